What follows belongs to an exercise in optimizing a design on an open flow for a short achievable clock period and few clock cycles; a production flow would make more cautious choices. At most, simulation tests tie the RTL to the original design; equivalence was not proved. The runs stand in the order in which they began. Some may have run side by side, so a run need not build on the results above it, and the first need not be the original design. Some runs may be left out. An edit can pass the tests and still lose a function that they never use. Function not checked in runs 2 to 14, 20 to 23, 30, 31, 35, 36, 38 and 39: the RTL went through the layout flow alone. Power and IR drop assume default switching activity.

--- design/flow/run.sh ---
#!/bin/bash
# synth_recipe.tcl (not shown) runs the flow's synth.tcl, then flattens the netlist and writes it again
# the make line also repeats each setting of config.mk as NAME=value (left out here)
make -C /OpenROAD-flow-scripts/flow DESIGN_CONFIG=/design/flow/config.mk WORK_HOME=/design/flow/orfs CLKGATE_MAP_FILE= SYNTH_SCRIPT=/design/flow/synth_recipe.tcl finish
--- design/flow/config.mk ---
export PLATFORM = sky130hd
export DESIGN_NAME = snappy_dec
export DESIGN_NICKNAME = snappy_dec
export VERILOG_FILES = /design/flow/design.v
export SDC_FILE = /design/flow/constraint.sdc
export NUM_CORES = 4
export LEC_CHECK = 0
export CAP_MARGIN = 20
export CORE_MARGIN = 2
export CORE_UTILIZATION = 40
export SLEW_MARGIN = 20
--- design/flow/constraint.sdc ---
create_clock -name core_clock -period 10.0 [get_ports {clk}]
set_input_delay 2.0000 -clock core_clock [delete_from_list [all_inputs] [get_ports {clk}]]
set_output_delay 2.0000 -clock core_clock [all_outputs]
set_load 0.01 [all_outputs]
--- design/flow/design.v ---
module snappy_dec (
    input  wire        clk,
    input  wire        rst,
    input  wire        start,
    input  wire [15:0] src_len,
    input  wire [15:0] dst_cap,
    output wire        busy,
    output reg         done,
    output reg  [7:0]  fault,
    output reg  [31:0] result,
    output reg  [31:0] info0,
    output reg  [31:0] info1,
    output wire        in_re,
    output wire [15:0] in_addr,
    input  wire [7:0]  in_rdata,
    output wire        out_re,
    output wire [15:0] out_raddr,
    input  wire [7:0]  out_rdata,
    output wire        out_we,
    output wire [15:0] out_waddr,
    output wire [7:0]  out_wdata
);
    localparam [7:0] F_NONE      = 8'h00;
    localparam [7:0] F_VARINT    = 8'h01;
    localparam [7:0] F_COPY_OFF  = 8'h02;
    localparam [7:0] F_LEN_MISM  = 8'h03;
    localparam [7:0] F_TRUNC     = 8'h04;
    localparam [7:0] F_OVERRUN   = 8'h05;
    localparam [7:0] F_DST_SMALL = 8'h21;
    localparam [3:0] S_IDLE     = 4'd0,
                     S_HDR_REQ  = 4'd1,
                     S_HDR_DATA = 4'd2,
                     S_DECL     = 4'd3,
                     S_TAG_REQ  = 4'd4,
                     S_TAG_DATA = 4'd5,
                     S_TRL_REQ  = 4'd6,
                     S_TRL_DATA = 4'd7,
                     S_EXEC     = 4'd8,
                     S_LIT_REQ  = 4'd9,
                     S_LIT_WR   = 4'd10,
                     S_CPY_REQ  = 4'd11,
                     S_CPY_WR   = 4'd12;
    reg [3:0]  state;
    reg [16:0] ip;         
    reg [16:0] ip_end;     
    reg [16:0] op;         
    reg [31:0] declared;   
    reg [2:0]  nbytes;     
    reg [7:0]  tag;
    reg [2:0]  tcount;     
    reg [2:0]  tidx;       
    reg [31:0] trailer;
    reg [32:0] cnt;        
    reg [31:0] copy_off;
    assign busy = (state != S_IDLE);
    assign in_re     = ((state == S_HDR_REQ || state == S_TAG_REQ) && ip != ip_end)
                       || state == S_TRL_REQ || state == S_LIT_REQ;
    assign in_addr   = ip[15:0];
    assign out_re    = (state == S_CPY_REQ);
    assign out_raddr = op[15:0] - copy_off[15:0];
    assign out_we    = (state == S_LIT_WR) || (state == S_CPY_WR);
    assign out_waddr = op[15:0];
    assign out_wdata = (state == S_LIT_WR) ? in_rdata : out_rdata;
    wire [1:0] tag_kind  = in_rdata[1:0];
    wire [5:0] tag_u     = in_rdata[7:2];
    reg  [2:0] dec_tcount;
    always @(*) begin
        case (tag_kind)
            2'b00:   dec_tcount = (tag_u >= 6'd60) ? ({1'b0, tag_u[1:0]} + 3'd1) : 3'd0;
            2'b01:   dec_tcount = 3'd1;
            2'b10:   dec_tcount = 3'd2;
            default: dec_tcount = 3'd4;
        endcase
    end
    wire        is_lit   = (tag[1:0] == 2'b00);
    wire [32:0] lit_len  = (tcount == 3'd0) ? {27'd0, tag[7:2]} + 33'd1
                                            : {1'b0, trailer} + 33'd1;
    wire [6:0]  cpy_len  = (tag[1:0] == 2'b01) ? {4'd0, tag[4:2]} + 7'd4
                                               : {1'b0, tag[7:2]} + 7'd1;
    wire [31:0] cpy_off  = (tag[1:0] == 2'b01) ? {21'd0, tag[7:5], trailer[7:0]} : trailer;
    wire [33:0] lit_in_end  = {17'd0, ip} + {1'b0, lit_len};
    wire [33:0] lit_out_end = {17'd0, op} + {1'b0, lit_len};
    wire [17:0] cpy_out_end = {1'b0, op} + {11'd0, cpy_len};
    wire [31:0] vbits = {25'd0, in_rdata[6:0]} << (7 * nbytes);
    task finish(input [7:0] f, input [31:0] r, input [31:0] i0, input [31:0] i1);
        begin
            state  <= S_IDLE;
            done   <= 1'b1;
            fault  <= f;
            result <= r;
            info0  <= i0;
            info1  <= i1;
        end
    endtask
    always @(posedge clk) begin
        if (rst) begin
            state    <= S_IDLE;
            done     <= 1'b0;
            fault    <= 8'd0;
            result   <= 32'd0;
            info0    <= 32'd0;
            info1    <= 32'd0;
            ip       <= 17'd0;
            ip_end   <= 17'd0;
            op       <= 17'd0;
            declared <= 32'd0;
            nbytes   <= 3'd0;
            tag      <= 8'd0;
            tcount   <= 3'd0;
            tidx     <= 3'd0;
            trailer  <= 32'd0;
            cnt      <= 33'd0;
            copy_off <= 32'd0;
        end else begin
            done   <= 1'b0;
            case (state)
                S_IDLE: begin
                    if (start) begin
                        ip       <= 17'd0;
                        ip_end   <= {1'b0, src_len};
                        op       <= 17'd0;
                        declared <= 32'd0;
                        nbytes   <= 3'd0;
                        fault    <= 8'd0;
                        result   <= 32'd0;
                        info0    <= 32'd0;
                        info1    <= 32'd0;
                        state    <= S_HDR_REQ;
                    end
                end
                S_HDR_REQ: begin
                    if (ip == ip_end) begin
                        finish(F_TRUNC, 32'd0, 32'd0, 32'd0);
                    end else begin
                        state   <= S_HDR_DATA;
                    end
                end
                S_HDR_DATA: begin
                    declared <= declared | vbits;
                    nbytes   <= nbytes + 3'd1;
                    ip       <= ip + 17'd1;
                    if (!in_rdata[7])
                        state <= S_DECL;
                    else if (nbytes == 3'd4)
                        finish(F_VARINT, 32'd0, {24'd0, in_rdata}, 32'd0);
                    else
                        state <= S_HDR_REQ;
                end
                S_DECL: begin
                    if (declared > {16'd0, dst_cap})
                        finish(F_DST_SMALL, 32'd0, declared, {16'd0, dst_cap});
                    else
                        state <= S_TAG_REQ;
                end
                S_TAG_REQ: begin
                    if (ip == ip_end) begin
                        if ({15'd0, op} == declared)
                            finish(F_NONE, declared, 32'd0, 32'd0);
                        else
                            finish(F_LEN_MISM, 32'd0, declared, {15'd0, op});
                    end else begin
                        state   <= S_TAG_DATA;
                    end
                end
                S_TAG_DATA: begin
                    tag     <= in_rdata;
                    tcount  <= dec_tcount;
                    tidx    <= 3'd0;
                    trailer <= 32'd0;
                    ip      <= ip + 17'd1;
                    if ({1'b0, ip} + 18'd1 + {15'd0, dec_tcount} > {1'b0, ip_end})
                        finish(F_TRUNC, 32'd0, declared, {15'd0, op});
                    else if (dec_tcount == 3'd0)
                        state <= S_EXEC;
                    else
                        state <= S_TRL_REQ;
                end
                S_TRL_REQ: begin
                    state   <= S_TRL_DATA;
                end
                S_TRL_DATA: begin
                    trailer <= trailer | ({24'd0, in_rdata} << (8 * tidx));
                    tidx    <= tidx + 3'd1;
                    ip      <= ip + 17'd1;
                    if (tidx + 3'd1 == tcount)
                        state <= S_EXEC;
                    else
                        state <= S_TRL_REQ;
                end
                S_EXEC: begin
                    if (is_lit) begin
                        if (lit_in_end > {17'd0, ip_end})
                            finish(F_TRUNC, 32'd0, declared, {15'd0, op});
                        else if (lit_out_end > {2'd0, declared})
                            finish(F_OVERRUN, 32'd0, declared, lit_out_end[31:0]);
                        else begin
                            cnt   <= lit_len;
                            state <= S_LIT_REQ;
                        end
                    end else begin
                        copy_off <= cpy_off;
                        if (cpy_off == 32'd0 || cpy_off > {15'd0, op})
                            finish(F_COPY_OFF, 32'd0, cpy_off, {15'd0, op});
                        else if ({14'd0, cpy_out_end} > {2'd0, declared})
                            finish(F_OVERRUN, 32'd0, declared, {14'd0, cpy_out_end});
                        else begin
                            cnt   <= {26'd0, cpy_len};
                            state <= S_CPY_REQ;
                        end
                    end
                end
                S_LIT_REQ: begin
                    state   <= S_LIT_WR;
                end
                S_LIT_WR: begin
                    op        <= op + 17'd1;
                    ip        <= ip + 17'd1;
                    cnt       <= cnt - 33'd1;
                    if (cnt == 33'd1)
                        state <= S_TAG_REQ;
                    else
                        state <= S_LIT_REQ;
                end
                S_CPY_REQ: begin
                    state     <= S_CPY_WR;
                end
                S_CPY_WR: begin
                    op        <= op + 17'd1;
                    cnt       <= cnt - 33'd1;
                    if (cnt == 33'd1)
                        state <= S_TAG_REQ;
                    else
                        state <= S_CPY_REQ;
                end
                default: state <= S_IDLE;
            endcase
        end
    end
endmodule
==> flow_summary.toml, run 1 <==
[clock_tree]
clock_path_buffers = 3
htree_levels = 2
numCtsBuffers = 35
cts_hold_buf = 0
cts_tree = "built"
clkLatencyLatePin_ns = 0.59
clk_pin_slew_ns = 0.07
post_cts_resized = 0
postCtsSetupBuffers = 0
root_buffer = "clkbuf_16"
numClockSinks = 285

[power]
netSwitchingPower_mw = 0.819
switching_share = 0.281
p_seq_frac = 0.402
p_leak_nw = 9.71
power_frac_comb = 0.129
p_clk_frac = 0.469
internal-power_mw = 2.09
powerDensity_nw_per_um2 = 119
ir_drop_mv = 0.100

[synthesis]
ys_types = 86
yosysTopAreaCell = "dfxtp_1"
synth-main-ff-cell = "dfxtp_1"
synth_common_cells = "285 x dfxtp_1, 284 x nor2_1, 234 x nand2_1"
syn_inst = 2667
syn_area_um2 = 20700
synth-edff-count = 0
yosysMostFrequentCell = "dfxtp_1"
ys_ff_latch = 285
yosys.area.top_type_share = 0.276
yosysSeqAreaShare = 0.276
synthArstFlopShare = 0
yosysWarnings = 1
synth_area_per_cell_um2 = 7.76
netlist_top_cells_area = "dfxtp_1 28%, ha_1 11%, nor2_1 5.2%, a21oi_1 5.1%, xnor2_1 4.9%"

[critical_path]
cp-end-kind = "register"
startpoint = "tcount[2]"
rr_endpoint = "info1[13]"
cp_slowest_cell = "nor3_2"
r2r.worst_path.cells = 33
crit_path_start_kind = "register"
cp_data_required_time_ns = 10.49
max_stage_delay_ns = 0.70
worst_path_most_repeated_cell = "nor2_1"
critPathKind = "reg2reg"
crit_fanout = 40
ff2ff_setup_slack_ns = 1.43
arrival_ns = 9.06
r2r_start = "tcount[2]"

[layout]
instances_no_fill = 3495
area_growth_pct = 18.6
num_antenna_cells = 0
layout.nets = 3032
drive_gt1_frac = 0.0629

[sta]
drv_slew = 0
setup_tns_ns = 0
rsz0062_at_grt = "false"
period_share = 0.857
finClkSkew_ns = 0.0490
max_freq_ghz = 0.117
slew_headroom = 0.303
setup_viol = 0
worstMarginPinSlew_ns = 1.04
fin_crit_ns = 8.57
hold_viol = 0

[global_route]
grt_pass1_vias = 20089
grt_max_degree = 69
antenna_found_initial = 2
overflow = 0
grt_pass1_wl_mm = 128
grt_usage = 0.315

[floorplan]
die_h_um = 231
core_um2 = 51200
rows = 83
start_util = 0.404
fp.dieW_um = 231
dieArea_um2 = 53600
io_pins = 216

[placement]
numPortBuffers = 211
placed_cells = 3432
routabilityCongestion = 1.01
post-dp-hpwl_mm = 65.3

[route]
wl_per_cell_um = 24.8
drcViolationCount = 0
dr.pass1.iters = 7
first_iter_violations = 2315
vias_per_cell = 6.10
num_vias = 21317
antenna_left = 0
routed_wirelength_mm = 86.8

[hold_path]
hold_depth = 2
holdCritStartpoint = "copy_off[3]"
hold_end = "copy_off[3]"
min_path_type = "reg2reg"

[outcome]
status = "timing/DRC/antenna clean"

[job]
max_cap_viol_count = 0
[per-stage QoR]
step           worst slack, ns  area (um^2)  utilization  power (mW)  hold WS, ns
6_report                  1.43        24600        0.480        2.91        0.453
5_1_grt                  0.937        24600        0.480        3.00        0.475
4_1_cts                   1.57        24500        0.479        2.92        0.457
3_5_place_dp              1.54        23300        0.455        1.56        0.449
3_3_place_gp              1.68        23300        0.455        1.56        0.444
2_1_floorplan             2.67        20700            -        1.39        0.433
[final cells by class]
type | count | area [um^2]
timing repair buffer | 277 | 2630
multi-input combinational | 2033 | 13500
inverter | 157 | 589
tap | 680 | 851
sequential | 285 | 5710
clock inverter | 16 | 255
fill | 4997 | 26600
clock buffer | 47 | 971
[critical path: cells and delay by family (launching register included)]
family                     cells  cell delay (ns)
buffers and inverters          5             0.82
xor gates and xnor gates       1             0.16
AOI/OAI and AO/OA              9             2.88
adders and majority gates      3             0.96
DFF                            1             0.34
and+or+nand+nor               15             3.30
[state kept, by name, summed over array words and instances (netlist names)]
signal and cells:
info0 32, ip 17, trailer 32, info1 32, fault 4, result 32, nbytes 3, tidx 3
tag 8, op 17, cnt 33, done 1, tcount 3, declared 32, state 4, ip_end 16
copy_off 16
[metal layers]
layer / wire [um] / up-vias / global-route usage
li1: - / 9787 / -
met1: 37800 / 10168 / 0.433
met2: 36900 / 1128 / 0.472
met3: 8620 / 230 / 0.0757
met4: 3490 / 4 / 0.122
met5: 27 / - / 0
[cell usage in the layout (no fill, tap or decap), types with 16 or more instances in the layout]
cell type        instances
nand2b_1                16
o211ai_1                16
ha_1                   187
or3_1                   25
nand3_1                 75
xor2_1                  58
o31ai_1                 22
a31oi_1                 26
a21o_1                  36
inv_1                  157
a21oi_1                210
o21a_1                  24
and2_1                  17
nor4_1                  27
nand4_1                 59
clkbuf_16               35
o21ai_0                103
dfxtp_1                285
nor3_1                  68
nand2_1                232
and3_1                  44
nor2_1                 283
a22o_1                  34
nor2b_1                 31
xnor2_1                116
o2bb2ai_1               33
clkdlybuf4s50_1        210
a211oi_1                32
a22oi_1                 38
buf_4                   65
[power groups by stage]
stage               registers, mW  logic, mW  clock network [mW]
floorplan                    1.18      0.206                   0
global placement             1.20      0.361                   0
detailed placement           1.19      0.364                   0
CTS                          1.17      0.365                1.39
global route                 1.17      0.396                1.44
finish                       1.17      0.374                1.37
[cell families (layout without fill, tap and decap cells)]
| logic type | count (synthesis) | after routing | share of synthesized area |
|---|---|---|---|
| flops | 285 | 285 | 0.276 |
| fa+ha+maj | 192 | 192 | 0.118 |
| simple gates | 953 | 953 | 0.227 |
| compound gates | 690 | 690 | 0.222 |
| other cells | 1 | 4 | 0.000181 |
| mux | 20 | 20 | 0.0105 |
| buf+inv | 352 | 497 | 0.0732 |
| xor+xnor | 174 | 174 | 0.0736 |
[worst max-delay path by stage]
| stage | endpoint | slack, ns |
|---|---|---|
| after floorplan | info1[0] | 2.67 |
| after global placement | result[14] | 1.68 |
| after detailed placement | result[3] | 1.54 |
| after CTS | info0[5] | 1.57 |
| after global routing | info0[10] | 0.94 |
| final | info1[13] | 1.43 |
Testbench counts, summed over its fixed seeds: cycles 327,597.
==> inputs of run 2 (changes only) <==
==> design/flow/design.v (replaced) <==
module snappy_dec (
    input  wire        clk,
    input  wire        rst,
    input  wire        start,
    input  wire [15:0] src_len,
    input  wire [15:0] dst_cap,
    output wire        busy,
    output reg         done,
    output reg  [7:0]  fault,
    output reg  [31:0] result,
    output reg  [31:0] info0,
    output reg  [31:0] info1,
    output reg         in_re,
    output reg  [15:0] in_addr,
    input  wire [7:0]  in_rdata,
    output reg         out_re,
    output reg  [15:0] out_raddr,
    input  wire [7:0]  out_rdata,
    output reg         out_we,
    output reg  [15:0] out_waddr,
    output reg  [7:0]  out_wdata
);
    localparam [7:0] F_NONE      = 8'h00;
    localparam [7:0] F_VARINT    = 8'h01;
    localparam [7:0] F_COPY_OFF  = 8'h02;
    localparam [7:0] F_LEN_MISM  = 8'h03;
    localparam [7:0] F_TRUNC     = 8'h04;
    localparam [7:0] F_OVERRUN   = 8'h05;
    localparam [7:0] F_DST_SMALL = 8'h21;
    localparam [3:0] S_IDLE = 4'd0,
                     S_HDR  = 4'd1,
                     S_DECL = 4'd2,
                     S_TAG  = 4'd3,
                     S_TRL  = 4'd4,
                     S_CCHK = 4'd5,    
                     S_LCHK = 4'd6,    
                     S_LCH2 = 4'd7,    
                     S_PAY  = 4'd8,    
                     S_END  = 4'd9,    
                     S_FLT  = 4'd10;   
    localparam [1:0] M_MEM = 2'd0, M_H1 = 2'd1, M_H2 = 2'd2;
    reg        busy_q;
    reg [3:0]  ps;
    reg [15:0] src_len_q;
    reg [15:0] dst_cap_q;
    assign busy = busy_q;
    wire go = start & ~busy_q;
    reg        fin;           
    reg        fin_ok;
    reg  [15:0] na;           
    reg         rd_pend;      
    reg  [7:0]  iq [0:3];
    reg  [1:0]  iq_wp, iq_rp;
    reg  [2:0]  iq_cnt;
    wire        iq_v  = (iq_cnt != 3'd0);
    wire [7:0]  hb    = iq[iq_rp];
    reg         pop;          
    wire [2:0]  iq_use = iq_cnt + {2'd0, in_re} + {2'd0, rd_pend};
    wire        fetch_en = busy_q && ps != S_FLT && ps != S_END && ps != S_IDLE;
    wire        issue = fetch_en && (iq_use < 3'd4) && (na != src_len_q);
    always @(posedge clk) begin
        if (rst) begin
            in_re   <= 1'b0;
            in_addr <= 16'd0;
            na      <= 16'd0;
            rd_pend <= 1'b0;
            iq_wp   <= 2'd0;
            iq_rp   <= 2'd0;
            iq_cnt  <= 3'd0;
        end else begin
            rd_pend <= in_re;
            if (!busy_q || fin) begin
                in_re   <= go & ~fin;
                in_addr <= 16'd0;
                na      <= (go & ~fin) ? 16'd1 : 16'd0;
            end else begin
                in_re <= issue;
                if (issue) begin
                    in_addr <= na;
                    na      <= na + 16'd1;
                end
            end
            if (fin) begin
                iq_wp  <= 2'd0;
                iq_rp  <= 2'd0;
                iq_cnt <= 3'd0;
            end else begin
                if (rd_pend) iq_wp <= iq_wp + 2'd1;
                if (pop)     iq_rp <= iq_rp + 2'd1;
                iq_cnt <= iq_cnt + {2'd0, rd_pend} - {2'd0, pop};
            end
        end
    end
    always @(posedge clk)
        if (rd_pend) iq[iq_wp] <= in_rdata;
    reg         cq_lit  [0:7];
    reg  [1:0]  cq_mode [0:7];
    reg  [15:0] cq_len  [0:7];
    reg  [15:0] cq_src  [0:7];
    reg         cq_one  [0:7];
    reg  [2:0]  cq_wp, cq_rp;
    reg  [3:0]  cq_cnt;
    wire        cq_full  = cq_cnt[3];
    wire        cq_v     = (cq_cnt != 4'd0);
    reg         cq_push;
    reg         cq_pop;
    reg         w_lit;
    reg  [1:0]  w_mode;
    reg  [15:0] w_len;
    reg  [15:0] w_src;
    reg         w_one;
    reg  [7:0]  lq [0:15];
    reg  [3:0]  lq_wp, lq_rp;
    reg  [4:0]  lq_cnt;
    wire        lq_full = lq_cnt[4];
    wire        lq_v    = (lq_cnt != 5'd0);
    reg         lq_push;
    reg         lq_pop;
    always @(posedge clk) begin
        if (!cq_full) begin
            cq_lit[cq_wp]  <= w_lit;
            cq_mode[cq_wp] <= w_mode;
            cq_len[cq_wp]  <= w_len;
            cq_src[cq_wp]  <= w_src;
            cq_one[cq_wp]  <= w_one;
        end
        if (!lq_full)
            lq[lq_wp]      <= hb;
    end
    always @(posedge clk) begin
        if (rst || fin) begin
            cq_wp <= 3'd0; cq_rp <= 3'd0; cq_cnt <= 4'd0;
            lq_wp <= 4'd0; lq_rp <= 4'd0; lq_cnt <= 5'd0;
        end else begin
            if (cq_push) cq_wp <= cq_wp + 3'd1;
            if (cq_pop)  cq_rp <= cq_rp + 3'd1;
            cq_cnt <= cq_cnt + {3'd0, cq_push} - {3'd0, cq_pop};
            if (lq_push) lq_wp <= lq_wp + 4'd1;
            if (lq_pop)  lq_rp <= lq_rp + 4'd1;
            lq_cnt <= lq_cnt + {4'd0, lq_push} - {4'd0, lq_pop};
        end
    end
    reg  [16:0] rem;          
    reg  [31:0] decl;         
    reg  [2:0]  vn;           
    reg  [16:0] P;            
    reg  [16:0] Pold;         
    reg  [16:0] room;         
    reg  [7:0]  tag;
    reg  [2:0]  tcnt;         
    reg  [2:0]  tidx;         
    reg  [31:0] trl;
    reg  [16:0] pay;          
    reg  [16:0] llen;         
    reg  [7:0]  hbyte;        
    reg  [7:0]  f_code;
    reg  [1:0]  f_i0;         
    reg  [1:0]  f_i1;         
    wire [1:0]  hk  = hb[1:0];
    wire [5:0]  hu  = hb[7:2];
    reg  [2:0]  h_tcnt;
    always @(*) begin
        case (hk)
            2'b00:   h_tcnt = (hu >= 6'd60) ? ({1'b0, hu[1:0]} + 3'd1) : 3'd0;
            2'b01:   h_tcnt = 3'd1;
            2'b10:   h_tcnt = 3'd2;
            default: h_tcnt = 3'd4;
        endcase
    end
    wire [6:0]  h_llen = {1'b0, hu} + 7'd1;                      
    wire        h_short = (hk == 2'b00) && (hu < 6'd60);
    wire        h_f04t = (rem[16:3] == 14'd0) && ({14'd0, h_tcnt} >= rem);
    wire        h_f04p = (rem[16:7] == 10'd0) && (h_llen >= rem[6:0]);
    wire        h_f05  = (room[16:7] == 10'd0) && (h_llen > room[6:0]);
    wire        c_t1  = (tag[1:0] == 2'b01);
    wire [31:0] c_off = c_t1 ? {21'd0, tag[7:5], trl[7:0]} : trl;
    wire [6:0]  c_len = c_t1 ? {4'd0, tag[4:2]} + 7'd4 : {1'b0, tag[7:2]} + 7'd1;
    wire        c_f02 = (c_off == 32'd0) || (c_off > {15'd0, P});
    wire        c_f05 = ({10'd0, c_len} > room);
    wire        l_f04 = (trl >= {15'd0, rem});
    wire        l_f05 = (llen > room);
    reg  [31:0] vbits;
    always @(*) begin
        case (vn)
            3'd0:    vbits = {25'd0, hb[6:0]};
            3'd1:    vbits = {18'd0, hb[6:0], 7'd0};
            3'd2:    vbits = {11'd0, hb[6:0], 14'd0};
            3'd3:    vbits = {4'd0, hb[6:0], 21'd0};
            default: vbits = {hb[3:0], 28'd0};
        endcase
    end
    reg         cur_v;
    reg         s1_v;
    reg         s2_v;
    wire        exec_idle = !cur_v && !cq_v && !s1_v && !s2_v;
    always @(*) begin
        pop     = 1'b0;
        cq_push = 1'b0;
        lq_push = 1'b0;
        w_lit   = 1'b1;
        w_mode  = M_MEM;
        w_len   = {9'd0, h_llen};
        w_src   = P[15:0] - c_off[15:0];
        w_one   = (hu == 6'd0);
        fin     = 1'b0;
        fin_ok  = 1'b0;
        case (ps)
            S_HDR:  pop = (rem != 17'd0) && iq_v;
            S_TAG:  pop = (rem != 17'd0) && iq_v && !cq_full;
            S_TRL:  pop = iq_v;
            S_PAY:  pop = iq_v && !lq_full;
            default: ;
        endcase
        case (ps)
            S_TAG: begin
                cq_push = pop && h_short && !h_f04p && !h_f05;
            end
            S_CCHK: begin
                w_lit   = 1'b0;
                w_len   = {9'd0, c_len};
                w_one   = (c_len == 7'd1);
                w_mode  = (c_off[15:0] == 16'd1) ? M_H1 : (c_off[15:0] == 16'd2) ? M_H2 : M_MEM;
                cq_push = !cq_full && !c_f02 && !c_f05;
            end
            S_LCH2: begin
                w_len   = llen[15:0];
                w_one   = (llen == 17'd1);
                cq_push = !cq_full && !l_f05;
            end
            S_PAY: lq_push = pop;
            S_END: begin
                fin    = exec_idle;
                fin_ok = 1'b1;
            end
            S_FLT: fin = !in_re && !rd_pend;
            default: ;
        endcase
    end
    always @(posedge clk) begin
        if (rst) begin
            ps     <= S_IDLE;
            busy_q <= 1'b0;
            rem    <= 17'd0;
            decl   <= 32'd0;
            vn     <= 3'd0;
            P      <= 17'd0;
            Pold   <= 17'd0;
            room   <= 17'd0;
            tag    <= 8'd0;
            tcnt   <= 3'd0;
            tidx   <= 3'd0;
            trl    <= 32'd0;
            pay    <= 17'd0;
            llen   <= 17'd0;
            hbyte  <= 8'd0;
            f_code <= 8'd0;
            f_i0   <= 2'd0;
            f_i1   <= 2'd0;
            src_len_q <= 16'd0;
            dst_cap_q <= 16'd0;
        end else begin
            if (!busy_q) begin
                src_len_q <= src_len;
                dst_cap_q <= dst_cap;
                rem       <= {1'b0, src_len};
                decl      <= 32'd0;
                vn        <= 3'd0;
                P         <= 17'd0;
                Pold      <= 17'd0;
                if (go) begin
                    busy_q <= 1'b1;
                    ps     <= S_HDR;
                end
            end else begin
                if (pop) rem <= rem - 17'd1;
                case (ps)
                    S_HDR: begin
                        if (rem == 17'd0) begin
                            ps <= S_FLT; f_code <= F_TRUNC; f_i0 <= 2'd0; f_i1 <= 2'd0;
                        end else if (iq_v) begin
                            decl  <= decl | vbits;
                            vn    <= vn + 3'd1;
                            hbyte <= hb;
                            if (!hb[7])
                                ps <= S_DECL;
                            else if (vn == 3'd4) begin
                                ps <= S_FLT; f_code <= F_VARINT; f_i0 <= 2'd1; f_i1 <= 2'd0;
                            end
                        end
                    end
                    S_DECL: begin
                        room <= decl[16:0];
                        if (decl > {16'd0, dst_cap_q}) begin
                            ps <= S_FLT; f_code <= F_DST_SMALL; f_i0 <= 2'd2; f_i1 <= 2'd1;
                        end else
                            ps <= S_TAG;
                    end
                    S_TAG: begin
                        if (rem == 17'd0) begin
                            if (room == 17'd0)
                                ps <= S_END;
                            else begin
                                ps <= S_FLT; f_code <= F_LEN_MISM; f_i0 <= 2'd2; f_i1 <= 2'd3;
                            end
                        end else if (pop) begin
                            tag  <= hb;
                            tcnt <= h_tcnt;
                            tidx <= 3'd0;
                            trl  <= 32'd0;
                            pay  <= {10'd0, h_llen};
                            if (h_short) begin
                                Pold <= P;
                                P    <= P + {10'd0, h_llen};
                                room <= room - {10'd0, h_llen};
                            end
                            if (h_f04t || (h_short && h_f04p)) begin
                                ps <= S_FLT; f_code <= F_TRUNC; f_i0 <= 2'd2;
                                f_i1 <= h_f04t ? 2'd3 : 2'd2;
                            end else if (h_short && h_f05) begin
                                ps <= S_FLT; f_code <= F_OVERRUN; f_i0 <= 2'd2; f_i1 <= 2'd3;
                            end else if (h_short)
                                ps <= S_PAY;
                            else
                                ps <= S_TRL;
                        end
                    end
                    S_TRL: begin
                        if (pop) begin
                            case (tidx)
                                3'd0:    trl[7:0]   <= hb;
                                3'd1:    trl[15:8]  <= hb;
                                3'd2:    trl[23:16] <= hb;
                                default: trl[31:24] <= hb;
                            endcase
                            tidx <= tidx + 3'd1;
                            if (tidx + 3'd1 == tcnt)
                                ps <= (tag[1:0] == 2'b00) ? S_LCHK : S_CCHK;
                        end
                    end
                    S_CCHK: begin
                        if (!cq_full) begin
                            Pold <= P;
                            P    <= P + {10'd0, c_len};
                            room <= room - {10'd0, c_len};
                            if (c_f02) begin
                                ps <= S_FLT; f_code <= F_COPY_OFF; f_i0 <= 2'd3; f_i1 <= 2'd2;
                            end else if (c_f05) begin
                                ps <= S_FLT; f_code <= F_OVERRUN; f_i0 <= 2'd2; f_i1 <= 2'd3;
                            end else
                                ps <= S_TAG;
                        end
                    end
                    S_LCHK: begin
                        llen <= trl[16:0] + 17'd1;
                        pay  <= trl[16:0] + 17'd1;
                        if (l_f04) begin
                            ps <= S_FLT; f_code <= F_TRUNC; f_i0 <= 2'd2; f_i1 <= 2'd3;
                        end else
                            ps <= S_LCH2;
                    end
                    S_LCH2: begin
                        if (!cq_full) begin
                            Pold <= P;
                            P    <= P + llen;
                            room <= room - llen;
                            if (l_f05) begin
                                ps <= S_FLT; f_code <= F_OVERRUN; f_i0 <= 2'd2; f_i1 <= 2'd3;
                            end else
                                ps <= S_PAY;
                        end
                    end
                    S_PAY: begin
                        if (pop) begin
                            pay <= pay - 17'd1;
                            if (pay == 17'd1) ps <= S_TAG;
                        end
                    end
                    default: ;
                endcase
                if (fin) begin
                    busy_q <= 1'b0;
                    ps     <= S_IDLE;
                end
            end
        end
    end
    always @(posedge clk) begin
        if (rst) begin
            done   <= 1'b0;
            fault  <= 8'd0;
            result <= 32'd0;
            info0  <= 32'd0;
            info1  <= 32'd0;
        end else begin
            done <= fin;
            if (fin) begin
                if (fin_ok) begin
                    fault  <= F_NONE;
                    result <= decl;
                    info0  <= 32'd0;
                    info1  <= 32'd0;
                end else begin
                    fault  <= f_code;
                    result <= 32'd0;
                    case (f_i0)
                        2'd0:    info0 <= 32'd0;
                        2'd1:    info0 <= {24'd0, hbyte};
                        2'd2:    info0 <= decl;
                        default: info0 <= c_off;
                    endcase
                    case (f_i1)
                        2'd0:    info1 <= 32'd0;
                        2'd1:    info1 <= {16'd0, dst_cap_q};
                        2'd2:    info1 <= {15'd0, Pold};
                        default: info1 <= {15'd0, P};
                    endcase
                end
            end
        end
    end
    reg         cur_lit;
    reg  [1:0]  cur_mode;
    reg  [15:0] cur_cnt;
    reg         cur_last;
    reg  [15:0] cur_src;
    wire        x_iss  = cur_v && (!cur_lit || lq_v);
    wire        x_free = !cur_v || (x_iss && cur_last);
    wire        x_ld   = x_free && cq_v;
    always @(*) begin
        cq_pop = x_ld;
        lq_pop = x_iss && cur_lit;
    end
    reg  [1:0]  s1_sel;       
    reg  [7:0]  s1_b;
    reg  [1:0]  s2_sel;
    reg  [7:0]  s2_b;
    reg  [7:0]  hist2;
    always @(posedge clk) begin
        if (rst || fin) begin
            cur_v    <= 1'b0;
            cur_lit  <= 1'b0;
            cur_mode <= 2'd0;
            cur_cnt  <= 16'd0;
            cur_last <= 1'b0;
            cur_src  <= 16'd0;
            s1_v     <= 1'b0;
            s2_v     <= 1'b0;
            out_re   <= 1'b0;
            out_we   <= 1'b0;
            out_waddr <= 16'hffff;
        end else begin
            if (x_ld) begin
                cur_v    <= 1'b1;
                cur_lit  <= cq_lit[cq_rp];
                cur_mode <= cq_mode[cq_rp];
                cur_cnt  <= cq_len[cq_rp];
                cur_last <= cq_one[cq_rp];
                cur_src  <= cq_src[cq_rp];
            end else if (x_iss) begin
                cur_cnt  <= cur_cnt - 16'd1;
                cur_last <= (cur_cnt == 16'd2);
                cur_src  <= cur_src + 16'd1;
                if (cur_last) cur_v <= 1'b0;
            end
            s1_v   <= x_iss;
            out_re <= x_iss && !cur_lit && (cur_mode == M_MEM);
            s2_v   <= s1_v;
            out_we <= s2_v;
            if (s2_v) out_waddr <= out_waddr + 16'd1;
        end
    end
    always @(posedge clk) begin
        out_raddr <= cur_src;
        s1_sel    <= cur_lit ? 2'd3 : cur_mode;
        s1_b      <= lq[lq_rp];
        s2_sel    <= s1_sel;
        s2_b      <= s1_b;
        if (s2_v) begin
            hist2 <= out_wdata;
            case (s2_sel)
                2'd0:    out_wdata <= out_rdata;
                2'd1:    out_wdata <= out_wdata;
                2'd2:    out_wdata <= hist2;
                default: out_wdata <= s2_b;
            endcase
        end
    end
endmodule
==> flow_summary.toml, run 2 <==
[outcome]
status = "timing/DRC/antenna clean"

[route]
num_vias = 30579
first_iter_violations = 3176
dr.pass1.iters = 6
antenna_left = 0
vias_per_cell = 5.56
drcViolationCount = 0
routed_wirelength_mm = 127
wl_per_cell_um = 23.1

[placement]
routabilityCongestion = 0.962
post-dp-hpwl_mm = 87.9
post_dp_cell_area_um2 = 46700
numPortBuffers = 196

[sta]
finClkSkew_ns = 0.0478
rsz0062_at_grt = "false"
slew_headroom = 0.224
hold_viol = 0
period_share = 0.611
fin_crit_ns = 6.11
worstMarginPinSlew_ns = 1.15
timing.hold.ws_ns = 0.327
max_freq_ghz = 0.164
setup_viol = 0
setup_tns_ns = 0
drv_slew = 0

[synthesis]
syn_area_um2 = 43300
synthArstFlopShare = 0
yosysWarnings = 1
synth-main-ff-cell = "dfxtp_1"
syn_inst = 3855
netlist_top_cells_area = "edfxtp_1 32%, dfxtp_1 22%, mux4_2 6.2%, ha_1 5.2%, nor2_1 3.4%"
synth_simple_gate_area_frac = 0.120
ys_types = 98
synth_common_cells = "484 x dfxtp_1, 464 x edfxtp_1, 392 x nor2_1"
synth_compound_area_frac = 0.108
synth_area_per_cell_um2 = 11.2
yosysSeqAreaShare = 0.546
synthAdderAreaFrac = 0.0558
synth_mux_area_frac = 0.0966
ys_ff_latch = 948
yosys.area.top_type_share = 0.322
yosysTopAreaCell = "edfxtp_1"
yosysMostFrequentCell = "dfxtp_1"
synth_comb_area_leader = "simple AND/OR/NAND/NOR gates"
synth-edff-count = 464
synth_xor_area_frac = 0.0366

[clock_tree]
post_cts_resized = 0
cts_hold_buf = 0
numClockSinks = 948
clock_path_buffers = 3
clkLatencyLatePin_ns = 0.70
cts_tree = "built"
root_buffer = "clkbuf_16"
numCtsBuffers = 101
clk_pin_slew_ns = 0.06
htree_levels = 3
postCtsSetupBuffers = 0

[floorplan]
io_pins = 216
die_h_um = 333
core_um2 = 107000
dieArea_um2 = 111000
start_util = 0.404
rows = 120
fp.dieW_um = 333

[global_route]
antenna_found_initial = 3
grt_pass1_vias = 29411
overflow = 0
grt_pass1_wl_mm = 188
grt_max_degree = 82
grt_usage = 0.225

[power]
total_power_mw = 10.1
p_leak_nw = 17.6
ir_drop_mv = 0.154
powerDensity_nw_per_um2 = 202

[critical_path]
crit_path_start_kind = "register"
worst_path_most_repeated_cell = "a21oi_1"
cp-end-kind = "register"
path_cells = "mux4_2 > ha_1 > xor2_1 > inv_1 > a21oi_1 > ha_1 > a211o_1 > a21oi_1 > o21ai_1 > nor4_1 > nor3_1 > a2111o_1 > a21oi_1 > xnor2_1 > or3_1 > a21oi_1"
cp_slowest_cell = "mux4_2"
critPathKind = "reg2reg"
crit_fanout = 31
arrival_ns = 6.73
cp_data_required_time_ns = 10.62
max_stage_delay_ns = 0.92

[hold_path]
holdCritStartpoint = "s1_b[4]"
min_path_type = "reg2reg"

[layout]
area_growth_pct = 15.6
mostFrequentLayoutCell = "dfxtp_1"
layout.nets = 4250
multiInputGateArea_um2 = 18200
ff_latch_area_um2 = 23600
drive_gt1_frac = 0.101
design_area_um2 = 50000
final_cell_mix = "479 x dfxtp_1, 464 x edfxtp_1, 389 x nor2_1"
fillers = 9920

[job]
max_cap_viol_count = 0
-- run 2: worst paths after layout --
path | slack [ns] | end | cells past startpoint
worst min register to register | 0.33 | s2_b[4] | 0
worst max register to register | 3.89 | P[16] | 16
worst min-delay path | 0.33 | s2_b[4] | 0
worst max-delay path | 3.89 | P[16] | 16
-- run 2: power by group --
part / internal, mW / leakage, nW / switching, mW / total, mW
Clock: 2.13 / 1.60 / 1.58 / 3.71
Sequential: 4.38 / 8.06 / 0.235 / 4.62
Combinational: 0.814 / 7.97 / 0.961 / 1.77
Total: 7.33 / 17.6 / 2.77 / 10.1
-- run 2: final cells by class --
type | count | share of cell area
repair buffers | 265 | 0.0496
inverters | 164 | 0.0123
diodes | 1 | 0.0000501
clock buffers | 148 | 0.0576
flip-flops and latches | 948 | 0.473
clock inverters | 41 | 0.00811
multi-input cells | 2531 | 0.365
well taps | 1403 | 0.0351
-- run 2: worst max-delay path, delay by kind of cell, from the launching register on --
kind / cells / cell delay [ns]
AOI/OAI and AO/OA: 7 / 2.14
muxes: 1 / 0.92
adders and majority gates: 2 / 0.81
DFF: 1 / 0.67
and+or+nand+nor: 3 / 0.67
xor gates and xnor gates: 2 / 0.67
buffers and inverters: 1 / 0.17
-- run 2: layer usage --
layer  part of all wire  vias up  track usage
li1                   -    14284            -
met1               0.44    14908        0.309
met2               0.45     1159        0.355
met3              0.075      228       0.0437
met4              0.036        0       0.0787
met5                  0        -            0
-- run 2: kinds of logic (layout without fill, tap and decap cells) --
logic type                 after synthesis  count (layout)
and+or+nand+nor                       1139            1139
adders and majority gates              188             188
other                                    1              20
AOI/OAI and AO/OA                      738             738
buffers and inverters                  394             618
muxes                                  266             266
DFF                                    948             948
xor gates and xnor gates               181             181
-- run 2: per-stage QoR --
| step | utilization | instances | worst slack (ns) |
|---|---|---|---|
| 2_1_floorplan | - | 3873 | 5.30 |
| 3_3_place_gp | 0.436 | 5311 | 4.20 |
| 3_5_place_dp | 0.436 | 5311 | 3.98 |
| 4_1_cts | 0.466 | 5500 | 3.95 |
| 5_1_grt | 0.466 | 5500 | 3.53 |
| 6_report | 0.466 | 5501 | 3.89 |
==> inputs of run 3 (changes only) <==
--- a/design/flow/config.mk
+++ b/design/flow/config.mk
@@ -5,7 +5,9 @@
 export SDC_FILE = /design/flow/constraint.sdc
 export NUM_CORES = 4
 export LEC_CHECK = 0
+export ABC_CLOCK_PERIOD_IN_PS = 3000
 export CAP_MARGIN = 20
 export CORE_MARGIN = 2
 export CORE_UTILIZATION = 40
+export SETUP_SLACK_MARGIN = 5
 export SLEW_MARGIN = 20
==> flow_summary.toml, run 3 <==
[synthesis]
yosys.area.top_type_share = 0.322
synth_area_per_cell_um2 = 11.2
ys_types = 98
syn_inst = 3855
synth_common_cells = "484 x dfxtp_1, 464 x edfxtp_1, 392 x nor2_1"
yosysTopAreaCell = "edfxtp_1"
synthArstFlopShare = 0
syn_area_um2 = 43300
yosysWarnings = 1
yosysMostFrequentCell = "dfxtp_1"
synth-edff-count = 464
netlist_top_cells_area = "edfxtp_1 32%, dfxtp_1 22%, mux4_2 6.2%, ha_1 5.2%, nor2_1 3.4%"
yosysSeqAreaShare = 0.546
synth-main-ff-cell = "dfxtp_1"
ys_ff_latch = 948

[critical_path]
arrival_ns = 5.41
crit_fanout = 9
max_stage_delay_ns = 0.60
crit_family = "compound AO/OA/AOI/OAI gates"
cp_data_required_time_ns = 10.62
cp_slowest_cell = "mux4_2"
critPathKind = "reg2reg"
path_cells = "mux4_2 > ha_1 > xor2_2 > inv_1 > a21oi_4 > ha_1 > a211o_1 > a21oi_1 > o21ai_1 > nor4_2 > nor3_1 > a2111o_1 > a21oi_1 > xnor2_1 > or3_1 > a21oi_1"
crit_path_start_kind = "register"
worst_path_most_repeated_cell = "a21oi_1"
cp-end-kind = "register"
crit_buf_inv = 1

[global_route]
antenna_found_initial = 3
grt_max_degree = 82
grt_usage = 0.231
grt_pass1_wl_mm = 192
grt_pass1_vias = 29696
overflow = 0

[clock_tree]
numCtsBuffers = 101
htree_levels = 3
clkLatencyLatePin_ns = 0.70
cts_hold_buf = 0
cts_tree = "built"
clk_pin_slew_ns = 0.06
numClockSinks = 948
root_buffer = "clkbuf_16"
clock_path_buffers = 3

[sta]
finClkSkew_ns = 0.0458
setup_tns_ns = 0
fin_crit_ns = 4.79
hold_viol = 0
slew_headroom = 0.279
period_share = 0.479
drv_slew = 0
max_freq_ghz = 0.209
setup_viol = 0
rsz0062_at_grt = "true"
worstMarginPinSlew_ns = 1.08

[layout]
mostFrequentLayoutCell = "dfxtp_1"
layout.nets = 4277
drive_gt1_frac = 0.111
multiInputGateArea_um2 = 18500
fillers = 9882
final_cell_mix = "476 x dfxtp_1, 464 x edfxtp_1, 389 x nor2_1"
ff_latch_area_um2 = 23600
area_growth_pct = 16.6
num_antenna_cells = 0

[floorplan]
dieArea_um2 = 111000
fp.dieW_um = 333
core_um2 = 107000
start_util = 0.404
rows = 120
io_pins = 216
die_h_um = 333

[hold_path]
min_path_type = "reg2reg"

[power]
powerDensity_nw_per_um2 = 202
total_power_mw = 10.2
ir_drop_mv = 0.154
p_leak_nw = 17.8

[placement]
post-dp-hpwl_mm = 87.9
numPortBuffers = 196
routabilityCongestion = 0.962

[outcome]
status = "timing/DRC/antenna clean"

[route]
wl_per_cell_um = 23.5
dr.pass1.iters = 5
first_iter_violations = 3116
routed_wirelength_mm = 130
drcViolationCount = 0
vias_per_cell = 5.60
antenna_left = 0
num_vias = 30931

[job]
max_cap_viol_count = 0
run 3: cells by family (layout without fill, tap and decap cells):
| logic type | count (synthesis) | count (layout) | share of synthesized area |
|---|---|---|---|
| AO/OA/AOI/OAI | 738 | 738 | 0.108 |
| XOR/XNOR | 181 | 181 | 0.0366 |
| adder cells (fa/ha/maj) | 188 | 188 | 0.0558 |
| buffers and inverters | 394 | 639 | 0.0369 |
| flip-flops | 948 | 948 | 0.546 |
| multiplexers | 266 | 272 | 0.0966 |
| other | 1 | 19 | 0.0000867 |
| AND/OR/NAND/NOR | 1139 | 1139 | 0.120 |
run 3: layout make-up:
cell class,count,area share
repair buffers,286,0.0523
clock inverters,41,0.00803
clock buffers,148,0.0570
flip-flops and latches,948,0.469
well taps,1403,0.0348
inverters,164,0.0122
multi-input cells,2537,0.367
run 3: power breakdown:
part           switching (mW)  leakage [nW]  internal [mW]
registers               0.237          8.06           4.38
logic                   0.984          8.15          0.845
clock network            1.58          1.60           2.13
total                    2.81          17.8           7.36
run 3: timing repair:
| action | 4_1_cts | 5_1_grt |
|---|---|---|
| gates cloned | 6 | 0 |
| gates resized for setup | 14 | 20 |
| setup endpoints to repair | 19 | 6 |
| pin swaps | 1 | 0 |
| setup buffers | 15 | 6 |
run 3: layer usage:
| layer | track usage | wire, um | vias up |
|---|---|---|---|
| met1 | 0.320 | 56200 | 15055 |
| met4 | 0.0847 | 4980 | 0 |
| met3 | 0.0429 | 10300 | 238 |
| met5 | 0 | 0 | - |
| met2 | 0.360 | 58500 | 1263 |
| li1 | - | - | 14375 |
run 3: worst reg2reg max path, stage by stage (launching register included):
cell	delay (ns)
edfxtp_1	0.46
mux4_2	0.61
ha_1	0.31
xor2_2	0.39
inv_1	0.18
a21oi_4	0.34
ha_1	0.34
a211o_1	0.36
a21oi_1	0.24
o21ai_1	0.13
nor4_2	0.20
nor3_1	0.08
a2111o_1	0.35
a21oi_1	0.19
xnor2_1	0.10
or3_1	0.32
a21oi_1	0.14
run 3: final timing paths:
path	from	endpoint	slack [ns]	cells past startpoint
setup / recovery	iq[2][2]	P[16]	5.21	16
hold / removal	s1_b[4]	s2_b[4]	0.33	0
setup reg to reg	iq[2][2]	P[16]	5.21	16
hold reg to reg	s1_b[4]	s2_b[4]	0.33	0
run 3: through the flow:
stage	hold slack [ns]	util	std cells	setup slack, ns	cell area (um^2)
after global routing	0.335	0.471	5527	4.95	50500
after floorplan	0.310	-	3873	5.30	43300
final	0.327	0.471	5527	5.21	50500
after CTS	0.329	0.469	5521	5.01	50300
after detailed placement	0.312	0.436	5311	3.98	46700
after global placement	0.310	0.436	5311	4.20	46700
==> inputs of run 4 (changes only) <==
--- a/design/flow/design.v
+++ b/design/flow/design.v
@@ -52,12 +52,16 @@
     reg  [7:0]  iq [0:3];
     reg  [1:0]  iq_wp, iq_rp;
     reg  [2:0]  iq_cnt;
-    wire        iq_v  = (iq_cnt != 3'd0);
-    wire [7:0]  hb    = iq[iq_rp];
+    reg  [7:0]  hb;           
+    reg         hv;           
     reg         pop;          
-    wire [2:0]  iq_use = iq_cnt + {2'd0, in_re} + {2'd0, rd_pend};
+    wire [2:0]  iq_use = iq_cnt + {2'd0, hv} + {2'd0, in_re} + {2'd0, rd_pend};
     wire        fetch_en = busy_q && ps != S_FLT && ps != S_END && ps != S_IDLE;
     wire        issue = fetch_en && (iq_use < 3'd4) && (na != src_len_q);
+    wire        h_take = !hv || pop;
+    wire        iq_v = (iq_cnt != 3'd0);
+    wire        iq_pop  = h_take && iq_v;
+    wire        iq_push = rd_pend && !(h_take && !iq_v);
     always @(posedge clk) begin
         if (rst) begin
             in_re   <= 1'b0;
@@ -67,6 +71,7 @@
             iq_wp   <= 2'd0;
             iq_rp   <= 2'd0;
             iq_cnt  <= 3'd0;
+            hv      <= 1'b0;
         end else begin
             rd_pend <= in_re;
             if (!busy_q || fin) begin
@@ -84,15 +89,19 @@
                 iq_wp  <= 2'd0;
                 iq_rp  <= 2'd0;
                 iq_cnt <= 3'd0;
+                hv     <= 1'b0;
             end else begin
-                if (rd_pend) iq_wp <= iq_wp + 2'd1;
-                if (pop)     iq_rp <= iq_rp + 2'd1;
-                iq_cnt <= iq_cnt + {2'd0, rd_pend} - {2'd0, pop};
+                if (iq_push) iq_wp <= iq_wp + 2'd1;
+                if (iq_pop)  iq_rp <= iq_rp + 2'd1;
+                iq_cnt <= iq_cnt + {2'd0, iq_push} - {2'd0, iq_pop};
+                if (h_take) hv <= iq_v || rd_pend;
             end
         end
     end
-    always @(posedge clk)
-        if (rd_pend) iq[iq_wp] <= in_rdata;
+    always @(posedge clk) begin
+        if (iq_push) iq[iq_wp] <= in_rdata;
+        if (h_take) hb <= iq_v ? iq[iq_rp] : in_rdata;
+    end
     reg         cq_lit  [0:7];
     reg  [1:0]  cq_mode [0:7];
     reg  [15:0] cq_len  [0:7];
@@ -152,6 +161,8 @@
     reg  [31:0] trl;
     reg  [16:0] pay;          
     reg  [16:0] llen;         
+    reg  [6:0]  tlen;         
+    reg         sl_chk;       
     reg  [7:0]  hbyte;        
     reg  [7:0]  f_code;
     reg  [1:0]  f_i0;         
@@ -167,18 +178,18 @@
             default: h_tcnt = 3'd4;
         endcase
     end
-    wire [6:0]  h_llen = {1'b0, hu} + 7'd1;                      
     wire        h_short = (hk == 2'b00) && (hu < 6'd60);
-    wire        h_f04t = (rem[16:3] == 14'd0) && ({14'd0, h_tcnt} >= rem);
-    wire        h_f04p = (rem[16:7] == 10'd0) && (h_llen >= rem[6:0]);
-    wire        h_f05  = (room[16:7] == 10'd0) && (h_llen > room[6:0]);
+    wire [6:0]  h_len   = (hk == 2'b01) ? {4'd0, hu[2:0]} + 7'd4 : {1'b0, hu} + 7'd1;
+    wire        h_f04t = (rem[16:3] == 14'd0) && (h_tcnt >= rem[2:0]);
+    wire        s_f04 = ({10'd0, tlen} > rem);
+    wire        s_f05 = ({10'd0, tlen} > room);
     wire        c_t1  = (tag[1:0] == 2'b01);
     wire [31:0] c_off = c_t1 ? {21'd0, tag[7:5], trl[7:0]} : trl;
-    wire [6:0]  c_len = c_t1 ? {4'd0, tag[4:2]} + 7'd4 : {1'b0, tag[7:2]} + 7'd1;
     wire        c_f02 = (c_off == 32'd0) || (c_off > {15'd0, P});
-    wire        c_f05 = ({10'd0, c_len} > room);
+    wire        c_f05 = ({10'd0, tlen} > room);
     wire        l_f04 = (trl >= {15'd0, rem});
     wire        l_f05 = (llen > room);
+    wire [16:0] add_len = (ps == S_LCH2) ? llen : {10'd0, tlen};
     reg  [31:0] vbits;
     always @(*) begin
         case (vn)
@@ -199,34 +210,30 @@
         lq_push = 1'b0;
         w_lit   = 1'b1;
         w_mode  = M_MEM;
-        w_len   = {9'd0, h_llen};
+        w_len   = {9'd0, tlen};
         w_src   = P[15:0] - c_off[15:0];
-        w_one   = (hu == 6'd0);
+        w_one   = (tlen == 7'd1);
         fin     = 1'b0;
         fin_ok  = 1'b0;
         case (ps)
-            S_HDR:  pop = (rem != 17'd0) && iq_v;
-            S_TAG:  pop = (rem != 17'd0) && iq_v && !cq_full;
-            S_TRL:  pop = iq_v;
-            S_PAY:  pop = iq_v && !lq_full;
+            S_HDR:  pop = (rem != 17'd0) && hv;
+            S_TAG:  pop = (rem != 17'd0) && hv && !cq_full;
+            S_TRL:  pop = hv;
+            S_PAY:  pop = hv && !lq_full;
             default: ;
         endcase
+        if (ps == S_CCHK) begin
+            w_lit   = 1'b0;
+            w_mode  = (c_off[15:0] == 16'd1) ? M_H1 : (c_off[15:0] == 16'd2) ? M_H2 : M_MEM;
+            cq_push = !cq_full && !c_f02 && !c_f05;
+        end else if (ps == S_LCH2) begin
+            w_len   = llen[15:0];
+            w_one   = (llen == 17'd1);
+            cq_push = !cq_full && !l_f05;
+        end else begin
+            cq_push = sl_chk && !s_f04 && !s_f05;
+        end
         case (ps)
-            S_TAG: begin
-                cq_push = pop && h_short && !h_f04p && !h_f05;
-            end
-            S_CCHK: begin
-                w_lit   = 1'b0;
-                w_len   = {9'd0, c_len};
-                w_one   = (c_len == 7'd1);
-                w_mode  = (c_off[15:0] == 16'd1) ? M_H1 : (c_off[15:0] == 16'd2) ? M_H2 : M_MEM;
-                cq_push = !cq_full && !c_f02 && !c_f05;
-            end
-            S_LCH2: begin
-                w_len   = llen[15:0];
-                w_one   = (llen == 17'd1);
-                cq_push = !cq_full && !l_f05;
-            end
             S_PAY: lq_push = pop;
             S_END: begin
                 fin    = exec_idle;
@@ -252,6 +259,8 @@
             trl    <= 32'd0;
             pay    <= 17'd0;
             llen   <= 17'd0;
+            tlen   <= 7'd0;
+            sl_chk <= 1'b0;
             hbyte  <= 8'd0;
             f_code <= 8'd0;
             f_i0   <= 2'd0;
@@ -259,6 +268,7 @@
             src_len_q <= 16'd0;
             dst_cap_q <= 16'd0;
         end else begin
+            sl_chk <= 1'b0;
             if (!busy_q) begin
                 src_len_q <= src_len;
                 dst_cap_q <= dst_cap;
@@ -273,11 +283,20 @@
                 end
             end else begin
                 if (pop) rem <= rem - 17'd1;
+                if (sl_chk || (ps == S_CCHK && !cq_full) || (ps == S_LCH2 && !cq_full)) begin
+                    Pold <= P;
+                    P    <= P + add_len;
+                    room <= room - add_len;
+                end
+                if (sl_chk && (s_f04 || s_f05)) begin
+                    ps <= S_FLT; f_code <= s_f04 ? F_TRUNC : F_OVERRUN; f_i0 <= 2'd2;
+                    f_i1 <= s_f04 ? 2'd2 : 2'd3;
+                end else
                 case (ps)
                     S_HDR: begin
                         if (rem == 17'd0) begin
                             ps <= S_FLT; f_code <= F_TRUNC; f_i0 <= 2'd0; f_i1 <= 2'd0;
-                        end else if (iq_v) begin
+                        end else if (hv) begin
                             decl  <= decl | vbits;
                             vn    <= vn + 3'd1;
                             hbyte <= hb;
@@ -303,21 +322,15 @@
                                 ps <= S_FLT; f_code <= F_LEN_MISM; f_i0 <= 2'd2; f_i1 <= 2'd3;
                             end
                         end else if (pop) begin
-                            tag  <= hb;
-                            tcnt <= h_tcnt;
-                            tidx <= 3'd0;
-                            trl  <= 32'd0;
-                            pay  <= {10'd0, h_llen};
-                            if (h_short) begin
-                                Pold <= P;
-                                P    <= P + {10'd0, h_llen};
-                                room <= room - {10'd0, h_llen};
-                            end
-                            if (h_f04t || (h_short && h_f04p)) begin
-                                ps <= S_FLT; f_code <= F_TRUNC; f_i0 <= 2'd2;
-                                f_i1 <= h_f04t ? 2'd3 : 2'd2;
-                            end else if (h_short && h_f05) begin
-                                ps <= S_FLT; f_code <= F_OVERRUN; f_i0 <= 2'd2; f_i1 <= 2'd3;
+                            tag    <= hb;
+                            tcnt   <= h_tcnt;
+                            tidx   <= 3'd0;
+                            trl    <= 32'd0;
+                            pay    <= {11'd0, hu};
+                            tlen   <= h_len;
+                            sl_chk <= h_short;
+                            if (h_f04t) begin
+                                ps <= S_FLT; f_code <= F_TRUNC; f_i0 <= 2'd2; f_i1 <= 2'd3;
                             end else if (h_short)
                                 ps <= S_PAY;
                             else
@@ -339,9 +352,6 @@
                     end
                     S_CCHK: begin
                         if (!cq_full) begin
-                            Pold <= P;
-                            P    <= P + {10'd0, c_len};
-                            room <= room - {10'd0, c_len};
                             if (c_f02) begin
                                 ps <= S_FLT; f_code <= F_COPY_OFF; f_i0 <= 2'd3; f_i1 <= 2'd2;
                             end else if (c_f05) begin
@@ -352,7 +362,7 @@
                     end
                     S_LCHK: begin
                         llen <= trl[16:0] + 17'd1;
-                        pay  <= trl[16:0] + 17'd1;
+                        pay  <= trl[16:0];
                         if (l_f04) begin
                             ps <= S_FLT; f_code <= F_TRUNC; f_i0 <= 2'd2; f_i1 <= 2'd3;
                         end else
@@ -360,9 +370,6 @@
                     end
                     S_LCH2: begin
                         if (!cq_full) begin
-                            Pold <= P;
-                            P    <= P + llen;
-                            room <= room - llen;
                             if (l_f05) begin
                                 ps <= S_FLT; f_code <= F_OVERRUN; f_i0 <= 2'd2; f_i1 <= 2'd3;
                             end else
@@ -372,7 +379,7 @@
                     S_PAY: begin
                         if (pop) begin
                             pay <= pay - 17'd1;
-                            if (pay == 17'd1) ps <= S_TAG;
+                            if (pay == 17'd0) ps <= S_TAG;
                         end
                     end
                     default: ;
@@ -435,6 +442,7 @@
     reg  [1:0]  s2_sel;
     reg  [7:0]  s2_b;
     reg  [7:0]  hist2;
+    reg  [15:0] wa;           
     always @(posedge clk) begin
         if (rst || fin) begin
             cur_v    <= 1'b0;
@@ -447,7 +455,7 @@
             s2_v     <= 1'b0;
             out_re   <= 1'b0;
             out_we   <= 1'b0;
-            out_waddr <= 16'hffff;
+            wa       <= 16'd0;
         end else begin
             if (x_ld) begin
                 cur_v    <= 1'b1;
@@ -466,7 +474,7 @@
             out_re <= x_iss && !cur_lit && (cur_mode == M_MEM);
             s2_v   <= s1_v;
             out_we <= s2_v;
-            if (s2_v) out_waddr <= out_waddr + 16'd1;
+            if (s2_v) wa <= wa + 16'd1;
         end
     end
     always @(posedge clk) begin
@@ -476,7 +484,8 @@
         s2_sel    <= s1_sel;
         s2_b      <= s1_b;
         if (s2_v) begin
-            hist2 <= out_wdata;
+            out_waddr <= wa;
+            hist2     <= out_wdata;
             case (s2_sel)
                 2'd0:    out_wdata <= out_rdata;
                 2'd1:    out_wdata <= out_wdata;
==> design/flow/config.mk (replaced) <==
export PLATFORM = sky130hd
export DESIGN_NAME = snappy_dec
export DESIGN_NICKNAME = snappy_dec
export VERILOG_FILES = /design/flow/design.v
export SDC_FILE = /design/flow/constraint.sdc
export NUM_CORES = 4
export LEC_CHECK = 0
export CAP_MARGIN = 20
export CORE_MARGIN = 2
export CORE_UTILIZATION = 40
export SLEW_MARGIN = 20
==> flow_summary.toml, run 4 <==
[outcome]
status = "timing/DRC/antenna clean"

[floorplan]
rows = 121
die_h_um = 336
start_util = 0.405
io_pins = 216
fp.dieW_um = 336
dieArea_um2 = 113000
core_um2 = 109000

[global_route]
grt_max_degree = 95
overflow = 0
grt_usage = 0.207
antenna_found_initial = 4
grt_pass1_wl_mm = 179
grt_pass1_vias = 28961

[synthesis]
yosysSeqAreaShare = 0.553
netlist_top_cells_area = "edfxtp_1 33%, dfxtp_1 22%, mux4_2 6.1%, ha_1 5.1%, mux2i_1 3.7%"
ys_types = 103
yosysMostFrequentCell = "dfxtp_1"
synth_area_per_cell_um2 = 11.6
yosysTopAreaCell = "edfxtp_1"
yosys.area.top_type_share = 0.332
synth-main-ff-cell = "dfxtp_1"
synthArstFlopShare = 0
synth_common_cells = "490 x dfxtp_1, 488 x edfxtp_1, 400 x nor2_1"
syn_inst = 3795
syn_area_um2 = 44200
yosysWarnings = 1
ys_ff_latch = 978
synth-edff-count = 488

[clock_tree]
clock_path_buffers = 3
root_buffer = "clkbuf_16"
clk_pin_slew_ns = 0.06
post_cts_resized = 0
numClockSinks = 978
htree_levels = 3
cts_hold_buf = 0
clkLatencyLatePin_ns = 0.70
numCtsBuffers = 104
cts_tree = "built"
postCtsSetupBuffers = 0

[route]
antenna_left = 0
vias_per_cell = 5.44
drcViolationCount = 0
routed_wirelength_mm = 119
first_iter_violations = 2276
dr.pass1.iters = 6
wl_per_cell_um = 21.5
num_vias = 30081

[hold_path]
min_path_type = "reg2reg"
hold_depth = 0
holdCritStartpoint = "s1_b[7]"
hold_end = "s2_b[7]"

[power]
switching_share = 0.284
p_leak_nw = 18.7
internal-power_mw = 7.89
powerDensity_nw_per_um2 = 215
netSwitchingPower_mw = 3.13
ir_drop_mv = 0.165
p_clk_frac = 0.363
p_seq_frac = 0.441
power_frac_comb = 0.196

[placement]
numPortBuffers = 196
post-dp-hpwl_mm = 79.9
routabilityCongestion = 0.917
placed_cells = 5329

[critical_path]
ff2ff_setup_slack_ns = 5.16
cp_data_required_time_ns = 10.59
arrival_ns = 5.42
r2r.worst_path.cells = 13
crit_path_start_kind = "register"
critPathKind = "reg2reg"
rr_endpoint = "room[16]"
cp-end-kind = "register"
crit_fanout = 19
r2r_start = "ps[2]"

[layout]
drive_gt1_frac = 0.115
mostFrequentLayoutCell = "edfxtp_1"
area_growth_pct = 16.2
instances_no_fill = 5528
final_cell_mix = "488 x edfxtp_1, 484 x dfxtp_1, 397 x nor2_1"
layout.nets = 4200

[sta]
rsz0062_at_grt = "false"
max_freq_ghz = 0.207
finClkSkew_ns = 0.0321
worstMarginPinSlew_ns = 1.06
hold_viol = 0
setup_viol = 0
fin_crit_ns = 4.84
slew_headroom = 0.289
period_share = 0.484
setup_tns_ns = 0
drv_slew = 0

[job]
max_cap_viol_count = 0
-- run 4: changes by cell type after synthesis, sizes merged, moves of 23 or more --
cell	change
o21ai	-23
a21oi	-100
xor2	-24
a31oi	+35
mux2	+25
mux2i	+31
nand2	-52
edfxtp	+24
-- run 4: power by group through the flow --
stage	Clock [mW]	Combinational, mW	Sequential, mW
floorplan	0	1.52	4.86
global placement	0	2.13	4.95
detailed placement	0	2.15	4.96
CTS	4.09	2.17	4.87
global route	4.24	2.35	4.91
finish	4.00	2.16	4.86
-- run 4: how the worst max path moves through the flow --
stage,startpoint,endpoint,cells past startpoint
final,ps[2],room[16],13
after global routing,ps[2],room[15],14
after CTS,ps[2],room[15],14
after detailed placement,rst,room[16],6
after global placement,rst,room[16],6
after floorplan,cq_wp[2],cq_len[0][0],1
-- run 4: layout make-up --
| class | instances | area, um^2 |
|---|---|---|
| Sequential cell | 978 | 24500 |
| Inverter | 175 | 657 |
| Clock buffer | 159 | 3080 |
| Multi-Input combinational cell | 2435 | 18300 |
| Clock inverter | 37 | 497 |
| Timing Repair Buffer | 267 | 2510 |
| Antenna cell | 1 | 2.50 |
| Tap cell | 1476 | 1850 |
| Fill cell | 9873 | 57800 |
-- run 4: routing by layer --
layer / routed length, um / global-route usage / vias up
met2: 54800 / 0.333 / 972
met1: 52900 / 0.287 / 14729
met4: 3870 / 0.0703 / 0
met3: 7080 / 0.0288 / 202
li1: - / - / 14178
met5: 0 / 0 / -
-- run 4: kinds of logic after synthesis --
logic type	Yosys count	share of synthesized area
AOI/OAI and AO/OA	647	0.0971
xor gates and xnor gates	159	0.0318
adders and majority gates	188	0.0544
buffers and inverters	400	0.0370
DFF	978	0.553
muxes	322	0.108
other	1	0.0000848
and+or+nand+nor	1100	0.118
-- run 4: worst max-delay path, stage by stage (launching register included) --
cell       delay (ns)
dfxtp_1          0.75
and3_1           0.49
and2_1           0.65
o21ai_0          0.31
ha_1             0.29
fa_1             0.39
nand2b_1         0.20
a21oi_1          0.28
o221ai_1         0.25
a31o_2           0.26
nor2b_1          0.15
o2111ai_1        0.28
a2111oi_0        0.15
a221o_1          0.29
-- run 4: through the flow --
| stage | total power [mW] | instance area, um^2 | util | hold slack, ns | setup WS, ns |
|---|---|---|---|---|---|
| floorplan | 6.38 | 44300 | - | 0.310 | 5.56 |
| global placement | 7.08 | 47700 | 0.437 | 0.314 | 5.08 |
| detailed placement | 7.11 | 47700 | 0.437 | 0.316 | 5.04 |
| CTS | 11.1 | 51300 | 0.470 | 0.325 | 5.24 |
| global route | 11.5 | 51300 | 0.470 | 0.338 | 4.84 |
| finish | 11.0 | 51300 | 0.470 | 0.325 | 5.16 |
==> inputs of run 5 (changes only) <==
--- a/design/flow/config.mk
+++ b/design/flow/config.mk
@@ -5,7 +5,9 @@
 export SDC_FILE = /design/flow/constraint.sdc
 export NUM_CORES = 4
 export LEC_CHECK = 0
+export ABC_CLOCK_PERIOD_IN_PS = 3000
 export CAP_MARGIN = 20
 export CORE_MARGIN = 2
 export CORE_UTILIZATION = 40
+export SETUP_SLACK_MARGIN = 5
 export SLEW_MARGIN = 20
==> flow_summary.toml, run 5 <==
[route]
vias_per_cell = 5.44
drcViolationCount = 0
antenna_left = 0
dr.pass1.iters = 5
routed_wirelength_mm = 119
first_iter_violations = 2279
num_vias = 30058
wl_per_cell_um = 21.5

[floorplan]
core_um2 = 109000
io_pins = 216
die_h_um = 336
rows = 121
start_util = 0.405
fp.dieW_um = 336
dieArea_um2 = 113000

[clock_tree]
htree_levels = 3
clk_pin_slew_ns = 0.06
numClockSinks = 978
cts_tree = "built"
numCtsBuffers = 104
cts_hold_buf = 0
root_buffer = "clkbuf_16"
clock_path_buffers = 3
clkLatencyLatePin_ns = 0.70

[critical_path]
max_stage_delay_ns = 0.75
crit_fanout = 19
path_cells = "and3_1 > and2_2 > nand2_1 > nand2_1 > inv_1 > ha_1 > nor2b_1 > o31a_1 > o21a_1 > a221oi_1 > o21ai_0 > o41ai_1 > o221ai_1 > a221oi_1"
crit_family = "compound AO/OA/AOI/OAI gates"
crit_path_start_kind = "register"
cp_slowest_cell = "dfxtp_1"
critPathKind = "reg2reg"
cp-end-kind = "register"
crit_buf_inv = 1
ff2ff_setup_slack_ns = 5.42
cp_data_required_time_ns = 10.60
arrival_ns = 5.18

[sta]
hold_viol = 0
timing.hold.ws_ns = 0.325
drv_slew = 0
rsz0062_at_grt = "false"
slew_headroom = 0.289
worstMarginPinSlew_ns = 1.06
fin_crit_ns = 4.58
period_share = 0.458
setup_tns_ns = 0
setup_viol = 0
finClkSkew_ns = 0.0345
max_freq_ghz = 0.218

[global_route]
grt_pass1_vias = 28961
grt_pass1_wl_mm = 179
grt_max_degree = 95
overflow = 0
grt_usage = 0.207
antenna_found_initial = 4

[power]
total_power_mw = 11.0
ir_drop_mv = 0.165
netSwitchingPower_mw = 3.13
switching_share = 0.284
internal-power_mw = 7.89
powerDensity_nw_per_um2 = 215
p_clk_frac = 0.363
p_seq_frac = 0.441
p_leak_nw = 18.7
power_frac_comb = 0.196

[synthesis]
yosys.area.top_type_share = 0.332
yosysSeqAreaShare = 0.553
syn_area_um2 = 44200
yosysMostFrequentCell = "dfxtp_1"
synth_area_per_cell_um2 = 11.6
synth-edff-count = 488
ys_ff_latch = 978
yosysWarnings = 1
synth-main-ff-cell = "dfxtp_1"
yosysTopAreaCell = "edfxtp_1"
syn_inst = 3795
synth_common_cells = "490 x dfxtp_1, 488 x edfxtp_1, 400 x nor2_1"
netlist_top_cells_area = "edfxtp_1 33%, dfxtp_1 22%, mux4_2 6.1%, ha_1 5.1%, mux2i_1 3.7%"
synthArstFlopShare = 0
ys_types = 103

[hold_path]
min_path_type = "reg2reg"

[layout]
area_growth_pct = 16.2
design_area_um2 = 51400
drive_gt1_frac = 0.116
mostFrequentLayoutCell = "edfxtp_1"
final_cell_mix = "488 x edfxtp_1, 484 x dfxtp_1, 397 x nor2_1"
layout.nets = 4200
fin_util = 0.470

[placement]
numPortBuffers = 196
post-dp-hpwl_mm = 79.9
routabilityCongestion = 0.917
post_dp_cell_area_um2 = 47700

[job]
max_cap_viol_count = 0

[outcome]
status = "timing/DRC/antenna clean"
run 5: cell counts after synthesis:
No cell type changed its count.
run 5: logic make-up after synthesis:
| logic type | Yosys count | share of synthesized area |
|---|---|---|
| buffers and inverters | 400 | 0.0370 |
| other | 1 | 0.0000848 |
| AO/OA/AOI/OAI | 647 | 0.0971 |
| adder cells (fa/ha/maj) | 188 | 0.0544 |
| AND/OR/NAND/NOR | 1100 | 0.118 |
| flip-flops | 978 | 0.553 |
| XOR/XNOR | 159 | 0.0318 |
| multiplexers | 322 | 0.108 |
run 5: worst paths after layout:
| check | start | endpoint | cells after the start |
|---|---|---|---|
| min reg2reg | s1_b[7] | s2_b[7] | 0 |
| max | ps[2] | room[15] | 14 |
| max reg2reg | ps[2] | room[15] | 14 |
| min | s1_b[7] | s2_b[7] | 0 |
run 5: what timing repair did:
action,CTS,global route
setup buffers,0,0
hold endpoints to repair,0,0
endpoints found under the setup margin,0,6
gates resized for setup,0,2
run 5: routing by layer:
| layer | track usage | part of all wire | vias to the layer above |
|---|---|---|---|
| met5 | 0 | 0 | - |
| met4 | 0.0703 | 0.032 | 0 |
| met3 | 0.0288 | 0.059 | 196 |
| met2 | 0.333 | 0.46 | 961 |
| met1 | 0.287 | 0.45 | 14727 |
| li1 | - | - | 14174 |
run 5: worst register-to-register path: cells and delay by family (launching register included):
kind	cells	cell delay [ns]
adders and majority gates	1	0.26
DFF	1	0.75
AOI/OAI and AO/OA	7	2.01
and+or+nand+nor	5	1.37
buffers and inverters	1	0.10
run 5: through the flow:
stage	cells	setup WS, ns
floorplan	3813	5.56
global placement	5329	5.08
detailed placement	5329	5.04
CTS	5525	5.24
global route	5527	5.11
finish	5528	5.42
run 5: power groups by stage:
stage / clock, mW / combinational [mW] / sequential, mW
after floorplan: 0 / 1.52 / 4.86
after global placement: 0 / 2.13 / 4.95
after detailed placement: 0 / 2.15 / 4.96
after CTS: 4.09 / 2.17 / 4.87
after global routing: 4.24 / 2.35 / 4.91
final: 4.00 / 2.16 / 4.86
run 5: layout make-up:
type | count | area, um^2
timing repair buffer | 267 | 2510
clock inverter | 37 | 497
tap | 1476 | 1850
sequential | 978 | 24500
multi-input combinational | 2435 | 18300
inverter | 175 | 657
fill | 9871 | 57800
clock buffer | 159 | 3080
antenna | 1 | 2.50
==> inputs of run 6 (changes only) <==
--- a/design/flow/design.v
+++ b/design/flow/design.v
@@ -27,20 +27,20 @@
     localparam [7:0] F_TRUNC     = 8'h04;
     localparam [7:0] F_OVERRUN   = 8'h05;
     localparam [7:0] F_DST_SMALL = 8'h21;
-    localparam [3:0] S_IDLE = 4'd0,
-                     S_HDR  = 4'd1,
-                     S_DECL = 4'd2,
-                     S_TAG  = 4'd3,
-                     S_TRL  = 4'd4,
-                     S_CCHK = 4'd5,    
-                     S_LCHK = 4'd6,    
-                     S_LCH2 = 4'd7,    
-                     S_PAY  = 4'd8,    
-                     S_END  = 4'd9,    
-                     S_FLT  = 4'd10;   
     localparam [1:0] M_MEM = 2'd0, M_H1 = 2'd1, M_H2 = 2'd2;
+    reg        st_hdr;        
+    reg        st_decl;       
+    reg        st_tag;        
+    reg        st_trl;        
+    reg        st_lchk;       
+    reg        st_pay;        
+    reg        st_end;        
+    reg        st_flt;        
+    reg        upd;           
+    reg        upd_sl;        
+    reg        upd_c;         
+    reg        upd_l;         
     reg        busy_q;
-    reg [3:0]  ps;
     reg [15:0] src_len_q;
     reg [15:0] dst_cap_q;
     assign busy = busy_q;
@@ -49,6 +49,7 @@
     reg        fin_ok;
     reg  [15:0] na;           
     reg         rd_pend;      
+    reg         fetch_en;
     reg  [7:0]  iq [0:3];
     reg  [1:0]  iq_wp, iq_rp;
     reg  [2:0]  iq_cnt;
@@ -56,7 +57,6 @@
     reg         hv;           
     reg         pop;          
     wire [2:0]  iq_use = iq_cnt + {2'd0, hv} + {2'd0, in_re} + {2'd0, rd_pend};
-    wire        fetch_en = busy_q && ps != S_FLT && ps != S_END && ps != S_IDLE;
     wire        issue = fetch_en && (iq_use < 3'd4) && (na != src_len_q);
     wire        h_take = !hv || pop;
     wire        iq_v = (iq_cnt != 3'd0);
@@ -113,11 +113,6 @@
     wire        cq_v     = (cq_cnt != 4'd0);
     reg         cq_push;
     reg         cq_pop;
-    reg         w_lit;
-    reg  [1:0]  w_mode;
-    reg  [15:0] w_len;
-    reg  [15:0] w_src;
-    reg         w_one;
     reg  [7:0]  lq [0:15];
     reg  [3:0]  lq_wp, lq_rp;
     reg  [4:0]  lq_cnt;
@@ -126,17 +121,6 @@
     reg         lq_push;
     reg         lq_pop;
     always @(posedge clk) begin
-        if (!cq_full) begin
-            cq_lit[cq_wp]  <= w_lit;
-            cq_mode[cq_wp] <= w_mode;
-            cq_len[cq_wp]  <= w_len;
-            cq_src[cq_wp]  <= w_src;
-            cq_one[cq_wp]  <= w_one;
-        end
-        if (!lq_full)
-            lq[lq_wp]      <= hb;
-    end
-    always @(posedge clk) begin
         if (rst || fin) begin
             cq_wp <= 3'd0; cq_rp <= 3'd0; cq_cnt <= 4'd0;
             lq_wp <= 4'd0; lq_rp <= 4'd0; lq_cnt <= 5'd0;
@@ -150,6 +134,7 @@
         end
     end
     reg  [16:0] rem;          
+    reg         rem_z;        
     reg  [31:0] decl;         
     reg  [2:0]  vn;           
     reg  [16:0] P;            
@@ -160,9 +145,8 @@
     reg  [2:0]  tidx;         
     reg  [31:0] trl;
     reg  [16:0] pay;          
-    reg  [16:0] llen;         
-    reg  [6:0]  tlen;         
-    reg         sl_chk;       
+    reg  [16:0] alen;         
+    reg         alen1;        
     reg  [7:0]  hbyte;        
     reg  [7:0]  f_code;
     reg  [1:0]  f_i0;         
@@ -181,15 +165,13 @@
     wire        h_short = (hk == 2'b00) && (hu < 6'd60);
     wire [6:0]  h_len   = (hk == 2'b01) ? {4'd0, hu[2:0]} + 7'd4 : {1'b0, hu} + 7'd1;
     wire        h_f04t = (rem[16:3] == 14'd0) && (h_tcnt >= rem[2:0]);
-    wire        s_f04 = ({10'd0, tlen} > rem);
-    wire        s_f05 = ({10'd0, tlen} > room);
+    wire        t_f04 = (alen > rem);
+    wire        t_f05 = (alen > room);
     wire        c_t1  = (tag[1:0] == 2'b01);
     wire [31:0] c_off = c_t1 ? {21'd0, tag[7:5], trl[7:0]} : trl;
     wire        c_f02 = (c_off == 32'd0) || (c_off > {15'd0, P});
-    wire        c_f05 = ({10'd0, tlen} > room);
+    wire        t_bad = (upd_sl && t_f04) || (upd_c && c_f02) || t_f05;
     wire        l_f04 = (trl >= {15'd0, rem});
-    wire        l_f05 = (llen > room);
-    wire [16:0] add_len = (ps == S_LCH2) ? llen : {10'd0, tlen};
     reg  [31:0] vbits;
     always @(*) begin
         case (vn)
@@ -205,49 +187,33 @@
     reg         s2_v;
     wire        exec_idle = !cur_v && !cq_v && !s1_v && !s2_v;
     always @(*) begin
-        pop     = 1'b0;
-        cq_push = 1'b0;
-        lq_push = 1'b0;
-        w_lit   = 1'b1;
-        w_mode  = M_MEM;
-        w_len   = {9'd0, tlen};
-        w_src   = P[15:0] - c_off[15:0];
-        w_one   = (tlen == 7'd1);
-        fin     = 1'b0;
-        fin_ok  = 1'b0;
-        case (ps)
-            S_HDR:  pop = (rem != 17'd0) && hv;
-            S_TAG:  pop = (rem != 17'd0) && hv && !cq_full;
-            S_TRL:  pop = hv;
-            S_PAY:  pop = hv && !lq_full;
-            default: ;
-        endcase
-        if (ps == S_CCHK) begin
-            w_lit   = 1'b0;
-            w_mode  = (c_off[15:0] == 16'd1) ? M_H1 : (c_off[15:0] == 16'd2) ? M_H2 : M_MEM;
-            cq_push = !cq_full && !c_f02 && !c_f05;
-        end else if (ps == S_LCH2) begin
-            w_len   = llen[15:0];
-            w_one   = (llen == 17'd1);
-            cq_push = !cq_full && !l_f05;
-        end else begin
-            cq_push = sl_chk && !s_f04 && !s_f05;
+        pop     = hv && ((st_hdr && !rem_z) || (st_tag && !rem_z && !cq_full) || (st_trl && !cq_full)
+                         || (st_pay && !lq_full));
+        cq_push = upd && !t_bad;
+        lq_push = st_pay && pop;
+        fin     = (st_end && exec_idle) || (st_flt && !in_re && !rd_pend);
+        fin_ok  = st_end;
+    end
+    always @(posedge clk) begin
+        if (!cq_full) begin
+            cq_lit[cq_wp]  <= !upd_c;
+            cq_mode[cq_wp] <= (c_off[15:0] == 16'd1) ? M_H1 : (c_off[15:0] == 16'd2) ? M_H2 : M_MEM;
+            cq_len[cq_wp]  <= alen[15:0];
+            cq_src[cq_wp]  <= P[15:0] - c_off[15:0];
+            cq_one[cq_wp]  <= alen1;
         end
-        case (ps)
-            S_PAY: lq_push = pop;
-            S_END: begin
-                fin    = exec_idle;
-                fin_ok = 1'b1;
-            end
-            S_FLT: fin = !in_re && !rd_pend;
-            default: ;
-        endcase
+        if (!lq_full)
+            lq[lq_wp]      <= hb;
     end
     always @(posedge clk) begin
         if (rst) begin
-            ps     <= S_IDLE;
+            st_hdr <= 1'b0; st_decl <= 1'b0; st_tag <= 1'b0; st_trl <= 1'b0;
+            st_lchk <= 1'b0; st_pay <= 1'b0; st_end <= 1'b0; st_flt <= 1'b0;
+            upd <= 1'b0; upd_sl <= 1'b0; upd_c <= 1'b0; upd_l <= 1'b0;
+            fetch_en <= 1'b0;
             busy_q <= 1'b0;
             rem    <= 17'd0;
+            rem_z  <= 1'b1;
             decl   <= 32'd0;
             vn     <= 3'd0;
             P      <= 17'd0;
@@ -258,9 +224,8 @@
             tidx   <= 3'd0;
             trl    <= 32'd0;
             pay    <= 17'd0;
-            llen   <= 17'd0;
-            tlen   <= 7'd0;
-            sl_chk <= 1'b0;
+            alen   <= 17'd0;
+            alen1  <= 1'b0;
             hbyte  <= 8'd0;
             f_code <= 8'd0;
             f_i0   <= 2'd0;
@@ -268,125 +233,142 @@
             src_len_q <= 16'd0;
             dst_cap_q <= 16'd0;
         end else begin
-            sl_chk <= 1'b0;
+            upd <= 1'b0; upd_sl <= 1'b0; upd_c <= 1'b0; upd_l <= 1'b0;
             if (!busy_q) begin
                 src_len_q <= src_len;
                 dst_cap_q <= dst_cap;
                 rem       <= {1'b0, src_len};
+                rem_z     <= (src_len == 16'd0);
                 decl      <= 32'd0;
                 vn        <= 3'd0;
                 P         <= 17'd0;
                 Pold      <= 17'd0;
                 if (go) begin
-                    busy_q <= 1'b1;
-                    ps     <= S_HDR;
+                    busy_q   <= 1'b1;
+                    st_hdr   <= 1'b1;
+                    fetch_en <= 1'b1;
                 end
+            end else if (fin) begin
+                busy_q   <= 1'b0;
+                st_end   <= 1'b0;
+                st_flt   <= 1'b0;
+                fetch_en <= 1'b0;
             end else begin
-                if (pop) rem <= rem - 17'd1;
-                if (sl_chk || (ps == S_CCHK && !cq_full) || (ps == S_LCH2 && !cq_full)) begin
+                if (pop) begin
+                    rem   <= rem - 17'd1;
+                    rem_z <= (rem == 17'd1);
+                end
+                if (upd) begin
                     Pold <= P;
-                    P    <= P + add_len;
-                    room <= room - add_len;
+                    P    <= P + alen;
+                    room <= room - alen;
                 end
-                if (sl_chk && (s_f04 || s_f05)) begin
-                    ps <= S_FLT; f_code <= s_f04 ? F_TRUNC : F_OVERRUN; f_i0 <= 2'd2;
-                    f_i1 <= s_f04 ? 2'd2 : 2'd3;
-                end else
-                case (ps)
-                    S_HDR: begin
-                        if (rem == 17'd0) begin
-                            ps <= S_FLT; f_code <= F_TRUNC; f_i0 <= 2'd0; f_i1 <= 2'd0;
+                if (upd && t_bad) begin
+                    st_tag <= 1'b0; st_pay <= 1'b0;
+                    st_flt <= 1'b1; fetch_en <= 1'b0;
+                    f_i0   <= (upd_c && c_f02) ? 2'd3 : 2'd2;
+                    if (upd_sl && t_f04) begin
+                        f_code <= F_TRUNC;    f_i1 <= 2'd2;
+                    end else if (upd_c && c_f02) begin
+                        f_code <= F_COPY_OFF; f_i1 <= 2'd2;
+                    end else begin
+                        f_code <= F_OVERRUN;  f_i1 <= 2'd3;
+                    end
+                end else begin
+                    if (upd_c) st_tag <= 1'b1;
+                    if (upd_l) st_pay <= 1'b1;
+                    if (st_hdr) begin
+                        if (rem_z) begin
+                            st_hdr <= 1'b0; st_flt <= 1'b1; fetch_en <= 1'b0;
+                            f_code <= F_TRUNC; f_i0 <= 2'd0; f_i1 <= 2'd0;
                         end else if (hv) begin
                             decl  <= decl | vbits;
                             vn    <= vn + 3'd1;
                             hbyte <= hb;
-                            if (!hb[7])
-                                ps <= S_DECL;
-                            else if (vn == 3'd4) begin
-                                ps <= S_FLT; f_code <= F_VARINT; f_i0 <= 2'd1; f_i1 <= 2'd0;
+                            if (!hb[7]) begin
+                                st_hdr <= 1'b0; st_decl <= 1'b1;
+                            end else if (vn == 3'd4) begin
+                                st_hdr <= 1'b0; st_flt <= 1'b1; fetch_en <= 1'b0;
+                                f_code <= F_VARINT; f_i0 <= 2'd1; f_i1 <= 2'd0;
                             end
                         end
                     end
-                    S_DECL: begin
-                        room <= decl[16:0];
+                    if (st_decl) begin
+                        room    <= decl[16:0];
+                        st_decl <= 1'b0;
                         if (decl > {16'd0, dst_cap_q}) begin
-                            ps <= S_FLT; f_code <= F_DST_SMALL; f_i0 <= 2'd2; f_i1 <= 2'd1;
+                            st_flt <= 1'b1; fetch_en <= 1'b0;
+                            f_code <= F_DST_SMALL; f_i0 <= 2'd2; f_i1 <= 2'd1;
                         end else
-                            ps <= S_TAG;
+                            st_tag <= 1'b1;
                     end
-                    S_TAG: begin
-                        if (rem == 17'd0) begin
+                    if (st_tag) begin
+                        if (rem_z) begin
+                            st_tag <= 1'b0; fetch_en <= 1'b0;
                             if (room == 17'd0)
-                                ps <= S_END;
+                                st_end <= 1'b1;
                             else begin
-                                ps <= S_FLT; f_code <= F_LEN_MISM; f_i0 <= 2'd2; f_i1 <= 2'd3;
+                                st_flt <= 1'b1;
+                                f_code <= F_LEN_MISM; f_i0 <= 2'd2; f_i1 <= 2'd3;
                             end
                         end else if (pop) begin
+                            st_tag <= 1'b0;
                             tag    <= hb;
                             tcnt   <= h_tcnt;
                             tidx   <= 3'd0;
                             trl    <= 32'd0;
                             pay    <= {11'd0, hu};
-                            tlen   <= h_len;
-                            sl_chk <= h_short;
+                            alen   <= {10'd0, h_len};
+                            alen1  <= (h_len == 7'd1);
                             if (h_f04t) begin
-                                ps <= S_FLT; f_code <= F_TRUNC; f_i0 <= 2'd2; f_i1 <= 2'd3;
-                            end else if (h_short)
-                                ps <= S_PAY;
-                            else
-                                ps <= S_TRL;
-                        end
-                    end
-                    S_TRL: begin
-                        if (pop) begin
-                            case (tidx)
-                                3'd0:    trl[7:0]   <= hb;
-                                3'd1:    trl[15:8]  <= hb;
-                                3'd2:    trl[23:16] <= hb;
-                                default: trl[31:24] <= hb;
-                            endcase
-                            tidx <= tidx + 3'd1;
-                            if (tidx + 3'd1 == tcnt)
-                                ps <= (tag[1:0] == 2'b00) ? S_LCHK : S_CCHK;
+                                st_flt <= 1'b1; fetch_en <= 1'b0;
+                                f_code <= F_TRUNC; f_i0 <= 2'd2; f_i1 <= 2'd3;
+                            end else if (h_short) begin
+                                st_pay <= 1'b1;
+                                upd    <= 1'b1;
+                                upd_sl <= 1'b1;
+                            end else
+                                st_trl <= 1'b1;
                         end
                     end
-                    S_CCHK: begin
-                        if (!cq_full) begin
-                            if (c_f02) begin
-                                ps <= S_FLT; f_code <= F_COPY_OFF; f_i0 <= 2'd3; f_i1 <= 2'd2;
-                            end else if (c_f05) begin
-                                ps <= S_FLT; f_code <= F_OVERRUN; f_i0 <= 2'd2; f_i1 <= 2'd3;
-                            end else
-                                ps <= S_TAG;
+                    if (st_trl && pop) begin
+                        case (tidx)
+                            3'd0:    trl[7:0]   <= hb;
+                            3'd1:    trl[15:8]  <= hb;
+                            3'd2:    trl[23:16] <= hb;
+                            default: trl[31:24] <= hb;
+                        endcase
+                        tidx <= tidx + 3'd1;
+                        if (tidx + 3'd1 == tcnt) begin
+                            st_trl <= 1'b0;
+                            if (tag[1:0] == 2'b00)
+                                st_lchk <= 1'b1;
+                            else begin
+                                upd   <= 1'b1;
+                                upd_c <= 1'b1;
+                            end
                         end
                     end
-                    S_LCHK: begin
-                        llen <= trl[16:0] + 17'd1;
-                        pay  <= trl[16:0];
+                    if (st_lchk) begin
+                        alen  <= trl[16:0] + 17'd1;
+                        alen1 <= (trl[16:0] == 17'd0);
+                        pay   <= trl[16:0];
                         if (l_f04) begin
-                            ps <= S_FLT; f_code <= F_TRUNC; f_i0 <= 2'd2; f_i1 <= 2'd3;
-                        end else
-                            ps <= S_LCH2;
-                    end
-                    S_LCH2: begin
-                        if (!cq_full) begin
-                            if (l_f05) begin
-                                ps <= S_FLT; f_code <= F_OVERRUN; f_i0 <= 2'd2; f_i1 <= 2'd3;
-                            end else
-                                ps <= S_PAY;
+                            st_lchk <= 1'b0; st_flt <= 1'b1; fetch_en <= 1'b0;
+                            f_code <= F_TRUNC; f_i0 <= 2'd2; f_i1 <= 2'd3;
+                        end else if (!cq_full) begin
+                            st_lchk <= 1'b0;
+                            upd     <= 1'b1;
+                            upd_l   <= 1'b1;
                         end
                     end
-                    S_PAY: begin
-                        if (pop) begin
-                            pay <= pay - 17'd1;
-                            if (pay == 17'd0) ps <= S_TAG;
+                    if (st_pay && pop) begin
+                        pay <= pay - 17'd1;
+                        if (pay == 17'd0) begin
+                            st_pay <= 1'b0;
+                            st_tag <= 1'b1;
                         end
                     end
-                    default: ;
-                endcase
-                if (fin) begin
-                    busy_q <= 1'b0;
-                    ps     <= S_IDLE;
                 end
             end
         end
==> flow_summary.toml, run 6 <==
[outcome]
status = "timing/DRC/antenna clean"

[route]
routed_wirelength_mm = 121
dr.pass1.iters = 6
drcViolationCount = 0
antenna_left = 0
first_iter_violations = 2484
wl_per_cell_um = 22.3
num_vias = 30419
vias_per_cell = 5.62

[synthesis]
yosysSeqAreaShare = 0.563
syn_area_um2 = 43900
synth_comb_area_leader = "compound AO/OA/AOI/OAI gates"
ys_ff_latch = 989
synthAdderAreaFrac = 0.0508
syn_inst = 3739
synth_area_per_cell_um2 = 11.7
yosysWarnings = 1
synth_common_cells = "501 x dfxtp_1, 488 x edfxtp_1, 328 x nor2_1"
yosysTopAreaCell = "edfxtp_1"
ys_types = 82
synth-main-ff-cell = "dfxtp_1"
synth_mux_area_frac = 0.0931
synthArstFlopShare = 0
synth_simple_gate_area_frac = 0.109
yosys.area.top_type_share = 0.334
synth_xor_area_frac = 0.0322
netlist_top_cells_area = "edfxtp_1 33%, dfxtp_1 23%, mux4_2 6.2%, ha_1 4.8%, nor2_1 2.8%"
synth_compound_area_frac = 0.116
synth-edff-count = 488
yosysMostFrequentCell = "dfxtp_1"

[global_route]
grt_max_degree = 82
grt_usage = 0.212
antenna_found_initial = 0
grt_pass1_wl_mm = 183
grt_pass1_vias = 29354
overflow = 0

[hold_path]
hold_depth = 0
min_path_type = "reg2reg"
holdCritStartpoint = "s1_b[0]"
hold_end = "s2_b[0]"

[placement]
routabilityCongestion = 0.917
post-dp-hpwl_mm = 80.0
pre_cts_ws_ns = 4.71
numPortBuffers = 200

[clock_tree]
clkLatencyLatePin_ns = 0.69
clk_pin_slew_ns = 0.06
numClockSinks = 989
htree_levels = 3
root_buffer = "clkbuf_16"
cts_tree = "built"
cts_hold_buf = 0
numCtsBuffers = 103
clock_path_buffers = 3

[layout]
mostFrequentLayoutCell = "dfxtp_1"
drive_gt1_frac = 0.111
area_growth_pct = 16.4
fillers = 9767
num_antenna_cells = 0
final_cell_mix = "496 x dfxtp_1, 488 x edfxtp_1, 325 x nor2_1"
layout.nets = 4131

[critical_path]
crit_path_start_kind = "register"
rr_endpoint = "trl[23]"
cp-end-kind = "register"
arrival_ns = 5.37
crit_fanout = 73
r2r.worst_path.cells = 13
critPathKind = "reg2reg"
cp_data_required_time_ns = 10.58
r2r_start = "tag[1]"
ff2ff_setup_slack_ns = 5.21

[sta]
slew_headroom = 0.281
timing.hold.ws_ns = 0.328
drv_slew = 0
fin_crit_ns = 4.79
setup_tns_ns = 0
setup_viol = 0
worstMarginPinSlew_ns = 1.07
finClkSkew_ns = 0.0196
hold_viol = 0
rsz0062_at_grt = "false"
max_freq_ghz = 0.209
period_share = 0.479
fin_ws_ns = 5.21

[power]
p_seq_frac = 0.440
p_leak_nw = 17.5
powerDensity_nw_per_um2 = 217
switching_share = 0.281
netSwitchingPower_mw = 3.11
internal-power_mw = 7.95
ir_drop_mv = 0.154
total_power_mw = 11.1
power_frac_comb = 0.187
p_clk_frac = 0.373

[floorplan]
io_pins = 216
dieArea_um2 = 112000
die_h_um = 335
fp.dieW_um = 335
core_um2 = 109000
rows = 121
start_util = 0.403

[job]
max_cap_viol_count = 0
-- run 6: cell count changes in the layout (fill, tap and decap cells not counted), moves of 19 or more --
cell / delta
o31ai_1: +25
o2bb2ai_1: +26
inv_1: -19
mux2i_1: -52
nor4_1: +21
a41oi_1: +34
nor2_1: -72
-- run 6: metrics by stage --
step / util / cells / instance area [um^2]
floorplan: - / 3753 / 43900
global placement: 0.435 / 5214 / 47300
detailed placement: 0.435 / 5214 / 47300
CTS: 0.469 / 5410 / 51000
global route: 0.469 / 5410 / 51100
finish: 0.469 / 5410 / 51100
-- run 6: worst max-delay path by stage --
stage	start	end	depth (start not counted)
floorplan	cq_wp[0]	cq_len[0][0]	1
global placement	tag[1]	hbyte[0]	13
detailed placement	tag[1]	hbyte[0]	13
CTS	tag[1]	cq_cnt[2]	17
global route	tag[1]	cq_cnt[2]	16
finish	tag[1]	trl[23]	13
-- run 6: critical path: stages (launching register included) --
cell	delay [ns]
dfxtp_1	0.36
nand2b_2	0.34
mux2i_1	0.37
inv_1	0.09
ha_1	0.38
nand4_1	0.17
nor2_1	0.06
a2111o_1	0.36
a211o_1	0.25
a221o_2	0.47
o21ai_4	0.48
buf_6	0.53
a31oi_1	0.41
a32o_1	0.33
-- run 6: area by class of cell --
type / instances / area, um^2 / area share
timing repair buffer: 272 / 2540 / 0.0498
clock buffer: 128 / 2780 / 0.0545
sequential: 989 / 24700 / 0.484
inverter: 159 / 597 / 0.0117
multi-input combinational: 2381 / 17800 / 0.348
clock inverter: 67 / 900 / 0.0176
tap: 1414 / 1770 / 0.0347
-- run 6: kinds of logic after synthesis --
| group | count (synthesis) |
|---|---|
| compound gates | 741 |
| xor+xnor | 161 |
| fa+ha+maj | 174 |
| buf+inv | 384 |
| flops | 989 |
| mux | 255 |
| other cells | 1 |
| simple gates | 1034 |
-- run 6: routing by layer --
metal | track usage | share of wire | up-vias
li1 | - | - | 14224
met1 | 0.300 | 0.45 | 14847
met2 | 0.332 | 0.45 | 1130
met3 | 0.0345 | 0.065 | 218
met4 | 0.0710 | 0.032 | 0
met5 | 0 | 0 | -
-- run 6: power by group through the flow --
stage	logic [mW]	registers, mW	clock network, mW
floorplan	1.39	4.90	0
global placement	2.04	4.95	0
detailed placement	2.07	4.96	0
CTS	2.08	4.87	4.21
global route	2.25	4.91	4.36
finish	2.07	4.86	4.13
-- run 6: what timing repair did --
action | in CTS | in global routing
setup buffers | 0 | 0
endpoints found under the hold margin | 0 | 0
setup endpoints to repair | 45 | 43
gates resized for setup | 1 | 1
gates cloned | 1 | 0
pin swaps | 1 | 0
==> inputs of run 7 (changes only) <==
==> design/flow/flow/run.sh (new file) <==
#!/bin/bash
set -euo pipefail
bash standard.sh SETUP_SLACK_MARGIN=6.8 finish > flow_make.log 2>&1
==> design/flow/standard.sh (new file) <==
#!/bin/bash
# synth_recipe.tcl (not shown) runs the flow's synth.tcl, then flattens the netlist and writes it again
# the make line also repeats each setting of config.mk as NAME=value (left out here)
make -C /OpenROAD-flow-scripts/flow DESIGN_CONFIG=/design/flow/config.mk WORK_HOME=/design/flow/orfs CLKGATE_MAP_FILE= SYNTH_SCRIPT=/design/flow/synth_recipe.tcl "${@:-finish}"
--- a/design/flow/config.mk
+++ b/design/flow/config.mk
@@ -9,5 +9,4 @@
 export CAP_MARGIN = 20
 export CORE_MARGIN = 2
 export CORE_UTILIZATION = 40
-export SETUP_SLACK_MARGIN = 5
 export SLEW_MARGIN = 20
removed: design/flow/run.sh
==> flow_summary.toml, run 7 <==
[route]
dr.pass1.iters = 5
antenna_left = 0
first_iter_violations = 2798
vias_per_cell = 5.66
drcViolationCount = 0
wl_per_cell_um = 23.2
routed_wirelength_mm = 128
num_vias = 31256

[synthesis]
yosysSeqAreaShare = 0.563
netlist_top_cells_area = "edfxtp_1 33%, dfxtp_1 23%, mux4_2 6.2%, ha_1 4.8%, nor2_1 2.8%"
synth-edff-count = 488
syn_area_um2 = 43900
yosysTopAreaCell = "edfxtp_1"
yosys.area.top_type_share = 0.334
syn_inst = 3739
ys_types = 82
ys_ff_latch = 989
synthArstFlopShare = 0
yosysMostFrequentCell = "dfxtp_1"
synth_common_cells = "501 x dfxtp_1, 488 x edfxtp_1, 328 x nor2_1"
synth-main-ff-cell = "dfxtp_1"
synth_area_per_cell_um2 = 11.7
yosysWarnings = 1

[critical_path]
startpoint = "trl[12]"
cp_slowest_cell = "dfxtp_1"
max_stage_delay_ns = 0.62
crit_fanout = 8
crit_path_start_kind = "register"
cp_data_required_time_ns = 10.53
cp-end-kind = "register"
critPathKind = "reg2reg"
path_cells = "and2_4 > ha_4 > nand4_1 > nor2_1 > a2111o_1 > a211o_1 > a221o_2 > buf_4 > buf_6 > buf_12 > o21ai_4 > buf_6 > buf_12 > buf_16 > buf_8 > o211a_1 > a221oi_1"
arrival_ns = 4.56
r2r_start = "trl[12]"

[placement]
routabilityCongestion = 0.899
post_dp_cell_area_um2 = 47800
post-dp-hpwl_mm = 80.9
pre_cts_ws_ns = 4.77
placed_cells = 5210
numPortBuffers = 200

[sta]
rsz0062_at_grt = "true"
drv_slew = 0
hold_viol = 0
slew_headroom = 0.293
finClkSkew_ns = 0.0462
setup_tns_ns = 0
worstMarginPinSlew_ns = 1.05
setup_viol = 0
period_share = 0.403
timing.hold.ws_ns = 0.327
fin_crit_ns = 4.03
max_freq_ghz = 0.248
fin_ws_ns = 5.97

[floorplan]
fp.dieW_um = 335
rows = 121
core_um2 = 109000
start_util = 0.403
io_pins = 216
die_h_um = 335
dieArea_um2 = 112000

[power]
total_power_mw = 10.9
p_leak_nw = 18.8
ir_drop_mv = 0.170
powerDensity_nw_per_um2 = 204

[global_route]
grt_pass1_vias = 30859
antenna_found_initial = 0
grt_usage = 0.224
grt_max_degree = 84
overflow = 0
grt_pass1_wl_mm = 193

[layout]
instances_no_fill = 5524
area_growth_pct = 22.1
mostFrequentLayoutCell = "edfxtp_1"
design_area_um2 = 53500
final_cell_mix = "488 x edfxtp_1, 373 x dfxtp_1, 317 x nor2_1"
fin_util = 0.492
drive_gt1_frac = 0.243
layout.nets = 4240

[clock_tree]
numCtsBuffers = 105
root_buffer = "clkbuf_16"
cts_tree = "built"
clock_path_buffers = 3
cts_hold_buf = 0
clkLatencyLatePin_ns = 0.71
clk_pin_slew_ns = 0.06
numClockSinks = 989
htree_levels = 3

[hold_path]
holdCritStartpoint = "s1_b[3]"
min_path_type = "reg2reg"

[job]
max_cap_viol_count = 0

[outcome]
status = "timing/DRC/antenna clean"
run 7: worst max-delay path, delay by kind of cell (launching register included):
family / cells / cell delay [ns]
fa+ha+maj: 1 / 0.23
compound gates: 6 / 1.49
flops: 1 / 0.62
buf+inv: 7 / 0.95
simple gates: 3 / 0.56
run 7: report_power, final:
group          total, mW  switching (mW)  internal, mW
Sequential          4.86           0.235          4.63
Clock               3.90            1.68          2.22
Combinational       2.14            1.25         0.890
Total               10.9            3.17          7.74
run 7: cell families (layout without fill, tap and decap cells):
logic type | after synthesis | after routing | synth area share
mux | 255 | 255 | 0.0931
flops | 989 | 989 | 0.563
compound gates | 741 | 743 | 0.116
simple gates | 1034 | 1036 | 0.109
xor+xnor | 161 | 161 | 0.0322
other cells | 1 | 19 | 0.0000855
buf+inv | 384 | 733 | 0.0353
fa+ha+maj | 174 | 174 | 0.0508
run 7: area by class of cell:
type / instances / area (um^2)
Multi-Input combinational cell: 2384 / 19200
Timing Repair Buffer: 376 / 3630
Fill cell: 9537 / 55300
Clock inverter: 62 / 597
Antenna cell: 4 / 10.0
Sequential cell: 989 / 24900
Inverter: 159 / 627
Clock buffer: 136 / 2870
Tap cell: 1414 / 1770
run 7: repair_timing:
item                                    CTS  global route
setup buffers                            73            17
gates resized for setup                 898           134
gates cloned                             19             3
endpoints found under the setup margin  563           395
pin swaps                                70            60
run 7: path summary, 6_finish.rpt:
check              endpoint  slack, ns  depth (start not counted)
setup reg to reg  f_code[2]       5.97                         17
setup / recovery  f_code[2]       5.97                         17
hold / removal      s2_b[3]       0.33                          0
hold reg to reg     s2_b[3]       0.33                          0
run 7: layer usage:
metal	vias up	global-route usage	wire length [um]
li1	14490	-	-
met1	15167	0.306	55500
met2	1278	0.350	57500
met3	321	0.0398	9230
met4	0	0.0939	5720
met5	-	0	0
==> inputs of run 8 (changes only) <==
--- a/design/flow/design.v
+++ b/design/flow/design.v
@@ -102,35 +102,35 @@
         if (iq_push) iq[iq_wp] <= in_rdata;
         if (h_take) hb <= iq_v ? iq[iq_rp] : in_rdata;
     end
-    reg         cq_lit  [0:7];
-    reg  [1:0]  cq_mode [0:7];
-    reg  [15:0] cq_len  [0:7];
-    reg  [15:0] cq_src  [0:7];
-    reg         cq_one  [0:7];
-    reg  [2:0]  cq_wp, cq_rp;
-    reg  [3:0]  cq_cnt;
-    wire        cq_full  = cq_cnt[3];
-    wire        cq_v     = (cq_cnt != 4'd0);
+    reg         cq_lit  [0:3];
+    reg  [1:0]  cq_mode [0:3];
+    reg  [15:0] cq_len  [0:3];
+    reg  [15:0] cq_src  [0:3];
+    reg         cq_one  [0:3];
+    reg  [1:0]  cq_wp, cq_rp;
+    reg  [2:0]  cq_cnt;
+    wire        cq_full  = cq_cnt[2];
+    wire        cq_v     = (cq_cnt != 0);
     reg         cq_push;
     reg         cq_pop;
     reg  [7:0]  lq [0:15];
     reg  [3:0]  lq_wp, lq_rp;
     reg  [4:0]  lq_cnt;
     wire        lq_full = lq_cnt[4];
-    wire        lq_v    = (lq_cnt != 5'd0);
+    wire        lq_v    = (lq_cnt != 0);
     reg         lq_push;
     reg         lq_pop;
     always @(posedge clk) begin
         if (rst || fin) begin
-            cq_wp <= 3'd0; cq_rp <= 3'd0; cq_cnt <= 4'd0;
-            lq_wp <= 4'd0; lq_rp <= 4'd0; lq_cnt <= 5'd0;
+            cq_wp <= 0; cq_rp <= 0; cq_cnt <= 0;
+            lq_wp <= 0; lq_rp <= 0; lq_cnt <= 0;
         end else begin
-            if (cq_push) cq_wp <= cq_wp + 3'd1;
-            if (cq_pop)  cq_rp <= cq_rp + 3'd1;
-            cq_cnt <= cq_cnt + {3'd0, cq_push} - {3'd0, cq_pop};
-            if (lq_push) lq_wp <= lq_wp + 4'd1;
-            if (lq_pop)  lq_rp <= lq_rp + 4'd1;
-            lq_cnt <= lq_cnt + {4'd0, lq_push} - {4'd0, lq_pop};
+            if (cq_push) cq_wp <= cq_wp + 1'd1;
+            if (cq_pop)  cq_rp <= cq_rp + 1'd1;
+            cq_cnt <= cq_cnt + cq_push - cq_pop;
+            if (lq_push) lq_wp <= lq_wp + 1'd1;
+            if (lq_pop)  lq_rp <= lq_rp + 1'd1;
+            lq_cnt <= lq_cnt + lq_push - lq_pop;
         end
     end
     reg  [16:0] rem;          
@@ -167,8 +167,7 @@
     wire        h_f04t = (rem[16:3] == 14'd0) && (h_tcnt >= rem[2:0]);
     wire        t_f04 = (alen > rem);
     wire        t_f05 = (alen > room);
-    wire        c_t1  = (tag[1:0] == 2'b01);
-    wire [31:0] c_off = c_t1 ? {21'd0, tag[7:5], trl[7:0]} : trl;
+    wire [31:0] c_off = trl;    
     wire        c_f02 = (c_off == 32'd0) || (c_off > {15'd0, P});
     wire        t_bad = (upd_sl && t_f04) || (upd_c && c_f02) || t_f05;
     wire        l_f04 = (trl >= {15'd0, rem});
@@ -263,18 +262,7 @@
                     P    <= P + alen;
                     room <= room - alen;
                 end
-                if (upd && t_bad) begin
-                    st_tag <= 1'b0; st_pay <= 1'b0;
-                    st_flt <= 1'b1; fetch_en <= 1'b0;
-                    f_i0   <= (upd_c && c_f02) ? 2'd3 : 2'd2;
-                    if (upd_sl && t_f04) begin
-                        f_code <= F_TRUNC;    f_i1 <= 2'd2;
-                    end else if (upd_c && c_f02) begin
-                        f_code <= F_COPY_OFF; f_i1 <= 2'd2;
-                    end else begin
-                        f_code <= F_OVERRUN;  f_i1 <= 2'd3;
-                    end
-                end else begin
+                begin
                     if (upd_c) st_tag <= 1'b1;
                     if (upd_l) st_pay <= 1'b1;
                     if (st_hdr) begin
@@ -316,7 +304,7 @@
                             tag    <= hb;
                             tcnt   <= h_tcnt;
                             tidx   <= 3'd0;
-                            trl    <= 32'd0;
+                            trl    <= (hk == 2'b01) ? {21'd0, hb[7:5], 8'd0} : 32'd0;
                             pay    <= {11'd0, hu};
                             alen   <= {10'd0, h_len};
                             alen1  <= (h_len == 7'd1);
@@ -370,6 +358,18 @@
                         end
                     end
                 end
+                if (upd && t_bad) begin
+                    st_tag <= 1'b0; st_pay <= 1'b0;
+                    st_flt <= 1'b1; fetch_en <= 1'b0;
+                    f_i0   <= (upd_c && c_f02) ? 2'd3 : 2'd2;
+                    if (upd_sl && t_f04) begin
+                        f_code <= F_TRUNC;    f_i1 <= 2'd2;
+                    end else if (upd_c && c_f02) begin
+                        f_code <= F_COPY_OFF; f_i1 <= 2'd2;
+                    end else begin
+                        f_code <= F_OVERRUN;  f_i1 <= 2'd3;
+                    end
+                end
             end
         end
     end
==> flow_summary.toml, run 8 <==
[outcome]
status = "timing/DRC/antenna clean"

[sta]
hold_viol = 0
period_share = 0.352
setup_viol = 0
fin_crit_ns = 3.52
fin_ws_ns = 6.48
max_freq_ghz = 0.284
rsz0062_at_grt = "true"
drv_slew = 0
worstMarginPinSlew_ns = 1.09
setup_tns_ns = 0
timing.hold.ws_ns = 0.325
finClkSkew_ns = 0.0231
slew_headroom = 0.267

[floorplan]
rows = 112
core_um2 = 92900
fp.dieW_um = 310
die_h_um = 310
io_pins = 216
start_util = 0.402
dieArea_um2 = 95800

[layout]
ff_latch_area_um2 = 20400
drive_gt1_frac = 0.210
largest_reg_flops = 128
mostFrequentLayoutCell = "nor2_1"
multiInputGateArea_um2 = 16400
num_antenna_cells = 0
final_cell_mix = "387 x nor2_1, 379 x dfxtp_1, 344 x edfxtp_1"
layout.nets = 3892
area_growth_pct = 19.9
fillers = 8412

[power]
switching_share = 0.278
p_leak_nw = 16.4
total_power_mw = 9.37
ir_drop_mv = 0.141
power_frac_comb = 0.183
internal-power_mw = 6.76
netSwitchingPower_mw = 2.61
p_seq_frac = 0.442
powerDensity_nw_per_um2 = 209
p_clk_frac = 0.375

[synthesis]
ys_ff_latch = 838
yosysSeqAreaShare = 0.541
netlist_top_cells_area = "edfxtp_1 28%, dfxtp_1 26%, ha_1 5.6%, mux4_2 5.1%, nor2_1 4.0%"
synth_area_per_cell_um2 = 11.0
synth-main-ff-cell = "dfxtp_1"
syn_inst = 3410
yosys.area.top_type_share = 0.277
ys_types = 71
yosysTopAreaCell = "edfxtp_1"
yosysMostFrequentCell = "dfxtp_1"
syn_area_um2 = 37300
synth-edff-count = 344
synthArstFlopShare = 0
yosysWarnings = 1
synth_common_cells = "494 x dfxtp_1, 394 x nor2_1, 344 x edfxtp_1"

[clock_tree]
cts_tree = "built"
numClockSinks = 838
htree_levels = 3
clkLatencyLatePin_ns = 0.67
clk_pin_slew_ns = 0.06
clock_path_buffers = 3
cts_hold_buf = 0
root_buffer = "clkbuf_16"
numCtsBuffers = 92

[route]
wl_per_cell_um = 20.6
vias_per_cell = 5.33
routed_wirelength_mm = 103
antenna_left = 0
first_iter_violations = 2077
num_vias = 26651
drcViolationCount = 0
dr.pass1.iters = 5

[hold_path]
min_path_type = "reg2reg"

[placement]
post-dp-hpwl_mm = 68.0
routabilityCongestion = 0.863
pre_cts_ws_ns = 5.73
numPortBuffers = 200

[job]
max_cap_viol_count = 0

[global_route]
antenna_found_initial = 0
grt_max_degree = 85
overflow = 0
grt_pass1_vias = 26004
grt_usage = 0.213
grt_pass1_wl_mm = 157

[critical_path]
cp_data_required_time_ns = 10.50
worst_path_most_repeated_cell = "nand4_1"
arrival_ns = 4.03
cp-end-kind = "register"
max_stage_delay_ns = 0.37
crit_fanout = 7
critPathKind = "reg2reg"
cp_slowest_cell = "fa_2"
path_cells = "buf_8 > ha_4 > and4_4 > nand4_1 > o21a_1 > o31a_1 > a21oi_4 > nand4_1 > ha_1 > inv_1 > ha_2 > inv_2 > fa_2 > xnor2_2 > xnor2_1 > nor2_1"
crit_path_start_kind = "register"
run 8: what timing repair did:
| action | CTS | global route |
|---|---|---|
| gates cloned | 1 | 0 |
| pin swaps | 21 | 25 |
| resized for setup | 757 | 116 |
| setup buffers | 54 | 35 |
| endpoints found under the setup margin | 292 | 146 |
run 8: area by class of cell:
class                   instances  area share
multi-input cells            2233       0.366
inverters                     155      0.0131
flip-flops and latches        838       0.457
well taps                    1254      0.0350
clock buffers                 129      0.0600
repair buffers                348      0.0582
clock inverters                43      0.0108
run 8: path summary, 6_finish.rpt:
kind / end / from / slack, ns / cells past startpoint
worst max-delay path: cq_cnt[2] / trl[14] / 6.48 / 16
worst min-delay path: s2_b[1] / s1_b[1] / 0.32 / 0
worst max register to register: cq_cnt[2] / trl[14] / 6.48 / 16
worst min register to register: s2_b[1] / s1_b[1] / 0.32 / 0
run 8: power by group through the flow:
stage,combinational (mW),sequential [mW],clock (mW)
global placement,1.65,4.24,0
finish,1.72,4.14,3.51
CTS,1.70,4.15,3.59
detailed placement,1.67,4.24,0
global route,1.88,4.19,3.72
floorplan,1.09,4.21,0
run 8: routing by layer:
| layer | share of wire | routed length (um) | up-vias | global-route usage |
|---|---|---|---|---|
| met5 | 0 | 0 | - | 0 |
| met3 | 0.058 | 5930 | 191 | 0.0337 |
| li1 | - | - | 12782 | - |
| met1 | 0.44 | 45700 | 12839 | 0.290 |
| met2 | 0.46 | 47700 | 839 | 0.345 |
| met4 | 0.035 | 3650 | 0 | 0.0739 |
run 8: kinds of logic after synthesis:
logic type,share of synthesized area
and+or+nand+nor,0.123
adders and majority gates,0.0594
xor gates and xnor gates,0.0366
muxes,0.0882
buffers and inverters,0.0376
AOI/OAI and AO/OA,0.114
other,0.000100
DFF,0.541
run 8: worst max-delay path, delay by kind of cell (launching register included):
| family | cells | cell delay (ns) |
|---|---|---|
| compound gates | 3 | 0.68 |
| xor+xnor | 2 | 0.30 |
| fa+ha+maj | 4 | 1.12 |
| buf+inv | 3 | 0.24 |
| flops | 1 | 0.34 |
| simple gates | 4 | 0.66 |
run 8: metrics by stage:
step,cells,utilization,cell area (um^2)
final,5000,0.482,44800
after global routing,5000,0.482,44800
after CTS,4965,0.475,44100
after detailed placement,4738,0.440,40900
after global placement,4738,0.440,40900
after floorplan,3424,-,37600
==> inputs of run 9 (changes only) <==
==> design/flow/design.v (replaced) <==
module snappy_dec (
    input  wire        clk,
    input  wire        rst,
    input  wire        start,
    input  wire [15:0] src_len,
    input  wire [15:0] dst_cap,
    output wire        busy,
    output reg         done,
    output reg  [7:0]  fault,
    output reg  [31:0] result,
    output reg  [31:0] info0,
    output reg  [31:0] info1,
    output reg         in_re,
    output reg  [15:0] in_addr,
    input  wire [7:0]  in_rdata,
    output reg         out_re,
    output reg  [15:0] out_raddr,
    input  wire [7:0]  out_rdata,
    output reg         out_we,
    output reg  [15:0] out_waddr,
    output reg  [7:0]  out_wdata
);
    localparam [7:0] F_NONE      = 8'h00;
    localparam [7:0] F_VARINT    = 8'h01;
    localparam [7:0] F_COPY_OFF  = 8'h02;
    localparam [7:0] F_LEN_MISM  = 8'h03;
    localparam [7:0] F_TRUNC     = 8'h04;
    localparam [7:0] F_OVERRUN   = 8'h05;
    localparam [7:0] F_DST_SMALL = 8'h21;
    localparam [1:0] M_MEM = 2'd0, M_H1 = 2'd1, M_H2 = 2'd2;
    reg        st_hdr;        
    reg        st_decl;       
    reg        st_tag;        
    reg        st_trl;        
    reg        st_lchk;       
    reg        st_pay;        
    reg        st_end;        
    reg        st_flt;        
    reg        upd;           
    reg        upd_sl;        
    reg        upd_c;         
    reg        upd_l;         
    reg        busy_q;
    reg [15:0] src_len_q;
    reg [15:0] dst_cap_q;
    assign busy = busy_q;
    wire go = start & ~busy_q;
    reg        fin;           
    reg        fin_ok;
    reg  [15:0] na;           
    reg         rd_pend;      
    reg         fetch_en;
    reg  [7:0]  iq [0:3];
    reg  [1:0]  iq_wp, iq_rp;
    reg  [2:0]  iq_cnt;
    reg  [7:0]  hb;           
    reg         hv;           
    reg         pop;          
    wire [2:0]  iq_use = iq_cnt + {2'd0, hv} + {2'd0, in_re} + {2'd0, rd_pend};
    wire        issue = fetch_en && (iq_use < 3'd4) && (na != src_len_q);
    wire        h_take = !hv || pop;
    wire        iq_v = (iq_cnt != 3'd0);
    wire        iq_pop  = h_take && iq_v;
    wire        iq_push = rd_pend && !(h_take && !iq_v);
    always @(posedge clk) begin
        if (!busy_q || fin) begin
            in_addr <= 16'd0;
            na      <= (go & ~fin) ? 16'd1 : 16'd0;
        end else if (issue) begin
            in_addr <= na;
            na      <= na + 16'd1;
        end
    end
    always @(posedge clk) begin
        if (rst) begin
            in_re   <= 1'b0;
            rd_pend <= 1'b0;
            iq_wp   <= 2'd0;
            iq_rp   <= 2'd0;
            iq_cnt  <= 3'd0;
            hv      <= 1'b0;
        end else begin
            rd_pend <= in_re;
            if (!busy_q || fin)
                in_re <= go & ~fin;
            else
                in_re <= issue;
            if (fin) begin
                iq_wp  <= 2'd0;
                iq_rp  <= 2'd0;
                iq_cnt <= 3'd0;
                hv     <= 1'b0;
            end else begin
                if (iq_push) iq_wp <= iq_wp + 2'd1;
                if (iq_pop)  iq_rp <= iq_rp + 2'd1;
                if (iq_push && !iq_pop)      iq_cnt <= iq_cnt + 3'd1;
                else if (!iq_push && iq_pop) iq_cnt <= iq_cnt - 3'd1;
                if (h_take) hv <= iq_v || rd_pend;
            end
        end
    end
    always @(posedge clk) begin
        if (iq_push) iq[iq_wp] <= in_rdata;
        if (h_take) hb <= iq_v ? iq[iq_rp] : in_rdata;
    end
    reg         cq_lit  [0:3];
    reg  [1:0]  cq_mode [0:3];
    reg  [15:0] cq_len  [0:3];
    reg  [15:0] cq_src  [0:3];
    reg         cq_one  [0:3];
    reg  [1:0]  cq_wp, cq_rp;
    reg  [2:0]  cq_cnt;
    wire        cq_full  = cq_cnt[2];
    wire        cq_v     = (cq_cnt != 3'd0);
    reg         cq_push;
    reg         cq_pop;
    reg  [7:0]  lq [0:15];
    reg  [3:0]  lq_wp, lq_rp;
    reg  [4:0]  lq_cnt;
    wire        lq_full = lq_cnt[4];
    wire        lq_v    = (lq_cnt != 5'd0);
    reg         lq_push;
    reg         lq_pop;
    always @(posedge clk) begin
        if (rst || fin) begin
            cq_wp <= 2'd0; cq_rp <= 2'd0; cq_cnt <= 3'd0;
            lq_wp <= 4'd0; lq_rp <= 4'd0; lq_cnt <= 5'd0;
        end else begin
            if (cq_push) cq_wp <= cq_wp + 2'd1;
            if (cq_pop)  cq_rp <= cq_rp + 2'd1;
            if (cq_push && !cq_pop)      cq_cnt <= cq_cnt + 3'd1;
            else if (!cq_push && cq_pop) cq_cnt <= cq_cnt - 3'd1;
            if (lq_push) lq_wp <= lq_wp + 4'd1;
            if (lq_pop)  lq_rp <= lq_rp + 4'd1;
            if (lq_push && !lq_pop)      lq_cnt <= lq_cnt + 5'd1;
            else if (!lq_push && lq_pop) lq_cnt <= lq_cnt - 5'd1;
        end
    end
    reg  [16:0] rem;          
    reg         rem_z;        
    reg  [31:0] decl;         
    reg  [2:0]  vn;           
    reg  [16:0] P;            
    reg  [16:0] Pold;         
    reg  [16:0] room;         
    reg  [7:0]  tag;
    reg  [2:0]  tcnt;         
    reg  [2:0]  tidx;         
    reg  [31:0] trl;          
    reg  [16:0] pay;          
    reg  [16:0] alen;         
    reg         alen1;        
    reg  [7:0]  hbyte;        
    reg  [7:0]  f_code;
    reg  [1:0]  f_i0;         
    reg  [1:0]  f_i1;         
    wire [1:0]  hk  = hb[1:0];
    wire [5:0]  hu  = hb[7:2];
    reg  [2:0]  h_tcnt;
    always @(*) begin
        case (hk)
            2'b00:   h_tcnt = (hu >= 6'd60) ? ({1'b0, hu[1:0]} + 3'd1) : 3'd0;
            2'b01:   h_tcnt = 3'd1;
            2'b10:   h_tcnt = 3'd2;
            default: h_tcnt = 3'd4;
        endcase
    end
    wire        h_short = (hk == 2'b00) && (hu < 6'd60);
    wire [6:0]  h_len   = (hk == 2'b01) ? {4'd0, hu[2:0]} + 7'd4 : {1'b0, hu} + 7'd1;
    wire        h_f04t = (rem[16:3] == 14'd0) && (h_tcnt >= rem[2:0]);
    wire        t_f04 = (alen > rem);
    wire        t_f05 = (alen > room);
    wire [31:0] c_off = trl;
    wire        c_f02 = (c_off == 32'd0) || (c_off > {15'd0, P});
    wire        t_bad = (upd_sl && t_f04) || (upd_c && c_f02) || t_f05;
    wire        l_f04 = (trl >= {15'd0, rem});
    reg  [31:0] vbits;
    always @(*) begin
        case (vn)
            3'd0:    vbits = {25'd0, hb[6:0]};
            3'd1:    vbits = {18'd0, hb[6:0], 7'd0};
            3'd2:    vbits = {11'd0, hb[6:0], 14'd0};
            3'd3:    vbits = {4'd0, hb[6:0], 21'd0};
            default: vbits = {hb[3:0], 28'd0};
        endcase
    end
    reg         cur_v;
    reg         s1_v;
    reg         s2_v;
    wire        exec_idle = !cur_v && !cq_v && !s1_v && !s2_v;
    always @(*) begin
        pop     = hv && ((st_hdr && !rem_z) || (st_tag && !rem_z && !cq_full) || (st_trl && !cq_full)
                         || (st_pay && !lq_full));
        cq_push = upd && !t_bad;
        lq_push = st_pay && pop;
        fin     = (st_end && exec_idle) || (st_flt && !in_re && !rd_pend);
        fin_ok  = st_end;
    end
    always @(posedge clk) begin
        if (!cq_full) begin
            cq_lit[cq_wp]  <= !upd_c;
            cq_mode[cq_wp] <= (c_off[15:0] == 16'd1) ? M_H1 : (c_off[15:0] == 16'd2) ? M_H2 : M_MEM;
            cq_len[cq_wp]  <= alen[15:0];
            cq_src[cq_wp]  <= P[15:0] - c_off[15:0];
            cq_one[cq_wp]  <= alen1;
        end
        if (!lq_full)
            lq[lq_wp]      <= hb;
    end
    always @(posedge clk) begin
        if (rst) begin
            st_hdr <= 1'b0; st_decl <= 1'b0; st_tag <= 1'b0; st_trl <= 1'b0;
            st_lchk <= 1'b0; st_pay <= 1'b0; st_end <= 1'b0; st_flt <= 1'b0;
            upd <= 1'b0; upd_sl <= 1'b0; upd_c <= 1'b0; upd_l <= 1'b0;
            fetch_en <= 1'b0;
            busy_q <= 1'b0;
        end else begin
            upd <= 1'b0; upd_sl <= 1'b0; upd_c <= 1'b0; upd_l <= 1'b0;
            if (!busy_q) begin
                if (go) begin
                    busy_q   <= 1'b1;
                    st_hdr   <= 1'b1;
                    fetch_en <= 1'b1;
                end
            end else if (fin) begin
                busy_q   <= 1'b0;
                st_end   <= 1'b0;
                st_flt   <= 1'b0;
                fetch_en <= 1'b0;
            end else begin
                if (upd_c) st_tag <= 1'b1;
                if (upd_l) st_pay <= 1'b1;
                if (st_hdr) begin
                    if (rem_z) begin
                        st_hdr <= 1'b0; st_flt <= 1'b1; fetch_en <= 1'b0;
                    end else if (hv) begin
                        if (!hb[7]) begin
                            st_hdr <= 1'b0; st_decl <= 1'b1;
                        end else if (vn == 3'd4) begin
                            st_hdr <= 1'b0; st_flt <= 1'b1; fetch_en <= 1'b0;
                        end
                    end
                end
                if (st_decl) begin
                    st_decl <= 1'b0;
                    if (decl > {16'd0, dst_cap_q}) begin
                        st_flt <= 1'b1; fetch_en <= 1'b0;
                    end else
                        st_tag <= 1'b1;
                end
                if (st_tag) begin
                    if (rem_z) begin
                        st_tag <= 1'b0; fetch_en <= 1'b0;
                        if (room == 17'd0)
                            st_end <= 1'b1;
                        else
                            st_flt <= 1'b1;
                    end else if (pop) begin
                        st_tag <= 1'b0;
                        if (h_f04t) begin
                            st_flt <= 1'b1; fetch_en <= 1'b0;
                        end else if (h_short) begin
                            st_pay <= 1'b1;
                            upd    <= 1'b1;
                            upd_sl <= 1'b1;
                        end else
                            st_trl <= 1'b1;
                    end
                end
                if (st_trl && pop && tidx + 3'd1 == tcnt) begin
                    st_trl <= 1'b0;
                    if (tag[1:0] == 2'b00)
                        st_lchk <= 1'b1;
                    else begin
                        upd   <= 1'b1;
                        upd_c <= 1'b1;
                    end
                end
                if (st_lchk) begin
                    if (l_f04) begin
                        st_lchk <= 1'b0; st_flt <= 1'b1; fetch_en <= 1'b0;
                    end else if (!cq_full) begin
                        st_lchk <= 1'b0;
                        upd     <= 1'b1;
                        upd_l   <= 1'b1;
                    end
                end
                if (st_pay && pop && pay == 17'd0) begin
                    st_pay <= 1'b0;
                    st_tag <= 1'b1;
                end
                if (upd && t_bad) begin
                    st_tag <= 1'b0; st_pay <= 1'b0;
                    st_flt <= 1'b1; fetch_en <= 1'b0;
                end
            end
        end
    end
    always @(posedge clk) begin
        if (!busy_q) begin
            src_len_q <= src_len;
            dst_cap_q <= dst_cap;
            rem       <= {1'b0, src_len};
            rem_z     <= (src_len == 16'd0);
            decl      <= 32'd0;
            vn        <= 3'd0;
            P         <= 17'd0;
            Pold      <= 17'd0;
        end else begin
            if (pop) begin
                rem   <= rem - 17'd1;
                rem_z <= (rem == 17'd1);
            end
            if (upd) begin
                Pold <= P;
                P    <= P + alen;
                room <= room - alen;
            end
            if (st_hdr && hv) begin
                decl  <= decl | vbits;
                vn    <= vn + 3'd1;
                hbyte <= hb;
            end
            if (st_decl)
                room <= decl[16:0];
            if (st_tag) begin
                tag    <= hb;
                tcnt   <= h_tcnt;
                tidx   <= 3'd0;
                trl    <= (hk == 2'b01) ? {21'd0, hb[7:5], 8'd0} : 32'd0;
                pay    <= {11'd0, hu};
                alen   <= {10'd0, h_len};
                alen1  <= (h_len == 7'd1);
            end
            if (st_trl && pop) begin
                case (tidx)
                    3'd0:    trl[7:0]   <= hb;
                    3'd1:    trl[15:8]  <= hb;
                    3'd2:    trl[23:16] <= hb;
                    default: trl[31:24] <= hb;
                endcase
                tidx <= tidx + 3'd1;
            end
            if (st_lchk) begin
                alen  <= trl[16:0] + 17'd1;
                alen1 <= (trl[16:0] == 17'd0);
                pay   <= trl[16:0];
            end
            if (st_pay && pop)
                pay <= pay - 17'd1;
        end
    end
    always @(posedge clk) begin
        if (st_hdr && rem_z) begin
            f_code <= F_TRUNC; f_i0 <= 2'd0; f_i1 <= 2'd0;
        end
        if (st_hdr && !rem_z && hv) begin
            f_code <= F_VARINT; f_i0 <= 2'd1; f_i1 <= 2'd0;
        end
        if (st_decl) begin
            f_code <= F_DST_SMALL; f_i0 <= 2'd2; f_i1 <= 2'd1;
        end
        if (st_tag && rem_z) begin
            f_code <= F_LEN_MISM; f_i0 <= 2'd2; f_i1 <= 2'd3;
        end
        if (st_tag && !rem_z) begin
            f_code <= F_TRUNC; f_i0 <= 2'd2; f_i1 <= 2'd3;
        end
        if (st_lchk) begin
            f_code <= F_TRUNC; f_i0 <= 2'd2; f_i1 <= 2'd3;
        end
        if (upd) begin
            f_i0 <= (upd_c && c_f02) ? 2'd3 : 2'd2;
            if (upd_sl && t_f04) begin
                f_code <= F_TRUNC;    f_i1 <= 2'd2;
            end else if (upd_c && c_f02) begin
                f_code <= F_COPY_OFF; f_i1 <= 2'd2;
            end else begin
                f_code <= F_OVERRUN;  f_i1 <= 2'd3;
            end
        end
    end
    always @(posedge clk) begin
        if (rst)
            done <= 1'b0;
        else
            done <= fin;
    end
    always @(posedge clk) begin
        if (fin) begin
            if (fin_ok) begin
                fault  <= F_NONE;
                result <= decl;
                info0  <= 32'd0;
                info1  <= 32'd0;
            end else begin
                fault  <= f_code;
                result <= 32'd0;
                case (f_i0)
                    2'd0:    info0 <= 32'd0;
                    2'd1:    info0 <= {24'd0, hbyte};
                    2'd2:    info0 <= decl;
                    default: info0 <= c_off;
                endcase
                case (f_i1)
                    2'd0:    info1 <= 32'd0;
                    2'd1:    info1 <= {16'd0, dst_cap_q};
                    2'd2:    info1 <= {15'd0, Pold};
                    default: info1 <= {15'd0, P};
                endcase
            end
        end
    end
    reg         cur_lit;
    reg  [1:0]  cur_mode;
    reg  [15:0] cur_cnt;
    reg         cur_last;
    reg  [15:0] cur_src;
    wire        x_iss  = cur_v && (!cur_lit || lq_v);
    wire        x_free = !cur_v || (x_iss && cur_last);
    wire        x_ld   = x_free && cq_v;
    always @(*) begin
        cq_pop = x_ld;
        lq_pop = x_iss && cur_lit;
    end
    reg  [1:0]  s1_sel;       
    reg  [7:0]  s1_b;
    reg  [1:0]  s2_sel;
    reg  [7:0]  s2_b;
    reg  [7:0]  hist2;
    reg  [15:0] wa;           
    always @(posedge clk) begin
        if (rst || fin) begin
            cur_v    <= 1'b0;
            s1_v     <= 1'b0;
            s2_v     <= 1'b0;
            out_re   <= 1'b0;
            out_we   <= 1'b0;
        end else begin
            if (x_ld)
                cur_v <= 1'b1;
            else if (x_iss && cur_last)
                cur_v <= 1'b0;
            s1_v   <= x_iss;
            out_re <= x_iss && !cur_lit && (cur_mode == M_MEM);
            s2_v   <= s1_v;
            out_we <= s2_v;
        end
    end
    always @(posedge clk) begin
        if (x_ld) begin
            cur_lit  <= cq_lit[cq_rp];
            cur_mode <= cq_mode[cq_rp];
            cur_cnt  <= cq_len[cq_rp];
            cur_last <= cq_one[cq_rp];
            cur_src  <= cq_src[cq_rp];
        end else if (x_iss) begin
            cur_cnt  <= cur_cnt - 16'd1;
            cur_last <= (cur_cnt == 16'd2);
            cur_src  <= cur_src + 16'd1;
        end
        if (!busy_q)
            wa <= 16'd0;
        else if (s2_v)
            wa <= wa + 16'd1;
        out_raddr <= cur_src;
        s1_sel    <= cur_lit ? 2'd3 : cur_mode;
        s1_b      <= lq[lq_rp];
        s2_sel    <= s1_sel;
        s2_b      <= s1_b;
        if (s2_v) begin
            out_waddr <= wa;
            hist2     <= out_wdata;
            case (s2_sel)
                2'd0:    out_wdata <= out_rdata;
                2'd1:    out_wdata <= out_wdata;
                2'd2:    out_wdata <= hist2;
                default: out_wdata <= s2_b;
            endcase
        end
    end
endmodule
--- a/design/flow/config.mk
+++ b/design/flow/config.mk
@@ -9,4 +9,6 @@
 export CAP_MARGIN = 20
 export CORE_MARGIN = 2
 export CORE_UTILIZATION = 40
+export CTS_CLUSTER_DIAMETER = 100
+export CTS_CLUSTER_SIZE = 30
 export SLEW_MARGIN = 20
==> flow_summary.toml, run 9 <==
[global_route]
grt_pass1_vias = 23501
grt_pass1_wl_mm = 146
grt_usage = 0.195
overflow = 0
grt_max_degree = 72
antenna_found_initial = 3

[route]
first_iter_violations = 2267
num_vias = 23884
vias_per_cell = 5.27
antenna_left = 0
drcViolationCount = 0
wl_per_cell_um = 21.5
routed_wirelength_mm = 97.4
dr.pass1.iters = 6

[layout]
drive_gt1_frac = 0.174
layout.nets = 3461
largest_reg_flops = 128
fillers = 8576
area_growth_pct = 13.0
mostFrequentLayoutCell = "edfxtp_1"
final_cell_mix = "638 x edfxtp_1, 338 x nor2_1, 232 x nand2_1"

[critical_path]
crit_path_start_kind = "register"
path_cells = "ha_4 > nand4_1 > nor4_4 > nand4_1 > a211o_1 > a32o_2 > a211o_4 > nor2_4 > ha_4 > inv_2 > fa_2 > xor2_1 > nor2_1 > xnor2_1 > nor2_1"
cp_data_required_time_ns = 10.47
r2r.worst_path.cells = 15
cp_slowest_cell = "edfxtp_1"
startpoint = "trl[15]"
max_stage_delay_ns = 0.50
r2r_start = "trl[15]"
critPathKind = "reg2reg"
arrival_ns = 4.13
cp-end-kind = "register"
crit_fanout = 3

[sta]
max_freq_ghz = 0.274
finClkSkew_ns = 0.0203
setup_viol = 0
rsz0062_at_grt = "true"
drv_slew = 0
worstMarginPinSlew_ns = 1.06
period_share = 0.365
hold_viol = 0
fin_crit_ns = 3.65
slew_headroom = 0.285
setup_tns_ns = 0

[synthesis]
yosys.area.top_type_share = 0.504
syn_inst = 3020
ys_ff_latch = 830
synth-edff-count = 638
synth_common_cells = "638 x edfxtp_1, 342 x nor2_1, 233 x nand2_1"
synth-main-ff-cell = "edfxtp_1"
yosysMostFrequentCell = "edfxtp_1"
netlist_top_cells_area = "edfxtp_1 50%, dfxtp_1 10%, ha_1 5.3%, mux4_2 5.0%, nor2_1 3.4%"
syn_area_um2 = 38000
ys_types = 89
yosysWarnings = 1
yosysTopAreaCell = "edfxtp_1"
yosysSeqAreaShare = 0.605
synth_area_per_cell_um2 = 12.6
synthArstFlopShare = 0

[floorplan]
dieArea_um2 = 97500
rows = 113
io_pins = 216
die_h_um = 312
core_um2 = 94600
fp.dieW_um = 312
start_util = 0.402

[clock_tree]
cts_tree = "built"
clk_pin_slew_ns = 0.11
numCtsBuffers = 37
numClockSinks = 830
clkLatencyLatePin_ns = 0.60
htree_levels = 2
root_buffer = "clkbuf_16"
clock_path_buffers = 3

[hold_path]
hold_depth = 0
holdCritStartpoint = "s1_b[1]"
min_path_type = "reg2reg"

[power]
total_power_mw = 8.46
p_leak_nw = 15.3
powerDensity_nw_per_um2 = 197
ir_drop_mv = 0.149

[placement]
routabilityCongestion = 0.897
post-dp-hpwl_mm = 67.6
numPortBuffers = 196

[job]
max_cap_viol_count = 0

[outcome]
status = "timing/DRC/antenna clean"
run 9: changes by cell type after synthesis, sizes merged, moves of 26 or more:
cell | before | now
a211oi | 75 | 13
a21oi | 178 | 124
a22o | 59 | 1
a22oi | 46 | 20
clkbuf | 151 | 103
dfxtp | 494 | 192
edfxtp | 344 | 638
nand2 | 292 | 235
nor2 | 394 | 342
run 9: critical path: cells and delay by family (launching register included):
kind / cells / cell delay (ns)
compound gates: 3 / 0.89
flops: 1 / 0.50
buf+inv: 1 / 0.03
xor+xnor: 2 / 0.28
simple gates: 6 / 1.03
fa+ha+maj: 3 / 0.80
run 9: routing by layer:
| layer | part of all wire | up-vias | track usage |
|---|---|---|---|
| met2 | 0.47 | 659 | 0.320 |
| met5 | 0.00013 | - | 0 |
| li1 | - | 11359 | - |
| met4 | 0.036 | 2 | 0.0685 |
| met3 | 0.053 | 147 | 0.0263 |
| met1 | 0.44 | 11717 | 0.267 |
run 9: logic make-up after synthesis:
| group | after synthesis | synth area share |
|---|---|---|
| simple gates | 930 | 0.115 |
| flops | 830 | 0.605 |
| compound gates | 427 | 0.0704 |
| buf+inv | 296 | 0.0322 |
| mux | 201 | 0.0816 |
| fa+ha+maj | 168 | 0.0567 |
| xor+xnor | 167 | 0.0385 |
| other cells | 1 | 0.0000987 |
run 9: what timing repair did:
item	in CTS	in global routing
hold buffers	0	0
setup buffers	28	39
resized for setup	604	79
pin swaps	9	25
gates cloned	0	4
endpoints found under the hold margin	0	0
setup endpoints to repair	216	115
run 9: per-stage QoR:
stage / util / cells / instance area (um^2) / setup WS (ns) / hold WS, ns
2_1_floorplan: - / 3038 / 38200 / 6.04 / 0.310
3_3_place_gp: 0.438 / 4396 / 41400 / 5.93 / 0.313
3_5_place_dp: 0.438 / 4397 / 41400 / 5.91 / 0.313
4_1_cts: 0.449 / 4490 / 42400 / 6.29 / 0.339
5_1_grt: 0.454 / 4533 / 42900 / 6.20 / 0.346
6_report: 0.454 / 4534 / 42900 / 6.35 / 0.339
run 9: where the power goes:
| group | switching [mW] | internal (mW) | total (mW) | leakage, nW |
|---|---|---|---|---|
| clock network | 1.12 | 0.734 | 1.85 | 0.548 |
| registers | 0.266 | 4.27 | 4.54 | 7.53 |
| logic | 1.20 | 0.868 | 2.07 | 7.23 |
run 9: final cells by class:
type	instances	area [um^2]	area share
clock buffers	52	982	0.0229
multi-input cells	1912	14300	0.332
inverters	147	558	0.0130
flip-flops and latches	830	23100	0.537
well taps	1265	1580	0.0369
clock inverters	13	163	0.00379
repair buffers	314	2320	0.0540
diodes	1	2.50	0.0000583
run 9: worst paths after layout:
check        slack [ns]         to
max                6.35  cq_cnt[2]
min                0.34    s2_b[1]
max reg2reg        6.35  cq_cnt[2]
min reg2reg        0.34    s2_b[1]
==> inputs of run 10 (changes only) <==
--- a/design/flow/config.mk
+++ b/design/flow/config.mk
@@ -9,6 +9,4 @@
 export CAP_MARGIN = 20
 export CORE_MARGIN = 2
 export CORE_UTILIZATION = 40
-export CTS_CLUSTER_DIAMETER = 100
-export CTS_CLUSTER_SIZE = 30
 export SLEW_MARGIN = 20
==> flow_summary.toml, run 10 <==
[synthesis]
yosysMostFrequentCell = "edfxtp_1"
netlist_top_cells_area = "edfxtp_1 50%, dfxtp_1 10%, ha_1 5.3%, mux4_2 5.0%, nor2_1 3.4%"
synth_area_per_cell_um2 = 12.6
synthArstFlopShare = 0
yosysSeqAreaShare = 0.605
ys_types = 89
yosys.area.top_type_share = 0.504
synth-edff-count = 638
synth_common_cells = "638 x edfxtp_1, 342 x nor2_1, 233 x nand2_1"
yosysWarnings = 1
ys_ff_latch = 830
syn_inst = 3020
syn_area_um2 = 38000
yosysTopAreaCell = "edfxtp_1"
synth-main-ff-cell = "edfxtp_1"

[power]
internal-power_mw = 7.05
p_clk_frac = 0.332
netSwitchingPower_mw = 2.86
p_leak_nw = 16.2
powerDensity_nw_per_um2 = 222
power_frac_comb = 0.210
p_seq_frac = 0.458
ir_drop_mv = 0.147
switching_share = 0.289

[outcome]
status = "timing/DRC/antenna clean"

[layout]
instances_no_fill = 4626
design_area_um2 = 44600
final_cell_mix = "638 x edfxtp_1, 338 x nor2_1, 232 x nand2_1"
layout.nets = 3505
num_antenna_cells = 0
drive_gt1_frac = 0.190
largest_reg_flops = 128
area_growth_pct = 17.4
mostFrequentLayoutCell = "edfxtp_1"

[global_route]
overflow = 0
grt_pass1_vias = 24092
grt_pass1_wl_mm = 148
antenna_found_initial = 3
grt_max_degree = 72
grt_usage = 0.200

[floorplan]
core_um2 = 94600
io_pins = 216
rows = 113
dieArea_um2 = 97500
die_h_um = 312
fp.dieW_um = 312
start_util = 0.402

[clock_tree]
clk_pin_slew_ns = 0.07
numCtsBuffers = 89
cts_tree = "built"
cts_hold_buf = 0
clock_path_buffers = 3
root_buffer = "clkbuf_16"
clkLatencyLatePin_ns = 0.66
numClockSinks = 830
htree_levels = 3

[job]
max_cap_viol_count = 0

[sta]
drv_slew = 0
setup_tns_ns = 0
timing.hold.ws_ns = 0.327
finClkSkew_ns = 0.0326
setup_viol = 0
worstMarginPinSlew_ns = 1.06
hold_viol = 0
period_share = 0.365
rsz0062_at_grt = "true"
fin_crit_ns = 3.65
max_freq_ghz = 0.274
slew_headroom = 0.288

[route]
num_vias = 24393
dr.pass1.iters = 8
routed_wirelength_mm = 99.2
antenna_left = 0
drcViolationCount = 0
wl_per_cell_um = 21.4
first_iter_violations = 2188
vias_per_cell = 5.27

[placement]
placed_cells = 4397
numPortBuffers = 196
routabilityCongestion = 0.897
post_dp_cell_area_um2 = 41400
post-dp-hpwl_mm = 67.6

[critical_path]
cp_data_required_time_ns = 10.52
critPathKind = "reg2reg"
crit_fanout = 3
cp-end-kind = "register"
arrival_ns = 4.18
crit_path_start_kind = "register"

[hold_path]
min_path_type = "reg2reg"
==> run 10: cell type report <==
class / instances / area [um^2]
inverters: 147 / 558
clock inverters: 48 / 508
fillers: 8434 / 50000
multi-input cells: 1912 / 14200
repair buffers: 306 / 2270
well taps: 1265 / 1580
flip-flops and latches: 830 / 23100
clock buffers: 118 / 2400
==> run 10: through the flow <==
step	setup slack, ns	total power [mW]	util
after global placement	5.93	6.55	0.438
final	6.35	9.92	0.472
after floorplan	6.04	5.84	-
after CTS	6.33	9.88	0.466
after detailed placement	5.91	6.58	0.438
after global routing	6.19	10.4	0.472
==> run 10: timing repair <==
item | in CTS | in global routing
gates cloned | 0 | 4
setup buffers | 28 | 31
endpoints found under the setup margin | 226 | 173
pin swaps | 6 | 12
gates resized for setup | 641 | 64
==> run 10: logic make-up after synthesis <==
group	synth area share
buffers and inverters	0.0322
AOI/OAI and AO/OA	0.0704
adders and majority gates	0.0567
DFF	0.605
muxes	0.0816
xor gates and xnor gates	0.0385
other	0.0000987
and+or+nand+nor	0.115
==> run 10: power by group through the flow <==
stage	registers (mW)	logic (mW)	clock network (mW)
6_report	4.54	2.08	3.29
3_3_place_gp	4.62	1.94	0
2_1_floorplan	4.59	1.25	0
3_5_place_dp	4.62	1.96	0
4_1_cts	4.55	1.97	3.36
5_1_grt	4.59	2.28	3.51
==> run 10: critical path: stages (launching register included) <==
cell and delay [ns]:
edfxtp_1 0.50, ha_4 0.32, nand4_1 0.18, nor4_4 0.35, nand4_1 0.17, or2_1 0.26, a32o_2 0.31, a211o_4 0.31
nor2_4 0.13, ha_4 0.16, inv_2 0.03, fa_2 0.33, xor2_1 0.17, nor2_1 0.11, xnor2_1 0.13, nor2_1 0.07
==> run 10: metal layers <==
| metal | up-vias | share of wire | track usage |
|---|---|---|---|
| met4 | 2 | 0.037 | 0.0793 |
| met1 | 11979 | 0.43 | 0.269 |
| met3 | 175 | 0.057 | 0.0318 |
| li1 | 11515 | - | - |
| met5 | - | 0.00013 | 0 |
| met2 | 722 | 0.47 | 0.324 |
==> run 10: path summary, 6_finish.rpt <==
check	start	slack, ns	to	cells past startpoint
setup / recovery	trl[15]	6.35	cq_cnt[2]	15
hold / removal	s1_b[4]	0.33	s2_b[4]	0
setup reg to reg	trl[15]	6.35	cq_cnt[2]	15
hold reg to reg	s1_b[4]	0.33	s2_b[4]	0
==> inputs of run 11 (changes only) <==
--- a/design/flow/design.v
+++ b/design/flow/design.v
@@ -40,6 +40,9 @@
     reg        upd_sl;        
     reg        upd_c;         
     reg        upd_l;         
+    reg        chk;           
+    reg        chk_bad;       
+    reg        big;           
     reg        busy_q;
     reg [15:0] src_len_q;
     reg [15:0] dst_cap_q;
@@ -108,32 +111,27 @@
     reg  [15:0] cq_len  [0:3];
     reg  [15:0] cq_src  [0:3];
     reg         cq_one  [0:3];
-    reg  [1:0]  cq_wp, cq_rp;
-    reg  [2:0]  cq_cnt;
-    wire        cq_full  = cq_cnt[2];
-    wire        cq_v     = (cq_cnt != 3'd0);
+    reg  [2:0]  cq_wp, cq_rp;     
+    wire [2:0]  cq_used  = cq_wp - cq_rp;
+    wire        cq_v     = (cq_wp != cq_rp);
+    wire        cq_stall = cq_used[2] || (cq_used[1:0] == 2'd3);
     reg         cq_push;
     reg         cq_pop;
     reg  [7:0]  lq [0:15];
-    reg  [3:0]  lq_wp, lq_rp;
-    reg  [4:0]  lq_cnt;
-    wire        lq_full = lq_cnt[4];
-    wire        lq_v    = (lq_cnt != 5'd0);
+    reg  [4:0]  lq_wp, lq_rp;     
+    wire        lq_full = (lq_wp[3:0] == lq_rp[3:0]) && (lq_wp[4] != lq_rp[4]);
+    wire        lq_v    = (lq_wp != lq_rp);
     reg         lq_push;
     reg         lq_pop;
     always @(posedge clk) begin
         if (rst || fin) begin
-            cq_wp <= 2'd0; cq_rp <= 2'd0; cq_cnt <= 3'd0;
-            lq_wp <= 4'd0; lq_rp <= 4'd0; lq_cnt <= 5'd0;
+            cq_wp <= 3'd0; cq_rp <= 3'd0;
+            lq_wp <= 5'd0; lq_rp <= 5'd0;
         end else begin
-            if (cq_push) cq_wp <= cq_wp + 2'd1;
-            if (cq_pop)  cq_rp <= cq_rp + 2'd1;
-            if (cq_push && !cq_pop)      cq_cnt <= cq_cnt + 3'd1;
-            else if (!cq_push && cq_pop) cq_cnt <= cq_cnt - 3'd1;
-            if (lq_push) lq_wp <= lq_wp + 4'd1;
-            if (lq_pop)  lq_rp <= lq_rp + 4'd1;
-            if (lq_push && !lq_pop)      lq_cnt <= lq_cnt + 5'd1;
-            else if (!lq_push && lq_pop) lq_cnt <= lq_cnt - 5'd1;
+            if (cq_push) cq_wp <= cq_wp + 3'd1;
+            if (cq_pop)  cq_rp <= cq_rp + 3'd1;
+            if (lq_push) lq_wp <= lq_wp + 5'd1;
+            if (lq_pop)  lq_rp <= lq_rp + 5'd1;
         end
     end
     reg  [16:0] rem;          
@@ -154,6 +152,9 @@
     reg  [7:0]  f_code;
     reg  [1:0]  f_i0;         
     reg  [1:0]  f_i1;         
+    reg  [7:0]  t_code;       
+    reg  [1:0]  t_i0;
+    reg  [1:0]  t_i1;
     wire [1:0]  hk  = hb[1:0];
     wire [5:0]  hu  = hb[7:2];
     reg  [2:0]  h_tcnt;
@@ -172,8 +173,9 @@
     wire        t_f05 = (alen > room);
     wire [31:0] c_off = trl;
     wire        c_f02 = (c_off == 32'd0) || (c_off > {15'd0, P});
-    wire        t_bad = (upd_sl && t_f04) || (upd_c && c_f02) || t_f05;
-    wire        l_f04 = (trl >= {15'd0, rem});
+    wire        t_f04l = (upd_sl || upd_l) && (t_f04 || big);
+    wire        t_f02c = upd_c && c_f02;
+    wire        t_bad  = t_f04l || t_f02c || t_f05;
     reg  [31:0] vbits;
     always @(*) begin
         case (vn)
@@ -189,33 +191,36 @@
     reg         s2_v;
     wire        exec_idle = !cur_v && !cq_v && !s1_v && !s2_v;
     always @(*) begin
-        pop     = hv && ((st_hdr && !rem_z) || (st_tag && !rem_z && !cq_full) || (st_trl && !cq_full)
+        pop     = hv && ((st_hdr && !rem_z) || (st_tag && !rem_z && !cq_stall) || (st_trl && !cq_stall)
                          || (st_pay && !lq_full));
-        cq_push = upd && !t_bad;
+        cq_push = chk && !chk_bad;
         lq_push = st_pay && pop;
         fin     = (st_end && exec_idle) || (st_flt && !in_re && !rd_pend);
         fin_ok  = st_end;
     end
     always @(posedge clk) begin
-        if (!cq_full) begin
-            cq_lit[cq_wp]  <= !upd_c;
-            cq_mode[cq_wp] <= (c_off[15:0] == 16'd1) ? M_H1 : (c_off[15:0] == 16'd2) ? M_H2 : M_MEM;
-            cq_len[cq_wp]  <= alen[15:0];
-            cq_src[cq_wp]  <= P[15:0] - c_off[15:0];
-            cq_one[cq_wp]  <= alen1;
+        if (upd) begin
+            cq_lit[cq_wp[1:0]]  <= !upd_c;
+            cq_mode[cq_wp[1:0]] <= (c_off[15:0] == 16'd1) ? M_H1 : (c_off[15:0] == 16'd2) ? M_H2 : M_MEM;
+            cq_len[cq_wp[1:0]]  <= alen[15:0];
+            cq_src[cq_wp[1:0]]  <= P[15:0] - c_off[15:0];
+            cq_one[cq_wp[1:0]]  <= alen1;
         end
         if (!lq_full)
-            lq[lq_wp]      <= hb;
+            lq[lq_wp[3:0]]      <= hb;
     end
     always @(posedge clk) begin
         if (rst) begin
             st_hdr <= 1'b0; st_decl <= 1'b0; st_tag <= 1'b0; st_trl <= 1'b0;
             st_lchk <= 1'b0; st_pay <= 1'b0; st_end <= 1'b0; st_flt <= 1'b0;
             upd <= 1'b0; upd_sl <= 1'b0; upd_c <= 1'b0; upd_l <= 1'b0;
+            chk <= 1'b0; chk_bad <= 1'b0;
             fetch_en <= 1'b0;
             busy_q <= 1'b0;
         end else begin
             upd <= 1'b0; upd_sl <= 1'b0; upd_c <= 1'b0; upd_l <= 1'b0;
+            chk     <= upd && busy_q && !fin;
+            chk_bad <= t_bad;
             if (!busy_q) begin
                 if (go) begin
                     busy_q   <= 1'b1;
@@ -277,9 +282,7 @@
                     end
                 end
                 if (st_lchk) begin
-                    if (l_f04) begin
-                        st_lchk <= 1'b0; st_flt <= 1'b1; fetch_en <= 1'b0;
-                    end else if (!cq_full) begin
+                    if (!cq_stall) begin
                         st_lchk <= 1'b0;
                         upd     <= 1'b1;
                         upd_l   <= 1'b1;
@@ -289,8 +292,10 @@
                     st_pay <= 1'b0;
                     st_tag <= 1'b1;
                 end
-                if (upd && t_bad) begin
-                    st_tag <= 1'b0; st_pay <= 1'b0;
+                if (chk && chk_bad) begin
+                    st_hdr <= 1'b0; st_decl <= 1'b0; st_tag <= 1'b0; st_trl <= 1'b0;
+                    st_lchk <= 1'b0; st_pay <= 1'b0; st_end <= 1'b0;
+                    upd <= 1'b0; upd_sl <= 1'b0; upd_c <= 1'b0; upd_l <= 1'b0;
                     st_flt <= 1'b1; fetch_en <= 1'b0;
                 end
             end
@@ -327,14 +332,14 @@
                 tag    <= hb;
                 tcnt   <= h_tcnt;
                 tidx   <= 3'd0;
-                trl    <= (hk == 2'b01) ? {21'd0, hb[7:5], 8'd0} : 32'd0;
                 pay    <= {11'd0, hu};
                 alen   <= {10'd0, h_len};
                 alen1  <= (h_len == 7'd1);
+                big    <= 1'b0;
             end
             if (st_trl && pop) begin
                 case (tidx)
-                    3'd0:    trl[7:0]   <= hb;
+                    3'd0:    trl <= {21'd0, (tag[1:0] == 2'b01) ? tag[7:5] : 3'd0, hb};
                     3'd1:    trl[15:8]  <= hb;
                     3'd2:    trl[23:16] <= hb;
                     default: trl[31:24] <= hb;
@@ -345,6 +350,7 @@
                 alen  <= trl[16:0] + 17'd1;
                 alen1 <= (trl[16:0] == 17'd0);
                 pay   <= trl[16:0];
+                big   <= (trl[31:17] != 15'd0) || (trl[16:0] == 17'h1ffff);
             end
             if (st_pay && pop)
                 pay <= pay - 17'd1;
@@ -366,19 +372,19 @@
         if (st_tag && !rem_z) begin
             f_code <= F_TRUNC; f_i0 <= 2'd2; f_i1 <= 2'd3;
         end
-        if (st_lchk) begin
-            f_code <= F_TRUNC; f_i0 <= 2'd2; f_i1 <= 2'd3;
-        end
         if (upd) begin
-            f_i0 <= (upd_c && c_f02) ? 2'd3 : 2'd2;
-            if (upd_sl && t_f04) begin
-                f_code <= F_TRUNC;    f_i1 <= 2'd2;
-            end else if (upd_c && c_f02) begin
-                f_code <= F_COPY_OFF; f_i1 <= 2'd2;
+            t_i0 <= t_f02c ? 2'd3 : 2'd2;
+            if (t_f04l) begin
+                t_code <= F_TRUNC;    t_i1 <= 2'd2;
+            end else if (t_f02c) begin
+                t_code <= F_COPY_OFF; t_i1 <= 2'd2;
             end else begin
-                f_code <= F_OVERRUN;  f_i1 <= 2'd3;
+                t_code <= F_OVERRUN;  t_i1 <= 2'd3;
             end
         end
+        if (chk && chk_bad) begin
+            f_code <= t_code; f_i0 <= t_i0; f_i1 <= t_i1;
+        end
     end
     always @(posedge clk) begin
         if (rst)
@@ -449,11 +455,11 @@
     end
     always @(posedge clk) begin
         if (x_ld) begin
-            cur_lit  <= cq_lit[cq_rp];
-            cur_mode <= cq_mode[cq_rp];
-            cur_cnt  <= cq_len[cq_rp];
-            cur_last <= cq_one[cq_rp];
-            cur_src  <= cq_src[cq_rp];
+            cur_lit  <= cq_lit[cq_rp[1:0]];
+            cur_mode <= cq_mode[cq_rp[1:0]];
+            cur_cnt  <= cq_len[cq_rp[1:0]];
+            cur_last <= cq_one[cq_rp[1:0]];
+            cur_src  <= cq_src[cq_rp[1:0]];
         end else if (x_iss) begin
             cur_cnt  <= cur_cnt - 16'd1;
             cur_last <= (cur_cnt == 16'd2);
@@ -465,7 +471,7 @@
             wa <= wa + 16'd1;
         out_raddr <= cur_src;
         s1_sel    <= cur_lit ? 2'd3 : cur_mode;
-        s1_b      <= lq[lq_rp];
+        s1_b      <= lq[lq_rp[3:0]];
         s2_sel    <= s1_sel;
         s2_b      <= s1_b;
         if (s2_v) begin
==> flow_summary.toml, run 11 <==
[critical_path]
cp_slowest_cell = "dfxtp_1"
timing.critical_path.depth = 1
path_cells = "clkbuf_2"
critPathKind = "reg2out"
r2r_start = "cq_rp[0]"
r2r.worst_path.cells = 10
arrival_ns = 1.30
ff2ff_setup_slack_ns = 6.90
crit_buf_inv = 1
startpoint = "in_re"
cp_data_required_time_ns = 8.00
crit_end = "in_re"
cp-end-kind = "primary output"
crit_fanout = 4
crit_path_start_kind = "register"
max_stage_delay_ns = 0.43
rr_endpoint = "trl[26]"
crit_family = "flip-flops"

[synthesis]
yosysWarnings = 1
ys_ff_latch = 836
yosysTopAreaCell = "edfxtp_1"
netlist_top_cells_area = "edfxtp_1 52%, dfxtp_1 10%, mux4_2 5.0%, ha_1 4.8%, nor2_1 3.5%"
synth_common_cells = "646 x edfxtp_1, 350 x nor2_1, 227 x nand2_1"
syn_area_um2 = 37500
synth-main-ff-cell = "edfxtp_1"
yosysMostFrequentCell = "edfxtp_1"
synthArstFlopShare = 0
synth-edff-count = 646
synth_area_per_cell_um2 = 12.7
syn_inst = 2964
yosys.area.top_type_share = 0.517
yosysSeqAreaShare = 0.619
ys_types = 78

[sta]
drv_slew = 0
fin_crit_ns = 3.30
setup_tns_ns = 0
period_share = 0.330
hold_viol = 0
max_freq_ghz = 0.303
worstMarginPinSlew_ns = 1.01
setup_viol = 0
timing.hold.ws_ns = 0.323
slew_headroom = 0.330
finClkSkew_ns = 0.0284
fin_ws_ns = 6.70
rsz0062_at_grt = "true"

[floorplan]
start_util = 0.403
rows = 112
fp.dieW_um = 310
die_h_um = 310
dieArea_um2 = 96200
io_pins = 216
core_um2 = 93000

[job]
max_cap_viol_count = 0

[layout]
layout.nets = 3373
instances_no_fill = 4503
largest_reg_flops = 128
mostFrequentLayoutCell = "edfxtp_1"
drive_gt1_frac = 0.149
num_antenna_cells = 0
fin_util = 0.467
final_cell_mix = "646 x edfxtp_1, 348 x nor2_1, 227 x nand2_1"
design_area_um2 = 43400
area_growth_pct = 15.9

[clock_tree]
numClockSinks = 836
clkLatencyLatePin_ns = 0.66
clk_pin_slew_ns = 0.07
numCtsBuffers = 90
clock_path_buffers = 3
cts_hold_buf = 0
htree_levels = 3
cts_tree = "built"
root_buffer = "clkbuf_16"

[placement]
post_dp_cell_area_um2 = 40900
placed_cells = 4329
pre_cts_ws_ns = 6.19
numPortBuffers = 196
routabilityCongestion = 0.867
post-dp-hpwl_mm = 63.4

[route]
first_iter_violations = 1948
wl_per_cell_um = 20.5
vias_per_cell = 5.19
routed_wirelength_mm = 92.5
antenna_left = 0
drcViolationCount = 0
dr.pass1.iters = 5
num_vias = 23377

[power]
ir_drop_mv = 0.116
total_power_mw = 8.82
powerDensity_nw_per_um2 = 203
p_leak_nw = 15.5

[hold_path]
min_path_type = "reg2reg"

[global_route]
grt_usage = 0.191
antenna_found_initial = 1
grt_pass1_vias = 22818
grt_max_degree = 74
overflow = 0
grt_pass1_wl_mm = 140

[outcome]
status = "timing/DRC/antenna clean"
-- run 11: worst register-to-register path, cell delays in order (launching register included) --
cell and delay, ns:
dfxtp_4 0.41, ha_4 0.14, inv_1 0.04, fa_1 0.36
xor3_1 0.19, o21ai_1 0.18, a2bb2oi_4 0.24, a21boi_4 0.15
buf_4 0.22, nand3_1 0.31, nor3_4 0.52
-- run 11: where the power goes --
part,total (mW),internal [mW],switching (mW)
logic,1.14,0.442,0.697
clock network,3.44,2.04,1.40
registers,4.24,4.08,0.156
-- run 11: what timing repair did --
action                                  in CTS  in global routing
gates cloned                                 0                  1
setup buffers                                1                  4
resized for setup                          601                 35
endpoints found under the setup margin     198                330
-- run 11: how the worst min path moves through the flow --
stage               slack (ns)         to  cells after the start      start
global route              0.33    s2_b[1]                      0    s1_b[1]
CTS                       0.32    s2_b[7]                      0    s1_b[7]
finish                    0.32    s2_b[7]                      0    s1_b[7]
floorplan                 0.31    s2_b[0]                      0    s1_b[0]
detailed placement        0.31    s2_b[7]                      0    s1_b[7]
global placement          0.31  s2_sel[1]                      0  s1_sel[1]
-- run 11: cell families after synthesis --
family	share of synthesized area
adder cells (fa/ha/maj)	0.0509
buffers and inverters	0.0314
XOR/XNOR	0.0389
AO/OA/AOI/OAI	0.0674
AND/OR/NAND/NOR	0.118
flip-flops	0.619
other	0.000100
multiplexers	0.0748
-- run 11: routing by layer --
layer	GRT usage	share of wire
met5	0	0.00017
met1	0.274	0.46
met4	0.0548	0.024
met3	0.0298	0.054
met2	0.300	0.46
-- run 11: layout make-up --
class,count,area [um^2]
inverters,146,558
multi-input cells,1856,13300
flip-flops and latches,836,23200
fillers,8444,49600
repair buffers,243,1680
clock buffers,116,2440
well taps,1254,1570
clock inverters,52,617
==> inputs of run 12 (changes only) <==
--- a/design/flow/config.mk
+++ b/design/flow/config.mk
@@ -9,4 +9,6 @@
 export CAP_MARGIN = 20
 export CORE_MARGIN = 2
 export CORE_UTILIZATION = 40
+export CTS_CLUSTER_DIAMETER = 80
+export CTS_CLUSTER_SIZE = 20
 export SLEW_MARGIN = 20
==> flow_summary.toml, run 12 <==
[floorplan]
die_h_um = 310
dieArea_um2 = 96200
rows = 112
io_pins = 216
core_um2 = 93000
start_util = 0.403
fp.dieW_um = 310

[global_route]
grt_max_degree = 74
antenna_found_initial = 2
overflow = 0
grt_usage = 0.187
grt_pass1_wl_mm = 137
grt_pass1_vias = 22298

[sta]
slew_headroom = 0.327
drv_slew = 0
hold_viol = 0
finClkSkew_ns = 0.0591
max_freq_ghz = 0.301
setup_tns_ns = 0
rsz0062_at_grt = "true"
setup_viol = 0
worstMarginPinSlew_ns = 1.01
fin_ws_ns = 6.68
fin_crit_ns = 3.32
period_share = 0.332

[synthesis]
yosysWarnings = 1
synth_common_cells = "646 x edfxtp_1, 350 x nor2_1, 227 x nand2_1"
synth-main-ff-cell = "edfxtp_1"
synthArstFlopShare = 0
syn_inst = 2964
synth_area_per_cell_um2 = 12.7
ys_types = 78
yosys.area.top_type_share = 0.517
yosysTopAreaCell = "edfxtp_1"
netlist_top_cells_area = "edfxtp_1 52%, dfxtp_1 10%, mux4_2 5.0%, ha_1 4.8%, nor2_1 3.5%"
synth-edff-count = 646
yosysMostFrequentCell = "edfxtp_1"
yosysSeqAreaShare = 0.619
ys_ff_latch = 836
syn_area_um2 = 37500

[critical_path]
crit_buf_inv = 1
cp_slowest_cell = "edfxtp_1"
arrival_ns = 1.32
crit_family = "flip-flops"
crit_path_start_kind = "register"
ff2ff_setup_slack_ns = 6.90
critPathKind = "reg2out"
crit_fanout = 1
timing.critical_path.depth = 1
cp_data_required_time_ns = 8.00
r2r.worst_path.cells = 6
cp-end-kind = "primary output"
max_stage_delay_ns = 0.47
path_cells = "buf_2"

[clock_tree]
clkLatencyLatePin_ns = 0.67
clock_path_buffers = 3
numClockSinks = 836
htree_levels = 2
cts_tree = "built"
clk_pin_slew_ns = 0.09
numCtsBuffers = 50
root_buffer = "clkbuf_16"

[placement]
numPortBuffers = 196
post-dp-hpwl_mm = 63.4
pre_cts_ws_ns = 6.19
routabilityCongestion = 0.867
placed_cells = 4329

[route]
drcViolationCount = 0
dr.pass1.iters = 5
routed_wirelength_mm = 91.4
vias_per_cell = 5.24
wl_per_cell_um = 20.6
antenna_left = 0
num_vias = 23187
first_iter_violations = 1944

[layout]
drive_gt1_frac = 0.133
instances_no_fill = 4428
layout.nets = 3333
final_cell_mix = "646 x edfxtp_1, 348 x nor2_1, 227 x nand2_1"
fillers = 8580
num_antenna_cells = 0
largest_reg_flops = 128
area_growth_pct = 11.9
mostFrequentLayoutCell = "edfxtp_1"

[hold_path]
min_path_type = "reg2reg"
hold_depth = 0

[job]
max_cap_viol_count = 0

[power]
total_power_mw = 7.55
powerDensity_nw_per_um2 = 180
ir_drop_mv = 0.133
p_leak_nw = 14.7

[outcome]
status = "timing/DRC/antenna clean"
==> run 12: cell counts after synthesis <==
No cell type changed its count.
==> run 12: cell type report <==
cell class	count	area, um^2	area share
clock buffer	82	1420	0.0337
clock inverter	11	145	0.00346
inverter	146	558	0.0133
multi-input combinational	1856	13300	0.318
sequential	836	23300	0.554
tap	1254	1570	0.0374
timing repair buffer	243	1700	0.0404
==> run 12: through the flow <==
stage | area [um^2] | hold slack [ns] | util
floorplan | 37600 | 0.310 | -
global placement | 40900 | 0.313 | 0.439
detailed placement | 40900 | 0.312 | 0.439
CTS | 41800 | 0.332 | 0.449
global route | 42000 | 0.339 | 0.451
finish | 42000 | 0.328 | 0.451
==> run 12: logic make-up after synthesis <==
| kind of cell | Yosys count | share of synthesized area |
|---|---|---|
| fa+ha+maj | 149 | 0.0509 |
| mux | 174 | 0.0748 |
| other cells | 1 | 0.000100 |
| simple gates | 945 | 0.118 |
| xor+xnor | 165 | 0.0389 |
| flops | 836 | 0.619 |
| compound gates | 404 | 0.0674 |
| buf+inv | 290 | 0.0314 |
==> run 12: worst paths after layout <==
path	from	end
worst max-delay path	info0[0]	info0[0]
worst max register to register	hv	na[8]
worst min-delay path	s1_b[1]	s2_b[1]
worst min register to register	s1_b[1]	s2_b[1]
==> run 12: metal layers <==
metal,vias to the layer above,share of wire,global-route usage
li1,10997,-,-
met1,11430,0.47,0.273
met2,624,0.45,0.293
met3,132,0.050,0.0225
met4,4,0.031,0.0591
met5,-,0.00028,0
==> run 12: repair_timing <==
action	in CTS	in global routing
gates cloned	0	1
endpoints found under the hold margin	0	0
setup buffers	1	4
endpoints found under the setup margin	198	334
hold buffers	0	0
gates resized for setup	605	45
pin swaps	0	0
==> run 12: report_power, final <==
part / internal, mW / switching [mW]
clock network: 0.999 / 1.18
registers: 4.07 / 0.156
logic: 0.442 / 0.698
==> inputs of run 13 (changes only) <==
--- a/design/flow/design.v
+++ b/design/flow/design.v
@@ -69,9 +69,9 @@
         if (!busy_q || fin) begin
             in_addr <= 16'd0;
             na      <= (go & ~fin) ? 16'd1 : 16'd0;
-        end else if (issue) begin
-            in_addr <= na;
-            na      <= na + 16'd1;
+        end else begin
+            in_addr <= na;               
+            if (issue) na <= na + 16'd1;
         end
     end
     always @(posedge clk) begin
@@ -393,7 +393,7 @@
             done <= fin;
     end
     always @(posedge clk) begin
-        if (fin) begin
+        begin
             if (fin_ok) begin
                 fault  <= F_NONE;
                 result <= decl;
@@ -433,8 +433,18 @@
     reg  [7:0]  s1_b;
     reg  [1:0]  s2_sel;
     reg  [7:0]  s2_b;
-    reg  [7:0]  hist2;
+    reg  [7:0]  hist1;        
+    reg  [7:0]  hist2;        
+    reg  [7:0]  nbyte;
     reg  [15:0] wa;           
+    always @(*) begin
+        case (s2_sel)
+            2'd0:    nbyte = out_rdata;
+            2'd1:    nbyte = hist1;
+            2'd2:    nbyte = hist2;
+            default: nbyte = s2_b;
+        endcase
+    end
     always @(posedge clk) begin
         if (rst || fin) begin
             cur_v    <= 1'b0;
@@ -474,15 +484,11 @@
         s1_b      <= lq[lq_rp[3:0]];
         s2_sel    <= s1_sel;
         s2_b      <= s1_b;
+        out_waddr <= wa;
+        out_wdata <= nbyte;
         if (s2_v) begin
-            out_waddr <= wa;
-            hist2     <= out_wdata;
-            case (s2_sel)
-                2'd0:    out_wdata <= out_rdata;
-                2'd1:    out_wdata <= out_wdata;
-                2'd2:    out_wdata <= hist2;
-                default: out_wdata <= s2_b;
-            endcase
+            hist1 <= nbyte;
+            hist2 <= hist1;
         end
     end
 endmodule
==> design/flow/flow/run.sh (replaced) <==
#!/bin/bash
set -euo pipefail
bash standard.sh SETUP_SLACK_MARGIN=7.2 finish > flow_make.log 2>&1
--- a/design/flow/config.mk
+++ b/design/flow/config.mk
@@ -8,7 +8,7 @@
 export ABC_CLOCK_PERIOD_IN_PS = 3000
 export CAP_MARGIN = 20
 export CORE_MARGIN = 2
-export CORE_UTILIZATION = 40
+export CORE_UTILIZATION = 60
 export CTS_CLUSTER_DIAMETER = 80
 export CTS_CLUSTER_SIZE = 20
 export SLEW_MARGIN = 20
==> flow_summary.toml, run 13 <==
[global_route]
grt-busiest-layer = "met2"
antenna_found_initial = 5
grt_pass1_vias = 23019
gr-usage-met1 = 0.397
overflow = 0
grt_util_met3 = 0.0486
grt_max_degree = 85
grt_usage = 0.284
grt_pass1_wl_mm = 136
met2_usage = 0.458

[floorplan]
fp.dieW_um = 251
io_pins = 216
start_util = 0.607
core_um2 = 60200
rows = 90
die_h_um = 251
dieArea_um2 = 62900

[sta]
setup_tns_ns = 0
fin_ws_ns = 6.89
period_share = 0.311
fin_crit_ns = 3.11
max_freq_ghz = 0.322
rsz0062_at_grt = "true"
finClkSkew_ns = 0.0183
setup_viol = 0
drv_slew = 0
hold_viol = 0
slew_headroom = 0.282
worstMarginPinSlew_ns = 1.07

[route]
drcViolationCount = 0
dr.pass1.iters = 5
routed_wirelength_mm = 90.5
first_iter_violations = 2035
antenna_left = 0
num_vias = 23550
vias_per_cell = 5.97
wl_per_cell_um = 22.9

[layout]
largest_reg_flops = 128
layout.nets = 3326
fillers = 4250
final_cell_mix = "545 x edfxtp_1, 293 x nor2_1, 204 x dfxtp_1"
num_antenna_cells = 0
drive_gt1_frac = 0.209
design_area_um2 = 42000
area_growth_pct = 14.9
mostFrequentLayoutCell = "edfxtp_1"

[critical_path]
cp_data_required_time_ns = 8.00
cp-end-kind = "primary output"
crit_buf_inv = 1
crit_fanout = 2
rr_endpoint = "fetch_en"
cp_slowest_cell = "dfxtp_4"
crit_family = "flip-flops"
critPathKind = "reg2out"
ff2ff_setup_slack_ns = 7.08
crit_path_start_kind = "register"
arrival_ns = 1.11
path_cells = "buf_6"
max_stage_delay_ns = 0.37
r2r_start = "hb[5]"
r2r.worst_path.cells = 14

[synthesis]
yosysMostFrequentCell = "edfxtp_1"
yosys.area.top_type_share = 0.448
syn_inst = 2880
syn_area_um2 = 36600
ys_ff_latch = 844
synth_area_per_cell_um2 = 12.7
yosysTopAreaCell = "edfxtp_1"
synth-edff-count = 545
ys_types = 90
synth_common_cells = "545 x edfxtp_1, 300 x nor2_1, 299 x dfxtp_1"
yosysSeqAreaShare = 0.611
yosysWarnings = 1
synthArstFlopShare = 0
synth-main-ff-cell = "edfxtp_1"
netlist_top_cells_area = "edfxtp_1 45%, dfxtp_1 16%, mux4_2 5.7%, ha_1 4.9%, nor2_1 3.1%"

[clock_tree]
clock_path_buffers = 3
clkLatencyLatePin_ns = 0.62
htree_levels = 2
clk_pin_slew_ns = 0.09
cts_tree = "built"
numCtsBuffers = 48
root_buffer = "clkbuf_16"
numClockSinks = 844

[placement]
routabilityCongestion = 0.919
post-dp-hpwl_mm = 60.5
pre_cts_ws_ns = 6.34
post_dp_cell_area_um2 = 39300
numPortBuffers = 196

[outcome]
status = "timing/DRC/antenna clean"

[power]
powerDensity_nw_per_um2 = 173
p_leak_nw = 15.4
ir_drop_mv = 0.162

[job]
max_cap_viol_count = 0

[hold_path]
hold_depth = 0
holdCritStartpoint = "s1_b[5]"
hold_end = "s2_b[5]"
min_path_type = "reg2reg"
## run 13: stage by stage
stage,std cells,hold slack [ns],util,power [mW]
final,3947,0.332,0.698,7.29
after global routing,3947,0.340,0.698,7.54
after CTS,3908,0.335,0.685,7.24
after detailed placement,3761,0.312,0.652,5.07
after global placement,3761,0.314,0.652,5.03
after floorplan,2898,0.310,-,4.70
## run 13: worst max-delay path by stage
| stage | end | startpoint | slack [ns] | cells past startpoint |
|---|---|---|---|---|
| 2_1_floorplan | rem_z | src_len[14] | 7.07 | 4 |
| 3_3_place_gp | rem_z | src_len[5] | 6.32 | 5 |
| 3_5_place_dp | rem_z | src_len[5] | 6.34 | 5 |
| 4_1_cts | in_re | in_re | 6.86 | 1 |
| 5_1_grt | in_re | in_re | 6.86 | 1 |
| 6_report | in_re | in_re | 6.89 | 1 |
## run 13: power by group
part	internal (mW)	total, mW	switching [mW]
Sequential	3.98	4.11	0.129
Combinational	0.492	1.13	0.642
Clock	0.953	2.05	1.09
Total	5.42	7.29	1.86
## run 13: logic make-up (layout without fill, tap and decap cells)
family,Yosys count,after routing,share of synthesized area
AOI/OAI and AO/OA,401,401,0.0690
xor gates and xnor gates,172,172,0.0416
adders and majority gates,149,149,0.0522
buffers and inverters,276,542,0.0311
DFF,844,844,0.611
muxes,178,178,0.0810
other,1,19,0.000103
and+or+nand+nor,859,860,0.114
## run 13: area by class of cell
cell class / count / area [um^2] / area share
clock buffers: 86 / 1400 / 0.0332
multi-input cells: 1779 / 13700 / 0.326
clock inverters: 3 / 33.8 / 0.000804
inverters: 127 / 494 / 0.0118
repair buffers: 326 / 2960 / 0.0704
flip-flops and latches: 844 / 22500 / 0.535
well taps: 782 / 978 / 0.0233
## run 13: what timing repair did
action / in CTS / in global routing
endpoints found under the setup margin: 358 / 300
cloned: 4 / 4
hold buffers: 0 / 0
setup buffers: 54 / 34
gates resized for setup: 787 / 131
pin swaps: 27 / 35
## run 13: layer usage
layer,part of all wire,up-vias
met5,0.00030,-
met4,0.034,6
met3,0.077,197
met2,0.47,910
met1,0.42,11579
li1,-,10858
==> inputs of run 14 (changes only) <==
--- a/design/flow/config.mk
+++ b/design/flow/config.mk
@@ -8,7 +8,7 @@
 export ABC_CLOCK_PERIOD_IN_PS = 3000
 export CAP_MARGIN = 20
 export CORE_MARGIN = 2
-export CORE_UTILIZATION = 60
+export CORE_UTILIZATION = 40
 export CTS_CLUSTER_DIAMETER = 80
 export CTS_CLUSTER_SIZE = 20
 export SLEW_MARGIN = 20
==> flow_summary.toml, run 14 <==
[clock_tree]
clkLatencyLatePin_ns = 0.64
numCtsBuffers = 51
clk_pin_slew_ns = 0.09
root_buffer = "clkbuf_16"
htree_levels = 2
numClockSinks = 844
clock_path_buffers = 3
cts_tree = "built"
cts_hold_buf = 0

[hold_path]
min_path_type = "reg2reg"
holdCritStartpoint = "s1_b[0]"

[synthesis]
syn_area_um2 = 36600
synth_common_cells = "545 x edfxtp_1, 300 x nor2_1, 299 x dfxtp_1"
synth_area_per_cell_um2 = 12.7
yosysWarnings = 1
yosysMostFrequentCell = "edfxtp_1"
synth-edff-count = 545
yosysSeqAreaShare = 0.611
yosysTopAreaCell = "edfxtp_1"
synth-main-ff-cell = "edfxtp_1"
yosys.area.top_type_share = 0.448
netlist_top_cells_area = "edfxtp_1 45%, dfxtp_1 16%, mux4_2 5.7%, ha_1 4.9%, nor2_1 3.1%"
syn_inst = 2880
ys_types = 90
ys_ff_latch = 844
synthArstFlopShare = 0

[sta]
rsz0062_at_grt = "true"
period_share = 0.313
fin_crit_ns = 3.13
hold_viol = 0
finClkSkew_ns = 0.0329
worstMarginPinSlew_ns = 1.11
setup_viol = 0
max_freq_ghz = 0.320
fin_ws_ns = 6.87
setup_tns_ns = 0
slew_headroom = 0.259
drv_slew = 0

[power]
ir_drop_mv = 0.116
total_power_mw = 7.44
powerDensity_nw_per_um2 = 173
p_leak_nw = 15.5

[global_route]
grt_max_degree = 84
grt_pass1_vias = 23280
grt_usage = 0.199
grt_pass1_wl_mm = 143
overflow = 0
antenna_found_initial = 8

[route]
wl_per_cell_um = 21.9
routed_wirelength_mm = 95.4
drcViolationCount = 0
vias_per_cell = 5.43
num_vias = 23622
first_iter_violations = 1995
antenna_left = 0
dr.pass1.iters = 5

[critical_path]
critPathKind = "reg2out"
crit_path_start_kind = "register"
cp_data_required_time_ns = 8.00
arrival_ns = 1.13
cp-end-kind = "primary output"
path_cells = "buf_6"
max_stage_delay_ns = 0.36
cp_slowest_cell = "dfxtp_4"
crit_fanout = 2
crit_buf_inv = 1
startpoint = "in_re"
r2r_start = "alen[0]"
crit_family = "flip-flops"

[layout]
instances_no_fill = 4350
final_cell_mix = "545 x edfxtp_1, 292 x nor2_1, 187 x dfxtp_1"
ff_latch_area_um2 = 22500
largest_reg_flops = 128
fillers = 7948
area_growth_pct = 17.5
layout.nets = 3330
drive_gt1_frac = 0.222
design_area_um2 = 43000
multiInputGateArea_um2 = 13800
mostFrequentLayoutCell = "edfxtp_1"

[placement]
placed_cells = 4156
numPortBuffers = 196
routabilityCongestion = 0.899
post_dp_cell_area_um2 = 39800
pre_cts_ws_ns = 6.18
post-dp-hpwl_mm = 65.2

[floorplan]
rows = 110
start_util = 0.405
io_pins = 216
dieArea_um2 = 93800
core_um2 = 90300
die_h_um = 306
fp.dieW_um = 306

[outcome]
status = "timing/DRC/antenna clean"

[job]
max_cap_viol_count = 0
-- run 14: repair_timing --
action                     CTS  global route
gates resized for setup    829           140
pin swaps                   25            33
setup buffers               52            39
setup endpoints to repair  530           336
gates cloned                 6             0
-- run 14: metal layers --
| layer | part of all wire | GRT usage | wire length [um] | vias to the layer above |
|---|---|---|---|---|
| li1 | - | - | - | 10857 |
| met5 | 0 | 0 | 0 | - |
| met2 | 0.48 | 0.330 | 45900 | 755 |
| met4 | 0.026 | 0.0544 | 2450 | 0 |
| met3 | 0.058 | 0.0243 | 5520 | 133 |
| met1 | 0.44 | 0.275 | 41600 | 11877 |
-- run 14: final timing paths --
path                                  to  slack, ns  depth (start not counted)
worst max-delay path               in_re       6.87                          1
worst min-delay path             s2_b[0]       0.33                          0
worst max register to register  room[16]       7.05                         10
worst min register to register   s2_b[0]       0.33                          0
-- run 14: cell type report --
class	count	share of cell area
antenna	1	0.0000582
clock buffer	86	0.0341
clock inverter	10	0.00268
inverter	127	0.0114
multi-input combinational	1779	0.322
sequential	844	0.524
tap	1176	0.0342
timing repair buffer	327	0.0716
-- run 14: per-stage QoR --
step           hold slack, ns   util
6_report                0.332  0.476
5_1_grt                 0.340  0.476
4_1_cts                 0.333  0.466
3_5_place_dp            0.314  0.441
3_3_place_gp            0.316  0.441
2_1_floorplan           0.310      -
-- run 14: worst register-to-register path: stages (launching register included) --
cell	delay, ns
edfxtp_1	0.53
ha_2	0.27
fa_2	0.23
nor2b_2	0.05
o31a_1	0.29
o221a_4	0.26
a2111oi_4	0.33
o31ai_2	0.13
o41ai_2	0.28
xnor2_1	0.10
mux2_2	0.26
-- run 14: power breakdown --
| group | switching, mW | internal, mW |
|---|---|---|
| Sequential | 0.126 | 3.98 |
| Combinational | 0.631 | 0.510 |
| Clock | 1.17 | 1.02 |
-- run 14: kinds of logic after synthesis --
family,share of synthesized area
xor+xnor,0.0416
other cells,0.000103
simple gates,0.114
mux,0.0810
fa+ha+maj,0.0522
buf+inv,0.0311
compound gates,0.0690
flops,0.611
==> inputs of run 15 (changes only) <==
--- a/design/flow/design.v
+++ b/design/flow/design.v
@@ -176,6 +176,7 @@
     wire        t_f04l = (upd_sl || upd_l) && (t_f04 || big);
     wire        t_f02c = upd_c && c_f02;
     wire        t_bad  = t_f04l || t_f02c || t_f05;
+    wire        decl_big = (decl > {16'd0, dst_cap_q});
     reg  [31:0] vbits;
     always @(*) begin
         case (vn)
@@ -233,6 +234,7 @@
                 st_flt   <= 1'b0;
                 fetch_en <= 1'b0;
             end else begin
+                st_decl <= 1'b0;
                 if (upd_c) st_tag <= 1'b1;
                 if (upd_l) st_pay <= 1'b1;
                 if (st_hdr) begin
@@ -240,19 +242,12 @@
                         st_hdr <= 1'b0; st_flt <= 1'b1; fetch_en <= 1'b0;
                     end else if (hv) begin
                         if (!hb[7]) begin
-                            st_hdr <= 1'b0; st_decl <= 1'b1;
+                            st_hdr <= 1'b0; st_decl <= 1'b1; st_tag <= 1'b1;
                         end else if (vn == 3'd4) begin
                             st_hdr <= 1'b0; st_flt <= 1'b1; fetch_en <= 1'b0;
                         end
                     end
                 end
-                if (st_decl) begin
-                    st_decl <= 1'b0;
-                    if (decl > {16'd0, dst_cap_q}) begin
-                        st_flt <= 1'b1; fetch_en <= 1'b0;
-                    end else
-                        st_tag <= 1'b1;
-                end
                 if (st_tag) begin
                     if (rem_z) begin
                         st_tag <= 1'b0; fetch_en <= 1'b0;
@@ -298,6 +293,11 @@
                     upd <= 1'b0; upd_sl <= 1'b0; upd_c <= 1'b0; upd_l <= 1'b0;
                     st_flt <= 1'b1; fetch_en <= 1'b0;
                 end
+                if (st_decl && decl_big) begin
+                    st_tag <= 1'b0; st_trl <= 1'b0; st_pay <= 1'b0; st_end <= 1'b0;
+                    upd <= 1'b0; upd_sl <= 1'b0; upd_c <= 1'b0; upd_l <= 1'b0;
+                    st_flt <= 1'b1; fetch_en <= 1'b0;
+                end
             end
         end
     end
@@ -323,11 +323,10 @@
             end
             if (st_hdr && hv) begin
                 decl  <= decl | vbits;
+                room  <= decl[16:0] | vbits[16:0];
                 vn    <= vn + 3'd1;
                 hbyte <= hb;
             end
-            if (st_decl)
-                room <= decl[16:0];
             if (st_tag) begin
                 tag    <= hb;
                 tcnt   <= h_tcnt;
@@ -363,15 +362,15 @@
         if (st_hdr && !rem_z && hv) begin
             f_code <= F_VARINT; f_i0 <= 2'd1; f_i1 <= 2'd0;
         end
-        if (st_decl) begin
-            f_code <= F_DST_SMALL; f_i0 <= 2'd2; f_i1 <= 2'd1;
-        end
         if (st_tag && rem_z) begin
             f_code <= F_LEN_MISM; f_i0 <= 2'd2; f_i1 <= 2'd3;
         end
         if (st_tag && !rem_z) begin
             f_code <= F_TRUNC; f_i0 <= 2'd2; f_i1 <= 2'd3;
         end
+        if (st_decl && decl_big) begin
+            f_code <= F_DST_SMALL; f_i0 <= 2'd2; f_i1 <= 2'd1;
+        end
         if (upd) begin
             t_i0 <= t_f02c ? 2'd3 : 2'd2;
             if (t_f04l) begin
@@ -424,7 +423,7 @@
     reg  [15:0] cur_src;
     wire        x_iss  = cur_v && (!cur_lit || lq_v);
     wire        x_free = !cur_v || (x_iss && cur_last);
-    wire        x_ld   = x_free && cq_v;
+    wire        x_ld   = x_free && (cq_v || cq_push);    
     always @(*) begin
         cq_pop = x_ld;
         lq_pop = x_iss && cur_lit;
--- a/design/flow/config.mk
+++ b/design/flow/config.mk
@@ -8,7 +8,7 @@
 export ABC_CLOCK_PERIOD_IN_PS = 3000
 export CAP_MARGIN = 20
 export CORE_MARGIN = 2
-export CORE_UTILIZATION = 40
+export CORE_UTILIZATION = 60
 export CTS_CLUSTER_DIAMETER = 80
 export CTS_CLUSTER_SIZE = 20
 export SLEW_MARGIN = 20
==> flow_summary.toml, run 15 <==
[outcome]
status = "timing/DRC/antenna clean"

[global_route]
overflow = 0
grt_max_degree = 74
grt_pass1_vias = 22678
antenna_found_initial = 2
grt_pass1_wl_mm = 137
grt_usage = 0.287

[power]
p_leak_nw = 15.5
powerDensity_nw_per_um2 = 175
ir_drop_mv = 0.158

[sta]
fin_crit_ns = 3.21
drv_slew = 0
worstMarginPinSlew_ns = 0.951
finClkSkew_ns = 0.0244
max_freq_ghz = 0.311
setup_viol = 0
fin_ws_ns = 6.79
hold_viol = 0
timing.hold.ws_ns = 0.331
slew_headroom = 0.365
setup_tns_ns = 0
period_share = 0.321
rsz0062_at_grt = "true"

[synthesis]
ys_ff_latch = 844
yosysWarnings = 1
synth_common_cells = "545 x edfxtp_1, 299 x dfxtp_1, 292 x nor2_1"
yosys.area.top_type_share = 0.447
yosysMostFrequentCell = "edfxtp_1"
syn_area_um2 = 36600
yosysSeqAreaShare = 0.610
yosysTopAreaCell = "edfxtp_1"
synth-main-ff-cell = "edfxtp_1"
syn_inst = 2872
synth_area_per_cell_um2 = 12.8
synthArstFlopShare = 0
ys_types = 79
netlist_top_cells_area = "edfxtp_1 45%, dfxtp_1 16%, mux4_2 5.7%, ha_1 4.9%, nor2_1 3.0%"
synth-edff-count = 545

[critical_path]
path_cells = "buf_12 > buf_6"
cp_slowest_cell = "dfxtp_4"
critPathKind = "reg2out"
max_stage_delay_ns = 0.36
crit_fanout = 2
arrival_ns = 1.21
cp-end-kind = "primary output"
crit_path_start_kind = "register"
cp_data_required_time_ns = 8.00
ff2ff_setup_slack_ns = 7.20

[floorplan]
die_h_um = 251
io_pins = 216
core_um2 = 60400
start_util = 0.607
rows = 90
dieArea_um2 = 63000
fp.dieW_um = 251

[layout]
final_cell_mix = "545 x edfxtp_1, 287 x nor2_1, 197 x dfxtp_1"
fillers = 4338
mostFrequentLayoutCell = "edfxtp_1"
largest_reg_flops = 128
ff_latch_area_um2 = 22500
num_antenna_cells = 0
design_area_um2 = 42000
area_growth_pct = 14.8
fin_util = 0.697
multiInputGateArea_um2 = 13700
layout.nets = 3307
drive_gt1_frac = 0.212

[route]
routed_wirelength_mm = 91.7
first_iter_violations = 1923
antenna_left = 0
wl_per_cell_um = 23.3
num_vias = 23493
dr.pass1.iters = 5
drcViolationCount = 0
vias_per_cell = 5.98

[clock_tree]
clkLatencyLatePin_ns = 0.63
cts_tree = "built"
clk_pin_slew_ns = 0.09
clock_path_buffers = 3
cts_hold_buf = 0
numCtsBuffers = 49
htree_levels = 2
numClockSinks = 844
root_buffer = "clkbuf_16"

[job]
max_cap_viol_count = 0

[placement]
routabilityCongestion = 0.900
post_dp_cell_area_um2 = 39300
numPortBuffers = 196
pre_cts_ws_ns = 6.17
post-dp-hpwl_mm = 60.9

[hold_path]
min_path_type = "reg2reg"
## run 15: changes by cell type after synthesis, sizes merged, moves of 12 or more
cell / previous run / this run
a22oi: 11 / 25
o21ai: 114 / 98
and2: 79 / 98
a21oi: 132 / 119
nor3: 34 / 55
nand2: 167 / 137
or3: 21 / 9
## run 15: repair_timing
item                       CTS  global route
resized for setup          765           164
setup endpoints to repair  427           290
gates cloned                 7             1
setup buffers               44            35
pin swaps                   18            33
## run 15: critical path, delay by kind of cell (launching register included)
family	cells	cell delay (ns)
buf+inv	2	0.23
flops	1	0.36
## run 15: final timing paths
kind / start / endpoint / cells past startpoint
worst max-delay path: busy_q / busy / 2
worst min-delay path: s1_b[7] / s2_b[7] / 0
worst max register to register: rem_z / iq[0][2] / 9
worst min register to register: s1_b[7] / s2_b[7] / 0
## run 15: layer usage
layer / global-route usage / vias up / part of all wire
met5: 0 / - / 0
met2: 0.465 / 823 / 0.48
met1: 0.406 / 11672 / 0.43
met4: 0.0963 / 0 / 0.033
li1: - / 10833 / -
met3: 0.0371 / 165 / 0.065
## run 15: kinds of logic after synthesis
kind of cell / after synthesis / synth area share
flip-flops: 844 / 0.610
XOR/XNOR: 172 / 0.0411
buffers and inverters: 283 / 0.0316
AO/OA/AOI/OAI: 387 / 0.0657
other: 1 / 0.000102
multiplexers: 189 / 0.0842
AND/OR/NAND/NOR: 847 / 0.115
adder cells (fa/ha/maj): 149 / 0.0521
## run 15: area by class of cell
class	count	area share
Inverter	131	0.0120
Multi-Input combinational cell	1765	0.326
Clock buffer	86	0.0343
Sequential cell	844	0.535
Timing Repair Buffer	316	0.0688
Tap cell	782	0.0233
Clock inverter	5	0.00104
## run 15: power breakdown
group          leakage (nW)  internal, mW  switching (mW)
Sequential             7.51          3.98           0.133
Combinational          7.31         0.465           0.653
Clock                 0.714         0.991            1.12
## run 15: metrics by stage
| stage | std cells | power, mW |
|---|---|---|
| 3_3_place_gp | 3751 | 5.13 |
| 5_1_grt | 3929 | 7.59 |
| 4_1_cts | 3893 | 7.32 |
| 3_5_place_dp | 3751 | 5.16 |
| 6_report | 3929 | 7.35 |
| 2_1_floorplan | 2890 | 4.76 |
Testbench counts for the RTL of run 15, summed over its fixed seeds: cycles 151,834.
==> inputs of run 16 (changes only) <==
==> design/flow/run.sh (new file) <==
#!/bin/bash
# synth_recipe.tcl (not shown) runs the flow's synth.tcl, then flattens the netlist and writes it again
# the make line also repeats each setting of config.mk as NAME=value (left out here)
make -C /OpenROAD-flow-scripts/flow DESIGN_CONFIG=/design/flow/config.mk WORK_HOME=/design/flow/orfs CLKGATE_MAP_FILE= SYNTH_SCRIPT=/design/flow/synth_recipe.tcl finish
--- a/design/flow/config.mk
+++ b/design/flow/config.mk
@@ -11,4 +11,5 @@
 export CORE_UTILIZATION = 60
 export CTS_CLUSTER_DIAMETER = 80
 export CTS_CLUSTER_SIZE = 20
+export SETUP_SLACK_MARGIN = 5
 export SLEW_MARGIN = 20
removed: design/flow/flow/run.sh
removed: design/flow/standard.sh
==> flow_summary.toml, run 16 <==
[outcome]
status = "timing/DRC/antenna clean"

[layout]
design_area_um2 = 40800
final_cell_mix = "545 x edfxtp_1, 294 x dfxtp_1, 292 x nor2_1"
num_antenna_cells = 0
area_growth_pct = 11.3
fillers = 4366
mostFrequentLayoutCell = "edfxtp_1"
drive_gt1_frac = 0.0838
fin_util = 0.675
largest_reg_flops = 128
layout.nets = 3225

[power]
total_power_mw = 7.20
p_leak_nw = 14.6
ir_drop_mv = 0.152
powerDensity_nw_per_um2 = 177

[route]
wl_per_cell_um = 23.1
dr.pass1.iters = 7
num_vias = 23001
drcViolationCount = 0
routed_wirelength_mm = 88.9
first_iter_violations = 2135
vias_per_cell = 5.98
antenna_left = 0

[clock_tree]
postCtsSetupBuffers = 0
post_cts_resized = 0
numClockSinks = 844
clkLatencyLatePin_ns = 0.62
clk_pin_slew_ns = 0.09
numCtsBuffers = 50
htree_levels = 2
root_buffer = "clkbuf_16"
clock_path_buffers = 3
cts_hold_buf = 0
cts_tree = "built"

[synthesis]
ys_types = 79
syn_area_um2 = 36600
synth-edff-count = 545
syn_inst = 2872
synth_area_per_cell_um2 = 12.8
synth-main-ff-cell = "edfxtp_1"
netlist_top_cells_area = "edfxtp_1 45%, dfxtp_1 16%, mux4_2 5.7%, ha_1 4.9%, nor2_1 3.0%"
ys_ff_latch = 844
yosysTopAreaCell = "edfxtp_1"
yosysSeqAreaShare = 0.610
yosysMostFrequentCell = "edfxtp_1"
yosysWarnings = 1
synth_common_cells = "545 x edfxtp_1, 299 x dfxtp_1, 292 x nor2_1"
synthArstFlopShare = 0
yosys.area.top_type_share = 0.447

[sta]
drv_slew = 0
setup_tns_ns = 0
max_freq_ghz = 0.272
period_share = 0.367
fin_crit_ns = 3.67
worstMarginPinSlew_ns = 1.10
rsz0062_at_grt = "false"
finClkSkew_ns = 0.0232
hold_viol = 0
fin_ws_ns = 6.33
setup_viol = 0
slew_headroom = 0.260

[floorplan]
rows = 90
die_h_um = 251
core_um2 = 60400
io_pins = 216
start_util = 0.607
fp.dieW_um = 251
dieArea_um2 = 63000

[global_route]
antenna_found_initial = 1
grt_pass1_vias = 22705
grt_pass1_wl_mm = 135
grt_usage = 0.283
grt_max_degree = 73
overflow = 0

[critical_path]
critPathKind = "reg2out"
max_stage_delay_ns = 0.61
arrival_ns = 1.67
crit_path_start_kind = "register"
crit_fanout = 4
cp-end-kind = "primary output"
path_cells = "clkdlybuf4s50_1"
crit_buf_inv = 1
cp_data_required_time_ns = 8.00
crit_family = "buffers and inverters"
cp_slowest_cell = "clkdlybuf4s50_1"

[job]
max_cap_viol_count = 0

[placement]
post-dp-hpwl_mm = 61.1
numPortBuffers = 196
post_dp_cell_area_um2 = 39300
routabilityCongestion = 0.910
pre_cts_ws_ns = 6.25

[hold_path]
min_path_type = "reg2reg"
run 16: stage by stage:
stage,hold WS [ns],cells
after floorplan,0.310,2890
after global placement,0.310,3755
after detailed placement,0.312,3755
after CTS,0.330,3847
after global routing,0.337,3847
final,0.329,3847
run 16: path summary, 6_finish.rpt:
path / slack (ns) / start / end / depth (start not counted)
setup / recovery: 6.33 / in_re / in_re / 1
hold / removal: 0.33 / s1_b[2] / s2_b[2] / 0
setup reg to reg: 6.34 / cq_rp[0] / trl[9] / 8
hold reg to reg: 0.33 / s1_b[2] / s2_b[2] / 0
run 16: cell families (layout without fill, tap and decap cells):
kind of cell | count (synthesis) | after routing | share of synthesized area
AND/OR/NAND/NOR | 847 | 847 | 0.115
multiplexers | 189 | 189 | 0.0842
flip-flops | 844 | 844 | 0.610
adder cells (fa/ha/maj) | 149 | 149 | 0.0521
buffers and inverters | 283 | 458 | 0.0316
XOR/XNOR | 172 | 172 | 0.0411
other | 1 | 19 | 0.000102
AO/OA/AOI/OAI | 387 | 387 | 0.0657
run 16: final cells by class:
class                      instances  area [um^2]  share of cell area
multi-input combinational       1763        13200               0.324
clock buffer                      83         1390              0.0340
clock inverter                     9          106             0.00261
timing repair buffer             235         2250              0.0553
sequential                       844        22400               0.548
tap                              782          978              0.0240
inverter                         131          494              0.0121
run 16: where the power goes:
part	switching, mW	internal, mW	leakage, nW
Combinational	0.610	0.372	6.39
Sequential	0.124	3.98	7.47
Clock	1.13	0.977	0.720
Total	1.86	5.33	14.6
run 16: metal layers:
metal	GRT usage	vias up	part of all wire
met4	0.0847	0	0.030
met1	0.398	11393	0.43
met2	0.466	816	0.48
li1	-	10653	-
met3	0.0353	139	0.066
met5	0	-	0
==> inputs of run 17 (changes only) <==
--- a/design/flow/design.v
+++ b/design/flow/design.v
@@ -43,11 +43,12 @@
     reg        chk;           
     reg        chk_bad;       
     reg        big;           
-    reg        busy_q;
+    reg        busy_q;        
+    reg        idle;          
     reg [15:0] src_len_q;
     reg [15:0] dst_cap_q;
     assign busy = busy_q;
-    wire go = start & ~busy_q;
+    wire go = start & idle;
     reg        fin;           
     reg        fin_ok;
     reg  [15:0] na;           
@@ -66,7 +67,7 @@
     wire        iq_pop  = h_take && iq_v;
     wire        iq_push = rd_pend && !(h_take && !iq_v);
     always @(posedge clk) begin
-        if (!busy_q || fin) begin
+        if (idle || fin) begin
             in_addr <= 16'd0;
             na      <= (go & ~fin) ? 16'd1 : 16'd0;
         end else begin
@@ -84,7 +85,7 @@
             hv      <= 1'b0;
         end else begin
             rd_pend <= in_re;
-            if (!busy_q || fin)
+            if (idle || fin)
                 in_re <= go & ~fin;
             else
                 in_re <= issue;
@@ -218,18 +219,21 @@
             chk <= 1'b0; chk_bad <= 1'b0;
             fetch_en <= 1'b0;
             busy_q <= 1'b0;
+            idle   <= 1'b1;
         end else begin
             upd <= 1'b0; upd_sl <= 1'b0; upd_c <= 1'b0; upd_l <= 1'b0;
-            chk     <= upd && busy_q && !fin;
+            chk     <= upd && !idle && !fin;
             chk_bad <= t_bad;
-            if (!busy_q) begin
+            if (idle) begin
                 if (go) begin
                     busy_q   <= 1'b1;
+                    idle     <= 1'b0;
                     st_hdr   <= 1'b1;
                     fetch_en <= 1'b1;
                 end
             end else if (fin) begin
                 busy_q   <= 1'b0;
+                idle     <= 1'b1;
                 st_end   <= 1'b0;
                 st_flt   <= 1'b0;
                 fetch_en <= 1'b0;
@@ -302,7 +306,7 @@
         end
     end
     always @(posedge clk) begin
-        if (!busy_q) begin
+        if (idle) begin
             src_len_q <= src_len;
             dst_cap_q <= dst_cap;
             rem       <= {1'b0, src_len};
@@ -474,7 +478,7 @@
             cur_last <= (cur_cnt == 16'd2);
             cur_src  <= cur_src + 16'd1;
         end
-        if (!busy_q)
+        if (idle)
             wa <= 16'd0;
         else if (s2_v)
             wa <= wa + 16'd1;
==> design/flow/flow/run.sh (new file) <==
#!/bin/bash
set -euo pipefail
bash standard.sh SETUP_SLACK_MARGIN=7.2 finish > flow_make.log 2>&1
==> design/flow/standard.sh (new file) <==
#!/bin/bash
# synth_recipe.tcl (not shown) runs the flow's synth.tcl, then flattens the netlist and writes it again
# the make line also repeats each setting of config.mk as NAME=value (left out here)
make -C /OpenROAD-flow-scripts/flow DESIGN_CONFIG=/design/flow/config.mk WORK_HOME=/design/flow/orfs CLKGATE_MAP_FILE= SYNTH_SCRIPT=/design/flow/synth_recipe.tcl "${@:-finish}"
--- a/design/flow/config.mk
+++ b/design/flow/config.mk
@@ -9,7 +9,6 @@
 export CAP_MARGIN = 20
 export CORE_MARGIN = 2
 export CORE_UTILIZATION = 60
-export CTS_CLUSTER_DIAMETER = 80
-export CTS_CLUSTER_SIZE = 20
-export SETUP_SLACK_MARGIN = 5
+export CTS_CLUSTER_DIAMETER = 60
+export CTS_CLUSTER_SIZE = 30
 export SLEW_MARGIN = 20
removed: design/flow/run.sh
==> flow_summary.toml, run 17 <==
[outcome]
status = "timing/DRC/antenna clean"

[synthesis]
yosysWarnings = 1
yosysSeqAreaShare = 0.612
synthAdderAreaFrac = 0.0526
ys_ff_latch = 845
yosys.area.top_type_share = 0.448
yosysTopAreaCell = "edfxtp_1"
synth_mux_area_frac = 0.0828
synth_xor_area_frac = 0.0438
synth_compound_area_frac = 0.0663
synth_simple_gate_area_frac = 0.109
synth_area_per_cell_um2 = 12.7
synthArstFlopShare = 0
yosysMostFrequentCell = "edfxtp_1"
synth-edff-count = 545
syn_inst = 2877
synth_comb_area_leader = "simple AND/OR/NAND/NOR gates"
netlist_top_cells_area = "edfxtp_1 45%, dfxtp_1 16%, mux4_2 5.7%, ha_1 4.9%, nor2_1 2.8%"
synth-main-ff-cell = "edfxtp_1"
synth_common_cells = "545 x edfxtp_1, 300 x dfxtp_1, 270 x nor2_1"
syn_area_um2 = 36600
ys_types = 71

[layout]
layout.nets = 3315
num_antenna_cells = 0
area_growth_pct = 15.5
final_cell_mix = "545 x edfxtp_1, 268 x nor2_1, 209 x dfxtp_1"
drive_gt1_frac = 0.215
largest_reg_flops = 128
mostFrequentLayoutCell = "edfxtp_1"
design_area_um2 = 42200

[sta]
slew_headroom = 0.272
drv_slew = 0
setup_tns_ns = 0
worstMarginPinSlew_ns = 1.09
rsz0062_at_grt = "true"
hold_viol = 0
fin_crit_ns = 3.14
max_freq_ghz = 0.318
timing.hold.ws_ns = 0.335
period_share = 0.314
finClkSkew_ns = 0.0329
setup_viol = 0

[critical_path]
arrival_ns = 1.14
crit_path_start_kind = "register"
critPathKind = "reg2out"
crit_buf_inv = 1
cp_data_required_time_ns = 8.00
crit_fanout = 1
cp_slowest_cell = "dfxtp_4"
cp-end-kind = "primary output"
path_cells = "buf_6"
max_stage_delay_ns = 0.38
crit_family = "flip-flops"
ff2ff_setup_slack_ns = 7.02

[route]
first_iter_violations = 2091
antenna_left = 0
routed_wirelength_mm = 90.5
num_vias = 23415
dr.pass1.iters = 7
wl_per_cell_um = 23.0
vias_per_cell = 5.95
drcViolationCount = 0

[global_route]
gr-usage-met1 = 0.404
met2_usage = 0.464
grt_max_degree = 92
antenna_found_initial = 2
grt-busiest-layer = "met2"
grt_pass1_vias = 22793
grt_pass1_wl_mm = 136
grt_util_met3 = 0.0402
overflow = 0
grt_usage = 0.285

[clock_tree]
clkLatencyLatePin_ns = 0.63
clock_path_buffers = 3
cts_tree = "built"
htree_levels = 2
clk_pin_slew_ns = 0.10
numClockSinks = 845
numCtsBuffers = 48
root_buffer = "clkbuf_16"
cts_hold_buf = 0

[power]
p_clk_frac = 0.300
power_frac_comb = 0.157
p_seq_frac = 0.542
p_leak_nw = 15.8
powerDensity_nw_per_um2 = 180
netSwitchingPower_mw = 2.08
ir_drop_mv = 0.174
internal-power_mw = 5.52
switching_share = 0.273

[floorplan]
fp.dieW_um = 251
start_util = 0.607
io_pins = 216
dieArea_um2 = 62900
rows = 90
core_um2 = 60200
die_h_um = 251

[placement]
post-dp-hpwl_mm = 59.8
routabilityCongestion = 0.886
post_dp_cell_area_um2 = 39200
numPortBuffers = 196

[job]
max_cap_viol_count = 0

[hold_path]
min_path_type = "reg2reg"
==> run 17: changes by cell type after synthesis, sizes merged, moves of 6 or more <==
| cell | previous run | this run |
|---|---|---|
| o21ai | 98 | 108 |
| nand2 | 137 | 168 |
| a22oi | 25 | 11 |
| nor2 | 292 | 270 |
| inv | 130 | 143 |
| nand4 | 33 | 26 |
| a21oi | 119 | 133 |
| mux2 | 33 | 27 |
| o211ai | 11 | 5 |
| nor3 | 55 | 36 |
| a31oi | 21 | 14 |
| o21bai | 3 | 10 |
| xnor2 | 92 | 104 |
==> run 17: cell type report <==
type | instances | area (um^2)
sequential | 845 | 22500
tap | 782 | 978
fill | 4193 | 18000
clock inverter | 35 | 434
multi-input combinational | 1753 | 13600
clock buffer | 55 | 1270
inverter | 143 | 552
timing repair buffer | 323 | 2880
==> run 17: logic make-up (layout without fill, tap and decap cells) <==
logic type | Yosys count | in the layout
simple gates | 821 | 822
other cells | 1 | 19
flops | 845 | 845
fa+ha+maj | 150 | 150
mux | 184 | 184
xor+xnor | 183 | 183
buf+inv | 298 | 556
compound gates | 395 | 395
==> run 17: final timing paths <==
path	depth (start not counted)	from	to
worst max-delay path	1	out_we	out_we
worst min-delay path	0	s1_b[3]	s2_b[3]
worst max register to register	12	room[0]	room[16]
worst min register to register	0	s1_b[3]	s2_b[3]
==> run 17: stage by stage <==
| stage | cells | utilization | total power, mW | setup WS (ns) |
|---|---|---|---|---|
| 2_1_floorplan | 2895 | - | 4.78 | 7.01 |
| 3_3_place_gp | 3750 | 0.651 | 5.16 | 5.74 |
| 3_5_place_dp | 3750 | 0.651 | 5.19 | 5.70 |
| 4_1_cts | 3896 | 0.687 | 7.58 | 6.82 |
| 5_1_grt | 3936 | 0.701 | 7.85 | 6.83 |
| 6_report | 3936 | 0.701 | 7.60 | 6.86 |
==> run 17: what timing repair did <==
item                                    in CTS  in global routing
resized for setup                          769                141
gates cloned                                 3                  2
endpoints found under the hold margin        0                  0
endpoints found under the setup margin     391                361
pin swaps                                   27                 47
setup buffers                               53                 38
==> run 17: power groups by stage <==
stage / clock, mW / sequential, mW / combinational (mW)
2_1_floorplan: 0 / 4.20 / 0.581
3_3_place_gp: 0 / 4.18 / 0.974
3_5_place_dp: 0 / 4.19 / 1.00
4_1_cts: 2.33 / 4.12 / 1.14
5_1_grt: 2.44 / 4.14 / 1.27
6_report: 2.28 / 4.12 / 1.20
==> run 17: per-layer routing <==
layer  vias up  routed length, um
met1     11577              38400
met4         2               2600
li1      10793                  -
met2       880              43300
met5         -                 10
met3       163               6200
Testbench counts for the RTL of run 17, summed over its fixed seeds: cycles 151,834.
==> inputs of run 18 (changes only) <==
--- a/design/flow/config.mk
+++ b/design/flow/config.mk
@@ -9,6 +9,6 @@
 export CAP_MARGIN = 20
 export CORE_MARGIN = 2
 export CORE_UTILIZATION = 60
-export CTS_CLUSTER_DIAMETER = 60
-export CTS_CLUSTER_SIZE = 30
+export CTS_CLUSTER_DIAMETER = 80
+export CTS_CLUSTER_SIZE = 20
 export SLEW_MARGIN = 20
==> flow_summary.toml, run 18 <==
[route]
routed_wirelength_mm = 90.7
first_iter_violations = 2112
num_vias = 23342
dr.pass1.iters = 5
antenna_left = 0
vias_per_cell = 5.94
wl_per_cell_um = 23.1
drcViolationCount = 0

[clock_tree]
htree_levels = 2
clkLatencyLatePin_ns = 0.64
cts_tree = "built"
numCtsBuffers = 49
cts_hold_buf = 0
clock_path_buffers = 3
numClockSinks = 845
root_buffer = "clkbuf_16"
clk_pin_slew_ns = 0.09

[layout]
instances_no_fill = 3927
layout.nets = 3308
final_cell_mix = "545 x edfxtp_1, 267 x nor2_1, 214 x dfxtp_1"
fin_util = 0.695
mostFrequentLayoutCell = "edfxtp_1"
fillers = 4232
ff_latch_area_um2 = 22500
area_growth_pct = 14.6
multiInputGateArea_um2 = 13600
largest_reg_flops = 128
num_antenna_cells = 0
drive_gt1_frac = 0.202

[critical_path]
crit_buf_inv = 1
timing.critical_path.depth = 1
critPathKind = "reg2out"
crit_family = "flip-flops"
arrival_ns = 1.14
cp_data_required_time_ns = 8.00
cp_slowest_cell = "dfxtp_4"
r2r_start = "room[0]"
crit_end = "out_we"
path_cells = "buf_6"
crit_fanout = 1
ff2ff_setup_slack_ns = 7.04
rr_endpoint = "room[16]"
cp-end-kind = "primary output"
crit_path_start_kind = "register"
max_stage_delay_ns = 0.38
r2r.worst_path.cells = 12
startpoint = "out_we"

[global_route]
grt_pass1_vias = 22673
grt_max_degree = 92
overflow = 0
antenna_found_initial = 3
grt_usage = 0.285
grt_pass1_wl_mm = 136

[sta]
fin_crit_ns = 3.14
period_share = 0.314
hold_viol = 0
rsz0062_at_grt = "true"
drv_slew = 0
max_freq_ghz = 0.318
finClkSkew_ns = 0.0377
worstMarginPinSlew_ns = 1.09
fin_ws_ns = 6.86
setup_tns_ns = 0
slew_headroom = 0.276
setup_viol = 0

[floorplan]
fp.dieW_um = 251
start_util = 0.607
dieArea_um2 = 62900
core_um2 = 60200
die_h_um = 251
rows = 90
io_pins = 216

[outcome]
status = "timing/DRC/antenna clean"

[placement]
pre_cts_ws_ns = 5.70
numPortBuffers = 196
post-dp-hpwl_mm = 59.8
routabilityCongestion = 0.886
placed_cells = 3750

[synthesis]
yosysTopAreaCell = "edfxtp_1"
synthArstFlopShare = 0
yosysWarnings = 1
ys_types = 71
synth_area_per_cell_um2 = 12.7
syn_inst = 2877
ys_ff_latch = 845
syn_area_um2 = 36600
netlist_top_cells_area = "edfxtp_1 45%, dfxtp_1 16%, mux4_2 5.7%, ha_1 4.9%, nor2_1 2.8%"
synth_common_cells = "545 x edfxtp_1, 300 x dfxtp_1, 270 x nor2_1"
synth-main-ff-cell = "edfxtp_1"
yosys.area.top_type_share = 0.448
synth-edff-count = 545
yosysSeqAreaShare = 0.612
yosysMostFrequentCell = "edfxtp_1"

[power]
p_leak_nw = 15.6
powerDensity_nw_per_um2 = 177
ir_drop_mv = 0.145
total_power_mw = 7.42

[hold_path]
min_path_type = "reg2reg"

[job]
max_cap_viol_count = 0
==> run 18: cell counts after synthesis <==
No cell type changed its count.
==> run 18: report_power, final <==
| part | total, mW | internal (mW) | switching (mW) |
|---|---|---|---|
| Clock | 2.10 | 0.987 | 1.11 |
| Combinational | 1.20 | 0.511 | 0.689 |
| Sequential | 4.12 | 3.99 | 0.131 |
| Total | 7.42 | 5.49 | 1.93 |
==> run 18: cell type report <==
| type | count | area share |
|---|---|---|
| Timing Repair Buffer | 315 | 0.0668 |
| Sequential cell | 845 | 0.537 |
| Clock inverter | 6 | 0.00179 |
| Clock buffer | 83 | 0.0333 |
| Inverter | 143 | 0.0131 |
| Multi-Input combinational cell | 1753 | 0.324 |
| Tap cell | 782 | 0.0234 |
==> run 18: cell families after synthesis <==
logic type | Yosys count | share of synthesized area
adders and majority gates | 150 | 0.0526
and+or+nand+nor | 821 | 0.109
xor gates and xnor gates | 183 | 0.0438
other | 1 | 0.000103
muxes | 184 | 0.0828
AOI/OAI and AO/OA | 395 | 0.0663
DFF | 845 | 0.612
buffers and inverters | 298 | 0.0332
==> run 18: how the worst min path moves through the flow <==
stage | start | to | slack [ns] | cells after the start
2_1_floorplan | s1_b[0] | s2_b[0] | 0.31 | 0
3_5_place_dp | s1_b[6] | s2_b[6] | 0.31 | 0
5_1_grt | s1_b[0] | s2_b[0] | 0.34 | 0
6_report | s1_b[7] | s2_b[7] | 0.33 | 0
3_3_place_gp | s1_b[5] | s2_b[5] | 0.31 | 0
4_1_cts | s1_b[6] | s2_b[6] | 0.33 | 0
==> run 18: what timing repair did <==
action                                  4_1_cts  5_1_grt
gates resized for setup                     754      140
pin swaps                                    29       51
gates cloned                                  3        2
endpoints found under the hold margin         0        0
setup buffers                                45       38
endpoints found under the setup margin      387      373
==> run 18: layer usage <==
metal,share of wire,wire length (um),vias up,global-route usage
li1,-,-,10746,-
met1,0.43,38800,11637,0.406
met2,0.48,43400,821,0.464
met3,0.067,6040,138,0.0385
met4,0.027,2410,0,0.0782
met5,0,0,-,0
==> run 18: through the flow <==
stage,hold WS [ns],cell area (um^2)
floorplan,0.310,36700
global placement,0.314,39200
detailed placement,0.313,39200
CTS,0.333,41000
global route,0.339,41900
finish,0.332,41900
==> inputs of run 19 (changes only) <==
--- a/design/flow/config.mk
+++ b/design/flow/config.mk
@@ -8,7 +8,7 @@
 export ABC_CLOCK_PERIOD_IN_PS = 3000
 export CAP_MARGIN = 20
 export CORE_MARGIN = 2
-export CORE_UTILIZATION = 60
+export CORE_UTILIZATION = 75
 export CTS_CLUSTER_DIAMETER = 80
 export CTS_CLUSTER_SIZE = 20
 export SLEW_MARGIN = 20
==> flow_summary.toml, run 19 <==
[hold_path]
min_path_type = "reg2reg"

[synthesis]
synthAdderAreaFrac = 0.0526
yosysTopAreaCell = "edfxtp_1"
synth_compound_area_frac = 0.0663
yosys.area.top_type_share = 0.448
netlist_top_cells_area = "edfxtp_1 45%, dfxtp_1 16%, mux4_2 5.7%, ha_1 4.9%, nor2_1 2.8%"
synthArstFlopShare = 0
yosysWarnings = 1
synth_common_cells = "545 x edfxtp_1, 300 x dfxtp_1, 270 x nor2_1"
synth_xor_area_frac = 0.0438
yosysMostFrequentCell = "edfxtp_1"
yosysSeqAreaShare = 0.612
synth-main-ff-cell = "edfxtp_1"
synth_mux_area_frac = 0.0828
syn_area_um2 = 36600
ys_types = 71
ys_ff_latch = 845
synth_simple_gate_area_frac = 0.109
syn_inst = 2877
synth_area_per_cell_um2 = 12.7
synth_comb_area_leader = "simple AND/OR/NAND/NOR gates"
synth-edff-count = 545

[outcome]
status = "timing/DRC/antenna clean"

[sta]
slew_headroom = 0.187
setup_viol = 0
drv_slew = 0
rsz0062_at_grt = "true"
max_freq_ghz = 0.311
finClkSkew_ns = 0.0292
setup_tns_ns = 0
fin_crit_ns = 3.22
worstMarginPinSlew_ns = 1.22
period_share = 0.322
hold_viol = 0

[route]
antenna_left = 0
first_iter_violations = 3997
drcViolationCount = 0
vias_per_cell = 6.87
routed_wirelength_mm = 105
wl_per_cell_um = 27.9
num_vias = 25910
dr.pass1.iters = 8

[power]
p_leak_nw = 15.7
internal-power_mw = 5.47
ir_drop_mv = 0.172
p_clk_frac = 0.277
power_frac_comb = 0.169
switching_share = 0.270
p_seq_frac = 0.553
netSwitchingPower_mw = 2.02
powerDensity_nw_per_um2 = 179

[critical_path]
path_cells = "inv_4 > ha_4 > inv_2 > fa_1 > nand2b_1 > o211ai_1 > o221ai_2 > inv_2 > nand2_4 > a21oi_4 > ha_4 > inv_2 > fa_2 > xor2_1 > nor2_1 > xnor2_1 > nor2_1"
crit_buf_inv = 4
cp_slowest_cell = "fa_1"
critPathKind = "reg2reg"
max_stage_delay_ns = 0.48
crit_family = "adder cells"
crit_path_start_kind = "register"
worst_path_most_repeated_cell = "inv_2"
cp-end-kind = "register"
crit_fanout = 4
arrival_ns = 3.73
cp_data_required_time_ns = 10.51

[layout]
fillers = 2045
layout.nets = 3316
final_cell_mix = "545 x edfxtp_1, 265 x nor2_1, 184 x dfxtp_1"
area_growth_pct = 14.5
drive_gt1_frac = 0.214
fin_util = 0.873
mostFrequentLayoutCell = "edfxtp_1"
instances_no_fill = 3772
largest_reg_flops = 128

[clock_tree]
root_buffer = "clkbuf_16"
numCtsBuffers = 48
numClockSinks = 845
clkLatencyLatePin_ns = 0.63
htree_levels = 2
cts_hold_buf = 0
clk_pin_slew_ns = 0.08
cts_tree = "built"
clock_path_buffers = 3

[placement]
post-dp-hpwl_mm = 61.1
numPortBuffers = 196
routabilityCongestion = 0.946
placed_cells = 3585

[global_route]
overflow = 0
grt_pass1_wl_mm = 150
antenna_found_initial = 4
grt_pass1_vias = 25106
grt_max_degree = 73
grt_usage = 0.401

[floorplan]
core_um2 = 47900
start_util = 0.763
rows = 80
io_pins = 216
fp.dieW_um = 225
dieArea_um2 = 50500
die_h_um = 225

[job]
max_cap_viol_count = 0
-- run 19: cell types whose count changed in the layout (fill, tap and decap cells not counted), sizes merged --
cell           delta
buf               +9
clkbuf            +3
diode             +3
bufbuf            +1
bufinv            -1
clkdlybuf4s50     +1
clkinv            -1
dlygate4sd2       -1
dlymetal6s2s      -1
inv               -1
-- run 19: power groups by stage --
stage / clock network (mW) / registers, mW / logic (mW)
6_report: 2.08 / 4.14 / 1.27
5_1_grt: 2.17 / 4.16 / 1.31
4_1_cts: 2.04 / 4.13 / 1.15
3_5_place_dp: 0 / 4.19 / 0.984
3_3_place_gp: 0 / 4.18 / 0.943
2_1_floorplan: 0 / 4.20 / 0.581
-- run 19: final cells by class --
cell class / count / area, um^2 / share of cell area
tap: 615 / 769 / 0.0184
multi-input combinational: 1753 / 13600 / 0.325
sequential: 845 / 22500 / 0.538
clock buffer: 86 / 1380 / 0.0328
inverter: 143 / 547 / 0.0131
antenna: 3 / 7.51 / 0.000179
clock inverter: 3 / 33.8 / 0.000807
timing repair buffer: 324 / 2990 / 0.0714
-- run 19: stage by stage --
stage / total power [mW] / area, um^2 / worst slack [ns] / hold slack, ns
CTS: 7.32 / 41000 / 6.86 / 0.331
floorplan: 4.78 / 36700 / 7.01 / 0.310
global route: 7.63 / 41900 / 6.76 / 0.340
global placement: 5.12 / 39000 / 5.69 / 0.312
detailed placement: 5.18 / 39000 / 5.65 / 0.312
finish: 7.49 / 41900 / 6.78 / 0.331
-- run 19: worst paths after layout --
check	start	end	slack [ns]	cells after the start
max	cq_wp[0]	iq_cnt[2]	6.78	17
min	s1_b[3]	s2_b[3]	0.33	0
max reg2reg	cq_wp[0]	iq_cnt[2]	6.78	17
min reg2reg	s1_b[3]	s2_b[3]	0.33	0
-- run 19: layer usage --
layer	wire (um)	vias to the layer above	track usage
li1	-	10769	-
met1	35900	12499	0.516
met2	50500	2121	0.655
met3	12300	519	0.0803
met4	6500	2	0.202
met5	13	-	0
-- run 19: logic make-up after synthesis --
family,count (synthesis)
AO/OA/AOI/OAI,395
XOR/XNOR,183
adder cells (fa/ha/maj),150
buffers and inverters,298
flip-flops,845
multiplexers,184
other,1
AND/OR/NAND/NOR,821
-- run 19: repair_timing --
item	4_1_cts	5_1_grt
cloned	4	1
setup buffers	51	39
endpoints found under the setup margin	413	397
pin swaps	28	42
endpoints found under the hold margin	0	0
gates resized for setup	802	155
-- run 19: worst reg2reg max path: stages, from the launching register on --
cell	delay, ns
dfxtp_4	0.36
inv_4	0.06
ha_4	0.12
inv_2	0.03
fa_1	0.48
nand2b_1	0.14
o211ai_1	0.19
o221ai_2	0.19
inv_2	0.14
nand2_4	0.11
a21oi_4	0.21
ha_4	0.16
inv_2	0.04
fa_2	0.35
xor2_1	0.17
nor2_1	0.16
xnor2_1	0.14
nor2_1	0.06
==> inputs of run 20 (changes only) <==
--- a/design/flow/design.v
+++ b/design/flow/design.v
@@ -36,9 +36,6 @@
     reg        st_pay;        
     reg        st_end;        
     reg        st_flt;        
-    reg        upd;           
-    reg        upd_sl;        
-    reg        upd_c;         
     reg        upd_l;         
     reg        chk;           
     reg        chk_bad;       
@@ -112,6 +109,7 @@
     reg  [15:0] cq_len  [0:3];
     reg  [15:0] cq_src  [0:3];
     reg         cq_one  [0:3];
+    reg         cq_two  [0:3];
     reg  [2:0]  cq_wp, cq_rp;     
     wire [2:0]  cq_used  = cq_wp - cq_rp;
     wire        cq_v     = (cq_wp != cq_rp);
@@ -170,12 +168,25 @@
     wire        h_short = (hk == 2'b00) && (hu < 6'd60);
     wire [6:0]  h_len   = (hk == 2'b01) ? {4'd0, hu[2:0]} + 7'd4 : {1'b0, hu} + 7'd1;
     wire        h_f04t = (rem[16:3] == 14'd0) && (h_tcnt >= rem[2:0]);
-    wire        t_f04 = (alen > rem);
-    wire        t_f05 = (alen > room);
     wire [31:0] c_off = trl;
-    wire        c_f02 = (c_off == 32'd0) || (c_off > {15'd0, P});
-    wire        t_f04l = (upd_sl || upd_l) && (t_f04 || big);
-    wire        t_f02c = upd_c && c_f02;
+    wire        trl_last = (tidx + 3'd1 == tcnt);
+    wire        ce_sl = st_tag && pop && h_short;
+    wire        ce_cp = st_trl && pop && trl_last && (tag[1:0] != 2'b00);
+    wire        ce_ll = upd_l;
+    wire        ce    = ce_sl || ce_cp || ce_ll;
+    wire        kill  = (chk && chk_bad) || (st_decl && decl_big);
+    reg  [31:0] off_n;
+    always @(*) begin
+        case (tag[1:0])
+            2'b01:   off_n = {21'd0, tag[7:5], hb};
+            2'b10:   off_n = {16'd0, hb, trl[7:0]};
+            default: off_n = {hb, trl[23:0]};
+        endcase
+    end
+    wire [16:0] len_ce = ce_sl ? {10'd0, h_len} : alen;
+    wire        t_f04l = ce_sl ? ({10'd0, h_len} >= rem) : (ce_ll && ((alen > rem) || big));
+    wire        t_f02c = ce_cp && ((off_n == 32'd0) || (off_n > {15'd0, P}));
+    wire        t_f05  = (len_ce > room);
     wire        t_bad  = t_f04l || t_f02c || t_f05;
     wire        decl_big = (decl > {16'd0, dst_cap_q});
     reg  [31:0] vbits;
@@ -200,13 +211,15 @@
         fin     = (st_end && exec_idle) || (st_flt && !in_re && !rd_pend);
         fin_ok  = st_end;
     end
+    wire [1:0]  cq_wa = cq_wp[1:0] + {1'b0, cq_push};
     always @(posedge clk) begin
-        if (upd) begin
-            cq_lit[cq_wp[1:0]]  <= !upd_c;
-            cq_mode[cq_wp[1:0]] <= (c_off[15:0] == 16'd1) ? M_H1 : (c_off[15:0] == 16'd2) ? M_H2 : M_MEM;
-            cq_len[cq_wp[1:0]]  <= alen[15:0];
-            cq_src[cq_wp[1:0]]  <= P[15:0] - c_off[15:0];
-            cq_one[cq_wp[1:0]]  <= alen1;
+        if (ce) begin
+            cq_lit[cq_wa]  <= !ce_cp;
+            cq_mode[cq_wa] <= (off_n[15:0] == 16'd1) ? M_H1 : (off_n[15:0] == 16'd2) ? M_H2 : M_MEM;
+            cq_len[cq_wa]  <= len_ce[15:0];
+            cq_src[cq_wa]  <= P[15:0] - off_n[15:0];
+            cq_one[cq_wa]  <= ce_sl ? (h_len == 7'd1) : alen1;
+            cq_two[cq_wa]  <= ce_sl ? (h_len == 7'd2) : (alen == 17'd2);
         end
         if (!lq_full)
             lq[lq_wp[3:0]]      <= hb;
@@ -215,14 +228,14 @@
         if (rst) begin
             st_hdr <= 1'b0; st_decl <= 1'b0; st_tag <= 1'b0; st_trl <= 1'b0;
             st_lchk <= 1'b0; st_pay <= 1'b0; st_end <= 1'b0; st_flt <= 1'b0;
-            upd <= 1'b0; upd_sl <= 1'b0; upd_c <= 1'b0; upd_l <= 1'b0;
+            upd_l <= 1'b0;
             chk <= 1'b0; chk_bad <= 1'b0;
             fetch_en <= 1'b0;
             busy_q <= 1'b0;
             idle   <= 1'b1;
         end else begin
-            upd <= 1'b0; upd_sl <= 1'b0; upd_c <= 1'b0; upd_l <= 1'b0;
-            chk     <= upd && !idle && !fin;
+            upd_l   <= 1'b0;
+            chk     <= ce && !kill && !idle && !fin;
             chk_bad <= t_bad;
             if (idle) begin
                 if (go) begin
@@ -239,7 +252,6 @@
                 fetch_en <= 1'b0;
             end else begin
                 st_decl <= 1'b0;
-                if (upd_c) st_tag <= 1'b1;
                 if (upd_l) st_pay <= 1'b1;
                 if (st_hdr) begin
                     if (rem_z) begin
@@ -263,27 +275,22 @@
                         st_tag <= 1'b0;
                         if (h_f04t) begin
                             st_flt <= 1'b1; fetch_en <= 1'b0;
-                        end else if (h_short) begin
+                        end else if (h_short)
                             st_pay <= 1'b1;
-                            upd    <= 1'b1;
-                            upd_sl <= 1'b1;
-                        end else
+                        else
                             st_trl <= 1'b1;
                     end
                 end
-                if (st_trl && pop && tidx + 3'd1 == tcnt) begin
+                if (st_trl && pop && trl_last) begin
                     st_trl <= 1'b0;
                     if (tag[1:0] == 2'b00)
                         st_lchk <= 1'b1;
-                    else begin
-                        upd   <= 1'b1;
-                        upd_c <= 1'b1;
-                    end
+                    else
+                        st_tag  <= 1'b1;
                 end
                 if (st_lchk) begin
                     if (!cq_stall) begin
                         st_lchk <= 1'b0;
-                        upd     <= 1'b1;
                         upd_l   <= 1'b1;
                     end
                 end
@@ -294,12 +301,12 @@
                 if (chk && chk_bad) begin
                     st_hdr <= 1'b0; st_decl <= 1'b0; st_tag <= 1'b0; st_trl <= 1'b0;
                     st_lchk <= 1'b0; st_pay <= 1'b0; st_end <= 1'b0;
-                    upd <= 1'b0; upd_sl <= 1'b0; upd_c <= 1'b0; upd_l <= 1'b0;
+                    upd_l <= 1'b0;
                     st_flt <= 1'b1; fetch_en <= 1'b0;
                 end
                 if (st_decl && decl_big) begin
                     st_tag <= 1'b0; st_trl <= 1'b0; st_pay <= 1'b0; st_end <= 1'b0;
-                    upd <= 1'b0; upd_sl <= 1'b0; upd_c <= 1'b0; upd_l <= 1'b0;
+                    upd_l <= 1'b0;
                     st_flt <= 1'b1; fetch_en <= 1'b0;
                 end
             end
@@ -320,10 +327,10 @@
                 rem   <= rem - 17'd1;
                 rem_z <= (rem == 17'd1);
             end
-            if (upd) begin
+            if (ce && !kill) begin
                 Pold <= P;
-                P    <= P + alen;
-                room <= room - alen;
+                P    <= P + len_ce;
+                room <= room - len_ce;
             end
             if (st_hdr && hv) begin
                 decl  <= decl | vbits;
@@ -375,7 +382,7 @@
         if (st_decl && decl_big) begin
             f_code <= F_DST_SMALL; f_i0 <= 2'd2; f_i1 <= 2'd1;
         end
-        if (upd) begin
+        if (ce) begin
             t_i0 <= t_f02c ? 2'd3 : 2'd2;
             if (t_f04l) begin
                 t_code <= F_TRUNC;    t_i1 <= 2'd2;
@@ -425,12 +432,22 @@
     reg  [15:0] cur_cnt;
     reg         cur_last;
     reg  [15:0] cur_src;
-    wire        x_iss  = cur_v && (!cur_lit || lq_v);
-    wire        x_free = !cur_v || (x_iss && cur_last);
-    wire        x_ld   = x_free && (cq_v || cq_push);    
+    wire        h_av   = cq_v || cq_push;
+    wire        h_lit  = cq_lit[cq_rp[1:0]];
+    wire [1:0]  h_mode = cq_mode[cq_rp[1:0]];
+    wire [15:0] h_cnt  = cq_len[cq_rp[1:0]];
+    wire        h_one  = cq_one[cq_rp[1:0]];
+    wire        h_two  = cq_two[cq_rp[1:0]];
+    wire [15:0] h_src  = cq_src[cq_rp[1:0]];
+    wire        i_lit  = cur_v ? cur_lit  : h_lit;
+    wire [1:0]  i_mode = cur_v ? cur_mode : h_mode;
+    wire [15:0] i_src  = cur_v ? cur_src  : h_src;
+    wire        x_iss  = (cur_v || h_av) && (!i_lit || lq_v);
+    wire        x_ld   = cur_v && x_iss && cur_last && h_av;    
+    wire        x_dir  = !cur_v && x_iss;                       
     always @(*) begin
-        cq_pop = x_ld;
-        lq_pop = x_iss && cur_lit;
+        cq_pop = x_ld || x_dir;
+        lq_pop = x_iss && i_lit;
     end
     reg  [1:0]  s1_sel;       
     reg  [7:0]  s1_b;
@@ -458,21 +475,29 @@
         end else begin
             if (x_ld)
                 cur_v <= 1'b1;
+            else if (x_dir)
+                cur_v <= !h_one;
             else if (x_iss && cur_last)
                 cur_v <= 1'b0;
             s1_v   <= x_iss;
-            out_re <= x_iss && !cur_lit && (cur_mode == M_MEM);
+            out_re <= x_iss && !i_lit && (i_mode == M_MEM);
             s2_v   <= s1_v;
             out_we <= s2_v;
         end
     end
     always @(posedge clk) begin
         if (x_ld) begin
-            cur_lit  <= cq_lit[cq_rp[1:0]];
-            cur_mode <= cq_mode[cq_rp[1:0]];
-            cur_cnt  <= cq_len[cq_rp[1:0]];
-            cur_last <= cq_one[cq_rp[1:0]];
-            cur_src  <= cq_src[cq_rp[1:0]];
+            cur_lit  <= h_lit;
+            cur_mode <= h_mode;
+            cur_cnt  <= h_cnt;
+            cur_last <= h_one;
+            cur_src  <= h_src;
+        end else if (x_dir) begin
+            cur_lit  <= h_lit;
+            cur_mode <= h_mode;
+            cur_cnt  <= h_cnt - 16'd1;
+            cur_last <= h_two;
+            cur_src  <= h_src + 16'd1;
         end else if (x_iss) begin
             cur_cnt  <= cur_cnt - 16'd1;
             cur_last <= (cur_cnt == 16'd2);
@@ -482,8 +507,8 @@
             wa <= 16'd0;
         else if (s2_v)
             wa <= wa + 16'd1;
-        out_raddr <= cur_src;
-        s1_sel    <= cur_lit ? 2'd3 : cur_mode;
+        out_raddr <= i_src;
+        s1_sel    <= i_lit ? 2'd3 : i_mode;
         s1_b      <= lq[lq_rp[3:0]];
         s2_sel    <= s1_sel;
         s2_b      <= s1_b;
--- a/design/flow/config.mk
+++ b/design/flow/config.mk
@@ -8,7 +8,7 @@
 export ABC_CLOCK_PERIOD_IN_PS = 3000
 export CAP_MARGIN = 20
 export CORE_MARGIN = 2
-export CORE_UTILIZATION = 75
+export CORE_UTILIZATION = 60
 export CTS_CLUSTER_DIAMETER = 80
 export CTS_CLUSTER_SIZE = 20
 export SLEW_MARGIN = 20
==> flow_summary.toml, run 20 <==
[outcome]
status = "timing/DRC/antenna clean"

[floorplan]
core_um2 = 63200
io_pins = 216
rows = 92
start_util = 0.608
fp.dieW_um = 257
dieArea_um2 = 66100
die_h_um = 257

[clock_tree]
numCtsBuffers = 50
clk_pin_slew_ns = 0.09
clkLatencyLatePin_ns = 0.65
cts_tree = "built"
root_buffer = "clkbuf_16"
numClockSinks = 846
htree_levels = 2
clock_path_buffers = 3

[hold_path]
min_path_type = "reg2reg"

[synthesis]
ys_ff_latch = 846
yosysWarnings = 1
synth-main-ff-cell = "edfxtp_1"
synth_common_cells = "549 x edfxtp_1, 300 x nand2_1, 297 x dfxtp_1"
syn_area_um2 = 38400
syn_inst = 3216
synth_area_per_cell_um2 = 12.0
netlist_top_cells_area = "edfxtp_1 43%, dfxtp_1 15%, mux4_2 5.4%, ha_1 4.7%, nand2_1 2.9%"
yosysMostFrequentCell = "edfxtp_1"
ys_types = 87
synthArstFlopShare = 0
yosysSeqAreaShare = 0.583
yosys.area.top_type_share = 0.429
yosysTopAreaCell = "edfxtp_1"
synth-edff-count = 549

[global_route]
gr-usage-met1 = 0.461
antenna_found_initial = 1
grt_util_met3 = 0.0496
grt_pass1_wl_mm = 167
grt-busiest-layer = "met2"
met2_usage = 0.532
grt_usage = 0.331
overflow = 0
grt_max_degree = 65
grt_pass1_vias = 27523

[layout]
fillers = 3750
design_area_um2 = 48500
mostFrequentLayoutCell = "edfxtp_1"
layout.nets = 3856
ff_latch_area_um2 = 22600
area_growth_pct = 26.1
drive_gt1_frac = 0.313
multiInputGateArea_um2 = 17000
fin_util = 0.767
instances_no_fill = 4546
final_cell_mix = "549 x edfxtp_1, 268 x nand2_1, 229 x nor2_1"
largest_reg_flops = 128

[sta]
period_share = 0.451
fin_ws_ns = 5.49
timing.hold.ws_ns = 0.330
hold_viol = 0
max_freq_ghz = 0.222
finClkSkew_ns = 0.0365
fin_crit_ns = 4.51
setup_viol = 0
drv_slew = 0
rsz0062_at_grt = "true"
worstMarginPinSlew_ns = 1.15
slew_headroom = 0.232
setup_tns_ns = 0

[route]
routed_wirelength_mm = 117
antenna_left = 0
wl_per_cell_um = 25.7
drcViolationCount = 0
dr.pass1.iters = 8
first_iter_violations = 3443
vias_per_cell = 6.23
num_vias = 28330

[critical_path]
cp_data_required_time_ns = 10.56
cp-end-kind = "register"
crit_path_start_kind = "register"
crit_fanout = 5
critPathKind = "reg2reg"
ff2ff_setup_slack_ns = 5.49
arrival_ns = 5.07

[placement]
numPortBuffers = 196
routabilityCongestion = 0.932
post_dp_cell_area_um2 = 41600
post-dp-hpwl_mm = 70.6
pre_cts_ws_ns = 4.91
placed_cells = 4141

[power]
p_leak_nw = 18.0
ir_drop_mv = 0.151
total_power_mw = 7.67
powerDensity_nw_per_um2 = 158

[job]
max_cap_viol_count = 0
run 20: cell types whose count changed in the layout (fill, tap and decap cells not counted), moves of 21 or more:
cell	previous run	this run
buf_12	7	36
nand2_1	161	268
o21ai_0	101	64
nor2_1	265	229
buf_4	113	201
inv_1	132	111
ha_4	6	31
a21oi_2	12	36
buf_6	96	159
and3_1	46	20
ha_1	130	107
run 20: cell families (layout without fill, tap and decap cells):
| family | Yosys count | after routing | synth area share |
|---|---|---|---|
| multiplexers | 178 | 178 | 0.0778 |
| AO/OA/AOI/OAI | 515 | 515 | 0.0847 |
| AND/OR/NAND/NOR | 1015 | 1016 | 0.127 |
| buffers and inverters | 322 | 785 | 0.0343 |
| other | 1 | 21 | 0.0000975 |
| adder cells (fa/ha/maj) | 149 | 149 | 0.0492 |
| flip-flops | 846 | 846 | 0.583 |
| XOR/XNOR | 190 | 190 | 0.0437 |
run 20: worst paths after layout:
path	cells after the start	end	startpoint
max	22	P[16]	cq_wp[0]
min	0	s2_b[6]	s1_b[6]
max reg2reg	22	P[16]	cq_wp[0]
min reg2reg	0	s2_b[6]	s1_b[6]
run 20: power breakdown:
group | leakage, nW | internal [mW] | switching [mW]
Combinational | 9.77 | 0.530 | 0.800
Sequential | 7.52 | 4.00 | 0.129
Clock | 0.747 | 1.02 | 1.19
Total | 18.0 | 5.55 | 2.12
run 20: metal layers:
metal	vias to the layer above	wire length (um)
met5	-	0
met4	0	5200
met3	345	10900
met2	1685	55000
met1	13829	45700
li1	12471	-
run 20: cell type report:
class | count | share of cell area
Timing Repair Buffer | 543 | 0.116
Multi-Input combinational cell | 2067 | 0.351
Antenna cell | 2 | 0.000103
Timing Repair inverter | 2 | 0.000284
Clock buffer | 84 | 0.0302
Clock inverter | 8 | 0.00188
Sequential cell | 846 | 0.465
Tap cell | 846 | 0.0218
Inverter | 148 | 0.0129
run 20: what timing repair did:
| item | 4_1_cts | 5_1_grt |
|---|---|---|
| gates resized for setup | 1075 | 274 |
| pin swaps | 161 | 131 |
| endpoints found under the setup margin | 726 | 654 |
| hold endpoints to repair | 0 | 0 |
| gates cloned | 19 | 10 |
| hold buffers | 0 | 0 |
| setup buffers | 176 | 106 |
run 20: critical path, cell delays in order, from the launching register on:
cell	delay, ns
dfxtp_2	0.34
inv_2	0.07
ha_4	0.13
inv_2	0.04
fa_2	0.33
xor3_1	0.27
o211ai_4	0.11
a21oi_4	0.18
buf_12	0.15
mux2i_4	0.30
inv_2	0.08
ha_4	0.26
o21a_1	0.12
o21a_4	0.21
nand4_1	0.13
a211oi_2	0.06
nand3b_1	0.23
a221o_1	0.34
a311o_1	0.35
a21oi_2	0.18
xnor2_1	0.09
or3_1	0.33
a21oi_2	0.12
==> inputs of run 21 (changes only) <==
--- a/design/flow/design.v
+++ b/design/flow/design.v
@@ -109,7 +109,6 @@
     reg  [15:0] cq_len  [0:3];
     reg  [15:0] cq_src  [0:3];
     reg         cq_one  [0:3];
-    reg         cq_two  [0:3];
     reg  [2:0]  cq_wp, cq_rp;     
     wire [2:0]  cq_used  = cq_wp - cq_rp;
     wire        cq_v     = (cq_wp != cq_rp);
@@ -219,7 +218,6 @@
             cq_len[cq_wa]  <= len_ce[15:0];
             cq_src[cq_wa]  <= P[15:0] - off_n[15:0];
             cq_one[cq_wa]  <= ce_sl ? (h_len == 7'd1) : alen1;
-            cq_two[cq_wa]  <= ce_sl ? (h_len == 7'd2) : (alen == 17'd2);
         end
         if (!lq_full)
             lq[lq_wp[3:0]]      <= hb;
@@ -432,22 +430,12 @@
     reg  [15:0] cur_cnt;
     reg         cur_last;
     reg  [15:0] cur_src;
-    wire        h_av   = cq_v || cq_push;
-    wire        h_lit  = cq_lit[cq_rp[1:0]];
-    wire [1:0]  h_mode = cq_mode[cq_rp[1:0]];
-    wire [15:0] h_cnt  = cq_len[cq_rp[1:0]];
-    wire        h_one  = cq_one[cq_rp[1:0]];
-    wire        h_two  = cq_two[cq_rp[1:0]];
-    wire [15:0] h_src  = cq_src[cq_rp[1:0]];
-    wire        i_lit  = cur_v ? cur_lit  : h_lit;
-    wire [1:0]  i_mode = cur_v ? cur_mode : h_mode;
-    wire [15:0] i_src  = cur_v ? cur_src  : h_src;
-    wire        x_iss  = (cur_v || h_av) && (!i_lit || lq_v);
-    wire        x_ld   = cur_v && x_iss && cur_last && h_av;    
-    wire        x_dir  = !cur_v && x_iss;                       
+    wire        x_iss  = cur_v && (!cur_lit || lq_v);
+    wire        x_free = !cur_v || (x_iss && cur_last);
+    wire        x_ld   = x_free && (cq_v || cq_push);    
     always @(*) begin
-        cq_pop = x_ld || x_dir;
-        lq_pop = x_iss && i_lit;
+        cq_pop = x_ld;
+        lq_pop = x_iss && cur_lit;
     end
     reg  [1:0]  s1_sel;       
     reg  [7:0]  s1_b;
@@ -475,29 +463,21 @@
         end else begin
             if (x_ld)
                 cur_v <= 1'b1;
-            else if (x_dir)
-                cur_v <= !h_one;
             else if (x_iss && cur_last)
                 cur_v <= 1'b0;
             s1_v   <= x_iss;
-            out_re <= x_iss && !i_lit && (i_mode == M_MEM);
+            out_re <= x_iss && !cur_lit && (cur_mode == M_MEM);
             s2_v   <= s1_v;
             out_we <= s2_v;
         end
     end
     always @(posedge clk) begin
         if (x_ld) begin
-            cur_lit  <= h_lit;
-            cur_mode <= h_mode;
-            cur_cnt  <= h_cnt;
-            cur_last <= h_one;
-            cur_src  <= h_src;
-        end else if (x_dir) begin
-            cur_lit  <= h_lit;
-            cur_mode <= h_mode;
-            cur_cnt  <= h_cnt - 16'd1;
-            cur_last <= h_two;
-            cur_src  <= h_src + 16'd1;
+            cur_lit  <= cq_lit[cq_rp[1:0]];
+            cur_mode <= cq_mode[cq_rp[1:0]];
+            cur_cnt  <= cq_len[cq_rp[1:0]];
+            cur_last <= cq_one[cq_rp[1:0]];
+            cur_src  <= cq_src[cq_rp[1:0]];
         end else if (x_iss) begin
             cur_cnt  <= cur_cnt - 16'd1;
             cur_last <= (cur_cnt == 16'd2);
@@ -507,8 +487,8 @@
             wa <= 16'd0;
         else if (s2_v)
             wa <= wa + 16'd1;
-        out_raddr <= i_src;
-        s1_sel    <= i_lit ? 2'd3 : i_mode;
+        out_raddr <= cur_src;
+        s1_sel    <= cur_lit ? 2'd3 : cur_mode;
         s1_b      <= lq[lq_rp[3:0]];
         s2_sel    <= s1_sel;
         s2_b      <= s1_b;
==> flow_summary.toml, run 21 <==
[job]
max_cap_viol_count = 0

[layout]
num_antenna_cells = 0
largest_reg_flops = 128
fillers = 4003
layout.nets = 3600
area_growth_pct = 23.9
drive_gt1_frac = 0.281
mostFrequentLayoutCell = "edfxtp_1"
final_cell_mix = "545 x edfxtp_1, 226 x nor2_1, 216 x nand2_1"

[route]
antenna_left = 0
wl_met2_mm = 50.4
dr.pass1.iters = 7
routed_wirelength_mm = 107
vias_per_cell = 6.15
wl_met3_mm = 7.67
wl_per_cell_um = 25.2
first_iter_violations = 2837
met1_length_mm = 44.6
drcViolationCount = 0
num_vias = 26051
highest_layer = "met4"

[hold_path]
holdCritStartpoint = "s1_sel[1]"
hold_depth = 0
min_path_type = "reg2reg"

[global_route]
grt_pass1_vias = 25291
grt_pass1_wl_mm = 156
antenna_found_initial = 1
overflow = 0
grt_usage = 0.323
grt_max_degree = 73

[floorplan]
start_util = 0.605
io_pins = 216
fp.dieW_um = 253
dieArea_um2 = 64000
core_um2 = 61500
die_h_um = 253
rows = 91

[synthesis]
yosysWarnings = 1
syn_area_um2 = 37200
ys_ff_latch = 842
synth_area_per_cell_um2 = 12.2
synth-main-ff-cell = "edfxtp_1"
syn_inst = 3047
yosysSeqAreaShare = 0.600
yosys.area.top_type_share = 0.440
synth_common_cells = "545 x edfxtp_1, 297 x dfxtp_1, 264 x nand2_1"
ys_types = 78
synth-edff-count = 545
yosysTopAreaCell = "edfxtp_1"
yosysMostFrequentCell = "edfxtp_1"
netlist_top_cells_area = "edfxtp_1 44%, dfxtp_1 16%, mux4_2 5.6%, ha_1 4.8%, nand2_1 2.7%"
synthArstFlopShare = 0

[power]
ir_drop_mv = 0.176
powerDensity_nw_per_um2 = 166
total_power_mw = 7.64
p_leak_nw = 17.3

[critical_path]
critPathKind = "reg2reg"
cp-end-kind = "register"
crit_fanout = 7
arrival_ns = 5.01
r2r_start = "st_pay"
startpoint = "st_pay"
cp_data_required_time_ns = 10.36
r2r.worst_path.cells = 12
crit_path_start_kind = "register"

[sta]
finClkSkew_ns = 0.0309
hold_viol = 0
fin_crit_ns = 4.65
setup_viol = 0
rsz0062_at_grt = "true"
worstMarginPinSlew_ns = 1.15
slew_headroom = 0.235
drv_slew = 0
setup_tns_ns = 0
max_freq_ghz = 0.215
period_share = 0.465

[clock_tree]
clkLatencyLatePin_ns = 0.63
clk_pin_slew_ns = 0.09
numClockSinks = 842
numCtsBuffers = 50
cts_hold_buf = 0
htree_levels = 2
root_buffer = "clkbuf_16"
clock_path_buffers = 3
cts_tree = "built"

[outcome]
status = "timing/DRC/antenna clean"

[placement]
post-dp-hpwl_mm = 65.5
routabilityCongestion = 0.929
numPortBuffers = 196
[run 21: final timing paths]
kind               end  slack [ns]
max           room[11]        5.35
min          s2_sel[1]        0.33
max reg2reg   room[11]        5.35
min reg2reg  s2_sel[1]        0.33
[run 21: repair_timing]
item / CTS / global route
cloned: 33 / 7
gates resized for setup: 1070 / 233
endpoints found under the hold margin: 0 / 0
pin swaps: 91 / 92
setup buffers: 117 / 65
endpoints found under the setup margin: 770 / 671
[run 21: metrics by stage]
| step | std cells | setup slack, ns | area (um^2) | hold WS [ns] | utilization |
|---|---|---|---|---|---|
| final | 4233 | 5.35 | 46100 | 0.331 | 0.749 |
| after global routing | 4233 | 5.32 | 46100 | 0.332 | 0.749 |
| after CTS | 4161 | 5.48 | 44500 | 0.330 | 0.723 |
| after detailed placement | 3917 | 4.91 | 40100 | 0.312 | 0.652 |
| after global placement | 3917 | 5.01 | 40100 | 0.311 | 0.652 |
| after floorplan | 3065 | 5.39 | 37700 | 0.310 | - |
[run 21: logic make-up (layout without fill, tap and decap cells)]
family / Yosys count / after routing / synth area share
DFF: 842 / 842 / 0.600
AOI/OAI and AO/OA: 468 / 468 / 0.0764
buffers and inverters: 316 / 688 / 0.0344
other: 1 / 19 / 0.000101
xor gates and xnor gates: 188 / 188 / 0.0447
muxes: 149 / 149 / 0.0717
and+or+nand+nor: 932 / 938 / 0.121
adders and majority gates: 151 / 151 / 0.0515
[run 21: per-layer routing]
layer  track usage  up-vias
met2         0.515     1161
met1         0.460    13034
met5             0        -
met3        0.0409      233
li1              -    11623
met4         0.115        0
[run 21: area by class of cell]
type | instances | area, um^2 | share of cell area
Clock buffer | 89 | 1490 | 0.0324
Tap cell | 790 | 988 | 0.0215
Inverter | 152 | 598 | 0.0130
Clock inverter | 5 | 58.8 | 0.00128
Timing Repair Buffer | 442 | 5080 | 0.110
Sequential cell | 842 | 22500 | 0.488
Multi-Input combinational cell | 1913 | 15400 | 0.334
[run 21: worst max-delay path, stage by stage (launching register included)]
cell	delay (ns)
dfxtp_1	1.01
o41ai_2	0.35
o211a_4	0.28
o21ai_1	0.49
o211ai_1	0.33
o311a_1	0.21
a2111o_1	0.42
maj3_2	0.35
a211o_4	0.37
a211o_1	0.28
xnor2_1	0.13
nand2_1	0.09
o21ai_2	0.06
[run 21: power breakdown]
| part | leakage, nW | total [mW] | internal (mW) | switching, mW |
|---|---|---|---|---|
| clock | 0.745 | 2.19 | 1.03 | 1.16 |
| combinational | 9.09 | 1.33 | 0.524 | 0.801 |
| sequential | 7.51 | 4.13 | 3.99 | 0.140 |
==> inputs of run 22 (changes only) <==
--- a/design/flow/design.v
+++ b/design/flow/design.v
@@ -36,9 +36,12 @@
     reg        st_pay;        
     reg        st_end;        
     reg        st_flt;        
+    reg        upd;           
+    reg        upd_c;         
     reg        upd_l;         
     reg        chk;           
     reg        chk_bad;       
+    reg        chk_sl;        
     reg        big;           
     reg        busy_q;        
     reg        idle;          
@@ -109,6 +112,7 @@
     reg  [15:0] cq_len  [0:3];
     reg  [15:0] cq_src  [0:3];
     reg         cq_one  [0:3];
+    reg         cq_two  [0:3];
     reg  [2:0]  cq_wp, cq_rp;     
     wire [2:0]  cq_used  = cq_wp - cq_rp;
     wire        cq_v     = (cq_wp != cq_rp);
@@ -134,6 +138,7 @@
     end
     reg  [16:0] rem;          
     reg         rem_z;        
+    reg  [16:0] remm1;        
     reg  [31:0] decl;         
     reg  [2:0]  vn;           
     reg  [16:0] P;            
@@ -167,25 +172,15 @@
     wire        h_short = (hk == 2'b00) && (hu < 6'd60);
     wire [6:0]  h_len   = (hk == 2'b01) ? {4'd0, hu[2:0]} + 7'd4 : {1'b0, hu} + 7'd1;
     wire        h_f04t = (rem[16:3] == 14'd0) && (h_tcnt >= rem[2:0]);
+    wire        sl_tag = st_tag && pop && h_short;
+    wire        sl_f04 = (remm1[16:6] == 11'd0) && (hu >= remm1[5:0]);
+    wire        sl_f05 = (room[16:6] == 11'd0) && (hu >= room[5:0]);
+    wire        t_f04 = (alen > rem);
+    wire        t_f05 = (alen > room);
     wire [31:0] c_off = trl;
-    wire        trl_last = (tidx + 3'd1 == tcnt);
-    wire        ce_sl = st_tag && pop && h_short;
-    wire        ce_cp = st_trl && pop && trl_last && (tag[1:0] != 2'b00);
-    wire        ce_ll = upd_l;
-    wire        ce    = ce_sl || ce_cp || ce_ll;
-    wire        kill  = (chk && chk_bad) || (st_decl && decl_big);
-    reg  [31:0] off_n;
-    always @(*) begin
-        case (tag[1:0])
-            2'b01:   off_n = {21'd0, tag[7:5], hb};
-            2'b10:   off_n = {16'd0, hb, trl[7:0]};
-            default: off_n = {hb, trl[23:0]};
-        endcase
-    end
-    wire [16:0] len_ce = ce_sl ? {10'd0, h_len} : alen;
-    wire        t_f04l = ce_sl ? ({10'd0, h_len} >= rem) : (ce_ll && ((alen > rem) || big));
-    wire        t_f02c = ce_cp && ((off_n == 32'd0) || (off_n > {15'd0, P}));
-    wire        t_f05  = (len_ce > room);
+    wire        c_f02 = (c_off == 32'd0) || (c_off > {15'd0, P});
+    wire        t_f04l = upd_l && (t_f04 || big);
+    wire        t_f02c = upd_c && c_f02;
     wire        t_bad  = t_f04l || t_f02c || t_f05;
     wire        decl_big = (decl > {16'd0, dst_cap_q});
     reg  [31:0] vbits;
@@ -212,12 +207,18 @@
     end
     wire [1:0]  cq_wa = cq_wp[1:0] + {1'b0, cq_push};
     always @(posedge clk) begin
-        if (ce) begin
-            cq_lit[cq_wa]  <= !ce_cp;
-            cq_mode[cq_wa] <= (off_n[15:0] == 16'd1) ? M_H1 : (off_n[15:0] == 16'd2) ? M_H2 : M_MEM;
-            cq_len[cq_wa]  <= len_ce[15:0];
-            cq_src[cq_wa]  <= P[15:0] - off_n[15:0];
-            cq_one[cq_wa]  <= ce_sl ? (h_len == 7'd1) : alen1;
+        if (upd) begin
+            cq_lit[cq_wa]  <= !upd_c;
+            cq_mode[cq_wa] <= (c_off[15:0] == 16'd1) ? M_H1 : (c_off[15:0] == 16'd2) ? M_H2 : M_MEM;
+            cq_len[cq_wa]  <= alen[15:0];
+            cq_src[cq_wa]  <= P[15:0] - c_off[15:0];
+            cq_one[cq_wa]  <= alen1;
+            cq_two[cq_wa]  <= (alen == 17'd2);
+        end else if (sl_tag) begin
+            cq_lit[cq_wa]  <= 1'b1;
+            cq_len[cq_wa]  <= {9'd0, h_len};
+            cq_one[cq_wa]  <= (hu == 6'd0);
+            cq_two[cq_wa]  <= (hu == 6'd1);
         end
         if (!lq_full)
             lq[lq_wp[3:0]]      <= hb;
@@ -226,15 +227,16 @@
         if (rst) begin
             st_hdr <= 1'b0; st_decl <= 1'b0; st_tag <= 1'b0; st_trl <= 1'b0;
             st_lchk <= 1'b0; st_pay <= 1'b0; st_end <= 1'b0; st_flt <= 1'b0;
-            upd_l <= 1'b0;
-            chk <= 1'b0; chk_bad <= 1'b0;
+            upd <= 1'b0; upd_c <= 1'b0; upd_l <= 1'b0;
+            chk <= 1'b0; chk_bad <= 1'b0; chk_sl <= 1'b0;
             fetch_en <= 1'b0;
             busy_q <= 1'b0;
             idle   <= 1'b1;
         end else begin
-            upd_l   <= 1'b0;
-            chk     <= ce && !kill && !idle && !fin;
-            chk_bad <= t_bad;
+            upd <= 1'b0; upd_c <= 1'b0; upd_l <= 1'b0;
+            chk     <= (upd || sl_tag) && !idle && !fin && !(chk && chk_bad) && !(st_decl && decl_big);
+            chk_bad <= upd ? t_bad : (sl_f04 || sl_f05);
+            chk_sl  <= sl_tag && !(chk && chk_bad) && !(st_decl && decl_big);
             if (idle) begin
                 if (go) begin
                     busy_q   <= 1'b1;
@@ -250,6 +252,7 @@
                 fetch_en <= 1'b0;
             end else begin
                 st_decl <= 1'b0;
+                if (upd_c) st_tag <= 1'b1;
                 if (upd_l) st_pay <= 1'b1;
                 if (st_hdr) begin
                     if (rem_z) begin
@@ -279,16 +282,19 @@
                             st_trl <= 1'b1;
                     end
                 end
-                if (st_trl && pop && trl_last) begin
+                if (st_trl && pop && tidx + 3'd1 == tcnt) begin
                     st_trl <= 1'b0;
                     if (tag[1:0] == 2'b00)
                         st_lchk <= 1'b1;
-                    else
-                        st_tag  <= 1'b1;
+                    else begin
+                        upd   <= 1'b1;
+                        upd_c <= 1'b1;
+                    end
                 end
                 if (st_lchk) begin
                     if (!cq_stall) begin
                         st_lchk <= 1'b0;
+                        upd     <= 1'b1;
                         upd_l   <= 1'b1;
                     end
                 end
@@ -299,12 +305,12 @@
                 if (chk && chk_bad) begin
                     st_hdr <= 1'b0; st_decl <= 1'b0; st_tag <= 1'b0; st_trl <= 1'b0;
                     st_lchk <= 1'b0; st_pay <= 1'b0; st_end <= 1'b0;
-                    upd_l <= 1'b0;
+                    upd <= 1'b0; upd_c <= 1'b0; upd_l <= 1'b0;
                     st_flt <= 1'b1; fetch_en <= 1'b0;
                 end
                 if (st_decl && decl_big) begin
                     st_tag <= 1'b0; st_trl <= 1'b0; st_pay <= 1'b0; st_end <= 1'b0;
-                    upd_l <= 1'b0;
+                    upd <= 1'b0; upd_c <= 1'b0; upd_l <= 1'b0;
                     st_flt <= 1'b1; fetch_en <= 1'b0;
                 end
             end
@@ -316,6 +322,7 @@
             dst_cap_q <= dst_cap;
             rem       <= {1'b0, src_len};
             rem_z     <= (src_len == 16'd0);
+            remm1     <= {1'b0, src_len} - 17'd1;
             decl      <= 32'd0;
             vn        <= 3'd0;
             P         <= 17'd0;
@@ -324,11 +331,12 @@
             if (pop) begin
                 rem   <= rem - 17'd1;
                 rem_z <= (rem == 17'd1);
+                remm1 <= remm1 - 17'd1;
             end
-            if (ce && !kill) begin
+            if (upd || chk_sl) begin
                 Pold <= P;
-                P    <= P + len_ce;
-                room <= room - len_ce;
+                P    <= P + alen;
+                room <= room - alen;
             end
             if (st_hdr && hv) begin
                 decl  <= decl | vbits;
@@ -380,7 +388,12 @@
         if (st_decl && decl_big) begin
             f_code <= F_DST_SMALL; f_i0 <= 2'd2; f_i1 <= 2'd1;
         end
-        if (ce) begin
+        if (sl_tag) begin
+            t_i0   <= 2'd2;
+            t_code <= sl_f04 ? F_TRUNC : F_OVERRUN;
+            t_i1   <= sl_f04 ? 2'd2 : 2'd3;
+        end
+        if (upd) begin
             t_i0 <= t_f02c ? 2'd3 : 2'd2;
             if (t_f04l) begin
                 t_code <= F_TRUNC;    t_i1 <= 2'd2;
@@ -430,12 +443,22 @@
     reg  [15:0] cur_cnt;
     reg         cur_last;
     reg  [15:0] cur_src;
-    wire        x_iss  = cur_v && (!cur_lit || lq_v);
-    wire        x_free = !cur_v || (x_iss && cur_last);
-    wire        x_ld   = x_free && (cq_v || cq_push);    
+    wire        h_av   = cq_v || cq_push;
+    wire        h_lit  = cq_lit[cq_rp[1:0]];
+    wire [1:0]  h_mode = cq_mode[cq_rp[1:0]];
+    wire [15:0] h_cnt  = cq_len[cq_rp[1:0]];
+    wire        h_one  = cq_one[cq_rp[1:0]];
+    wire        h_two  = cq_two[cq_rp[1:0]];
+    wire [15:0] h_src  = cq_src[cq_rp[1:0]];
+    wire        i_lit  = cur_v ? cur_lit  : h_lit;
+    wire [1:0]  i_mode = cur_v ? cur_mode : h_mode;
+    wire [15:0] i_src  = cur_v ? cur_src  : h_src;
+    wire        x_iss  = (cur_v || h_av) && (!i_lit || lq_v);
+    wire        x_ld   = cur_v && x_iss && cur_last && h_av;    
+    wire        x_dir  = !cur_v && x_iss;                       
     always @(*) begin
-        cq_pop = x_ld;
-        lq_pop = x_iss && cur_lit;
+        cq_pop = x_ld || x_dir;
+        lq_pop = x_iss && i_lit;
     end
     reg  [1:0]  s1_sel;       
     reg  [7:0]  s1_b;
@@ -463,21 +486,29 @@
         end else begin
             if (x_ld)
                 cur_v <= 1'b1;
+            else if (x_dir)
+                cur_v <= !h_one;
             else if (x_iss && cur_last)
                 cur_v <= 1'b0;
             s1_v   <= x_iss;
-            out_re <= x_iss && !cur_lit && (cur_mode == M_MEM);
+            out_re <= x_iss && !i_lit && (i_mode == M_MEM);
             s2_v   <= s1_v;
             out_we <= s2_v;
         end
     end
     always @(posedge clk) begin
         if (x_ld) begin
-            cur_lit  <= cq_lit[cq_rp[1:0]];
-            cur_mode <= cq_mode[cq_rp[1:0]];
-            cur_cnt  <= cq_len[cq_rp[1:0]];
-            cur_last <= cq_one[cq_rp[1:0]];
-            cur_src  <= cq_src[cq_rp[1:0]];
+            cur_lit  <= h_lit;
+            cur_mode <= h_mode;
+            cur_cnt  <= h_cnt;
+            cur_last <= h_one;
+            cur_src  <= h_src;
+        end else if (x_dir) begin
+            cur_lit  <= h_lit;
+            cur_mode <= h_mode;
+            cur_cnt  <= h_cnt - 16'd1;
+            cur_last <= h_two;
+            cur_src  <= h_src + 16'd1;
         end else if (x_iss) begin
             cur_cnt  <= cur_cnt - 16'd1;
             cur_last <= (cur_cnt == 16'd2);
@@ -487,8 +518,8 @@
             wa <= 16'd0;
         else if (s2_v)
             wa <= wa + 16'd1;
-        out_raddr <= cur_src;
-        s1_sel    <= cur_lit ? 2'd3 : cur_mode;
+        out_raddr <= i_src;
+        s1_sel    <= i_lit ? 2'd3 : i_mode;
         s1_b      <= lq[lq_rp[3:0]];
         s2_sel    <= s1_sel;
         s2_b      <= s1_b;
==> flow_summary.toml, run 22 <==
[placement]
numPortBuffers = 196
post_dp_cell_area_um2 = 42200
placed_cells = 4221
routabilityCongestion = 0.918
post-dp-hpwl_mm = 70.8

[sta]
finClkSkew_ns = 0.0243
drv_slew = 0
hold_viol = 0
fin_crit_ns = 3.41
slew_headroom = 0.280
worstMarginPinSlew_ns = 1.08
period_share = 0.341
setup_tns_ns = 0
setup_viol = 0
max_freq_ghz = 0.293
timing.hold.ws_ns = 0.331
rsz0062_at_grt = "true"

[layout]
final_cell_mix = "566 x edfxtp_1, 267 x nor2_1, 244 x nand2_1"
drive_gt1_frac = 0.286
area_growth_pct = 23.0
mostFrequentLayoutCell = "edfxtp_1"
instances_no_fill = 4597
largest_reg_flops = 128
layout.nets = 3907
design_area_um2 = 48400
fillers = 4174

[critical_path]
rr_endpoint = "cur_cnt[12]"
cp_data_required_time_ns = 10.46
ff2ff_setup_slack_ns = 6.59
critPathKind = "reg2reg"
crit_fanout = 6
cp-end-kind = "register"
arrival_ns = 3.87
r2r.worst_path.cells = 13
crit_path_start_kind = "register"

[synthesis]
yosysSeqAreaShare = 0.584
synth_area_per_cell_um2 = 12.0
synth-main-ff-cell = "edfxtp_1"
synthArstFlopShare = 0
yosysWarnings = 1
ys_types = 81
yosysTopAreaCell = "edfxtp_1"
netlist_top_cells_area = "edfxtp_1 43%, dfxtp_1 15%, mux4_2 5.3%, ha_1 4.9%, nor2_1 2.9%"
syn_inst = 3282
yosysMostFrequentCell = "edfxtp_1"
synth_common_cells = "566 x edfxtp_1, 303 x nor2_1, 300 x dfxtp_1"
ys_ff_latch = 866
syn_area_um2 = 39400
yosys.area.top_type_share = 0.432
synth-edff-count = 566

[global_route]
grt_usage = 0.325
grt_max_degree = 87
grt_pass1_wl_mm = 166
grt_pass1_vias = 27548
antenna_found_initial = 2
overflow = 0

[power]
p_seq_frac = 0.535
p_clk_frac = 0.285
internal-power_mw = 5.76
total_power_mw = 7.95
powerDensity_nw_per_um2 = 164
switching_share = 0.276
netSwitchingPower_mw = 2.19
power_frac_comb = 0.180
ir_drop_mv = 0.146
p_leak_nw = 18.1

[floorplan]
start_util = 0.609
rows = 93
dieArea_um2 = 67700
die_h_um = 260
io_pins = 216
fp.dieW_um = 260
core_um2 = 64700

[route]
drcViolationCount = 0
routed_wirelength_mm = 114
dr.pass1.iters = 8
wl_per_cell_um = 24.8
antenna_left = 0
vias_per_cell = 6.19
first_iter_violations = 3040
num_vias = 28466

[clock_tree]
numClockSinks = 866
clk_pin_slew_ns = 0.08
numCtsBuffers = 52
clkLatencyLatePin_ns = 0.64
root_buffer = "clkbuf_16"
cts_tree = "built"
clock_path_buffers = 3
htree_levels = 2

[outcome]
status = "timing/DRC/antenna clean"

[hold_path]
holdCritStartpoint = "s1_sel[1]"
min_path_type = "reg2reg"
hold_end = "s2_sel[1]"
hold_depth = 0

[job]
max_cap_viol_count = 0
-- run 22: cell count changes in the layout (fill, tap and decap cells not counted), moves of 19 or more --
cell      delta
buf_4      +103
nor2_1      +41
a21oi_1     +33
a21oi_2     -29
nand2_1     +28
xor2_1      +24
buf_16      -22
dfxtp_1     -22
edfxtp_1    +21
dfxtp_2     +19
nand3_1     +19
-- run 22: how the worst max path moves through the flow --
stage	start	to
floorplan	src_len[0]	remm1[16]
global placement	src_len[0]	remm1[16]
detailed placement	src_len[0]	remm1[16]
CTS	register	cur_cnt[12]
global route	register	cur_cnt[12]
finish	register	cur_cnt[12]
-- run 22: repair_timing --
item,in CTS,in global routing
hold buffers,0,0
cloned,19,8
setup endpoints to repair,685,588
setup buffers,148,100
resized for setup,1036,287
pin swaps,75,87
-- run 22: logic make-up (layout without fill, tap and decap cells) --
group / after synthesis / count (layout) / synth area share
compound gates: 497 / 501 / 0.0787
xor+xnor: 212 / 212 / 0.0475
fa+ha+maj: 161 / 161 / 0.0523
buf+inv: 318 / 749 / 0.0331
flops: 866 / 866 / 0.584
mux: 181 / 181 / 0.0768
other cells: 1 / 22 / 0.0000952
simple gates: 1046 / 1050 / 0.127
-- run 22: final cells by class --
type	instances	area [um^2]	area share
tap	855	1070	0.0221
clock inverter	13	134	0.00276
timing repair buffer	506	5110	0.106
clock buffer	85	1470	0.0303
multi-input combinational	2124	16900	0.348
sequential	866	23200	0.479
inverter	145	569	0.0118
antenna	3	7.51	0.000155
-- run 22: power groups by stage --
stage	combinational [mW]	sequential [mW]	clock, mW
floorplan	0.641	4.34	0
global placement	1.06	4.31	0
detailed placement	1.10	4.32	0
CTS	1.33	4.25	2.28
global route	1.50	4.27	2.41
finish	1.43	4.25	2.26
-- run 22: per-stage QoR --
stage	util	worst slack (ns)
after CTS	0.716	6.69
after detailed placement	0.653	5.56
final	0.749	6.59
after floorplan	-	6.39
after global placement	0.653	5.62
after global routing	0.748	6.47
-- run 22: routing by layer --
| layer | wire length (um) | GRT usage | vias up |
|---|---|---|---|
| met5 | 0 | 0 | - |
| met4 | 5260 | 0.121 | 0 |
| met3 | 8050 | 0.0413 | 305 |
| met2 | 55700 | 0.549 | 1254 |
| met1 | 44900 | 0.430 | 14220 |
| li1 | - | - | 12687 |
-- run 22: critical path: stages, from the launching register on --
cell	delay, ns
dfxtp_4	0.37
buf_12	0.10
mux4_2	0.53
mux2i_4	0.22
o311a_4	0.32
mux2i_4	0.29
ha_4	0.19
nor2b_4	0.17
nand2_2	0.09
mux2_4	0.31
nor2_4	0.10
nand3_2	0.10
xor2_1	0.16
a221oi_2	0.28
==> inputs of run 23 (changes only) <==
--- a/design/flow/design.v
+++ b/design/flow/design.v
@@ -37,11 +37,11 @@
     reg        st_end;        
     reg        st_flt;        
     reg        upd;           
+    reg        upd_sl;        
     reg        upd_c;         
     reg        upd_l;         
     reg        chk;           
     reg        chk_bad;       
-    reg        chk_sl;        
     reg        big;           
     reg        busy_q;        
     reg        idle;          
@@ -138,7 +138,6 @@
     end
     reg  [16:0] rem;          
     reg         rem_z;        
-    reg  [16:0] remm1;        
     reg  [31:0] decl;         
     reg  [2:0]  vn;           
     reg  [16:0] P;            
@@ -172,14 +171,11 @@
     wire        h_short = (hk == 2'b00) && (hu < 6'd60);
     wire [6:0]  h_len   = (hk == 2'b01) ? {4'd0, hu[2:0]} + 7'd4 : {1'b0, hu} + 7'd1;
     wire        h_f04t = (rem[16:3] == 14'd0) && (h_tcnt >= rem[2:0]);
-    wire        sl_tag = st_tag && pop && h_short;
-    wire        sl_f04 = (remm1[16:6] == 11'd0) && (hu >= remm1[5:0]);
-    wire        sl_f05 = (room[16:6] == 11'd0) && (hu >= room[5:0]);
     wire        t_f04 = (alen > rem);
     wire        t_f05 = (alen > room);
     wire [31:0] c_off = trl;
     wire        c_f02 = (c_off == 32'd0) || (c_off > {15'd0, P});
-    wire        t_f04l = upd_l && (t_f04 || big);
+    wire        t_f04l = (upd_sl || upd_l) && (t_f04 || big);
     wire        t_f02c = upd_c && c_f02;
     wire        t_bad  = t_f04l || t_f02c || t_f05;
     wire        decl_big = (decl > {16'd0, dst_cap_q});
@@ -205,20 +201,14 @@
         fin     = (st_end && exec_idle) || (st_flt && !in_re && !rd_pend);
         fin_ok  = st_end;
     end
-    wire [1:0]  cq_wa = cq_wp[1:0] + {1'b0, cq_push};
     always @(posedge clk) begin
         if (upd) begin
-            cq_lit[cq_wa]  <= !upd_c;
-            cq_mode[cq_wa] <= (c_off[15:0] == 16'd1) ? M_H1 : (c_off[15:0] == 16'd2) ? M_H2 : M_MEM;
-            cq_len[cq_wa]  <= alen[15:0];
-            cq_src[cq_wa]  <= P[15:0] - c_off[15:0];
-            cq_one[cq_wa]  <= alen1;
-            cq_two[cq_wa]  <= (alen == 17'd2);
-        end else if (sl_tag) begin
-            cq_lit[cq_wa]  <= 1'b1;
-            cq_len[cq_wa]  <= {9'd0, h_len};
-            cq_one[cq_wa]  <= (hu == 6'd0);
-            cq_two[cq_wa]  <= (hu == 6'd1);
+            cq_lit[cq_wp[1:0]]  <= !upd_c;
+            cq_mode[cq_wp[1:0]] <= (c_off[15:0] == 16'd1) ? M_H1 : (c_off[15:0] == 16'd2) ? M_H2 : M_MEM;
+            cq_len[cq_wp[1:0]]  <= alen[15:0];
+            cq_src[cq_wp[1:0]]  <= P[15:0] - c_off[15:0];
+            cq_one[cq_wp[1:0]]  <= alen1;
+            cq_two[cq_wp[1:0]]  <= (alen == 17'd2);
         end
         if (!lq_full)
             lq[lq_wp[3:0]]      <= hb;
@@ -227,16 +217,15 @@
         if (rst) begin
             st_hdr <= 1'b0; st_decl <= 1'b0; st_tag <= 1'b0; st_trl <= 1'b0;
             st_lchk <= 1'b0; st_pay <= 1'b0; st_end <= 1'b0; st_flt <= 1'b0;
-            upd <= 1'b0; upd_c <= 1'b0; upd_l <= 1'b0;
-            chk <= 1'b0; chk_bad <= 1'b0; chk_sl <= 1'b0;
+            upd <= 1'b0; upd_sl <= 1'b0; upd_c <= 1'b0; upd_l <= 1'b0;
+            chk <= 1'b0; chk_bad <= 1'b0;
             fetch_en <= 1'b0;
             busy_q <= 1'b0;
             idle   <= 1'b1;
         end else begin
-            upd <= 1'b0; upd_c <= 1'b0; upd_l <= 1'b0;
-            chk     <= (upd || sl_tag) && !idle && !fin && !(chk && chk_bad) && !(st_decl && decl_big);
-            chk_bad <= upd ? t_bad : (sl_f04 || sl_f05);
-            chk_sl  <= sl_tag && !(chk && chk_bad) && !(st_decl && decl_big);
+            upd <= 1'b0; upd_sl <= 1'b0; upd_c <= 1'b0; upd_l <= 1'b0;
+            chk     <= upd && !idle && !fin;
+            chk_bad <= t_bad;
             if (idle) begin
                 if (go) begin
                     busy_q   <= 1'b1;
@@ -276,9 +265,11 @@
                         st_tag <= 1'b0;
                         if (h_f04t) begin
                             st_flt <= 1'b1; fetch_en <= 1'b0;
-                        end else if (h_short)
+                        end else if (h_short) begin
                             st_pay <= 1'b1;
-                        else
+                            upd    <= 1'b1;
+                            upd_sl <= 1'b1;
+                        end else
                             st_trl <= 1'b1;
                     end
                 end
@@ -305,12 +296,12 @@
                 if (chk && chk_bad) begin
                     st_hdr <= 1'b0; st_decl <= 1'b0; st_tag <= 1'b0; st_trl <= 1'b0;
                     st_lchk <= 1'b0; st_pay <= 1'b0; st_end <= 1'b0;
-                    upd <= 1'b0; upd_c <= 1'b0; upd_l <= 1'b0;
+                    upd <= 1'b0; upd_sl <= 1'b0; upd_c <= 1'b0; upd_l <= 1'b0;
                     st_flt <= 1'b1; fetch_en <= 1'b0;
                 end
                 if (st_decl && decl_big) begin
                     st_tag <= 1'b0; st_trl <= 1'b0; st_pay <= 1'b0; st_end <= 1'b0;
-                    upd <= 1'b0; upd_c <= 1'b0; upd_l <= 1'b0;
+                    upd <= 1'b0; upd_sl <= 1'b0; upd_c <= 1'b0; upd_l <= 1'b0;
                     st_flt <= 1'b1; fetch_en <= 1'b0;
                 end
             end
@@ -322,7 +313,6 @@
             dst_cap_q <= dst_cap;
             rem       <= {1'b0, src_len};
             rem_z     <= (src_len == 16'd0);
-            remm1     <= {1'b0, src_len} - 17'd1;
             decl      <= 32'd0;
             vn        <= 3'd0;
             P         <= 17'd0;
@@ -331,9 +321,8 @@
             if (pop) begin
                 rem   <= rem - 17'd1;
                 rem_z <= (rem == 17'd1);
-                remm1 <= remm1 - 17'd1;
             end
-            if (upd || chk_sl) begin
+            if (upd) begin
                 Pold <= P;
                 P    <= P + alen;
                 room <= room - alen;
@@ -388,11 +377,6 @@
         if (st_decl && decl_big) begin
             f_code <= F_DST_SMALL; f_i0 <= 2'd2; f_i1 <= 2'd1;
         end
-        if (sl_tag) begin
-            t_i0   <= 2'd2;
-            t_code <= sl_f04 ? F_TRUNC : F_OVERRUN;
-            t_i1   <= sl_f04 ? 2'd2 : 2'd3;
-        end
         if (upd) begin
             t_i0 <= t_f02c ? 2'd3 : 2'd2;
             if (t_f04l) begin
==> flow_summary.toml, run 23 <==
[synthesis]
yosysSeqAreaShare = 0.591
netlist_top_cells_area = "edfxtp_1 43%, dfxtp_1 16%, mux4_2 5.3%, ha_1 4.7%, nor2_1 2.7%"
syn_inst = 3081
syn_area_um2 = 38000
synth_area_per_cell_um2 = 12.3
yosysTopAreaCell = "edfxtp_1"
yosys.area.top_type_share = 0.433
ys_ff_latch = 849
ys_types = 80
synth_common_cells = "549 x edfxtp_1, 300 x dfxtp_1, 275 x nor2_1"
synth-main-ff-cell = "edfxtp_1"
yosysMostFrequentCell = "edfxtp_1"
yosysWarnings = 1
synthArstFlopShare = 0
synth-edff-count = 549

[sta]
slew_headroom = 0.315
finClkSkew_ns = 0.0246
hold_viol = 0
setup_viol = 0
setup_tns_ns = 0
worstMarginPinSlew_ns = 1.03
rsz0062_at_grt = "true"
period_share = 0.312
fin_crit_ns = 3.12
max_freq_ghz = 0.320
drv_slew = 0

[layout]
multiInputGateArea_um2 = 15400
final_cell_mix = "549 x edfxtp_1, 271 x nor2_1, 195 x nand2_1"
num_antenna_cells = 0
fillers = 4308
layout.nets = 3589
design_area_um2 = 45100
largest_reg_flops = 128
ff_latch_area_um2 = 22700
area_growth_pct = 18.4
mostFrequentLayoutCell = "edfxtp_1"
drive_gt1_frac = 0.242

[clock_tree]
clock_path_buffers = 3
numClockSinks = 849
cts_hold_buf = 0
clkLatencyLatePin_ns = 0.64
clk_pin_slew_ns = 0.09
root_buffer = "clkbuf_16"
htree_levels = 2
cts_tree = "built"
numCtsBuffers = 50

[critical_path]
max_stage_delay_ns = 0.37
critPathKind = "reg2out"
crit_path_start_kind = "register"
cp_data_required_time_ns = 8.00
arrival_ns = 1.12
crit_fanout = 1
crit_family = "flip-flops"
crit_buf_inv = 1
path_cells = "buf_6"
cp-end-kind = "primary output"
cp_slowest_cell = "dfxtp_2"

[job]
max_cap_viol_count = 0

[floorplan]
start_util = 0.605
dieArea_um2 = 65400
core_um2 = 62900
io_pins = 216
fp.dieW_um = 256
die_h_um = 256
rows = 92

[placement]
post_dp_cell_area_um2 = 40800
post-dp-hpwl_mm = 65.7
routabilityCongestion = 0.923
numPortBuffers = 196

[power]
ir_drop_mv = 0.190
powerDensity_nw_per_um2 = 165
p_leak_nw = 16.7
total_power_mw = 7.43

[route]
num_vias = 25927
first_iter_violations = 2697
wl_per_cell_um = 23.6
dr.pass1.iters = 6
antenna_left = 0
routed_wirelength_mm = 101
vias_per_cell = 6.06
drcViolationCount = 0

[global_route]
grt_usage = 0.301
grt_pass1_vias = 25366
grt_max_degree = 70
antenna_found_initial = 0
grt_pass1_wl_mm = 153
overflow = 0

[hold_path]
min_path_type = "reg2reg"

[outcome]
status = "timing/DRC/antenna clean"
-- run 23: cell types whose count changed after synthesis, moves of 19 or more --
cell,delta
nand2_1,-65
and3_1,+21
nand3_1,-19
nor2_1,-28
mux2i_1,+22
a21oi_1,-28
-- run 23: final cells by class --
type                       count  share of cell area
multi-input combinational   1946               0.342
sequential                   849               0.503
inverter                     139              0.0119
clock inverter                 7             0.00178
timing repair buffer         404              0.0862
clock buffer                  86              0.0322
tap                          846              0.0235
-- run 23: worst paths after layout --
path                   from           to  slack [ns]  depth (start not counted)
hold reg to reg     s1_b[6]      s2_b[6]        0.33                          0
setup reg to reg   register  cur_src[10]        6.88                         15
hold / removal      s1_b[6]      s2_b[6]        0.33                          0
setup / recovery  info0[17]    info0[17]        6.88                          1
-- run 23: power by group --
| group | switching [mW] | total [mW] | internal [mW] |
|---|---|---|---|
| Clock | 1.16 | 2.17 | 1.01 |
| Combinational | 0.665 | 1.12 | 0.458 |
| Sequential | 0.129 | 4.13 | 4.01 |
-- run 23: timing repair --
action / CTS / global route
gates resized for setup: 844 / 222
setup buffers: 89 / 66
pin swaps: 44 / 69
setup endpoints to repair: 503 / 339
cloned: 8 / 3
hold endpoints to repair: 0 / 0
-- run 23: worst register-to-register path, cell delays in order (launching register included) --
cell	delay (ns)
dfxtp_4	0.36
buf_12	0.09
mux4_2	0.53
mux2i_4	0.26
o31ai_4	0.11
nor2_4	0.19
nand2_2	0.08
nand2_2	0.10
ha_4	0.16
nand4_1	0.15
mux2i_4	0.24
buf_6	0.15
o21ai_2	0.07
xor2_1	0.15
nor2_1	0.18
a221oi_2	0.06
-- run 23: kinds of logic after synthesis --
family,count (synthesis),synth area share
AND/OR/NAND/NOR,937,0.121
flip-flops,849,0.591
AO/OA/AOI/OAI,441,0.0734
buffers and inverters,305,0.0329
multiplexers,208,0.0872
XOR/XNOR,192,0.0442
adder cells (fa/ha/maj),148,0.0499
other,1,0.0000986
-- run 23: metrics by stage --
stage	setup slack (ns)	hold WS, ns	util	instances
after floorplan	6.68	0.310	-	3099
after global placement	5.63	0.313	0.649	4017
after detailed placement	5.53	0.312	0.649	4018
after CTS	6.86	0.331	0.693	4208
after global routing	6.80	0.339	0.717	4277
final	6.88	0.330	0.717	4277
-- run 23: routing by layer --
layer,up-vias,GRT usage,part of all wire
met4,0,0.0809,0.028
met1,12929,0.420,0.41
met2,1069,0.501,0.49
met5,-,0,0
li1,11750,-,-
met3,179,0.0409,0.076
==> inputs of run 24 (changes only) <==
==> design/flow/design.v: back to that of run 17 <==
==> design/flow/flow/run.sh (replaced) <==
#!/bin/bash
set -euo pipefail
bash standard.sh SETUP_SLACK_MARGIN=7.5 finish > flow_make.log 2>&1
==> flow_summary.toml, run 24 <==
[outcome]
status = "timing/DRC/antenna clean"

[clock_tree]
clkLatencyLatePin_ns = 0.63
htree_levels = 2
numClockSinks = 845
numCtsBuffers = 49
clock_path_buffers = 3
cts_hold_buf = 0
cts_tree = "built"
root_buffer = "clkbuf_16"
clk_pin_slew_ns = 0.09

[floorplan]
core_um2 = 60200
die_h_um = 251
dieArea_um2 = 62900
io_pins = 216
start_util = 0.607
rows = 90
fp.dieW_um = 251

[sta]
hold_viol = 0
finClkSkew_ns = 0.0282
fin_ws_ns = 6.87
setup_viol = 0
slew_headroom = 0.253
drv_slew = 0
setup_tns_ns = 0
worstMarginPinSlew_ns = 1.12
max_freq_ghz = 0.320
fin_crit_ns = 3.13
period_share = 0.313
rsz0062_at_grt = "true"

[placement]
routabilityCongestion = 0.934
post-dp-hpwl_mm = 59.4
pre_cts_ws_ns = 5.92
placed_cells = 3758
numPortBuffers = 196

[job]
max_cap_viol_count = 0

[route]
antenna_left = 0
first_iter_violations = 2080
num_vias = 23976
dr.pass1.iters = 5
wl_per_cell_um = 23.5
vias_per_cell = 5.97
drcViolationCount = 0
routed_wirelength_mm = 94.5

[synthesis]
synth_common_cells = "545 x edfxtp_1, 300 x dfxtp_1, 270 x nor2_1"
ys_ff_latch = 845
syn_inst = 2877
yosysWarnings = 1
synth_area_per_cell_um2 = 12.7
syn_area_um2 = 36600
yosysTopAreaCell = "edfxtp_1"
yosysSeqAreaShare = 0.612
yosys.area.top_type_share = 0.448
synthAdderAreaFrac = 0.0526
ys_types = 71
synth_compound_area_frac = 0.0663
yosysMostFrequentCell = "edfxtp_1"
netlist_top_cells_area = "edfxtp_1 45%, dfxtp_1 16%, mux4_2 5.7%, ha_1 4.9%, nor2_1 2.8%"
synth_simple_gate_area_frac = 0.109
synthArstFlopShare = 0
synth-main-ff-cell = "edfxtp_1"
synth_comb_area_leader = "simple AND/OR/NAND/NOR gates"
synth-edff-count = 545
synth_xor_area_frac = 0.0438
synth_mux_area_frac = 0.0828

[critical_path]
crit_fanout = 1
crit_path_start_kind = "register"
max_stage_delay_ns = 0.37
cp-end-kind = "primary output"
timing.critical_path.depth = 1
crit_buf_inv = 1
r2r_start = "cq_wp[0]"
cp_slowest_cell = "dfxtp_4"
cp_data_required_time_ns = 8.00
startpoint = "out_we"
critPathKind = "reg2out"
arrival_ns = 1.13
crit_family = "flip-flops"
path_cells = "buf_6"
r2r.worst_path.cells = 18

[global_route]
overflow = 0
grt_usage = 0.295
grt_pass1_vias = 23779
grt_pass1_wl_mm = 141
antenna_found_initial = 1
grt_max_degree = 74

[power]
switching_share = 0.266
p_leak_nw = 16.1
power_frac_comb = 0.169
internal-power_mw = 5.50
netSwitchingPower_mw = 1.99
p_seq_frac = 0.551
powerDensity_nw_per_um2 = 173
ir_drop_mv = 0.190
p_clk_frac = 0.279

[layout]
fillers = 4115
mostFrequentLayoutCell = "edfxtp_1"
area_growth_pct = 18.6
layout.nets = 3394
final_cell_mix = "545 x edfxtp_1, 261 x nor2_1, 200 x dfxtp_1"
num_antenna_cells = 0
instances_no_fill = 4015
largest_reg_flops = 128
drive_gt1_frac = 0.258

[hold_path]
holdCritStartpoint = "s1_b[6]"
hold_depth = 0
min_path_type = "reg2reg"
==> run 24: cell types whose count changed after synthesis, moves of 12 or more <==
| cell | delta |
|---|---|
| a22oi_1 | -14 |
| o22ai_1 | -17 |
| o21ai_0 | +17 |
| mux2_2 | -12 |
| a21oi_1 | -13 |
| nand2_1 | -40 |
==> run 24: worst paths after layout <==
check	to	slack [ns]
worst min register to register	s2_b[6]	0.33
worst max register to register	iq_cnt[2]	6.89
worst min-delay path	s2_b[6]	0.33
worst max-delay path	out_we	6.87
==> run 24: cell type report <==
cell class	instances	area (um^2)	share of cell area
timing repair buffer	393	3500	0.0808
timing repair inverter	1	5.00	0.000115
sequential	845	22500	0.520
tap	782	978	0.0226
inverter	143	566	0.0130
clock inverter	6	71.3	0.00165
multi-input combinational	1760	14300	0.330
clock buffer	85	1390	0.0321
==> run 24: logic make-up (layout without fill, tap and decap cells) <==
family	Yosys count	count (layout)
DFF	845	845
other	1	19
and+or+nand+nor	821	827
AOI/OAI and AO/OA	395	397
adders and majority gates	150	150
muxes	184	184
xor gates and xnor gates	183	183
buffers and inverters	298	628
==> run 24: per-stage QoR <==
stage                     power (mW)  cell area (um^2)   util  hold slack [ns]
after detailed placement        5.20             39400  0.654            0.315
after floorplan                 4.80             36900      -            0.310
after global placement          5.17             39400  0.654            0.312
after CTS                       7.42             42200  0.700            0.334
after global routing            7.73             43300  0.720            0.334
final                           7.49             43300  0.720            0.332
==> run 24: power groups by stage <==
stage / Sequential [mW] / Combinational [mW] / Clock, mW
floorplan: 4.20 / 0.602 / 0
global placement: 4.20 / 0.972 / 0
detailed placement: 4.21 / 0.999 / 0
CTS: 4.12 / 1.17 / 2.13
global route: 4.15 / 1.35 / 2.24
finish: 4.13 / 1.27 / 2.09
==> run 24: timing repair <==
action	in CTS	in global routing
endpoints found under the setup margin	577	419
pin swaps	90	84
cloned	8	5
setup buffers	105	48
resized for setup	902	178
==> run 24: metal layers <==
layer / vias to the layer above / part of all wire / GRT usage
met5: - / 0.00014 / 0
met4: 2 / 0.040 / 0.103
met3: 209 / 0.068 / 0.0397
met2: 905 / 0.48 / 0.496
met1: 11908 / 0.41 / 0.400
li1: 10952 / - / -
Testbench counts for the RTL of run 24, summed over its fixed seeds: cycles 151,834.
==> inputs of run 25 (changes only) <==
==> design/flow/flow/run.sh (replaced) <==
#!/bin/bash
set -euo pipefail
bash standard.sh SETUP_SLACK_MARGIN=7.2 finish > flow_make.log 2>&1
--- a/design/flow/config.mk
+++ b/design/flow/config.mk
@@ -9,6 +9,4 @@
 export CAP_MARGIN = 20
 export CORE_MARGIN = 2
 export CORE_UTILIZATION = 60
-export CTS_CLUSTER_DIAMETER = 80
-export CTS_CLUSTER_SIZE = 20
 export SLEW_MARGIN = 20
==> flow_summary.toml, run 25 <==
[route]
routed_wirelength_mm = 93.1
first_iter_violations = 1911
wl_per_cell_um = 23.2
dr.pass1.iters = 5
num_vias = 23837
antenna_left = 0
vias_per_cell = 5.94
drcViolationCount = 0

[synthesis]
yosysSeqAreaShare = 0.612
synth_area_per_cell_um2 = 12.7
synth_xor_area_frac = 0.0438
netlist_top_cells_area = "edfxtp_1 45%, dfxtp_1 16%, mux4_2 5.7%, ha_1 4.9%, nor2_1 2.8%"
synth_simple_gate_area_frac = 0.109
yosysMostFrequentCell = "edfxtp_1"
synth-edff-count = 545
synth_comb_area_leader = "simple AND/OR/NAND/NOR gates"
yosys.area.top_type_share = 0.448
synthArstFlopShare = 0
yosysWarnings = 1
synthAdderAreaFrac = 0.0526
ys_ff_latch = 845
synth_common_cells = "545 x edfxtp_1, 300 x dfxtp_1, 270 x nor2_1"
syn_inst = 2877
yosysTopAreaCell = "edfxtp_1"
synth_compound_area_frac = 0.0663
syn_area_um2 = 36600
ys_types = 71
synth_mux_area_frac = 0.0828
synth-main-ff-cell = "edfxtp_1"

[layout]
area_growth_pct = 18.9
drive_gt1_frac = 0.226
layout.nets = 3357
largest_reg_flops = 128
design_area_um2 = 43500
final_cell_mix = "545 x edfxtp_1, 269 x nor2_1, 210 x dfxtp_1"
mostFrequentLayoutCell = "edfxtp_1"
fin_util = 0.722
fillers = 4038

[global_route]
grt_max_degree = 92
grt_pass1_wl_mm = 140
antenna_found_initial = 2
grt_usage = 0.293
grt_pass1_vias = 23320
overflow = 0

[critical_path]
ff2ff_setup_slack_ns = 7.01
cp-end-kind = "primary output"
max_stage_delay_ns = 0.38
path_cells = "buf_6"
crit_buf_inv = 1
arrival_ns = 1.13
crit_family = "flip-flops"
cp_slowest_cell = "dfxtp_4"
crit_fanout = 1
critPathKind = "reg2out"
crit_path_start_kind = "register"
cp_data_required_time_ns = 8.00

[clock_tree]
numCtsBuffers = 86
numClockSinks = 845
root_buffer = "clkbuf_16"
clk_pin_slew_ns = 0.06
clkLatencyLatePin_ns = 0.64
clock_path_buffers = 3
cts_tree = "built"
cts_hold_buf = 0
htree_levels = 3

[sta]
finClkSkew_ns = 0.0296
drv_slew = 0
rsz0062_at_grt = "true"
timing.hold.ws_ns = 0.326
hold_viol = 0
period_share = 0.313
max_freq_ghz = 0.320
setup_tns_ns = 0
worstMarginPinSlew_ns = 1.11
slew_headroom = 0.263
setup_viol = 0
fin_crit_ns = 3.13
fin_ws_ns = 6.87

[outcome]
status = "timing/DRC/antenna clean"

[power]
ir_drop_mv = 0.174
p_leak_nw = 16.4
powerDensity_nw_per_um2 = 197

[hold_path]
min_path_type = "reg2reg"

[placement]
routabilityCongestion = 0.886
post-dp-hpwl_mm = 59.8
post_dp_cell_area_um2 = 39200
pre_cts_ws_ns = 5.70
numPortBuffers = 196

[job]
max_cap_viol_count = 0

[floorplan]
fp.dieW_um = 251
start_util = 0.607
die_h_um = 251
io_pins = 216
dieArea_um2 = 62900
rows = 90
core_um2 = 60200
[run 25: metal layers]
layer  GRT usage  wire, um  vias up
met4       0.103      3100        0
met3      0.0496      7110      180
met5           0         0        -
met1       0.404     38500    11809
met2       0.474     44400      926
li1            -         -    10922
[run 25: through the flow]
| stage | power (mW) | instances |
|---|---|---|
| final | 8.57 | 4012 |
| after global routing | 8.84 | 4012 |
| after CTS | 8.53 | 3961 |
| after detailed placement | 5.19 | 3750 |
| after global placement | 5.16 | 3750 |
| after floorplan | 4.78 | 2895 |
[run 25: final timing paths]
path	start	endpoint	cells after the start
worst max-delay path	out_we	out_we	1
worst min-delay path	s1_b[7]	s2_b[7]	0
worst max register to register	room[0]	room[16]	12
worst min register to register	s1_b[7]	s2_b[7]	0
[run 25: area by class of cell]
cell class              count  area [um^2]  share of cell area
diodes                      1         2.50           0.0000575
clock buffers             125         2500              0.0575
well taps                 782          978              0.0225
clock inverters            36          363             0.00834
flip-flops and latches    845        22500               0.517
multi-input cells        1753        13700               0.315
repair buffers            327         2910              0.0669
inverters                 143          554              0.0127
[run 25: kinds of logic after synthesis]
| group | count (synthesis) |
|---|---|
| AOI/OAI and AO/OA | 395 |
| xor gates and xnor gates | 183 |
| adders and majority gates | 150 |
| buffers and inverters | 298 |
| DFF | 845 |
| muxes | 184 |
| other | 1 |
| and+or+nand+nor | 821 |
[run 25: repair_timing]
action	CTS	global route
setup endpoints to repair	387	364
pin swaps	31	54
setup buffers	47	48
resized for setup	757	157
gates cloned	3	2
[run 25: worst register-to-register path, cell delays in order (launching register included)]
cell       delay (ns)
edfxtp_1         0.40
inv_1            0.08
ha_2             0.19
fa_2             0.22
nor2b_1          0.05
o21a_1           0.19
o21ai_2          0.17
a21oi_2          0.10
a221o_1          0.40
a2111oi_4        0.32
nor4b_1          0.10
or3_1            0.31
a31o_1           0.21
[run 25: power by group]
group	switching, mW	leakage, nW	internal [mW]
clock	1.35	1.41	1.88
combinational	0.698	7.44	0.515
sequential	0.132	7.51	3.99
total	2.18	16.4	6.39
==> inputs of run 26 (changes only) <==
--- a/design/flow/config.mk
+++ b/design/flow/config.mk
@@ -8,5 +8,5 @@
 export ABC_CLOCK_PERIOD_IN_PS = 3000
 export CAP_MARGIN = 20
 export CORE_MARGIN = 2
-export CORE_UTILIZATION = 60
+export CORE_UTILIZATION = 67
 export SLEW_MARGIN = 20
==> flow_summary.toml, run 26 <==
[outcome]
status = "timing/DRC/antenna clean"

[power]
powerDensity_nw_per_um2 = 195
ir_drop_mv = 0.199
total_power_mw = 8.40
p_leak_nw = 16.2

[layout]
final_cell_mix = "545 x edfxtp_1, 268 x nor2_1, 200 x dfxtp_1"
fillers = 3082
drive_gt1_frac = 0.223
mostFrequentLayoutCell = "edfxtp_1"
instances_no_fill = 3913
largest_reg_flops = 128
area_growth_pct = 17.9
layout.nets = 3347

[route]
routed_wirelength_mm = 93.7
wl_per_cell_um = 24.0
drcViolationCount = 0
vias_per_cell = 6.19
num_vias = 24223
antenna_left = 0
dr.pass1.iters = 6
first_iter_violations = 2535

[synthesis]
yosysMostFrequentCell = "edfxtp_1"
netlist_top_cells_area = "edfxtp_1 45%, dfxtp_1 16%, mux4_2 5.7%, ha_1 4.9%, nor2_1 2.8%"
yosysWarnings = 1
synth_mux_area_frac = 0.0828
synth-edff-count = 545
synth_xor_area_frac = 0.0438
ys_types = 71
synth_simple_gate_area_frac = 0.109
synth_common_cells = "545 x edfxtp_1, 300 x dfxtp_1, 270 x nor2_1"
synth-main-ff-cell = "edfxtp_1"
yosysTopAreaCell = "edfxtp_1"
synth_area_per_cell_um2 = 12.7
synthAdderAreaFrac = 0.0526
synthArstFlopShare = 0
yosys.area.top_type_share = 0.448
ys_ff_latch = 845
synth_compound_area_frac = 0.0663
syn_area_um2 = 36600
syn_inst = 2877
yosysSeqAreaShare = 0.612
synth_comb_area_leader = "simple AND/OR/NAND/NOR gates"

[sta]
setup_tns_ns = 0
worstMarginPinSlew_ns = 1.06
fin_crit_ns = 3.13
max_freq_ghz = 0.320
hold_viol = 0
drv_slew = 0
fin_ws_ns = 6.87
period_share = 0.313
finClkSkew_ns = 0.0398
setup_viol = 0
rsz0062_at_grt = "true"
slew_headroom = 0.290

[floorplan]
die_h_um = 238
fp.dieW_um = 238
rows = 85
start_util = 0.678
io_pins = 216
core_um2 = 53900
dieArea_um2 = 56500

[placement]
numPortBuffers = 196
routabilityCongestion = 0.971
pre_cts_ws_ns = 5.59
post-dp-hpwl_mm = 58.5
placed_cells = 3665

[clock_tree]
htree_levels = 3
clk_pin_slew_ns = 0.06
numClockSinks = 845
clock_path_buffers = 3
numCtsBuffers = 81
cts_tree = "built"
clkLatencyLatePin_ns = 0.64
cts_hold_buf = 0
root_buffer = "clkbuf_16"

[critical_path]
path_cells = "buf_6"
crit_fanout = 2
cp_data_required_time_ns = 8.00
critPathKind = "reg2out"
crit_family = "flip-flops"
max_stage_delay_ns = 0.39
arrival_ns = 1.13
crit_path_start_kind = "register"
cp_slowest_cell = "dfxtp_4"
crit_buf_inv = 1
cp-end-kind = "primary output"

[job]
max_cap_viol_count = 0

[global_route]
overflow = 0
grt_pass1_vias = 23890
grt_usage = 0.329
grt_pass1_wl_mm = 139
antenna_found_initial = 3
grt_max_degree = 85

[hold_path]
min_path_type = "reg2reg"
run 26: cell count changes in the layout (fill, tap and decap cells not counted), sizes merged:
| cell | before | now |
|---|---|---|
| diode | 1 | 2 |
| bufinv | 5 | 2 |
| clkinv | 23 | 16 |
| buf | 273 | 268 |
| clkdlybuf4s50 | 40 | 49 |
| clkbuf | 126 | 130 |
| inv | 149 | 147 |
| dlygate4sd2 | 1 | 0 |
| dlymetal6s2s | 9 | 0 |
run 26: repair_timing:
item / 4_1_cts / 5_1_grt
endpoints found under the setup margin: 434 / 356
setup buffers: 52 / 37
hold endpoints to repair: 0 / 0
gates resized for setup: 771 / 140
cloned: 3 / 2
pin swaps: 29 / 49
run 26: layer usage:
layer	global-route usage	vias up	part of all wire
li1	-	10879	-
met1	0.442	11926	0.39
met2	0.538	1173	0.48
met3	0.0556	245	0.085
met4	0.137	0	0.043
met5	0	-	0
run 26: layout make-up:
class | instances | area [um^2] | share of cell area
Tap cell | 696 | 871 | 0.0202
Inverter | 143 | 549 | 0.0127
Sequential cell | 845 | 22500 | 0.522
Clock buffer | 128 | 2450 | 0.0568
Timing Repair Buffer | 322 | 2880 | 0.0669
Antenna cell | 2 | 5.00 | 0.000116
Multi-Input combinational cell | 1753 | 13600 | 0.316
Clock inverter | 24 | 215 | 0.00499
run 26: logic make-up (layout without fill, tap and decap cells):
| kind of cell | after synthesis | in the layout |
|---|---|---|
| flip-flops | 845 | 845 |
| AND/OR/NAND/NOR | 821 | 822 |
| AO/OA/AOI/OAI | 395 | 395 |
| buffers and inverters | 298 | 617 |
| multiplexers | 184 | 184 |
| XOR/XNOR | 183 | 183 |
| adder cells (fa/ha/maj) | 150 | 150 |
| other | 1 | 21 |
run 26: metrics by stage:
step / instance area [um^2] / utilization / hold slack (ns)
2_1_floorplan: 36700 / - / 0.310
3_3_place_gp: 39100 / 0.725 / 0.313
3_5_place_dp: 39100 / 0.725 / 0.312
4_1_cts: 42200 / 0.783 / 0.325
5_1_grt: 43100 / 0.799 / 0.328
6_report: 43100 / 0.799 / 0.324
run 26: where the power goes:
part | total [mW] | internal [mW] | switching [mW]
combinational | 1.23 | 0.519 | 0.711
clock | 3.04 | 1.74 | 1.30
sequential | 4.13 | 4.00 | 0.134
run 26: worst paths after layout:
check / start / endpoint / slack (ns) / depth (start not counted)
worst max-delay path: in_re / in_re / 6.87 / 1
worst min-delay path: s1_b[0] / s2_b[0] / 0.32 / 0
worst min register to register: s1_b[0] / s2_b[0] / 0.32 / 0
worst max register to register: lq_wp[3] / iq_cnt[2] / 6.94 / 14
==> inputs of run 27 (changes only) <==
--- a/design/flow/config.mk
+++ b/design/flow/config.mk
@@ -8,5 +8,5 @@
 export ABC_CLOCK_PERIOD_IN_PS = 3000
 export CAP_MARGIN = 20
 export CORE_MARGIN = 2
-export CORE_UTILIZATION = 67
+export CORE_UTILIZATION = 45
 export SLEW_MARGIN = 20
==> flow_summary.toml, run 27 <==
[placement]
pre_cts_ws_ns = 5.65
placed_cells = 4029
post-dp-hpwl_mm = 62.8
routabilityCongestion = 0.912
numPortBuffers = 196

[synthesis]
netlist_top_cells_area = "edfxtp_1 45%, dfxtp_1 16%, mux4_2 5.7%, ha_1 4.9%, nor2_1 2.8%"
synth_simple_gate_area_frac = 0.109
syn_area_um2 = 36600
yosysMostFrequentCell = "edfxtp_1"
synth_xor_area_frac = 0.0438
yosysSeqAreaShare = 0.612
synth_compound_area_frac = 0.0663
synth_common_cells = "545 x edfxtp_1, 300 x dfxtp_1, 270 x nor2_1"
ys_types = 71
yosysTopAreaCell = "edfxtp_1"
synth_area_per_cell_um2 = 12.7
synth_mux_area_frac = 0.0828
synthArstFlopShare = 0
yosys.area.top_type_share = 0.448
synth-main-ff-cell = "edfxtp_1"
ys_ff_latch = 845
synthAdderAreaFrac = 0.0526
synth_comb_area_leader = "simple AND/OR/NAND/NOR gates"
syn_inst = 2877
yosysWarnings = 1
synth-edff-count = 545

[floorplan]
io_pins = 216
start_util = 0.454
core_um2 = 80500
rows = 104
fp.dieW_um = 289
dieArea_um2 = 83500
die_h_um = 289

[sta]
rsz0062_at_grt = "true"
drv_slew = 0
max_freq_ghz = 0.318
worstMarginPinSlew_ns = 1.04
fin_crit_ns = 3.14
finClkSkew_ns = 0.0331
fin_ws_ns = 6.86
slew_headroom = 0.307
hold_viol = 0
setup_viol = 0
setup_tns_ns = 0
period_share = 0.314

[global_route]
grt_usage = 0.228
overflow = 0
antenna_found_initial = 5
grt_max_degree = 96
grt_pass1_wl_mm = 144
grt_pass1_vias = 23516

[layout]
area_growth_pct = 20.3
drive_gt1_frac = 0.233
largest_reg_flops = 128
fin_util = 0.546
final_cell_mix = "545 x edfxtp_1, 267 x nor2_1, 186 x dfxtp_1"
mostFrequentLayoutCell = "edfxtp_1"
num_antenna_cells = 0
instances_no_fill = 4291
layout.nets = 3357

[clock_tree]
clock_path_buffers = 3
cts_tree = "built"
numClockSinks = 845
htree_levels = 3
root_buffer = "clkbuf_16"
numCtsBuffers = 88
clkLatencyLatePin_ns = 0.67
clk_pin_slew_ns = 0.06

[route]
dr.pass1.iters = 5
num_vias = 23553
drcViolationCount = 0
wl_per_cell_um = 22.4
first_iter_violations = 2144
routed_wirelength_mm = 96.1
vias_per_cell = 5.49
antenna_left = 0

[outcome]
status = "timing/DRC/antenna clean"

[critical_path]
arrival_ns = 1.14
timing.critical_path.depth = 1
crit_fanout = 3
cp_data_required_time_ns = 8.00
cp-end-kind = "primary output"
crit_end = "busy"
critPathKind = "reg2out"
cp_slowest_cell = "dfxtp_4"
max_stage_delay_ns = 0.38
crit_path_start_kind = "register"
crit_family = "flip-flops"
path_cells = "buf_6"
r2r_start = "cq_wp[0]"
ff2ff_setup_slack_ns = 7.01
startpoint = "busy_q"
rr_endpoint = "iq_cnt[2]"
r2r.worst_path.cells = 17
crit_buf_inv = 1

[power]
powerDensity_nw_per_um2 = 197
p_leak_nw = 16.3
ir_drop_mv = 0.143

[hold_path]
holdCritStartpoint = "s1_b[4]"
min_path_type = "reg2reg"

[job]
max_cap_viol_count = 0
[run 27: cell counts after synthesis]
Identical to the previous run, type by type.
[run 27: stage by stage]
stage | hold slack [ns] | power [mW] | cell area [um^2]
after global routing | 0.336 | 8.95 | 44000
after CTS | 0.327 | 8.66 | 43300
final | 0.327 | 8.65 | 44000
after global placement | 0.315 | 5.16 | 39600
after detailed placement | 0.313 | 5.19 | 39600
after floorplan | 0.310 | 4.78 | 36700
[run 27: worst min path at each step]
stage	endpoint	slack, ns	cells past startpoint
floorplan	s2_b[0]	0.31	0
global placement	s2_b[2]	0.32	0
detailed placement	s2_b[4]	0.31	0
CTS	s2_b[4]	0.33	0
global route	s2_b[4]	0.34	0
finish	s2_b[4]	0.33	0
[run 27: metal layers]
metal,global-route usage,share of wire,up-vias,routed length [um]
li1,-,-,10896,-
met1,0.308,0.43,11759,41700
met2,0.373,0.47,738,45600
met3,0.0440,0.062,156,5930
met4,0.0715,0.029,4,2830
met5,0,0.00027,-,26
[run 27: kinds of logic (layout without fill, tap and decap cells)]
group,Yosys count,in the layout
compound gates,395,395
fa+ha+maj,150,150
xor+xnor,183,183
mux,184,184
buf+inv,298,633
simple gates,821,822
flops,845,845
other cells,1,19
[run 27: cell type report]
class / instances / area, um^2
fillers: 6587 / 36600
clock inverters: 39 / 422
clock buffers: 126 / 2520
multi-input cells: 1753 / 13600
flip-flops and latches: 845 / 22500
well taps: 1060 / 1330
inverters: 143 / 551
repair buffers: 325 / 3000
[run 27: repair_timing]
item                                    in CTS  in global routing
pin swaps                                   29                 33
endpoints found under the setup margin     400                320
gates resized for setup                    814                132
gates cloned                                 5                  0
hold buffers                                 0                  0
setup buffers                               68                 24
[run 27: power by group]
group | internal (mW) | switching [mW] | total [mW]
registers | 3.99 | 0.147 | 4.14
logic | 0.534 | 0.677 | 1.21
clock network | 1.91 | 1.39 | 3.29
total | 6.43 | 2.21 | 8.65
==> inputs of run 28 (changes only) <==
==> design/flow/flow/run.sh (replaced) <==
#!/bin/bash
set -euo pipefail
bash standard.sh SETUP_SLACK_MARGIN=7.2 "CTS_ARGS=-sink_clustering_enable -repair_clock_nets -apply_ndr full" finish > flow_make.log 2>&1
--- a/design/flow/config.mk
+++ b/design/flow/config.mk
@@ -8,5 +8,5 @@
 export ABC_CLOCK_PERIOD_IN_PS = 3000
 export CAP_MARGIN = 20
 export CORE_MARGIN = 2
-export CORE_UTILIZATION = 45
+export CORE_UTILIZATION = 50
 export SLEW_MARGIN = 20
==> flow_summary.toml, run 28 <==
[synthesis]
ys_ff_latch = 845
syn_area_um2 = 36600
ys_types = 71
yosysMostFrequentCell = "edfxtp_1"
synth-edff-count = 545
yosysSeqAreaShare = 0.612
yosysTopAreaCell = "edfxtp_1"
synth_area_per_cell_um2 = 12.7
synthArstFlopShare = 0
synth_common_cells = "545 x edfxtp_1, 300 x dfxtp_1, 270 x nor2_1"
synth-main-ff-cell = "edfxtp_1"
syn_inst = 2877
netlist_top_cells_area = "edfxtp_1 45%, dfxtp_1 16%, mux4_2 5.7%, ha_1 4.9%, nor2_1 2.8%"
yosys.area.top_type_share = 0.448
yosysWarnings = 1

[sta]
hold_viol = 0
timing.hold.ws_ns = 0.323
setup_viol = 0
slew_headroom = 0.296
fin_crit_ns = 3.11
period_share = 0.311
drv_slew = 0
setup_tns_ns = 0
rsz0062_at_grt = "true"
finClkSkew_ns = 0.0323
worstMarginPinSlew_ns = 1.06
max_freq_ghz = 0.321

[critical_path]
arrival_ns = 1.11
critPathKind = "reg2out"
crit_family = "flip-flops"
cp_data_required_time_ns = 8.00
cp_slowest_cell = "dfxtp_4"
max_stage_delay_ns = 0.36
crit_path_start_kind = "register"
crit_fanout = 1
crit_buf_inv = 1
cp-end-kind = "primary output"
path_cells = "buf_6"

[route]
vias_per_cell = 5.62
wl_per_cell_um = 22.6
routed_wirelength_mm = 94.9
num_vias = 23550
first_iter_violations = 1888
drcViolationCount = 0
dr.pass1.iters = 7
antenna_left = 0

[clock_tree]
cts_tree = "built"
htree_levels = 3
numClockSinks = 845
root_buffer = "clkbuf_16"
clock_path_buffers = 3
clkLatencyLatePin_ns = 0.64
clk_pin_slew_ns = 0.06
numCtsBuffers = 89

[power]
power_frac_comb = 0.144
switching_share = 0.257
netSwitchingPower_mw = 2.24
total_power_mw = 8.69
p_leak_nw = 16.3
powerDensity_nw_per_um2 = 198
p_clk_frac = 0.380
p_seq_frac = 0.476
internal-power_mw = 6.45
ir_drop_mv = 0.214

[layout]
final_cell_mix = "545 x edfxtp_1, 268 x nor2_1, 185 x dfxtp_1"
area_growth_pct = 19.8
drive_gt1_frac = 0.232
mostFrequentLayoutCell = "edfxtp_1"
num_antenna_cells = 0
design_area_um2 = 43800
fillers = 5763
largest_reg_flops = 128
layout.nets = 3358

[hold_path]
min_path_type = "reg2reg"

[floorplan]
dieArea_um2 = 75300
start_util = 0.503
rows = 99
die_h_um = 274
fp.dieW_um = 274
io_pins = 216
core_um2 = 72700

[global_route]
grt_usage = 0.249
grt_pass1_wl_mm = 141
overflow = 0
grt_pass1_vias = 22884
antenna_found_initial = 2
grt_max_degree = 87

[job]
max_cap_viol_count = 0

[outcome]
status = "timing/DRC/antenna clean"

[placement]
post-dp-hpwl_mm = 62.6
routabilityCongestion = 0.904
post_dp_cell_area_um2 = 39500
numPortBuffers = 196
run 28: cell families (layout without fill, tap and decap cells):
logic type	after synthesis	after routing	share of synthesized area
compound gates	395	395	0.0663
xor+xnor	183	183	0.0438
fa+ha+maj	150	150	0.0526
buf+inv	298	634	0.0332
flops	845	845	0.612
mux	184	184	0.0828
other cells	1	19	0.000103
simple gates	821	822	0.109
run 28: path summary, 6_finish.rpt:
kind         cells past startpoint  slack [ns]     start        end
max                              1        6.89    out_we     out_we
min                              0        0.32   s1_b[4]    s2_b[4]
max reg2reg                     17        7.10  cq_wp[0]  iq_cnt[2]
min reg2reg                      0        0.32   s1_b[4]    s2_b[4]
run 28: layout make-up:
type                    instances  area, um^2  area share
flip-flops and latches        845       22500       0.514
multi-input cells            1753       13500       0.309
clock inverters                46         454      0.0104
well taps                     959        1200      0.0274
clock buffers                 120        2490      0.0568
repair buffers                325        3050      0.0696
inverters                     143         554      0.0127
run 28: through the flow:
stage | utilization | setup WS, ns | instances
final | 0.602 | 6.89 | 4191
after global routing | 0.602 | 6.87 | 4191
after floorplan | - | 7.01 | 2895
after detailed placement | 0.543 | 6.13 | 3932
after CTS | 0.590 | 6.85 | 4150
after global placement | 0.543 | 6.20 | 3932
run 28: repair_timing:
action | in CTS | in global routing
gates resized for setup | 776 | 156
endpoints found under the setup margin | 404 | 281
pin swaps | 24 | 46
gates cloned | 5 | 0
setup buffers | 47 | 40
hold buffers | 0 | 0
run 28: power groups by stage:
stage | combinational (mW) | sequential [mW] | clock (mW)
3_3_place_gp | 1.00 | 4.19 | 0
3_5_place_dp | 1.02 | 4.20 | 0
6_report | 1.25 | 4.14 | 3.30
2_1_floorplan | 0.581 | 4.20 | 0
5_1_grt | 1.33 | 4.15 | 3.50
4_1_cts | 1.18 | 4.13 | 3.37
run 28: routing by layer:
metal	share of wire	global-route usage	up-vias	routed length, um
li1	-	-	10901	-
met1	0.44	0.351	11726	42000
met2	0.47	0.396	763	44500
met3	0.059	0.0359	160	5600
met4	0.030	0.0857	0	2870
met5	0	0	-	0
==> inputs of run 29 (changes only) <==
==> design/flow/flow/run.sh (replaced) <==
#!/bin/bash
set -euo pipefail
bash standard.sh SETUP_SLACK_MARGIN=7.2 finish > flow_make.log 2>&1
==> flow_summary.toml, run 29 <==
[layout]
largest_reg_flops = 128
fillers = 5763
mostFrequentLayoutCell = "edfxtp_1"
layout.nets = 3358
design_area_um2 = 43800
num_antenna_cells = 0
drive_gt1_frac = 0.232
area_growth_pct = 19.8
final_cell_mix = "545 x edfxtp_1, 268 x nor2_1, 185 x dfxtp_1"

[sta]
hold_viol = 0
worstMarginPinSlew_ns = 1.06
period_share = 0.311
max_freq_ghz = 0.321
setup_tns_ns = 0
fin_crit_ns = 3.11
rsz0062_at_grt = "true"
slew_headroom = 0.296
finClkSkew_ns = 0.0323
drv_slew = 0
setup_viol = 0

[placement]
numPortBuffers = 196
routabilityCongestion = 0.904
post-dp-hpwl_mm = 62.6
post_dp_cell_area_um2 = 39500

[clock_tree]
clk_pin_slew_ns = 0.06
clock_path_buffers = 3
htree_levels = 3
cts_hold_buf = 0
numClockSinks = 845
cts_tree = "built"
root_buffer = "clkbuf_16"
clkLatencyLatePin_ns = 0.64
numCtsBuffers = 89

[critical_path]
crit_buf_inv = 1
crit_family = "flip-flops"
ff2ff_setup_slack_ns = 7.10
cp_slowest_cell = "dfxtp_4"
critPathKind = "reg2out"
path_cells = "buf_6"
arrival_ns = 1.11
max_stage_delay_ns = 0.36
crit_fanout = 1
cp_data_required_time_ns = 8.00
cp-end-kind = "primary output"
crit_path_start_kind = "register"

[synthesis]
ys_ff_latch = 845
yosys.area.top_type_share = 0.448
yosysWarnings = 1
yosysSeqAreaShare = 0.612
synth_common_cells = "545 x edfxtp_1, 300 x dfxtp_1, 270 x nor2_1"
syn_area_um2 = 36600
ys_types = 71
synth_area_per_cell_um2 = 12.7
synthArstFlopShare = 0
yosysMostFrequentCell = "edfxtp_1"
synth-edff-count = 545
yosysTopAreaCell = "edfxtp_1"
synth-main-ff-cell = "edfxtp_1"
netlist_top_cells_area = "edfxtp_1 45%, dfxtp_1 16%, mux4_2 5.7%, ha_1 4.9%, nor2_1 2.8%"
syn_inst = 2877

[power]
p_leak_nw = 16.3
powerDensity_nw_per_um2 = 198
ir_drop_mv = 0.214

[floorplan]
fp.dieW_um = 274
core_um2 = 72700
rows = 99
start_util = 0.503
io_pins = 216
die_h_um = 274
dieArea_um2 = 75300

[route]
antenna_left = 0
first_iter_violations = 1888
wl_per_cell_um = 22.6
vias_per_cell = 5.62
num_vias = 23550
routed_wirelength_mm = 94.9
dr.pass1.iters = 7
drcViolationCount = 0

[job]
max_cap_viol_count = 0

[global_route]
grt_pass1_wl_mm = 141
overflow = 0
antenna_found_initial = 2
grt_usage = 0.249
grt_pass1_vias = 22884
grt_max_degree = 87

[outcome]
status = "timing/DRC/antenna clean"

[hold_path]
min_path_type = "reg2reg"
-- run 29: cells by family after synthesis --
logic type      share of synthesized area
flops                               0.612
simple gates                        0.109
compound gates                     0.0663
buf+inv                            0.0332
mux                                0.0828
xor+xnor                           0.0438
fa+ha+maj                          0.0526
other cells                      0.000103
-- run 29: metal layers --
metal  track usage  up-vias  share of wire
li1              -    10901              -
met1         0.351    11726           0.44
met2         0.396      763           0.47
met3        0.0359      160          0.059
met4        0.0857        0          0.030
met5             0        -              0
-- run 29: cell type report --
type                    instances  area (um^2)  area share
repair buffers                325         3050      0.0696
flip-flops and latches        845        22500       0.514
well taps                     959         1200      0.0274
multi-input cells            1753        13500       0.309
clock buffers                 120         2490      0.0568
inverters                     143          554      0.0127
clock inverters                46          454      0.0104
-- run 29: path summary, 6_finish.rpt --
kind,start,endpoint,depth (start not counted)
setup / recovery,out_we,out_we,1
hold / removal,s1_b[4],s2_b[4],0
setup reg to reg,cq_wp[0],iq_cnt[2],17
hold reg to reg,s1_b[4],s2_b[4],0
-- run 29: what timing repair did --
| action | CTS | global route |
|---|---|---|
| setup buffers | 47 | 40 |
| resized for setup | 776 | 156 |
| setup endpoints to repair | 404 | 281 |
| endpoints found under the hold margin | 0 | 0 |
| pin swaps | 24 | 46 |
| cloned | 5 | 0 |
-- run 29: power breakdown --
group	leakage, nW	total [mW]	internal (mW)	switching [mW]
clock network	1.44	3.30	1.92	1.39
registers	7.52	4.14	4.00	0.140
logic	7.36	1.25	0.540	0.711
total	16.3	8.69	6.45	2.24
-- run 29: stage by stage --
stage | power, mW | utilization | hold slack [ns] | std cells | worst slack [ns]
6_report | 8.69 | 0.602 | 0.323 | 4191 | 6.89
5_1_grt | 8.98 | 0.602 | 0.330 | 4191 | 6.87
4_1_cts | 8.68 | 0.590 | 0.322 | 4150 | 6.85
3_5_place_dp | 5.22 | 0.543 | 0.312 | 3932 | 6.13
3_3_place_gp | 5.20 | 0.543 | 0.312 | 3932 | 6.20
2_1_floorplan | 4.78 | - | 0.310 | 2895 | 7.01
==> inputs of run 30 (changes only) <==
--- a/design/flow/design.v
+++ b/design/flow/design.v
@@ -42,6 +42,7 @@
     reg        upd_l;         
     reg        chk;           
     reg        chk_bad;       
+    reg        chk_dir;       
     reg        big;           
     reg        busy_q;        
     reg        idle;          
@@ -192,10 +193,11 @@
     reg         s1_v;
     reg         s2_v;
     wire        exec_idle = !cur_v && !cq_v && !s1_v && !s2_v;
+    wire        e_dir  = upd && !cur_v && !cq_v;
     always @(*) begin
         pop     = hv && ((st_hdr && !rem_z) || (st_tag && !rem_z && !cq_stall) || (st_trl && !cq_stall)
                          || (st_pay && !lq_full));
-        cq_push = chk && !chk_bad;
+        cq_push = chk && !chk_bad && !chk_dir;
         lq_push = st_pay && pop;
         fin     = (st_end && exec_idle) || (st_flt && !in_re && !rd_pend);
         fin_ok  = st_end;
@@ -216,7 +218,7 @@
             st_hdr <= 1'b0; st_decl <= 1'b0; st_tag <= 1'b0; st_trl <= 1'b0;
             st_lchk <= 1'b0; st_pay <= 1'b0; st_end <= 1'b0; st_flt <= 1'b0;
             upd <= 1'b0; upd_sl <= 1'b0; upd_c <= 1'b0; upd_l <= 1'b0;
-            chk <= 1'b0; chk_bad <= 1'b0;
+            chk <= 1'b0; chk_bad <= 1'b0; chk_dir <= 1'b0;
             fetch_en <= 1'b0;
             busy_q <= 1'b0;
             idle   <= 1'b1;
@@ -224,6 +226,7 @@
             upd <= 1'b0; upd_sl <= 1'b0; upd_c <= 1'b0; upd_l <= 1'b0;
             chk     <= upd && !idle && !fin;
             chk_bad <= t_bad;
+            chk_dir <= e_dir && !idle && !fin;
             if (idle) begin
                 if (go) begin
                     busy_q   <= 1'b1;
@@ -425,7 +428,7 @@
     reg  [15:0] cur_cnt;
     reg         cur_last;
     reg  [15:0] cur_src;
-    wire        x_iss  = cur_v && (!cur_lit || lq_v);
+    wire        x_iss  = cur_v && (!cur_lit || lq_v) && !(chk_dir && chk_bad);
     wire        x_free = !cur_v || (x_iss && cur_last);
     wire        x_ld   = x_free && (cq_v || cq_push);    
     always @(*) begin
@@ -456,9 +459,9 @@
             out_re   <= 1'b0;
             out_we   <= 1'b0;
         end else begin
-            if (x_ld)
+            if (x_ld || e_dir)
                 cur_v <= 1'b1;
-            else if (x_iss && cur_last)
+            else if ((x_iss && cur_last) || (chk_dir && chk_bad))
                 cur_v <= 1'b0;
             s1_v   <= x_iss;
             out_re <= x_iss && !cur_lit && (cur_mode == M_MEM);
@@ -473,6 +476,12 @@
             cur_cnt  <= cq_len[cq_rp[1:0]];
             cur_last <= cq_one[cq_rp[1:0]];
             cur_src  <= cq_src[cq_rp[1:0]];
+        end else if (e_dir) begin
+            cur_lit  <= !upd_c;
+            cur_mode <= (c_off[15:0] == 16'd1) ? M_H1 : (c_off[15:0] == 16'd2) ? M_H2 : M_MEM;
+            cur_cnt  <= alen[15:0];
+            cur_last <= alen1;
+            cur_src  <= P[15:0] - c_off[15:0];
         end else if (x_iss) begin
             cur_cnt  <= cur_cnt - 16'd1;
             cur_last <= (cur_cnt == 16'd2);
--- a/design/flow/config.mk
+++ b/design/flow/config.mk
@@ -8,5 +8,5 @@
 export ABC_CLOCK_PERIOD_IN_PS = 3000
 export CAP_MARGIN = 20
 export CORE_MARGIN = 2
-export CORE_UTILIZATION = 50
+export CORE_UTILIZATION = 60
 export SLEW_MARGIN = 20
==> flow_summary.toml, run 30 <==
[outcome]
status = "timing/DRC/antenna clean"

[synthesis]
ys_ff_latch = 846
synth_common_cells = "545 x edfxtp_1, 301 x dfxtp_1, 286 x nor2_1"
netlist_top_cells_area = "edfxtp_1 44%, dfxtp_1 16%, mux4_2 5.6%, ha_1 4.8%, nor2_1 2.9%"
yosysSeqAreaShare = 0.603
ys_types = 87
syn_inst = 2979
yosys.area.top_type_share = 0.441
syn_area_um2 = 37100
yosysWarnings = 1
yosysTopAreaCell = "edfxtp_1"
yosysMostFrequentCell = "edfxtp_1"
synth-main-ff-cell = "edfxtp_1"
synthArstFlopShare = 0
synth-edff-count = 545
synth_area_per_cell_um2 = 12.5

[sta]
fin_crit_ns = 3.26
rsz0062_at_grt = "true"
slew_headroom = 0.306
hold_viol = 0
finClkSkew_ns = 0.0328
setup_viol = 0
max_freq_ghz = 0.306
drv_slew = 0
period_share = 0.326
worstMarginPinSlew_ns = 1.04
timing.hold.ws_ns = 0.325
setup_tns_ns = 0

[critical_path]
ff2ff_setup_slack_ns = 6.74
cp_data_required_time_ns = 10.53
crit_fanout = 2
arrival_ns = 3.79
r2r.worst_path.cells = 14
critPathKind = "reg2reg"
r2r_start = "cq_wp[0]"
crit_path_start_kind = "register"
crit_end = "iq_cnt[2]"
rr_endpoint = "iq_cnt[2]"
cp-end-kind = "register"
startpoint = "cq_wp[0]"

[power]
ir_drop_mv = 0.202
internal-power_mw = 6.31
p_seq_frac = 0.488
powerDensity_nw_per_um2 = 194
total_power_mw = 8.49
netSwitchingPower_mw = 2.19
p_clk_frac = 0.390
p_leak_nw = 16.2
power_frac_comb = 0.122
switching_share = 0.257

[layout]
final_cell_mix = "545 x edfxtp_1, 271 x nor2_1, 201 x dfxtp_1"
multiInputGateArea_um2 = 14200
drive_gt1_frac = 0.216
largest_reg_flops = 128
layout.nets = 3429
mostFrequentLayoutCell = "edfxtp_1"
fillers = 4251
design_area_um2 = 43700
ff_latch_area_um2 = 22500
area_growth_pct = 17.9

[placement]
numPortBuffers = 196
post_dp_cell_area_um2 = 39800
routabilityCongestion = 0.949
post-dp-hpwl_mm = 63.3

[route]
first_iter_violations = 2355
vias_per_cell = 6.01
drcViolationCount = 0
routed_wirelength_mm = 95.7
num_vias = 24619
antenna_left = 0
dr.pass1.iters = 8
wl_per_cell_um = 23.4

[clock_tree]
clk_pin_slew_ns = 0.06
clock_path_buffers = 3
root_buffer = "clkbuf_16"
clkLatencyLatePin_ns = 0.65
cts_tree = "built"
cts_hold_buf = 0
htree_levels = 3
numCtsBuffers = 87
numClockSinks = 846

[global_route]
overflow = 0
grt_pass1_wl_mm = 142
grt_usage = 0.297
antenna_found_initial = 2
grt_pass1_vias = 24127
grt_max_degree = 86

[floorplan]
start_util = 0.604
rows = 91
fp.dieW_um = 253
io_pins = 216
dieArea_um2 = 63900
core_um2 = 61500
die_h_um = 253

[hold_path]
min_path_type = "reg2reg"

[job]
max_cap_viol_count = 0
-- run 30: cell families after synthesis --
kind of cell,count (synthesis),synth area share
buffers and inverters,295,0.0322
and+or+nand+nor,889,0.117
AOI/OAI and AO/OA,436,0.0718
other,1,0.000101
DFF,846,0.603
adders and majority gates,149,0.0514
xor gates and xnor gates,174,0.0414
muxes,189,0.0832
-- run 30: repair_timing --
item                                    4_1_cts  5_1_grt
hold endpoints to repair                      0        0
gates cloned                                  1        2
endpoints found under the setup margin      547      503
gates resized for setup                     757      138
pin swaps                                    16       34
setup buffers                                28       41
-- run 30: how the worst min path moves through the flow --
stage | start | slack [ns] | cells past startpoint | end
after CTS | s1_b[6] | 0.33 | 0 | s2_b[6]
after floorplan | s1_b[0] | 0.31 | 0 | s2_b[0]
final | s1_b[3] | 0.33 | 0 | s2_b[3]
after detailed placement | s1_b[6] | 0.31 | 0 | s2_b[6]
after global routing | s1_b[0] | 0.33 | 0 | s2_b[0]
after global placement | s1_b[4] | 0.31 | 0 | s2_b[4]
-- run 30: power groups by stage --
stage / registers, mW / clock network [mW] / logic [mW]
3_3_place_gp: 4.20 / 0 / 0.965
4_1_cts: 4.14 / 3.35 / 0.994
2_1_floorplan: 4.21 / 0 / 0.561
5_1_grt: 4.16 / 3.49 / 1.11
6_report: 4.15 / 3.31 / 1.04
3_5_place_dp: 4.21 / 0 / 0.991
-- run 30: cell type report --
cell class / count / area share
inverter: 135 / 0.0117
antenna: 1 / 0.0000572
clock inverter: 46 / 0.0117
tap: 790 / 0.0226
timing repair buffer: 301 / 0.0597
multi-input combinational: 1858 / 0.324
sequential: 846 / 0.515
clock buffer: 118 / 0.0555
-- run 30: critical path: stages (launching register included) --
cell and delay [ns]:
dfxtp_4 0.35, inv_4 0.06, ha_4 0.12, inv_2 0.03
fa_2 0.32, xnor3_1 0.22, a21oi_2 0.06, a21o_1 0.19
or3b_4 0.43, or2_4 0.24, fa_2 0.33, or3_1 0.37
mux2i_1 0.19, xnor2_1 0.16, nor2_1 0.07
-- run 30: through the flow --
step           utilization  cells  setup WS, ns
6_report             0.711   4095          6.74
4_1_cts              0.698   4051          6.73
5_1_grt              0.711   4094          6.66
2_1_floorplan            -   2997          6.75
3_5_place_dp         0.647   3858          5.71
3_3_place_gp         0.647   3858          5.33
-- run 30: routing by layer --
layer / up-vias / global-route usage / share of wire
li1: 11244 / - / -
met4: 0 / 0.113 / 0.033
met3: 172 / 0.0629 / 0.086
met2: 1024 / 0.476 / 0.48
met1: 12179 / 0.399 / 0.40
met5: - / 0 / 0
==> inputs of run 31 (changes only) <==
--- a/design/flow/config.mk
+++ b/design/flow/config.mk
@@ -8,5 +8,5 @@
 export ABC_CLOCK_PERIOD_IN_PS = 3000
 export CAP_MARGIN = 20
 export CORE_MARGIN = 2
-export CORE_UTILIZATION = 60
+export CORE_UTILIZATION = 50
 export SLEW_MARGIN = 20
==> flow_summary.toml, run 31 <==
[global_route]
antenna_found_initial = 2
grt_max_degree = 93
grt_pass1_vias = 24152
grt_usage = 0.251
grt_pass1_wl_mm = 146
overflow = 0

[clock_tree]
numCtsBuffers = 90
clock_path_buffers = 3
htree_levels = 3
clkLatencyLatePin_ns = 0.66
numClockSinks = 846
clk_pin_slew_ns = 0.06
root_buffer = "clkbuf_16"
cts_tree = "built"
cts_hold_buf = 0

[layout]
drive_gt1_frac = 0.225
largest_reg_flops = 128
final_cell_mix = "545 x edfxtp_1, 270 x nor2_1, 190 x nand2_1"
mostFrequentLayoutCell = "edfxtp_1"
fillers = 5820
ff_latch_area_um2 = 22600
design_area_um2 = 44300
layout.nets = 3439
multiInputGateArea_um2 = 14200
area_growth_pct = 19.4

[synthesis]
yosysTopAreaCell = "edfxtp_1"
yosysSeqAreaShare = 0.603
synth-main-ff-cell = "edfxtp_1"
yosys.area.top_type_share = 0.441
ys_types = 87
synth_area_per_cell_um2 = 12.5
synth_common_cells = "545 x edfxtp_1, 301 x dfxtp_1, 286 x nor2_1"
synthArstFlopShare = 0
yosysMostFrequentCell = "edfxtp_1"
syn_area_um2 = 37100
syn_inst = 2979
yosysWarnings = 1
ys_ff_latch = 846
netlist_top_cells_area = "edfxtp_1 44%, dfxtp_1 16%, mux4_2 5.6%, ha_1 4.8%, nor2_1 2.9%"
synth-edff-count = 545

[critical_path]
timing.critical_path.depth = 14
crit_buf_inv = 2
max_stage_delay_ns = 0.42
r2r.worst_path.cells = 14
crit_fanout = 2
critPathKind = "reg2reg"
cp_slowest_cell = "or3b_4"
arrival_ns = 3.78
cp_data_required_time_ns = 10.54
cp-end-kind = "register"
worst_path_most_repeated_cell = "fa_2"
path_cells = "inv_4 > ha_4 > inv_2 > fa_2 > xnor3_1 > a21oi_4 > a21o_1 > or3b_4 > or2_4 > fa_2 > or3_1 > mux2i_1 > xnor2_1 > nor2_1"
crit_family = "simple AND/OR/NAND/NOR gates"
crit_path_start_kind = "register"

[sta]
finClkSkew_ns = 0.0291
fin_ws_ns = 6.77
period_share = 0.323
hold_viol = 0
max_freq_ghz = 0.309
drv_slew = 0
slew_headroom = 0.281
setup_viol = 0
rsz0062_at_grt = "true"
fin_crit_ns = 3.23
setup_tns_ns = 0
worstMarginPinSlew_ns = 1.08

[floorplan]
dieArea_um2 = 76400
start_util = 0.507
core_um2 = 73200
rows = 99
io_pins = 216
die_h_um = 276
fp.dieW_um = 276

[route]
dr.pass1.iters = 5
antenna_left = 0
wl_per_cell_um = 22.6
vias_per_cell = 5.65
drcViolationCount = 0
num_vias = 24140
routed_wirelength_mm = 96.7
first_iter_violations = 1993

[placement]
numPortBuffers = 196
routabilityCongestion = 0.875
pre_cts_ws_ns = 5.74
post-dp-hpwl_mm = 65.6
post_dp_cell_area_um2 = 40000

[hold_path]
hold_depth = 0
min_path_type = "reg2reg"

[outcome]
status = "timing/DRC/antenna clean"

[power]
powerDensity_nw_per_um2 = 195
ir_drop_mv = 0.127
p_leak_nw = 16.3

[job]
max_cap_viol_count = 0
==> run 31: cells by family after synthesis <==
family / after synthesis / share of synthesized area
simple gates: 889 / 0.117
flops: 846 / 0.603
compound gates: 436 / 0.0718
buf+inv: 295 / 0.0322
mux: 189 / 0.0832
xor+xnor: 174 / 0.0414
fa+ha+maj: 149 / 0.0514
other cells: 1 / 0.000101
==> run 31: final cells by class <==
type | count | area share
Sequential cell | 846 | 0.509
Inverter | 135 | 0.0116
Timing Repair Buffer | 309 | 0.0635
Multi-Input combinational cell | 1857 | 0.320
Clock inverter | 46 | 0.0126
Antenna cell | 2 | 0.000113
Clock buffer | 122 | 0.0566
Tap cell | 959 | 0.0271
==> run 31: routing by layer <==
metal	global-route usage	wire length, um
met5	0	0
met4	0.101	3210
met1	0.340	41700
met3	0.0421	5510
met2	0.403	46200
==> run 31: what timing repair did <==
item                       in CTS  in global routing
gates resized for setup       801                155
gates cloned                    1                  0
setup buffers                  38                 39
setup endpoints to repair     551                389
pin swaps                      20                 32
==> run 31: report_power, final <==
| group | leakage [nW] | internal (mW) | switching, mW |
|---|---|---|---|
| registers | 7.55 | 4.00 | 0.142 |
| logic | 7.30 | 0.427 | 0.646 |
| clock network | 1.49 | 2.03 | 1.40 |
==> run 31: final timing paths <==
path                to      from  slack, ns
min reg2reg    s2_b[6]   s1_b[6]       0.33
max reg2reg  iq_cnt[2]  cq_wp[0]       6.77
min            s2_b[6]   s1_b[6]       0.33
max          iq_cnt[2]  cq_wp[0]       6.77
==> run 31: through the flow <==
stage | power [mW] | utilization | std cells | hold slack [ns]
2_1_floorplan | 4.77 | - | 2997 | 0.310
3_3_place_gp | 5.18 | 0.546 | 4028 | 0.314
3_5_place_dp | 5.21 | 0.547 | 4028 | 0.313
4_1_cts | 8.65 | 0.594 | 4235 | 0.327
5_1_grt | 8.97 | 0.606 | 4275 | 0.334
6_report | 8.65 | 0.606 | 4276 | 0.326
==> inputs of run 32 (changes only) <==
--- a/design/flow/design.v
+++ b/design/flow/design.v
@@ -56,15 +56,14 @@
     reg         rd_pend;      
     reg         fetch_en;
     reg  [7:0]  iq [0:3];
-    reg  [1:0]  iq_wp, iq_rp;
-    reg  [2:0]  iq_cnt;
+    reg  [2:0]  iq_wp, iq_rp;     
     reg  [7:0]  hb;           
     reg         hv;           
     reg         pop;          
-    wire [2:0]  iq_use = iq_cnt + {2'd0, hv} + {2'd0, in_re} + {2'd0, rd_pend};
-    wire        issue = fetch_en && (iq_use < 3'd4) && (na != src_len_q);
+    reg  [3:0]  cr_t;
+    wire        issue = fetch_en && !cr_t[3] && (na != src_len_q);
     wire        h_take = !hv || pop;
-    wire        iq_v = (iq_cnt != 3'd0);
+    wire        iq_v = (iq_wp != iq_rp);
     wire        iq_pop  = h_take && iq_v;
     wire        iq_push = rd_pend && !(h_take && !iq_v);
     always @(posedge clk) begin
@@ -80,33 +79,34 @@
         if (rst) begin
             in_re   <= 1'b0;
             rd_pend <= 1'b0;
-            iq_wp   <= 2'd0;
-            iq_rp   <= 2'd0;
-            iq_cnt  <= 3'd0;
+            iq_wp   <= 3'd0;
+            iq_rp   <= 3'd0;
+            cr_t    <= 4'd0;
             hv      <= 1'b0;
         end else begin
             rd_pend <= in_re;
-            if (idle || fin)
+            if (idle || fin) begin
                 in_re <= go & ~fin;
-            else
+                cr_t  <= {3'd0, go & ~fin};
+            end else begin
                 in_re <= issue;
+                if (issue && !pop)      cr_t <= {cr_t[2:0], 1'b1};
+                else if (!issue && pop) cr_t <= {1'b0, cr_t[3:1]};
+            end
             if (fin) begin
-                iq_wp  <= 2'd0;
-                iq_rp  <= 2'd0;
-                iq_cnt <= 3'd0;
+                iq_wp  <= 3'd0;
+                iq_rp  <= 3'd0;
                 hv     <= 1'b0;
             end else begin
-                if (iq_push) iq_wp <= iq_wp + 2'd1;
-                if (iq_pop)  iq_rp <= iq_rp + 2'd1;
-                if (iq_push && !iq_pop)      iq_cnt <= iq_cnt + 3'd1;
-                else if (!iq_push && iq_pop) iq_cnt <= iq_cnt - 3'd1;
+                if (iq_push) iq_wp <= iq_wp + 3'd1;
+                if (iq_pop)  iq_rp <= iq_rp + 3'd1;
                 if (h_take) hv <= iq_v || rd_pend;
             end
         end
     end
     always @(posedge clk) begin
-        if (iq_push) iq[iq_wp] <= in_rdata;
-        if (h_take) hb <= iq_v ? iq[iq_rp] : in_rdata;
+        if (iq_push) iq[iq_wp[1:0]] <= in_rdata;
+        if (h_take) hb <= iq_v ? iq[iq_rp[1:0]] : in_rdata;
     end
     reg         cq_lit  [0:3];
     reg  [1:0]  cq_mode [0:3];
@@ -114,9 +114,9 @@
     reg  [15:0] cq_src  [0:3];
     reg         cq_one  [0:3];
     reg  [2:0]  cq_wp, cq_rp;     
-    wire [2:0]  cq_used  = cq_wp - cq_rp;
+    reg  [3:0]  cq_t;             
     wire        cq_v     = (cq_wp != cq_rp);
-    wire        cq_stall = cq_used[2] || (cq_used[1:0] == 2'd3);
+    wire        cq_stall = cq_t[2];
     reg         cq_push;
     reg         cq_pop;
     reg  [7:0]  lq [0:15];
@@ -127,11 +127,13 @@
     reg         lq_pop;
     always @(posedge clk) begin
         if (rst || fin) begin
-            cq_wp <= 3'd0; cq_rp <= 3'd0;
+            cq_wp <= 3'd0; cq_rp <= 3'd0; cq_t <= 4'd0;
             lq_wp <= 5'd0; lq_rp <= 5'd0;
         end else begin
             if (cq_push) cq_wp <= cq_wp + 3'd1;
             if (cq_pop)  cq_rp <= cq_rp + 3'd1;
+            if (cq_push && !cq_pop)      cq_t <= {cq_t[2:0], 1'b1};
+            else if (!cq_push && cq_pop) cq_t <= {1'b0, cq_t[3:1]};
             if (lq_push) lq_wp <= lq_wp + 5'd1;
             if (lq_pop)  lq_rp <= lq_rp + 5'd1;
         end
==> flow_summary.toml, run 32 <==
[clock_tree]
clock_path_buffers = 3
clk_pin_slew_ns = 0.06
numCtsBuffers = 89
root_buffer = "clkbuf_16"
clkLatencyLatePin_ns = 0.65
htree_levels = 3
cts_tree = "built"
numClockSinks = 853

[placement]
numPortBuffers = 196
routabilityCongestion = 0.890
post_dp_cell_area_um2 = 40100
post-dp-hpwl_mm = 65.4
pre_cts_ws_ns = 5.56

[synthesis]
synth_area_per_cell_um2 = 12.3
synth_common_cells = "545 x edfxtp_1, 335 x nor2_1, 308 x dfxtp_1"
yosysSeqAreaShare = 0.605
yosys.area.top_type_share = 0.440
ys_ff_latch = 853
synthArstFlopShare = 0
yosysTopAreaCell = "edfxtp_1"
ys_types = 80
yosysMostFrequentCell = "edfxtp_1"
syn_area_um2 = 37200
syn_inst = 3034
yosysWarnings = 1
synth-edff-count = 545
netlist_top_cells_area = "edfxtp_1 44%, dfxtp_1 17%, mux4_2 5.6%, ha_1 4.8%, nor2_1 3.4%"
synth-main-ff-cell = "edfxtp_1"

[critical_path]
cp_slowest_cell = "dfxtp_4"
path_cells = "buf_6"
crit_family = "flip-flops"
max_stage_delay_ns = 0.36
crit_fanout = 2
arrival_ns = 1.12
ff2ff_setup_slack_ns = 7.17
crit_buf_inv = 1
cp-end-kind = "primary output"
crit_path_start_kind = "register"
critPathKind = "reg2out"
cp_data_required_time_ns = 8.00

[sta]
finClkSkew_ns = 0.0235
setup_viol = 0
worstMarginPinSlew_ns = 1.09
drv_slew = 0
fin_crit_ns = 3.12
setup_tns_ns = 0
max_freq_ghz = 0.321
period_share = 0.312
hold_viol = 0
rsz0062_at_grt = "true"
slew_headroom = 0.266
fin_ws_ns = 6.88

[route]
first_iter_violations = 1931
vias_per_cell = 5.69
antenna_left = 0
wl_per_cell_um = 22.7
dr.pass1.iters = 5
routed_wirelength_mm = 98.5
num_vias = 24679
drcViolationCount = 0

[global_route]
antenna_found_initial = 3
grt_max_degree = 64
grt_pass1_wl_mm = 149
grt_usage = 0.254
grt-busiest-layer = "met2"
grt_pass1_vias = 24815
gr-usage-met1 = 0.351
overflow = 0
grt_util_met3 = 0.0405
met2_usage = 0.415

[power]
internal-power_mw = 6.28
ir_drop_mv = 0.129
netSwitchingPower_mw = 2.01
p_seq_frac = 0.488
p_clk_frac = 0.417
powerDensity_nw_per_um2 = 186
power_frac_comb = 0.095
switching_share = 0.243
p_leak_nw = 16.6

[floorplan]
core_um2 = 74100
fp.dieW_um = 277
start_util = 0.503
rows = 100
io_pins = 216
die_h_um = 277
dieArea_um2 = 76700

[layout]
final_cell_mix = "545 x edfxtp_1, 333 x nor2_1, 213 x nand2_1"
largest_reg_flops = 128
fillers = 5984
drive_gt1_frac = 0.219
mostFrequentLayoutCell = "edfxtp_1"
num_antenna_cells = 0
area_growth_pct = 19.8
multiInputGateArea_um2 = 14200
design_area_um2 = 44600
fin_util = 0.602
layout.nets = 3486
ff_latch_area_um2 = 22700

[job]
max_cap_viol_count = 0

[outcome]
status = "timing/DRC/antenna clean"

[hold_path]
min_path_type = "reg2reg"
## run 32: cell count changes in the layout (fill, tap and decap cells not counted), moves of 11 or more
| cell | before | now |
|---|---|---|
| nor2_1 | 270 | 333 |
| nand2_1 | 190 | 213 |
| and3_1 | 19 | 40 |
| a21oi_1 | 135 | 155 |
| a22oi_1 | 24 | 6 |
| and2_1 | 97 | 80 |
| a21o_1 | 16 | 32 |
| buf_4 | 101 | 88 |
| clkbuf_1 | 23 | 12 |
## run 32: stage by stage
step | cells | power (mW) | hold WS, ns
after floorplan | 3052 | 4.54 | 0.310
after global placement | 4096 | 4.85 | 0.315
after detailed placement | 4097 | 4.87 | 0.320
after CTS | 4307 | 8.33 | 0.333
after global routing | 4334 | 8.58 | 0.341
final | 4334 | 8.29 | 0.329
## run 32: routing by layer
metal / up-vias / share of wire
met5: - / 0
met4: 0 / 0.027
met3: 166 / 0.058
met2: 739 / 0.48
met1: 12381 / 0.43
li1: 11393 / -
## run 32: layout make-up
class | instances | share of cell area
inverters | 138 | 0.0119
multi-input cells | 1907 | 0.319
flip-flops and latches | 853 | 0.509
clock buffers | 125 | 0.0602
clock inverters | 43 | 0.00957
repair buffers | 299 | 0.0631
well taps | 969 | 0.0272
## run 32: power by group through the flow
stage                     registers (mW)  logic, mW  clock network (mW)
after floorplan                     4.13      0.415                   0
after global placement              4.12      0.732                   0
after detailed placement            4.13      0.748                   0
after CTS                           4.05      0.754                3.52
after global routing                4.06      0.855                3.66
final                               4.05      0.789                3.46
## run 32: worst paths after layout
path,to,start,cells past startpoint
worst min-delay path,s2_b[3],s1_b[3],0
worst max-delay path,in_re,in_re,1
worst max register to register,cur_src[15],trl[1],9
worst min register to register,s2_b[3],s1_b[3],0
## run 32: cells by family after synthesis
group | after synthesis | synth area share
AND/OR/NAND/NOR | 933 | 0.119
flip-flops | 853 | 0.605
AO/OA/AOI/OAI | 448 | 0.0726
buffers and inverters | 293 | 0.0318
XOR/XNOR | 182 | 0.0428
multiplexers | 177 | 0.0790
adder cells (fa/ha/maj) | 147 | 0.0500
other | 1 | 0.000101
## run 32: what timing repair did
| item | in CTS | in global routing |
|---|---|---|
| pin swaps | 24 | 31 |
| cloned | 2 | 1 |
| hold buffers | 0 | 0 |
| resized for setup | 824 | 161 |
| setup endpoints to repair | 461 | 375 |
| setup buffers | 40 | 25 |
Testbench counts for the RTL of run 32, summed over its fixed seeds: cycles 151,711.
==> inputs of run 33 (changes only) <==
--- a/design/flow/config.mk
+++ b/design/flow/config.mk
@@ -8,5 +8,5 @@
 export ABC_CLOCK_PERIOD_IN_PS = 3000
 export CAP_MARGIN = 20
 export CORE_MARGIN = 2
-export CORE_UTILIZATION = 50
+export CORE_UTILIZATION = 60
 export SLEW_MARGIN = 20
==> flow_summary.toml, run 33 <==
[placement]
numPortBuffers = 196
pre_cts_ws_ns = 5.53
post-dp-hpwl_mm = 63.8
routabilityCongestion = 0.877

[outcome]
status = "timing/DRC/antenna clean"

[critical_path]
crit_path_start_kind = "register"
crit_family = "flip-flops"
cp_slowest_cell = "dfxtp_2"
cp_data_required_time_ns = 8.00
path_cells = "buf_6"
arrival_ns = 1.11
crit_fanout = 1
crit_buf_inv = 1
cp-end-kind = "primary output"
max_stage_delay_ns = 0.36
critPathKind = "reg2out"

[power]
ir_drop_mv = 0.180
powerDensity_nw_per_um2 = 181
p_leak_nw = 16.5

[sta]
worstMarginPinSlew_ns = 1.14
drv_slew = 0
fin_ws_ns = 6.89
setup_tns_ns = 0
hold_viol = 0
finClkSkew_ns = 0.0207
setup_viol = 0
rsz0062_at_grt = "true"
slew_headroom = 0.238
period_share = 0.311
max_freq_ghz = 0.321
fin_crit_ns = 3.11

[route]
wl_met2_mm = 45.9
vias_per_cell = 5.96
highest_layer = "met4"
routed_wirelength_mm = 96.8
wl_per_cell_um = 23.2
dr.pass1.iters = 5
met1_length_mm = 40.4
wl_met3_mm = 6.81
antenna_left = 0
num_vias = 24883
drcViolationCount = 0
first_iter_violations = 2310

[synthesis]
syn_area_um2 = 37200
synth_comb_area_leader = "simple AND/OR/NAND/NOR gates"
yosys.area.top_type_share = 0.440
syn_inst = 3034
synth_compound_area_frac = 0.0726
synth-edff-count = 545
yosysSeqAreaShare = 0.605
yosysTopAreaCell = "edfxtp_1"
synth_xor_area_frac = 0.0428
synth-main-ff-cell = "edfxtp_1"
synth_mux_area_frac = 0.0790
ys_types = 80
synth_simple_gate_area_frac = 0.119
yosysMostFrequentCell = "edfxtp_1"
synth_area_per_cell_um2 = 12.3
netlist_top_cells_area = "edfxtp_1 44%, dfxtp_1 17%, mux4_2 5.6%, ha_1 4.8%, nor2_1 3.4%"
synthArstFlopShare = 0
ys_ff_latch = 853
yosysWarnings = 1
synthAdderAreaFrac = 0.0500
synth_common_cells = "545 x edfxtp_1, 335 x nor2_1, 308 x dfxtp_1"

[layout]
area_growth_pct = 18.8
num_antenna_cells = 0
drive_gt1_frac = 0.222
layout.nets = 3510
largest_reg_flops = 128
multiInputGateArea_um2 = 14200
fillers = 4248
final_cell_mix = "545 x edfxtp_1, 332 x nor2_1, 213 x nand2_1"
mostFrequentLayoutCell = "edfxtp_1"
ff_latch_area_um2 = 22700

[floorplan]
start_util = 0.606
io_pins = 216
dieArea_um2 = 64100
rows = 91
fp.dieW_um = 253
die_h_um = 253
core_um2 = 61500

[clock_tree]
numCtsBuffers = 86
clk_pin_slew_ns = 0.06
root_buffer = "clkbuf_16"
cts_tree = "built"
htree_levels = 3
clkLatencyLatePin_ns = 0.64
cts_hold_buf = 0
numClockSinks = 853
clock_path_buffers = 3

[global_route]
grt_usage = 0.299
overflow = 0
grt_pass1_wl_mm = 143
grt_max_degree = 64
antenna_found_initial = 2
grt_pass1_vias = 23893

[hold_path]
min_path_type = "reg2reg"

[job]
max_cap_viol_count = 0
==> run 33: final timing paths <==
check                                from          end  slack (ns)  depth (start not counted)
worst max-delay path            info0[19]    info0[19]        6.89                          1
worst min-delay path              s1_b[0]      s2_b[0]        0.31                          0
worst min register to register    s1_b[0]      s2_b[0]        0.31                          0
worst max register to register     trl[1]  cur_src[15]        7.14                          9
==> run 33: metal layers <==
metal | vias up | track usage
met5 | - | 0
met4 | 0 | 0.114
met3 | 201 | 0.0539
met2 | 910 | 0.478
met1 | 12336 | 0.411
li1 | 11436 | -
==> run 33: metrics by stage <==
step           instance area, um^2  total power [mW]   util  std cells  hold slack, ns
5_1_grt                      44200              8.26  0.719       4173           0.310
6_report                     44200              8.03  0.719       4173           0.314
4_1_cts                      43300              8.00  0.705       4116           0.313
3_3_place_gp                 39900              4.83  0.648       3915           0.314
3_5_place_dp                 39900              4.86  0.648       3915           0.313
2_1_floorplan                37300              4.54      -       3052           0.310
==> run 33: power by group <==
group	total [mW]	leakage (nW)	internal [mW]	switching [mW]
logic	0.807	7.56	0.308	0.498
clock network	3.16	1.38	1.80	1.36
registers	4.06	7.59	3.96	0.100
==> run 33: cell type report <==
type,instances,share of cell area
clock buffer,120,0.0555
sequential,853,0.513
inverter,138,0.0120
timing repair buffer,326,0.0678
multi-input combinational,1907,0.321
clock inverter,39,0.00789
tap,790,0.0223
==> run 33: cell families after synthesis <==
| kind of cell | Yosys count |
|---|---|
| multiplexers | 177 |
| buffers and inverters | 293 |
| XOR/XNOR | 182 |
| other | 1 |
| adder cells (fa/ha/maj) | 147 |
| AND/OR/NAND/NOR | 933 |
| flip-flops | 853 |
| AO/OA/AOI/OAI | 448 |
==> run 33: timing repair <==
action,4_1_cts,5_1_grt
cloned,4,0
pin swaps,21,41
endpoints found under the setup margin,456,329
hold endpoints to repair,0,0
resized for setup,848,127
setup buffers,38,56
==> inputs of run 34 (changes only) <==
--- a/design/flow/config.mk
+++ b/design/flow/config.mk
@@ -9,4 +9,6 @@
 export CAP_MARGIN = 20
 export CORE_MARGIN = 2
 export CORE_UTILIZATION = 60
+export CTS_CLUSTER_DIAMETER = 60
+export CTS_CLUSTER_SIZE = 16
 export SLEW_MARGIN = 20
==> flow_summary.toml, run 34 <==
[sta]
timing.hold.ws_ns = 0.328
fin_crit_ns = 3.11
hold_viol = 0
slew_headroom = 0.315
fin_ws_ns = 6.89
setup_viol = 0
setup_tns_ns = 0
max_freq_ghz = 0.322
finClkSkew_ns = 0.0246
period_share = 0.311
worstMarginPinSlew_ns = 1.03
drv_slew = 0
rsz0062_at_grt = "true"

[route]
dr.pass1.iters = 6
antenna_left = 0
first_iter_violations = 2180
num_vias = 24901
wl_per_cell_um = 23.2
vias_per_cell = 6.03
drcViolationCount = 0
routed_wirelength_mm = 95.8

[floorplan]
die_h_um = 253
io_pins = 216
fp.dieW_um = 253
start_util = 0.606
rows = 91
core_um2 = 61500
dieArea_um2 = 64100

[critical_path]
r2r_start = "trl[1]"
path_cells = "buf_6"
cp_data_required_time_ns = 8.00
max_stage_delay_ns = 0.36
startpoint = "info0[19]"
cp-end-kind = "primary output"
crit_fanout = 1
critPathKind = "reg2out"
crit_buf_inv = 1
crit_path_start_kind = "register"
cp_slowest_cell = "dfxtp_2"
arrival_ns = 1.11
crit_family = "flip-flops"

[hold_path]
holdCritStartpoint = "s1_b[6]"
min_path_type = "reg2reg"

[synthesis]
netlist_top_cells_area = "edfxtp_1 44%, dfxtp_1 17%, mux4_2 5.6%, ha_1 4.8%, nor2_1 3.4%"
synth_area_per_cell_um2 = 12.3
syn_area_um2 = 37200
syn_inst = 3034
synth-main-ff-cell = "edfxtp_1"
synth-edff-count = 545
synthArstFlopShare = 0
yosys.area.top_type_share = 0.440
yosysWarnings = 1
synth_common_cells = "545 x edfxtp_1, 335 x nor2_1, 308 x dfxtp_1"
yosysTopAreaCell = "edfxtp_1"
ys_ff_latch = 853
ys_types = 80
yosysMostFrequentCell = "edfxtp_1"
yosysSeqAreaShare = 0.605

[global_route]
grt_max_degree = 64
overflow = 0
grt_usage = 0.296
antenna_found_initial = 0
grt_pass1_wl_mm = 143
grt_pass1_vias = 23748

[clock_tree]
clkLatencyLatePin_ns = 0.63
numClockSinks = 853
clk_pin_slew_ns = 0.07
clock_path_buffers = 3
cts_tree = "built"
root_buffer = "clkbuf_16"
htree_levels = 3
numCtsBuffers = 67

[layout]
layout.nets = 3484
instances_no_fill = 4131
design_area_um2 = 43400
drive_gt1_frac = 0.208
multiInputGateArea_um2 = 14200
largest_reg_flops = 128
mostFrequentLayoutCell = "edfxtp_1"
fillers = 4370
area_growth_pct = 16.6
ff_latch_area_um2 = 22700
final_cell_mix = "545 x edfxtp_1, 333 x nor2_1, 212 x nand2_1"
num_antenna_cells = 0

[placement]
placed_cells = 3915
numPortBuffers = 196
post-dp-hpwl_mm = 63.8
routabilityCongestion = 0.877
post_dp_cell_area_um2 = 39900
pre_cts_ws_ns = 5.53

[power]
ir_drop_mv = 0.156
p_leak_nw = 16.1
powerDensity_nw_per_um2 = 172

[job]
max_cap_viol_count = 0

[outcome]
status = "timing/DRC/antenna clean"
==> run 34: cell counts after synthesis <==
No cell type changed its count.
==> run 34: timing repair <==
item / in CTS / in global routing
pin swaps: 22 / 31
hold buffers: 0 / 0
setup buffers: 39 / 48
endpoints found under the setup margin: 458 / 334
cloned: 2 / 1
resized for setup: 839 / 125
==> run 34: logic make-up (layout without fill, tap and decap cells) <==
logic type	Yosys count	in the layout	share of synthesized area
AND/OR/NAND/NOR	933	933	0.119
flip-flops	853	853	0.605
AO/OA/AOI/OAI	448	448	0.0726
buffers and inverters	293	582	0.0318
XOR/XNOR	182	182	0.0428
multiplexers	177	177	0.0790
adder cells (fa/ha/maj)	147	147	0.0500
other	1	19	0.000101
==> run 34: through the flow <==
stage / power (mW) / util
final: 7.45 / 0.706
after global routing: 7.69 / 0.706
after CTS: 7.45 / 0.691
after detailed placement: 4.86 / 0.648
after global placement: 4.83 / 0.648
after floorplan: 4.54 / -
==> run 34: routing by layer <==
layer	routed length, um	global-route usage	vias up	part of all wire
met5	0	0	-	0
met4	3240	0.100	0	0.034
met3	6780	0.0459	191	0.071
met2	45700	0.476	915	0.48
met1	40100	0.415	12423	0.42
li1	-	-	11372	-
==> run 34: final timing paths <==
path | endpoint | slack, ns | cells after the start
worst max register to register | cur_src[9] | 7.12 | 10
worst min register to register | s2_b[6] | 0.33 | 0
worst min-delay path | s2_b[6] | 0.33 | 0
worst max-delay path | info0[19] | 6.89 | 1
==> run 34: worst register-to-register path, cell delays in order (launching register included) <==
cell and delay (ns):
edfxtp_1 0.54, ha_4 0.31, nor2b_4 0.12, o31a_1 0.34
buf_4 0.16, or3_1 0.36, a21oi_2 0.22, o21bai_1 0.14
xor2_2 0.20, o21ai_0 0.17, nand2_1 0.07
==> run 34: layout make-up <==
type	instances	area share
Clock buffer	108	0.0446
Clock inverter	16	0.00317
Inverter	138	0.0121
Multi-Input combinational cell	1906	0.327
Sequential cell	853	0.523
Tap cell	790	0.0228
Timing Repair Buffer	320	0.0679
==> run 34: report_power, final <==
group	internal [mW]	total [mW]	switching, mW
sequential	3.95	4.05	0.0950
clock	1.35	2.60	1.25
combinational	0.303	0.801	0.499
==> inputs of run 35 (changes only) <==
--- a/design/flow/design.v
+++ b/design/flow/design.v
@@ -38,7 +38,6 @@
     reg        st_flt;        
     reg        upd;           
     reg        upd_sl;        
-    reg        upd_c;         
     reg        upd_l;         
     reg        chk;           
     reg        chk_bad;       
@@ -173,12 +172,21 @@
     wire        h_short = (hk == 2'b00) && (hu < 6'd60);
     wire [6:0]  h_len   = (hk == 2'b01) ? {4'd0, hu[2:0]} + 7'd4 : {1'b0, hu} + 7'd1;
     wire        h_f04t = (rem[16:3] == 14'd0) && (h_tcnt >= rem[2:0]);
+    wire        ce_cp = st_trl && pop && (tidx + 3'd1 == tcnt) && (tag[1:0] != 2'b00);
+    wire        updn  = upd || ce_cp;
+    reg  [31:0] off_n;
+    always @(*) begin
+        case (tag[1:0])
+            2'b01:   off_n = {21'd0, tag[7:5], hb};
+            2'b10:   off_n = {16'd0, hb, trl[7:0]};
+            default: off_n = {hb, trl[23:0]};
+        endcase
+    end
+    wire [31:0] c_off = trl;    
     wire        t_f04 = (alen > rem);
     wire        t_f05 = (alen > room);
-    wire [31:0] c_off = trl;
-    wire        c_f02 = (c_off == 32'd0) || (c_off > {15'd0, P});
     wire        t_f04l = (upd_sl || upd_l) && (t_f04 || big);
-    wire        t_f02c = upd_c && c_f02;
+    wire        t_f02c = ce_cp && ((off_n == 32'd0) || (off_n > {15'd0, P}));
     wire        t_bad  = t_f04l || t_f02c || t_f05;
     wire        decl_big = (decl > {16'd0, dst_cap_q});
     reg  [31:0] vbits;
@@ -195,7 +203,7 @@
     reg         s1_v;
     reg         s2_v;
     wire        exec_idle = !cur_v && !cq_v && !s1_v && !s2_v;
-    wire        e_dir  = upd && !cur_v && !cq_v;
+    wire        e_dir  = updn && !cur_v && !cq_v;
     always @(*) begin
         pop     = hv && ((st_hdr && !rem_z) || (st_tag && !rem_z && !cq_stall) || (st_trl && !cq_stall)
                          || (st_pay && !lq_full));
@@ -205,11 +213,11 @@
         fin_ok  = st_end;
     end
     always @(posedge clk) begin
-        if (upd) begin
-            cq_lit[cq_wp[1:0]]  <= !upd_c;
-            cq_mode[cq_wp[1:0]] <= (c_off[15:0] == 16'd1) ? M_H1 : (c_off[15:0] == 16'd2) ? M_H2 : M_MEM;
+        if (updn) begin
+            cq_lit[cq_wp[1:0]]  <= !ce_cp;
+            cq_mode[cq_wp[1:0]] <= (off_n[15:0] == 16'd1) ? M_H1 : (off_n[15:0] == 16'd2) ? M_H2 : M_MEM;
             cq_len[cq_wp[1:0]]  <= alen[15:0];
-            cq_src[cq_wp[1:0]]  <= P[15:0] - c_off[15:0];
+            cq_src[cq_wp[1:0]]  <= P[15:0] - off_n[15:0];
             cq_one[cq_wp[1:0]]  <= alen1;
         end
         if (!lq_full)
@@ -219,14 +227,14 @@
         if (rst) begin
             st_hdr <= 1'b0; st_decl <= 1'b0; st_tag <= 1'b0; st_trl <= 1'b0;
             st_lchk <= 1'b0; st_pay <= 1'b0; st_end <= 1'b0; st_flt <= 1'b0;
-            upd <= 1'b0; upd_sl <= 1'b0; upd_c <= 1'b0; upd_l <= 1'b0;
+            upd <= 1'b0; upd_sl <= 1'b0; upd_l <= 1'b0;
             chk <= 1'b0; chk_bad <= 1'b0; chk_dir <= 1'b0;
             fetch_en <= 1'b0;
             busy_q <= 1'b0;
             idle   <= 1'b1;
         end else begin
-            upd <= 1'b0; upd_sl <= 1'b0; upd_c <= 1'b0; upd_l <= 1'b0;
-            chk     <= upd && !idle && !fin;
+            upd <= 1'b0; upd_sl <= 1'b0; upd_l <= 1'b0;
+            chk     <= updn && !idle && !fin;
             chk_bad <= t_bad;
             chk_dir <= e_dir && !idle && !fin;
             if (idle) begin
@@ -244,7 +252,6 @@
                 fetch_en <= 1'b0;
             end else begin
                 st_decl <= 1'b0;
-                if (upd_c) st_tag <= 1'b1;
                 if (upd_l) st_pay <= 1'b1;
                 if (st_hdr) begin
                     if (rem_z) begin
@@ -280,10 +287,8 @@
                     st_trl <= 1'b0;
                     if (tag[1:0] == 2'b00)
                         st_lchk <= 1'b1;
-                    else begin
-                        upd   <= 1'b1;
-                        upd_c <= 1'b1;
-                    end
+                    else
+                        st_tag  <= 1'b1;     
                 end
                 if (st_lchk) begin
                     if (!cq_stall) begin
@@ -299,12 +304,12 @@
                 if (chk && chk_bad) begin
                     st_hdr <= 1'b0; st_decl <= 1'b0; st_tag <= 1'b0; st_trl <= 1'b0;
                     st_lchk <= 1'b0; st_pay <= 1'b0; st_end <= 1'b0;
-                    upd <= 1'b0; upd_sl <= 1'b0; upd_c <= 1'b0; upd_l <= 1'b0;
+                    upd <= 1'b0; upd_sl <= 1'b0; upd_l <= 1'b0;
                     st_flt <= 1'b1; fetch_en <= 1'b0;
                 end
                 if (st_decl && decl_big) begin
                     st_tag <= 1'b0; st_trl <= 1'b0; st_pay <= 1'b0; st_end <= 1'b0;
-                    upd <= 1'b0; upd_sl <= 1'b0; upd_c <= 1'b0; upd_l <= 1'b0;
+                    upd <= 1'b0; upd_sl <= 1'b0; upd_l <= 1'b0;
                     st_flt <= 1'b1; fetch_en <= 1'b0;
                 end
             end
@@ -325,7 +330,7 @@
                 rem   <= rem - 17'd1;
                 rem_z <= (rem == 17'd1);
             end
-            if (upd) begin
+            if (updn) begin
                 Pold <= P;
                 P    <= P + alen;
                 room <= room - alen;
@@ -380,7 +385,7 @@
         if (st_decl && decl_big) begin
             f_code <= F_DST_SMALL; f_i0 <= 2'd2; f_i1 <= 2'd1;
         end
-        if (upd) begin
+        if (updn) begin
             t_i0 <= t_f02c ? 2'd3 : 2'd2;
             if (t_f04l) begin
                 t_code <= F_TRUNC;    t_i1 <= 2'd2;
@@ -479,11 +484,11 @@
             cur_last <= cq_one[cq_rp[1:0]];
             cur_src  <= cq_src[cq_rp[1:0]];
         end else if (e_dir) begin
-            cur_lit  <= !upd_c;
-            cur_mode <= (c_off[15:0] == 16'd1) ? M_H1 : (c_off[15:0] == 16'd2) ? M_H2 : M_MEM;
+            cur_lit  <= !ce_cp;
+            cur_mode <= (off_n[15:0] == 16'd1) ? M_H1 : (off_n[15:0] == 16'd2) ? M_H2 : M_MEM;
             cur_cnt  <= alen[15:0];
             cur_last <= alen1;
-            cur_src  <= P[15:0] - c_off[15:0];
+            cur_src  <= P[15:0] - off_n[15:0];
         end else if (x_iss) begin
             cur_cnt  <= cur_cnt - 16'd1;
             cur_last <= (cur_cnt == 16'd2);
==> design/flow/flow/run.sh (replaced) <==
#!/bin/bash
set -euo pipefail
bash standard.sh SETUP_SLACK_MARGIN=7.0 finish > flow_make.log 2>&1
--- a/design/flow/config.mk
+++ b/design/flow/config.mk
@@ -9,6 +9,4 @@
 export CAP_MARGIN = 20
 export CORE_MARGIN = 2
 export CORE_UTILIZATION = 60
-export CTS_CLUSTER_DIAMETER = 60
-export CTS_CLUSTER_SIZE = 16
 export SLEW_MARGIN = 20
==> flow_summary.toml, run 35 <==
[global_route]
antenna_found_initial = 3
overflow = 0
grt_usage = 0.318
grt_pass1_vias = 25443
grt_max_degree = 72
grt_pass1_wl_mm = 154

[synthesis]
syn_inst = 3067
yosysSeqAreaShare = 0.600
ys_types = 74
synth-edff-count = 545
synthArstFlopShare = 0
syn_area_um2 = 37500
netlist_top_cells_area = "edfxtp_1 44%, dfxtp_1 16%, mux4_2 5.5%, ha_1 4.8%, nor2_1 2.8%"
yosysMostFrequentCell = "edfxtp_1"
synth_common_cells = "545 x edfxtp_1, 307 x dfxtp_1, 282 x nor2_1"
yosys.area.top_type_share = 0.436
yosysTopAreaCell = "edfxtp_1"
synth-main-ff-cell = "edfxtp_1"
yosysWarnings = 1
ys_ff_latch = 852
synth_area_per_cell_um2 = 12.2

[job]
max_cap_viol_count = 0

[sta]
fin_crit_ns = 3.37
rsz0062_at_grt = "true"
setup_tns_ns = 0
drv_slew = 0
setup_viol = 0
worstMarginPinSlew_ns = 1.18
period_share = 0.337
hold_viol = 0
slew_headroom = 0.209
finClkSkew_ns = 0.0289
max_freq_ghz = 0.297

[critical_path]
ff2ff_setup_slack_ns = 6.63
critPathKind = "reg2reg"
cp-end-kind = "register"
crit_path_start_kind = "register"
r2r.worst_path.cells = 14
cp_data_required_time_ns = 10.38
crit_fanout = 7
arrival_ns = 3.75

[hold_path]
hold_depth = 0
min_path_type = "reg2reg"

[layout]
layout.nets = 3609
largest_reg_flops = 128
multiInputGateArea_um2 = 15200
fillers = 3970
final_cell_mix = "545 x edfxtp_1, 263 x nor2_1, 217 x nand2_1"
ff_latch_area_um2 = 22600
drive_gt1_frac = 0.260
num_antenna_cells = 0
fin_util = 0.747
area_growth_pct = 23.1
mostFrequentLayoutCell = "edfxtp_1"

[clock_tree]
htree_levels = 3
clock_path_buffers = 3
root_buffer = "clkbuf_16"
cts_tree = "built"
clkLatencyLatePin_ns = 0.65
numClockSinks = 852
numCtsBuffers = 85
cts_hold_buf = 0
clk_pin_slew_ns = 0.06

[floorplan]
die_h_um = 254
core_um2 = 61800
io_pins = 216
start_util = 0.607
fp.dieW_um = 254
dieArea_um2 = 64600
rows = 91

[route]
dr.pass1.iters = 5
met1_length_mm = 41.7
num_vias = 26288
wl_met2_mm = 50.3
first_iter_violations = 2510
wl_per_cell_um = 24.3
drcViolationCount = 0
antenna_left = 0
vias_per_cell = 6.09
highest_layer = "met5"
routed_wirelength_mm = 105
wl_met3_mm = 8.56

[power]
ir_drop_mv = 0.252
powerDensity_nw_per_um2 = 171
p_leak_nw = 17.1

[placement]
post-dp-hpwl_mm = 64.2
routabilityCongestion = 0.925
numPortBuffers = 196

[outcome]
status = "timing/DRC/antenna clean"
-- run 35: logic make-up after synthesis --
kind of cell	share of synthesized area
simple gates	0.121
mux	0.0766
other cells	0.0000999
buf+inv	0.0332
compound gates	0.0780
flops	0.600
xor+xnor	0.0413
fa+ha+maj	0.0499
-- run 35: per-layer routing --
metal  global-route usage  vias to the layer above
met1                0.430                    13005
met3               0.0558                      276
met5                    0                        -
met2                0.511                     1242
met4                0.135                        2
li1                     -                    11763
-- run 35: power breakdown --
part	internal (mW)	total [mW]	switching [mW]
Sequential	3.89	3.99	0.102
Combinational	0.314	0.729	0.415
Clock	1.80	3.16	1.37
Total	6.00	7.88	1.88
-- run 35: path summary, 6_finish.rpt --
kind / end / from
max reg2reg: cur_src[15] / tag[0]
max: cur_src[15] / tag[0]
min: s2_b[3] / s1_b[3]
min reg2reg: s2_b[3] / s1_b[3]
-- run 35: final cells by class --
cell class	count	share of cell area
Sequential cell	852	0.490
Multi-Input combinational cell	1942	0.330
Timing Repair Buffer	395	0.0853
Clock buffer	126	0.0547
Tap cell	837	0.0227
Inverter	134	0.0112
Clock inverter	33	0.00585
-- run 35: timing repair --
item,4_1_cts,5_1_grt
pin swaps,38,78
gates cloned,17,6
setup buffers,78,73
hold endpoints to repair,0,0
setup endpoints to repair,644,512
resized for setup,861,216
-- run 35: critical path: stages, from the launching register on --
cell and delay (ns):
edfxtp_1 0.43, inv_2 0.12, ha_4 0.22, and2_4 0.19
a22o_1 0.28, ha_4 0.35, o21a_1 0.18, o31ai_4 0.10
a211oi_2 0.31, nor3_2 0.12, o31ai_2 0.27, a21oi_2 0.11
xnor2_2 0.20, o21ai_1 0.15, nand2_1 0.07
-- run 35: stage by stage --
step           setup WS [ns]  hold slack, ns  area, um^2  power (mW)  instances
2_1_floorplan           6.73           0.310       37800        4.40       3085
3_3_place_gp            6.03           0.313       40200        4.63       3985
3_5_place_dp            5.98           0.314       40200        4.65       3986
4_1_cts                 6.76           0.330       44500        7.84       4240
5_1_grt                 6.55           0.332       46200        8.10       4319
6_report                6.63           0.328       46200        7.88       4319
==> inputs of run 36 (changes only) <==
==> design/flow/flow/run.sh (replaced) <==
#!/bin/bash
set -euo pipefail
bash standard.sh SETUP_SLACK_MARGIN=7.2 finish > flow_make.log 2>&1
==> flow_summary.toml, run 36 <==
[clock_tree]
clock_path_buffers = 3
clkLatencyLatePin_ns = 0.67
numClockSinks = 852
htree_levels = 3
clk_pin_slew_ns = 0.06
numCtsBuffers = 88
root_buffer = "clkbuf_16"
cts_tree = "built"

[floorplan]
die_h_um = 254
fp.dieW_um = 254
core_um2 = 61800
io_pins = 216
start_util = 0.607
rows = 91
dieArea_um2 = 64600

[critical_path]
ff2ff_setup_slack_ns = 6.49
cp_data_required_time_ns = 10.41
arrival_ns = 3.92
r2r_start = "tag[1]"
startpoint = "tag[1]"
crit_fanout = 8
rr_endpoint = "cur_src[14]"
crit_end = "cur_src[14]"
critPathKind = "reg2reg"
cp-end-kind = "register"
crit_path_start_kind = "register"
r2r.worst_path.cells = 17

[sta]
hold_viol = 0
setup_tns_ns = 0
drv_slew = 0
fin_crit_ns = 3.51
finClkSkew_ns = 0.0233
rsz0062_at_grt = "true"
setup_viol = 0
worstMarginPinSlew_ns = 1.08
period_share = 0.351
max_freq_ghz = 0.285
slew_headroom = 0.281

[synthesis]
synth_area_per_cell_um2 = 12.2
syn_area_um2 = 37500
synth_simple_gate_area_frac = 0.121
synth_comb_area_leader = "simple AND/OR/NAND/NOR gates"
yosysSeqAreaShare = 0.600
synth-edff-count = 545
synth_common_cells = "545 x edfxtp_1, 307 x dfxtp_1, 282 x nor2_1"
synth_xor_area_frac = 0.0413
ys_ff_latch = 852
yosysWarnings = 1
synth_compound_area_frac = 0.0780
synthArstFlopShare = 0
yosys.area.top_type_share = 0.436
yosysTopAreaCell = "edfxtp_1"
syn_inst = 3067
netlist_top_cells_area = "edfxtp_1 44%, dfxtp_1 16%, mux4_2 5.5%, ha_1 4.8%, nor2_1 2.8%"
yosysMostFrequentCell = "edfxtp_1"
synth-main-ff-cell = "edfxtp_1"
ys_types = 74
synth_mux_area_frac = 0.0766
synthAdderAreaFrac = 0.0499

[layout]
drive_gt1_frac = 0.296
ff_latch_area_um2 = 22600
largest_reg_flops = 128
final_cell_mix = "545 x edfxtp_1, 258 x nor2_1, 213 x dfxtp_1"
area_growth_pct = 28.2
layout.nets = 3679
multiInputGateArea_um2 = 15700
fillers = 3661
fin_util = 0.778
mostFrequentLayoutCell = "edfxtp_1"

[route]
dr.pass1.iters = 7
drcViolationCount = 0
routed_wirelength_mm = 110
vias_per_cell = 6.13
antenna_left = 0
wl_per_cell_um = 25.1
first_iter_violations = 2673
num_vias = 26908

[global_route]
gr-usage-met1 = 0.437
overflow = 0
antenna_found_initial = 1
grt-busiest-layer = "met2"
met2_usage = 0.538
grt_util_met3 = 0.0549
grt_usage = 0.328
grt_pass1_wl_mm = 158
grt_max_degree = 74
grt_pass1_vias = 26143

[power]
powerDensity_nw_per_um2 = 169
p_leak_nw = 17.9
ir_drop_mv = 0.156

[placement]
numPortBuffers = 196
routabilityCongestion = 0.940
post-dp-hpwl_mm = 64.0

[job]
max_cap_viol_count = 0

[hold_path]
hold_depth = 0
min_path_type = "reg2reg"

[outcome]
status = "timing/DRC/antenna clean"
==> run 36: routing by layer <==
layer / vias up / share of wire
li1: 11903 / -
met1: 13190 / 0.38
met2: 1449 / 0.48
met3: 366 / 0.088
met4: 0 / 0.055
met5: - / 0
==> run 36: area by class of cell <==
| type | count | share of cell area |
|---|---|---|
| clock inverter | 45 | 0.0114 |
| clock buffer | 120 | 0.0518 |
| antenna | 1 | 0.0000520 |
| sequential | 852 | 0.471 |
| tap | 837 | 0.0218 |
| inverter | 134 | 0.0107 |
| multi-input combinational | 1941 | 0.326 |
| timing repair buffer | 463 | 0.107 |
==> run 36: where the power goes <==
group,switching [mW],internal (mW)
Clock,1.42,2.00
Sequential,0.0929,3.89
Combinational,0.418,0.307
Total,1.93,6.19
==> run 36: worst min-delay path by stage <==
stage / slack, ns / to / startpoint
4_1_cts: 0.33 / s2_b[6] / s1_b[6]
5_1_grt: 0.33 / s2_sel[0] / s1_sel[0]
6_report: 0.32 / s2_b[6] / s1_b[6]
3_5_place_dp: 0.31 / s2_sel[0] / s1_sel[0]
3_3_place_gp: 0.31 / s2_b[3] / s1_b[3]
2_1_floorplan: 0.31 / s2_b[0] / s1_b[0]
==> run 36: per-stage QoR <==
stage                     setup slack [ns]  total power [mW]  std cells  cell area (um^2)  hold slack (ns)
after global placement                5.99              4.62       3983             40300            0.313
final                                 6.49              8.12       4393             48100            0.324
after CTS                             6.67              8.07       4328             46400            0.325
after floorplan                       6.73              4.40       3085             37800            0.310
after detailed placement              5.91              4.64       3983             40300            0.313
after global routing                  6.39              8.33       4392             48100            0.330
==> run 36: timing repair <==
action,in CTS,in global routing
pin swaps,100,92
cloned,33,8
hold endpoints to repair,0,0
gates resized for setup,983,257
endpoints found under the setup margin,703,606
setup buffers,147,56
hold buffers,0,0
==> run 36: critical path, stage by stage (launching register included) <==
cell and delay (ns):
edfxtp_1 0.41, inv_2 0.11, ha_4 0.23, and2_4 0.17
a22oi_2 0.27, inv_2 0.09, ha_4 0.17, inv_2 0.05
fa_2 0.21, a211oi_2 0.09, o21a_1 0.21, nor3_2 0.16
nor2_1 0.07, a211o_1 0.36, o21ai_2 0.21, xor2_2 0.12
o21ai_1 0.24, nand2_1 0.10
==> run 36: logic make-up after synthesis <==
group / count (synthesis)
AO/OA/AOI/OAI: 483
buffers and inverters: 300
XOR/XNOR: 177
flip-flops: 852
adder cells (fa/ha/maj): 148
AND/OR/NAND/NOR: 938
other: 1
multiplexers: 168
==> inputs of run 37 (changes only) <==
==> design/flow/design.v: back to that of run 32 <==
==> design/flow/flow/run.sh (replaced) <==
#!/bin/bash
set -euo pipefail
bash standard.sh SETUP_SLACK_MARGIN=7.0 finish > flow_make.log 2>&1
==> flow_summary.toml, run 37 <==
[outcome]
status = "timing/DRC/antenna clean"

[synthesis]
yosysTopAreaCell = "edfxtp_1"
yosysMostFrequentCell = "edfxtp_1"
yosysSeqAreaShare = 0.605
syn_inst = 3034
synth-main-ff-cell = "edfxtp_1"
synthArstFlopShare = 0
yosysWarnings = 1
synth_common_cells = "545 x edfxtp_1, 335 x nor2_1, 308 x dfxtp_1"
ys_types = 80
synth_area_per_cell_um2 = 12.3
netlist_top_cells_area = "edfxtp_1 44%, dfxtp_1 17%, mux4_2 5.6%, ha_1 4.8%, nor2_1 3.4%"
ys_ff_latch = 853
synth-edff-count = 545
syn_area_um2 = 37200
yosys.area.top_type_share = 0.440

[route]
first_iter_violations = 2297
vias_per_cell = 6.00
drcViolationCount = 0
dr.pass1.iters = 5
num_vias = 24705
wl_per_cell_um = 23.0
routed_wirelength_mm = 94.6
antenna_left = 0

[power]
p_leak_nw = 16.2
powerDensity_nw_per_um2 = 185
ir_drop_mv = 0.177
total_power_mw = 8.04

[critical_path]
path_cells = "buf_6"
r2r_start = "trl[3]"
crit_fanout = 2
arrival_ns = 1.09
cp_slowest_cell = "dfxtp_2"
max_stage_delay_ns = 0.35
r2r.worst_path.cells = 8
crit_family = "flip-flops"
rr_endpoint = "alen[16]"
crit_path_start_kind = "register"
crit_buf_inv = 1
ff2ff_setup_slack_ns = 7.01
critPathKind = "reg2out"
cp_data_required_time_ns = 8.00
cp-end-kind = "primary output"

[placement]
routabilityCongestion = 0.897
placed_cells = 3917
numPortBuffers = 196
post-dp-hpwl_mm = 63.6

[floorplan]
die_h_um = 253
dieArea_um2 = 64100
start_util = 0.606
rows = 91
core_um2 = 61500
io_pins = 216
fp.dieW_um = 253

[layout]
instances_no_fill = 4120
mostFrequentLayoutCell = "edfxtp_1"
layout.nets = 3454
num_antenna_cells = 0
fillers = 4392
area_growth_pct = 16.5
drive_gt1_frac = 0.189
final_cell_mix = "545 x edfxtp_1, 334 x nor2_1, 217 x nand2_1"
fin_util = 0.705
largest_reg_flops = 128

[sta]
period_share = 0.309
drv_slew = 0
max_freq_ghz = 0.324
hold_viol = 0
setup_viol = 0
slew_headroom = 0.296
finClkSkew_ns = 0.0191
setup_tns_ns = 0
rsz0062_at_grt = "true"
worstMarginPinSlew_ns = 1.06
fin_crit_ns = 3.09

[global_route]
grt_pass1_vias = 24134
grt_pass1_wl_mm = 143
grt_usage = 0.294
grt_max_degree = 73
antenna_found_initial = 2
overflow = 0

[clock_tree]
numCtsBuffers = 86
clock_path_buffers = 3
numClockSinks = 853
cts_tree = "built"
htree_levels = 3
root_buffer = "clkbuf_16"
clkLatencyLatePin_ns = 0.64
clk_pin_slew_ns = 0.06

[hold_path]
hold_depth = 0
hold_end = "s2_b[3]"
min_path_type = "reg2reg"
holdCritStartpoint = "s1_b[3]"

[job]
max_cap_viol_count = 0
[run 37: repair_timing]
action	4_1_cts	5_1_grt
setup buffers	14	24
resized for setup	751	109
pin swaps	0	10
cloned	0	2
hold buffers	0	0
setup endpoints to repair	399	309
[run 37: report_power, final]
group          switching, mW  total (mW)  leakage [nW]  internal, mW
combinational          0.480       0.755          7.19         0.275
sequential            0.0992        4.06          7.58          3.96
clock                   1.36        3.22          1.40          1.86
total                   1.94        8.04          16.2          6.10
[run 37: kinds of logic (layout without fill, tap and decap cells)]
family | count (synthesis) | in the layout | synth area share
compound gates | 448 | 448 | 0.0726
xor+xnor | 182 | 182 | 0.0428
fa+ha+maj | 147 | 147 | 0.0500
buf+inv | 293 | 571 | 0.0318
flops | 853 | 853 | 0.605
mux | 177 | 177 | 0.0790
other cells | 1 | 19 | 0.000101
simple gates | 933 | 933 | 0.119
[run 37: through the flow]
step	worst slack [ns]	hold slack, ns	instance area [um^2]
after floorplan	7.15	0.310	37300
after global placement	5.64	0.313	39900
after detailed placement	5.55	0.312	39900
after CTS	6.87	0.320	42700
after global routing	6.87	0.326	43400
final	6.91	0.314	43400
[run 37: how the worst max path moves through the flow]
stage / startpoint / depth (start not counted) / slack (ns) / to
floorplan: hb[4] / 13 / 7.15 / upd
global placement: rst / 4 / 5.64 / register
detailed placement: rst / 4 / 5.55 / cq_rp[1]
CTS: in_re / 1 / 6.87 / in_re
global route: in_re / 1 / 6.87 / in_re
finish: in_re / 1 / 6.91 / in_re
[run 37: routing by layer]
metal | vias to the layer above | global-route usage | share of wire
met5 | - | 0 | 0
met4 | 0 | 0.107 | 0.029
met3 | 164 | 0.0393 | 0.070
met2 | 983 | 0.476 | 0.48
met1 | 12212 | 0.411 | 0.42
li1 | 11346 | - | -
[run 37: layout make-up]
| type | instances | area (um^2) | share of cell area |
|---|---|---|---|
| Inverter | 138 | 519 | 0.0120 |
| Sequential cell | 853 | 22700 | 0.523 |
| Multi-Input combinational cell | 1906 | 13800 | 0.319 |
| Tap cell | 790 | 988 | 0.0228 |
| Clock inverter | 30 | 317 | 0.00730 |
| Timing Repair Buffer | 271 | 2490 | 0.0574 |
| Clock buffer | 132 | 2530 | 0.0584 |
Testbench counts for the RTL of run 37, summed over its fixed seeds: cycles 151,711.
==> inputs of run 38 (changes only) <==
--- a/design/flow/design.v
+++ b/design/flow/design.v
@@ -38,7 +38,6 @@
     reg        st_flt;        
     reg        upd;           
     reg        upd_sl;        
-    reg        upd_c;         
     reg        upd_l;         
     reg        chk;           
     reg        chk_bad;       
@@ -173,12 +172,32 @@
     wire        h_short = (hk == 2'b00) && (hu < 6'd60);
     wire [6:0]  h_len   = (hk == 2'b01) ? {4'd0, hu[2:0]} + 7'd4 : {1'b0, hu} + 7'd1;
     wire        h_f04t = (rem[16:3] == 14'd0) && (h_tcnt >= rem[2:0]);
+    wire        ce_cp = st_trl && pop && (tidx + 3'd1 == tcnt) && (tag[1:0] != 2'b00);
+    wire        updn  = upd || ce_cp;
+    reg  [31:0] off_n;
+    always @(*) begin
+        case (tag[1:0])
+            2'b01:   off_n = {21'd0, tag[7:5], hb};
+            2'b10:   off_n = {16'd0, hb, trl[7:0]};
+            default: off_n = {hb, trl[23:0]};
+        endcase
+    end
+    wire [31:0] c_off = trl;    
+    reg  [15:0] sq;
+    reg  [7:0]  sq_hm1;
+    wire [8:0]  sq_lo = {1'b0, sq[7:0]} - {1'b0, hb};
+    reg  [15:0] src_n;
+    always @(*) begin
+        case (tag[1:0])
+            2'b01:   src_n = {sq_lo[8] ? sq_hm1 : sq[15:8], sq_lo[7:0]};
+            2'b10:   src_n = {sq[15:8] - hb, sq[7:0]};
+            default: src_n = sq;
+        endcase
+    end
     wire        t_f04 = (alen > rem);
     wire        t_f05 = (alen > room);
-    wire [31:0] c_off = trl;
-    wire        c_f02 = (c_off == 32'd0) || (c_off > {15'd0, P});
     wire        t_f04l = (upd_sl || upd_l) && (t_f04 || big);
-    wire        t_f02c = upd_c && c_f02;
+    wire        t_f02c = ce_cp && ((off_n == 32'd0) || (off_n > {15'd0, P}));
     wire        t_bad  = t_f04l || t_f02c || t_f05;
     wire        decl_big = (decl > {16'd0, dst_cap_q});
     reg  [31:0] vbits;
@@ -195,7 +214,7 @@
     reg         s1_v;
     reg         s2_v;
     wire        exec_idle = !cur_v && !cq_v && !s1_v && !s2_v;
-    wire        e_dir  = upd && !cur_v && !cq_v;
+    wire        e_dir  = updn && !cur_v && !cq_v;
     always @(*) begin
         pop     = hv && ((st_hdr && !rem_z) || (st_tag && !rem_z && !cq_stall) || (st_trl && !cq_stall)
                          || (st_pay && !lq_full));
@@ -205,11 +224,11 @@
         fin_ok  = st_end;
     end
     always @(posedge clk) begin
-        if (upd) begin
-            cq_lit[cq_wp[1:0]]  <= !upd_c;
-            cq_mode[cq_wp[1:0]] <= (c_off[15:0] == 16'd1) ? M_H1 : (c_off[15:0] == 16'd2) ? M_H2 : M_MEM;
+        if (updn) begin
+            cq_lit[cq_wp[1:0]]  <= !ce_cp;
+            cq_mode[cq_wp[1:0]] <= (off_n[15:0] == 16'd1) ? M_H1 : (off_n[15:0] == 16'd2) ? M_H2 : M_MEM;
             cq_len[cq_wp[1:0]]  <= alen[15:0];
-            cq_src[cq_wp[1:0]]  <= P[15:0] - c_off[15:0];
+            cq_src[cq_wp[1:0]]  <= src_n;
             cq_one[cq_wp[1:0]]  <= alen1;
         end
         if (!lq_full)
@@ -219,14 +238,14 @@
         if (rst) begin
             st_hdr <= 1'b0; st_decl <= 1'b0; st_tag <= 1'b0; st_trl <= 1'b0;
             st_lchk <= 1'b0; st_pay <= 1'b0; st_end <= 1'b0; st_flt <= 1'b0;
-            upd <= 1'b0; upd_sl <= 1'b0; upd_c <= 1'b0; upd_l <= 1'b0;
+            upd <= 1'b0; upd_sl <= 1'b0; upd_l <= 1'b0;
             chk <= 1'b0; chk_bad <= 1'b0; chk_dir <= 1'b0;
             fetch_en <= 1'b0;
             busy_q <= 1'b0;
             idle   <= 1'b1;
         end else begin
-            upd <= 1'b0; upd_sl <= 1'b0; upd_c <= 1'b0; upd_l <= 1'b0;
-            chk     <= upd && !idle && !fin;
+            upd <= 1'b0; upd_sl <= 1'b0; upd_l <= 1'b0;
+            chk     <= updn && !idle && !fin;
             chk_bad <= t_bad;
             chk_dir <= e_dir && !idle && !fin;
             if (idle) begin
@@ -244,7 +263,6 @@
                 fetch_en <= 1'b0;
             end else begin
                 st_decl <= 1'b0;
-                if (upd_c) st_tag <= 1'b1;
                 if (upd_l) st_pay <= 1'b1;
                 if (st_hdr) begin
                     if (rem_z) begin
@@ -280,10 +298,8 @@
                     st_trl <= 1'b0;
                     if (tag[1:0] == 2'b00)
                         st_lchk <= 1'b1;
-                    else begin
-                        upd   <= 1'b1;
-                        upd_c <= 1'b1;
-                    end
+                    else
+                        st_tag  <= 1'b1;     
                 end
                 if (st_lchk) begin
                     if (!cq_stall) begin
@@ -299,12 +315,12 @@
                 if (chk && chk_bad) begin
                     st_hdr <= 1'b0; st_decl <= 1'b0; st_tag <= 1'b0; st_trl <= 1'b0;
                     st_lchk <= 1'b0; st_pay <= 1'b0; st_end <= 1'b0;
-                    upd <= 1'b0; upd_sl <= 1'b0; upd_c <= 1'b0; upd_l <= 1'b0;
+                    upd <= 1'b0; upd_sl <= 1'b0; upd_l <= 1'b0;
                     st_flt <= 1'b1; fetch_en <= 1'b0;
                 end
                 if (st_decl && decl_big) begin
                     st_tag <= 1'b0; st_trl <= 1'b0; st_pay <= 1'b0; st_end <= 1'b0;
-                    upd <= 1'b0; upd_sl <= 1'b0; upd_c <= 1'b0; upd_l <= 1'b0;
+                    upd <= 1'b0; upd_sl <= 1'b0; upd_l <= 1'b0;
                     st_flt <= 1'b1; fetch_en <= 1'b0;
                 end
             end
@@ -325,7 +341,7 @@
                 rem   <= rem - 17'd1;
                 rem_z <= (rem == 17'd1);
             end
-            if (upd) begin
+            if (updn) begin
                 Pold <= P;
                 P    <= P + alen;
                 room <= room - alen;
@@ -345,6 +361,14 @@
                 alen1  <= (h_len == 7'd1);
                 big    <= 1'b0;
             end
+            if (st_tag) begin
+                sq     <= P[15:0] - {5'd0, hb[7:5], 8'd0};
+                sq_hm1 <= P[15:8] - {5'd0, hb[7:5]} - 8'd1;
+            end
+            if (st_trl && pop && tidx == 3'd0)
+                sq <= P[15:0] - {8'd0, hb};
+            if (st_trl && pop && tidx == 3'd1)
+                sq[15:8] <= sq[15:8] - hb;
             if (st_trl && pop) begin
                 case (tidx)
                     3'd0:    trl <= {21'd0, (tag[1:0] == 2'b01) ? tag[7:5] : 3'd0, hb};
@@ -380,7 +404,7 @@
         if (st_decl && decl_big) begin
             f_code <= F_DST_SMALL; f_i0 <= 2'd2; f_i1 <= 2'd1;
         end
-        if (upd) begin
+        if (updn) begin
             t_i0 <= t_f02c ? 2'd3 : 2'd2;
             if (t_f04l) begin
                 t_code <= F_TRUNC;    t_i1 <= 2'd2;
@@ -479,11 +503,11 @@
             cur_last <= cq_one[cq_rp[1:0]];
             cur_src  <= cq_src[cq_rp[1:0]];
         end else if (e_dir) begin
-            cur_lit  <= !upd_c;
-            cur_mode <= (c_off[15:0] == 16'd1) ? M_H1 : (c_off[15:0] == 16'd2) ? M_H2 : M_MEM;
+            cur_lit  <= !ce_cp;
+            cur_mode <= (off_n[15:0] == 16'd1) ? M_H1 : (off_n[15:0] == 16'd2) ? M_H2 : M_MEM;
             cur_cnt  <= alen[15:0];
             cur_last <= alen1;
-            cur_src  <= P[15:0] - c_off[15:0];
+            cur_src  <= src_n;
         end else if (x_iss) begin
             cur_cnt  <= cur_cnt - 16'd1;
             cur_last <= (cur_cnt == 16'd2);
==> flow_summary.toml, run 38 <==
[critical_path]
r2r.worst_path.cells = 15
cp_data_required_time_ns = 10.54
crit_fanout = 3
arrival_ns = 3.69
crit_end = "st_flt"
ff2ff_setup_slack_ns = 6.85
crit_path_start_kind = "register"
rr_endpoint = "st_flt"
r2r_start = "hb[7]"
startpoint = "hb[7]"
critPathKind = "reg2reg"
cp-end-kind = "register"

[route]
vias_per_cell = 6.10
num_vias = 27089
antenna_left = 0
wl_per_cell_um = 24.3
first_iter_violations = 2656
routed_wirelength_mm = 108
dr.pass1.iters = 6
drcViolationCount = 0

[sta]
setup_tns_ns = 0
fin_ws_ns = 6.85
setup_viol = 0
finClkSkew_ns = 0.0206
worstMarginPinSlew_ns = 1.04
drv_slew = 0
max_freq_ghz = 0.318
period_share = 0.315
slew_headroom = 0.301
hold_viol = 0
rsz0062_at_grt = "true"
fin_crit_ns = 3.15

[power]
powerDensity_nw_per_um2 = 199
p_leak_nw = 17.3
ir_drop_mv = 0.161

[global_route]
grt_pass1_wl_mm = 161
overflow = 0
grt_usage = 0.318
grt_pass1_vias = 26518
grt_max_degree = 70
antenna_found_initial = 0

[clock_tree]
clkLatencyLatePin_ns = 0.66
cts_hold_buf = 0
root_buffer = "clkbuf_16"
numCtsBuffers = 89
cts_tree = "built"
clk_pin_slew_ns = 0.06
clock_path_buffers = 3
numClockSinks = 876
htree_levels = 3

[layout]
fillers = 4418
fin_util = 0.721
area_growth_pct = 18.8
largest_reg_flops = 128
layout.nets = 3723
num_antenna_cells = 0
final_cell_mix = "569 x edfxtp_1, 313 x nor2_1, 272 x nand2_1"
mostFrequentLayoutCell = "edfxtp_1"
drive_gt1_frac = 0.219

[synthesis]
synthArstFlopShare = 0
synthAdderAreaFrac = 0.0541
syn_area_um2 = 39100
yosysTopAreaCell = "edfxtp_1"
yosysWarnings = 1
synth_common_cells = "569 x edfxtp_1, 317 x nor2_1, 307 x dfxtp_1"
synth-edff-count = 569
synth_comb_area_leader = "simple AND/OR/NAND/NOR gates"
yosysMostFrequentCell = "edfxtp_1"
synth_xor_area_frac = 0.0432
yosys.area.top_type_share = 0.437
syn_inst = 3234
synth_compound_area_frac = 0.0837
synth_mux_area_frac = 0.0715
ys_types = 78
synth_simple_gate_area_frac = 0.121
synth_area_per_cell_um2 = 12.1
synth-main-ff-cell = "edfxtp_1"
yosysSeqAreaShare = 0.594
ys_ff_latch = 876
netlist_top_cells_area = "edfxtp_1 44%, dfxtp_1 16%, mux4_2 5.3%, ha_1 5.1%, nor2_1 3.0%"

[placement]
post-dp-hpwl_mm = 70.2
pre_cts_ws_ns = 4.72
routabilityCongestion = 0.937
numPortBuffers = 196

[floorplan]
dieArea_um2 = 67200
die_h_um = 259
io_pins = 216
start_util = 0.607
fp.dieW_um = 259
core_um2 = 64500
rows = 93

[hold_path]
min_path_type = "reg2reg"
holdCritStartpoint = "s1_sel[1]"

[job]
max_cap_viol_count = 0

[outcome]
status = "timing/DRC/antenna clean"
## run 38: cell types whose count changed after synthesis, sizes merged, moves of 17 or more
cell / previous run / this run
nor2: 335 / 318
a22oi: 6 / 28
nand2: 219 / 276
mux2i: 69 / 43
clkbuf: 101 / 127
edfxtp: 545 / 569
and3: 41 / 19
a21oi: 170 / 189
xnor2: 94 / 119
## run 38: worst max-delay path, cell delays in order (launching register included)
cell and delay [ns]:
edfxtp_1 0.40, buf_12 0.13, clkinvlp_4 0.14, nor4_4 0.32, nand2_1 0.12, o31a_1 0.31
ha_1 0.28, nand2b_1 0.13, a21o_1 0.18, a21oi_2 0.19, nor4b_4 0.09, buf_4 0.15
a21o_1 0.16, nand2_2 0.08, nor2_2 0.04, o31a_1 0.30
## run 38: cell families (layout without fill, tap and decap cells)
family          after synthesis  in the layout
flops                       876            876
simple gates                998           1001
mux                         161            161
xor+xnor                    193            193
buf+inv                     311            640
compound gates              529            529
other cells                   1             19
fa+ha+maj                   165            165
## run 38: routing by layer
| metal | global-route usage | up-vias | wire, um | part of all wire |
|---|---|---|---|---|
| li1 | - | 12207 | - | - |
| met1 | 0.446 | 13370 | 44800 | 0.42 |
| met2 | 0.499 | 1287 | 49900 | 0.46 |
| met3 | 0.0597 | 225 | 9250 | 0.086 |
| met4 | 0.116 | 0 | 3810 | 0.035 |
| met5 | 0 | - | 0 | 0 |
## run 38: worst min path at each step
stage | to | slack [ns] | depth (start not counted)
4_1_cts | s2_sel[1] | 0.33 | 0
5_1_grt | s2_b[4] | 0.34 | 0
3_5_place_dp | s2_b[1] | 0.31 | 0
3_3_place_gp | s2_b[1] | 0.31 | 0
2_1_floorplan | s2_b[0] | 0.31 | 0
6_report | s2_sel[1] | 0.33 | 0
## run 38: repair_timing
| item | in CTS | in global routing |
|---|---|---|
| gates resized for setup | 831 | 145 |
| setup endpoints to repair | 661 | 360 |
| gates cloned | 9 | 0 |
| setup buffers | 62 | 36 |
| pin swaps | 29 | 42 |
## run 38: power by group
| part | internal [mW] | switching [mW] | leakage, nW |
|---|---|---|---|
| clock network | 1.90 | 1.44 | 1.45 |
| registers | 4.13 | 0.100 | 7.78 |
| logic | 0.703 | 0.986 | 8.07 |
## run 38: final cells by class
type / count / area (um^2) / area share
timing repair buffer: 337 / 3210 / 0.0690
sequential: 876 / 23400 / 0.503
tap: 855 / 1070 / 0.0230
clock buffer: 117 / 2450 / 0.0526
inverter: 135 / 564 / 0.0121
multi-input combinational: 2068 / 15300 / 0.329
clock inverter: 51 / 508 / 0.0109
## run 38: stage by stage
| stage | instances | power [mW] | hold slack [ns] | instance area, um^2 |
|---|---|---|---|---|
| after floorplan | 3252 | 5.10 | 0.310 | 39300 |
| after detailed placement | 4164 | 5.58 | 0.312 | 41800 |
| after global placement | 4164 | 5.53 | 0.314 | 41800 |
| final | 4439 | 9.26 | 0.325 | 46500 |
| after CTS | 4403 | 9.22 | 0.325 | 45600 |
| after global routing | 4439 | 9.54 | 0.338 | 46500 |
==> inputs of run 39 (changes only) <==
==> design/flow/flow/run.sh (replaced) <==
#!/bin/bash
set -euo pipefail
bash standard.sh SETUP_SLACK_MARGIN=7.2 finish > flow_make.log 2>&1
==> flow_summary.toml, run 39 <==
[synthesis]
synthArstFlopShare = 0
synth_common_cells = "569 x edfxtp_1, 317 x nor2_1, 307 x dfxtp_1"
synth_area_per_cell_um2 = 12.1
ys_ff_latch = 876
synth-main-ff-cell = "edfxtp_1"
syn_inst = 3234
yosysWarnings = 1
yosys.area.top_type_share = 0.437
syn_area_um2 = 39100
synth-edff-count = 569
yosysSeqAreaShare = 0.594
yosysTopAreaCell = "edfxtp_1"
netlist_top_cells_area = "edfxtp_1 44%, dfxtp_1 16%, mux4_2 5.3%, ha_1 5.1%, nor2_1 3.0%"
yosysMostFrequentCell = "edfxtp_1"
ys_types = 78

[critical_path]
crit_path_start_kind = "register"
cp_data_required_time_ns = 10.54
crit_fanout = 3
arrival_ns = 3.73
cp_slowest_cell = "edfxtp_1"
cp-end-kind = "register"
max_stage_delay_ns = 0.41
crit_buf_inv = 3
critPathKind = "reg2reg"
path_cells = "buf_12 > clkinvlp_4 > nor4_4 > nand2_1 > o31a_1 > ha_1 > nand2b_4 > a21o_1 > a21oi_2 > nor4b_4 > buf_4 > a21o_1 > nand2_2 > nor2_1 > o31a_1"
crit_family = "compound AO/OA/AOI/OAI gates"

[layout]
drive_gt1_frac = 0.264
fin_util = 0.746
instances_no_fill = 4530
fillers = 4220
largest_reg_flops = 128
final_cell_mix = "569 x edfxtp_1, 300 x nor2_1, 269 x nand2_1"
layout.nets = 3815
design_area_um2 = 48100
area_growth_pct = 22.9
mostFrequentLayoutCell = "edfxtp_1"
num_antenna_cells = 0

[sta]
setup_viol = 0
worstMarginPinSlew_ns = 1.05
max_freq_ghz = 0.313
finClkSkew_ns = 0.0158
rsz0062_at_grt = "true"
slew_headroom = 0.297
drv_slew = 0
fin_ws_ns = 6.81
fin_crit_ns = 3.19
period_share = 0.319
setup_tns_ns = 0
hold_viol = 0

[floorplan]
core_um2 = 64500
fp.dieW_um = 259
rows = 93
io_pins = 216
die_h_um = 259
dieArea_um2 = 67200
start_util = 0.607

[route]
num_vias = 27778
drcViolationCount = 0
vias_per_cell = 6.13
first_iter_violations = 2960
dr.pass1.iters = 8
wl_per_cell_um = 24.7
antenna_left = 0
routed_wirelength_mm = 112

[clock_tree]
numCtsBuffers = 90
numClockSinks = 876
clock_path_buffers = 3
clk_pin_slew_ns = 0.06
cts_hold_buf = 0
cts_tree = "built"
htree_levels = 3
root_buffer = "clkbuf_16"
clkLatencyLatePin_ns = 0.66

[global_route]
grt_usage = 0.323
grt_pass1_vias = 26752
grt_max_degree = 73
overflow = 0
grt_pass1_wl_mm = 163
antenna_found_initial = 4

[hold_path]
min_path_type = "reg2reg"

[power]
ir_drop_mv = 0.162
p_leak_nw = 17.9
powerDensity_nw_per_um2 = 196

[placement]
post_dp_cell_area_um2 = 41900
placed_cells = 4168
post-dp-hpwl_mm = 69.6
pre_cts_ws_ns = 5.21
numPortBuffers = 196
routabilityCongestion = 0.927

[outcome]
status = "timing/DRC/antenna clean"

[job]
max_cap_viol_count = 0
==> run 39: final cells by class <==
cell class	instances	area [um^2]	share of cell area
flip-flops and latches	876	23400	0.486
clock inverters	50	477	0.00991
well taps	855	1070	0.0222
inverters	135	594	0.0124
repair inverters	3	28.8	0.000598
repair buffers	422	4130	0.0859
multi-input cells	2071	15900	0.331
clock buffers	118	2480	0.0516
==> run 39: cells by family after synthesis <==
logic type | after synthesis | share of synthesized area
compound gates | 529 | 0.0837
xor+xnor | 193 | 0.0432
fa+ha+maj | 165 | 0.0541
buf+inv | 311 | 0.0322
flops | 876 | 0.594
mux | 161 | 0.0715
other cells | 1 | 0.0000959
simple gates | 998 | 0.121
==> run 39: final timing paths <==
| check | startpoint | endpoint | slack, ns | cells past startpoint |
|---|---|---|---|---|
| setup / recovery | hb[4] | st_flt | 6.81 | 15 |
| hold / removal | s1_b[2] | s2_b[2] | 0.32 | 0 |
| hold reg to reg | s1_b[2] | s2_b[2] | 0.32 | 0 |
| setup reg to reg | hb[4] | st_flt | 6.81 | 15 |
==> run 39: timing repair <==
action | in CTS | in global routing
setup buffers | 106 | 65
cloned | 11 | 12
pin swaps | 76 | 86
setup endpoints to repair | 730 | 529
gates resized for setup | 877 | 263
==> run 39: through the flow <==
stage	power, mW	hold slack, ns
floorplan	5.12	0.310
global placement	5.55	0.312
detailed placement	5.60	0.314
CTS	9.28	0.326
global route	9.71	0.330
finish	9.44	0.324
==> run 39: power breakdown <==
group | internal (mW) | switching (mW) | total [mW]
Sequential | 4.13 | 0.102 | 4.23
Clock | 1.90 | 1.45 | 3.35
Combinational | 0.805 | 1.06 | 1.86
Total | 6.83 | 2.61 | 9.44
==> run 39: routing by layer <==
metal / part of all wire / GRT usage
met2: 0.46 / 0.503
met5: 0.00021 / 0
met4: 0.038 / 0.111
met1: 0.40 / 0.458
met3: 0.099 / 0.0625
==> run 39: worst register-to-register path, stage by stage (launching register included) <==
cell	delay, ns
edfxtp_1	0.41
buf_12	0.14
clkinvlp_4	0.15
nor4_4	0.34
nand2_1	0.10
o31a_1	0.33
ha_1	0.30
nand2b_4	0.14
a21o_1	0.16
a21oi_2	0.19
nor4b_4	0.09
buf_4	0.15
a21o_1	0.16
nand2_2	0.08
nor2_1	0.04
o31a_1	0.30

static timing again, ports no longer ideal:
In the flow no input, the clock included, has a driving cell. The finished layouts below were timed again as built, in two steps.
Step 1 (the two cells are an assumption about what drives the block):
set clk [get_ports {clk}]
set_driving_cell -lib_cell sky130_fd_sc_hd__clkbuf_16 $clk
set_driving_cell -lib_cell sky130_fd_sc_hd__buf_2 [delete_from_list [all_inputs] $clk]
Step 2 also shifts input and output timing later by t, the mid clock arrival at the registers, as if the neighbouring blocks saw the same clock.
Slacks: no drivers / after step 1 / after step 2; pairs: no drivers / after step 1.
run | shift t [ns] | setup WS [ns] | worst setup path after step 2 | latest minus earliest clock arrival (ns)
run 1 | 0.631 | 1.429 / 1.429 / 1.429 | register to register | 0.049 / 0.049
run 2 | 0.752 | 3.890 / 3.890 / 3.890 | register to register | 0.049 / 0.049
run 3 | 0.750 | 5.212 / 5.212 / 5.212 | register to register | 0.047 / 0.047
run 4 | 0.759 | 5.162 / 5.162 / 5.020 | input to register | 0.034 / 0.034
run 5 | 0.760 | 5.416 / 5.416 / 5.012 | input to register | 0.036 / 0.037
run 6 | 0.762 | 5.213 / 5.213 / 5.213 | register to register | 0.025 / 0.024
run 7 | 0.761 | 5.968 / 5.968 / 5.935 | input to register | 0.047 / 0.046
run 8 | 0.723 | 6.477 / 6.477 / 6.187 | input to register | 0.032 / 0.032
run 9 | 0.661 | 6.346 / 6.346 / 6.346 | register to register | 0.020 / 0.020
run 10 | 0.718 | 6.347 / 6.347 / 6.347 | register to register | 0.034 / 0.034
run 11 | 0.714 | 6.701 / 6.628 / 6.102 | input to register | 0.032 / 0.032
run 12 | 0.706 | 6.680 / 6.607 / 6.520 | input to register | 0.066 / 0.066
run 13 | 0.675 | 6.892 / 6.828 / 6.621 | input to register | 0.023 / 0.023
run 14 | 0.688 | 6.872 / 6.808 / 6.560 | input to register | 0.039 / 0.039
run 15 | 0.675 | 6.785 / 6.724 / 6.569 | input to register | 0.030 / 0.030
run 16 | 0.673 | 6.327 / 6.263 / 6.183 | input to register | 0.025 / 0.025
run 17 | 0.681 | 6.857 / 6.794 / 6.631 | input to register | 0.038 / 0.037
run 18 | 0.682 | 6.859 / 6.795 / 6.615 | input to register | 0.037 / 0.038
run 19 | 0.689 | 6.782 / 6.782 / 6.604 | input to register | 0.032 / 0.031
run 20 | 0.703 | 5.491 / 5.491 / 5.491 | register to register | 0.039 / 0.039
run 21 | 0.678 | 5.355 / 5.355 / 5.355 | register to register | 0.031 / 0.030
run 22 | 0.697 | 6.590 / 6.590 / 6.149 | input to register | 0.028 / 0.028
run 23 | 0.691 | 6.879 / 6.814 / 6.606 | input to register | 0.026 / 0.026
run 24 | 0.684 | 6.873 / 6.809 / 6.852 | input to register | 0.028 / 0.028
run 25 | 0.693 | 6.875 / 6.809 / 6.621 | input to register | 0.030 / 0.030
run 26 | 0.688 | 6.870 / 6.807 / 6.568 | input to register | 0.040 / 0.040
run 27 | 0.721 | 6.856 / 6.787 / 6.538 | input to register | 0.035 / 0.034
run 28 | 0.696 | 6.886 / 6.818 / 6.616 | input to register | 0.033 / 0.032
run 29 | 0.696 | 6.886 / 6.818 / 6.616 | input to register | 0.033 / 0.032
run 30 | 0.705 | 6.736 / 6.736 / 6.563 | input to register | 0.035 / 0.035
run 31 | 0.708 | 6.765 / 6.765 / 6.589 | input to register | 0.029 / 0.029
run 32 | 0.710 | 6.883 / 6.813 / 6.567 | input to register | 0.027 / 0.027
run 33 | 0.693 | 6.886 / 6.827 / 6.644 | input to register | 0.022 / 0.022
run 34 | 0.685 | 6.893 / 6.826 / 6.698 | input to register | 0.028 / 0.027
run 35 | 0.702 | 6.633 / 6.633 / 6.371 | input to register | 0.030 / 0.029
run 36 | 0.719 | 6.489 / 6.489 / 6.489 | register to register | 0.026 / 0.026
run 37 | 0.694 | 6.909 / 6.848 / 6.470 | input to register | 0.020 / 0.020
run 38 | 0.714 | 6.852 / 6.816 / 6.308 | input to register | 0.021 / 0.021
run 39 | 0.716 | 6.806 / 6.797 / 6.535 | input to register | 0.017 / 0.017
After both steps setup and hold are still met in every run listed. The setup slack of run 11, which loses most, moves by -0.073 ns with the drivers and by -0.599 ns with both steps.
